From an optimization exercise on the open Yosys and OpenROAD flow, aimed at small area and a short achievable clock period; shortcuts taken in it are not production practice. RTL that was checked went through simulation tests only; none was proved equivalent to the original. The runs stand in the order in which they began. Some may have run side by side, so a run need not build on the results above it, and the first need not be the original design. The series may have gaps, and a smaller design here may also do less where the tests do not look. No functional check of the RTL was part of runs 1, 4 to 17, 20, 21, 27, 28, 32 to 34, 39, 40, 44 and 55 to 57. In runs 36 to 57 the design's own scripts or RTL, not TritonCTS, make the clock network. The clock port is modelled as an ideal driver, which makes a skipped or thinned clock tree look cheaper than it is; a real chip needs a root buffer or a tree. Power is estimated from default activity; no workload was simulated.

===== flow/design.v =====
module kojisan_scale (
    input  wire        clk,
    input  wire        rst,
    input  wire        in_valid,
    input  wire        in_sel,
    input  wire [15:0] in_raw,
    output reg         out_valid,
    output reg         out_sel,
    output wire [31:0] out_q
);
    reg [15:0] raw_r;
    always @(posedge clk) begin
        if (rst) out_valid <= 1'b0;
        else     out_valid <= in_valid;
        out_sel <= in_sel;
        raw_r   <= in_raw;
    end
    wire [18:0] p5  = {1'b0, raw_r, 2'b00} + {3'b000, raw_r};
    wire [20:0] p25 = {p5, 2'b00} + {2'b00, p5};
    wire [23:0] n   = out_sel ? {1'b0, p25, 2'b00} : ({p25, 3'b000} - {3'b000, p25});
    wire [56:0] w = {1'b0, n, 8'd0, n} + {17'd0, n, 16'd0}
                  + (out_sel ? 57'h000000001000000 : 57'h1d3000001000000);
    assign out_q = w[56:25];
endmodule

===== flow/run.sh =====
#!/bin/bash
# synth_recipe.tcl (not shown) runs the flow's synth.tcl, then flattens the netlist and writes it again
# the make line also repeats each setting of config.mk as NAME=value (left out here)
make -C /OpenROAD-flow-scripts/flow DESIGN_CONFIG=/design/flow/config.mk WORK_HOME=/design/flow/orfs CLKGATE_MAP_FILE= SYNTH_SCRIPT=/design/flow/synth_recipe.tcl finish

===== flow/config.mk =====
export PLATFORM = sky130hd
export DESIGN_NAME = kojisan_scale
export DESIGN_NICKNAME = kojisan_scale
export VERILOG_FILES = /design/flow/design.v
export SDC_FILE = /design/flow/constraint.sdc
export NUM_CORES = 4
export LEC_CHECK = 0
export CAP_MARGIN = 20
export CORE_MARGIN = 2
export CORE_UTILIZATION = 40
export SLEW_MARGIN = 20

===== flow/constraint.sdc =====
create_clock -name core_clock -period 10.0 [get_ports {clk}]
set_input_delay 2.0000 -clock core_clock [delete_from_list [all_inputs] [get_ports {clk}]]
set_output_delay 2.0000 -clock core_clock [all_outputs]
set_load 0.01 [all_outputs]

==> flow_summary.yaml, run 1 <==
clock_tree:
  cts_hold_buffers: 0
  htreeDepth: 1
  tritoncts: "done"
  cts.clk_slew.worst_paths_ps: 50
  cts.sink_count: 18
  cts_root_buf: "clkbuf_16"
  numCtsBuffers: 3
  cts.path.max_buffers: 2
timing:
  worst_pin_slew_ps: 854.2
  finalHoldViolations: 0
  finalSetupViolCount: 0
  finalWorstSetupSlack_ps: 398.8
  fin_crit_ps: 9601
  totalNegativeSetupSlack_ps: 0
  grt_setup_unrepaired: "yes"
  relSlewSlack_pct: 42.56
  slew_violations: 0
  fmax_mhz: 104.2
  min_period_over_period_pct: 96.01
yosys:
  avgSynthCellArea_sq_um: 7.476
  ys_ff_latch: 18
  synthArstFlopShare_pct: 0
  syn-cell-area_sq_um: 4561
  synth.top_cell.area_share_pct: 17.28
  ys_types: 84
  ys_warn_count: 1
  synth_edf_count: 0
  ys_seq_area_share_pct: 7.901
  yosysTopAreaCell: "ha_1"
  yosys-top-cells-area: "ha_1 (17%), xnor2_1 (8.4%), dfxtp_1 (7.9%)"
  synth_ff_type: "dfxtp_1"
  postSynthCellCount: 610
global_routing:
  grt_pass1_wl_mm: 21.58
  grt_max_degree: 24
  antenna_found_initial: 0
  grt_overflow: 0
  grt_pass1_vias: 4818
  track_usage_pct: 20.41
finish:
  final_cell_mix: "buf_4 (125), ha_1 (53), inv_1 (48), a21oi_1 (47), xnor2_1 (42)"
  layout_commonest_cell: "buf_4"
  areaGrowthSynthToFinish_pct: 44.50
  layout-drive-gt1-share_pct: 29.56
  finalNetCount: 864
  antennaDiodeCount: 0
detailed_routing:
  routed_wl_mm: 13.69
  routed-via-count: 5023
  ant_nets: 0
  post-route-drc-count: 0
  first_pass_iters: 4
  vias_per_cell: 5.472
  first_iter_violations: 149
  wire_per_inst_um: 14.92
setup_path:
  slowest_stage: "or4_4"
  critical_path_class: "flop to primary output"
  path_max_fanout: 5
  max_stage_delay_ps: 490
  critPathRequiredTime_ps: 8000
  crit_top_cell: "buf_4"
  arrival_ps: 7600
  cp-start-kind: "flop"
  worstSetupEndpointType: "primary output"
job:
  drv_cap: 0
hold_path:
  hold_path.class: "primary input to flop"
floorplanning:
  dieHeight_um: 110.8
  start_util_pct: 41.52
  core.rowCount: 38
  ios: 54
  die_x_um: 110.8
  die-area_sq_um: 12270
  core-area_sq_um: 10980
placement:
  gp_congestion: 0.9752
  post-dp-hpwl_mm: 11.23
  pre_cts_ws_ps: -235.3
  port_buffers: 53
status:
  status: "complete, no violations"
what timing repair did:
action | 4_1_cts | 5_1_grt
gates resized for setup | 27 | 86
endpoints found under the setup margin | 32 | 32
setup buffers | 3 | 12
pin swaps | 10 | 33
path summary, 6_finish.rpt:
check	from	endpoint	cells after the start
min	in_raw[2]	raw_r[2]	1
max	raw_r[2]	out_q[30]	42
routing by layer:
layer,GRT usage (%),wire length (um),vias to the layer above
li1,-,-,2567
met2,38.40,7045,117
met4,4.833,242,0
met5,0,0,-
met1,25.12,5961,2323
met3,1.476,444,16
area by class of cell:
type,count,area (sq um)
clock buffers,4,88.84
fillers,1032,4393
inverters,53,198.9
multi-input cells,524,4268
flip-flops and latches,18,362.8
well taps,140,175.2
repair buffers,179,1496
cell families (layout without fill, tap and decap cells):
| group | Yosys count | after routing | synth area share [%] |
|---|---|---|---|
| compound gates | 206 | 206 | 32.13 |
| simple gates | 181 | 181 | 21.13 |
| buf+inv | 68 | 236 | 5.624 |
| fa+ha+maj | 65 | 65 | 18.16 |
| xor+xnor | 63 | 63 | 12.68 |
| flops | 18 | 18 | 7.901 |
| mux | 9 | 9 | 2.387 |
cells in the mapped netlist, types with 13 or more instances:
library cell,count
ha_1,63
a21oi_1,57
inv_1,50
nor2_1,46
xnor2_1,44
nand2_1,36
o21ai_0,36
a21o_1,30
dfxtp_1,18
xor2_1,17
nor3_1,15
nand3_1,14
clkbuf_1,13
worst max-delay path, delay by kind of cell, from the launching register on:
family,cells,cell delay [ps]
fa+ha+maj,5,1480
compound gates,17,2740
simple gates,9,1450
flops,1,330
xor+xnor,1,150
buf+inv,10,1190
through the flow:
| stage | cell area, sq um | util (%) | instances | hold WS, ps |
|---|---|---|---|---|
| 2_1_floorplan | 4561 | - | 610 | 2028 |
| 3_3_place_gp | 6042 | 55.01 | 899 | 2449 |
| 3_5_place_dp | 6042 | 55.01 | 899 | 2452 |
| 4_1_cts | 6202 | 56.47 | 906 | 2188 |
| 5_1_grt | 6590 | 60.00 | 918 | 2182 |
| 6_report | 6590 | 60.00 | 918 | 2189 |
state kept, by name, summed over array words and instances, names as in the netlist:
signal and flops:
out_sel 1, out_valid 1, raw_r 16
Power of run 1 is left out: the tool's default activity adds up to more than one toggle a clock period on the data nets, which glitch-free logic cannot reach.
==> run 2: changes to the inputs <==
==> flow/design.v (replaced) <==
module kojisan_scale (
    input  wire        clk,
    input  wire        rst,
    input  wire        in_valid,
    input  wire        in_sel,
    input  wire [15:0] in_raw,
    output reg         out_valid,
    output reg         out_sel,
    output wire [31:0] out_q
);
    wire [18:0] p5  = {1'b0, in_raw, 2'b00} + {3'b000, in_raw};
    wire [20:0] p25 = {p5, 2'b00} + {2'b00, p5};
    wire [23:0] n   = in_sel ? {1'b0, p25, 2'b00} : ({p25, 3'b000} - {3'b000, p25});
    reg  [23:0] n_r;
    always @(posedge clk) begin
        if (rst) out_valid <= 1'b0;
        else     out_valid <= in_valid;
        out_sel <= in_sel;
        n_r     <= n;
    end
    wire [56:0] w = {1'b0, n_r, 8'd0, n_r} + {17'd0, n_r, 16'd0}
                  + (out_sel ? 57'h000000001000000 : 57'h1d3000001000000);
    assign out_q = w[56:25];
endmodule
==> run 2 against run 1 <==
  * Die area fell by 6.5%
  * Utilization fell by 12 points
  * Maximum frequency rose by 17%
  * Sequential share of layout area rose by 4.9 points
  * Highest routed layer unchanged
==> flow_summary.yaml, run 2 <==
floorplanning:
  die-area_sq_um: 11470
  dieHeight_um: 107.1
  die_x_um: 107.1
  start_util_pct: 41.18
  ios: 54
  core.rowCount: 37
  core-area_sq_um: 10320
finish:
  layout-drive-gt1-share_pct: 4.026
  areaGrowthSynthToFinish_pct: 17.51
  top_register: "n_r"
  register_area_sq_um: 520.5
  finalNetCount: 706
  fillers: 1061
  antennaDiodeCount: 0
  final_cell_mix: "ha_1 (62), clkdlybuf4s50_1 (53), nor2_1 (52), a21oi_1 (50), nand2_1 (50)"
  layout_commonest_cell: "ha_1"
  multiInputGateArea_sq_um: 3542
  fin_area_sq_um: 4996
  reg_top3: "n_r: 24 flops, out_sel: 1 flops, out_valid: 1 flops"
  largest_reg_flops: 24
yosys:
  synthArstFlopShare_pct: 0
  ys_warn_count: 1
  synth_edf_count: 0
  synthMostInstantiatedCell: "ha_1"
  yosys-top-cells-area: "ha_1 (18%), dfxtp_1 (12%), xnor2_1 (8.9%)"
  ys_seq_area_share_pct: 12.24
  ys_types: 61
  netlist_top_cells_count: "ha_1 (62), nor2_1 (52), a21oi_1 (50), nand2_1 (50), xnor2_1 (43)"
  postSynthCellCount: 572
  synth.top_cell.area_share_pct: 18.25
  ys_ff_latch: 26
  avgSynthCellArea_sq_um: 7.433
  synth_ff_type: "dfxtp_1"
  syn-cell-area_sq_um: 4252
  yosysTopAreaCell: "ha_1"
setup_path:
  critical_path_class: "primary input to flop"
  crit_top_cell: "a21oi_1"
  arrival_ps: 8340
  critPathRequiredTime_ps: 10150
  max_stage_delay_ps: 590
  slowest_stage: "clkdlybuf4s50_1"
  path_max_fanout: 6
  cp-start-kind: "primary input"
  worstSetupEndpointType: "flop"
clock_tree:
  cts-resized-gates: 0
  cts.sink_count: 26
  cts.path.max_buffers: 2
  tritoncts: "done"
  cts_root_buf: "clkbuf_8"
  numCtsBuffers: 3
  cts.clk_slew.worst_paths_ps: 80
  cts_hold_buffers: 0
  htreeDepth: 1
  post_cts_buffers: 0
status:
  status: "complete, no violations"
timing:
  slew_violations: 0
  worst_pin_slew_ps: 663.5
  grt_setup_unrepaired: "no"
  finalWorstSetupSlack_ps: 1813
  fmax_mhz: 122.1
  fin_crit_ps: 8187
  finalSetupViolCount: 0
  min_period_over_period_pct: 81.87
  relSlewSlack_pct: 55.21
  finalHoldViolations: 0
  totalNegativeSetupSlack_ps: 0
detailed_routing:
  routed_wl_mm: 10.11
  first_pass_iters: 4
  first_iter_violations: 166
  post-route-drc-count: 0
  wire_per_inst_um: 13.36
  routed-via-count: 4090
  vias_per_cell: 5.403
  ant_nets: 0
placement:
  post-dp-hpwl_mm: 8.775
  port_buffers: 53
  pre_cts_ws_ps: 1605
  dpl_cell_area_sq_um: 4925
  gp_congestion: 0.9176
global_routing:
  grt_overflow: 0
  grt_pass1_vias: 3921
  grt_pass1_wl_mm: 17.40
  antenna_found_initial: 0
  track_usage_pct: 17.85
  grt_max_degree: 35
job:
  drv_cap: 0
hold_path:
  hold_path.class: "primary input to flop"
  worstHoldStart: "rst"
  holdPathEnd: "out_valid"
  holdPathStages: 2
-- run 2: changes by cell type in the layout (fill, tap and decap cells not counted), sizes merged, moves of 7 or more --
cell           change
dfxtp              +8
o21ai             -12
inv               -11
dlymetal6s2s      -17
nand2             +14
buf              -127
xor2               +9
a21oi              -7
clkdlybuf4s50     +26
o21a               +9
-- run 2: kinds of logic after synthesis --
group,Yosys count,synth area share [%]
DFF,26,12.24
buffers and inverters,50,4.444
xor gates and xnor gates,71,15.16
AOI/OAI and AO/OA,171,26.96
adders and majority gates,65,19.42
muxes,6,1.560
and+or+nand+nor,183,20.22
-- run 2: how the worst max path moves through the flow --
stage,startpoint,endpoint,slack (ps),cells after the start
after floorplan,in_raw[0],n_r[23],2870,28
after global placement,in_raw[0],n_r[23],1730,28
after detailed placement,in_raw[0],n_r[23],1600,29
after CTS,in_raw[0],n_r[23],1860,29
after global routing,in_raw[0],n_r[23],980,29
final,in_raw[0],n_r[23],1810,29
-- run 2: routing by layer --
metal	share of wire, %	wire length, um	vias to the layer above	track usage, %
li1	-	-	2146	-
met1	46	4646	1854	22.55
met2	50	5033	78	33.32
met3	2.9	295	12	0.7903
met4	1.3	134	0	3.803
met5	0	0	-	0
-- run 2: metrics by stage --
step | util (%) | hold slack, ps | instances
finish | 48.39 | 2266 | 757
CTS | 48.39 | 2260 | 757
global route | 48.39 | 2278 | 757
floorplan | - | 2028 | 572
global placement | 47.70 | 2528 | 753
detailed placement | 47.70 | 2543 | 753
-- run 2: layout make-up --
| type | count | area share (%) |
|---|---|---|
| Multi-Input combinational cell | 496 | 70.90 |
| Inverter | 41 | 3.080 |
| Timing Repair Buffer | 54 | 10.77 |
| Clock buffer | 3 | 0.8264 |
| Clock inverter | 1 | 0.6011 |
| Tap cell | 136 | 3.406 |
| Sequential cell | 26 | 10.42 |
-- run 2: critical path: cells and delay by family --
kind / cells / cell delay, ps
adders and majority gates: 4 / 1350
and+or+nand+nor: 5 / 540
buffers and inverters: 3 / 740
xor gates and xnor gates: 2 / 380
AOI/OAI and AO/OA: 12 / 2720
muxes: 3 / 600
Power of run 2 is not shown: the default activity estimate is doubtful for this run.
==> run 3: changes to the inputs <==
--- a/flow/config.mk
+++ b/flow/config.mk
@@ -7,2 +7,3 @@
 export LEC_CHECK = 0
+export ABC_CLOCK_PERIOD_IN_PS = 3000
 export CAP_MARGIN = 20
==> run 3 against run 2 <==
  * Worst hold slack unchanged
  * Routed wire length unchanged
  * First-iteration DRC count unchanged
  * Critical path depth is the same
  * Via count stayed put
  * Critical endpoint unchanged
  * Highest routed layer unchanged
==> flow_summary.yaml, run 3 <==
yosys:
  yosysTopAreaCell: "ha_1"
  ys_types: 61
  synthArstFlopShare_pct: 0
  ys_seq_area_share_pct: 12.24
  syn-cell-area_sq_um: 4252
  avgSynthCellArea_sq_um: 7.433
  postSynthCellCount: 572
  ys_ff_latch: 26
  ys_warn_count: 1
  yosys-top-cells-area: "ha_1 (18%), dfxtp_1 (12%), xnor2_1 (8.9%)"
  synth.top_cell.area_share_pct: 18.25
  synth_ff_type: "dfxtp_1"
  synthMostInstantiatedCell: "ha_1"
  netlist_top_cells_count: "ha_1 (62), nor2_1 (52), a21oi_1 (50), nand2_1 (50), xnor2_1 (43)"
  synth_edf_count: 0
detailed_routing:
  first_iter_violations: 166
  ant_nets: 0
  wire_per_inst_um: 13.36
  routed-via-count: 4090
  vias_per_cell: 5.403
  first_pass_iters: 4
  post-route-drc-count: 0
  routed_wl_mm: 10.11
global_routing:
  antenna_found_initial: 0
  grt_overflow: 0
  grt_pass1_wl_mm: 17.40
  grt_pass1_vias: 3921
  track_usage_pct: 17.85
  grt_max_degree: 35
floorplanning:
  start_util_pct: 41.18
  ios: 54
  core.rowCount: 37
  dieHeight_um: 107.1
  core-area_sq_um: 10320
  die_x_um: 107.1
  die-area_sq_um: 11470
finish:
  layout-drive-gt1-share_pct: 4.026
  layout_commonest_cell: "ha_1"
  top_register: "n_r"
  antennaDiodeCount: 0
  fin_area_sq_um: 4996
  reg_top3: "n_r: 24 flops, out_sel: 1 flops, out_valid: 1 flops"
  largest_reg_flops: 24
  areaGrowthSynthToFinish_pct: 17.51
  final_cell_mix: "ha_1 (62), clkdlybuf4s50_1 (53), nor2_1 (52), a21oi_1 (50), nand2_1 (50)"
  final_cells: 757
  finalNetCount: 706
setup_path:
  crit_top_cell: "a21oi_1"
  startpoint: "in_raw[0]"
  slowest_stage: "clkdlybuf4s50_1"
  cp-start-kind: "primary input"
  worstSetupEndpointType: "flop"
  arrival_ps: 8340
  critPathRequiredTime_ps: 10150
  path_max_fanout: 6
  max_stage_delay_ps: 590
  critical_path_class: "primary input to flop"
clock_tree:
  tritoncts: "done"
  cts.path.max_buffers: 2
  cts-resized-gates: 0
  cts.sink_count: 26
  post_cts_buffers: 0
  htreeDepth: 1
  cts.clk_slew.worst_paths_ps: 80
  numCtsBuffers: 3
  cts_root_buf: "clkbuf_8"
  cts_hold_buffers: 0
hold_path:
  worstHoldStart: "rst"
  holdPathStages: 2
  holdPathEnd: "out_valid"
  hold_path.class: "primary input to flop"
placement:
  gp_congestion: 0.9176
  port_buffers: 53
  post-dp-hpwl_mm: 8.775
  dpl_cell_area_sq_um: 4925
  post-place-cells: 753
timing:
  relSlewSlack_pct: 55.21
  fin_crit_ps: 8187
  finalHoldViolations: 0
  worst_pin_slew_ps: 663.5
  min_period_over_period_pct: 81.87
  slew_violations: 0
  grt_setup_unrepaired: "no"
  totalNegativeSetupSlack_ps: 0
  fmax_mhz: 122.1
  finalSetupViolCount: 0
status:
  status: "complete, no violations"
job:
  drv_cap: 0
[run 3: through the flow]
stage / setup slack [ps] / hold slack, ps / util [%]
4_1_cts: 1859 / 2260 / 48.39
6_report: 1813 / 2266 / 48.39
3_3_place_gp: 1727 / 2528 / 47.70
3_5_place_dp: 1605 / 2543 / 47.70
5_1_grt: 976.9 / 2278 / 48.39
2_1_floorplan: 2871 / 2028 / -
[run 3: cell type report]
cell class | count | area, sq um
Clock buffer | 3 | 41.29
Inverter | 41 | 153.9
Clock inverter | 1 | 30.03
Multi-Input combinational cell | 496 | 3542
Fill cell | 1061 | 5328
Sequential cell | 26 | 520.5
Tap cell | 136 | 170.2
Timing Repair Buffer | 54 | 538.0
[run 3: kinds of logic after synthesis]
family	synth area share (%)
XOR/XNOR	15.16
flip-flops	12.24
AO/OA/AOI/OAI	26.96
AND/OR/NAND/NOR	20.22
multiplexers	1.560
adder cells (fa/ha/maj)	19.42
buffers and inverters	4.444
[run 3: worst max path at each step]
| stage | to |
|---|---|
| global route | n_r[23] |
| floorplan | n_r[23] |
| global placement | n_r[23] |
| finish | n_r[23] |
| CTS | n_r[23] |
| detailed placement | n_r[23] |
[run 3: worst max-delay path, delay by kind of cell]
kind | cells | cell delay, ps
simple gates | 5 | 540
fa+ha+maj | 4 | 1350
buf+inv | 3 | 740
xor+xnor | 2 | 380
mux | 3 | 600
compound gates | 12 | 2720
[run 3: metal layers]
| metal | share of wire (%) | track usage (%) | vias up |
|---|---|---|---|
| met5 | 0 | 0 | - |
| met4 | 1.3 | 3.803 | 0 |
| met3 | 2.9 | 0.7903 | 12 |
| met2 | 50 | 33.32 | 78 |
| met1 | 46 | 22.55 | 1854 |
| li1 | - | - | 2146 |
Power of run 3 is not shown: the default activity estimate is doubtful for this run.
==> run 4: changes to the inputs <==
==> flow/design.v (replaced) <==
module kojisan_scale (
    input  wire        clk,
    input  wire        rst,
    input  wire        in_valid,
    input  wire        in_sel,
    input  wire [15:0] in_raw,
    output reg         out_valid,
    output reg         out_sel,
    output wire [31:0] out_q
);
    function automatic [31:0] radd(input [31:0] a, input [31:0] b, input cin);
        integer i;
        reg c;
        begin
            c = cin;
            for (i = 0; i < 32; i = i + 1) begin
                radd[i] = a[i] ^ b[i] ^ c;
                c = (a[i] & b[i]) | (c & (a[i] ^ b[i]));
            end
        end
    endfunction
    wire [31:0] r32 = {16'd0, in_raw};
    wire [31:0] p5  = radd(r32 << 2, r32, 1'b0);
    wire [31:0] p25 = radd(p5 << 2, p5, 1'b0);
    wire [31:0] n0  = in_sel ? (p25 << 2) : radd(p25 << 3, ~p25, 1'b1);
    reg  [23:0] n_r;
    always @(posedge clk) begin
        if (rst) out_valid <= 1'b0;
        else     out_valid <= in_valid;
        out_sel <= in_sel;
        n_r     <= n0[23:0];
    end
    wire [31:0] n = {8'd0, n_r};
    wire [31:0] cs  = radd({24'd0, n[23:16]}, {23'd0, n[8:0]}, 1'b0);
    wire        c25 = cs[8] | cs[9];
    wire [31:0] q0  = radd({n[24:0], 7'd0}, {17'd0, n[23:9]}, c25);
    assign out_q = out_sel ? q0 : radd(q0, 32'hE9800000, 1'b0);
endmodule
--- a/flow/config.mk
+++ b/flow/config.mk
@@ -7,3 +7,2 @@
 export LEC_CHECK = 0
-export ABC_CLOCK_PERIOD_IN_PS = 3000
 export CAP_MARGIN = 20
==> run 4 against run 3 <==
  * The layout now fails its checks (negative setup slack)
  * Maximum frequency is 22% lower
  * Sequential share of layout area is 0.83 points higher
  * Area after synthesis is 30% lower
  * Final area is 6.5% lower
  * Critical endpoint is now n_r[21]
  * Highest routed layer unchanged
==> flow_summary.yaml, run 4 <==
yosys:
  syn-cell-area_sq_um: 2960
  yosys-top-cells-area: "fa_1 (39%), ha_1 (19%), dfxtp_1 (18%)"
  avgSynthCellArea_sq_um: 11.75
  postSynthCellCount: 252
  ys_warn_count: 1
  synthArstFlopShare_pct: 0
  yosysTopAreaCell: "fa_1"
  synth_ff_type: "dfxtp_1"
  ys_ff_latch: 26
  netlist_top_cells_count: "inv_1 (64), fa_1 (57), ha_1 (46), dfxtp_1 (26), mux2i_1 (19)"
  synthMostInstantiatedCell: "inv_1"
  ys_seq_area_share_pct: 17.58
  ys_types: 22
  synth.top_cell.area_share_pct: 38.55
  synth_edf_count: 0
placement:
  port_buffers: 53
  post-place-cells: 468
  pre_cts_ws_ps: -1566
  post-dp-hpwl_mm: 5.205
  dpl_cell_area_sq_um: 4239
  gp_congestion: 0.8425
finish:
  layout_commonest_cell: "buf_4"
  reg_top3: "n_r: 24 flops, out_sel: 1 flops, out_valid: 1 flops"
  fillers: 577
  areaGrowthSynthToFinish_pct: 57.78
  final_cells: 473
  top_register: "n_r"
  final_core_util_pct: 64.74
  largest_reg_flops: 24
  antennaDiodeCount: 0
  final_cell_mix: "buf_4 (69), inv_1 (49), fa_2 (49), clkdlybuf4s50_1 (40), ha_4 (29)"
  finalNetCount: 498
  layout-drive-gt1-share_pct: 51.34
  fin_area_sq_um: 4671
detailed_routing:
  routed-via-count: 2071
  vias_per_cell: 4.378
  ant_nets: 0
  first_iter_violations: 49
  first_pass_iters: 4
  post-route-drc-count: 0
  wire_per_inst_um: 12.47
  routed_wl_mm: 5.897
floorplanning:
  core-area_sq_um: 7214
  dieHeight_um: 90.03
  ios: 54
  die_x_um: 90.03
  start_util_pct: 41.03
  core.rowCount: 31
  die-area_sq_um: 8105
timing:
  hold_slack_ps: 2091
  finalHoldViolations: 0
  finalWorstSetupSlack_ps: -559.0
  totalNegativeSetupSlack_ps: -2948
  slew_violations: 0
  grt_setup_unrepaired: "yes"
  worst_pin_slew_ps: 546.7
  min_period_over_period_pct: 105.6
  relSlewSlack_pct: 63.50
  finalSetupViolCount: 8
  fmax_mhz: 94.71
  fin_crit_ps: 10560
clock_tree:
  numCtsBuffers: 3
  htreeDepth: 1
  cts_hold_buffers: 0
  tritoncts: "done"
  cts.clk_slew.worst_paths_ps: 90
  cts.sink_count: 26
  cts_root_buf: "clkbuf_8"
  cts.path.max_buffers: 2
status:
  status: "complete, but fails checks"
  so_faults: "negative setup slack"
job:
  drv_cap: 0
global_routing:
  antenna_found_initial: 0
  grt_overflow: 0
  track_usage_pct: 15.60
  grt_max_degree: 30
  grt_pass1_wl_mm: 10.29
  grt_pass1_vias: 2337
setup_path:
  critPathRequiredTime_ps: 10150
  critical_path_buf_inv_count: 4
  cp_top_family: "adder cells"
  slowest_stage: "fa_2"
  crit_top_cell: "fa_2"
  critical_path_class: "primary input to flop"
  cp-start-kind: "primary input"
  arrival_ps: 10710
  max_stage_delay_ps: 570
  worstSetupEndpointType: "flop"
  path_max_fanout: 2
hold_path:
  hold_path.class: "primary input to flop"
  holdPathEnd: "n_r[3]"
  worstHoldStart: "in_raw[1]"
  holdPathStages: 4
-- run 4: cell types whose count changed after synthesis, moves of 13 or more --
cell | before | now
mux2i_1 | 4 | 19
nor2_1 | 52 | 2
ha_1 | 62 | 46
a21o_1 | 25 | 0
nand3_1 | 19 | 0
xnor2_1 | 43 | 2
a21oi_1 | 50 | 1
nor3_1 | 14 | 1
fa_1 | 2 | 57
nand2_1 | 50 | 6
xor2_1 | 25 | 4
inv_1 | 40 | 64
o21ai_0 | 32 | 7
-- run 4: cell type report --
| type | count | area [sq um] | area share, % |
|---|---|---|---|
| well taps | 99 | 123.9 | 2.652 |
| repair buffers | 122 | 1032 | 22.10 |
| clock inverters | 1 | 30.03 | 0.6429 |
| clock buffers | 3 | 41.29 | 0.8840 |
| inverters | 64 | 245.2 | 5.250 |
| flip-flops and latches | 26 | 525.5 | 11.25 |
| multi-input cells | 158 | 2673 | 57.22 |
-- run 4: kinds of logic (layout without fill, tap and decap cells) --
| logic type | count (synthesis) | count (layout) | synth area share [%] |
|---|---|---|---|
| muxes | 23 | 23 | 7.946 |
| DFF | 26 | 26 | 17.58 |
| AOI/OAI and AO/OA | 13 | 13 | 2.620 |
| adders and majority gates | 103 | 103 | 57.99 |
| xor gates and xnor gates | 6 | 6 | 1.775 |
| and+or+nand+nor | 13 | 13 | 2.029 |
| buffers and inverters | 68 | 190 | 10.06 |
-- run 4: worst max path at each step --
stage	start	to	depth (start not counted)
floorplan	in_raw[0]	n_r[23]	29
global placement	in_raw[0]	n_r[23]	30
detailed placement	in_raw[0]	n_r[23]	32
CTS	in_raw[2]	n_r[23]	30
global route	in_raw[2]	n_r[23]	30
finish	in_raw[2]	n_r[21]	28
-- run 4: repair_timing --
action,4_1_cts,5_1_grt
setup buffers,1,0
pin swaps,47,3
resized for setup,105,15
setup endpoints to repair,14,13
-- run 4: worst min-delay path, stage by stage --
cell and delay (ps):
buf_2 90, buf_4 130, nand2_1 50, o21ai_0 50
-- run 4: metal layers --
metal	GRT usage, %	part of all wire, %
met5	0	0
met4	5.000	2.0
met3	1.090	1.6
met2	29.32	53
met1	18.92	43
Power of run 4 is not shown: the default activity estimate is doubtful for this run.
==> run 5: changes to the inputs <==
--- a/flow/config.mk
+++ b/flow/config.mk
@@ -7,2 +7,3 @@
 export LEC_CHECK = 0
+export ABC_CLOCK_PERIOD_IN_PS = 3000
 export CAP_MARGIN = 20
==> run 5 against run 4 <==
  * Still fails the layout checks on negative setup slack
  * Maximum frequency is the same
  * Die area did not move
  * Synthesized cell count stayed put
  * First-iteration DRC count unchanged
  * Final area is the same
==> flow_summary.yaml, run 5 <==
finish:
  reg_top3: "n_r: 24 flops, out_sel: 1 flops, out_valid: 1 flops"
  antennaDiodeCount: 0
  areaGrowthSynthToFinish_pct: 57.78
  finalNetCount: 498
  layout_commonest_cell: "buf_4"
  top_register: "n_r"
  final_core_util_pct: 64.74
  largest_reg_flops: 24
  final_cell_mix: "buf_4 (69), inv_1 (49), fa_2 (49), clkdlybuf4s50_1 (40), ha_4 (29)"
  layout-drive-gt1-share_pct: 51.34
yosys:
  synthMostInstantiatedCell: "inv_1"
  ys_warn_count: 1
  netlist_top_cells_count: "inv_1 (64), fa_1 (57), ha_1 (46), dfxtp_1 (26), mux2i_1 (19)"
  avgSynthCellArea_sq_um: 11.75
  yosys-top-cells-area: "fa_1 (39%), ha_1 (19%), dfxtp_1 (18%)"
  postSynthCellCount: 252
  syn-cell-area_sq_um: 2960
  synth_ff_type: "dfxtp_1"
  synth.top_cell.area_share_pct: 38.55
  ys_seq_area_share_pct: 17.58
  ys_types: 22
  synthArstFlopShare_pct: 0
  yosysTopAreaCell: "fa_1"
  synth_edf_count: 0
  ys_ff_latch: 26
hold_path:
  worstHoldStart: "in_raw[1]"
  hold_path.class: "primary input to flop"
  holdPathStages: 4
  holdPathEnd: "n_r[3]"
setup_path:
  crit_top_cell: "fa_2"
  arrival_ps: 10710
  max_stage_delay_ps: 570
  worstSetupEndpointType: "flop"
  critPathRequiredTime_ps: 10150
  slowest_stage: "fa_2"
  critical_path_buf_inv_count: 4
  cp_top_family: "adder cells"
  path_max_fanout: 2
  startpoint: "in_raw[2]"
  cp-start-kind: "primary input"
  critical_path_class: "primary input to flop"
clock_tree:
  cts.clk_slew.worst_paths_ps: 90
  htreeDepth: 1
  cts.path.max_buffers: 2
  cts_root_buf: "clkbuf_8"
  cts.sink_count: 26
  numCtsBuffers: 3
  tritoncts: "done"
detailed_routing:
  first_iter_violations: 49
  wire_per_inst_um: 12.47
  post-route-drc-count: 0
  first_pass_iters: 4
  vias_per_cell: 4.378
  routed-via-count: 2071
  routed_wl_mm: 5.897
  ant_nets: 0
floorplanning:
  core.rowCount: 31
  die-area_sq_um: 8105
  core-area_sq_um: 7214
  dieHeight_um: 90.03
  ios: 54
  start_util_pct: 41.03
  die_x_um: 90.03
global_routing:
  antenna_found_initial: 0
  grt_pass1_wl_mm: 10.29
  grt_overflow: 0
  grt_max_degree: 30
  track_usage_pct: 15.60
  grt_pass1_vias: 2337
timing:
  min_period_over_period_pct: 105.6
  finalSetupViolCount: 8
  worst_pin_slew_ps: 546.7
  grt_setup_unrepaired: "yes"
  slew_violations: 0
  finalHoldViolations: 0
  fmax_mhz: 94.71
  fin_crit_ps: 10560
  finalWorstSetupSlack_ps: -559.0
  relSlewSlack_pct: 63.50
placement:
  gp_congestion: 0.8425
  post-dp-hpwl_mm: 5.205
  port_buffers: 53
job:
  drv_cap: 0
status:
  so_faults: "negative setup slack"
  status: "complete, but fails checks"
==> run 5: cell counts after synthesis <==
Identical to the previous run, type by type.
==> run 5: per-stage QoR <==
| step | std cells | setup TNS, ps | worst slack [ps] | cell area, sq um | hold slack [ps] |
|---|---|---|---|---|---|
| finish | 473 | -2948 | -559.0 | 4671 | 2091 |
| global route | 473 | -5020 | -836.6 | 4671 | 2095 |
| CTS | 473 | -3534 | -659.4 | 4626 | 2094 |
| detailed placement | 468 | -12070 | -1566 | 4239 | 2548 |
| global placement | 468 | -11030 | -1474 | 4239 | 2524 |
| floorplan | 252 | -3188 | -860.0 | 3132 | 2028 |
==> run 5: worst max-delay path by stage <==
stage / endpoint / cells past startpoint / slack, ps
6_report: n_r[21] / 28 / -560
5_1_grt: n_r[23] / 30 / -840
4_1_cts: n_r[23] / 30 / -660
3_5_place_dp: n_r[23] / 32 / -1570
2_1_floorplan: n_r[23] / 29 / -860
3_3_place_gp: n_r[23] / 30 / -1470
==> run 5: timing repair <==
action	CTS	global route
cloned	0	0
setup buffers	1	0
setup endpoints to repair	14	13
gates resized for setup	105	15
pin swaps	47	3
hold buffers	0	0
==> run 5: per-layer routing <==
metal | up-vias | wire, um | GRT usage, %
met5 | - | 0 | 0
met4 | 0 | 119 | 5.000
met3 | 7 | 93 | 1.090
met2 | 33 | 3125 | 29.32
met1 | 1014 | 2559 | 18.92
li1 | 1017 | - | -
==> run 5: layout make-up <==
class	count	area, sq um
Clock buffer	3	41.29
Clock inverter	1	30.03
Fill cell	577	2544
Inverter	64	245.2
Multi-Input combinational cell	158	2673
Sequential cell	26	525.5
Tap cell	99	123.9
Timing Repair Buffer	122	1032
==> run 5: cell families (layout without fill, tap and decap cells) <==
kind of cell,Yosys count,after routing,synth area share (%)
fa+ha+maj,103,103,57.99
buf+inv,68,190,10.06
flops,26,26,17.58
mux,23,23,7.946
compound gates,13,13,2.620
simple gates,13,13,2.029
xor+xnor,6,6,1.775
Power of run 5 is not shown: the default activity estimate is doubtful for this run.
==> run 6: changes to the inputs <==
==> flow/design.v (replaced) <==
module kojisan_scale (
    input  wire        clk,
    input  wire        rst,
    input  wire        in_valid,
    input  wire        in_sel,
    input  wire [15:0] in_raw,
    output reg         out_valid,
    output reg         out_sel,
    output wire [31:0] out_q
);
    wire [18:0] p5  = {1'b0, in_raw, 2'b00} + {3'b000, in_raw};
    wire [20:0] p25 = {p5, 2'b00} + {2'b00, p5};
    wire [23:0] n0  = in_sel ? {1'b0, p25, 2'b00} : ({p25, 3'b000} - {3'b000, p25});
    reg  [23:0] n;
    always @(posedge clk) begin
        if (rst) out_valid <= 1'b0;
        else     out_valid <= in_valid;
        out_sel <= in_sel;
        n       <= n0;
    end
    wire [9:0]  cs  = {2'b00, n[23:16]} + {1'b0, n[8:0]};
    wire        c25 = |cs[9:8];
    wire [31:0] q0  = {1'b0, n, 7'd0} + {17'd0, n[23:9]} + {31'd0, c25};
    assign out_q = {q0[31:23] + (out_sel ? 9'd0 : 9'h1D3), q0[22:0]};
endmodule
--- a/flow/config.mk
+++ b/flow/config.mk
@@ -7,3 +7,2 @@
 export LEC_CHECK = 0
-export ABC_CLOCK_PERIOD_IN_PS = 3000
 export CAP_MARGIN = 20
==> run 6 against run 5 <==
  * Now clean on timing, DRC and antenna
  * Worst hold slack better by 190 ps
  * First-iteration DRC count rose to 3.2 times the previous value
  * Critical path type is now flop to primary output
  * Sequential share of layout area down 1.1 points
  * Global-route usage up 1.8 points
  * Synthesized cell count up 130%
  * Area after synthesis up 48%
  * Worst setup slack better by 2900 ps
  * Flip-flop and latch count unchanged
==> flow_summary.yaml, run 6 <==
finish:
  antennaDiodeCount: 0
  fillers: 1095
  reg_top3: "n: 24 flops, out_sel: 1 flops, out_valid: 1 flops"
  areaGrowthSynthToFinish_pct: 16.56
  top_register: "n"
  finalNetCount: 705
  register_area_sq_um: 520.5
  largest_reg_flops: 24
  final_cell_mix: "ha_1 (64), xnor2_1 (60), clkdlybuf4s50_1 (53), nor2_1 (51)"
  layout_commonest_cell: "ha_1"
  multiInputGateArea_sq_um: 3642
  layout-drive-gt1-share_pct: 4.052
floorplanning:
  ios: 54
  die_x_um: 108.7
  start_util_pct: 40.78
  dieHeight_um: 108.7
  core-area_sq_um: 10750
  die-area_sq_um: 11810
  core.rowCount: 38
setup_path:
  cp-start-kind: "flop"
  arrival_ps: 5640
  critPathRequiredTime_ps: 8000
  worstSetupEndpointType: "primary output"
  endpoint: "out_q[31]"
  startpoint: "n[21]"
  critical_path_class: "flop to primary output"
  path_max_fanout: 7
timing:
  finalHoldViolations: 0
  finalSetupViolCount: 0
  fin_crit_ps: 7644
  relSlewSlack_pct: 56.09
  grt_setup_unrepaired: "no"
  min_period_over_period_pct: 76.44
  totalNegativeSetupSlack_ps: 0
  fmax_mhz: 130.8
  slew_violations: 0
  worst_pin_slew_ps: 652.7
yosys:
  synthMostInstantiatedCell: "ha_1"
  yosys-top-cells-area: "ha_1 (18%), xnor2_1 (12%), dfxtp_1 (12%)"
  ys_ff_latch: 26
  ys_types: 70
  ys_warn_count: 1
  synth_ff_type: "dfxtp_1"
  synthArstFlopShare_pct: 0
  syn-cell-area_sq_um: 4382
  postSynthCellCount: 569
  netlist_top_cells_count: "ha_1 (64), xnor2_1 (60), nor2_1 (51), a21oi_1 (46), inv_1 (46)"
  synth_edf_count: 0
  ys_seq_area_share_pct: 11.88
  synth.top_cell.area_share_pct: 18.28
  yosysTopAreaCell: "ha_1"
  avgSynthCellArea_sq_um: 7.701
detailed_routing:
  post-route-drc-count: 0
  routed-via-count: 4059
  routed_wl_mm: 9.958
  vias_per_cell: 5.362
  first_pass_iters: 4
  wire_per_inst_um: 13.15
  first_iter_violations: 157
  ant_nets: 0
global_routing:
  grt_max_degree: 39
  globalRoute.busiestLayer: "met2"
  grt_overflow: 0
  grt_pass1_wl_mm: 17.29
  track_usage_pct: 17.41
  gr-usage-met1_pct: 21.07
  gr-usage-met3_pct: 0.5977
  grt_pass1_vias: 3981
  grt_use_met2_pct: 33.97
  antenna_found_initial: 0
clock_tree:
  cts_root_buf: "clkbuf_8"
  cts-resized-gates: 0
  tritoncts: "done"
  cts.path.max_buffers: 2
  post_cts_buffers: 0
  numCtsBuffers: 3
  cts.sink_count: 26
  htreeDepth: 1
  cts_hold_buffers: 0
  cts.clk_slew.worst_paths_ps: 80
placement:
  gp_congestion: 0.8764
  post-dp-hpwl_mm: 8.608
  port_buffers: 53
hold_path:
  hold_path.class: "primary input to flop"
job:
  drv_cap: 0
status:
  status: "complete, no violations"
## run 6: cell types whose count changed in the layout (fill, tap and decap cells not counted), moves of 45 or more
cell | previous run | this run
fa_2 | 49 | 0
buf_4 | 69 | 1
xnor2_1 | 1 | 60
a21oi_1 | 1 | 46
nor2_1 | 2 | 51
ha_1 | 16 | 64
## run 6: through the flow
step / instances / utilization [%] / area (sq um) / setup WS, ps / hold WS (ps)
final: 757 / 47.53 / 5107 / 2356 / 2276
after global routing: 757 / 47.53 / 5107 / 1786 / 2277
after CTS: 757 / 47.53 / 5107 / 2288 / 2265
after detailed placement: 753 / 47.02 / 5052 / 2103 / 2546
after global placement: 753 / 47.02 / 5052 / 2268 / 2532
after floorplan: 569 / - / 4382 / 3243 / 2028
## run 6: metal layers
layer / part of all wire (%) / vias to the layer above
met5: 0 / -
met4: 0.74 / 0
met3: 3.0 / 5
met2: 50 / 73
met1: 46 / 1839
li1: - / 2142
## run 6: final cells by class
class,count,share of cell area [%]
clock buffer,4,1.078
inverter,47,3.454
multi-input combinational,486,71.31
sequential,26,10.19
tap,140,3.430
timing repair buffer,54,10.53
## run 6: worst min-delay path by stage
stage / from / endpoint / slack, ps / cells past startpoint
3_3_place_gp: rst / out_valid / 2530 / 2
5_1_grt: rst / out_valid / 2280 / 2
4_1_cts: rst / out_valid / 2270 / 2
2_1_floorplan: in_sel / out_sel / 2030 / 0
6_report: rst / out_valid / 2280 / 2
3_5_place_dp: rst / out_valid / 2550 / 2
## run 6: logic make-up after synthesis
group	share of synthesized area [%]
AOI/OAI and AO/OA	24.79
xor gates and xnor gates	17.56
adders and majority gates	19.87
buffers and inverters	4.997
DFF	11.88
muxes	0.7995
and+or+nand+nor	20.10
## run 6: worst max-delay path, stage by stage, from the launching register on
cell and delay (ps):
dfxtp_1 430, ha_1 350, a21o_1 220, a21o_1 180, a21oi_1 180, o21ai_0 130, or2_2 290, ha_1 210
ha_1 270, a31oi_1 260, nor3_1 130, nor4_1 480, nor3_1 190, and3_1 220, xor2_1 210, inv_1 90
fa_1 430, inv_1 90, a21oi_1 80, o21bai_1 140, a21oi_1 90, xnor2_1 150, clkdlybuf4s50_1 560
Power of run 6 is not shown: the default activity estimate is doubtful for this run.
==> run 7: changes to the inputs <==
==> flow/design.v (replaced) <==
module kojisan_scale (
    input  wire        clk,
    input  wire        rst,
    input  wire        in_valid,
    input  wire        in_sel,
    input  wire [15:0] in_raw,
    output reg         out_valid,
    output reg         out_sel,
    output wire [31:0] out_q
);
    wire [18:0] p5  = {1'b0, in_raw, 2'b00} + {3'b000, in_raw};
    wire [20:0] p25 = {p5, 2'b00} + {2'b00, p5};
    reg  [20:0] p_r;
    always @(posedge clk) begin
        if (rst) out_valid <= 1'b0;
        else     out_valid <= in_valid;
        out_sel <= in_sel;
        p_r     <= p25;
    end
    wire [23:0] n = out_sel ? {1'b0, p_r, 2'b00} : ({p_r, 3'b000} - {3'b000, p_r});
    wire [56:0] w = {1'b0, n, 8'd0, n} + {17'd0, n, 16'd0}
                  + (out_sel ? 57'h000000001000000 : 57'h1d3000001000000);
    assign out_q = w[56:25];
endmodule
==> run 7 against run 6 <==
  * Still clean
  * Cell count decreased by 1.2%
  * Flip-flop and latch count is 3 lower
  * Utilization rose by 0.68 points
  * Worst hold slack worse by 99 ps
  * First-iteration DRC count rose by 110%
  * Maximum frequency fell by 2.9%
  * Global-route usage increased by 0.17 points
  * Non-clock buffer count is 1 higher
  * Die area decreased by 1.5%
  * Clock-buffer cell count stayed put
  * Synthesized cell count decreased by 0.53%
  * Critical endpoint is now out_q[29]
==> flow_summary.yaml, run 7 <==
status:
  status: "complete, no violations"
detailed_routing:
  vias_per_cell: 5.610
  first_pass_iters: 5
  post-route-drc-count: 0
  wire_per_inst_um: 13.63
  ant_nets: 0
  routed_wl_mm: 10.20
  routed-via-count: 4196
  first_iter_violations: 322
job:
  drv_cap: 0
clock_tree:
  cts.sink_count: 23
  cts-resized-gates: 0
  cts_hold_buffers: 0
  tritoncts: "done"
  cts.path.max_buffers: 2
  htreeDepth: 1
  numCtsBuffers: 3
  post_cts_buffers: 0
  cts.clk_slew.worst_paths_ps: 70
  cts_root_buf: "clkbuf_8"
global_routing:
  antenna_found_initial: 0
  gr-usage-met1_pct: 22.74
  grt_overflow: 0
  globalRoute.busiestLayer: "met2"
  gr-usage-met3_pct: 0.7869
  grt_use_met2_pct: 31.27
  grt_max_degree: 37
  track_usage_pct: 17.58
  grt_pass1_vias: 3850
  grt_pass1_wl_mm: 17.05
finish:
  areaGrowthSynthToFinish_pct: 16.38
  antennaDiodeCount: 0
  layout_commonest_cell: "ha_1"
  fillers: 1047
  register_area_sq_um: 460.4
  multiInputGateArea_sq_um: 3670
  final_cell_mix: "ha_1 (62), clkdlybuf4s50_1 (53), a21oi_1 (47), nor2_1 (45), xnor2_1 (45)"
  largest_reg_flops: 21
  layout-drive-gt1-share_pct: 5.719
  reg_top3: "p_r: 21 flops, out_sel: 1 flops, out_valid: 1 flops"
  top_register: "p_r"
  finalNetCount: 697
yosys:
  yosys-top-cells-area: "ha_1 (18%), dfxtp_1 (11%), xnor2_1 (9.1%)"
  postSynthCellCount: 566
  avgSynthCellArea_sq_um: 7.624
  synthArstFlopShare_pct: 0
  ys_seq_area_share_pct: 10.67
  synthMostInstantiatedCell: "ha_1"
  ys_ff_latch: 23
  syn-cell-area_sq_um: 4315
  synth.top_cell.area_share_pct: 17.98
  netlist_top_cells_count: "ha_1 (62), a21oi_1 (47), nor2_1 (45), xnor2_1 (45), nand2_1 (42)"
  ys_warn_count: 1
  yosysTopAreaCell: "ha_1"
  synth_edf_count: 0
  ys_types: 70
  synth_ff_type: "dfxtp_1"
hold_path:
  holdPathStages: 1
  holdPathEnd: "out_sel"
  worstHoldStart: "in_sel"
  hold_path.class: "primary input to flop"
timing:
  totalNegativeSetupSlack_ps: 0
  slew_violations: 0
  grt_setup_unrepaired: "no"
  fmax_mhz: 127.0
  finalHoldViolations: 0
  min_period_over_period_pct: 78.71
  worst_pin_slew_ps: 624.7
  relSlewSlack_pct: 58.35
  finalSetupViolCount: 0
  fin_crit_ps: 7871
setup_path:
  arrival_ps: 5870
  worstSetupEndpointType: "primary output"
  path_max_fanout: 7
  cp-start-kind: "flop"
  critical_path_class: "flop to primary output"
  critPathRequiredTime_ps: 8000
placement:
  gp_congestion: 0.9545
  port_buffers: 53
  post-dp-hpwl_mm: 8.744
floorplanning:
  core.rowCount: 37
  ios: 54
  core-area_sq_um: 10420
  start_util_pct: 41.43
  die_x_um: 107.9
  die-area_sq_um: 11630
  dieHeight_um: 107.9
==> run 7: changes by cell type in the layout (fill, tap and decap cells not counted), moves of 7 or more <==
cell,change
a211oi_1,+9
inv_1,-11
nand2_1,+7
o21ai_0,+13
xnor2_1,-15
==> run 7: metal layers <==
metal  vias to the layer above  wire [um]
li1                       2165          -
met1                      1910       4780
met2                       107       4690
met3                        14        466
met4                         0        259
met5                         -          0
==> run 7: worst max path at each step <==
stage,startpoint,end,depth (start not counted)
floorplan,p_r[8],out_q[30],21
global placement,p_r[6],out_q[29],21
CTS,p_r[4],out_q[29],23
detailed placement,p_r[8],out_q[29],22
global route,p_r[4],out_q[30],23
finish,p_r[4],out_q[29],23
==> run 7: cell type report <==
class / count / area share, %
multi-input cells: 495 / 73.07
inverters: 35 / 2.616
flip-flops and latches: 23 / 9.168
clock buffers: 4 / 0.8969
repair buffers: 55 / 10.86
well taps: 136 / 3.388
==> run 7: stage by stage <==
| stage | hold slack (ps) | cells | worst slack [ps] | utilization [%] | instance area [sq um] |
|---|---|---|---|---|---|
| global placement | 2451 | 744 | 2522 | 47.78 | 4977 |
| detailed placement | 2461 | 744 | 2449 | 47.78 | 4977 |
| CTS | 2179 | 748 | 2135 | 48.22 | 5022 |
| finish | 2177 | 748 | 2129 | 48.22 | 5022 |
| global route | 2182 | 748 | 1650 | 48.22 | 5022 |
| floorplan | 2028 | 566 | 3540 | - | 4315 |
==> run 7: kinds of logic after synthesis <==
kind of cell               share of synthesized area, %
AOI/OAI and AO/OA                                 29.55
and+or+nand+nor                                   21.89
xor gates and xnor gates                          13.98
adders and majority gates                         18.90
buffers and inverters                             4.291
DFF                                               10.67
muxes                                            0.7248
==> run 7: worst max-delay path: stages, from the launching register on <==
cell and delay [ps]:
dfxtp_1 390, inv_1 60, ha_1 380, o21ai_1 110, a221oi_1 600, a21oi_1 170, nand3_1 120, a21oi_1 90
o21bai_1 140, a21oi_1 110, o21a_1 190, xnor2_1 110, o21ai_0 380, ha_1 340, and3_1 260, nand2_1 70
o21bai_1 280, nor2_1 90, nand4b_2 250, o311ai_4 370, a41o_1 260, and2_4 160, xor2_2 120, clkdlybuf4s50_1 540
Power of run 7 is not shown: the default activity estimate is doubtful for this run.
==> run 8: changes to the inputs <==
==> flow/design.v (replaced) <==
module kojisan_scale (
    input  wire        clk,
    input  wire        rst,
    input  wire        in_valid,
    input  wire        in_sel,
    input  wire [15:0] in_raw,
    output reg         out_valid,
    output reg         out_sel,
    output reg  [31:0] out_q
);
    reg [15:0] r1; reg s1, v1;
    reg [23:0] n2; reg s2, v2;
    wire [18:0] p5  = {1'b0, r1, 2'b00} + {3'b000, r1};
    wire [20:0] p25 = {p5, 2'b00} + {2'b00, p5};
    wire [23:0] n = s1 ? {1'b0, p25, 2'b00} : ({p25, 3'b000} - {3'b000, p25});
    wire [56:0] w = {1'b0, n2, 8'd0, n2} + {17'd0, n2, 16'd0}
                  + (s2 ? 57'h000000001000000 : 57'h1d3000001000000);
    always @(posedge clk) begin
        if (rst) begin v1 <= 1'b0; v2 <= 1'b0; out_valid <= 1'b0; end
        else begin v1 <= in_valid; v2 <= v1; out_valid <= v2; end
        r1 <= in_raw; s1 <= in_sel;
        n2 <= n;      s2 <= s1;
        out_q <= w[56:25]; out_sel <= s2;
    end
endmodule
==> run 8 against run 7 <==
  * Die area grew 29%
  * Via count grew 16%
  * Still clean
  * Sequential share of layout area grew 15 points
==> flow_summary.yaml, run 8 <==
status:
  status: "complete, no violations"
detailed_routing:
  post-route-drc-count: 0
  ant_nets: 0
  wire_per_inst_um: 13.81
  routed_wl_mm: 12.72
  routed-via-count: 4875
  first_iter_violations: 232
  first_pass_iters: 4
  vias_per_cell: 5.293
clock_tree:
  post_cts_buffers: 0
  htreeDepth: 3
  cts_root_buf: "clkbuf_16"
  cts.clk_slew.worst_paths_ps: 60
  cts.path.max_buffers: 2
  clk_latency_ps: 340
  cts_hold_buffers: 0
  numCtsBuffers: 9
  cts.sink_count: 78
  cts-resized-gates: 0
  tritoncts: "done"
timing:
  fin_crit_ps: 6444
  finalHoldViolations: 0
  fmax_mhz: 155.2
  min_period_over_period_pct: 64.44
  finalSetupViolCount: 0
  grt_setup_unrepaired: "no"
  hold_slack_ps: 348.0
  relSlewSlack_pct: 32.35
  totalNegativeSetupSlack_ps: 0
  slew_violations: 0
  worst_pin_slew_ps: 989.1
  fin_skew_ps: 10.04
finish:
  layout-drive-gt1-share_pct: 4.858
  antennaDiodeCount: 0
  areaGrowthSynthToFinish_pct: 17.58
  layout_commonest_cell: "dfxtp_1"
  fin_area_sq_um: 6585
  top_register: "out_q"
  fillers: 1386
  largest_reg_flops: 32
  final_cell_mix: "dfxtp_1 (78), ha_1 (62), nor2_1 (60), nand2_1 (55), clkdlybuf4s50_1 (53)"
  finalNetCount: 820
  reg_top3: "out_q: 32 flops, n2: 24 flops, r1: 16 flops"
setup_path:
  critPathRequiredTime_ps: 10220
  cp-start-kind: "flop"
  worstSetupEndpointType: "flop"
  path_max_fanout: 6
  arrival_ps: 6670
  critical_path_class: "flop to flop"
hold_path:
  hold_path.class: "flop to flop"
yosys:
  yosys-top-cells-area: "dfxtp_1 (28%), ha_1 (14%), xnor2_1 (6.6%)"
  synthArstFlopShare_pct: 0
  ys_warn_count: 1
  synth.top_cell.area_share_pct: 27.88
  synth_ff_type: "dfxtp_1"
  yosysTopAreaCell: "dfxtp_1"
  syn-cell-area_sq_um: 5600
  ys_seq_area_share_pct: 27.88
  postSynthCellCount: 692
  ys_types: 62
  synthMostInstantiatedCell: "dfxtp_1"
  synth_edf_count: 0
  avgSynthCellArea_sq_um: 8.093
  ys_ff_latch: 78
  netlist_top_cells_count: "dfxtp_1 (78), ha_1 (62), nor2_1 (60), nand2_1 (55), a21oi_1 (50)"
floorplanning:
  dieHeight_um: 122.3
  die-area_sq_um: 14960
  die_x_um: 122.3
  start_util_pct: 40.66
  ios: 54
  core.rowCount: 43
  core-area_sq_um: 13770
placement:
  port_buffers: 53
  post-dp-hpwl_mm: 10.15
  gp_congestion: 0.9116
  dpl_cell_area_sq_um: 6280
global_routing:
  grt_pass1_vias: 4626
  antenna_found_initial: 0
  grt_max_degree: 39
  track_usage_pct: 17.76
  grt_overflow: 0
  grt_pass1_wl_mm: 21.41
job:
  drv_cap: 0
==> run 8: changes by cell type in the layout (fill, tap and decap cells not counted), sizes merged, moves of 7 or more <==
cell	delta
dfxtp	+55
nor2	+15
inv	+13
nand2	+13
nand3	+12
nand4	+9
o21a	+7
xor2	-7
==> run 8: area by class of cell <==
class	instances	area (sq um)	area share [%]
multi-input combinational	547	3782	57.44
sequential	78	1562	23.71
timing repair buffer	54	538.0	8.170
clock buffer	9	225.2	3.420
tap	180	225.2	3.420
inverter	46	172.7	2.622
clock inverter	7	80.08	1.216
==> run 8: final timing paths <==
path	slack [ps]	endpoint	startpoint	cells past startpoint
max	3560	n2[23]	r1[0]	27
min reg2reg	350	out_sel	s2	0
min	350	out_sel	s2	0
max reg2reg	3560	n2[23]	r1[0]	27
==> run 8: critical path, cell delays in order, from the launching register on <==
cell and delay, ps:
dfxtp_1 430, ha_1 260, inv_1 70, fa_1 400
nor2b_1 160, o31a_1 170, nor2_1 60, o21ai_0 440
a21oi_1 160, xnor2_1 180, ha_1 260, a2111oi_0 310
nor3_1 170, a41oi_1 350, mux2i_1 230, a21oi_1 100
xnor2_1 210, inv_1 80, ha_1 340, and4_1 190
and3_1 180, a21oi_1 300, a31oi_1 200, a21o_1 210
a21oi_1 170, and3b_1 190, nor3b_2 200, mux2_4 310
==> run 8: metrics by stage <==
step                      utilization (%)  setup slack, ps  cells
after global routing                47.81             2969    921
after CTS                           47.81             3589    921
after floorplan                         -             4254    692
final                               47.81             3556    921
after detailed placement            45.59             3613    905
after global placement              45.59             3800    905
==> run 8: cell families (layout without fill, tap and decap cells) <==
logic type | after synthesis | after routing | share of synthesized area [%]
simple gates | 227 | 227 | 19.91
flops | 78 | 78 | 27.88
xor+xnor | 58 | 58 | 9.070
mux | 3 | 3 | 0.6255
buf+inv | 67 | 116 | 4.580
fa+ha+maj | 64 | 64 | 14.57
compound gates | 195 | 195 | 23.37
==> run 8: per-layer routing <==
| metal | GRT usage, % | part of all wire, % | vias to the layer above |
|---|---|---|---|
| met3 | 3.764 | 4.1 | 10 |
| met4 | 5.747 | 1.0 | 0 |
| met1 | 22.13 | 47 | 2196 |
| met2 | 30.49 | 48 | 96 |
| met5 | 0 | 0 | - |
| li1 | - | - | 2573 |
Power of run 8 is not shown: the default activity estimate is doubtful for this run.
==> run 9: changes to the inputs <==
==> flow/design.v (replaced) <==
module kojisan_scale (
    input  wire        clk,
    input  wire        rst,
    input  wire        in_valid,
    input  wire        in_sel,
    input  wire [15:0] in_raw,
    output reg         out_valid,
    output reg         out_sel,
    output reg  [31:0] out_q
);
    reg [15:0] r1; reg s1, v1;
    reg [20:0] p2; reg s2, v2;
    reg [23:0] n3; reg s3, v3;
    wire [18:0] p5  = {1'b0, r1, 2'b00} + {3'b000, r1};
    wire [20:0] p25 = {p5, 2'b00} + {2'b00, p5};
    wire [23:0] n = s2 ? {1'b0, p2, 2'b00} : ({p2, 3'b000} - {3'b000, p2});
    wire [56:0] w = {1'b0, n3, 8'd0, n3} + {17'd0, n3, 16'd0}
                  + (s3 ? 57'h000000001000000 : 57'h1d3000001000000);
    always @(posedge clk) begin
        if (rst) begin v1 <= 1'b0; v2 <= 1'b0; v3 <= 1'b0; out_valid <= 1'b0; end
        else begin v1 <= in_valid; v2 <= v1; v3 <= v2; out_valid <= v3; end
        r1 <= in_raw; s1 <= in_sel;
        p2 <= p25;    s2 <= s1;
        n3 <= n;      s3 <= s2;
        out_q <= w[56:25]; out_sel <= s3;
    end
endmodule
==> run 9 against run 8 <==
  * Still clean on timing, DRC and antenna
  * Clock skew down 5.1 ps
  * Utilization about the same
  * Sequential share of layout area up 5.3 points
  * Die area up 6.8%
  * Worst hold slack worse by 18 ps
  * Area after synthesis up 7.0%
  * Register-to-register slack better by 2500 ps
  * Flip-flop and latch count up 23
  * Final area up 5.9%
  * Critical path type unchanged
  * Critical endpoint is now p2[20]
==> flow_summary.yaml, run 9 <==
hold_path:
  hold_path.class: "flop to flop"
  holdPathStages: 0
  holdPathEnd: "s2"
  worstHoldStart: "s1"
floorplanning:
  ios: 54
  core-area_sq_um: 14590
  die_x_um: 126.4
  die-area_sq_um: 15980
  core.rowCount: 44
  start_util_pct: 41.09
  dieHeight_um: 126.4
placement:
  post-dp-hpwl_mm: 10.01
  post-place-cells: 904
  gp_congestion: 0.9319
  port_buffers: 53
finish:
  top_register: "out_q"
  largest_reg_flops: 32
  layout-drive-gt1-share_pct: 3.804
  areaGrowthSynthToFinish_pct: 16.32
  fillers: 1342
  final_cells: 920
  finalNetCount: 816
  register_area_sq_um: 2022
  antennaDiodeCount: 0
  multiInputGateArea_sq_um: 3742
  final_cell_mix: "dfxtp_1 (101), ha_1 (63), nand2_1 (55), a21oi_1 (53), clkdlybuf4s50_1 (53)"
  reg_top3: "out_q: 32 flops, n3: 24 flops, p2: 21 flops"
  layout_commonest_cell: "dfxtp_1"
setup_path:
  crit_top_cell: "a21o_1"
  arrival_ps: 4240
  reg2reg_depth: 15
  rrSetupSlack_ps: 6050
  critical_path_buf_inv_count: 0
  max_stage_delay_ps: 580
  r2r_end: "p2[20]"
  crit_chain: "ha_1 > a21o_1 > a21oi_1 > nand2_1 > a21o_1 > a21o_1 > and4_1 > a311o_1 > ha_1 > and3_1 > nand2_1 > o21ai_0 > a31oi_1 > a21oi_1 > a2bb2oi_1"
  cp-start-kind: "flop"
  worstSetupEndpointType: "flop"
  slowest_stage: "o21ai_0"
  r2r-start: "r1[3]"
  critPathRequiredTime_ps: 10280
  critical_path_class: "flop to flop"
  path_max_fanout: 5
  cp_top_family: "compound AO/OA/AOI/OAI gates"
timing:
  finalHoldViolations: 0
  relSlewSlack_pct: 52.07
  fin_crit_ps: 3952
  totalNegativeSetupSlack_ps: 0
  finalSetupViolCount: 0
  fmax_mhz: 253.0
  slew_violations: 0
  fin_skew_ps: 4.911
  worst_pin_slew_ps: 711.4
  min_period_over_period_pct: 39.52
  grt_setup_unrepaired: "no"
yosys:
  yosysTopAreaCell: "dfxtp_1"
  syn-cell-area_sq_um: 5994
  yosys.area_share.adder_pct: 13.82
  synth_mux_area_share_pct: 0.3548
  ys_warn_count: 1
  postSynthCellCount: 687
  synth_edf_count: 0
  yosys-top-cells-area: "dfxtp_1 (34%), ha_1 (13%), xnor2_1 (6.0%)"
  ys_ff_latch: 101
  yosys.area_share.xor_xnor_pct: 10.08
  synthMostInstantiatedCell: "dfxtp_1"
  synth.top_cell.area_share_pct: 33.73
  synth_comb_area_leader: "compound AO/OA/AOI/OAI gates"
  synthArstFlopShare_pct: 0
  synth_compound_area_share_pct: 22.38
  ys_types: 62
  netlist_top_cells_count: "dfxtp_1 (101), ha_1 (63), nand2_1 (55), a21oi_1 (53)"
  ys_seq_area_share_pct: 33.73
  synth_ff_type: "dfxtp_1"
  avgSynthCellArea_sq_um: 8.726
  synth-simple-area-share_pct: 15.80
detailed_routing:
  wl_met2_mm: 6.017
  dr_wl_met3_um: 518
  ant_nets: 0
  first_iter_violations: 336
  post-route-drc-count: 0
  first_pass_iters: 4
  wl_met1_mm: 5.600
  routed.top_layer: "met4"
  vias_per_cell: 5.283
  routed-via-count: 4860
  wire_per_inst_um: 13.73
  routed_wl_mm: 12.64
clock_tree:
  tritoncts: "done"
  cts-resized-gates: 0
  htreeDepth: 3
  cts.clk_slew.worst_paths_ps: 70
  cts.path.max_buffers: 2
  cts_hold_buffers: 0
  post_cts_buffers: 0
  clk_latency_ps: 350
  numCtsBuffers: 9
  cts_root_buf: "clkbuf_16"
  cts.sink_count: 101
status:
  status: "complete, no violations"
global_routing:
  grt_max_degree: 52
  grt_pass1_wl_mm: 21.84
  grt_overflow: 0
  grt_pass1_vias: 4802
  track_usage_pct: 16.35
  antenna_found_initial: 0
job:
  drv_cap: 0
run 9: changes by cell type after synthesis, sizes merged, moves of 6 or more:
cell | previous run | this run
dfxtp | 78 | 101
nor2 | 60 | 43
nand3 | 25 | 12
xor2 | 16 | 28
or3 | 10 | 1
a211oi | 13 | 5
a21o | 21 | 29
a31oi | 5 | 12
nand2b | 12 | 5
nand4b | 0 | 6
run 9: routing by layer:
layer | vias up | GRT usage [%]
li1 | 2546 | -
met1 | 2165 | 19.09
met2 | 118 | 28.18
met3 | 31 | 3.458
met4 | 0 | 8.403
met5 | - | 0
run 9: kinds of logic after synthesis:
| kind of cell | count (synthesis) |
|---|---|
| AOI/OAI and AO/OA | 202 |
| and+or+nand+nor | 187 |
| DFF | 101 |
| xor gates and xnor gates | 69 |
| adders and majority gates | 65 |
| buffers and inverters | 61 |
| muxes | 2 |
run 9: worst max path at each step:
stage,end,depth (start not counted),slack (ps),from
CTS,p2[20],15,6080,r1[1]
global route,p2[20],15,5720,r1[3]
detailed placement,p2[20],15,6120,r1[1]
finish,p2[20],15,6050,r1[3]
floorplan,p2[20],15,6570,r1[3]
global placement,p2[20],15,6250,r1[3]
run 9: through the flow:
| step | instance area [sq um] | utilization [%] | setup slack (ps) | hold WS [ps] |
|---|---|---|---|---|
| after floorplan | 5995 | - | 6572 | 309.6 |
| after global placement | 6683 | 45.81 | 6250 | 311.3 |
| after detailed placement | 6683 | 45.81 | 6122 | 316.7 |
| after CTS | 6973 | 47.80 | 6081 | 333.6 |
| after global routing | 6973 | 47.80 | 5724 | 357.4 |
| final | 6973 | 47.80 | 6048 | 329.8 |
run 9: cell type report:
class / count / area share [%]
flip-flops and latches: 101 / 29.00
multi-input cells: 525 / 53.67
repair buffers: 54 / 7.716
clock buffers: 10 / 3.427
well taps: 184 / 3.302
clock inverters: 6 / 0.7357
inverters: 40 / 2.153
Power of run 9 is not shown: the default activity estimate is doubtful for this run.
==> run 10: changes to the inputs <==
==> flow/design.v (replaced) <==
module kojisan_scale (
    input  wire        clk,
    input  wire        rst,
    input  wire        in_valid,
    input  wire        in_sel,
    input  wire [15:0] in_raw,
    output reg         out_valid,
    output reg         out_sel,
    output reg  [31:0] out_q
);
    reg [15:0] r1; reg s1, v1;
    reg [20:0] p2; reg s2, v2;
    wire [18:0] p5  = {1'b0, r1, 2'b00} + {3'b000, r1};
    wire [20:0] p25 = {p5, 2'b00} + {2'b00, p5};
    wire [23:0] n = s2 ? {1'b0, p2, 2'b00} : ({p2, 3'b000} - {3'b000, p2});
    wire [56:0] w = {1'b0, n, 8'd0, n} + {17'd0, n, 16'd0}
                  + (s2 ? 57'h000000001000000 : 57'h1d3000001000000);
    always @(posedge clk) begin
        if (rst) begin v1 <= 1'b0; v2 <= 1'b0; out_valid <= 1'b0; end
        else begin v1 <= in_valid; v2 <= v1; out_valid <= v2; end
        r1 <= in_raw; s1 <= in_sel;
        p2 <= p25;    s2 <= s1;
        out_q <= w[56:25]; out_sel <= s2;
    end
endmodule
==> run 10 against run 9 <==
  * Still clean
  * Synthesized cell count is 4.1% lower
  * Die area is 7.0% lower
  * Non-clock buffer count is 2 higher
  * Area after synthesis is 7.2% lower
  * Final area is 5.5% lower
  * Utilization is 0.23 points higher
  * Critical endpoint is now out_q[6]
==> flow_summary.yaml, run 10 <==
detailed_routing:
  vias_per_cell: 5.608
  post-route-drc-count: 0
  routed_wl_mm: 13.30
  first_pass_iters: 5
  first_iter_violations: 465
  routed-via-count: 5008
  ant_nets: 0
  wire_per_inst_um: 14.90
yosys:
  yosys.area_share.adder_pct: 14.67
  avgSynthCellArea_sq_um: 8.439
  synth_mux_area_share_pct: 0.8099
  synth-simple-area-share_pct: 18.70
  syn-cell-area_sq_um: 5562
  synthMostInstantiatedCell: "dfxtp_1"
  yosysTopAreaCell: "dfxtp_1"
  ys_ff_latch: 75
  yosys.area_share.xor_xnor_pct: 9.134
  postSynthCellCount: 659
  ys_warn_count: 1
  yosys-top-cells-area: "dfxtp_1 (27%), ha_1 (14%), xnor2_1 (5.5%)"
  ys_types: 77
  synth_compound_area_share_pct: 25.29
  synthArstFlopShare_pct: 0
  synth.top_cell.area_share_pct: 27.00
  netlist_top_cells_count: "dfxtp_1 (75), ha_1 (62), a21oi_1 (51), nand2_1 (45), inv_1 (43)"
  synth_comb_area_leader: "compound AO/OA/AOI/OAI gates"
  synth_ff_type: "dfxtp_1"
  ys_seq_area_share_pct: 27.00
  synth_edf_count: 0
floorplanning:
  ios: 54
  dieHeight_um: 121.9
  core-area_sq_um: 13720
  start_util_pct: 40.54
  die_x_um: 121.9
  core.rowCount: 43
  die-area_sq_um: 14860
setup_path:
  rrSetupSlack_ps: 4250
  r2r-start: "p2[5]"
  critPathRequiredTime_ps: 10200
  reg2reg_depth: 19
  arrival_ps: 5950
  path_max_fanout: 8
  cp-start-kind: "flop"
  worstSetupEndpointType: "flop"
  critical_path_class: "flop to flop"
  r2r_end: "out_q[6]"
global_routing:
  grt_max_degree: 45
  grt_pass1_wl_mm: 21.71
  grt_pass1_vias: 4626
  globalRoute.busiestLayer: "met2"
  gr-usage-met1_pct: 22.33
  antenna_found_initial: 0
  track_usage_pct: 18.38
  gr-usage-met3_pct: 2.622
  grt_overflow: 0
  grt_use_met2_pct: 31.46
hold_path:
  worstHoldStart: "s1"
  hold_path.class: "flop to flop"
  holdPathEnd: "s2"
  holdPathStages: 0
finish:
  largest_reg_flops: 32
  final_core_util_pct: 48.03
  fillers: 1341
  antennaDiodeCount: 0
  layout_commonest_cell: "dfxtp_1"
  reg_top3: "out_q: 32 flops, p2: 21 flops, r1: 16 flops"
  layout-drive-gt1-share_pct: 5.750
  final_cell_mix: "dfxtp_1 (75), ha_1 (62), clkdlybuf4s50_1 (53), a21oi_1 (51), nand2_1 (45)"
  finalNetCount: 792
  areaGrowthSynthToFinish_pct: 18.47
  top_register: "out_q"
clock_tree:
  clk_latency_ps: 350
  cts.sink_count: 75
  post_cts_buffers: 0
  cts.clk_slew.worst_paths_ps: 50
  numCtsBuffers: 9
  cts_hold_buffers: 0
  cts.path.max_buffers: 2
  htreeDepth: 3
  cts-resized-gates: 0
  cts_root_buf: "clkbuf_16"
  tritoncts: "done"
timing:
  grt_setup_unrepaired: "no"
  fin_crit_ps: 5746
  worst_pin_slew_ps: 785.0
  fin_skew_ps: 12.81
  slew_violations: 0
  fmax_mhz: 174.0
  relSlewSlack_pct: 46.31
  min_period_over_period_pct: 57.46
  finalSetupViolCount: 0
  totalNegativeSetupSlack_ps: 0
  finalWorstSetupSlack_ps: 4254
  finalHoldViolations: 0
placement:
  port_buffers: 53
  post-dp-hpwl_mm: 10.60
  pre_cts_ws_ps: 4318
  gp_congestion: 0.9007
job:
  drv_cap: 0
status:
  status: "complete, no violations"
run 10: cell types whose count changed after synthesis, moves of 7 or more:
cell / change
dfxtp_1: -26
nor3_1: +15
nand2_1: -10
a21o_1: -8
nand2b_1: +7
run 10: worst max-delay path: stages, from the launching register on:
cell,delay (ps)
dfxtp_1,390
inv_1,70
ha_1,240
or3_4,370
o22a_4,270
and4_1,210
o41ai_1,490
a21oi_1,210
nor4_1,300
nor4_1,120
o31ai_1,590
ha_1,440
a21o_1,220
a21o_1,170
a21oi_1,180
o21ai_0,220
a21oi_1,410
nand2_1,280
and3_1,280
xor2_1,140
run 10: cell type report:
| class | count | area (sq um) | area share, % |
|---|---|---|---|
| multi-input cells | 522 | 3815 | 57.90 |
| flip-flops and latches | 75 | 1501 | 22.79 |
| repair buffers | 56 | 553.0 | 8.393 |
| clock buffers | 12 | 256.5 | 3.893 |
| well taps | 180 | 225.2 | 3.418 |
| inverters | 44 | 165.2 | 2.507 |
| clock inverters | 4 | 72.57 | 1.101 |
run 10: kinds of logic after synthesis:
kind of cell | count (synthesis)
AOI/OAI and AO/OA | 198
xor gates and xnor gates | 58
adders and majority gates | 64
buffers and inverters | 62
DFF | 75
muxes | 4
and+or+nand+nor | 198
run 10: how the worst max path moves through the flow:
stage               startpoint        to  slack [ps]  depth (start not counted)
floorplan                p2[2]  out_q[6]        5230                         19
global placement         p2[3]  out_q[6]        4400                         19
detailed placement       p2[2]  out_q[6]        4320                         18
CTS                      p2[2]  out_q[6]        4300                         18
global route             p2[5]  out_q[6]        3820                         19
finish                   p2[5]  out_q[6]        4250                         19
run 10: per-stage QoR:
step / cells / instance area [sq um] / hold slack, ps
floorplan: 659 / 5562 / 309.6
global placement: 877 / 6260 / 313.3
detailed placement: 877 / 6260 / 313.8
CTS: 893 / 6589 / 326.6
global route: 893 / 6589 / 339.7
finish: 893 / 6589 / 323.9
run 10: metal layers:
metal / part of all wire (%) / vias up
met5: 0 / -
met4: 3.3 / 0
met3: 4.8 / 24
met2: 48 / 154
met1: 44 / 2320
li1: - / 2510
Power of run 10 is not shown: the default activity estimate is doubtful for this run.
==> run 11: changes to the inputs <==
==> flow/design.v (replaced) <==
module kojisan_scale (
    input  wire        clk,
    input  wire        rst,
    input  wire        in_valid,
    input  wire        in_sel,
    input  wire [15:0] in_raw,
    output reg         out_valid,
    output reg         out_sel,
    output reg  [31:0] out_q
);
    reg [15:0] r1; reg s1, v1;
    reg [20:0] p2; reg s2, v2;
    reg [23:0] n3; reg s3, v3;
    wire [20:0] p25 = {1'b0, r1, 4'b0000} + {2'b00, r1, 3'b000} + {5'b00000, r1};
    wire [23:0] n = s2 ? {1'b0, p2, 2'b00} : ({p2, 3'b000} - {3'b000, p2});
    wire [9:0]  cs  = {2'b00, n3[23:16]} + {1'b0, n3[8:0]};
    wire        c25 = |cs[9:8];
    wire [31:0] q0  = {1'b0, n3, 7'd0} + {17'd0, n3[23:9]} + {31'd0, c25};
    wire [31:0] q   = {q0[31:23] + (s3 ? 9'd0 : 9'h1D3), q0[22:0]};
    always @(posedge clk) begin
        if (rst) begin v1 <= 1'b0; v2 <= 1'b0; v3 <= 1'b0; out_valid <= 1'b0; end
        else begin v1 <= in_valid; v2 <= v1; v3 <= v2; out_valid <= v3; end
        r1 <= in_raw; s1 <= in_sel;
        p2 <= p25;    s2 <= s1;
        n3 <= n;      s3 <= s2;
        out_q <= q;   out_sel <= s3;
    end
endmodule
==> run 11 against run 10 <==
  * Via count decreased by 21%
  * Synthesized cell count decreased by 13%
  * Clock skew decreased by 6.0 ps
  * Largest cell class unchanged
  * Clock-buffer cell count decreased by 1
  * Area after synthesis decreased by 3.1%
  * Still clean on timing, DRC and antenna
  * Non-clock buffer count decreased by 2
  * Routed wire length decreased by 19%
  * Worst hold slack improved by 20 ps
  * First-iteration DRC count decreased by 51%
  * Utilization increased by 0.65 points
==> flow_summary.yaml, run 11 <==
clock_tree:
  clk_latency_ps: 350
  cts-resized-gates: 0
  post_cts_buffers: 0
  cts.clk_slew.worst_paths_ps: 70
  cts_hold_buffers: 0
  cts.sink_count: 101
  numCtsBuffers: 9
  tritoncts: "done"
  cts_root_buf: "clkbuf_16"
  htreeDepth: 3
  cts.path.max_buffers: 2
floorplanning:
  dieHeight_um: 120.1
  core.rowCount: 42
  die_x_um: 120.1
  start_util_pct: 40.86
  ios: 54
  die-area_sq_um: 14420
  core-area_sq_um: 13190
placement:
  post-place-cells: 792
  dpl_cell_area_sq_um: 6103
  port_buffers: 53
  pre_cts_ws_ps: 5185
  post-dp-hpwl_mm: 8.825
  gp_congestion: 0.8471
finish:
  final_cells: 808
  final_core_util_pct: 48.67
  final_cell_mix: "dfxtp_1 (101), ha_1 (55), clkdlybuf4s50_1 (53), nand2_1 (49), inv_1 (45)"
  reg_top3: "out_q: 32 flops, n3: 24 flops, p2: 21 flops"
  largest_reg_flops: 32
  finalNetCount: 716
  layout_commonest_cell: "dfxtp_1"
  fin_area_sq_um: 6420
  layout-drive-gt1-share_pct: 4.272
  fillers: 1234
  antennaDiodeCount: 0
  areaGrowthSynthToFinish_pct: 19.13
  top_register: "out_q"
yosys:
  yosysTopAreaCell: "dfxtp_1"
  yosys.area_share.xor_xnor_pct: 11.21
  ys_seq_area_share_pct: 37.52
  synthArstFlopShare_pct: 0
  yosys.area_share.adder_pct: 17.97
  synth_comb_area_leader: "adder cells"
  synthMostInstantiatedCell: "dfxtp_1"
  synth_compound_area_share_pct: 15.42
  postSynthCellCount: 571
  netlist_top_cells_count: "dfxtp_1 (101), ha_1 (55), nand2_1 (49), inv_1 (45), xnor2_1 (43)"
  synth_ff_type: "dfxtp_1"
  synth-simple-area-share_pct: 13.56
  synth_edf_count: 0
  avgSynthCellArea_sq_um: 9.438
  ys_types: 56
  synth_mux_area_share_pct: 0.3715
  ys_warn_count: 1
  syn-cell-area_sq_um: 5389
  ys_ff_latch: 101
  synth.top_cell.area_share_pct: 37.52
  yosys-top-cells-area: "dfxtp_1 (38%), ha_1 (13%), xnor2_1 (7.0%)"
detailed_routing:
  wl_met1_mm: 4.927
  first_iter_violations: 226
  routed.top_layer: "met4"
  ant_nets: 0
  routed-via-count: 3961
  dr_wl_met3_um: 340
  wl_met2_mm: 5.242
  wire_per_inst_um: 13.41
  first_pass_iters: 5
  post-route-drc-count: 0
  vias_per_cell: 4.902
  routed_wl_mm: 10.83
pwr:
  p_total_mw: 2.118
  ir_drop_mv: 0.1126
  p_leak_nw: 2.770
  p_per_area_nw_per_um2: 330.0
timing:
  fin_skew_ps: 6.847
  finalWorstSetupSlack_ps: 5155
  fmax_mhz: 206.4
  finalHoldViolations: 0
  hold_slack_ps: 343.9
  grt_setup_unrepaired: "no"
  slew_violations: 0
  totalNegativeSetupSlack_ps: 0
  relSlewSlack_pct: 56.63
  finalSetupViolCount: 0
  fin_crit_ps: 4845
  worst_pin_slew_ps: 642.1
  min_period_over_period_pct: 48.45
setup_path:
  path_max_fanout: 5
  startpoint: "n3[20]"
  cp-start-kind: "flop"
  endpoint: "out_q[31]"
  r2r-start: "n3[20]"
  critPathRequiredTime_ps: 10240
  rrSetupSlack_ps: 5150
  worstSetupEndpointType: "flop"
  reg2reg_depth: 19
  arrival_ps: 5080
  r2r_end: "out_q[31]"
  critical_path_class: "flop to flop"
global_routing:
  grt_overflow: 0
  grt_max_degree: 47
  track_usage_pct: 15.94
  grt_pass1_vias: 3950
  antenna_found_initial: 0
  grt_pass1_wl_mm: 18.26
job:
  drv_cap: 0
status:
  status: "complete, no violations"
hold_path:
  hold_path.class: "flop to flop"
run 11: changes by cell type after synthesis, sizes merged, moves of 7 or more:
| cell | delta |
|---|---|
| dfxtp | +26 |
| and2 | -7 |
| xnor2 | +8 |
| nor2 | -12 |
| a21oi | -19 |
| nor3 | -10 |
| ha | -7 |
| fa | +12 |
run 11: power by group:
group | total, mW | leakage, nW | switching, mW | internal [mW]
Sequential | 0.674 | 0.850 | 0.120 | 0.554
Clock | 0.370 | 0.146 | 0.150 | 0.220
Combinational | 1.07 | 1.77 | 0.560 | 0.514
Total | 2.12 | 2.77 | 0.829 | 1.29
run 11: final cells by class:
type / instances / area, sq um / area share, %
Clock inverter: 5 / 83.83 / 1.306
Inverter: 45 / 168.9 / 2.631
Clock buffer: 11 / 232.7 / 3.625
Timing Repair Buffer: 54 / 538.0 / 8.380
Tap cell: 176 / 220.2 / 3.430
Multi-Input combinational cell: 416 / 3154 / 49.13
Sequential cell: 101 / 2022 / 31.49
run 11: worst min-delay path by stage:
| stage | startpoint | endpoint | slack, ps | cells after the start |
|---|---|---|---|---|
| final | s1 | s2 | 340 | 0 |
| after floorplan | s1 | s2 | 310 | 0 |
| after detailed placement | s1 | s2 | 320 | 0 |
| after CTS | s1 | s2 | 350 | 0 |
| after global routing | s1 | s2 | 350 | 0 |
| after global placement | s1 | s2 | 320 | 0 |
run 11: logic make-up (layout without fill, tap and decap cells):
kind of cell,after synthesis,in the layout
muxes,2,2
adders and majority gates,69,69
and+or+nand+nor,149,149
AOI/OAI and AO/OA,127,127
buffers and inverters,54,115
xor gates and xnor gates,69,69
DFF,101,101
run 11: worst max-delay path, stage by stage (launching register included):
cell and delay [ps]:
dfxtp_1 410, ha_1 320, a21oi_1 200, a21boi_0 180, or3_1 350, a31oi_1 220, nand2b_1 90, ha_1 200
nand3_1 170, nor4_1 90, or4_1 510, or2_1 300, nor2b_1 180, xnor2_1 150, ha_1 180, inv_1 50
fa_1 410, o41a_1 470, a22oi_2 190, xnor2_1 90
run 11: routing by layer:
metal  vias to the layer above  GRT usage [%]
met4                         0          8.015
met1                      1763          18.92
met3                        20          2.567
li1                       2089              -
met5                         -              0
met2                        89          27.73
==> run 12: changes to the inputs <==
--- a/flow/design.v
+++ b/flow/design.v
@@ -13,8 +13,7 @@
     reg [23:0] n3; reg s3, v3;
-    wire [20:0] p25 = {1'b0, r1, 4'b0000} + {2'b00, r1, 3'b000} + {5'b00000, r1};
+    wire [18:0] p5  = {1'b0, r1, 2'b00} + {3'b000, r1};
+    wire [20:0] p25 = {p5, 2'b00} + {2'b00, p5};
     wire [23:0] n = s2 ? {1'b0, p2, 2'b00} : ({p2, 3'b000} - {3'b000, p2});
-    wire [9:0]  cs  = {2'b00, n3[23:16]} + {1'b0, n3[8:0]};
-    wire        c25 = |cs[9:8];
-    wire [31:0] q0  = {1'b0, n3, 7'd0} + {17'd0, n3[23:9]} + {31'd0, c25};
-    wire [31:0] q   = {q0[31:23] + (s3 ? 9'd0 : 9'h1D3), q0[22:0]};
+    wire [56:0] w = {1'b0, n3, 8'd0, n3} + {17'd0, n3, 16'd0}
+                  + (s3 ? 57'h000000001000000 : 57'h1d3000001000000);
     always @(posedge clk) begin
@@ -25,3 +24,3 @@
         n3 <= n;      s3 <= s2;
-        out_q <= q;   out_sel <= s3;
+        out_q <= w[56:25]; out_sel <= s3;
     end
--- a/flow/config.mk
+++ b/flow/config.mk
@@ -7,2 +7,3 @@
 export LEC_CHECK = 0
+export ABC_AREA = 1
 export CAP_MARGIN = 20
==> run 12 against run 11 <==
  * Highest routed layer unchanged
  * Still clean on timing, DRC and antenna
  * Utilization shrank 1.9 points
  * Maximum frequency up 52%
  * Non-clock buffer count is 1 higher
  * Die area is 28% higher
==> flow_summary.yaml, run 12 <==
global_routing:
  track_usage_pct: 19.76
  grt_max_degree: 31
  grt_pass1_vias: 6189
  antenna_found_initial: 0
  grt_overflow: 0
  grt_pass1_wl_mm: 28.89
floorplanning:
  core.rowCount: 48
  start_util_pct: 40.54
  dieHeight_um: 135.7
  ios: 54
  core-area_sq_um: 17120
  die-area_sq_um: 18420
  die_x_um: 135.7
clock_tree:
  tritoncts: "done"
  cts_root_buf: "clkbuf_16"
  cts_hold_buffers: 0
  cts.path.max_buffers: 2
  cts.sink_count: 101
  cts-resized-gates: 0
  htreeDepth: 3
  clk_latency_ps: 350
  numCtsBuffers: 9
  post_cts_buffers: 0
  cts.clk_slew.worst_paths_ps: 70
timing:
  min_period_over_period_pct: 31.88
  grt_setup_unrepaired: "no"
  worst_pin_slew_ps: 538.0
  slew_violations: 0
  finalHoldViolations: 0
  hold_slack_ps: 328.7
  finalSetupViolCount: 0
  fin_crit_ps: 3188
  relSlewSlack_pct: 64.08
  totalNegativeSetupSlack_ps: 0
  fmax_mhz: 313.7
  fin_skew_ps: 7.614
  finalWorstSetupSlack_ps: 6812
yosys:
  syn-cell-area_sq_um: 6939
  avgSynthCellArea_sq_um: 6.711
  ys_seq_area_share_pct: 29.14
  netlist_top_cells_count: "nand2_1 (289), inv_1 (142), dfxtp_1 (101), nor2_1 (89), nand3_1 (76)"
  synthMostInstantiatedCell: "nand2_1"
  yosysTopAreaCell: "dfxtp_1"
  ys_warn_count: 1
  ys_ff_latch: 101
  synth_edf_count: 0
  synthArstFlopShare_pct: 0
  synth_ff_type: "dfxtp_1"
  ys_types: 47
  synth.top_cell.area_share_pct: 29.14
  yosys-top-cells-area: "dfxtp_1 (29%), nand2_1 (16%), ha_1 (11%)"
  postSynthCellCount: 1034
finish:
  multiInputGateArea_sq_um: 4314
  largest_reg_flops: 32
  antennaDiodeCount: 0
  top_register: "out_q"
  layout_commonest_cell: "nand2_1"
  finalNetCount: 1177
  register_area_sq_um: 2022
  final_cell_mix: "nand2_1 (289), inv_1 (142), dfxtp_1 (101), nor2_1 (89), nand3_1 (76)"
  final_core_util_pct: 46.81
  areaGrowthSynthToFinish_pct: 15.45
  layout-drive-gt1-share_pct: 5.748
  reg_top3: "out_q: 32 flops, n3: 24 flops, p2: 21 flops"
  fillers: 1824
setup_path:
  path_max_fanout: 1
  critical_path_buf_inv_count: 1
  critical_path_class: "flop to primary output"
  critPathRequiredTime_ps: 8000
  reg2reg_depth: 17
  crit_chain: "clkdlybuf4s50_1"
  cp.depth: 1
  arrival_ps: 1190
  cp-start-kind: "flop"
  slowest_stage: "clkdlybuf4s50_1"
  worstSetupEndpointType: "primary output"
  cp_top_family: "buffers and inverters"
  max_stage_delay_ps: 530
pwr:
  p_leak_nw: 4.038
  p_per_area_nw_per_um2: 334.9
  ir_drop_mv: 0.1356
  p_total_mw: 2.683
detailed_routing:
  routed-via-count: 6556
  wire_per_inst_um: 13.03
  first_pass_iters: 5
  ant_nets: 0
  vias_per_cell: 4.963
  first_iter_violations: 284
  post-route-drc-count: 0
  routed_wl_mm: 17.21
hold_path:
  hold_path.class: "flop to flop"
  holdPathStages: 0
placement:
  gp_congestion: 0.8974
  port_buffers: 53
  pre_cts_ws_ps: 6849
  post-dp-hpwl_mm: 14.24
status:
  status: "complete, no violations"
job:
  drv_cap: 0
[run 12: final timing paths]
kind | start | end | slack [ps]
worst min-delay path | s1 | s2 | 330
worst min register to register | s1 | s2 | 330
worst max register to register | r1[0] | p2[16] | 6870
worst max-delay path | out_sel | out_sel | 6810
[run 12: area by class of cell]
type	count	share of cell area, %
repair buffers	55	6.809
multi-input cells	775	53.85
well taps	225	3.514
clock inverters	3	0.2343
flip-flops and latches	101	25.24
clock buffers	12	3.327
inverters	150	7.028
[run 12: metal layers]
| layer | GRT usage (%) | vias to the layer above | wire length [um] |
|---|---|---|---|
| met3 | 3.779 | 45 | 634 |
| met2 | 35.13 | 154 | 8429 |
| met5 | 0 | - | 0 |
| met4 | 10.42 | 0 | 866 |
| met1 | 22.33 | 2915 | 7281 |
| li1 | - | 3442 | - |
[run 12: power by group]
group | switching [mW] | internal [mW] | total [mW]
clock network | 0.149 | 0.188 | 0.336
registers | 0.124 | 0.567 | 0.691
logic | 1.02 | 0.634 | 1.66
[run 12: cell families (layout without fill, tap and decap cells)]
family,count (synthesis),after routing,share of synthesized area (%)
compound gates,130,130,10.40
xor+xnor,48,48,6.058
fa+ha+maj,65,65,11.94
buf+inv,158,220,8.691
flops,101,101,29.14
simple gates,532,532,33.77
[run 12: metrics by stage]
stage / std cells / area, sq um
finish: 1321 / 8011
global route: 1321 / 8011
CTS: 1321 / 8011
detailed placement: 1306 / 7726
global placement: 1306 / 7726
floorplan: 1034 / 6939
==> run 13: changes to the inputs <==
--- a/flow/design.v
+++ b/flow/design.v
@@ -13,7 +13,8 @@
     reg [23:0] n3; reg s3, v3;
-    wire [18:0] p5  = {1'b0, r1, 2'b00} + {3'b000, r1};
-    wire [20:0] p25 = {p5, 2'b00} + {2'b00, p5};
+    wire [20:0] p25 = {1'b0, r1, 4'b0000} + {2'b00, r1, 3'b000} + {5'b00000, r1};
     wire [23:0] n = s2 ? {1'b0, p2, 2'b00} : ({p2, 3'b000} - {3'b000, p2});
-    wire [56:0] w = {1'b0, n3, 8'd0, n3} + {17'd0, n3, 16'd0}
-                  + (s3 ? 57'h000000001000000 : 57'h1d3000001000000);
+    wire [9:0]  cs  = {2'b00, n3[23:16]} + {1'b0, n3[8:0]};
+    wire        c25 = |cs[9:8];
+    wire [31:0] q0  = {1'b0, n3, 7'd0} + {17'd0, n3[23:9]} + {31'd0, c25};
+    wire [31:0] q   = {q0[31:23] + (s3 ? 9'd0 : 9'h1D3), q0[22:0]};
     always @(posedge clk) begin
@@ -24,3 +25,3 @@
         n3 <= n;      s3 <= s2;
-        out_q <= w[56:25]; out_sel <= s3;
+        out_q <= q;   out_sel <= s3;
     end
==> run 13 against run 12 <==
  * Still clean
  * Global-route usage fell by 2.1 points
  * Power fell by 17%
  * Critical path depth rose by 22
  * Via count fell by 24%
  * Maximum frequency fell by 18%
  * Worst setup slack got worse by 720 ps
  * Die area fell by 13%
  * Synthesized cell count fell by 25%
  * Register-to-register slack got worse by 780 ps
  * Final area fell by 12%
  * Cell count fell by 22%
  * Flip-flop and latch count did not move
==> flow_summary.yaml, run 13 <==
clock_tree:
  htreeDepth: 3
  tritoncts: "done"
  post_cts_buffers: 0
  cts-resized-gates: 0
  clk_latency_ps: 350
  numCtsBuffers: 9
  cts_hold_buffers: 0
  cts.clk_slew.worst_paths_ps: 70
  cts.path.max_buffers: 2
  cts_root_buf: "clkbuf_16"
  cts.sink_count: 101
global_routing:
  grt_pass1_wl_mm: 22.47
  track_usage_pct: 17.69
  grt_overflow: 0
  grt_pass1_vias: 4811
  antenna_found_initial: 0
  grt_max_degree: 22
finish:
  layout-drive-gt1-share_pct: 6.517
  final_cells: 1028
  final_core_util_pct: 48.25
  areaGrowthSynthToFinish_pct: 17.50
  top_register: "out_q"
  largest_reg_flops: 32
  layout_commonest_cell: "nand2_1"
  finalNetCount: 928
  reg_top3: "out_q: 32 flops, n3: 24 flops, p2: 21 flops"
  antennaDiodeCount: 0
  final_cell_mix: "nand2_1 (168), inv_1 (111), dfxtp_1 (101), nor2_1 (57), ha_1 (55)"
floorplanning:
  start_util_pct: 41.06
  die_x_um: 126.4
  core-area_sq_um: 14590
  die-area_sq_um: 15970
  core.rowCount: 44
  ios: 54
  dieHeight_um: 126.4
yosys:
  postSynthCellCount: 779
  yosys.area_share.xor_xnor_pct: 6.997
  synthArstFlopShare_pct: 0
  synth-simple-area-share_pct: 24.46
  netlist_top_cells_count: "nand2_1 (168), inv_1 (111), dfxtp_1 (101), nor2_1 (57), ha_1 (55)"
  synth_comb_area_leader: "simple AND/OR/NAND/NOR gates"
  synth.top_cell.area_share_pct: 33.75
  yosys-top-cells-area: "dfxtp_1 (34%), ha_1 (11%), nand2_1 (11%)"
  ys_types: 41
  yosys.area_share.adder_pct: 16.17
  synth_compound_area_share_pct: 10.99
  ys_warn_count: 1
  synth_edf_count: 0
  synth_ff_type: "dfxtp_1"
  ys_seq_area_share_pct: 33.75
  ys_ff_latch: 101
  yosysTopAreaCell: "dfxtp_1"
  synth_mux_area_share_pct: 0.1671
  avgSynthCellArea_sq_um: 7.690
  syn-cell-area_sq_um: 5991
  synthMostInstantiatedCell: "nand2_1"
setup_path:
  cp-start-kind: "flop"
  r2r_end: "out_q[31]"
  arrival_ps: 4160
  critical_path_class: "flop to flop"
  r2r-start: "n3[17]"
  critPathRequiredTime_ps: 10250
  reg2reg_depth: 23
  path_max_fanout: 5
  rrSetupSlack_ps: 6090
  worstSetupEndpointType: "flop"
pwr:
  ir_drop_mv: 0.1340
  p_leak_nw: 3.395
  p_per_area_nw_per_um2: 317.5
detailed_routing:
  routed_wl_mm: 13.49
  first_pass_iters: 4
  routed-via-count: 4974
  vias_per_cell: 4.839
  ant_nets: 0
  first_iter_violations: 258
  post-route-drc-count: 0
  wire_per_inst_um: 13.12
timing:
  fmax_mhz: 255.7
  finalHoldViolations: 0
  worst_pin_slew_ps: 603.9
  totalNegativeSetupSlack_ps: 0
  finalSetupViolCount: 0
  fin_skew_ps: 7.725
  fin_crit_ps: 3910
  relSlewSlack_pct: 59.31
  min_period_over_period_pct: 39.10
  slew_violations: 0
  grt_setup_unrepaired: "no"
job:
  drv_cap: 0
status:
  status: "complete, no violations"
placement:
  post-dp-hpwl_mm: 11.35
  post-place-cells: 1012
  port_buffers: 53
  gp_congestion: 0.9218
hold_path:
  holdPathEnd: "s2"
  hold_path.class: "flop to flop"
  holdPathStages: 0
  worstHoldStart: "s1"
==> run 13: how the worst max path moves through the flow <==
stage,startpoint,to,slack [ps],cells past startpoint
3_5_place_dp,n3[17],out_q[31],6110,23
6_report,n3[17],out_q[31],6090,23
4_1_cts,n3[17],out_q[31],6090,23
2_1_floorplan,n3[17],out_q[31],6480,23
3_3_place_gp,n3[17],out_q[31],6200,22
5_1_grt,n3[17],out_q[31],5760,22
==> run 13: routing by layer <==
metal / global-route usage [%] / part of all wire, % / vias up
li1: - / - / 2641
met1: 19.53 / 42 / 2201
met2: 32.53 / 50 / 105
met3: 4.302 / 4.0 / 27
met4: 6.917 / 3.3 / 0
met5: 0 / 0 / -
==> run 13: kinds of logic after synthesis <==
| group | count (synthesis) |
|---|---|
| AOI/OAI and AO/OA | 119 |
| xor gates and xnor gates | 47 |
| adders and majority gates | 69 |
| buffers and inverters | 119 |
| DFF | 101 |
| muxes | 1 |
| and+or+nand+nor | 323 |
==> run 13: through the flow <==
step                hold slack [ps]  cell area [sq um]  worst slack (ps)  power [mW]
global route                  357.9               7039              5760       2.443
finish                        328.8               7039              6090       2.235
floorplan                     309.6               5991              6480       1.496
global placement              316.5               6739              6199       1.894
detailed placement            314.6               6739              6111       1.895
CTS                           330.8               7039              6085       2.252
==> run 13: critical path, stage by stage, from the launching register on <==
cell and delay [ps]:
dfxtp_1 410, ha_1 300, a21oi_1 360, o21ai_0 140, a21oi_1 230, nand2_1 90
ha_1 200, inv_1 90, nor2_4 50, nand2_2 110, nor2_1 50, nand2_1 90
o21ai_2 110, and2_1 190, nand2_1 70, xnor2_1 120, ha_1 190, inv_1 50
fa_1 390, nand3b_2 240, nor2_4 120, nand2_1 80, nand3_1 80, nand2_1 50
==> run 13: cell type report <==
class                   count  area (sq um)
repair buffers             54         538.0
multi-input cells         559          3521
flip-flops and latches    101          2022
clock buffers              10         229.0
well taps                 184         230.2
fillers                  1459          7550
inverters                 114         427.9
clock inverters             6         71.32
==> run 13: where the power goes <==
part | internal, mW | switching [mW]
Combinational | 0.507 | 0.724
Clock | 0.197 | 0.153
Sequential | 0.552 | 0.102
Total | 1.26 | 0.979
==> run 14: changes to the inputs <==
--- a/flow/design.v
+++ b/flow/design.v
@@ -13,8 +13,7 @@
     reg [23:0] n3; reg s3, v3;
-    wire [20:0] p25 = {1'b0, r1, 4'b0000} + {2'b00, r1, 3'b000} + {5'b00000, r1};
+    wire [18:0] p5  = {1'b0, r1, 2'b00} + {3'b000, r1};
+    wire [20:0] p25 = {p5, 2'b00} + {2'b00, p5};
     wire [23:0] n = s2 ? {1'b0, p2, 2'b00} : ({p2, 3'b000} - {3'b000, p2});
-    wire [9:0]  cs  = {2'b00, n3[23:16]} + {1'b0, n3[8:0]};
-    wire        c25 = |cs[9:8];
-    wire [31:0] q0  = {1'b0, n3, 7'd0} + {17'd0, n3[23:9]} + {31'd0, c25};
-    wire [31:0] q   = {q0[31:23] + (s3 ? 9'd0 : 9'h1D3), q0[22:0]};
+    wire [56:0] w = {1'b0, n3, 8'd0, n3} + {17'd0, n3, 16'd0}
+                  + (s3 ? 57'h000000001000000 : 57'h1d3000001000000);
     always @(posedge clk) begin
@@ -25,3 +24,3 @@
         n3 <= n;      s3 <= s2;
-        out_q <= q;   out_sel <= s3;
+        out_q <= w[56:25]; out_sel <= s3;
     end
==> flow/flow/run.sh (new file) <==
#!/bin/bash
set -euo pipefail
export BUFFER_PORTS_ARGS="-buffer_cell sky130_fd_sc_hd__buf_2"
bash standard.sh finish > standard_flow.log 2>&1
==> flow/standard.sh (new file) <==
#!/bin/bash
# synth_recipe.tcl (not shown) runs the flow's synth.tcl, then flattens the netlist and writes it again
# the make line also repeats each setting of config.mk as NAME=value (left out here)
make -C /OpenROAD-flow-scripts/flow DESIGN_CONFIG=/design/flow/config.mk WORK_HOME=/design/flow/orfs CLKGATE_MAP_FILE= SYNTH_SCRIPT=/design/flow/synth_recipe.tcl "${@:-finish}"
removed: flow/run.sh
==> run 14 against run 13 <==
  * Sequential power grew 5.0%
  * Worst setup slack gained 790 ps
  * Combinational power grew 28%
  * Cell count grew 28%
  * Register-to-register slack gained 790 ps
  * First-iteration DRC count shrank 25%
  * Final area grew 11%
==> flow_summary.yaml, run 14 <==
clock_tree:
  clk_latency_ps: 360
  cts_root_buf: "clkbuf_16"
  tritoncts: "done"
  cts-resized-gates: 0
  post_cts_buffers: 0
  cts.sink_count: 101
  htreeDepth: 3
  numCtsBuffers: 9
  cts.clk_slew.worst_paths_ps: 60
  cts_hold_buffers: 0
  cts.path.max_buffers: 2
detailed_routing:
  vias_per_cell: 4.916
  wire_per_inst_um: 12.95
  first_iter_violations: 194
  routed_wl_mm: 17.08
  first_pass_iters: 5
  post-route-drc-count: 0
  routed-via-count: 6484
  ant_nets: 0
global_routing:
  track_usage_pct: 19.75
  grt_overflow: 0
  grt_max_degree: 34
  antenna_found_initial: 0
  grt_pass1_vias: 6251
  grt_pass1_wl_mm: 28.59
timing:
  grt_setup_unrepaired: "no"
  min_period_over_period_pct: 31.16
  fin_skew_ps: 10.78
  finalHoldViolations: 0
  finalSetupViolCount: 0
  relSlewSlack_pct: 31.62
  worst_pin_slew_ps: 1025
  totalNegativeSetupSlack_ps: 0
  fmax_mhz: 321.0
  fin_crit_ps: 3116
  slew_violations: 0
finish:
  fillers: 1870
  register_area_sq_um: 2022
  layout_commonest_cell: "nand2_1"
  final_cell_mix: "nand2_1 (289), inv_1 (142), dfxtp_1 (101), nor2_1 (89), nand3_1 (76)"
  top_register: "out_q"
  areaGrowthSynthToFinish_pct: 12.28
  antennaDiodeCount: 0
  inverters_excl_clock: 150
  largest_class: "multi-input combinational cells"
  nFlopsAndLatches: 101
  final_core_util_pct: 45.52
  nonClkBufAreaFrac_pct: 3.405
  reg_top3: "out_q: 32 flops, n3: 24 flops, p2: 21 flops"
  largest_reg_flops: 32
  seq-cell-share_pct: 25.95
  layout-drive-gt1-share_pct: 10.42
  clockBufferCount: 10
  multiInputGateArea_sq_um: 4314
  clk_share_pct: 4.432
  finalNetCount: 1175
  n_all_buffers: 53
  multi_input_area_share_pct: 55.37
  nMultiInputCombCells: 775
yosys:
  yosysTopAreaCell: "dfxtp_1"
  ys_types: 47
  postSynthCellCount: 1034
  ys_ff_latch: 101
  synth_ff_type: "dfxtp_1"
  yosys-top-cells-area: "dfxtp_1 (29%), nand2_1 (16%), ha_1 (11%)"
  ys_warn_count: 1
  synth_edf_count: 0
  synth.top_cell.area_share_pct: 29.14
  avgSynthCellArea_sq_um: 6.711
  syn-cell-area_sq_um: 6939
  synthMostInstantiatedCell: "nand2_1"
  ys_seq_area_share_pct: 29.14
  synthArstFlopShare_pct: 0
  netlist_top_cells_count: "nand2_1 (289), inv_1 (142), dfxtp_1 (101), nor2_1 (89), nand3_1 (76)"
job:
  drv_cap: 0
placement:
  gp_congestion: 0.9020
  port_buffers: 53
  post-dp-hpwl_mm: 14.29
pwr:
  p_per_area_nw_per_um2: 341.7
  p_leak_nw: 4.055
  ir_drop_mv: 0.1404
setup_path:
  critPathRequiredTime_ps: 10240
  path_max_fanout: 5
  crit_chain: "ha_1 > inv_1 > fa_1 > o21ai_1 > a21oi_1 > o21ai_1 > xor2_1 > ha_1 > nand2_1 > inv_1 > a21oi_1 > nand2_1 > nand2_1 > nand3_1 > nand2_1 > nand2_1 > xor2_1"
  arrival_ps: 3360
  cp_top_family: "adder cells"
  crit_top_cell: "nand2_1"
  worstSetupEndpointType: "flop"
  critical_path_buf_inv_count: 2
  r2r-start: "r1[0]"
  startpoint: "r1[0]"
  max_stage_delay_ps: 390
  critical_path_class: "flop to flop"
  slowest_stage: "fa_1"
  cp-start-kind: "flop"
floorplanning:
  die-area_sq_um: 18420
  core.rowCount: 48
  core-area_sq_um: 17120
  die_x_um: 135.7
  dieHeight_um: 135.7
  taps: 225
  ios: 54
  start_util_pct: 40.54
status:
  status: "complete, no violations"
hold_path:
  hold_path.class: "flop to flop"
  worstHoldStart: "s1"
run 14: cell count changes after synthesis, sizes merged, moves of 4 or more:
cell and change:
a21oi +17, buf +4, fa -12, ha +8, inv +35, nand2 +120
nand3 +36, nor2 +35, nor3 +15, or2 -4, xnor2 -9, xor2 +10
run 14: final timing paths:
kind,end,slack [ps],cells past startpoint
hold reg to reg,s2,330,0
hold / removal,s2,330,0
setup / recovery,p2[16],6880,17
setup reg to reg,p2[16],6880,17
run 14: stage by stage:
| stage | setup slack (ps) | hold slack (ps) | cells | power (mW) | cell area (sq um) |
|---|---|---|---|---|---|
| 2_1_floorplan | 7196 | 309.6 | 1034 | 1.863 | 6939 |
| 3_3_place_gp | 6944 | 314.9 | 1304 | 2.253 | 7446 |
| 3_5_place_dp | 6874 | 318.6 | 1304 | 2.264 | 7446 |
| 4_1_cts | 6848 | 334.6 | 1319 | 2.678 | 7791 |
| 5_1_grt | 6508 | 349.1 | 1319 | 2.932 | 7791 |
| 6_report | 6884 | 330.4 | 1319 | 2.662 | 7791 |
run 14: cells by family (layout without fill, tap and decap cells):
| family | count (synthesis) | count (layout) | share of synthesized area, % |
|---|---|---|---|
| compound gates | 130 | 130 | 10.40 |
| xor+xnor | 48 | 48 | 6.058 |
| fa+ha+maj | 65 | 65 | 11.94 |
| buf+inv | 158 | 218 | 8.691 |
| flops | 101 | 101 | 29.14 |
| simple gates | 532 | 532 | 33.77 |
run 14: where the power goes:
| group | leakage, nW | switching, mW | internal (mW) | total, mW |
|---|---|---|---|---|
| combinational | 3.04 | 1.01 | 0.564 | 1.57 |
| clock | 0.165 | 0.152 | 0.251 | 0.403 |
| sequential | 0.851 | 0.121 | 0.566 | 0.687 |
run 14: routing by layer:
| metal | vias up | share of wire (%) | track usage [%] |
|---|---|---|---|
| li1 | 3447 | - | - |
| met1 | 2842 | 42 | 21.91 |
| met2 | 153 | 49 | 36.11 |
| met3 | 42 | 4.3 | 2.993 |
| met4 | 0 | 4.8 | 10.59 |
| met5 | - | 0 | 0 |
==> run 15: changes to the inputs <==
==> flow/flow/run.sh (replaced) <==
#!/bin/bash
set -euo pipefail
export BUFFER_PORTS_ARGS="-buffer_cell sky130_fd_sc_hd__buf_1"
bash standard.sh finish > standard_flow.log 2>&1
==> run 15 against run 14 <==
  * Critical path depth stayed put
  * Critical path type unchanged
  * Area after synthesis is the same
  * Critical endpoint unchanged
  * Sequential share of layout area grew 0.26 points
  * Sequential power is essentially flat
  * First-iteration DRC count is 41% higher
  * Largest cell class unchanged
  * Cell count up 0.23%
  * Combinational power hardly changed
  * Still clean
==> flow_summary.yaml, run 15 <==
timing:
  fmax_mhz: 324.0
  fin_crit_ps: 3087
  slew_violations: 0
  totalNegativeSetupSlack_ps: 0
  relSlewSlack_pct: 65.11
  fin_skew_ps: 7.311
  finalHoldViolations: 0
  hold_slack_ps: 329.1
  min_period_over_period_pct: 30.87
  finalSetupViolCount: 0
  grt_setup_unrepaired: "no"
  worst_pin_slew_ps: 522.7
pwr:
  seq_power_share_pct: 26.4
  p_leak_nw: 3.904
  p_per_area_nw_per_um2: 339.3
  power_frac_clock_pct: 14.1
  ir_drop_mv: 0.1683
  p_int_mw: 1.323
  combPwrFrac_pct: 59.5
  p_sw_mw: 1.295
  swShare_pct: 49.46
detailed_routing:
  routed.top_layer: "met4"
  dr_wl_met3_um: 651
  ant_nets: 0
  wl_met2_mm: 8.421
  first_pass_iters: 4
  post-route-drc-count: 0
  wire_per_inst_um: 12.90
  routed_wl_mm: 17.05
  routed-via-count: 6514
  first_iter_violations: 273
  wl_met1_mm: 7.253
  vias_per_cell: 4.927
finish:
  final_cell_mix: "nand2_1 (289), inv_1 (142), dfxtp_1 (101), nor2_1 (89), nand3_1 (76)"
  finalNetCount: 1177
  largest_reg_flops: 32
  top_register: "out_q"
  reg_top3: "out_q: 32 flops, n3: 24 flops, p2: 21 flops"
  layout-drive-gt1-share_pct: 5.834
  antennaDiodeCount: 0
  areaGrowthSynthToFinish_pct: 11.16
  final_core_util_pct: 45.07
  layout_commonest_cell: "nand2_1"
hold_path:
  hold_path.class: "flop to flop"
  holdPathStages: 0
  worstHoldStart: "s1"
  holdPathEnd: "s2"
setup_path:
  critical_path_buf_inv_count: 2
  rrSetupSlack_ps: 6910
  r2r_end: "p2[16]"
  arrival_ps: 3320
  startpoint: "r1[0]"
  slowest_stage: "dfxtp_1"
  worstSetupEndpointType: "flop"
  cp_top_family: "adder cells"
  cp-start-kind: "flop"
  crit_chain: "ha_1 > inv_1 > fa_1 > o21ai_1 > a21oi_1 > o21ai_1 > xor2_1 > ha_1 > nand2_1 > inv_1 > a21oi_1 > nand2_1 > nand2_1 > nand3_1 > nand2_1 > nand2_1 > xor2_1"
  max_stage_delay_ps: 390
  r2r-start: "r1[0]"
  path_max_fanout: 5
  critPathRequiredTime_ps: 10240
  reg2reg_depth: 17
  critical_path_class: "flop to flop"
  crit_top_cell: "nand2_1"
placement:
  post-dp-hpwl_mm: 14.29
  gp_congestion: 0.8789
  port_buffers: 53
yosys:
  yosys-top-cells-area: "dfxtp_1 (29%), nand2_1 (16%), ha_1 (11%)"
  ys_types: 47
  syn-cell-area_sq_um: 6939
  ys_seq_area_share_pct: 29.14
  netlist_top_cells_count: "nand2_1 (289), inv_1 (142), dfxtp_1 (101), nor2_1 (89), nand3_1 (76)"
  ys_ff_latch: 101
  postSynthCellCount: 1034
  synthMostInstantiatedCell: "nand2_1"
  synth_ff_type: "dfxtp_1"
  ys_warn_count: 1
  yosysTopAreaCell: "dfxtp_1"
  synthArstFlopShare_pct: 0
  avgSynthCellArea_sq_um: 6.711
  synth_edf_count: 0
  synth.top_cell.area_share_pct: 29.14
global_routing:
  grt_max_degree: 34
  antenna_found_initial: 0
  grt_pass1_vias: 6225
  grt_pass1_wl_mm: 28.36
  track_usage_pct: 19.58
  grt_overflow: 0
clock_tree:
  clk_latency_ps: 350
  cts.path.max_buffers: 2
  cts-resized-gates: 0
  numCtsBuffers: 9
  cts_root_buf: "clkbuf_16"
  post_cts_buffers: 0
  cts.sink_count: 101
  cts.clk_slew.worst_paths_ps: 70
  tritoncts: "done"
  htreeDepth: 3
  cts_hold_buffers: 0
floorplanning:
  start_util_pct: 40.54
  die_x_um: 135.7
  core-area_sq_um: 17120
  dieHeight_um: 135.7
  die-area_sq_um: 18420
  ios: 54
  core.rowCount: 48
status:
  status: "complete, no violations"
job:
  drv_cap: 0
## run 15: cell counts after synthesis
Identical to the previous run, type by type.
## run 15: cells by family after synthesis
group / count (synthesis) / share of synthesized area, %
DFF: 101 / 29.14
AOI/OAI and AO/OA: 130 / 10.40
and+or+nand+nor: 532 / 33.77
adders and majority gates: 65 / 11.94
xor gates and xnor gates: 48 / 6.058
buffers and inverters: 158 / 8.691
## run 15: power by group through the flow
stage               Sequential (mW)  Combinational [mW]  Clock [mW]
detailed placement            0.699                1.55           0
floorplan                     0.675                1.19           0
global placement              0.697                1.54           0
global route                  0.704                1.78       0.396
CTS                           0.690                1.56       0.381
finish                        0.690                1.56       0.370
## run 15: layout make-up
class | count | area, sq um
fill | 1843 | 9403
multi-input combinational | 775 | 4314
sequential | 101 | 2022
inverter | 150 | 563.0
tap | 225 | 281.5
clock buffer | 11 | 252.7
timing repair buffer | 55 | 214.0
clock inverter | 5 | 66.31
## run 15: worst reg2reg max path: stages, from the launching register on
cell and delay, ps:
dfxtp_1 390, ha_1 190, inv_1 50, fa_1 390, o21ai_1 260, a21oi_1 100
o21ai_1 190, xor2_1 220, ha_1 320, nand2_1 110, inv_1 50, a21oi_1 140
nand2_1 120, nand2_1 80, nand3_1 90, nand2_1 80, nand2_1 50, xor2_1 130
## run 15: metal layers
layer	vias to the layer above	global-route usage, %
li1	3445	-
met1	2897	21.24
met2	131	36.00
met3	41	4.340
met4	0	9.144
met5	-	0
## run 15: stage by stage
step | area (sq um) | setup WS [ps] | instances | power, mW
6_report | 7714 | 6913 | 1322 | 2.618
5_1_grt | 7714 | 6567 | 1322 | 2.881
4_1_cts | 7714 | 6862 | 1322 | 2.628
3_5_place_dp | 7395 | 6887 | 1306 | 2.248
3_3_place_gp | 7395 | 6961 | 1306 | 2.233
2_1_floorplan | 6939 | 7196 | 1034 | 1.863
## run 15: how the worst max path moves through the flow
| stage | end | slack, ps | cells past startpoint |
|---|---|---|---|
| after floorplan | p2[16] | 7200 | 17 |
| after global placement | p2[16] | 6960 | 17 |
| after detailed placement | p2[19] | 6890 | 15 |
| after CTS | p2[19] | 6860 | 15 |
| after global routing | p2[20] | 6570 | 21 |
| final | p2[16] | 6910 | 17 |
==> run 16: changes to the inputs <==
==> flow/design.v (replaced) <==
module kojisan_scale (
    input  wire        clk,
    input  wire        rst,
    input  wire        in_valid,
    input  wire        in_sel,
    input  wire [15:0] in_raw,
    output reg         out_valid,
    output reg         out_sel,
    output reg  [31:0] out_q
);
    function automatic [31:0] radd(input [31:0] a, input [31:0] b, input cin);
        integer i;
        reg c;
        begin
            c = cin;
            for (i = 0; i < 32; i = i + 1) begin
                radd[i] = a[i] ^ b[i] ^ c;
                c = (a[i] & b[i]) | (c & (a[i] ^ b[i]));
            end
        end
    endfunction
    reg [15:0] r1; reg s1, v1;
    reg [20:0] p2; reg s2, v2;
    reg [23:0] n3; reg s3, v3;
    wire [31:0] r32 = {16'd0, r1};
    wire [31:0] p5  = radd(r32 << 2, r32, 1'b0);
    wire [31:0] p25 = radd(p5 << 2, p5, 1'b0);
    wire [31:0] pp  = {11'd0, p2};
    wire [31:0] n   = s2 ? (pp << 2) : radd(pp << 3, ~pp, 1'b1);
    wire [31:0] nn  = {8'd0, n3};
    wire [31:0] cs  = radd({24'd0, nn[23:16]}, {23'd0, nn[8:0]}, 1'b0);
    wire        c25 = cs[8] | cs[9];
    wire [31:0] q0  = radd({nn[24:0], 7'd0}, {17'd0, nn[23:9]}, c25);
    wire [31:0] q   = s3 ? q0 : radd(q0, 32'hE9800000, 1'b0);
    always @(posedge clk) begin
        if (rst) begin v1 <= 1'b0; v2 <= 1'b0; v3 <= 1'b0; out_valid <= 1'b0; end
        else begin v1 <= in_valid; v2 <= v1; v3 <= v2; out_valid <= v3; end
        r1 <= in_raw; s1 <= in_sel;
        p2 <= p25[20:0]; s2 <= s1;
        n3 <= n[23:0];   s3 <= s2;
        out_q <= q;      out_sel <= s3;
    end
endmodule
==> flow/run.sh (new file) <==
#!/bin/bash
# synth_recipe.tcl (not shown) runs the flow's synth.tcl, then flattens the netlist and writes it again
# the make line also repeats each setting of config.mk as NAME=value (left out here)
make -C /OpenROAD-flow-scripts/flow DESIGN_CONFIG=/design/flow/config.mk WORK_HOME=/design/flow/orfs CLKGATE_MAP_FILE= SYNTH_SCRIPT=/design/flow/synth_recipe.tcl finish
--- a/flow/config.mk
+++ b/flow/config.mk
@@ -7,3 +7,2 @@
 export LEC_CHECK = 0
-export ABC_AREA = 1
 export CAP_MARGIN = 20
removed: flow/flow/run.sh
removed: flow/standard.sh
==> run 16 against run 15 <==
  * Still clean on timing, DRC and antenna
  * Cell count shrank 59%
  * Area after synthesis shrank 35%
  * Clock power down 22%
  * Synthesized cell count shrank 67%
  * Clock-buffer cell count is 1 lower
  * Sequential power is 3% lower
  * Maximum frequency shrank 66%
  * Utilization increased by 4.4 points
  * Register-to-register slack got worse by 5900 ps
  * Worst hold slack gained 14 ps
  * Final area down 30%
  * Clock skew grew 3.9 ps
  * Critical path type unchanged
  * Largest cell class unchanged
  * Largest power group unchanged
==> flow_summary.yaml, run 16 <==
setup_path:
  critical_path_buf_inv_count: 7
  arrival_ps: 9260
  reg2reg_depth: 44
  critical_path_class: "flop to flop"
  rrSetupSlack_ps: 1030
  startpoint: "n3[20]"
  r2r-start: "n3[20]"
  max_stage_delay_ps: 470
  slowest_stage: "dfxtp_1"
  worstSetupEndpointType: "flop"
  r2r_end: "out_q[30]"
  path_max_fanout: 3
  cp-start-kind: "flop"
  crit_top_cell: "ha_1"
  critPathRequiredTime_ps: 10280
  cp_top_family: "adder cells"
pwr:
  p_sw_uw: 555.6
  power_frac_clock_pct: 17.6
  p_int_mw: 1.081
  swShare_pct: 33.95
  ir_drop_mv: 0.1302
  p_leak_nw: 2.539
  p_total_mw: 1.636
  p_per_area_nw_per_um2: 303.6
  combPwrFrac_pct: 41.4
  seq_power_share_pct: 41.0
clock_tree:
  cts_hold_buffers: 0
  numCtsBuffers: 9
  post_cts_buffers: 0
  cts.sink_count: 101
  cts.clk_slew.worst_paths_ps: 100
  cts.path.max_buffers: 2
  clk_latency_ps: 350
  tritoncts: "done"
  htreeDepth: 3
  cts_root_buf: "clkbuf_8"
  cts-resized-gates: 0
yosys:
  synth_mux_area_share_pct: 5.472
  ys_types: 23
  netlist_top_cells_count: "dfxtp_1 (101), inv_1 (74), fa_1 (56), ha_1 (45), mux2i_1 (17)"
  yosysTopAreaCell: "dfxtp_1"
  ys_ff_latch: 101
  synth_edf_count: 0
  yosys-top-cells-area: "dfxtp_1 (45%), fa_1 (25%), ha_1 (13%)"
  syn-cell-area_sq_um: 4482
  synth_compound_area_share_pct: 1.619
  postSynthCellCount: 337
  avgSynthCellArea_sq_um: 13.30
  synth_ff_type: "dfxtp_1"
  synth.top_cell.area_share_pct: 45.11
  synthMostInstantiatedCell: "dfxtp_1"
  ys_warn_count: 1
  ys_seq_area_share_pct: 45.11
  synth_comb_area_leader: "adder cells"
  yosys.area_share.xor_xnor_pct: 1.340
  yosys.area_share.adder_pct: 37.58
  synth-simple-area-share_pct: 1.843
  synthArstFlopShare_pct: 0
finish:
  finalNetCount: 519
  final_core_util_pct: 49.49
  largest_reg_flops: 32
  areaGrowthSynthToFinish_pct: 20.24
  multiInputGateArea_sq_um: 2145
  final_cell_mix: "dfxtp_1 (101), inv_1 (74), fa_1 (56), clkdlybuf4s50_1 (53), ha_1 (45)"
  reg_top3: "out_q: 32 flops, n3: 24 flops, p2: 21 flops"
  layout-drive-gt1-share_pct: 6.452
  top_register: "out_q"
  antennaDiodeCount: 0
  fillers: 961
  layout_commonest_cell: "dfxtp_1"
  register_area_sq_um: 2022
status:
  status: "complete, no violations"
timing:
  fin_skew_ps: 11.20
  totalNegativeSetupSlack_ps: 0
  fmax_mhz: 111.4
  finalWorstSetupSlack_ps: 1027
  fin_crit_ps: 8973
  worst_pin_slew_ps: 483.8
  finalHoldViolations: 0
  slew_violations: 0
  relSlewSlack_pct: 67.71
  hold_slack_ps: 342.9
  grt_setup_unrepaired: "no"
  min_period_over_period_pct: 89.73
  finalSetupViolCount: 0
detailed_routing:
  wire_per_inst_um: 11.19
  ant_nets: 0
  routed_wl_mm: 6.077
  vias_per_cell: 4.153
  routed-via-count: 2255
  first_iter_violations: 51
  first_pass_iters: 4
  post-route-drc-count: 0
floorplanning:
  start_util_pct: 41.16
  dieHeight_um: 109.9
  die-area_sq_um: 12070
  core.rowCount: 38
  die_x_um: 109.9
  core-area_sq_um: 10890
  ios: 54
global_routing:
  grt_pass1_vias: 2362
  grt_pass1_wl_mm: 10.52
  grt_max_degree: 27
  track_usage_pct: 11.58
  antenna_found_initial: 0
  grt_overflow: 0
job:
  drv_cap: 0
placement:
  gp_congestion: 0.8808
  port_buffers: 53
  pre_cts_ws_ps: 1010
  post-dp-hpwl_mm: 4.918
hold_path:
  worstHoldStart: "s1"
  hold_path.class: "flop to flop"
  holdPathEnd: "s2"
  holdPathStages: 0
[run 16: worst max-delay path by stage]
stage | slack (ps) | to | depth (start not counted)
global placement | 1150 | out_q[30] | 44
global route | 530 | out_q[30] | 44
CTS | 1020 | out_q[30] | 44
detailed placement | 1010 | out_q[30] | 44
finish | 1030 | out_q[30] | 44
floorplan | 1510 | out_q[31] | 45
[run 16: area by class of cell]
cell class / count / share of cell area [%]
clock buffer: 10 / 2.554
clock inverter: 6 / 1.741
inverter: 74 / 5.154
multi-input combinational: 158 / 39.80
sequential: 101 / 37.52
tap: 140 / 3.251
timing repair buffer: 54 / 9.984
[run 16: cells by family after synthesis]
family	Yosys count
compound gates	12
simple gates	16
mux	23
buf+inv	78
xor+xnor	6
flops	101
fa+ha+maj	101
[run 16: power by group through the flow]
| stage | Sequential (mW) | Combinational, mW | Clock (mW) |
|---|---|---|---|
| detailed placement | 0.685 | 0.683 | 0 |
| global placement | 0.682 | 0.675 | 0 |
| global route | 0.691 | 0.801 | 0.319 |
| finish | 0.671 | 0.677 | 0.288 |
| CTS | 0.676 | 0.691 | 0.299 |
| floorplan | 0.692 | 0.389 | 0 |
[run 16: per-stage QoR]
stage / instance area [sq um] / instances
floorplan: 4482 / 337
global placement: 5157 / 527
detailed placement: 5157 / 527
CTS: 5389 / 543
global route: 5389 / 543
finish: 5389 / 543
[run 16: routing by layer]
metal,vias up,global-route usage (%),wire length (um)
met3,10,2.371,305
met4,0,6.510,182
met1,1039,15.22,2915
met2,57,17.79,2673
met5,-,0,0
li1,1149,-,-
==> run 17: changes to the inputs <==
--- a/flow/config.mk
+++ b/flow/config.mk
@@ -7,2 +7,3 @@
 export LEC_CHECK = 0
+export ABC_AREA = 1
 export CAP_MARGIN = 20
==> run 17 against run 16 <==
  * Worst setup slack lost 400 ps
  * Clock power shrank 15%
  * Power shrank 6.2%
  * Via count grew 5.9%
  * Clock-buffer cell count is the same
  * Critical path depth grew 13
  * First-iteration DRC count grew 31%
  * Highest routed layer unchanged
==> flow_summary.yaml, run 17 <==
yosys:
  synthMostInstantiatedCell: "dfxtp_1"
  yosys.area_share.xor_xnor_pct: 1.178
  ys_warn_count: 1
  avgSynthCellArea_sq_um: 11.59
  synth_compound_area_share_pct: 2.917
  synth_ff_type: "dfxtp_1"
  postSynthCellCount: 385
  synth-simple-area-share_pct: 4.797
  synth_mux_area_share_pct: 0
  synth_edf_count: 0
  yosys-top-cells-area: "dfxtp_1 (45%), fa_1 (25%), ha_1 (13%)"
  synthArstFlopShare_pct: 0
  ys_types: 12
  ys_seq_area_share_pct: 45.33
  yosys.area_share.adder_pct: 37.76
  synth.top_cell.area_share_pct: 45.33
  syn-cell-area_sq_um: 4461
  yosysTopAreaCell: "dfxtp_1"
  synth_comb_area_leader: "adder cells"
  ys_ff_latch: 101
  netlist_top_cells_count: "dfxtp_1 (101), inv_1 (88), fa_1 (56), ha_1 (45), nand2_1 (45)"
clock_tree:
  htreeDepth: 3
  cts-resized-gates: 0
  numCtsBuffers: 9
  post_cts_buffers: 0
  tritoncts: "done"
  clk_latency_ps: 360
  cts_hold_buffers: 0
  cts.clk_slew.worst_paths_ps: 100
  cts_root_buf: "clkbuf_8"
  cts.path.max_buffers: 2
  cts.sink_count: 101
detailed_routing:
  routed_wl_mm: 6.091
  first_iter_violations: 67
  vias_per_cell: 4.054
  routed-via-count: 2388
  first_pass_iters: 4
  wire_per_inst_um: 10.34
  ant_nets: 0
  post-route-drc-count: 0
placement:
  dpl_cell_area_sq_um: 5166
  post-dp-hpwl_mm: 4.896
  gp_congestion: 0.8368
  port_buffers: 53
setup_path:
  critical_path_class: "flop to flop"
  cp-start-kind: "flop"
  critical_path_buf_inv_count: 8
  path_max_fanout: 4
  slowest_stage: "dfxtp_1"
  max_stage_delay_ps: 420
  rrSetupSlack_ps: 620
  arrival_ps: 9650
  crit_top_cell: "ha_1"
  cp_top_family: "adder cells"
  critPathRequiredTime_ps: 10270
  worstSetupEndpointType: "flop"
finish:
  areaGrowthSynthToFinish_pct: 20.14
  fin_area_sq_um: 5359
  layout_commonest_cell: "dfxtp_1"
  final_cell_mix: "dfxtp_1 (101), inv_1 (88), fa_1 (56), clkdlybuf4s50_1 (53)"
  largest_reg_flops: 32
  multiInputGateArea_sq_um: 2081
  antennaDiodeCount: 0
  register_area_sq_um: 2022
  finalNetCount: 565
  layout-drive-gt1-share_pct: 3.786
  fillers: 987
  top_register: "out_q"
  reg_top3: "out_q: 32 flops, n3: 24 flops, p2: 21 flops"
timing:
  fin_skew_ps: 7.174
  finalHoldViolations: 0
  min_period_over_period_pct: 93.75
  finalSetupViolCount: 0
  totalNegativeSetupSlack_ps: 0
  relSlewSlack_pct: 62.01
  slew_violations: 0
  worst_pin_slew_ps: 569.1
  grt_setup_unrepaired: "no"
  fmax_mhz: 106.7
  fin_crit_ps: 9375
global_routing:
  grt_overflow: 0
  grt_max_degree: 33
  grt_pass1_wl_mm: 10.77
  antenna_found_initial: 0
  grt_pass1_vias: 2503
  track_usage_pct: 11.91
floorplanning:
  ios: 54
  die_x_um: 109.6
  die-area_sq_um: 12010
  core.rowCount: 38
  core-area_sq_um: 10840
  start_util_pct: 41.15
  dieHeight_um: 109.6
pwr:
  p_total_mw: 1.534
  p_per_area_nw_per_um2: 286.3
  p_leak_nw: 2.572
  ir_drop_mv: 0.1292
status:
  status: "complete, no violations"
job:
  drv_cap: 0
hold_path:
  hold_path.class: "flop to flop"
[run 17: cell families after synthesis]
family                     after synthesis
DFF                                    101
AOI/OAI and AO/OA                       26
xor gates and xnor gates                 6
buffers and inverters                   94
and+or+nand+nor                         57
adders and majority gates              101
[run 17: final cells by class]
type,instances,area share (%)
timing repair buffer,54,10.41
clock inverter,6,1.027
sequential,101,37.73
inverter,88,6.164
tap,140,3.269
multi-input combinational,190,38.83
clock buffer,10,2.568
[run 17: layer usage]
metal	global-route usage, %	wire length (um)	part of all wire, %
met1	14.21	2755	45
met2	19.71	2875	47
met3	3.616	317	5.2
met4	5.515	142	2.3
met5	0	0	0
[run 17: stage by stage]
step / utilization, % / std cells / setup slack, ps / hold slack [ps]
global placement: 47.40 / 572 / 804.7 / 316.4
floorplan: - / 385 / 1249 / 309.6
detailed placement: 47.66 / 573 / 603.1 / 315.0
global route: 49.43 / 589 / 64.93 / 351.8
finish: 49.43 / 589 / 624.7 / 337.2
CTS: 49.43 / 589 / 549.8 / 341.2
[run 17: power by group]
| group | internal, mW | switching, mW | total, mW | leakage (nW) |
|---|---|---|---|---|
| clock network | 0.102 | 0.143 | 0.246 | 0.0994 |
| registers | 0.565 | 0.103 | 0.668 | 0.850 |
| logic | 0.321 | 0.300 | 0.621 | 1.62 |
| total | 0.988 | 0.547 | 1.53 | 2.57 |
[run 17: final timing paths]
path,end,startpoint,depth (start not counted)
max reg2reg,out_q[31],n3[17],57
min,s2,s1,0
max,out_q[31],n3[17],57
min reg2reg,s2,s1,0
==> run 18: changes to the inputs <==
==> flow/design.v (replaced) <==
module kojisan_scale (
    input  wire        clk,
    input  wire        rst,
    input  wire        in_valid,
    input  wire        in_sel,
    input  wire [15:0] in_raw,
    output reg         out_valid,
    output reg         out_sel,
    output reg  [31:0] out_q
);
    reg [15:0] r1; reg s1, v1;
    reg [20:0] p2; reg s2, v2;
    reg [23:0] n3; reg s3, v3;
    wire [20:0] p25 = {1'b0, r1, 4'b0000} + {2'b00, r1, 3'b000} + {5'b00000, r1};
    wire [23:0] n = s2 ? {1'b0, p2, 2'b00} : ({p2, 3'b000} - {3'b000, p2});
    wire [56:0] w = {1'b0, n3, 8'd0, n3} + {17'd0, n3, 16'd0}
                  + (s3 ? 57'h000000001000000 : 57'h1d3000001000000);
    always @(posedge clk) begin
        if (rst) begin v1 <= 1'b0; v2 <= 1'b0; v3 <= 1'b0; out_valid <= 1'b0; end
        else begin v1 <= in_valid; v2 <= v1; v3 <= v2; out_valid <= v3; end
        r1 <= in_raw; s1 <= in_sel;
        p2 <= p25;    s2 <= s1;
        n3 <= n;      s3 <= s2;
        out_q <= w[56:25]; out_sel <= s3;
    end
endmodule
--- a/flow/config.mk
+++ b/flow/config.mk
@@ -7,3 +7,2 @@
 export LEC_CHECK = 0
-export ABC_AREA = 1
 export CAP_MARGIN = 20
==> run 18 against run 17 <==
  * Still clean on timing, DRC and antenna
  * Non-clock buffer count is the same
  * First-iteration DRC count grew to 4.4 times the previous value
  * Utilization decreased by 0.74 points
  * Cell count rose by 39%
  * Routed wire length up 76%
  * Critical endpoint is now out_valid
  * Largest cell class unchanged
  * Largest power group is now combinational logic
==> flow_summary.yaml, run 18 <==
yosys:
  avgSynthCellArea_sq_um: 9.231
  synth.top_cell.area_share_pct: 37.44
  synth_ff_type: "dfxtp_1"
  yosys-top-cells-area: "dfxtp_1 (37%), ha_1 (12%), xnor2_1 (5.0%)"
  ys_warn_count: 1
  yosysTopAreaCell: "dfxtp_1"
  netlist_top_cells_count: "dfxtp_1 (101), nand2_1 (61), ha_1 (53), a21oi_1 (50)"
  synthMostInstantiatedCell: "dfxtp_1"
  postSynthCellCount: 585
  synth_edf_count: 0
  ys_seq_area_share_pct: 37.44
  ys_types: 58
  ys_ff_latch: 101
  synthArstFlopShare_pct: 0
  syn-cell-area_sq_um: 5400
global_routing:
  grt_overflow: 0
  track_usage_pct: 15.85
  grt_pass1_vias: 3987
  grt_max_degree: 50
  antenna_found_initial: 0
  grt_pass1_wl_mm: 18.17
clock_tree:
  clk_latency_ps: 350
  numCtsBuffers: 9
  tritoncts: "done"
  cts_hold_buffers: 0
  cts_root_buf: "clkbuf_16"
  post_cts_buffers: 0
  htreeDepth: 3
  cts.path.max_buffers: 2
  cts.clk_slew.worst_paths_ps: 70
  cts-resized-gates: 0
  cts.sink_count: 101
finish:
  areaGrowthSynthToFinish_pct: 18.93
  finalNetCount: 723
  layout-drive-gt1-share_pct: 4.829
  reg_top3: "out_q: 32 flops, n3: 24 flops, p2: 21 flops"
  layout_commonest_cell: "dfxtp_1"
  fin_area_sq_um: 6422
  largest_reg_flops: 32
  top_register: "out_q"
  final_cell_mix: "dfxtp_1 (101), nand2_1 (61), ha_1 (53), clkdlybuf4s50_1 (53), a21oi_1 (50)"
  final_cells: 818
  antennaDiodeCount: 0
floorplanning:
  die-area_sq_um: 14450
  die_x_um: 120.2
  core-area_sq_um: 13190
  start_util_pct: 40.94
  core.rowCount: 42
  ios: 54
  dieHeight_um: 120.2
setup_path:
  arrival_ps: 1200
  critPathRequiredTime_ps: 8000
  slowest_stage: "clkdlybuf4s50_1"
  worstSetupEndpointType: "primary output"
  path_max_fanout: 1
  rrSetupSlack_ps: 6950
  cp-start-kind: "flop"
  critical_path_class: "flop to primary output"
  r2r-start: "r1[4]"
  critical_path_buf_inv_count: 1
  cp_top_family: "buffers and inverters"
  crit_chain: "clkdlybuf4s50_1"
  max_stage_delay_ps: 530
  startpoint: "out_valid"
pwr:
  p_total_mw: 2.142
  p_per_area_nw_per_um2: 333.5
  p_leak_nw: 2.745
  ir_drop_mv: 0.1204
hold_path:
  hold_path.class: "flop to flop"
  worstHoldStart: "s1"
placement:
  port_buffers: 53
  dpl_cell_area_sq_um: 6107
  post-place-cells: 802
  gp_congestion: 0.9497
  post-dp-hpwl_mm: 8.551
job:
  drv_cap: 0
timing:
  finalSetupViolCount: 0
  fmax_mhz: 312.9
  fin_crit_ps: 3196
  hold_slack_ps: 332.7
  finalHoldViolations: 0
  slew_violations: 0
  fin_skew_ps: 8.598
  min_period_over_period_pct: 31.96
  worst_pin_slew_ps: 456.5
  totalNegativeSetupSlack_ps: 0
  relSlewSlack_pct: 69.14
  grt_setup_unrepaired: "no"
detailed_routing:
  wire_per_inst_um: 13.10
  ant_nets: 0
  post-route-drc-count: 0
  first_iter_violations: 295
  first_pass_iters: 7
  routed_wl_mm: 10.71
  routed-via-count: 4144
  vias_per_cell: 5.066
status:
  status: "complete, no violations"
## run 18: per-layer routing
| layer | global-route usage, % | routed length (um) |
|---|---|---|
| met3 | 3.915 | 484 |
| met4 | 9.559 | 459 |
| met1 | 18.49 | 4847 |
| met5 | 0 | 0 |
| met2 | 26.24 | 4921 |
## run 18: cell type report
class,instances,area [sq um]
multi-input cells,435,3192
clock inverters,6,76.32
repair buffers,54,538.0
flip-flops and latches,101,2022
fillers,1269,6768
clock buffers,10,239.0
inverters,36,135.1
well taps,176,220.2
## run 18: logic make-up (layout without fill, tap and decap cells)
group	Yosys count	in the layout	synth area share (%)
AO/OA/AOI/OAI	155	155	18.30
XOR/XNOR	56	56	9.082
adder cells (fa/ha/maj)	66	66	17.10
buffers and inverters	49	106	3.452
flip-flops	101	101	37.44
multiplexers	1	1	0.1854
AND/OR/NAND/NOR	157	157	14.43
## run 18: report_power, final
part           switching, mW  internal (mW)  total, mW
sequential             0.112          0.553      0.665
clock                  0.152          0.205      0.356
combinational          0.596          0.524       1.12
## run 18: final timing paths
check,end,cells past startpoint
max,out_valid,1
min,s2,0
min reg2reg,s2,0
max reg2reg,p2[14],10
## run 18: per-stage QoR
stage / setup slack (ps) / utilization (%)
after global placement: 7078 / 46.30
final: 6804 / 48.69
after CTS: 6774 / 48.69
after floorplan: 7229 / -
after detailed placement: 6986 / 46.30
after global routing: 6745 / 48.69
==> run 19: changes to the inputs <==
==> flow/flow/run.sh (new file) <==
#!/bin/bash
set -euo pipefail
export BUFFER_PORTS_ARGS="-buffer_cell sky130_fd_sc_hd__buf_1"
bash standard.sh finish > standard_flow.log 2>&1
==> flow/standard.sh (new file) <==
#!/bin/bash
# synth_recipe.tcl (not shown) runs the flow's synth.tcl, then flattens the netlist and writes it again
# the make line also repeats each setting of config.mk as NAME=value (left out here)
make -C /OpenROAD-flow-scripts/flow DESIGN_CONFIG=/design/flow/config.mk WORK_HOME=/design/flow/orfs CLKGATE_MAP_FILE= SYNTH_SCRIPT=/design/flow/synth_recipe.tcl "${@:-finish}"
removed: flow/run.sh
==> run 19 against run 18 <==
  * Power decreased by 5.0%
  * Largest cell class unchanged
  * Cell count unchanged
  * Critical path type is now flop to flop
  * Flip-flop and latch count stayed put
  * First-iteration DRC count down 8.5%
  * Critical path depth up 9
  * Non-clock buffer count did not move
==> flow_summary.yaml, run 19 <==
status:
  status: "complete, no violations"
pwr:
  p_leak_nw: 2.595
  swShare_pct: 41.66
  power_frac_clock_pct: 17.1
  p_per_area_nw_per_um2: 334.6
  p_sw_uw: 847.7
  combPwrFrac_pct: 50.2
  p_total_mw: 2.035
  p_int_mw: 1.187
  ir_drop_mv: 0.1557
  seq_power_share_pct: 32.7
placement:
  gp_congestion: 0.9170
  post-dp-hpwl_mm: 8.266
  port_buffers: 53
yosys:
  synthMostInstantiatedCell: "dfxtp_1"
  postSynthCellCount: 585
  ys_types: 58
  yosysTopAreaCell: "dfxtp_1"
  yosys-top-cells-area: "dfxtp_1 (37%), ha_1 (12%), xnor2_1 (5.0%)"
  netlist_top_cells_count: "dfxtp_1 (101), nand2_1 (61), ha_1 (53), a21oi_1 (50)"
  synth_edf_count: 0
  avgSynthCellArea_sq_um: 9.231
  synthArstFlopShare_pct: 0
  syn-cell-area_sq_um: 5400
  synth_ff_type: "dfxtp_1"
  ys_warn_count: 1
  synth.top_cell.area_share_pct: 37.44
  ys_ff_latch: 101
  ys_seq_area_share_pct: 37.44
clock_tree:
  cts_root_buf: "clkbuf_16"
  cts_hold_buffers: 0
  numCtsBuffers: 9
  cts-resized-gates: 0
  cts.clk_slew.worst_paths_ps: 60
  cts.sink_count: 101
  clk_latency_ps: 350
  htreeDepth: 3
  post_cts_buffers: 0
  tritoncts: "done"
  cts.path.max_buffers: 2
global_routing:
  antenna_found_initial: 0
  track_usage_pct: 15.38
  grt_max_degree: 50
  grt_overflow: 0
  grt_pass1_wl_mm: 17.87
  grt_pass1_vias: 3983
setup_path:
  critical_path_class: "flop to flop"
  critPathRequiredTime_ps: 10230
  worstSetupEndpointType: "flop"
  max_stage_delay_ps: 440
  reg2reg_depth: 10
  arrival_ps: 3220
  crit_chain: "fa_1 > ha_1 > fa_1 > a21o_1 > a21o_1 > a21oi_1 > o21ai_1 > a21oi_1 > nor3_1 > a311o_1"
  slowest_stage: "dfxtp_1"
  cp-start-kind: "flop"
  path_max_fanout: 3
hold_path:
  hold_path.class: "flop to flop"
  holdPathStages: 0
timing:
  finalHoldViolations: 0
  grt_setup_unrepaired: "no"
  fin_skew_ps: 8.176
  fin_crit_ps: 2992
  worst_pin_slew_ps: 447.8
  slew_violations: 0
  finalSetupViolCount: 0
  totalNegativeSetupSlack_ps: 0
  min_period_over_period_pct: 29.92
  relSlewSlack_pct: 69.73
  fmax_mhz: 334.3
floorplanning:
  dieHeight_um: 120.2
  die-area_sq_um: 14450
  core.rowCount: 42
  core-area_sq_um: 13190
  die_x_um: 120.2
  ios: 54
  start_util_pct: 40.94
detailed_routing:
  routed_wl_mm: 10.29
  routed-via-count: 4046
  first_iter_violations: 270
  vias_per_cell: 4.946
  wire_per_inst_um: 12.58
  ant_nets: 0
  post-route-drc-count: 0
  first_pass_iters: 4
finish:
  final_cell_mix: "dfxtp_1 (101), nand2_1 (61), ha_1 (53), buf_1 (53), a21oi_1 (50)"
  layout_commonest_cell: "dfxtp_1"
  fillers: 1302
  reg_top3: "out_q: 32 flops, n3: 24 flops, p2: 21 flops"
  top_register: "out_q"
  layout-drive-gt1-share_pct: 4.829
  areaGrowthSynthToFinish_pct: 12.60
  finalNetCount: 723
  antennaDiodeCount: 0
  largest_reg_flops: 32
job:
  drv_cap: 0
run 19: worst max-delay path, delay by kind of cell (launching register included):
kind | cells | cell delay (ps)
AND/OR/NAND/NOR | 1 | 70
adder cells (fa/ha/maj) | 3 | 1080
AO/OA/AOI/OAI | 6 | 1280
flip-flops | 1 | 440
run 19: power groups by stage:
stage	combinational (mW)	sequential [mW]	clock (mW)
2_1_floorplan	0.794	0.661	0
3_3_place_gp	0.998	0.672	0
3_5_place_dp	1.01	0.674	0
4_1_cts	1.02	0.665	0.363
5_1_grt	1.16	0.681	0.377
6_report	1.02	0.665	0.349
run 19: logic make-up after synthesis:
kind of cell    synth area share [%]
fa+ha+maj                      17.10
flops                          37.44
mux                           0.1854
simple gates                   14.43
xor+xnor                       9.082
compound gates                 18.30
buf+inv                        3.452
run 19: per-layer routing:
layer	GRT usage (%)	wire (um)	vias up
li1	-	-	2139
met1	18.82	4701	1786
met2	25.07	4721	104
met3	4.198	547	17
met4	7.353	317	0
met5	0	0	-
run 19: path summary, 6_finish.rpt:
| kind | startpoint | end | slack [ps] |
|---|---|---|---|
| setup / recovery | r1[4] | p2[14] | 7010 |
| hold / removal | s1 | s2 | 330 |
| setup reg to reg | r1[4] | p2[14] | 7010 |
| hold reg to reg | s1 | s2 | 330 |
run 19: per-stage QoR:
step / std cells / hold slack, ps / util, % / setup WS, ps / instance area [sq um]
after floorplan: 585 / 309.6 / - / 7229 / 5400
after global placement: 802 / 312.5 / 43.79 / 7081 / 5776
after detailed placement: 802 / 316.4 / 43.79 / 7027 / 5776
after CTS: 818 / 332.1 / 46.10 / 6999 / 6081
after global routing: 818 / 333.7 / 46.10 / 6821 / 6081
final: 818 / 328.0 / 46.10 / 7008 / 6081
run 19: layout make-up:
type | count | area (sq um) | area share [%]
multi-input combinational | 435 | 3192 | 52.49
clock buffer | 9 | 225.2 | 3.704
inverter | 36 | 135.1 | 2.222
clock inverter | 7 | 80.08 | 1.317
sequential | 101 | 2022 | 33.25
timing repair buffer | 54 | 206.4 | 3.395
tap | 176 | 220.2 | 3.621
==> run 20: changes to the inputs <==
==> flow/design.v (replaced) <==
module kojisan_scale (
    input  wire        clk,
    input  wire        rst,
    input  wire        in_valid,
    input  wire        in_sel,
    input  wire [15:0] in_raw,
    output reg         out_valid,
    output reg         out_sel,
    output reg  [31:0] out_q
);
    reg [15:0] r1; reg s1, v1;
    reg [23:0] n3; reg s3, v3;
    wire [23:0] t1 = s1 ? {2'b0, r1, 6'b0} : {1'b0, r1, 7'b0};
    wire [23:0] t3 = s1 ? {6'b0, r1, 2'b0} : {4'b0, r1, 4'b0};
    wire [23:0] t4 = s1 ? 24'd0 : ~{8'd0, r1};
    wire [23:0] n  = t1 + {3'b0, r1, 5'b0} + t3 + t4 + {23'd0, ~s1};
    wire [56:0] w = {1'b0, n3, 8'd0, n3} + {17'd0, n3, 16'd0}
                  + (s3 ? 57'h000000001000000 : 57'h1d3000001000000);
    always @(posedge clk) begin
        if (rst) begin v1 <= 1'b0; v3 <= 1'b0; out_valid <= 1'b0; end
        else begin v1 <= in_valid; v3 <= v1; out_valid <= v3; end
        r1 <= in_raw; s1 <= in_sel;
        n3 <= n;      s3 <= s1;
        out_q <= w[56:25]; out_sel <= s3;
    end
endmodule
==> flow/run.sh (new file) <==
#!/bin/bash
# synth_recipe.tcl (not shown) runs the flow's synth.tcl, then flattens the netlist and writes it again
# the make line also repeats each setting of config.mk as NAME=value (left out here)
make -C /OpenROAD-flow-scripts/flow DESIGN_CONFIG=/design/flow/config.mk WORK_HOME=/design/flow/orfs CLKGATE_MAP_FILE= SYNTH_SCRIPT=/design/flow/synth_recipe.tcl finish
removed: flow/flow/run.sh
removed: flow/standard.sh
==> run 20 against run 19 <==
  * Via count decreased by 8.6%
  * Non-clock buffer count down 1
  * Global-route usage rose by 1.0 points
  * Clock-buffer cell count unchanged
  * Power is 15% lower
  * Synthesized cell count decreased by 9.1%
  * Cell count fell by 10%
  * Still clean on timing, DRC and antenna
  * Clock skew shrank 0.93 ps
  * First-iteration DRC count decreased by 19%
  * Worst setup slack worse by 1700 ps
  * Flip-flop and latch count is 23 lower
  * Die area fell by 11%
==> flow_summary.yaml, run 20 <==
timing:
  slew_violations: 0
  fin_crit_ps: 4704
  finalHoldViolations: 0
  relSlewSlack_pct: 35.28
  fin_skew_ps: 7.244
  grt_setup_unrepaired: "no"
  worst_pin_slew_ps: 970.8
  min_period_over_period_pct: 47.04
  finalSetupViolCount: 0
  totalNegativeSetupSlack_ps: 0
  fmax_mhz: 212.6
yosys:
  synth_edf_count: 0
  synth_ff_type: "dfxtp_1"
  ys_warn_count: 1
  ys_seq_area_share_pct: 32.56
  ys_types: 53
  synthArstFlopShare_pct: 0
  netlist_top_cells_count: "dfxtp_1 (78), inv_1 (62), a21oi_1 (53), nand2_1 (47), nor2_1 (44)"
  synth.top_cell.area_share_pct: 32.56
  postSynthCellCount: 532
  synthMostInstantiatedCell: "dfxtp_1"
  yosys-top-cells-area: "dfxtp_1 (33%), fa_1 (13%), ha_1 (11%)"
  avgSynthCellArea_sq_um: 9.015
  ys_ff_latch: 78
  yosysTopAreaCell: "dfxtp_1"
  syn-cell-area_sq_um: 4796
pwr:
  swShare_pct: 40.11
  p_leak_nw: 2.658
  ir_drop_mv: 0.09631
  power_frac_clock_pct: 17.9
  p_total_mw: 1.732
  seq_power_share_pct: 29.7
  p_int_mw: 1.037
  combPwrFrac_pct: 52.4
  p_per_area_nw_per_um2: 301.7
  p_sw_uw: 694.9
floorplanning:
  start_util_pct: 41.47
  die-area_sq_um: 12880
  core-area_sq_um: 11560
  ios: 54
  dieHeight_um: 113.5
  die_x_um: 113.5
  core.rowCount: 39
clock_tree:
  cts_root_buf: "clkbuf_16"
  numCtsBuffers: 9
  post_cts_buffers: 0
  htreeDepth: 3
  cts.clk_slew.worst_paths_ps: 60
  cts-resized-gates: 0
  tritoncts: "done"
  clk_latency_ps: 340
  cts_hold_buffers: 0
  cts.sink_count: 78
  cts.path.max_buffers: 2
global_routing:
  grt_pass1_vias: 3560
  grt_pass1_wl_mm: 16.88
  grt_overflow: 0
  antenna_found_initial: 0
  track_usage_pct: 16.43
  grt_max_degree: 56
setup_path:
  startpoint: "s1"
  max_stage_delay_ps: 960
  critPathRequiredTime_ps: 10270
  rrSetupSlack_ps: 5300
  critical_path_class: "flop to flop"
  endpoint: "n3[23]"
  r2r_end: "n3[23]"
  crit_chain: "inv_1 > a21boi_0 > fa_1 > fa_1 > inv_1 > ha_1 > a21o_1 > a21o_1 > a221oi_1 > o21ai_2 > a221o_1 > a21oi_1 > xnor2_1"
  arrival_ps: 4970
  cp.depth: 13
  reg2reg_depth: 13
  cp_top_family: "compound AO/OA/AOI/OAI gates"
  critical_path_buf_inv_count: 2
  worstSetupEndpointType: "flop"
  slowest_stage: "dfxtp_2"
  cp-start-kind: "flop"
  r2r-start: "s1"
  path_max_fanout: 55
finish:
  reg_top3: "out_q: 32 flops, n3: 24 flops, r1: 16 flops"
  final_cell_mix: "dfxtp_1 (77), inv_1 (62), a21oi_1 (53), clkdlybuf4s50_1 (53), nand2_1 (47)"
  finalNetCount: 678
  top_register: "out_q"
  largest_reg_flops: 32
  fillers: 1079
  layout-drive-gt1-share_pct: 4.907
  areaGrowthSynthToFinish_pct: 19.72
  layout_commonest_cell: "dfxtp_1"
  antennaDiodeCount: 0
detailed_routing:
  routed_wl_mm: 10.13
  routed-via-count: 3697
  ant_nets: 0
  first_pass_iters: 4
  first_iter_violations: 218
  wire_per_inst_um: 13.80
  post-route-drc-count: 0
  vias_per_cell: 5.037
placement:
  gp_congestion: 0.8804
  port_buffers: 53
  post-dp-hpwl_mm: 8.256
job:
  drv_cap: 0
hold_path:
  worstHoldStart: "s3"
  hold_path.class: "flop to flop"
  holdPathEnd: "out_sel"
  holdPathStages: 0
status:
  status: "complete, no violations"
-- run 20: cell count changes in the layout (fill, tap and decap cells not counted), moves of 7 or more --
cell,delta
o21ai_1,-9
nand2_1,-14
inv_1,+26
nor2_1,+12
dfxtp_1,-24
buf_1,-53
o21ai_0,-17
clkdlybuf4s50_1,+53
xor2_1,-8
a21o_1,+8
ha_1,-11
nor2b_1,-7
fa_1,+17
-- run 20: power groups by stage --
stage | registers, mW | logic [mW] | clock network (mW)
after floorplan | 0.528 | 0.607 | 0
after global placement | 0.520 | 0.901 | 0
after detailed placement | 0.523 | 0.906 | 0
after CTS | 0.516 | 0.911 | 0.319
after global routing | 0.528 | 1.01 | 0.336
final | 0.515 | 0.908 | 0.310
-- run 20: cell type report --
class / instances / area, sq um / area share [%]
multi-input combinational: 382 / 2953 / 51.43
tap: 143 / 178.9 / 3.116
timing repair buffer: 53 / 530.5 / 9.239
clock buffer: 9 / 225.2 / 3.922
clock inverter: 7 / 58.81 / 1.024
inverter: 62 / 232.7 / 4.053
sequential: 78 / 1563 / 27.22
-- run 20: layer usage --
| metal | vias up | global-route usage [%] | part of all wire (%) |
|---|---|---|---|
| met5 | - | 0 | 0 |
| met4 | 0 | 4.634 | 1.2 |
| met3 | 9 | 3.401 | 4.0 |
| met2 | 101 | 28.70 | 49 |
| met1 | 1697 | 20.63 | 45 |
| li1 | 1890 | - | - |
-- run 20: through the flow --
stage          setup slack, ps  util [%]  hold WS, ps  cell area [sq um]  cells
3_3_place_gp              5430     47.19        404.9               5458    718
3_5_place_dp              5318     47.19        397.3               5458    718
5_1_grt                   4801     49.65        410.3               5742    734
4_1_cts                   5298     49.65        402.2               5742    734
2_1_floorplan             5854         -        363.2               4800    533
6_report                  5296     49.65        398.9               5742    734
-- run 20: logic make-up after synthesis --
logic type / count (synthesis) / synth area share, %
xor+xnor: 44 / 8.035
compound gates: 124 / 16.51
simple gates: 138 / 12.97
mux: 2 / 0.4174
fa+ha+maj: 72 / 23.48
flops: 78 / 32.56
other cells: 1 / 0.07819
buf+inv: 73 / 5.948
==> run 21: changes to the inputs <==
--- a/flow/design.v
+++ b/flow/design.v
@@ -12,6 +12,3 @@
     reg [23:0] n3; reg s3, v3;
-    wire [23:0] t1 = s1 ? {2'b0, r1, 6'b0} : {1'b0, r1, 7'b0};
-    wire [23:0] t3 = s1 ? {6'b0, r1, 2'b0} : {4'b0, r1, 4'b0};
-    wire [23:0] t4 = s1 ? 24'd0 : ~{8'd0, r1};
-    wire [23:0] n  = t1 + {3'b0, r1, 5'b0} + t3 + t4 + {23'd0, ~s1};
+    wire [23:0] n  = s1 ? r1 * 24'd100 : r1 * 24'd175;
     wire [56:0] w = {1'b0, n3, 8'd0, n3} + {17'd0, n3, 16'd0}
==> run 21 against run 20 <==
  * Worst setup slack better by 36 ps
  * Die area grew 53%
  * Power rose by 43%
  * Critical endpoint is now n3[23]
  * Flip-flop and latch count unchanged
  * Routed wire length is 56% higher
  * Utilization shrank 2.9 points
==> flow_summary.yaml, run 21 <==
floorplanning:
  dieHeight_um: 140.4
  core-area_sq_um: 18090
  die-area_sq_um: 19700
  ios: 54
  start_util_pct: 41.12
  die_x_um: 140.4
  core.rowCount: 49
timing:
  fin_crit_ps: 4668
  slew_violations: 0
  grt_setup_unrepaired: "no"
  min_period_over_period_pct: 46.68
  fmax_mhz: 214.2
  finalWorstSetupSlack_ps: 5332
  worst_pin_slew_ps: 586.9
  finalHoldViolations: 0
  fin_skew_ps: 14.29
  totalNegativeSetupSlack_ps: 0
  finalSetupViolCount: 0
  relSlewSlack_pct: 60.64
finish:
  layout_commonest_cell: "inv_1"
  register_area_sq_um: 1562
  fin_area_sq_um: 8457
  layout-drive-gt1-share_pct: 4.509
  reg_top3: "out_q: 32 flops, n3: 24 flops, r1: 16 flops"
  finalNetCount: 1064
  fillers: 1751
  areaGrowthSynthToFinish_pct: 13.71
  final_cell_mix: "inv_1 (169), ha_1 (119), dfxtp_1 (78), fa_1 (64), clkdlybuf4s50_1 (53)"
  antennaDiodeCount: 0
  largest_reg_flops: 32
  top_register: "out_q"
  final_core_util_pct: 46.76
  multiInputGateArea_sq_um: 5124
global_routing:
  grt_overflow: 0
  antenna_found_initial: 0
  globalRoute.busiestLayer: "met2"
  track_usage_pct: 17.01
  grt_max_degree: 48
  grt_pass1_vias: 5441
  grt_use_met2_pct: 27.35
  grt_pass1_wl_mm: 26.96
  gr-usage-met3_pct: 2.598
  gr-usage-met1_pct: 23.79
clock_tree:
  cts.path.max_buffers: 2
  tritoncts: "done"
  htreeDepth: 3
  cts.sink_count: 78
  cts_root_buf: "clkbuf_16"
  numCtsBuffers: 9
  clk_latency_ps: 350
  cts-resized-gates: 0
  cts_hold_buffers: 0
  post_cts_buffers: 0
  cts.clk_slew.worst_paths_ps: 60
detailed_routing:
  first_pass_iters: 4
  post-route-drc-count: 0
  routed_wl_mm: 15.79
  vias_per_cell: 4.912
  first_iter_violations: 240
  wire_per_inst_um: 14.43
  ant_nets: 0
  routed-via-count: 5374
yosys:
  yosysTopAreaCell: "dfxtp_1"
  syn-cell-area_sq_um: 7437
  avgSynthCellArea_sq_um: 9.148
  ys_warn_count: 1
  ys_seq_area_share_pct: 21.00
  synth_ff_type: "dfxtp_1"
  synthArstFlopShare_pct: 0
  ys_ff_latch: 78
  netlist_top_cells_count: "inv_1 (169), ha_1 (119), dfxtp_1 (78), fa_1 (64), nand2_1 (44)"
  synth_edf_count: 0
  ys_types: 71
  yosys-top-cells-area: "dfxtp_1 (21%), ha_1 (20%), fa_1 (17%)"
  synthMostInstantiatedCell: "inv_1"
  synth.top_cell.area_share_pct: 21.00
  postSynthCellCount: 813
setup_path:
  arrival_ps: 4900
  path_max_fanout: 7
  max_stage_delay_ps: 570
  cp-start-kind: "flop"
  critical_path_buf_inv_count: 2
  cp_top_family: "adder cells"
  worstSetupEndpointType: "flop"
  critical_path_class: "flop to flop"
  critPathRequiredTime_ps: 10230
  crit_top_cell: "fa_1"
  slowest_stage: "dfxtp_1"
  crit_chain: "ha_1 > fa_1 > fa_1 > inv_1 > fa_1 > inv_1 > ha_1 > a21oi_1 > nor2_1 > a211oi_1 > a31o_4 > nor4b_2 > a211oi_2 > mux2_4"
pwr:
  p_sw_mw: 1.106
  p_leak_nw: 4.176
  p_int_mw: 1.367
  seq_power_share_pct: 20.9
  swShare_pct: 44.73
  power_frac_clock_pct: 14.3
  combPwrFrac_pct: 64.8
  p_per_area_nw_per_um2: 292.5
  ir_drop_mv: 0.1152
placement:
  gp_congestion: 0.8755
  dpl_cell_area_sq_um: 8144
  pre_cts_ws_ps: 5330
  post-dp-hpwl_mm: 13.29
  port_buffers: 53
job:
  drv_cap: 0
status:
  status: "complete, no violations"
hold_path:
  hold_path.class: "flop to flop"
==> run 21: cell count changes in the layout (fill, tap and decap cells not counted), sizes merged, moves of 5 or more <==
cell / previous run / this run
ha: 42 / 119
o21ai: 20 / 38
o21a: 2 / 7
inv: 64 / 169
nand4: 3 / 8
a21oi: 53 / 40
nor2: 44 / 37
fa: 30 / 64
a21o: 17 / 22
o31ai: 1 / 9
a211oi: 2 / 9
==> run 21: layer usage <==
layer | vias up | part of all wire, %
li1 | 2790 | -
met3 | 16 | 2.9
met4 | 0 | 1.4
met1 | 2479 | 51
met2 | 89 | 45
met5 | - | 0
==> run 21: area by class of cell <==
type	count	area share [%]
Multi-Input combinational cell	549	60.59
Sequential cell	78	18.46
Inverter	169	7.501
Timing Repair Buffer	54	6.362
Tap cell	229	3.388
Clock buffer	9	2.663
Clock inverter	6	1.036
==> run 21: path summary, 6_finish.rpt <==
kind         cells after the start  start  endpoint  slack, ps
min                              0     s3   out_sel        350
max reg2reg                     14  r1[5]    n3[23]       5330
max                             14  r1[5]    n3[23]       5330
min reg2reg                      0     s3   out_sel        350
==> run 21: power groups by stage <==
stage | sequential (mW) | combinational (mW) | clock (mW)
after floorplan | 0.530 | 1.18 | 0
after global placement | 0.524 | 1.60 | 0
after detailed placement | 0.526 | 1.59 | 0
after CTS | 0.519 | 1.60 | 0.362
after global routing | 0.531 | 1.80 | 0.376
final | 0.516 | 1.60 | 0.354
==> run 21: kinds of logic after synthesis <==
| group | share of synthesized area [%] |
|---|---|
| flops | 21.00 |
| compound gates | 14.70 |
| xor+xnor | 5.653 |
| mux | 0.9084 |
| fa+ha+maj | 37.25 |
| simple gates | 10.38 |
| buf+inv | 10.11 |
==> run 21: worst register-to-register path: cells and delay by family (launching register included) <==
family	cells	cell delay [ps]
muxes	1	310
DFF	1	570
and+or+nand+nor	2	120
adders and majority gates	5	2290
AOI/OAI and AO/OA	4	1170
buffers and inverters	2	90
==> run 21: stage by stage <==
stage	hold slack, ps	std cells	power, mW
after floorplan	330.8	813	1.706
after global placement	335.8	1079	2.120
after detailed placement	340.1	1079	2.119
after CTS	347.5	1094	2.485
after global routing	361.1	1094	2.712
final	348.1	1094	2.474
==> run 22: changes to the inputs <==
--- a/flow/design.v
+++ b/flow/design.v
@@ -11,4 +11,6 @@
     reg [15:0] r1; reg s1, v1;
+    reg [20:0] p2; reg s2, v2;
     reg [23:0] n3; reg s3, v3;
-    wire [23:0] n  = s1 ? r1 * 24'd100 : r1 * 24'd175;
+    wire [20:0] p25 = {1'b0, r1, 4'b0000} + {2'b00, r1, 3'b000} + {5'b00000, r1};
+    wire [23:0] n = s2 ? {1'b0, p2, 2'b00} : ({p2, 3'b000} - {3'b000, p2});
     wire [56:0] w = {1'b0, n3, 8'd0, n3} + {17'd0, n3, 16'd0}
@@ -16,6 +18,7 @@
     always @(posedge clk) begin
-        if (rst) begin v1 <= 1'b0; v3 <= 1'b0; out_valid <= 1'b0; end
-        else begin v1 <= in_valid; v3 <= v1; out_valid <= v3; end
+        if (rst) begin v1 <= 1'b0; v2 <= 1'b0; v3 <= 1'b0; out_valid <= 1'b0; end
+        else begin v1 <= in_valid; v2 <= v1; v3 <= v2; out_valid <= v3; end
         r1 <= in_raw; s1 <= in_sel;
-        n3 <= n;      s3 <= s1;
+        p2 <= p25;    s2 <= s1;
+        n3 <= n;      s3 <= s2;
         out_q <= w[56:25]; out_sel <= s3;
--- a/flow/config.mk
+++ b/flow/config.mk
@@ -10,2 +10,5 @@
 export CORE_UTILIZATION = 40
+export CTS_BUF_LIST = sky130_fd_sc_hd__clkbuf_8
+export CTS_CLUSTER_DIAMETER = 100
+export CTS_CLUSTER_SIZE = 40
 export SLEW_MARGIN = 20
==> run 22 against run 21 <==
  * Still clean on timing, DRC and antenna
  * Final area fell by 25%
  * Clock power is 25% lower
  * Flip-flop and latch count increased by 23
  * Critical path type is now flop to primary output
  * Critical endpoint is now out_valid
==> flow_summary.yaml, run 22 <==
status:
  status: "complete, no violations"
detailed_routing:
  post-route-drc-count: 0
  first_iter_violations: 294
  ant_nets: 0
  routed_wl_mm: 10.63
  wire_per_inst_um: 13.00
  first_pass_iters: 7
  vias_per_cell: 5.046
  routed-via-count: 4128
setup_path:
  cp-start-kind: "flop"
  critical_path_class: "flop to primary output"
  critPathRequiredTime_ps: 8000
  max_stage_delay_ps: 530
  cp.depth: 1
  arrival_ps: 1230
  cp_top_family: "buffers and inverters"
  crit_chain: "clkdlybuf4s50_1"
  path_max_fanout: 1
  slowest_stage: "clkdlybuf4s50_1"
  reg2reg_depth: 10
  worstSetupEndpointType: "primary output"
  critical_path_buf_inv_count: 1
  rrSetupSlack_ps: 6940
floorplanning:
  die-area_sq_um: 14450
  dieHeight_um: 120.2
  die_x_um: 120.2
  start_util_pct: 40.94
  core-area_sq_um: 13190
  core.rowCount: 42
  ios: 54
pwr:
  combPwrFrac_pct: 54.5
  p_total_mw: 2.050
  p_leak_nw: 2.699
  p_sw_uw: 847.2
  p_per_area_nw_per_um2: 324.4
  ir_drop_mv: 0.1444
  seq_power_share_pct: 32.4
  p_int_mw: 1.203
  swShare_pct: 41.32
  power_frac_clock_pct: 13.0
timing:
  grt_setup_unrepaired: "no"
  worst_pin_slew_ps: 450.7
  fin_crit_ps: 3230
  fin_skew_ps: 10.65
  finalSetupViolCount: 0
  min_period_over_period_pct: 32.30
  fmax_mhz: 309.6
  finalHoldViolations: 0
  totalNegativeSetupSlack_ps: 0
  slew_violations: 0
  relSlewSlack_pct: 69.53
clock_tree:
  cts.sink_count: 101
  htreeDepth: 3
  clk_latency_ps: 380
  cts.path.max_buffers: 2
  cts-resized-gates: 0
  cts.clk_slew.worst_paths_ps: 100
  tritoncts: "done"
  cts_root_buf: "clkbuf_8"
  cts_hold_buffers: 0
  numCtsBuffers: 9
  post_cts_buffers: 0
placement:
  gp_congestion: 0.9497
  post-dp-hpwl_mm: 8.551
  port_buffers: 53
finish:
  layout-drive-gt1-share_pct: 4.829
  finalNetCount: 723
  reg_top3: "out_q: 32 flops, n3: 24 flops, p2: 21 flops"
  top_register: "out_q"
  areaGrowthSynthToFinish_pct: 17.05
  layout_commonest_cell: "dfxtp_1"
  largest_reg_flops: 32
  final_cell_mix: "dfxtp_1 (101), nand2_1 (61), ha_1 (53), clkdlybuf4s50_1 (53), a21oi_1 (50)"
  antennaDiodeCount: 0
yosys:
  synth.top_cell.area_share_pct: 37.44
  synth_edf_count: 0
  avgSynthCellArea_sq_um: 9.231
  netlist_top_cells_count: "dfxtp_1 (101), nand2_1 (61), ha_1 (53), a21oi_1 (50)"
  postSynthCellCount: 585
  synthArstFlopShare_pct: 0
  synthMostInstantiatedCell: "dfxtp_1"
  ys_types: 58
  ys_warn_count: 1
  yosys-top-cells-area: "dfxtp_1 (37%), ha_1 (12%), xnor2_1 (5.0%)"
  syn-cell-area_sq_um: 5400
  ys_ff_latch: 101
  yosysTopAreaCell: "dfxtp_1"
  ys_seq_area_share_pct: 37.44
  synth_ff_type: "dfxtp_1"
global_routing:
  grt_pass1_wl_mm: 18.06
  grt_max_degree: 50
  antenna_found_initial: 0
  track_usage_pct: 15.55
  grt_overflow: 0
  grt_pass1_vias: 3991
hold_path:
  holdPathStages: 0
  hold_path.class: "flop to flop"
job:
  drv_cap: 0
-- run 22: power groups by stage --
stage                     combinational, mW  clock (mW)  sequential, mW
after floorplan                       0.794           0           0.661
after global placement                 1.09           0           0.673
after detailed placement               1.11           0           0.675
after CTS                              1.12       0.281           0.665
after global routing                   1.26       0.294           0.681
final                                  1.12       0.267           0.665
-- run 22: cell families after synthesis --
group	share of synthesized area [%]
DFF	37.44
buffers and inverters	3.452
and+or+nand+nor	14.43
xor gates and xnor gates	9.082
adders and majority gates	17.10
muxes	0.1854
AOI/OAI and AO/OA	18.30
-- run 22: per-layer routing --
| layer | wire length [um] | GRT usage, % | vias up |
|---|---|---|---|
| li1 | - | - | 2143 |
| met1 | 4864 | 18.46 | 1859 |
| met2 | 4924 | 26.17 | 105 |
| met3 | 469 | 3.632 | 21 |
| met4 | 374 | 8.015 | 0 |
| met5 | 0 | 0 | - |
-- run 22: worst paths after layout --
check,startpoint,endpoint
setup / recovery,out_valid,out_valid
hold / removal,s1,s2
setup reg to reg,r1[4],p2[14]
hold reg to reg,s1,s2
-- run 22: per-stage QoR --
step / worst slack, ps / utilization (%) / hold slack (ps) / instances / area (sq um)
finish: 6770 / 47.92 / 339.9 / 818 / 6321
global route: 6701 / 47.92 / 348.0 / 818 / 6321
CTS: 6732 / 47.92 / 345.7 / 818 / 6321
detailed placement: 6986 / 46.30 / 320.7 / 802 / 6107
global placement: 7078 / 46.30 / 310.7 / 802 / 6107
floorplan: 7229 / - / 309.6 / 585 / 5400
-- run 22: cell type report --
class	count	area (sq um)
Clock buffer	10	137.6
Clock inverter	6	76.32
Fill cell	1280	6869
Inverter	36	135.1
Multi-Input combinational cell	435	3192
Sequential cell	101	2022
Tap cell	176	220.2
Timing Repair Buffer	54	538.0
==> run 23: changes to the inputs <==
==> flow/flow/run.sh (new file) <==
#!/bin/bash
set -euo pipefail
export BUFFER_PORTS_ARGS="-buffer_cell sky130_fd_sc_hd__buf_1"
bash standard.sh finish > standard_flow.log 2>&1
==> flow/standard.sh (new file) <==
#!/bin/bash
# synth_recipe.tcl (not shown) runs the flow's synth.tcl, then flattens the netlist and writes it again
# the make line also repeats each setting of config.mk as NAME=value (left out here)
make -C /OpenROAD-flow-scripts/flow DESIGN_CONFIG=/design/flow/config.mk WORK_HOME=/design/flow/orfs CLKGATE_MAP_FILE= SYNTH_SCRIPT=/design/flow/synth_recipe.tcl "${@:-finish}"
--- a/flow/config.mk
+++ b/flow/config.mk
@@ -7,2 +7,3 @@
 export LEC_CHECK = 0
+export ABC_AREA = 1
 export CAP_MARGIN = 20
@@ -10,5 +11,2 @@
 export CORE_UTILIZATION = 40
-export CTS_BUF_LIST = sky130_fd_sc_hd__clkbuf_8
-export CTS_CLUSTER_DIAMETER = 100
-export CTS_CLUSTER_SIZE = 40
 export SLEW_MARGIN = 20
removed: flow/run.sh
==> run 23 against run 22 <==
  * Area after synthesis rose by 21%
  * Still clean on timing, DRC and antenna
  * Power rose by 9.8%
  * Flip-flop and latch count did not move
  * Clock-buffer cell count did not move
  * Routed wire length rose by 48%
  * Critical path type unchanged
  * Synthesized cell count rose by 65%
  * Worst hold slack got worse by 6.5 ps
  * Sequential share of layout area fell by 4.1 points
  * Worst setup slack improved by 410 ps
  * First-iteration DRC count rose by 15%
  * Clock power rose by 24%
==> flow_summary.yaml, run 23 <==
yosys:
  synthMostInstantiatedCell: "nand2_1"
  ys_ff_latch: 101
  postSynthCellCount: 968
  synthArstFlopShare_pct: 0
  ys_seq_area_share_pct: 31.01
  yosysTopAreaCell: "dfxtp_1"
  synth_edf_count: 0
  synth.top_cell.area_share_pct: 31.01
  ys_types: 39
  avgSynthCellArea_sq_um: 6.736
  netlist_top_cells_count: "nand2_1 (304), inv_1 (144), nor2_1 (107), dfxtp_1 (101), nand3_1 (62)"
  yosys-top-cells-area: "dfxtp_1 (31%), nand2_1 (18%), ha_1 (10%)"
  ys_warn_count: 1
  synth_ff_type: "dfxtp_1"
  syn-cell-area_sq_um: 6520
pwr:
  swShare_pct: 48.45
  p_per_area_nw_per_um2: 311.0
  ir_drop_mv: 0.1313
  p_seq_uw: 669
  top_power_group: "combinational logic"
  p_leak_nw: 3.763
  p_sw_mw: 1.091
  p_int_mw: 1.161
  comb-power_mw: 1.25
  seq_power_share_pct: 29.7
  pg_clk_uw: 332
  power_frac_clock_pct: 14.8
  combPwrFrac_pct: 55.5
finish:
  final_core_util_pct: 45.57
  layout_commonest_cell: "nand2_1"
  final_cell_mix: "nand2_1 (304), inv_1 (144), nor2_1 (107), dfxtp_1 (101), nand3_1 (62)"
  top_register: "out_q"
  reg_top3: "out_q: 32 flops, n3: 24 flops, p2: 21 flops"
  layout-drive-gt1-share_pct: 4.951
  antennaDiodeCount: 0
  finalNetCount: 1111
  areaGrowthSynthToFinish_pct: 11.03
  fillers: 1692
  largest_reg_flops: 32
hold_path:
  holdPathEnd: "s2"
  hold_path.class: "flop to flop"
  worstHoldStart: "s1"
  holdPathStages: 0
clock_tree:
  cts-resized-gates: 0
  clk_latency_ps: 360
  cts.path.max_buffers: 2
  cts.sink_count: 101
  htreeDepth: 3
  tritoncts: "done"
  numCtsBuffers: 9
  cts_hold_buffers: 0
  cts_root_buf: "clkbuf_16"
  post_cts_buffers: 0
  cts.clk_slew.worst_paths_ps: 70
floorplanning:
  core-area_sq_um: 15890
  dieHeight_um: 131.7
  die-area_sq_um: 17340
  die_x_um: 131.7
  start_util_pct: 41.04
  core.rowCount: 46
  ios: 54
setup_path:
  critical_path_class: "flop to primary output"
  critPathRequiredTime_ps: 8000
  max_stage_delay_ps: 320
  r2r-start: "r1[4]"
  critical_path_buf_inv_count: 1
  crit_chain: "buf_1"
  cp-start-kind: "flop"
  r2r_end: "p2[14]"
  slowest_stage: "dfxtp_1"
  worstSetupEndpointType: "primary output"
  startpoint: "out_q[26]"
  path_max_fanout: 1
  rrSetupSlack_ps: 7570
  reg2reg_depth: 11
  cp_top_family: "flip-flops"
  arrival_ps: 820
timing:
  slew_violations: 0
  fin_crit_ps: 2821
  fmax_mhz: 354.5
  finalHoldViolations: 0
  grt_setup_unrepaired: "no"
  fin_skew_ps: 12.17
  worst_pin_slew_ps: 995.7
  finalSetupViolCount: 0
  min_period_over_period_pct: 28.21
  totalNegativeSetupSlack_ps: 0
  relSlewSlack_pct: 33.54
detailed_routing:
  post-route-drc-count: 0
  wire_per_inst_um: 12.67
  routed_wl_mm: 15.79
  first_iter_violations: 338
  vias_per_cell: 4.637
  first_pass_iters: 7
  routed-via-count: 5778
  ant_nets: 0
placement:
  gp_congestion: 0.9387
  post-dp-hpwl_mm: 13.02
  port_buffers: 53
global_routing:
  grt_pass1_wl_mm: 26.13
  antenna_found_initial: 0
  track_usage_pct: 18.89
  grt_pass1_vias: 5401
  grt_overflow: 0
  grt_max_degree: 30
status:
  status: "complete, no violations"
job:
  drv_cap: 0
[run 23: cell types whose count changed in the layout (fill, tap and decap cells not counted), moves of 13 or more]
| cell | delta |
|---|---|
| nor2_1 | +75 |
| buf_1 | +53 |
| inv_1 | +108 |
| clkdlybuf4s50_1 | -53 |
| nand2_1 | +243 |
| nand3_1 | +52 |
| nor2b_1 | -13 |
| xnor2_1 | -26 |
[run 23: per-stage QoR]
| stage | cells | power (mW) | setup slack (ps) | hold slack, ps | cell area (sq um) |
|---|---|---|---|---|---|
| floorplan | 968 | 1.595 | 7669 | 309.6 | 6520 |
| global placement | 1230 | 1.919 | 7574 | 312.5 | 6954 |
| detailed placement | 1230 | 1.921 | 7552 | 319.2 | 6954 |
| CTS | 1246 | 2.263 | 7159 | 336.4 | 7239 |
| global route | 1246 | 2.487 | 7134 | 338.1 | 7239 |
| finish | 1246 | 2.251 | 7179 | 333.4 | 7239 |
[run 23: final cells by class]
class / instances / area (sq um) / area share, %
Inverter: 152 / 570.5 / 7.881
Clock buffer: 10 / 239.0 / 3.301
Tap cell: 216 / 270.3 / 3.733
Clock inverter: 6 / 46.29 / 0.6395
Multi-Input combinational cell: 707 / 3885 / 53.66
Sequential cell: 101 / 2022 / 27.93
Timing Repair Buffer: 54 / 206.4 / 2.852
[run 23: layer usage]
metal,up-vias,routed length (um),track usage (%)
met5,-,0,0
met4,0,554,8.394
met3,29,672,3.241
met2,142,7550,33.04
met1,2459,7010,22.67
li1,3148,-,-
[run 23: worst max-delay path by stage]
stage                     slack, ps  cells past startpoint         to
after floorplan                7670                      0   out_q[0]
after global placement         7570                      1  out_q[10]
after detailed placement       7550                      1  out_q[26]
after CTS                      7160                      1  out_q[26]
after global routing           7130                      1   out_q[1]
final                          7180                      1  out_q[26]
[run 23: cells by family after synthesis]
group,after synthesis,synth area share (%)
AOI/OAI and AO/OA,88,7.599
xor gates and xnor gates,27,3.627
adders and majority gates,66,14.16
buffers and inverters,160,9.403
DFF,101,31.01
and+or+nand+nor,526,34.20
==> run 24: changes to the inputs <==
--- a/flow/config.mk
+++ b/flow/config.mk
@@ -7,6 +7,5 @@
 export LEC_CHECK = 0
-export ABC_AREA = 1
 export CAP_MARGIN = 20
 export CORE_MARGIN = 2
-export CORE_UTILIZATION = 40
+export CORE_UTILIZATION = 60
 export SLEW_MARGIN = 20
==> run 24 against run 23 <==
  * Critical path depth is 9 higher
  * Routed wire length is 36% lower
  * Via count is 28% lower
  * Worst hold slack better by 1.4 ps
  * Area after synthesis is 17% lower
  * Worst setup slack worse by 200 ps
  * Flip-flop and latch count stayed put
  * Sequential power is 0.9% lower
==> flow_summary.yaml, run 24 <==
detailed_routing:
  first_iter_violations: 196
  first_pass_iters: 5
  post-route-drc-count: 0
  routed_wl_mm: 10.10
  routed-via-count: 4159
  wire_per_inst_um: 13.47
  ant_nets: 0
  vias_per_cell: 5.545
yosys:
  synthMostInstantiatedCell: "dfxtp_1"
  yosys-top-cells-area: "dfxtp_1 (37%), ha_1 (12%), xnor2_1 (5.0%)"
  ys_types: 58
  synth_edf_count: 0
  synth_ff_type: "dfxtp_1"
  synthArstFlopShare_pct: 0
  postSynthCellCount: 585
  netlist_top_cells_count: "dfxtp_1 (101), nand2_1 (61), ha_1 (53), a21oi_1 (50)"
  ys_seq_area_share_pct: 37.44
  synth.top_cell.area_share_pct: 37.44
  syn-cell-area_sq_um: 5400
  ys_warn_count: 1
  ys_ff_latch: 101
  yosysTopAreaCell: "dfxtp_1"
  avgSynthCellArea_sq_um: 9.231
setup_path:
  crit_chain: "fa_1 > ha_1 > fa_1 > a21o_1 > a21o_1 > a21oi_1 > o21ai_1 > a21oi_1 > nor3_1 > a311o_1"
  cp-start-kind: "flop"
  critical_path_class: "flop to flop"
  slowest_stage: "dfxtp_1"
  arrival_ps: 3270
  path_max_fanout: 3
  max_stage_delay_ps: 450
  critPathRequiredTime_ps: 10250
  worstSetupEndpointType: "flop"
pwr:
  p_per_area_nw_per_um2: 328.7
  p_leak_nw: 2.548
  ir_drop_mv: 0.1181
floorplanning:
  ios: 54
  core.rowCount: 34
  die_x_um: 98.87
  core-area_sq_um: 8721
  dieHeight_um: 98.87
  die-area_sq_um: 9775
  start_util_pct: 61.92
finish:
  finalNetCount: 723
  antennaDiodeCount: 0
  fin_area_sq_um: 5888
  top_register: "out_q"
  areaGrowthSynthToFinish_pct: 9.036
  layout_commonest_cell: "dfxtp_1"
  final_core_util_pct: 67.52
  reg_top3: "out_q: 32 flops, n3: 24 flops, p2: 21 flops"
  final_cell_mix: "dfxtp_1 (101), nand2_1 (61), ha_1 (53), buf_1 (53), a21oi_1 (50)"
  layout-drive-gt1-share_pct: 4.829
  largest_reg_flops: 32
global_routing:
  grt_pass1_wl_mm: 17.01
  antenna_found_initial: 0
  grt_overflow: 0
  track_usage_pct: 21.23
  grt_max_degree: 50
  grt_pass1_vias: 3893
clock_tree:
  htreeDepth: 3
  cts_root_buf: "clkbuf_8"
  cts-resized-gates: 0
  cts.clk_slew.worst_paths_ps: 110
  cts.path.max_buffers: 2
  post_cts_buffers: 0
  tritoncts: "done"
  cts.sink_count: 101
  numCtsBuffers: 9
  cts_hold_buffers: 0
  clk_latency_ps: 370
timing:
  grt_setup_unrepaired: "no"
  finalSetupViolCount: 0
  fin_crit_ps: 3022
  worst_pin_slew_ps: 536.0
  totalNegativeSetupSlack_ps: 0
  relSlewSlack_pct: 63.76
  slew_violations: 0
  finalHoldViolations: 0
  fmax_mhz: 330.9
  min_period_over_period_pct: 30.22
  fin_skew_ps: 15.22
hold_path:
  hold_path.class: "flop to flop"
placement:
  post-dp-hpwl_mm: 7.929
  port_buffers: 53
  dpl_cell_area_sq_um: 5690
  gp_congestion: 0.9371
status:
  status: "complete, no violations"
job:
  drv_cap: 0
-- run 24: critical path, delay by kind of cell, from the launching register on --
| kind | cells | cell delay, ps |
|---|---|---|
| fa+ha+maj | 3 | 1060 |
| simple gates | 1 | 70 |
| flops | 1 | 450 |
| compound gates | 6 | 1320 |
-- run 24: cells by family after synthesis --
kind of cell,share of synthesized area [%]
buffers and inverters,3.452
AO/OA/AOI/OAI,18.30
adder cells (fa/ha/maj),17.10
AND/OR/NAND/NOR,14.43
multiplexers,0.1854
XOR/XNOR,9.082
flip-flops,37.44
-- run 24: path summary, 6_finish.rpt --
path,depth (start not counted),slack (ps),end,start
max,10,6980,p2[14],r1[4]
max reg2reg,10,6980,p2[14],r1[4]
min,0,330,s2,s1
min reg2reg,0,330,s2,s1
-- run 24: where the power goes --
| part | switching, mW | leakage (nW) | total, mW | internal [mW] |
|---|---|---|---|---|
| Combinational | 0.584 | 1.60 | 1.02 | 0.436 |
| Clock | 0.153 | 0.101 | 0.252 | 0.0992 |
| Sequential | 0.111 | 0.851 | 0.663 | 0.552 |
| Total | 0.847 | 2.55 | 1.94 | 1.09 |
-- run 24: per-layer routing --
layer	up-vias	GRT usage, %	share of wire, %
li1	2152	-	-
met1	1883	25.29	45
met2	107	37.89	49
met3	17	4.326	4.1
met4	0	7.482	1.9
met5	-	0	0
-- run 24: area by class of cell --
type	instances	area, sq um
inverter	36	135.1
timing repair buffer	54	206.4
sequential	101	2022
tap	108	135.1
fill	730	2833
clock inverter	7	73.82
multi-input combinational	435	3192
clock buffer	9	123.9
-- run 24: through the flow --
step | hold WS, ps | std cells | worst slack, ps | power (mW)
2_1_floorplan | 309.6 | 585 | 7229 | 1.454
3_3_place_gp | 311.7 | 734 | 7081 | 1.664
3_5_place_dp | 321.9 | 734 | 7001 | 1.683
4_1_cts | 336.3 | 750 | 6990 | 1.940
5_1_grt | 335.2 | 750 | 6792 | 2.097
6_report | 334.8 | 750 | 6978 | 1.935
==> run 25: changes to the inputs <==
==> flow/flow/run.sh (replaced) <==
#!/bin/bash
set -euo pipefail
export BUFFER_PORTS_ARGS="-buffer_cell sky130_fd_sc_hd__buf_1"
export CTS_ARGS="-sink_clustering_enable -sink_clustering_size 150 -sink_clustering_max_diameter 1000 -buf_list sky130_fd_sc_hd__clkbuf_16 -root_buf sky130_fd_sc_hd__clkbuf_16 -repair_clock_nets"
bash standard.sh finish > standard_flow.log 2>&1
--- a/flow/config.mk
+++ b/flow/config.mk
@@ -9,3 +9,3 @@
 export CORE_MARGIN = 2
-export CORE_UTILIZATION = 60
+export CORE_UTILIZATION = 40
 export SLEW_MARGIN = 20
==> run 25 against run 24 <==
  * Flip-flop and latch count unchanged
  * Clock-buffer cell count did not move
  * Area after synthesis did not move
  * Clock skew down 7.0 ps
  * Clock power increased by 38%
  * Global-route usage down 5.8 points
  * Die area grew 48%
  * Critical path depth unchanged
  * Non-clock buffer count did not move
  * Worst hold slack got worse by 6.8 ps
  * Cell count is 9.1% higher
  * Critical endpoint unchanged
==> flow_summary.yaml, run 25 <==
placement:
  gp_congestion: 0.9170
  port_buffers: 53
  post-place-cells: 802
  pre_cts_ws_ps: 7027
  post-dp-hpwl_mm: 8.266
pwr:
  p_sw_uw: 847.7
  p_leak_nw: 2.595
  swShare_pct: 41.66
  power_frac_clock_pct: 17.1
  p_per_area_nw_per_um2: 334.6
  combPwrFrac_pct: 50.2
  seq_power_share_pct: 32.7
  p_total_mw: 2.035
  p_int_mw: 1.187
  ir_drop_mv: 0.1557
yosys:
  synthMostInstantiatedCell: "dfxtp_1"
  avgSynthCellArea_sq_um: 9.231
  yosysTopAreaCell: "dfxtp_1"
  synth_ff_type: "dfxtp_1"
  synth.top_cell.area_share_pct: 37.44
  yosys-top-cells-area: "dfxtp_1 (37%), ha_1 (12%), xnor2_1 (5.0%)"
  netlist_top_cells_count: "dfxtp_1 (101), nand2_1 (61), ha_1 (53), a21oi_1 (50)"
  synthArstFlopShare_pct: 0
  syn-cell-area_sq_um: 5400
  ys_ff_latch: 101
  synth_edf_count: 0
  postSynthCellCount: 585
  ys_warn_count: 1
  ys_types: 58
  ys_seq_area_share_pct: 37.44
finish:
  reg_top3: "out_q: 32 flops, n3: 24 flops, p2: 21 flops"
  layout-drive-gt1-share_pct: 4.829
  top_register: "out_q"
  final_cell_mix: "dfxtp_1 (101), nand2_1 (61), ha_1 (53), buf_1 (53), a21oi_1 (50)"
  layout_commonest_cell: "dfxtp_1"
  finalNetCount: 723
  antennaDiodeCount: 0
  final_cells: 818
  areaGrowthSynthToFinish_pct: 12.60
  largest_reg_flops: 32
floorplanning:
  start_util_pct: 40.94
  dieHeight_um: 120.2
  core-area_sq_um: 13190
  core.rowCount: 42
  die-area_sq_um: 14450
  die_x_um: 120.2
  ios: 54
detailed_routing:
  post-route-drc-count: 0
  first_iter_violations: 270
  routed_wl_mm: 10.29
  wire_per_inst_um: 12.58
  first_pass_iters: 4
  routed-via-count: 4046
  ant_nets: 0
  vias_per_cell: 4.946
setup_path:
  rrSetupSlack_ps: 7010
  critPathRequiredTime_ps: 10230
  arrival_ps: 3220
  cp-start-kind: "flop"
  worstSetupEndpointType: "flop"
  r2r-start: "r1[4]"
  r2r_end: "p2[14]"
  path_max_fanout: 3
  reg2reg_depth: 10
  critical_path_class: "flop to flop"
clock_tree:
  cts.path.max_buffers: 2
  tritoncts: "done"
  cts.clk_slew.worst_paths_ps: 60
  cts.sink_count: 101
  post_cts_buffers: 0
  numCtsBuffers: 9
  cts-resized-gates: 0
  clk_latency_ps: 350
  cts_root_buf: "clkbuf_16"
  htreeDepth: 3
  cts_hold_buffers: 0
timing:
  totalNegativeSetupSlack_ps: 0
  fmax_mhz: 334.3
  relSlewSlack_pct: 69.73
  fin_crit_ps: 2992
  worst_pin_slew_ps: 447.8
  finalWorstSetupSlack_ps: 7008
  grt_setup_unrepaired: "no"
  fin_skew_ps: 8.176
  min_period_over_period_pct: 29.92
  slew_violations: 0
  finalHoldViolations: 0
  finalSetupViolCount: 0
global_routing:
  track_usage_pct: 15.38
  antenna_found_initial: 0
  grt_overflow: 0
  grt_max_degree: 50
  grt_pass1_wl_mm: 17.87
  grt_pass1_vias: 3983
hold_path:
  hold_path.class: "flop to flop"
  worstHoldStart: "s1"
  holdPathEnd: "s2"
  holdPathStages: 0
status:
  status: "complete, no violations"
job:
  drv_cap: 0
[run 25: cell types whose count changed in the layout (fill, tap and decap cells not counted), sizes merged]
cell | before | now
clkinv | 2 | 1
clkinvlp | 0 | 1
inv | 41 | 40
bufinv | 0 | 1
[run 25: stage by stage]
step           util (%)  instance area (sq um)  hold slack (ps)
4_1_cts           46.10                   6081            332.1
3_3_place_gp      43.79                   5776            312.5
5_1_grt           46.10                   6081            333.7
3_5_place_dp      43.79                   5776            316.4
6_report          46.10                   6081            328.0
2_1_floorplan         -                   5400            309.6
[run 25: how the worst max path moves through the flow]
stage,startpoint,to,slack (ps),cells past startpoint
2_1_floorplan,r1[4],p2[14],7230,10
3_3_place_gp,r1[4],p2[14],7080,10
3_5_place_dp,r1[4],p2[14],7030,10
4_1_cts,r1[4],p2[14],7000,10
5_1_grt,r1[4],p2[14],6820,10
6_report,r1[4],p2[14],7010,10
[run 25: critical path, stage by stage (launching register included)]
cell	delay [ps]
dfxtp_1	440
fa_1	430
ha_1	240
fa_1	410
a21o_1	190
a21o_1	190
a21oi_1	200
o21ai_1	140
a21oi_1	280
nor3_1	70
a311o_1	280
[run 25: layout make-up]
class | count | area (sq um)
Inverter | 36 | 135.1
Timing Repair Buffer | 54 | 206.4
Sequential cell | 101 | 2022
Multi-Input combinational cell | 435 | 3192
Clock buffer | 9 | 225.2
Clock inverter | 7 | 80.08
Fill cell | 1302 | 7109
Tap cell | 176 | 220.2
[run 25: cells by family after synthesis]
family / Yosys count / synth area share (%)
flip-flops: 101 / 37.44
multiplexers: 1 / 0.1854
adder cells (fa/ha/maj): 66 / 17.10
AND/OR/NAND/NOR: 157 / 14.43
XOR/XNOR: 56 / 9.082
AO/OA/AOI/OAI: 155 / 18.30
buffers and inverters: 49 / 3.452
[run 25: power groups by stage]
stage	clock network, mW	logic, mW	registers (mW)
6_report	0.349	1.02	0.665
5_1_grt	0.377	1.16	0.681
4_1_cts	0.363	1.02	0.665
3_5_place_dp	0	1.01	0.674
3_3_place_gp	0	0.998	0.672
2_1_floorplan	0	0.794	0.661
[run 25: metal layers]
metal	wire length, um	vias to the layer above	global-route usage (%)
met5	0	-	0
met4	317	0	7.353
met3	547	17	4.198
met2	4721	104	25.07
met1	4701	1786	18.82
li1	-	2139	-
==> run 26: changes to the inputs <==
==> flow/flow/run.sh (replaced) <==
#!/bin/bash
set -euo pipefail
export BUFFER_PORTS_ARGS="-buffer_cell sky130_fd_sc_hd__buf_1"
export CTS_ARGS="-sink_clustering_enable -sink_clustering_size 150 -sink_clustering_max_diameter 1000 -buf_list sky130_fd_sc_hd__clkbuf_8 -root_buf sky130_fd_sc_hd__clkbuf_8 -repair_clock_nets"
bash standard.sh finish > standard_flow.log 2>&1
==> run 26 against run 25 <==
  * Critical endpoint unchanged
  * Highest routed layer unchanged
  * Register-to-register slack about the same
  * Sequential share of layout area up 0.56 points
  * Largest cell class unchanged
  * Clock power fell by 26%
==> flow_summary.yaml, run 26 <==
status:
  status: "complete, no violations"
timing:
  fin_crit_ps: 2982
  hold_slack_ps: 334.0
  relSlewSlack_pct: 69.73
  finalSetupViolCount: 0
  slew_violations: 0
  totalNegativeSetupSlack_ps: 0
  min_period_over_period_pct: 29.82
  worst_pin_slew_ps: 447.7
  grt_setup_unrepaired: "no"
  finalHoldViolations: 0
  fin_skew_ps: 12.29
  fmax_mhz: 335.3
placement:
  gp_congestion: 0.9170
  port_buffers: 53
  post-dp-hpwl_mm: 8.266
setup_path:
  slowest_stage: "dfxtp_1"
  cp_top_family: "compound AO/OA/AOI/OAI gates"
  crit_chain: "fa_1 > ha_1 > fa_1 > a21o_1 > a21o_1 > a21oi_1 > o21ai_1 > a21oi_1 > nor3_1 > a311o_1"
  arrival_ps: 3250
  r2r-start: "r1[4]"
  r2r_end: "p2[14]"
  path_max_fanout: 3
  critical_path_buf_inv_count: 0
  cp-start-kind: "flop"
  max_stage_delay_ps: 450
  cp.depth: 10
  endpoint: "p2[14]"
  critical_path_class: "flop to flop"
  worstSetupEndpointType: "flop"
  reg2reg_depth: 10
  critPathRequiredTime_ps: 10270
  rrSetupSlack_ps: 7020
  startpoint: "r1[4]"
yosys:
  syn-cell-area_sq_um: 5400
  synthArstFlopShare_pct: 0
  synth_ff_type: "dfxtp_1"
  postSynthCellCount: 585
  synth.top_cell.area_share_pct: 37.44
  netlist_top_cells_count: "dfxtp_1 (101), nand2_1 (61), ha_1 (53), a21oi_1 (50)"
  avgSynthCellArea_sq_um: 9.231
  ys_warn_count: 1
  yosys-top-cells-area: "dfxtp_1 (37%), ha_1 (12%), xnor2_1 (5.0%)"
  synth_edf_count: 0
  ys_seq_area_share_pct: 37.44
  ys_types: 58
  synthMostInstantiatedCell: "dfxtp_1"
  yosysTopAreaCell: "dfxtp_1"
  ys_ff_latch: 101
pwr:
  p_total_mw: 1.945
  p_per_area_nw_per_um2: 325.2
  p_leak_nw: 2.549
  ir_drop_mv: 0.1234
detailed_routing:
  wl_met1_mm: 4.711
  first_pass_iters: 4
  first_iter_violations: 213
  vias_per_cell: 4.945
  routed-via-count: 4045
  post-route-drc-count: 0
  wire_per_inst_um: 12.54
  routed.top_layer: "met4"
  dr_wl_met3_um: 516
  ant_nets: 0
  routed_wl_mm: 10.26
  wl_met2_mm: 4.704
finish:
  layout_commonest_cell: "dfxtp_1"
  finalNetCount: 723
  layout-drive-gt1-share_pct: 4.829
  largest_reg_flops: 32
  antennaDiodeCount: 0
  final_cell_mix: "dfxtp_1 (101), nand2_1 (61), ha_1 (53), buf_1 (53), a21oi_1 (50)"
  reg_top3: "out_q: 32 flops, n3: 24 flops, p2: 21 flops"
  areaGrowthSynthToFinish_pct: 10.73
  top_register: "out_q"
floorplanning:
  dieHeight_um: 120.2
  ios: 54
  die-area_sq_um: 14450
  start_util_pct: 40.94
  die_x_um: 120.2
  core-area_sq_um: 13190
  core.rowCount: 42
global_routing:
  grt_pass1_vias: 3971
  antenna_found_initial: 0
  grt_pass1_wl_mm: 17.84
  track_usage_pct: 15.34
  grt_overflow: 0
  grt_max_degree: 50
clock_tree:
  cts.clk_slew.worst_paths_ps: 90
  post_cts_buffers: 0
  cts.sink_count: 101
  cts-resized-gates: 0
  clk_latency_ps: 380
  cts.path.max_buffers: 2
  htreeDepth: 3
  tritoncts: "done"
  numCtsBuffers: 9
  cts_root_buf: "clkbuf_8"
  cts_hold_buffers: 0
job:
  drv_cap: 0
hold_path:
  hold_path.class: "flop to flop"
-- run 26: layer usage --
layer	vias up	global-route usage, %
met2	95	25.04
met4	0	7.574
met3	16	3.915
met5	-	0
li1	2138	-
met1	1796	18.82
-- run 26: logic make-up after synthesis --
| family | count (synthesis) | synth area share (%) |
|---|---|---|
| DFF | 101 | 37.44 |
| AOI/OAI and AO/OA | 155 | 18.30 |
| and+or+nand+nor | 157 | 14.43 |
| muxes | 1 | 0.1854 |
| adders and majority gates | 66 | 17.10 |
| xor gates and xnor gates | 56 | 9.082 |
| buffers and inverters | 49 | 3.452 |
-- run 26: worst register-to-register path: stages, from the launching register on --
cell and delay [ps]:
dfxtp_1 450, fa_1 430, ha_1 240, fa_1 410, a21o_1 190, a21o_1 190, a21oi_1 200, o21ai_1 140
a21oi_1 270, nor3_1 70, a311o_1 280
-- run 26: worst min path at each step --
| stage | slack [ps] | endpoint | depth (start not counted) | startpoint |
|---|---|---|---|---|
| 2_1_floorplan | 310 | s2 | 0 | s1 |
| 3_3_place_gp | 310 | s2 | 0 | s1 |
| 3_5_place_dp | 320 | s2 | 0 | s1 |
| 4_1_cts | 340 | s2 | 0 | s1 |
| 5_1_grt | 340 | s2 | 0 | s1 |
| 6_report | 330 | s2 | 0 | s1 |
-- run 26: layout make-up --
cell class / count / area (sq um)
Clock buffer: 9 / 123.9
Clock inverter: 7 / 80.08
Fill cell: 1308 / 7211
Inverter: 36 / 135.1
Multi-Input combinational cell: 435 / 3192
Sequential cell: 101 / 2022
Tap cell: 176 / 220.2
Timing Repair Buffer: 54 / 206.4
-- run 26: power by group --
| part | total (mW) | internal, mW | switching, mW |
|---|---|---|---|
| sequential | 0.664 | 0.552 | 0.112 |
| clock | 0.260 | 0.119 | 0.140 |
| combinational | 1.02 | 0.436 | 0.585 |
| total | 1.94 | 1.11 | 0.836 |
-- run 26: per-stage QoR --
step	cells	setup slack, ps	util, %	cell area [sq um]
floorplan	585	7229	-	5400
global placement	802	7081	43.79	5776
detailed placement	802	7027	43.79	5776
CTS	818	6998	45.33	5979
global route	818	6815	45.33	5979
finish	818	7018	45.33	5979
==> run 27: changes to the inputs <==
--- a/flow/design.v
+++ b/flow/design.v
@@ -15,4 +15,7 @@
     wire [23:0] n = s2 ? {1'b0, p2, 2'b00} : ({p2, 3'b000} - {3'b000, p2});
-    wire [56:0] w = {1'b0, n3, 8'd0, n3} + {17'd0, n3, 16'd0}
-                  + (s3 ? 57'h000000001000000 : 57'h1d3000001000000);
+    wire [8:0]  a   = {1'b0, n3[23:16]} + {1'b0, n3[7:0]};
+    wire [8:0]  b   = {1'b0, n3[15:8]} + 9'd1 + {8'd0, a[8]};
+    wire [8:0]  d   = a + {8'd0, b[8]};
+    wire [8:0]  nh  = {1'b0, n3[23:16]} + (s3 ? 9'd0 : 9'h1D3);
+    wire [16:0] hi  = {nh, n3[15:8]} + {16'd0, d[8]};
     always @(posedge clk) begin
@@ -23,3 +26,3 @@
         n3 <= n;      s3 <= s2;
-        out_q <= w[56:25]; out_sel <= s3;
+        out_q <= {hi, d[7:0], b[7:1]}; out_sel <= s3;
     end
==> flow/run.sh (new file) <==
#!/bin/bash
# synth_recipe.tcl (not shown) runs the flow's synth.tcl, then flattens the netlist and writes it again
# the make line also repeats each setting of config.mk as NAME=value (left out here)
make -C /OpenROAD-flow-scripts/flow DESIGN_CONFIG=/design/flow/config.mk WORK_HOME=/design/flow/orfs CLKGATE_MAP_FILE= SYNTH_SCRIPT=/design/flow/synth_recipe.tcl finish
removed: flow/flow/run.sh
removed: flow/standard.sh
==> run 27 against run 26 <==
  * Clock-buffer cell count rose by 1
  * Critical path type unchanged
  * Clock power rose by 23%
  * Highest routed layer unchanged
  * First-iteration DRC count rose by 15%
  * Synthesized cell count rose by 1.0%
==> flow_summary.yaml, run 27 <==
status:
  status: "complete, no violations"
floorplanning:
  core-area_sq_um: 13350
  die_x_um: 121.2
  core.rowCount: 42
  ios: 54
  die-area_sq_um: 14680
  start_util_pct: 41.14
  dieHeight_um: 121.2
  taps: 176
yosys:
  ys_ff_latch: 101
  yosysTopAreaCell: "dfxtp_1"
  ys_types: 54
  postSynthCellCount: 591
  ys_seq_area_share_pct: 36.82
  synth_edf_count: 0
  synthMostInstantiatedCell: "dfxtp_1"
  synth.top_cell.area_share_pct: 36.82
  synth_ff_type: "dfxtp_1"
  netlist_top_cells_count: "dfxtp_1 (101), ha_1 (58), inv_1 (52), xnor2_1 (50), nand2_1 (49)"
  ys_warn_count: 1
  syn-cell-area_sq_um: 5492
  synthArstFlopShare_pct: 0
  avgSynthCellArea_sq_um: 9.292
  yosys-top-cells-area: "dfxtp_1 (37%), ha_1 (13%), xnor2_1 (8.0%)"
finish:
  register_area_sq_um: 2022
  multiInputGateArea_sq_um: 3214
  nFlopsAndLatches: 101
  inverters_excl_clock: 52
  final_cell_mix: "dfxtp_1 (101), ha_1 (58), clkdlybuf4s50_1 (53), inv_1 (52), xnor2_1 (50)"
  areaGrowthSynthToFinish_pct: 17.73
  clk_share_pct: 4.258
  top_register: "out_q"
  largest_reg_flops: 32
  finalNetCount: 734
  clockBufferCount: 10
  nonClkBufAreaFrac_pct: 8.322
  seq-cell-share_pct: 31.28
  final_core_util_pct: 48.43
  multi_input_area_share_pct: 49.72
  layout-drive-gt1-share_pct: 4.180
  fillers: 1271
  antennaDiodeCount: 0
  largest_class: "multi-input combinational cells"
  n_all_buffers: 54
  layout_commonest_cell: "dfxtp_1"
  reg_top3: "out_q: 32 flops, n3: 24 flops, p2: 21 flops"
  fin_area_sq_um: 6465
  nMultiInputCombCells: 423
setup_path:
  critPathRequiredTime_ps: 10240
  worstSetupEndpointType: "flop"
  cp-start-kind: "flop"
  arrival_ps: 5180
  critical_path_class: "flop to flop"
  path_max_fanout: 6
detailed_routing:
  wire_per_inst_um: 12.83
  first_iter_violations: 246
  vias_per_cell: 4.934
  first_pass_iters: 4
  routed-via-count: 4056
  post-route-drc-count: 0
  ant_nets: 0
  routed_wl_mm: 10.55
timing:
  worst_pin_slew_ps: 585.4
  min_period_over_period_pct: 49.36
  finalWorstSetupSlack_ps: 5064
  finalSetupViolCount: 0
  slew_violations: 0
  totalNegativeSetupSlack_ps: 0
  finalHoldViolations: 0
  fmax_mhz: 202.6
  fin_skew_ps: 6.586
  fin_crit_ps: 4936
  relSlewSlack_pct: 60.43
  grt_setup_unrepaired: "no"
clock_tree:
  clk_latency_ps: 350
  post_cts_buffers: 0
  cts-resized-gates: 0
  cts_root_buf: "clkbuf_16"
  numCtsBuffers: 9
  htreeDepth: 3
  cts.path.max_buffers: 2
  tritoncts: "done"
  cts.sink_count: 101
  cts_hold_buffers: 0
  cts.clk_slew.worst_paths_ps: 70
global_routing:
  grt_max_degree: 48
  grt_pass1_wl_mm: 17.95
  grt_overflow: 0
  track_usage_pct: 15.54
  grt_pass1_vias: 3927
  antenna_found_initial: 0
job:
  drv_cap: 0
pwr:
  power_frac_clock_pct: 15.2
  p_leak_nw: 2.822
  p_int_mw: 1.260
  p_per_area_nw_per_um2: 326.1
  combPwrFrac_pct: 53.2
  p_sw_uw: 848.3
  swShare_pct: 40.23
  seq_power_share_pct: 31.6
  ir_drop_mv: 0.1446
placement:
  port_buffers: 53
  dpl_cell_area_sq_um: 6190
  gp_congestion: 0.8472
  post-dp-hpwl_mm: 8.529
  pre_cts_ws_ps: 5104
hold_path:
  hold_path.class: "flop to flop"
## run 27: logic make-up (layout without fill, tap and decap cells)
| group | count (synthesis) | in the layout | share of synthesized area, % |
|---|---|---|---|
| AOI/OAI and AO/OA | 140 | 140 | 16.88 |
| DFF | 101 | 101 | 36.82 |
| adders and majority gates | 73 | 73 | 18.68 |
| buffers and inverters | 67 | 122 | 4.648 |
| xor gates and xnor gates | 67 | 67 | 10.69 |
| and+or+nand+nor | 143 | 143 | 12.28 |
## run 27: routing by layer
metal  GRT usage (%)  wire length [um]  vias to the layer above
met4           4.741               159                        0
met1           18.20              4839                     1830
li1                -                 -                     2128
met2           27.18              5058                       87
met5               0                 0                        -
met3           4.793               488                       11
## run 27: path summary, 6_finish.rpt
check / start / end / slack, ps / cells past startpoint
max: n3[16] / out_q[27] / 5060 / 27
max reg2reg: n3[16] / out_q[27] / 5060 / 27
min reg2reg: s1 / s2 / 370 / 0
min: s1 / s2 / 370 / 0
## run 27: critical path, cell delays in order (launching register included)
cell	delay, ps
dfxtp_1	350
ha_1	180
inv_1	60
fa_1	400
nor2b_1	120
o21ai_0	100
a21boi_0	240
o21ai_0	130
a21boi_0	240
o21ai_0	220
nand2_1	130
ha_1	200
nand2_1	100
nor2_1	140
ha_1	190
ha_1	210
nand2_1	60
nor2_1	150
nand4_1	140
xnor2_1	160
ha_1	290
ha_1	230
nand3_1	170
o21ai_0	210
nand2_1	70
o21ai_0	90
a21oi_1	100
xnor2_1	140
## run 27: power groups by stage
stage / Combinational [mW] / Sequential (mW) / Clock, mW
after floorplan: 0.806 / 0.657 / 0
after global placement: 1.11 / 0.672 / 0
after detailed placement: 1.12 / 0.676 / 0
after CTS: 1.12 / 0.667 / 0.334
after global routing: 1.26 / 0.683 / 0.350
final: 1.12 / 0.666 / 0.320
## run 27: per-stage QoR
stage / power [mW] / std cells / hold slack (ps)
global route: 2.289 / 822 / 384.4
detailed placement: 1.796 / 806 / 354.3
CTS: 2.124 / 822 / 372.4
finish: 2.108 / 822 / 369.7
global placement: 1.778 / 806 / 369.2
floorplan: 1.463 / 591 / 309.6
==> run 28: changes to the inputs <==
==> flow/flow/run.sh (new file) <==
#!/bin/bash
set -euo pipefail
export BUFFER_PORTS_ARGS="-buffer_cell sky130_fd_sc_hd__buf_1"
bash standard.sh finish > standard_flow.log 2>&1
==> flow/standard.sh (new file) <==
#!/bin/bash
# synth_recipe.tcl (not shown) runs the flow's synth.tcl, then flattens the netlist and writes it again
# the make line also repeats each setting of config.mk as NAME=value (left out here)
make -C /OpenROAD-flow-scripts/flow DESIGN_CONFIG=/design/flow/config.mk WORK_HOME=/design/flow/orfs CLKGATE_MAP_FILE= SYNTH_SCRIPT=/design/flow/synth_recipe.tcl "${@:-finish}"
--- a/flow/config.mk
+++ b/flow/config.mk
@@ -10,2 +10,5 @@
 export CORE_UTILIZATION = 40
+export CTS_BUF_LIST = sky130_fd_sc_hd__clkbuf_8
+export CTS_CLUSTER_DIAMETER = 100
+export CTS_CLUSTER_SIZE = 40
 export SLEW_MARGIN = 20
removed: flow/run.sh
==> run 28 against run 27 <==
  * Maximum frequency shrank 2.0%
  * Clock-buffer cell count is the same
  * Final area shrank 5.9%
  * Combinational power shrank 7%
  * Critical endpoint unchanged
  * Still clean
  * Worst hold slack lost 22 ps
  * Non-clock buffer count is the same
==> flow_summary.yaml, run 28 <==
finish:
  final_core_util_pct: 45.56
  fillers: 1332
  antennaDiodeCount: 0
  final_cell_mix: "dfxtp_1 (101), ha_1 (58), buf_1 (53), inv_1 (52), xnor2_1 (50)"
  top_register: "out_q"
  fin_area_sq_um: 6081
  layout-drive-gt1-share_pct: 4.186
  areaGrowthSynthToFinish_pct: 10.73
  final_cells: 821
  finalNetCount: 734
  largest_reg_flops: 32
  reg_top3: "out_q: 32 flops, n3: 24 flops, p2: 21 flops"
  layout_commonest_cell: "dfxtp_1"
yosys:
  yosysTopAreaCell: "dfxtp_1"
  avgSynthCellArea_sq_um: 9.292
  synth.top_cell.area_share_pct: 36.82
  ys_seq_area_share_pct: 36.82
  ys_warn_count: 1
  synthArstFlopShare_pct: 0
  ys_ff_latch: 101
  ys_types: 54
  synth_ff_type: "dfxtp_1"
  yosys-top-cells-area: "dfxtp_1 (37%), ha_1 (13%), xnor2_1 (8.0%)"
  syn-cell-area_sq_um: 5492
  postSynthCellCount: 591
  netlist_top_cells_count: "dfxtp_1 (101), ha_1 (58), inv_1 (52), xnor2_1 (50), nand2_1 (49)"
  synthMostInstantiatedCell: "dfxtp_1"
  synth_edf_count: 0
detailed_routing:
  ant_nets: 0
  routed-via-count: 4105
  first_iter_violations: 294
  post-route-drc-count: 0
  vias_per_cell: 5.000
  wire_per_inst_um: 12.85
  routed_wl_mm: 10.55
  first_pass_iters: 4
clock_tree:
  tritoncts: "done"
  cts_root_buf: "clkbuf_8"
  cts-resized-gates: 0
  numCtsBuffers: 9
  cts.clk_slew.worst_paths_ps: 90
  cts.path.max_buffers: 2
  htreeDepth: 3
  cts.sink_count: 101
  clk_latency_ps: 380
  cts_hold_buffers: 0
  post_cts_buffers: 0
setup_path:
  critical_path_buf_inv_count: 0
  critical_path_class: "flop to flop"
  max_stage_delay_ps: 570
  r2r-start: "n3[18]"
  startpoint: "n3[18]"
  cp_top_family: "compound AO/OA/AOI/OAI gates"
  crit_top_cell: "ha_1"
  cp.depth: 25
  cp-start-kind: "flop"
  path_max_fanout: 12
  endpoint: "out_q[27]"
  r2r_end: "out_q[27]"
  worstSetupEndpointType: "flop"
  critPathRequiredTime_ps: 10270
  arrival_ps: 5310
  slowest_stage: "dfxtp_1"
  reg2reg_depth: 25
  rrSetupSlack_ps: 4960
timing:
  finalWorstSetupSlack_ps: 4963
  hold_slack_ps: 348.0
  finalHoldViolations: 0
  finalSetupViolCount: 0
  worst_pin_slew_ps: 557.0
  grt_setup_unrepaired: "no"
  slew_violations: 0
  totalNegativeSetupSlack_ps: 0
  fin_skew_ps: 12.29
  fin_crit_ps: 5037
  min_period_over_period_pct: 50.37
  fmax_mhz: 198.5
  relSlewSlack_pct: 62.34
global_routing:
  grt_overflow: 0
  antenna_found_initial: 0
  grt_max_degree: 48
  grt_pass1_wl_mm: 17.83
  grt_pass1_vias: 3961
  track_usage_pct: 15.31
floorplanning:
  ios: 54
  start_util_pct: 41.14
  die-area_sq_um: 14680
  core-area_sq_um: 13350
  die_x_um: 121.2
  core.rowCount: 42
  dieHeight_um: 121.2
pwr:
  ir_drop_mv: 0.1039
  seq_power_share_pct: 33.5
  p_sw_uw: 831.9
  swShare_pct: 42.00
  p_int_mw: 1.149
  p_total_mw: 1.981
  power_frac_clock_pct: 14.1
  combPwrFrac_pct: 52.4
  p_per_area_nw_per_um2: 325.8
  p_leak_nw: 2.657
placement:
  post-place-cells: 806
  port_buffers: 53
  pre_cts_ws_ps: 5050
  dpl_cell_area_sq_um: 5858
  gp_congestion: 0.8858
  post-dp-hpwl_mm: 8.532
job:
  drv_cap: 0
hold_path:
  hold_path.class: "flop to flop"
status:
  status: "complete, no violations"
==> run 28: cell count changes in the layout (fill, tap and decap cells not counted) <==
cell / change
bufinv_16: +2
clkbuf_16: -9
clkinv_2: -1
clkbuf_8: +10
inv_6: -2
clkinvlp_4: -1
clkbuf_1: -1
clkdlybuf4s50_1: -53
clkinv_4: +1
buf_1: +53
==> run 28: power by group through the flow <==
stage	combinational (mW)	sequential, mW	clock [mW]
global placement	1.02	0.671	0
detailed placement	1.04	0.675	0
finish	1.04	0.664	0.279
CTS	1.04	0.665	0.293
global route	1.18	0.680	0.307
floorplan	0.806	0.657	0
==> run 28: worst register-to-register path, cell delays in order (launching register included) <==
cell	delay, ps
dfxtp_1	570
ha_1	340
nor2b_1	140
o21ai_0	210
a21boi_0	150
o21ai_0	210
a21boi_0	140
o21ai_0	440
nand2_1	120
ha_1	250
nand2_1	100
nor2_1	50
ha_1	210
ha_1	230
nand2_1	70
nor2_1	50
nand4_1	100
xnor2_1	130
ha_1	300
ha_1	240
nand3_1	190
o21ai_0	260
nand2_1	80
o21ai_0	100
a21oi_1	100
xnor2_1	140
==> run 28: logic make-up (layout without fill, tap and decap cells) <==
logic type,after synthesis,after routing,synth area share [%]
simple gates,143,143,12.28
compound gates,140,140,16.88
flops,101,101,36.82
fa+ha+maj,73,73,18.68
xor+xnor,67,67,10.69
buf+inv,67,121,4.648
==> run 28: area by class of cell <==
type	instances	area [sq um]	area share [%]
clock buffer	10	137.6	2.263
sequential	101	2022	33.25
tap	176	220.2	3.621
inverter	52	195.2	3.210
clock inverter	5	85.08	1.399
multi-input combinational	423	3214	52.86
timing repair buffer	54	206.4	3.395
==> run 28: metal layers <==
layer  global-route usage (%)  vias up  wire length [um]
met1                    17.79     1857              4826
met4                    5.029        0               203
met2                    26.54      103              4978
li1                         -     2128                 -
met3                    5.028       17               541
met5                        0        -                 0
==> run 28: worst min path at each step <==
stage | slack, ps | to | cells after the start | startpoint
after floorplan | 310 | s2 | 0 | s1
after global placement | 320 | s2 | 0 | s1
after detailed placement | 320 | s2 | 0 | s1
after CTS | 350 | s2 | 0 | s1
after global routing | 360 | s2 | 0 | s1
final | 350 | s2 | 0 | s1
==> run 29: changes to the inputs <==
--- a/flow/design.v
+++ b/flow/design.v
@@ -15,7 +15,4 @@
     wire [23:0] n = s2 ? {1'b0, p2, 2'b00} : ({p2, 3'b000} - {3'b000, p2});
-    wire [8:0]  a   = {1'b0, n3[23:16]} + {1'b0, n3[7:0]};
-    wire [8:0]  b   = {1'b0, n3[15:8]} + 9'd1 + {8'd0, a[8]};
-    wire [8:0]  d   = a + {8'd0, b[8]};
-    wire [8:0]  nh  = {1'b0, n3[23:16]} + (s3 ? 9'd0 : 9'h1D3);
-    wire [16:0] hi  = {nh, n3[15:8]} + {16'd0, d[8]};
+    wire [56:0] w = {1'b0, n3, 8'd0, n3} + {17'd0, n3, 16'd0}
+                  + (s3 ? 57'h000000001000000 : 57'h1d3000001000000);
     always @(posedge clk) begin
@@ -26,3 +23,3 @@
         n3 <= n;      s3 <= s2;
-        out_q <= {hi, d[7:0], b[7:1]}; out_sel <= s3;
+        out_q <= w[56:25]; out_sel <= s3;
     end
==> flow/flow/run.sh (replaced) <==
#!/bin/bash
set -euo pipefail
export BUFFER_PORTS_ARGS="-buffer_cell sky130_fd_sc_hd__buf_1"
export SETUP_SLACK_MARGIN=7.1
bash standard.sh finish > standard_flow.log 2>&1
==> run 29 against run 28 <==
  * Via count down 0.73%
  * Maximum frequency up 77%
  * Synthesized cell count down 1.0%
  * Clock skew about the same
  * Cell count down 0.24%
  * Final area down 0.56%
  * Power down 0.92%
  * Worst setup slack better by 2200 ps
  * Utilization up 0.29 points
  * Worst hold slack worse by 14 ps
==> flow_summary.yaml, run 29 <==
floorplanning:
  core.rowCount: 42
  core-area_sq_um: 13190
  start_util_pct: 40.94
  ios: 54
  die_x_um: 120.2
  dieHeight_um: 120.2
  die-area_sq_um: 14450
pwr:
  p_total_mw: 1.963
  ir_drop_mv: 0.1238
  p_sw_uw: 841.3
  seq_power_share_pct: 33.9
  power_frac_clock_pct: 13.3
  combPwrFrac_pct: 52.9
  p_leak_nw: 2.612
  p_per_area_nw_per_um2: 324.6
  p_int_mw: 1.121
  swShare_pct: 42.87
yosys:
  syn-cell-area_sq_um: 5400
  synth_ff_type: "dfxtp_1"
  ys_seq_area_share_pct: 37.44
  ys_types: 58
  yosysTopAreaCell: "dfxtp_1"
  synth_edf_count: 0
  ys_ff_latch: 101
  netlist_top_cells_count: "dfxtp_1 (101), nand2_1 (61), ha_1 (53), a21oi_1 (50)"
  synthArstFlopShare_pct: 0
  synth.top_cell.area_share_pct: 37.44
  synthMostInstantiatedCell: "dfxtp_1"
  avgSynthCellArea_sq_um: 9.231
  postSynthCellCount: 585
  ys_warn_count: 1
  yosys-top-cells-area: "dfxtp_1 (37%), ha_1 (12%), xnor2_1 (5.0%)"
detailed_routing:
  ant_nets: 0
  post-route-drc-count: 0
  first_pass_iters: 4
  routed-via-count: 4075
  vias_per_cell: 4.976
  first_iter_violations: 230
  wire_per_inst_um: 12.60
  routed_wl_mm: 10.32
finish:
  final_core_util_pct: 45.85
  top_register: "out_q"
  final_cell_mix: "dfxtp_1 (98), nand2_1 (61), ha_1 (53), a21oi_1 (46), buf_1 (37)"
  fillers: 1292
  finalNetCount: 724
  areaGrowthSynthToFinish_pct: 11.98
  largest_reg_flops: 32
  reg_top3: "out_q: 32 flops, n3: 24 flops, p2: 21 flops"
  final_cells: 819
  antennaDiodeCount: 0
  layout_commonest_cell: "dfxtp_1"
  layout-drive-gt1-share_pct: 9.020
timing:
  min_period_over_period_pct: 28.46
  fin_crit_ps: 2846
  worst_pin_slew_ps: 410.9
  fmax_mhz: 351.4
  finalWorstSetupSlack_ps: 7154
  totalNegativeSetupSlack_ps: 0
  fin_skew_ps: 12.26
  relSlewSlack_pct: 72.40
  finalSetupViolCount: 0
  finalHoldViolations: 0
  grt_setup_unrepaired: "no"
  slew_violations: 0
setup_path:
  max_stage_delay_ps: 320
  critical_path_class: "flop to primary output"
  critical_path_buf_inv_count: 1
  critPathRequiredTime_ps: 8000
  arrival_ps: 850
  crit_chain: "buf_1"
  slowest_stage: "dfxtp_1"
  worstSetupEndpointType: "primary output"
  cp_top_family: "flip-flops"
  cp-start-kind: "flop"
  path_max_fanout: 1
clock_tree:
  cts.sink_count: 101
  numCtsBuffers: 9
  tritoncts: "done"
  cts_hold_buffers: 0
  cts_root_buf: "clkbuf_8"
  clk_latency_ps: 380
  cts.clk_slew.worst_paths_ps: 90
  cts.path.max_buffers: 2
  htreeDepth: 3
status:
  status: "complete, no violations"
placement:
  post-dp-hpwl_mm: 8.266
  gp_congestion: 0.9170
  pre_cts_ws_ps: 7027
  post-place-cells: 802
  port_buffers: 53
global_routing:
  track_usage_pct: 15.34
  antenna_found_initial: 0
  grt_pass1_vias: 3971
  grt_pass1_wl_mm: 17.84
  grt_overflow: 0
  grt_max_degree: 50
hold_path:
  hold_path.class: "flop to flop"
job:
  drv_cap: 0
-- run 29: cell count changes in the layout (fill, tap and decap cells not counted), sizes merged, moves of 7 or more --
cell    change
xor2        +8
xnor2      -19
clkbuf     +15
a21boi      -7
inv        -12
buf        -15
nand2      +11
a21oi      +18
-- run 29: metal layers --
metal / routed length (um) / track usage (%)
met1: 4772 / 18.82
met5: 0 / 0
met2: 4716 / 25.04
met3: 528 / 3.915
met4: 301 / 7.574
-- run 29: area by class of cell --
| class | instances | area (sq um) | share of cell area (%) |
|---|---|---|---|
| timing repair buffer | 55 | 234.0 | 3.869 |
| tap | 176 | 220.2 | 3.642 |
| clock inverter | 7 | 80.08 | 1.324 |
| inverter | 36 | 135.1 | 2.235 |
| sequential | 101 | 2026 | 33.50 |
| clock buffer | 9 | 123.9 | 2.048 |
| multi-input combinational | 435 | 3228 | 53.38 |
-- run 29: path summary, 6_finish.rpt --
kind	start	end	slack, ps	cells after the start
setup / recovery	out_q[8]	out_q[8]	7150	1
hold reg to reg	s1	s2	330	0
hold / removal	s1	s2	330	0
setup reg to reg	r1[4]	p2[18]	7260	10
-- run 29: metrics by stage --
stage          area [sq um]  hold WS [ps]
2_1_floorplan          5400         309.6
3_3_place_gp           5776         312.5
3_5_place_dp           5776         316.4
4_1_cts                5984         338.8
5_1_grt                6047         341.2
6_report               6047         334.0
-- run 29: timing repair --
item / CTS / global route
pin swaps: 0 / 3
endpoints found under the setup margin: 3 / 22
setup buffers: 0 / 1
gates resized for setup: 2 / 25
-- run 29: cells by family after synthesis --
group                    after synthesis  share of synthesized area (%)
buffers and inverters                 49                          3.452
AO/OA/AOI/OAI                        155                          18.30
AND/OR/NAND/NOR                      157                          14.43
multiplexers                           1                         0.1854
adder cells (fa/ha/maj)               66                          17.10
flip-flops                           101                          37.44
XOR/XNOR                              56                          9.082
-- run 29: power groups by stage --
stage	Sequential (mW)	Combinational (mW)	Clock [mW]
2_1_floorplan	0.661	0.794	0
3_3_place_gp	0.672	0.998	0
3_5_place_dp	0.674	1.01	0
4_1_cts	0.665	1.02	0.273
5_1_grt	0.681	1.17	0.288
6_report	0.665	1.04	0.260
==> run 30: changes to the inputs <==
==> flow/flow/run.sh (replaced) <==
#!/bin/bash
set -euo pipefail
export BUFFER_PORTS_ARGS="-buffer_cell sky130_fd_sc_hd__buf_1"
export SETUP_SLACK_MARGIN=7.2
bash standard.sh finish > standard_flow.log 2>&1
==> run 30 against run 29 <==
  * Clock-buffer cell count stayed put
  * Power rose by 1.2%
  * Register-to-register slack improved by 40 ps
  * Combinational power about the same
  * First-iteration DRC count increased by 3.5%
  * Still clean
  * Utilization increased by 0.58 points
  * Maximum frequency grew 0.95%
  * Non-clock buffer count increased by 2
  * Routed wire length hardly changed
  * Critical path depth unchanged
  * Highest routed layer unchanged
  * Sequential power about the same
==> flow_summary.yaml, run 30 <==
detailed_routing:
  vias_per_cell: 4.961
  routed.top_layer: "met4"
  post-route-drc-count: 0
  wl_met1_mm: 4.707
  wl_met2_mm: 4.743
  first_iter_violations: 238
  dr_wl_met3_um: 546
  routed-via-count: 4073
  routed_wl_mm: 10.33
  wire_per_inst_um: 12.58
  first_pass_iters: 4
  ant_nets: 0
floorplanning:
  start_util_pct: 40.94
  dieHeight_um: 120.2
  die-area_sq_um: 14450
  core-area_sq_um: 13190
  ios: 54
  die_x_um: 120.2
  core.rowCount: 42
finish:
  areaGrowthSynthToFinish_pct: 13.39
  register_area_sq_um: 2039
  layout_commonest_cell: "dfxtp_1"
  top_register: "out_q"
  layout-drive-gt1-share_pct: 13.64
  multiInputGateArea_sq_um: 3222
  final_core_util_pct: 46.42
  finalNetCount: 726
  fillers: 1289
  antennaDiodeCount: 0
  reg_top3: "out_q: 32 flops, n3: 24 flops, p2: 21 flops"
  largest_reg_flops: 32
  final_cell_mix: "dfxtp_1 (89), nand2_1 (61), ha_1 (52), a21oi_1 (46)"
yosys:
  yosys-top-cells-area: "dfxtp_1 (37%), ha_1 (12%), xnor2_1 (5.0%)"
  ys_warn_count: 1
  ys_ff_latch: 101
  ys_types: 58
  yosysTopAreaCell: "dfxtp_1"
  synth_edf_count: 0
  synthArstFlopShare_pct: 0
  postSynthCellCount: 585
  syn-cell-area_sq_um: 5400
  ys_seq_area_share_pct: 37.44
  synth.top_cell.area_share_pct: 37.44
  synth_ff_type: "dfxtp_1"
  synthMostInstantiatedCell: "dfxtp_1"
  netlist_top_cells_count: "dfxtp_1 (101), nand2_1 (61), ha_1 (53), a21oi_1 (50)"
  avgSynthCellArea_sq_um: 9.231
global_routing:
  track_usage_pct: 15.37
  antenna_found_initial: 0
  grt_pass1_vias: 3978
  grt_overflow: 0
  grt_pass1_wl_mm: 17.88
  grt_max_degree: 50
timing:
  fin_crit_ps: 2819
  grt_setup_unrepaired: "yes"
  fin_skew_ps: 12.66
  relSlewSlack_pct: 72.39
  fmax_mhz: 354.7
  totalNegativeSetupSlack_ps: 0
  slew_violations: 0
  finalHoldViolations: 0
  finalSetupViolCount: 0
  worst_pin_slew_ps: 411.0
  min_period_over_period_pct: 28.19
status:
  status: "complete, no violations"
pwr:
  p_leak_nw: 2.675
  ir_drop_mv: 0.1225
  p_per_area_nw_per_um2: 324.4
clock_tree:
  cts.path.max_buffers: 2
  clk_latency_ps: 380
  tritoncts: "done"
  cts.clk_slew.worst_paths_ps: 90
  numCtsBuffers: 9
  htreeDepth: 3
  cts.sink_count: 101
  cts_root_buf: "clkbuf_8"
setup_path:
  critical_path_class: "flop to primary output"
  cp_top_family: "flip-flops"
  critical_path_buf_inv_count: 1
  cp-start-kind: "flop"
  arrival_ps: 820
  critPathRequiredTime_ps: 8000
  crit_chain: "buf_2"
  slowest_stage: "dfxtp_1"
  max_stage_delay_ps: 320
  path_max_fanout: 1
  worstSetupEndpointType: "primary output"
placement:
  gp_congestion: 0.9170
  port_buffers: 53
  post-dp-hpwl_mm: 8.266
job:
  drv_cap: 0
hold_path:
  hold_path.class: "flop to flop"
[run 30: final timing paths]
kind | endpoint | depth (start not counted) | slack [ps] | startpoint
max | out_q[7] | 1 | 7180 | out_q[7]
max reg2reg | p2[18] | 10 | 7300 | r1[4]
min | s2 | 0 | 330 | s1
min reg2reg | s2 | 0 | 330 | s1
[run 30: through the flow]
stage                     hold WS [ps]  total power [mW]  std cells  cell area (sq um)  worst slack (ps)
after floorplan                  309.6             1.454        585               5400              7229
after global placement           312.5             1.670        802               5776              7081
after detailed placement         316.4             1.688        802               5776              7027
after CTS                        338.8             1.979        818               6056              7140
after global routing             341.2             2.166        821               6123              7119
final                            334.0             1.986        821               6123              7181
[run 30: area by class of cell]
cell class | instances | area share, %
multi-input combinational | 435 | 52.62
tap | 176 | 3.596
inverter | 36 | 2.207
timing repair buffer | 57 | 4.945
clock inverter | 7 | 1.308
sequential | 101 | 33.31
clock buffer | 9 | 2.023
[run 30: cell families after synthesis]
logic type,share of synthesized area [%]
mux,0.1854
fa+ha+maj,17.10
flops,37.44
xor+xnor,9.082
simple gates,14.43
buf+inv,3.452
compound gates,18.30
[run 30: repair_timing]
item | 4_1_cts | 5_1_grt
hold buffers | 0 | 0
pin swaps | 0 | 11
endpoints found under the setup margin | 39 | 40
setup buffers | 0 | 3
resized for setup | 44 | 16
[run 30: power breakdown]
group | total [mW] | leakage (nW) | switching, mW | internal [mW]
Combinational | 1.06 | 1.72 | 0.589 | 0.471
Clock | 0.260 | 0.103 | 0.141 | 0.119
Sequential | 0.667 | 0.851 | 0.112 | 0.555
Total | 1.99 | 2.67 | 0.841 | 1.15
[run 30: per-layer routing]
layer  global-route usage, %  vias to the layer above
met2                   25.04                      100
met1                   18.90                     1813
li1                        -                     2144
met4                   7.574                        0
met5                       0                        -
met3                   3.915                       16
==> run 31: changes to the inputs <==
==> flow/flow/run.sh (replaced) <==
#!/bin/bash
set -euo pipefail
export BUFFER_PORTS_ARGS="-buffer_cell sky130_fd_sc_hd__buf_1"
bash standard.sh finish > standard_flow.log 2>&1
==> run 31 against run 30 <==
  * Critical path type is now flop to flop
  * Sequential share of layout area grew 0.51 points
  * Routed wire length shrank 0.65%
  * Global-route usage is essentially flat
  * Critical path depth grew 9
  * Clock-buffer cell count is the same
  * First-iteration DRC count shrank 11%
  * Still clean
  * Highest routed layer unchanged
  * Flip-flop and latch count is the same
  * Worst setup slack lost 160 ps
  * Register-to-register slack lost 280 ps
==> flow_summary.yaml, run 31 <==
clock_tree:
  cts_hold_buffers: 0
  numCtsBuffers: 9
  cts-resized-gates: 0
  htreeDepth: 3
  cts_root_buf: "clkbuf_8"
  post_cts_buffers: 0
  cts.path.max_buffers: 2
  clk_latency_ps: 380
  tritoncts: "done"
  cts.sink_count: 101
  cts.clk_slew.worst_paths_ps: 90
timing:
  grt_setup_unrepaired: "no"
  worst_pin_slew_ps: 447.7
  min_period_over_period_pct: 29.82
  fin_crit_ps: 2982
  totalNegativeSetupSlack_ps: 0
  fmax_mhz: 335.3
  relSlewSlack_pct: 69.73
  fin_skew_ps: 12.29
  slew_violations: 0
  finalSetupViolCount: 0
  finalHoldViolations: 0
finish:
  layout-drive-gt1-share_pct: 4.829
  finalNetCount: 723
  reg_top3: "out_q: 32 flops, n3: 24 flops, p2: 21 flops"
  top_register: "out_q"
  areaGrowthSynthToFinish_pct: 10.73
  largest_reg_flops: 32
  antennaDiodeCount: 0
  layout_commonest_cell: "dfxtp_1"
  final_cell_mix: "dfxtp_1 (101), nand2_1 (61), ha_1 (53), buf_1 (53), a21oi_1 (50)"
  fin_area_sq_um: 5979
placement:
  dpl_cell_area_sq_um: 5776
  port_buffers: 53
  gp_congestion: 0.9170
  post-dp-hpwl_mm: 8.266
yosys:
  yosys.area_share.adder_pct: 17.10
  ys_warn_count: 1
  netlist_top_cells_count: "dfxtp_1 (101), nand2_1 (61), ha_1 (53), a21oi_1 (50)"
  ys_ff_latch: 101
  ys_seq_area_share_pct: 37.44
  synth.top_cell.area_share_pct: 37.44
  synthArstFlopShare_pct: 0
  syn-cell-area_sq_um: 5400
  avgSynthCellArea_sq_um: 9.231
  postSynthCellCount: 585
  yosys-top-cells-area: "dfxtp_1 (37%), ha_1 (12%), xnor2_1 (5.0%)"
  ys_types: 58
  synth_compound_area_share_pct: 18.30
  synth_mux_area_share_pct: 0.1854
  synth-simple-area-share_pct: 14.43
  yosys.area_share.xor_xnor_pct: 9.082
  synth_edf_count: 0
  synth_comb_area_leader: "compound AO/OA/AOI/OAI gates"
  yosysTopAreaCell: "dfxtp_1"
  synth_ff_type: "dfxtp_1"
  synthMostInstantiatedCell: "dfxtp_1"
setup_path:
  reg2reg_depth: 10
  slowest_stage: "dfxtp_1"
  cp_top_family: "compound AO/OA/AOI/OAI gates"
  path_max_fanout: 3
  arrival_ps: 3250
  worstSetupEndpointType: "flop"
  crit_chain: "fa_1 > ha_1 > fa_1 > a21o_1 > a21o_1 > a21oi_1 > o21ai_1 > a21oi_1 > nor3_1 > a311o_1"
  critical_path_class: "flop to flop"
  max_stage_delay_ps: 450
  critPathRequiredTime_ps: 10270
  critical_path_buf_inv_count: 0
  cp-start-kind: "flop"
  cp.depth: 10
floorplanning:
  core.rowCount: 42
  core-area_sq_um: 13190
  start_util_pct: 40.94
  ios: 54
  die_x_um: 120.2
  dieHeight_um: 120.2
  die-area_sq_um: 14450
detailed_routing:
  routed_wl_mm: 10.26
  wire_per_inst_um: 12.54
  ant_nets: 0
  first_pass_iters: 4
  routed-via-count: 4045
  vias_per_cell: 4.945
  post-route-drc-count: 0
  first_iter_violations: 213
pwr:
  combPwrFrac_pct: 52.5
  ir_drop_mv: 0.1234
  p_sw_uw: 836.5
  p_per_area_nw_per_um2: 325.2
  power_frac_clock_pct: 13.3
  p_leak_nw: 2.549
  swShare_pct: 43.01
  p_int_mw: 1.108
  seq_power_share_pct: 34.2
hold_path:
  holdPathStages: 0
  hold_path.class: "flop to flop"
global_routing:
  grt_overflow: 0
  antenna_found_initial: 0
  grt_pass1_vias: 3971
  track_usage_pct: 15.34
  grt_pass1_wl_mm: 17.84
  grt_max_degree: 50
status:
  status: "complete, no violations"
job:
  drv_cap: 0
-- run 31: power by group through the flow --
stage          logic, mW  clock network, mW  registers (mW)
3_5_place_dp        1.01                  0           0.674
6_report            1.02              0.260           0.664
5_1_grt             1.16              0.288           0.680
3_3_place_gp       0.998                  0           0.672
2_1_floorplan      0.794                  0           0.661
4_1_cts             1.02              0.273           0.665
-- run 31: per-stage QoR --
stage	cells	setup WS, ps	hold WS [ps]	total power, mW	utilization, %
final	818	7018	334.0	1.945	45.33
after global routing	818	6815	341.2	2.125	45.33
after CTS	818	6998	338.8	1.956	45.33
after detailed placement	802	7027	316.4	1.688	43.79
after global placement	802	7081	312.5	1.670	43.79
after floorplan	585	7229	309.6	1.454	-
-- run 31: metal layers --
metal  track usage [%]  vias up  wire, um
met3             3.915       16       516
met4             7.574        0       327
met1             18.82     1796      4711
li1                  -     2138         -
met5                 0        -         0
met2             25.04       95      4704
-- run 31: kinds of logic (layout without fill, tap and decap cells) --
family | count (synthesis) | in the layout
AND/OR/NAND/NOR | 157 | 157
AO/OA/AOI/OAI | 155 | 155
flip-flops | 101 | 101
adder cells (fa/ha/maj) | 66 | 66
XOR/XNOR | 56 | 56
buffers and inverters | 49 | 106
multiplexers | 1 | 1
-- run 31: worst paths after layout --
kind            end   from  slack [ps]
min              s2     s1         330
max          p2[14]  r1[4]        7020
min reg2reg      s2     s1         330
max reg2reg  p2[14]  r1[4]        7020
-- run 31: final cells by class --
cell class,instances,area (sq um)
Inverter,36,135.1
Sequential cell,101,2022
Tap cell,176,220.2
Multi-Input combinational cell,435,3192
Clock inverter,7,80.08
Timing Repair Buffer,54,206.4
Clock buffer,9,123.9
Fill cell,1308,7211
==> run 32: changes to the inputs <==
--- a/flow/design.v
+++ b/flow/design.v
@@ -10,2 +10,48 @@
 );
+    function automatic [31:0] bkadd(input [31:0] a, input [31:0] b, input cin);
+        reg [31:0] g, p, x;
+        integer l, i;
+        begin
+            x = a ^ b;
+            g = a & b;
+            p = x;
+            g[0] = g[0] | (p[0] & cin);
+            for (l = 0; l < 5; l = l + 1)
+                for (i = 0; i < 32; i = i + 1)
+                    if ((i % (2 << l)) == (2 << l) - 1) begin
+                        g[i] = g[i] | (p[i] & g[i - (1 << l)]);
+                        p[i] = p[i] & p[i - (1 << l)];
+                    end
+            for (l = 3; l >= 0; l = l - 1)
+                for (i = 0; i < 32; i = i + 1)
+                    if (i >= (3 << l) - 1 && (i % (2 << l)) == (1 << l) - 1) begin
+                        g[i] = g[i] | (p[i] & g[i - (1 << l)]);
+                        p[i] = p[i] & p[i - (1 << l)];
+                    end
+            bkadd = x ^ {g[30:0], cin};
+        end
+    endfunction
+    function automatic [63:0] bkadd64(input [63:0] a, input [63:0] b, input cin);
+        reg [63:0] g, p, x;
+        integer l, i;
+        begin
+            x = a ^ b;
+            g = a & b;
+            p = x;
+            g[0] = g[0] | (p[0] & cin);
+            for (l = 0; l < 6; l = l + 1)
+                for (i = 0; i < 64; i = i + 1)
+                    if ((i % (2 << l)) == (2 << l) - 1) begin
+                        g[i] = g[i] | (p[i] & g[i - (1 << l)]);
+                        p[i] = p[i] & p[i - (1 << l)];
+                    end
+            for (l = 4; l >= 0; l = l - 1)
+                for (i = 0; i < 64; i = i + 1)
+                    if (i >= (3 << l) - 1 && (i % (2 << l)) == (1 << l) - 1) begin
+                        g[i] = g[i] | (p[i] & g[i - (1 << l)]);
+                        p[i] = p[i] & p[i - (1 << l)];
+                    end
+            bkadd64 = x ^ {g[62:0], cin};
+        end
+    endfunction
     reg [15:0] r1; reg s1, v1;
@@ -14,5 +60,6 @@
     wire [20:0] p25 = {1'b0, r1, 4'b0000} + {2'b00, r1, 3'b000} + {5'b00000, r1};
-    wire [23:0] n = s2 ? {1'b0, p2, 2'b00} : ({p2, 3'b000} - {3'b000, p2});
-    wire [56:0] w = {1'b0, n3, 8'd0, n3} + {17'd0, n3, 16'd0}
-                  + (s3 ? 57'h000000001000000 : 57'h1d3000001000000);
+    wire [31:0] pp  = {11'd0, p2};
+    wire [31:0] n   = bkadd(pp << 3, ~(s2 ? pp << 2 : pp), 1'b1);
+    wire [63:0] w   = bkadd64({23'd0, 1'b0, n3, 8'h01, n3[23:16]},
+                              {23'd0, s3 ? 9'h000 : 9'h1D3, 8'h00, n3}, 1'b0);
     always @(posedge clk) begin
@@ -21,5 +68,5 @@
         r1 <= in_raw; s1 <= in_sel;
-        p2 <= p25;    s2 <= s1;
-        n3 <= n;      s3 <= s2;
-        out_q <= w[56:25]; out_sel <= s3;
+        p2 <= p25;       s2 <= s1;
+        n3 <= n[23:0];   s3 <= s2;
+        out_q <= w[40:9]; out_sel <= s3;
     end
==> run 32 against run 31 <==
  * Synthesized cell count down 26%
  * Combinational power down 23%
  * Maximum frequency down 4.5%
  * Worst hold slack better by 12 ps
  * Register-to-register slack worse by 140 ps
  * Clock skew up 3.9 ps
  * First-iteration DRC count down 80%
  * Routed wire length down 24%
  * Die area down 7.6%
  * Critical path type unchanged
  * Largest cell class unchanged
  * Highest routed layer unchanged
==> flow_summary.yaml, run 32 <==
status:
  status: "complete, no violations"
clock_tree:
  cts.clk_slew.worst_paths_ps: 100
  cts.path.max_buffers: 2
  cts.sink_count: 101
  post_cts_buffers: 0
  cts_hold_buffers: 0
  cts-resized-gates: 0
  clk_latency_ps: 390
  htreeDepth: 3
  tritoncts: "done"
  numCtsBuffers: 9
  cts_root_buf: "clkbuf_8"
setup_path:
  rrSetupSlack_ps: 6880
  reg2reg_depth: 12
  worstSetupEndpointType: "flop"
  endpoint: "n3[22]"
  arrival_ps: 3460
  r2r_end: "n3[22]"
  cp-start-kind: "flop"
  path_max_fanout: 24
  crit_chain: "buf_4 > mux2i_1 > ha_1 > and4_1 > a221oi_2 > o22ai_2 > a41oi_2 > o21a_1 > o21a_2 > o21a_1 > fa_1 > inv_1"
  max_stage_delay_ps: 400
  critPathRequiredTime_ps: 10340
  startpoint: "s2"
  cp.depth: 12
  cp_top_family: "compound AO/OA/AOI/OAI gates"
  critical_path_buf_inv_count: 2
  crit_top_cell: "o21a_1"
  r2r-start: "s2"
  slowest_stage: "fa_1"
  critical_path_class: "flop to flop"
yosys:
  synthArstFlopShare_pct: 0
  postSynthCellCount: 433
  ys_types: 43
  yosys-top-cells-area: "dfxtp_1 (41%), ha_1 (16%), fa_1 (12%)"
  syn-cell-area_sq_um: 4974
  synth_edf_count: 0
  ys_ff_latch: 101
  ys_seq_area_share_pct: 40.65
  avgSynthCellArea_sq_um: 11.49
  synthMostInstantiatedCell: "dfxtp_1"
  ys_warn_count: 1
  synth_ff_type: "dfxtp_1"
  netlist_top_cells_count: "dfxtp_1 (101), ha_1 (63), inv_1 (38), fa_1 (30), xor2_1 (22)"
  yosysTopAreaCell: "dfxtp_1"
  synth.top_cell.area_share_pct: 40.65
global_routing:
  track_usage_pct: 13.18
  grt_max_degree: 25
  antenna_found_initial: 0
  grt_pass1_vias: 3144
  grt_overflow: 0
  grt_pass1_wl_mm: 13.68
detailed_routing:
  routed_wl_mm: 7.826
  first_pass_iters: 4
  ant_nets: 0
  post-route-drc-count: 0
  routed-via-count: 3063
  wire_per_inst_um: 11.72
  vias_per_cell: 4.585
  first_iter_violations: 42
finish:
  final_cell_mix: "dfxtp_1 (101), ha_1 (63), buf_1 (53), inv_1 (38), fa_1 (30)"
  largest_reg_flops: 32
  final_core_util_pct: 46.19
  layout_commonest_cell: "dfxtp_1"
  reg_top3: "out_q: 32 flops, n3: 24 flops, p2: 21 flops"
  top_register: "out_q"
  areaGrowthSynthToFinish_pct: 12.03
  finalNetCount: 608
  layout-drive-gt1-share_pct: 5.400
  antennaDiodeCount: 0
  fin_area_sq_um: 5572
timing:
  finalHoldViolations: 0
  min_period_over_period_pct: 31.22
  finalSetupViolCount: 0
  fmax_mhz: 320.3
  fin_crit_ps: 3122
  slew_violations: 0
  fin_skew_ps: 16.15
  totalNegativeSetupSlack_ps: 0
  relSlewSlack_pct: 69.08
  grt_setup_unrepaired: "no"
  worst_pin_slew_ps: 462.0
pwr:
  p_total_mw: 1.711
  p_leak_nw: 2.567
  ir_drop_mv: 0.1213
  p_per_area_nw_per_um2: 307.2
floorplanning:
  die-area_sq_um: 13340
  core-area_sq_um: 12060
  start_util_pct: 41.23
  ios: 54
  dieHeight_um: 115.5
  die_x_um: 115.5
  core.rowCount: 40
hold_path:
  holdPathStages: 0
  hold_path.class: "flop to flop"
placement:
  post-dp-hpwl_mm: 6.566
  gp_congestion: 0.7913
  dpl_cell_area_sq_um: 5371
  port_buffers: 53
job:
  drv_cap: 0
run 32: changes by cell type in the layout (fill, tap and decap cells not counted), moves of 5 or more:
cell and change:
nor2_1 -17, ha_1 +10, mux2i_1 +18, xnor2_1 -12
o21ai_0 -27, fa_1 +17, nor2b_1 -6, a21oi_1 -29
nand2_1 -45, o21ai_1 -8, nand3_1 -5
run 32: cell type report:
| cell class | instances | area, sq um |
|---|---|---|
| Clock buffer | 10 | 137.6 |
| Clock inverter | 6 | 62.56 |
| Fill cell | 1162 | 6490 |
| Inverter | 38 | 142.6 |
| Multi-Input combinational cell | 291 | 2790 |
| Sequential cell | 101 | 2022 |
| Tap cell | 168 | 210.2 |
| Timing Repair Buffer | 54 | 206.4 |
run 32: metal layers:
metal	GRT usage [%]	vias up	routed length (um)
met3	5.073	10	398
li1	-	1597	-
met2	22.26	60	3692
met5	0	-	0
met1	15.14	1396	3577
met4	4.980	0	158
run 32: worst min path at each step:
stage               from  slack [ps]  endpoint
floorplan             s1         310        s2
global placement      s1         330        s2
detailed placement    s1         330        s2
CTS                   s1         350        s2
global route          s1         360        s2
finish                s1         350        s2
run 32: cell families after synthesis:
| group | synth area share, % |
|---|---|
| AO/OA/AOI/OAI | 9.836 |
| AND/OR/NAND/NOR | 6.843 |
| multiplexers | 4.277 |
| flip-flops | 40.65 |
| adder cells (fa/ha/maj) | 27.92 |
| buffers and inverters | 3.245 |
| XOR/XNOR | 7.220 |
run 32: per-stage QoR:
step	instances	worst slack (ps)	hold WS, ps
after global placement	652	6965	330.2
after floorplan	433	6873	309.6
after detailed placement	652	6857	329.7
after global routing	668	6628	359.0
after CTS	668	6845	353.7
final	668	6878	345.7
run 32: power by group:
part           internal [mW]  total [mW]  leakage, nW  switching, mW
clock                  0.104       0.250        0.103          0.145
combinational          0.361       0.790         1.61          0.430
sequential             0.568       0.671        0.851          0.104
total                   1.03        1.71         2.57          0.679
==> run 33: changes to the inputs <==
==> flow/flow/run.sh (replaced) <==
#!/bin/bash
set -euo pipefail
export BUFFER_PORTS_ARGS="-buffer_cell sky130_fd_sc_hd__buf_1"
export SETUP_SLACK_MARGIN=7.1
bash standard.sh finish > standard_flow.log 2>&1
==> run 33 against run 32 <==
  * Still clean on timing, DRC and antenna
  * Register-to-register slack improved by 230 ps
  * Die area stayed put
  * Clock power is 7% lower
  * Area after synthesis did not move
  * Critical path type unchanged
  * Critical endpoint is now n3[15]
  * Largest power group unchanged
==> flow_summary.yaml, run 33 <==
yosys:
  synth.top_cell.area_share_pct: 40.65
  ys_types: 43
  postSynthCellCount: 433
  yosys.area_share.adder_pct: 27.92
  synth_edf_count: 0
  syn-cell-area_sq_um: 4974
  ys_seq_area_share_pct: 40.65
  synth_ff_type: "dfxtp_1"
  synth_compound_area_share_pct: 9.836
  yosys-top-cells-area: "dfxtp_1 (41%), ha_1 (16%), fa_1 (12%)"
  netlist_top_cells_count: "dfxtp_1 (101), ha_1 (63), inv_1 (38), fa_1 (30), xor2_1 (22)"
  ys_ff_latch: 101
  yosys.area_share.xor_xnor_pct: 7.220
  synthMostInstantiatedCell: "dfxtp_1"
  synthArstFlopShare_pct: 0
  synth_comb_area_leader: "adder cells"
  avgSynthCellArea_sq_um: 11.49
  synth_mux_area_share_pct: 4.277
  ys_warn_count: 1
  yosysTopAreaCell: "dfxtp_1"
  synth-simple-area-share_pct: 6.843
pwr:
  p_seq_uw: 673
  comb-power_uw: 851
  p_per_area_nw_per_um2: 306.0
  combPwrFrac_pct: 48.5
  seq_power_share_pct: 38.3
  top_power_group: "combinational logic"
  swShare_pct: 39.38
  p_int_mw: 1.064
  p_sw_uw: 691.2
  p_leak_nw: 2.670
  ir_drop_mv: 0.1493
  pg_clk_uw: 232
  power_frac_clock_pct: 13.2
placement:
  post-dp-hpwl_mm: 6.364
  gp_congestion: 0.7965
  pre_cts_ws_ps: 6820
  port_buffers: 53
clock_tree:
  numCtsBuffers: 9
  cts.path.max_buffers: 2
  cts.clk_slew.worst_paths_ps: 100
  htreeDepth: 3
  clk_latency_ps: 380
  tritoncts: "done"
  cts.sink_count: 101
  cts_root_buf: "clkbuf_8"
detailed_routing:
  wl_met1_mm: 3.662
  wire_per_inst_um: 11.65
  routed.top_layer: "met4"
  first_iter_violations: 70
  dr_wl_met3_um: 379
  vias_per_cell: 4.536
  ant_nets: 0
  wl_met2_mm: 3.681
  first_pass_iters: 4
  routed_wl_mm: 7.907
  post-route-drc-count: 0
  routed-via-count: 3080
timing:
  worst_pin_slew_ps: 346.8
  totalNegativeSetupSlack_ps: 0
  finalWorstSetupSlack_ps: 7111
  fin_skew_ps: 10.17
  min_period_over_period_pct: 28.90
  finalSetupViolCount: 0
  fin_crit_ps: 2890
  relSlewSlack_pct: 76.63
  grt_setup_unrepaired: "yes"
  finalHoldViolations: 0
  fmax_mhz: 346.1
  slew_violations: 0
status:
  status: "complete, no violations"
finish:
  largest_reg_flops: 32
  areaGrowthSynthToFinish_pct: 15.32
  layout_commonest_cell: "dfxtp_1"
  fillers: 1114
  final_cell_mix: "dfxtp_1 (98), ha_1 (62), inv_1 (39), buf_1 (39), fa_1 (30)"
  reg_top3: "out_q: 32 flops, n3: 24 flops, p2: 21 flops"
  antennaDiodeCount: 0
  top_register: "out_q"
  layout-drive-gt1-share_pct: 11.55
  finalNetCount: 619
floorplanning:
  die-area_sq_um: 13340
  die_x_um: 115.5
  core.rowCount: 40
  dieHeight_um: 115.5
  ios: 54
  start_util_pct: 41.23
  core-area_sq_um: 12060
hold_path:
  worstHoldStart: "s1"
  holdPathStages: 0
  holdPathEnd: "s2"
  hold_path.class: "flop to flop"
job:
  drv_cap: 0
setup_path:
  path_max_fanout: 11
  reg2reg_depth: 12
  worstSetupEndpointType: "flop"
  arrival_ps: 3160
  critical_path_class: "flop to flop"
  r2r-start: "s2"
  rrSetupSlack_ps: 7110
  r2r_end: "n3[15]"
  cp-start-kind: "flop"
  critPathRequiredTime_ps: 10270
global_routing:
  grt_pass1_wl_mm: 13.60
  antenna_found_initial: 0
  grt_max_degree: 19
  grt_pass1_vias: 2986
  track_usage_pct: 13.15
  grt_overflow: 0
[run 33: cell counts after synthesis]
Identical to the previous run, type by type.
[run 33: worst max-delay path by stage]
stage	depth (start not counted)	slack (ps)	start	to
2_1_floorplan	13	7130	s2	n3[23]
3_3_place_gp	12	6970	s2	n3[22]
3_5_place_dp	12	6820	s2	n3[22]
4_1_cts	12	7060	s2	n3[23]
5_1_grt	12	6940	s2	n3[15]
6_report	12	7110	s2	n3[15]
[run 33: logic make-up (layout without fill, tap and decap cells)]
logic type | after synthesis | after routing
mux | 20 | 20
fa+ha+maj | 93 | 93
simple gates | 67 | 67
buf+inv | 41 | 119
flops | 101 | 101
xor+xnor | 41 | 41
compound gates | 70 | 70
[run 33: per-layer routing]
layer  global-route usage [%]  up-vias
met5                        0        -
met4                    5.542        0
met3                    4.289       13
met2                    21.17       63
met1                    16.24     1382
li1                         -     1622
[run 33: timing repair]
action                                  CTS  global route
gates resized for setup                   8            22
cloned                                    1             0
endpoints found under the setup margin   10            25
hold buffers                              0             0
setup buffers                             3             7
pin swaps                                 5             5
[run 33: area by class of cell]
class | instances | area [sq um] | share of cell area [%]
clock inverter | 7 | 58.81 | 1.025
sequential | 101 | 2026 | 35.32
timing repair buffer | 65 | 344.1 | 5.999
clock buffer | 9 | 123.9 | 2.160
tap | 168 | 210.2 | 3.665
multi-input combinational | 291 | 2830 | 49.35
inverter | 38 | 142.6 | 2.487
[run 33: worst max-delay path: stages (launching register included)]
cell and delay, ps:
dfxtp_2 360, buf_12 140, mux2i_2 220, ha_1 270
and4_1 200, a221oi_2 270, o22ai_2 130, a41oi_2 280
nor2b_1 110, o21ai_1 150, nand2b_1 100, fa_1 380
xor2_1 160
[run 33: per-stage QoR]
step	util (%)	cells	hold slack (ps)	instance area, sq um	total power, mW
3_3_place_gp	44.53	652	325.5	5371	1.473
3_5_place_dp	44.53	652	329.5	5371	1.489
4_1_cts	46.85	672	345.6	5650	1.745
5_1_grt	47.55	679	348.2	5736	1.934
2_1_floorplan	-	433	309.6	4981	1.265
6_report	47.55	679	334.4	5736	1.755
==> run 34: changes to the inputs <==
--- a/flow/design.v
+++ b/flow/design.v
@@ -10,25 +10,2 @@
 );
-    function automatic [31:0] bkadd(input [31:0] a, input [31:0] b, input cin);
-        reg [31:0] g, p, x;
-        integer l, i;
-        begin
-            x = a ^ b;
-            g = a & b;
-            p = x;
-            g[0] = g[0] | (p[0] & cin);
-            for (l = 0; l < 5; l = l + 1)
-                for (i = 0; i < 32; i = i + 1)
-                    if ((i % (2 << l)) == (2 << l) - 1) begin
-                        g[i] = g[i] | (p[i] & g[i - (1 << l)]);
-                        p[i] = p[i] & p[i - (1 << l)];
-                    end
-            for (l = 3; l >= 0; l = l - 1)
-                for (i = 0; i < 32; i = i + 1)
-                    if (i >= (3 << l) - 1 && (i % (2 << l)) == (1 << l) - 1) begin
-                        g[i] = g[i] | (p[i] & g[i - (1 << l)]);
-                        p[i] = p[i] & p[i - (1 << l)];
-                    end
-            bkadd = x ^ {g[30:0], cin};
-        end
-    endfunction
     function automatic [63:0] bkadd64(input [63:0] a, input [63:0] b, input cin);
@@ -61,3 +38,3 @@
     wire [31:0] pp  = {11'd0, p2};
-    wire [31:0] n   = bkadd(pp << 3, ~(s2 ? pp << 2 : pp), 1'b1);
+    wire [23:0] n   = s2 ? {1'b0, p2, 2'b00} : ({p2, 3'b000} - {3'b000, p2});
     wire [63:0] w   = bkadd64({23'd0, 1'b0, n3, 8'h01, n3[23:16]},
==> run 34 against run 33 <==
  * Non-clock buffer count down 10
  * Critical path depth down 11
  * Highest routed layer unchanged
  * Sequential power down 3%
  * Cell count up 20%
  * Power up 9.1%
  * Via count up 34%
  * Area after synthesis up 12%
==> flow_summary.yaml, run 34 <==
yosys:
  ys_types: 66
  ys_ff_latch: 101
  synth-simple-area-share_pct: 12.37
  synth_ff_type: "dfxtp_1"
  postSynthCellCount: 574
  yosys.area_share.adder_pct: 20.62
  yosys.area_share.xor_xnor_pct: 6.277
  avgSynthCellArea_sq_um: 9.724
  yosys-top-cells-area: "dfxtp_1 (36%), ha_1 (13%), fa_1 (7.2%)"
  synth_edf_count: 0
  yosysTopAreaCell: "dfxtp_1"
  synth.top_cell.area_share_pct: 36.23
  ys_warn_count: 1
  netlist_top_cells_count: "dfxtp_1 (101), ha_1 (60), inv_1 (48), nand2_1 (42), a21oi_1 (39)"
  synthArstFlopShare_pct: 0
  ys_seq_area_share_pct: 36.23
  synth_compound_area_share_pct: 18.27
  synthMostInstantiatedCell: "dfxtp_1"
  synth_comb_area_leader: "adder cells"
  syn-cell-area_sq_um: 5582
  synth_mux_area_share_pct: 0.5380
pwr:
  p_per_area_nw_per_um2: 312.2
  ir_drop_mv: 0.1051
  p_leak_nw: 2.679
finish:
  fillers: 1371
  finalNetCount: 727
  final_cell_mix: "dfxtp_1 (100), ha_1 (60), inv_1 (48), nand2_1 (42), a21oi_1 (39)"
  antennaDiodeCount: 0
  areaGrowthSynthToFinish_pct: 9.908
  layout-drive-gt1-share_pct: 9.019
  reg_top3: "out_q: 32 flops, n3: 24 flops, p2: 21 flops"
  top_register: "out_q"
  fin_area_sq_um: 6135
  layout_commonest_cell: "dfxtp_1"
  largest_reg_flops: 32
floorplanning:
  core-area_sq_um: 13770
  die-area_sq_um: 14910
  core.rowCount: 43
  dieHeight_um: 122.1
  start_util_pct: 40.53
  die_x_um: 122.1
  ios: 54
timing:
  slew_violations: 0
  fin_skew_ps: 9.463
  finalSetupViolCount: 0
  grt_setup_unrepaired: "yes"
  fin_crit_ps: 2845
  fmax_mhz: 351.4
  relSlewSlack_pct: 67.18
  finalHoldViolations: 0
  worst_pin_slew_ps: 492.3
  min_period_over_period_pct: 28.45
  totalNegativeSetupSlack_ps: 0
setup_path:
  endpoint: "out_q[8]"
  reg2reg_depth: 10
  cp-start-kind: "flop"
  critical_path_class: "flop to primary output"
  r2r_end: "p2[14]"
  r2r-start: "r1[0]"
  critPathRequiredTime_ps: 8000
  worstSetupEndpointType: "primary output"
  startpoint: "out_q[8]"
  arrival_ps: 850
  slowest_stage: "dfxtp_1"
  path_max_fanout: 1
  rrSetupSlack_ps: 7220
  cp.depth: 1
  cp_top_family: "flip-flops"
  critical_path_buf_inv_count: 1
  crit_chain: "buf_1"
  max_stage_delay_ps: 330
global_routing:
  grt_pass1_vias: 4035
  track_usage_pct: 15.82
  grt_overflow: 0
  grt_max_degree: 46
  antenna_found_initial: 0
  grt_pass1_wl_mm: 18.60
detailed_routing:
  wire_per_inst_um: 13.71
  vias_per_cell: 5.081
  ant_nets: 0
  post-route-drc-count: 0
  first_iter_violations: 215
  first_pass_iters: 4
  routed-via-count: 4126
  routed_wl_mm: 11.13
clock_tree:
  cts.clk_slew.worst_paths_ps: 100
  cts.path.max_buffers: 2
  cts_root_buf: "clkbuf_8"
  cts.sink_count: 101
  numCtsBuffers: 9
  htreeDepth: 3
  clk_latency_ps: 380
  cts_hold_buffers: 0
  tritoncts: "done"
placement:
  post-dp-hpwl_mm: 9.003
  dpl_cell_area_sq_um: 5876
  port_buffers: 53
  gp_congestion: 0.8771
hold_path:
  holdPathEnd: "s2"
  worstHoldStart: "s1"
  hold_path.class: "flop to flop"
  holdPathStages: 0
job:
  drv_cap: 0
status:
  status: "complete, no violations"
## run 34: cell count changes after synthesis, moves of 5 or more
cell | before | now
o21ai_0 | 9 | 31
nand2_1 | 16 | 42
inv_1 | 38 | 48
nor3_1 | 3 | 11
nor2_1 | 15 | 35
a211oi_1 | 0 | 9
mux2i_1 | 19 | 3
clkbuf_8 | 0 | 5
a21oi_1 | 21 | 39
o21a_1 | 4 | 9
nand3_1 | 5 | 12
fa_1 | 30 | 20
## run 34: per-layer routing
metal	vias up	track usage (%)	share of wire (%)
met5	-	0	0
met2	83	26.99	48
met1	1900	19.25	46
met4	0	6.106	2.5
met3	22	3.792	4.0
li1	2121	-	-
## run 34: area by class of cell
type	count	area, sq um	area share, %
Multi-Input combinational cell	412	3257	53.09
Sequential cell	101	2023	32.98
Timing Repair Buffer	55	232.7	3.794
Tap cell	180	225.2	3.671
Inverter	48	180.2	2.937
Clock buffer	10	137.6	2.244
Clock inverter	6	78.83	1.285
## run 34: cell families after synthesis
logic type / Yosys count
flip-flops: 101
XOR/XNOR: 40
AO/OA/AOI/OAI: 148
buffers and inverters: 61
AND/OR/NAND/NOR: 141
adder cells (fa/ha/maj): 80
multiplexers: 3
## run 34: per-stage QoR
stage | util (%) | hold WS, ps | worst slack [ps] | std cells | total power, mW
5_1_grt | 44.54 | 352.5 | 7028 | 812 | 2.093
4_1_cts | 44.28 | 339.2 | 7116 | 811 | 1.916
6_report | 44.54 | 336.9 | 7155 | 812 | 1.915
3_5_place_dp | 42.66 | 315.1 | 7106 | 795 | 1.638
3_3_place_gp | 42.66 | 313.6 | 7291 | 795 | 1.616
2_1_floorplan | - | 309.6 | 7431 | 574 | 1.425
## run 34: power breakdown
part / leakage [nW] / internal (mW) / total, mW / switching [mW]
sequential: 0.851 / 0.552 / 0.656 / 0.104
combinational: 1.72 / 0.414 / 0.993 / 0.579
clock: 0.111 / 0.127 / 0.267 / 0.140
total: 2.68 / 1.09 / 1.92 / 0.822
## run 34: what timing repair did
action,4_1_cts,5_1_grt
pin swaps,0,1
endpoints found under the setup margin,2,18
setup buffers,0,1
resized for setup,2,17
==> run 35: changes to the inputs <==
--- a/flow/design.v
+++ b/flow/design.v
@@ -10,2 +10,19 @@
 );
+    function automatic [31:0] skadd(input [31:0] a, input [31:0] b, input cin);
+        reg [31:0] g, p, x;
+        integer l, i;
+        begin
+            x = a ^ b;
+            g = a & b;
+            p = x;
+            g[0] = g[0] | (p[0] & cin);
+            for (l = 0; l < 5; l = l + 1)
+                for (i = 0; i < 32; i = i + 1)
+                    if (((i >> l) & 1) == 1) begin
+                        g[i] = g[i] | (p[i] & g[((i >> l) << l) - 1]);
+                        p[i] = p[i] & p[((i >> l) << l) - 1];
+                    end
+            skadd = x ^ {g[30:0], cin};
+        end
+    endfunction
     function automatic [63:0] bkadd64(input [63:0] a, input [63:0] b, input cin);
@@ -38,3 +55,3 @@
     wire [31:0] pp  = {11'd0, p2};
-    wire [23:0] n   = s2 ? {1'b0, p2, 2'b00} : ({p2, 3'b000} - {3'b000, p2});
+    wire [31:0] n   = skadd(pp << 3, ~(s2 ? pp << 2 : pp), 1'b1);
     wire [63:0] w   = bkadd64({23'd0, 1'b0, n3, 8'h01, n3[23:16]},
==> run 35 against run 34 <==
  * Still clean on timing, DRC and antenna
  * Combinational power decreased by 3.3%
  * Global-route usage is 2.2 points lower
  * Via count fell by 13%
  * Critical endpoint is now out_q[14]
  * Largest cell class unchanged
  * Largest power group unchanged
  * Highest routed layer unchanged
==> flow_summary.yaml, run 35 <==
pwr:
  seq_power_share_pct: 36.2
  ir_drop_mv: 0.09453
  p_per_area_nw_per_um2: 320.8
  p_sw_uw: 780.2
  power_frac_clock_pct: 12.3
  p_int_mw: 1.083
  p_leak_nw: 2.550
  combPwrFrac_pct: 51.5
  p_total_mw: 1.864
  swShare_pct: 41.86
yosys:
  synth_ff_type: "dfxtp_1"
  synth_comb_area_leader: "adder cells"
  synth_mux_area_share_pct: 3.708
  netlist_top_cells_count: "dfxtp_1 (101), ha_1 (64), inv_1 (33), a21oi_1 (32), nand2_1 (29)"
  yosys.area_share.adder_pct: 24.11
  yosys.area_share.xor_xnor_pct: 7.368
  postSynthCellCount: 491
  synth_compound_area_share_pct: 12.13
  ys_seq_area_share_pct: 38.66
  ys_types: 56
  yosysTopAreaCell: "dfxtp_1"
  yosys-top-cells-area: "dfxtp_1 (39%), ha_1 (15%), fa_1 (8.8%)"
  ys_warn_count: 1
  synth.top_cell.area_share_pct: 38.66
  synthArstFlopShare_pct: 0
  ys_ff_latch: 101
  synthMostInstantiatedCell: "dfxtp_1"
  synth_edf_count: 0
  avgSynthCellArea_sq_um: 10.65
  synth-simple-area-share_pct: 11.22
  syn-cell-area_sq_um: 5230
detailed_routing:
  post-route-drc-count: 0
  ant_nets: 0
  vias_per_cell: 4.921
  wire_per_inst_um: 12.37
  routed-via-count: 3573
  first_pass_iters: 4
  routed_wl_mm: 8.977
  first_iter_violations: 123
job:
  drv_cap: 0
setup_path:
  cp-start-kind: "flop"
  arrival_ps: 840
  slowest_stage: "dfxtp_1"
  startpoint: "out_q[14]"
  cp_top_family: "flip-flops"
  rrSetupSlack_ps: 7300
  reg2reg_depth: 10
  r2r-start: "r1[4]"
  crit_chain: "buf_1"
  critical_path_buf_inv_count: 1
  path_max_fanout: 1
  r2r_end: "p2[14]"
  worstSetupEndpointType: "primary output"
  critPathRequiredTime_ps: 8000
  max_stage_delay_ps: 330
  critical_path_class: "flop to primary output"
  cp.depth: 1
placement:
  post-place-cells: 711
  post-dp-hpwl_mm: 7.407
  port_buffers: 53
  gp_congestion: 0.8829
  dpl_cell_area_sq_um: 5623
global_routing:
  grt_overflow: 0
  globalRoute.busiestLayer: "met2"
  grt_pass1_wl_mm: 15.80
  grt_max_degree: 25
  grt_pass1_vias: 3525
  track_usage_pct: 13.66
  gr-usage-met1_pct: 17.10
  grt_use_met2_pct: 23.19
  antenna_found_initial: 0
  gr-usage-met3_pct: 3.330
finish:
  final_cell_mix: "dfxtp_1 (100), ha_1 (64), buf_1 (50), inv_1 (33), a21oi_1 (31)"
  reg_top3: "out_q: 32 flops, n3: 24 flops, p2: 21 flops"
  antennaDiodeCount: 0
  fin_area_sq_um: 5809
  finalNetCount: 657
  layout_commonest_cell: "dfxtp_1"
  top_register: "out_q"
  largest_reg_flops: 32
  final_core_util_pct: 45.85
  areaGrowthSynthToFinish_pct: 11.08
  final_cells: 726
  layout-drive-gt1-share_pct: 6.137
floorplanning:
  die-area_sq_um: 14010
  start_util_pct: 41.28
  core.rowCount: 41
  ios: 54
  core-area_sq_um: 12670
  dieHeight_um: 118.3
  die_x_um: 118.3
clock_tree:
  cts.sink_count: 101
  tritoncts: "done"
  htreeDepth: 3
  post_cts_buffers: 0
  cts-resized-gates: 1
  cts_root_buf: "clkbuf_8"
  cts.clk_slew.worst_paths_ps: 100
  numCtsBuffers: 9
  clk_latency_ps: 370
  cts.path.max_buffers: 2
  cts_hold_buffers: 0
timing:
  totalNegativeSetupSlack_ps: 0
  finalHoldViolations: 0
  worst_pin_slew_ps: 558.8
  relSlewSlack_pct: 62.75
  grt_setup_unrepaired: "yes"
  min_period_over_period_pct: 28.36
  finalSetupViolCount: 0
  fmax_mhz: 352.6
  fin_crit_ps: 2836
  fin_skew_ps: 13.29
  slew_violations: 0
hold_path:
  holdPathStages: 0
  hold_path.class: "flop to flop"
  holdPathEnd: "s2"
  worstHoldStart: "s1"
status:
  status: "complete, no violations"
run 35: cell count changes in the layout (fill, tap and decap cells not counted), sizes merged, moves of 4 or more:
cell,before,now
a211oi,11,4
a21oi,40,33
buf,40,50
clkbuf,25,12
ha,60,64
inv,51,37
mux2i,3,19
nand2,42,29
nand4,7,2
nor2,35,15
nor3,11,16
o21a,9,1
o21ai,36,14
run 35: worst max-delay path by stage:
stage / end / slack, ps
finish: out_q[14] / 7160
global route: p2[14] / 7100
CTS: out_q[17] / 7130
detailed placement: n3[17] / 7090
global placement: n3[16] / 6800
floorplan: n3[16] / 7270
run 35: cell type report:
cell class,count,area [sq um]
fillers,1232,6862
multi-input cells,352,3065
flip-flops and latches,101,2026
well taps,172,215.2
repair buffers,53,202.7
clock buffers,9,123.9
inverters,33,123.9
clock inverters,6,52.55
run 35: routing by layer:
layer	up-vias	part of all wire, %
met1	1624	47
met3	15	4.2
li1	1840	-
met4	0	1.5
met2	94	48
met5	-	0
run 35: logic make-up (layout without fill, tap and decap cells):
| group | after synthesis | in the layout |
|---|---|---|
| mux | 19 | 19 |
| xor+xnor | 44 | 44 |
| fa+ha+maj | 87 | 87 |
| flops | 101 | 101 |
| compound gates | 91 | 91 |
| simple gates | 111 | 111 |
| buf+inv | 38 | 101 |
run 35: power by group through the flow:
| stage | sequential (mW) | combinational (mW) | clock (mW) |
|---|---|---|---|
| floorplan | 0.690 | 0.716 | 0 |
| global placement | 0.685 | 0.933 | 0 |
| detailed placement | 0.687 | 0.962 | 0 |
| CTS | 0.678 | 0.966 | 0.242 |
| global route | 0.695 | 1.10 | 0.259 |
| finish | 0.675 | 0.960 | 0.229 |
run 35: stage by stage:
stage          worst slack [ps]  hold WS (ps)
2_1_floorplan              7265         309.6
3_3_place_gp               6795         347.4
3_5_place_dp               7093         339.9
4_1_cts                    7129         353.9
5_1_grt                    7096         367.9
6_report                   7164         349.8
==> run 36: changes to the inputs <==
==> flow/flow/run.sh (replaced) <==
#!/bin/bash
set -euo pipefail
export BUFFER_PORTS_ARGS="-buffer_cell sky130_fd_sc_hd__buf_1"
export SETUP_SLACK_MARGIN=7.1
bash standard.sh cts > standard_to_cts.log 2>&1
openroad -no_init -exit flow/clktree.tcl > clktree.log 2>&1
bash standard.sh finish > standard_finish.log 2>&1
==> flow/flow/clktree.tcl (new file) <==
# Replace the clock tree that CTS built with four clock buffers fed straight
# from the clock port, each driving one quarter of the flip-flops (split by
# position), then legalize. Reads and rewrites the 4_cts.odb of the standard flow.
set platform $::env(FLOW_HOME)/platforms/$::env(FLOW_PLATFORM)
set results orfs/results/$::env(FLOW_PLATFORM)/kojisan_scale/base
read_lef $platform/lef/sky130_fd_sc_hd.tlef
read_lef $platform/lef/sky130_fd_sc_hd_merged.lef
read_liberty $platform/lib/sky130_fd_sc_hd__tt_025C_1v80.lib
read_db $results/4_cts.odb
read_sdc $results/4_cts.sdc
proc rebuild_clock_tree {ngroup bufmaster} {
  set block [ord::get_db_block]
  set db [ord::get_db]
  set clkport [$block findBTerm clk]
  set clknet [$clkport getNet]
  # every cell on the clock tree below the port (buffers, inverters, dummy loads)
  set sinks {}
  set treecells {}
  set front [list $clknet]
  set seen [dict create]
  while {[llength $front]} {
    set net [lindex $front 0]; set front [lrange $front 1 end]
    foreach it [$net getITerms] {
      if {![$it isInputSignal] && [$it getIoType] ne "INPUT"} continue
      set inst [$it getInst]
      set m [$inst getMaster]
      if {[$m isSequential]} { lappend sinks $it; continue }
      if {[dict exists $seen [$inst getName]]} continue
      dict set seen [$inst getName] 1
      lappend treecells $inst
      foreach o [$inst getITerms] {
        if {[$o isOutputSignal] && [$o getNet] ne "NULL"} { lappend front [$o getNet] }
      }
    }
  }
  puts "clock tree: [llength $treecells] cells, [llength $sinks] sinks"
  # delete the old tree
  foreach inst $treecells {
    foreach o [$inst getITerms] {
      if {[$o isOutputSignal] && [$o getNet] ne "NULL"} {
        set n [$o getNet]
        foreach it [$n getITerms] { $it disconnect }
        odb::dbNet_destroy $n
      }
    }
    foreach it [$inst getITerms] { if {[$it getNet] ne "NULL"} { $it disconnect } }
    odb::dbInst_destroy $inst
  }
  # cluster sinks: split by x into two halves, then each by y (ngroup = 4), or by x only
  set pts {}
  foreach it $sinks {
    set inst [$it getInst]
    set bb [$inst getBBox]
    lappend pts [list [expr {([$bb xMin] + [$bb xMax]) / 2}] [expr {([$bb yMin] + [$bb yMax]) / 2}] $it]
  }
  set groups [list $pts]
  set axis 0
  while {[llength $groups] < $ngroup} {
    set next {}
    foreach g $groups {
      set s [lsort -integer -index $axis $g]
      set h [expr {[llength $s] / 2}]
      lappend next [lrange $s 0 [expr {$h - 1}]] [lrange $s $h end]
    }
    set groups $next
    set axis [expr {1 - $axis}]
  }
  set master [$db findMaster $bufmaster]
  set k 0
  foreach g $groups {
    set sx 0; set sy 0
    foreach p $g { incr sx [lindex $p 0]; incr sy [lindex $p 1] }
    set cx [expr {$sx / [llength $g]}]; set cy [expr {$sy / [llength $g]}]
    set inst [odb::dbInst_create $block $master clkbuf_flat_$k]
    $inst setLocation $cx $cy
    $inst setPlacementStatus PLACED
    set net [odb::dbNet_create $block clknet_flat_$k]
    $net setSigType CLOCK
    [$inst findITerm A] connect $clknet
    [$inst findITerm X] connect $net
    foreach p $g { [lindex $p 2] connect $net }
    puts "group $k: [llength $g] sinks at ($cx, $cy)"
    incr k
  }
}
rebuild_clock_tree 4 sky130_fd_sc_hd__clkbuf_16
detailed_placement
check_placement -verbose
source $platform/setRC.tcl
estimate_parasitics -placement
set_propagated_clock [all_clocks]
report_clock_skew
report_worst_slack -max
report_worst_slack -min
write_db $results/4_cts.odb
==> run 36 against run 35 <==
  * Critical endpoint is now p2[14]
  * Final area shrank 1.4%
  * Highest routed layer unchanged
  * Critical path depth up 9
  * Critical path type is now flop to flop
  * Worst hold slack got worse by 2.1 ps
  * Still clean
  * Synthesized cell count is the same
==> flow_summary.yaml, run 36 <==
status:
  status: "complete, no violations"
finish:
  top_register: "out_q"
  fillers: 1230
  areaGrowthSynthToFinish_pct: 9.545
  antennaDiodeCount: 0
  reg_top3: "out_q: 32 flops, n3: 24 flops, p2: 21 flops"
  final_cell_mix: "dfxtp_1 (100), ha_1 (64), buf_1 (53), inv_1 (33), a21oi_1 (31)"
  final_core_util_pct: 45.22
  layout-drive-gt1-share_pct: 3.683
  finalNetCount: 652
  largest_reg_flops: 32
  layout_commonest_cell: "dfxtp_1"
clock_tree:
  clk_latency_ps: 160
  cts_hold_buffers: 0
  cts-resized-gates: 1
  post_cts_buffers: 0
  cts.sink_count: 101
  cts.clk_slew.worst_paths_ps: 90
yosys:
  synthMostInstantiatedCell: "dfxtp_1"
  ys_types: 56
  syn-cell-area_sq_um: 5230
  ys_seq_area_share_pct: 38.66
  yosys-top-cells-area: "dfxtp_1 (39%), ha_1 (15%), fa_1 (8.8%)"
  netlist_top_cells_count: "dfxtp_1 (101), ha_1 (64), inv_1 (33), a21oi_1 (32), nand2_1 (29)"
  synthArstFlopShare_pct: 0
  yosysTopAreaCell: "dfxtp_1"
  synth_edf_count: 0
  synth_ff_type: "dfxtp_1"
  ys_ff_latch: 101
  ys_warn_count: 1
  postSynthCellCount: 491
  avgSynthCellArea_sq_um: 10.65
  synth.top_cell.area_share_pct: 38.66
pwr:
  p_leak_nw: 2.506
  ir_drop_mv: 0.09611
  p_per_area_nw_per_um2: 314.3
detailed_routing:
  ant_nets: 0
  routed-via-count: 3543
  routed_wl_mm: 9.000
  first_pass_iters: 4
  vias_per_cell: 4.955
  first_iter_violations: 120
  post-route-drc-count: 0
  wire_per_inst_um: 12.59
timing:
  finalHoldViolations: 0
  totalNegativeSetupSlack_ps: 0
  relSlewSlack_pct: 62.76
  slew_violations: 0
  fin_crit_ps: 2698
  min_period_over_period_pct: 26.98
  fmax_mhz: 370.7
  grt_setup_unrepaired: "no"
  worst_pin_slew_ps: 558.5
  fin_skew_ps: 8.975
  finalSetupViolCount: 0
floorplanning:
  dieHeight_um: 118.3
  die_x_um: 118.3
  ios: 54
  core.rowCount: 41
  core-area_sq_um: 12670
  start_util_pct: 41.28
  die-area_sq_um: 14010
setup_path:
  rrSetupSlack_ps: 7300
  arrival_ps: 2750
  worstSetupEndpointType: "flop"
  r2r-start: "r1[4]"
  startpoint: "r1[4]"
  cp-start-kind: "flop"
  critPathRequiredTime_ps: 10050
  path_max_fanout: 3
  reg2reg_depth: 10
  critical_path_class: "flop to flop"
  r2r_end: "p2[14]"
global_routing:
  gr-usage-met1_pct: 17.49
  gr-usage-met3_pct: 2.317
  grt_pass1_vias: 3477
  grt_use_met2_pct: 23.19
  track_usage_pct: 13.61
  grt_max_degree: 27
  grt_overflow: 0
  globalRoute.busiestLayer: "met2"
  grt_pass1_wl_mm: 15.84
  antenna_found_initial: 0
hold_path:
  hold_path.class: "flop to flop"
  holdPathStages: 0
  holdPathEnd: "s2"
  worstHoldStart: "s1"
placement:
  post-dp-hpwl_mm: 7.407
  gp_congestion: 0.8829
  port_buffers: 53
job:
  drv_cap: 0
run 36: how the worst max path moves through the flow:
stage	end	slack (ps)	cells past startpoint
3_5_place_dp	n3[17]	7090	9
4_1_cts	out_q[17]	7130	1
6_report	p2[14]	7300	10
3_3_place_gp	n3[16]	6800	9
2_1_floorplan	n3[16]	7270	11
5_1_grt	n3[17]	7100	9
run 36: power breakdown:
group,switching (mW),leakage (nW),internal (mW)
clock,0.0945,0.0493,0.0733
combinational,0.538,1.61,0.420
sequential,0.106,0.851,0.569
run 36: through the flow:
step / hold slack, ps / power (mW) / instances / worst slack (ps) / area, sq um
after floorplan: 309.6 / 1.406 / 491 / 7265 / 5230
after global placement: 347.4 / 1.618 / 711 / 6795 / 5622
after detailed placement: 339.9 / 1.649 / 711 / 7093 / 5623
after CTS: 353.9 / 1.885 / 726 / 7129 / 5802
after global routing: 365.5 / 1.991 / 715 / 7102 / 5729
final: 347.8 / 1.801 / 715 / 7302 / 5729
run 36: worst max-delay path: stages (launching register included):
cell      delay [ps]
dfxtp_1          380
fa_1             550
ha_1             210
inv_1             70
fa_1             390
nor2b_1          130
o21ai_1          100
a21oi_2          210
nor3_1           100
or3_1            360
o311ai_0          90
run 36: cell type report:
class / count / area [sq um] / area share [%]
Buffer: 4 / 100.1 / 1.747
Inverter: 33 / 123.9 / 2.162
Multi-Input combinational cell: 352 / 3065 / 53.51
Sequential cell: 101 / 2026 / 35.36
Tap cell: 172 / 215.2 / 3.756
Timing Repair Buffer: 53 / 198.9 / 3.472
run 36: logic make-up after synthesis:
family	Yosys count	synth area share [%]
flops	101	38.66
mux	19	3.708
xor+xnor	44	7.368
compound gates	91	12.13
buf+inv	38	2.799
fa+ha+maj	87	24.11
simple gates	111	11.22
run 36: layer usage:
| layer | wire length (um) | share of wire, % | vias to the layer above |
|---|---|---|---|
| met5 | 0 | 0 | - |
| met4 | 115 | 1.3 | 0 |
| met3 | 288 | 3.2 | 13 |
| met2 | 4325 | 48 | 77 |
| met1 | 4270 | 47 | 1624 |
| li1 | - | - | 1829 |
==> run 37: changes to the inputs <==
--- a/flow/flow/run.sh
+++ b/flow/flow/run.sh
@@ -3,3 +3,3 @@
 export BUFFER_PORTS_ARGS="-buffer_cell sky130_fd_sc_hd__buf_1"
-export SETUP_SLACK_MARGIN=7.1
+export SETUP_SLACK_MARGIN=7.25
 bash standard.sh cts > standard_to_cts.log 2>&1
==> run 37 against run 36 <==
  * Critical path type unchanged
  * Critical path depth stayed put
  * Worst hold slack gained 0.77 ps
  * Sequential power hardly changed
  * Area after synthesis stayed put
  * Maximum frequency up 3.2%
  * Still clean
==> flow_summary.yaml, run 37 <==
yosys:
  avgSynthCellArea_sq_um: 10.65
  synth_mux_area_share_pct: 3.708
  yosys.area_share.xor_xnor_pct: 7.368
  synthMostInstantiatedCell: "dfxtp_1"
  synth.top_cell.area_share_pct: 38.66
  yosys.area_share.adder_pct: 24.11
  synth_comb_area_leader: "adder cells"
  postSynthCellCount: 491
  synth_ff_type: "dfxtp_1"
  synthArstFlopShare_pct: 0
  ys_types: 56
  netlist_top_cells_count: "dfxtp_1 (101), ha_1 (64), inv_1 (33), a21oi_1 (32), nand2_1 (29)"
  ys_seq_area_share_pct: 38.66
  ys_ff_latch: 101
  synth-simple-area-share_pct: 11.22
  yosys-top-cells-area: "dfxtp_1 (39%), ha_1 (15%), fa_1 (8.8%)"
  ys_warn_count: 1
  yosysTopAreaCell: "dfxtp_1"
  synth_compound_area_share_pct: 12.13
  synth_edf_count: 0
  syn-cell-area_sq_um: 5230
status:
  status: "complete, no violations"
finish:
  areaGrowthSynthToFinish_pct: 11.79
  finalNetCount: 654
  fillers: 1205
  largest_reg_flops: 32
  antennaDiodeCount: 0
  layout_commonest_cell: "dfxtp_1"
  multiInputGateArea_sq_um: 3095
  layout-drive-gt1-share_pct: 12.29
  final_cell_mix: "dfxtp_1 (96), ha_1 (63), inv_1 (33), buf_2 (31), a21oi_1 (30)"
  top_register: "out_q"
  reg_top3: "out_q: 32 flops, n3: 24 flops, p2: 21 flops"
  register_area_sq_um: 2033
detailed_routing:
  vias_per_cell: 4.932
  routed_wl_mm: 9.137
  first_pass_iters: 5
  ant_nets: 0
  post-route-drc-count: 0
  wire_per_inst_um: 12.74
  first_iter_violations: 111
  routed-via-count: 3536
global_routing:
  grt_max_degree: 27
  antenna_found_initial: 0
  grt_pass1_vias: 3482
  grt_pass1_wl_mm: 15.90
  grt_overflow: 0
  track_usage_pct: 13.65
timing:
  totalNegativeSetupSlack_ps: 0
  fin_skew_ps: 7.393
  relSlewSlack_pct: 69.14
  hold_slack_ps: 348.5
  worst_pin_slew_ps: 460.9
  fmax_mhz: 382.7
  slew_violations: 0
  min_period_over_period_pct: 26.13
  finalHoldViolations: 0
  fin_crit_ps: 2613
  grt_setup_unrepaired: "yes"
  finalSetupViolCount: 0
floorplanning:
  die-area_sq_um: 14010
  die_x_um: 118.3
  dieHeight_um: 118.3
  ios: 54
  core-area_sq_um: 12670
  start_util_pct: 41.28
  core.rowCount: 41
clock_tree:
  cts_hold_buffers: 0
  cts.clk_slew.worst_paths_ps: 90
  clk_latency_ps: 160
  cts.sink_count: 101
setup_path:
  arrival_ps: 2730
  reg2reg_depth: 10
  cp-start-kind: "flop"
  r2r-start: "s2"
  rrSetupSlack_ps: 7390
  worstSetupEndpointType: "flop"
  critPathRequiredTime_ps: 10110
  r2r_end: "n3[16]"
  critical_path_class: "flop to flop"
  path_max_fanout: 13
hold_path:
  hold_path.class: "flop to flop"
  worstHoldStart: "s1"
  holdPathEnd: "s2"
  holdPathStages: 0
placement:
  post-dp-hpwl_mm: 7.407
  gp_congestion: 0.8829
  port_buffers: 53
job:
  drv_cap: 0
pwr:
  ir_drop_mv: 0.09504
  p_leak_nw: 2.622
  p_per_area_nw_per_um2: 313.8
## run 37: per-layer routing
| metal | track usage [%] | routed length [um] |
|---|---|---|
| met1 | 17.56 | 4344 |
| met5 | 0 | 0 |
| met2 | 23.27 | 4391 |
| met4 | 4.367 | 87 |
| met3 | 2.317 | 315 |
## run 37: worst max-delay path by stage
stage                         start         to  slack [ps]  depth (start not counted)
final                            s2     n3[16]        7390                         10
after global routing          r1[4]     p2[14]        7220                         10
after CTS                 out_q[23]  out_q[23]        7170                          1
after detailed placement         s2     n3[17]        7090                          9
after global placement           s2     n3[16]        6800                          9
after floorplan                  s2     n3[16]        7270                         11
## run 37: through the flow
stage	instances	setup slack [ps]	total power, mW	util [%]	instance area (sq um)
floorplan	491	7265	1.406	-	5230
global placement	711	6795	1.618	44.37	5622
detailed placement	711	7093	1.649	44.38	5623
CTS	726	7170	1.911	46.34	5872
global route	717	7218	2.026	46.14	5847
finish	717	7387	1.835	46.14	5847
## run 37: where the power goes
group | switching, mW | internal, mW
sequential | 0.105 | 0.569
combinational | 0.543 | 0.448
clock | 0.0957 | 0.0733
## run 37: area by class of cell
class / count / share of cell area, %
Timing Repair Buffer: 55 / 4.772
Buffer: 4 / 1.712
Tap cell: 172 / 3.681
Multi-Input combinational cell: 352 / 52.94
Sequential cell: 101 / 34.77
Inverter: 33 / 2.119
## run 37: cells by family after synthesis
group | after synthesis
and+or+nand+nor | 111
DFF | 101
AOI/OAI and AO/OA | 91
adders and majority gates | 87
xor gates and xnor gates | 44
buffers and inverters | 38
muxes | 19
## run 37: repair_timing
action / CTS / global route
setup endpoints to repair: 44 / 15
gates resized for setup: 43 / 9
setup buffers: 0 / 2
pin swaps: 1 / 3
## run 37: worst max-delay path, stage by stage, from the launching register on
cell and delay (ps):
dfxtp_4 510, buf_6 220, mux2i_1 220, ha_1 290, nand2_1 150, o21ai_0 140
a221oi_2 310, o21ai_4 150, inv_1 100, fa_1 410, inv_1 60
==> run 38: changes to the inputs <==
--- a/flow/design.v
+++ b/flow/design.v
@@ -51,7 +51,8 @@
     reg [15:0] r1; reg s1, v1;
-    reg [20:0] p2; reg s2, v2;
+    reg [18:0] a2; reg s2, v2;
     reg [23:0] n3; reg s3, v3;
-    wire [20:0] p25 = {1'b0, r1, 4'b0000} + {2'b00, r1, 3'b000} + {5'b00000, r1};
-    wire [31:0] pp  = {11'd0, p2};
-    wire [31:0] n   = skadd(pp << 3, ~(s2 ? pp << 2 : pp), 1'b1);
+    wire [31:0] rr  = {16'd0, r1};
+    wire [31:0] a   = skadd(rr << 3, ~rr, 1'b1);
+    wire [18:0] am  = s1 ? {1'b0, r1, 2'b00} : a[18:0];
+    wire [23:0] n   = {1'b0, a2, 4'b0000} + {2'b00, a2, 3'b000} + {5'b00000, a2};
     wire [63:0] w   = bkadd64({23'd0, 1'b0, n3, 8'h01, n3[23:16]},
@@ -62,4 +63,4 @@
         r1 <= in_raw; s1 <= in_sel;
-        p2 <= p25;       s2 <= s1;
-        n3 <= n[23:0];   s3 <= s2;
+        a2 <= am;        s2 <= s1;
+        n3 <= n;         s3 <= s2;
         out_q <= w[40:9]; out_sel <= s3;
==> run 38 against run 37 <==
  * Power fell by 18%
  * Clock skew grew 1.6 ps
  * Via count down 8.0%
  * Highest routed layer unchanged
  * Worst setup slack got worse by 47 ps
  * Synthesized cell count is 5.9% lower
  * Global-route usage rose by 0.71 points
  * Routed wire length fell by 3.4%
  * Cell count shrank 7.5%
  * Still clean on timing, DRC and antenna
  * Critical path depth down 2
  * Critical path type unchanged
==> flow_summary.yaml, run 38 <==
status:
  status: "complete, no violations"
clock_tree:
  cts.clk_slew.worst_paths_ps: 90
  post_cts_buffers: 0
  cts.sink_count: 99
  clk_latency_ps: 160
yosys:
  synthMostInstantiatedCell: "dfxtp_1"
  ys_types: 54
  yosysTopAreaCell: "dfxtp_1"
  netlist_top_cells_count: "dfxtp_1 (99), ha_1 (60), inv_1 (40), a21oi_1 (26), fa_1 (25)"
  synth_ff_type: "dfxtp_1"
  ys_seq_area_share_pct: 40.16
  ys_warn_count: 1
  postSynthCellCount: 462
  syn-cell-area_sq_um: 4935
  avgSynthCellArea_sq_um: 10.68
  synth_edf_count: 0
  synth.top_cell.area_share_pct: 40.16
  yosys-top-cells-area: "dfxtp_1 (40%), ha_1 (15%), fa_1 (10%)"
  ys_ff_latch: 99
  synthArstFlopShare_pct: 0
setup_path:
  worstSetupEndpointType: "flop"
  path_max_fanout: 4
  cp-start-kind: "flop"
  critPathRequiredTime_ps: 10100
  critical_path_class: "flop to flop"
  arrival_ps: 2760
detailed_routing:
  vias_per_cell: 4.905
  routed_wl_mm: 8.830
  first_pass_iters: 5
  post-route-drc-count: 0
  routed-via-count: 3252
  wire_per_inst_um: 13.32
  first_iter_violations: 114
  ant_nets: 0
finish:
  largest_reg_flops: 32
  finalNetCount: 623
  top_register: "out_q"
  antennaDiodeCount: 0
  areaGrowthSynthToFinish_pct: 11.61
  fin_area_sq_um: 5508
  reg_top3: "out_q: 32 flops, n3: 24 flops, a2: 19 flops"
  final_cell_mix: "dfxtp_1 (92), ha_1 (60), inv_1 (40), buf_2 (31), fa_1 (25)"
  layout_commonest_cell: "dfxtp_1"
  layout-drive-gt1-share_pct: 12.60
  final_core_util_pct: 45.85
  final_cells: 663
global_routing:
  grt_pass1_vias: 3356
  track_usage_pct: 14.36
  antenna_found_initial: 0
  grt_pass1_wl_mm: 15.26
  grt_max_degree: 34
  grt_overflow: 0
placement:
  port_buffers: 53
  gp_congestion: 0.8540
  dpl_cell_area_sq_um: 5306
  post-dp-hpwl_mm: 7.283
  post-place-cells: 659
  pre_cts_ws_ps: 7261
floorplanning:
  start_util_pct: 41.08
  core.rowCount: 40
  die_x_um: 115.1
  core-area_sq_um: 12010
  die-area_sq_um: 13240
  dieHeight_um: 115.1
  ios: 54
timing:
  fin_skew_ps: 8.962
  finalWorstSetupSlack_ps: 7340
  finalHoldViolations: 0
  grt_setup_unrepaired: "yes"
  totalNegativeSetupSlack_ps: 0
  hold_slack_ps: 361.4
  finalSetupViolCount: 0
  fmax_mhz: 375.9
  fin_crit_ps: 2660
  worst_pin_slew_ps: 921.4
  relSlewSlack_pct: 38.49
  min_period_over_period_pct: 26.60
  slew_violations: 0
job:
  drv_cap: 0
pwr:
  p_total_mw: 1.509
  ir_drop_mv: 0.08869
  p_leak_nw: 2.563
  p_per_area_nw_per_um2: 273.9
hold_path:
  hold_path.class: "flop to flop"
## run 38: changes by cell type in the layout (fill, tap and decap cells not counted), moves of 6 or more
cell     change
o21ai_0     +10
a21o_1      +10
a21oi_1      -6
xnor2_1      -7
inv_1        +7
nor3_1       -7
mux2i_1     -17
## run 38: routing by layer
layer | vias to the layer above | global-route usage [%] | share of wire [%]
li1 | 1711 | - | -
met1 | 1467 | 17.36 | 46
met2 | 68 | 25.69 | 48
met3 | 6 | 3.848 | 4.6
met4 | 0 | 3.052 | 1.1
met5 | - | 0 | 0
## run 38: cell type report
class | instances | area, sq um
Timing Repair Buffer | 53 | 260.3
Multi-Input combinational cell | 320 | 2823
Inverter | 40 | 150.1
Fill cell | 1151 | 6504
Buffer | 4 | 100.1
Tap cell | 147 | 183.9
Sequential cell | 99 | 1991
## run 38: final timing paths
| kind | from | endpoint | slack [ps] | cells past startpoint |
|---|---|---|---|---|
| min reg2reg | s2 | s3 | 360 | 0 |
| max | a2[9] | n3[21] | 7340 | 8 |
| max reg2reg | a2[9] | n3[21] | 7340 | 8 |
| min | s2 | s3 | 360 | 0 |
## run 38: worst max-delay path, cell delays in order, from the launching register on
cell and delay, ps:
dfxtp_1 440, fa_1 450, ha_1 370, a21o_1 190, a221o_1 350, a31oi_2 190
a21oi_2 100, or4_1 400, nand4_1 90
## run 38: what timing repair did
item	CTS	global route
gates cloned	0	0
endpoints found under the setup margin	35	10
resized for setup	41	9
hold buffers	0	0
## run 38: cell families (layout without fill, tap and decap cells)
logic type | Yosys count | in the layout | share of synthesized area, %
XOR/XNOR | 40 | 40 | 7.099
flip-flops | 99 | 99 | 40.16
buffers and inverters | 43 | 97 | 3.271
multiplexers | 4 | 4 | 0.8874
adder cells (fa/ha/maj) | 85 | 85 | 25.35
AND/OR/NAND/NOR | 86 | 86 | 8.925
AO/OA/AOI/OAI | 105 | 105 | 14.30
## run 38: power by group
| part | switching (mW) | internal (mW) | total (mW) | leakage (nW) |
|---|---|---|---|---|
| sequential | 0.0902 | 0.532 | 0.622 | 0.834 |
| clock | 0.0934 | 0.0733 | 0.167 | 0.0493 |
| combinational | 0.388 | 0.331 | 0.720 | 1.68 |
| total | 0.572 | 0.937 | 1.51 | 2.56 |
==> run 39: changes to the inputs <==
--- a/flow/design.v
+++ b/flow/design.v
@@ -50,2 +50,25 @@
     endfunction
+    function automatic [31:0] bkadd(input [31:0] a, input [31:0] b, input cin);
+        reg [31:0] g, p, x;
+        integer l, i;
+        begin
+            x = a ^ b;
+            g = a & b;
+            p = x;
+            g[0] = g[0] | (p[0] & cin);
+            for (l = 0; l < 5; l = l + 1)
+                for (i = 0; i < 32; i = i + 1)
+                    if ((i % (2 << l)) == (2 << l) - 1) begin
+                        g[i] = g[i] | (p[i] & g[i - (1 << l)]);
+                        p[i] = p[i] & p[i - (1 << l)];
+                    end
+            for (l = 3; l >= 0; l = l - 1)
+                for (i = 0; i < 32; i = i + 1)
+                    if (i >= (3 << l) - 1 && (i % (2 << l)) == (1 << l) - 1) begin
+                        g[i] = g[i] | (p[i] & g[i - (1 << l)]);
+                        p[i] = p[i] & p[i - (1 << l)];
+                    end
+            bkadd = x ^ {g[30:0], cin};
+        end
+    endfunction
     reg [15:0] r1; reg s1, v1;
@@ -56,3 +79,8 @@
     wire [18:0] am  = s1 ? {1'b0, r1, 2'b00} : a[18:0];
-    wire [23:0] n   = {1'b0, a2, 4'b0000} + {2'b00, a2, 3'b000} + {5'b00000, a2};
+    wire [31:0] t1  = {9'd0, a2, 4'b0000};
+    wire [31:0] t2  = {10'd0, a2, 3'b000};
+    wire [31:0] t3  = {13'd0, a2};
+    wire [31:0] cs  = t1 ^ t2 ^ t3;
+    wire [31:0] cc  = ((t1 & t2) | (t1 & t3) | (t2 & t3)) << 1;
+    wire [31:0] n   = bkadd(cs, cc, 1'b0);
     wire [63:0] w   = bkadd64({23'd0, 1'b0, n3, 8'h01, n3[23:16]},
@@ -64,3 +92,3 @@
         a2 <= am;        s2 <= s1;
-        n3 <= n;         s3 <= s2;
+        n3 <= n[23:0];   s3 <= s2;
         out_q <= w[40:9]; out_sel <= s3;
--- a/flow/flow/run.sh
+++ b/flow/flow/run.sh
@@ -3,3 +3,3 @@
 export BUFFER_PORTS_ARGS="-buffer_cell sky130_fd_sc_hd__buf_1"
-export SETUP_SLACK_MARGIN=7.25
+export SETUP_SLACK_MARGIN=7.35
 bash standard.sh cts > standard_to_cts.log 2>&1
==> run 39 against run 38 <==
  * Still clean
  * First-iteration DRC count decreased by 31%
  * Final area increased by 1.7%
  * Area after synthesis down 0.79%
  * Via count decreased by 6.8%
  * Largest cell class unchanged
  * Largest power group unchanged
==> flow_summary.yaml, run 39 <==
placement:
  pre_cts_ws_ps: 7113
  gp_congestion: 0.8794
  port_buffers: 53
  post-dp-hpwl_mm: 6.517
yosys:
  synth_ff_type: "dfxtp_1"
  synthMostInstantiatedCell: "dfxtp_1"
  postSynthCellCount: 433
  syn-cell-area_sq_um: 4896
  ys_seq_area_share_pct: 40.48
  ys_types: 54
  ys_warn_count: 1
  netlist_top_cells_count: "dfxtp_1 (99), ha_1 (60), inv_1 (54), fa_1 (33), nand2_1 (26)"
  synth.top_cell.area_share_pct: 40.48
  synthArstFlopShare_pct: 0
  synth_edf_count: 0
  yosysTopAreaCell: "dfxtp_1"
  avgSynthCellArea_sq_um: 11.31
  ys_ff_latch: 99
  yosys-top-cells-area: "dfxtp_1 (40%), ha_1 (15%), fa_1 (13%)"
setup_path:
  cp-start-kind: "flop"
  arrival_ps: 2900
  critPathRequiredTime_ps: 10050
  worstSetupEndpointType: "flop"
  critical_path_class: "flop to flop"
  reg2reg_depth: 10
  path_max_fanout: 4
floorplanning:
  core.rowCount: 40
  core-area_sq_um: 11960
  ios: 54
  start_util_pct: 40.93
  die_x_um: 114.6
  die-area_sq_um: 13140
  dieHeight_um: 114.6
timing:
  finalSetupViolCount: 0
  fmax_mhz: 351.4
  fin_skew_ps: 7.586
  finalHoldViolations: 0
  hold_slack_ps: 338.2
  totalNegativeSetupSlack_ps: 0
  grt_setup_unrepaired: "yes"
  relSlewSlack_pct: 74.38
  finalWorstSetupSlack_ps: 7154
  fin_crit_ps: 2846
  min_period_over_period_pct: 28.46
  worst_pin_slew_ps: 382.3
  slew_violations: 0
finish:
  layout-drive-gt1-share_pct: 18.71
  layout_commonest_cell: "dfxtp_1"
  antennaDiodeCount: 0
  areaGrowthSynthToFinish_pct: 14.41
  final_cell_mix: "dfxtp_1 (89), ha_1 (57), inv_1 (54), buf_2 (33), fa_1 (30)"
  top_register: "out_q"
  finalNetCount: 612
  reg_top3: "out_q: 32 flops, n3: 24 flops, a2: 19 flops"
  largest_reg_flops: 32
clock_tree:
  cts.sink_count: 99
  cts_hold_buffers: 0
  clk_latency_ps: 160
  cts.clk_slew.worst_paths_ps: 90
global_routing:
  antenna_found_initial: 0
  grt_max_degree: 32
  track_usage_pct: 13.22
  grt_pass1_wl_mm: 13.85
  grt_pass1_vias: 3116
  grt_overflow: 0
detailed_routing:
  routed_wl_mm: 7.876
  post-route-drc-count: 0
  wire_per_inst_um: 12.23
  ant_nets: 0
  first_pass_iters: 4
  routed-via-count: 3031
  vias_per_cell: 4.707
  first_iter_violations: 79
pwr:
  p_total_mw: 1.457
  p_per_area_nw_per_um2: 260.2
  ir_drop_mv: 0.09422
  p_leak_nw: 2.620
status:
  status: "complete, no violations"
hold_path:
  hold_path.class: "flop to flop"
  holdPathStages: 0
job:
  drv_cap: 0
run 39: report_power, final:
part	internal, mW	switching, mW	leakage [nW]	total (mW)
Combinational	0.323	0.356	1.74	0.679
Sequential	0.531	0.0800	0.836	0.611
Clock	0.0734	0.0945	0.0493	0.168
run 39: worst max-delay path: stages, from the launching register on:
cell and delay [ps]:
dfxtp_4 370, fa_1 570, ha_4 220, a21o_1 170, a21o_1 150, a221o_1 320, a41oi_2 230, nor3_2 90
o221a_2 260, ha_4 160, or2_4 210
run 39: final timing paths:
path | startpoint | endpoint | slack, ps
worst min-delay path | s2 | s3 | 340
worst max-delay path | a2[13] | n3[23] | 7150
worst max register to register | a2[13] | n3[23] | 7150
worst min register to register | s2 | s3 | 340
run 39: cells by family (layout without fill, tap and decap cells):
kind of cell | count (synthesis) | count (layout) | synth area share (%)
compound gates | 67 | 67 | 10.94
xor+xnor | 32 | 32 | 5.724
fa+ha+maj | 93 | 93 | 28.83
buf+inv | 57 | 121 | 4.447
flops | 99 | 99 | 40.48
mux | 4 | 4 | 0.9455
simple gates | 81 | 81 | 8.638
run 39: timing repair:
action,in CTS,in global routing
gates resized for setup,49,7
pin swaps,15,7
setup buffers,8,1
cloned,0,0
setup endpoints to repair,49,18
run 39: per-layer routing:
metal  global-route usage [%]  part of all wire (%)
met5                        0                     0
met2                    22.96                    48
met1                    16.06                    46
met3                    3.706                   4.3
met4                    3.577                   1.8
run 39: cell type report:
class / instances / area [sq um]
tap: 147 / 183.9
sequential: 99 / 2004
fill: 1090 / 6360
timing repair buffer: 63 / 322.8
buffer: 4 / 100.1
multi-input combinational: 277 / 2788
inverter: 54 / 202.7
run 39: metrics by stage:
stage               area [sq um]  cells  util [%]
finish                      5602    644     46.83
global route                5602    644     46.83
CTS                         5667    655     47.37
detailed placement          5316    631     44.45
global placement            5316    631     44.45
floorplan                   4941    433         -
==> run 40: changes to the inputs <==
--- a/flow/flow/run.sh
+++ b/flow/flow/run.sh
@@ -3,3 +3,3 @@
 export BUFFER_PORTS_ARGS="-buffer_cell sky130_fd_sc_hd__buf_1"
-export SETUP_SLACK_MARGIN=7.35
+export SETUP_SLACK_MARGIN=7.25
 bash standard.sh cts > standard_to_cts.log 2>&1
==> run 40 against run 39 <==
  * Maximum frequency increased by 0.96%
  * Register-to-register slack better by 30 ps
  * Flip-flop and latch count stayed put
  * First-iteration DRC count shrank 29%
  * Critical path depth is the same
  * Synthesized cell count unchanged
  * Die area is the same
  * Global-route usage about the same
  * Utilization increased by 0.084 points
==> flow_summary.yaml, run 40 <==
setup_path:
  max_stage_delay_ps: 570
  crit_chain: "fa_1 > ha_4 > a21o_1 > a21o_1 > a221o_1 > a41oi_2 > buf_4 > o21ai_2 > fa_2 > xor2_1"
  worstSetupEndpointType: "flop"
  cp_top_family: "adder cells"
  critical_path_class: "flop to flop"
  path_max_fanout: 4
  critical_path_buf_inv_count: 1
  slowest_stage: "fa_1"
  cp-start-kind: "flop"
  crit_top_cell: "a21o_1"
  critPathRequiredTime_ps: 10050
  arrival_ps: 2870
finish:
  layout_commonest_cell: "dfxtp_1"
  final_cell_mix: "dfxtp_1 (85), ha_1 (56), inv_1 (54), buf_2 (32), fa_1 (29)"
  final_core_util_pct: 46.91
  largest_reg_flops: 32
  reg_top3: "out_q: 32 flops, n3: 24 flops, a2: 19 flops"
  areaGrowthSynthToFinish_pct: 14.62
  layout-drive-gt1-share_pct: 19.92
  fin_area_sq_um: 5612
  top_register: "out_q"
  finalNetCount: 612
  antennaDiodeCount: 0
timing:
  grt_setup_unrepaired: "yes"
  fin_skew_ps: 7.820
  finalHoldViolations: 0
  fmax_mhz: 354.7
  min_period_over_period_pct: 28.19
  finalSetupViolCount: 0
  fin_crit_ps: 2819
  totalNegativeSetupSlack_ps: 0
  worst_pin_slew_ps: 633.0
  relSlewSlack_pct: 57.48
  slew_violations: 0
pwr:
  p_sw_uw: 534.6
  combPwrFrac_pct: 47.1
  ir_drop_mv: 0.1061
  p_leak_nw: 2.621
  seq_power_share_pct: 41.4
  swShare_pct: 36.27
  p_per_area_nw_per_um2: 262.7
  p_int_uw: 939.5
  power_frac_clock_pct: 11.5
global_routing:
  antenna_found_initial: 0
  grt_overflow: 0
  grt_pass1_vias: 3067
  grt_max_degree: 32
  grt_pass1_wl_mm: 13.94
  track_usage_pct: 13.26
yosys:
  ys_warn_count: 1
  yosys-top-cells-area: "dfxtp_1 (40%), ha_1 (15%), fa_1 (13%)"
  synth_ff_type: "dfxtp_1"
  ys_seq_area_share_pct: 40.48
  synth_edf_count: 0
  postSynthCellCount: 433
  synth.top_cell.area_share_pct: 40.48
  synthMostInstantiatedCell: "dfxtp_1"
  syn-cell-area_sq_um: 4896
  synthArstFlopShare_pct: 0
  netlist_top_cells_count: "dfxtp_1 (99), ha_1 (60), inv_1 (54), fa_1 (33), nand2_1 (26)"
  yosysTopAreaCell: "dfxtp_1"
  ys_types: 54
  avgSynthCellArea_sq_um: 11.31
  ys_ff_latch: 99
floorplanning:
  core-area_sq_um: 11960
  core.rowCount: 40
  die_x_um: 114.6
  ios: 54
  dieHeight_um: 114.6
  start_util_pct: 40.93
  die-area_sq_um: 13140
detailed_routing:
  wire_per_inst_um: 12.67
  ant_nets: 0
  first_iter_violations: 56
  post-route-drc-count: 0
  vias_per_cell: 4.730
  routed_wl_mm: 8.158
  first_pass_iters: 4
  routed-via-count: 3046
job:
  drv_cap: 0
placement:
  dpl_cell_area_sq_um: 5316
  port_buffers: 53
  gp_congestion: 0.8380
  post-dp-hpwl_mm: 6.668
clock_tree:
  cts.sink_count: 99
  cts.clk_slew.worst_paths_ps: 90
  cts_hold_buffers: 0
  clk_latency_ps: 160
hold_path:
  hold_path.class: "flop to flop"
status:
  status: "complete, no violations"
## run 40: cells by family after synthesis
family / after synthesis / share of synthesized area (%)
XOR/XNOR: 32 / 5.724
AND/OR/NAND/NOR: 81 / 8.638
AO/OA/AOI/OAI: 67 / 10.94
flip-flops: 99 / 40.48
buffers and inverters: 57 / 4.447
adder cells (fa/ha/maj): 93 / 28.83
multiplexers: 4 / 0.9455
## run 40: final timing paths
| check | startpoint | end | slack (ps) | cells after the start |
|---|---|---|---|---|
| max reg2reg | a2[13] | n3[19] | 7180 | 10 |
| min reg2reg | s2 | s3 | 330 | 0 |
| min | s2 | s3 | 330 | 0 |
| max | a2[13] | n3[19] | 7180 | 10 |
## run 40: timing repair
item	4_1_cts	5_1_grt
setup endpoints to repair	45	15
pin swaps	5	3
setup buffers	7	2
gates resized for setup	50	10
## run 40: cell type report
class	count	area, sq um
Multi-Input combinational cell	277	2791
Fill cell	1127	6350
Inverter	54	202.7
Tap cell	147	183.9
Timing Repair Buffer	63	329.1
Buffer	4	100.1
Sequential cell	99	2004
## run 40: power groups by stage
stage                     registers, mW  clock network, mW  logic (mW)
final                             0.610              0.169       0.695
after global routing              0.627              0.191       0.795
after CTS                         0.613              0.250       0.681
after detailed placement          0.623                  0       0.626
after global placement            0.619                  0       0.615
after floorplan                   0.641                  0       0.423
## run 40: per-layer routing
layer  up-vias  part of all wire [%]  global-route usage (%)
met4         0                   2.0                   4.797
met3        11                   3.4                   2.276
met5         -                     0                       0
met1      1411                    45                   15.65
li1       1574                     -                       -
met2        50                    50                   24.06
## run 40: through the flow
step	cells	setup slack, ps	hold slack [ps]	power, mW
3_3_place_gp	631	7118	313.0	1.235
5_1_grt	644	7061	347.7	1.614
6_report	644	7181	334.4	1.474
4_1_cts	654	7140	340.8	1.544
2_1_floorplan	433	7237	309.6	1.064
3_5_place_dp	631	7077	312.1	1.249
==> run 41: changes to the inputs <==
--- a/flow/design.v
+++ b/flow/design.v
@@ -50,25 +50,2 @@
     endfunction
-    function automatic [31:0] bkadd(input [31:0] a, input [31:0] b, input cin);
-        reg [31:0] g, p, x;
-        integer l, i;
-        begin
-            x = a ^ b;
-            g = a & b;
-            p = x;
-            g[0] = g[0] | (p[0] & cin);
-            for (l = 0; l < 5; l = l + 1)
-                for (i = 0; i < 32; i = i + 1)
-                    if ((i % (2 << l)) == (2 << l) - 1) begin
-                        g[i] = g[i] | (p[i] & g[i - (1 << l)]);
-                        p[i] = p[i] & p[i - (1 << l)];
-                    end
-            for (l = 3; l >= 0; l = l - 1)
-                for (i = 0; i < 32; i = i + 1)
-                    if (i >= (3 << l) - 1 && (i % (2 << l)) == (1 << l) - 1) begin
-                        g[i] = g[i] | (p[i] & g[i - (1 << l)]);
-                        p[i] = p[i] & p[i - (1 << l)];
-                    end
-            bkadd = x ^ {g[30:0], cin};
-        end
-    endfunction
     reg [15:0] r1; reg s1, v1;
@@ -79,8 +56,3 @@
     wire [18:0] am  = s1 ? {1'b0, r1, 2'b00} : a[18:0];
-    wire [31:0] t1  = {9'd0, a2, 4'b0000};
-    wire [31:0] t2  = {10'd0, a2, 3'b000};
-    wire [31:0] t3  = {13'd0, a2};
-    wire [31:0] cs  = t1 ^ t2 ^ t3;
-    wire [31:0] cc  = ((t1 & t2) | (t1 & t3) | (t2 & t3)) << 1;
-    wire [31:0] n   = bkadd(cs, cc, 1'b0);
+    wire [23:0] n   = {1'b0, a2, 4'b0000} + {2'b00, a2, 3'b000} + {5'b00000, a2};
     wire [63:0] w   = bkadd64({23'd0, 1'b0, n3, 8'h01, n3[23:16]},
@@ -92,3 +64,3 @@
         a2 <= am;        s2 <= s1;
-        n3 <= n[23:0];   s3 <= s2;
+        n3 <= n;         s3 <= s2;
         out_q <= w[40:9]; out_sel <= s3;
--- a/flow/flow/run.sh
+++ b/flow/flow/run.sh
@@ -3,3 +3,3 @@
 export BUFFER_PORTS_ARGS="-buffer_cell sky130_fd_sc_hd__buf_1"
-export SETUP_SLACK_MARGIN=7.25
+export SETUP_SLACK_MARGIN=7.35
 bash standard.sh cts > standard_to_cts.log 2>&1
==> run 41 against run 40 <==
  * Still clean on timing, DRC and antenna
  * Cell count grew 3.4%
  * Utilization grew 0.14 points
  * Worst hold slack improved by 28 ps
  * Routed wire length up 11%
  * Synthesized cell count rose by 6.7%
  * Area after synthesis grew 0.79%
  * Power rose by 5.8%
  * Maximum frequency rose by 8.3%
  * Clock skew hardly changed
  * Sequential share of layout area about the same
  * Die area grew 0.76%
  * Final area grew 0.71%
  * Critical path type is now flop to primary output
==> flow_summary.yaml, run 41 <==
global_routing:
  track_usage_pct: 14.40
  antenna_found_initial: 0
  grt_overflow: 0
  grt_pass1_wl_mm: 15.30
  grt_max_degree: 34
  grt_pass1_vias: 3363
placement:
  post-dp-hpwl_mm: 7.283
  port_buffers: 53
  gp_congestion: 0.8540
  post-place-cells: 659
floorplanning:
  start_util_pct: 41.08
  core.rowCount: 40
  core-area_sq_um: 12010
  dieHeight_um: 115.1
  die-area_sq_um: 13240
  ios: 54
  die_x_um: 115.1
yosys:
  syn-cell-area_sq_um: 4935
  ys_seq_area_share_pct: 40.16
  synthMostInstantiatedCell: "dfxtp_1"
  synth_edf_count: 0
  synthArstFlopShare_pct: 0
  synth_ff_type: "dfxtp_1"
  yosysTopAreaCell: "dfxtp_1"
  avgSynthCellArea_sq_um: 10.68
  yosys-top-cells-area: "dfxtp_1 (40%), ha_1 (15%), fa_1 (10%)"
  ys_warn_count: 1
  ys_types: 54
  synth.top_cell.area_share_pct: 40.16
  postSynthCellCount: 462
  netlist_top_cells_count: "dfxtp_1 (99), ha_1 (60), inv_1 (40), a21oi_1 (26), fa_1 (25)"
  ys_ff_latch: 99
pwr:
  p_leak_nw: 2.583
  swShare_pct: 37.78
  p_total_mw: 1.560
  ir_drop_mv: 0.08901
  p_sw_uw: 589.3
  p_int_uw: 970.7
  power_frac_clock_pct: 10.7
  combPwrFrac_pct: 49.2
  p_per_area_nw_per_um2: 276.0
  seq_power_share_pct: 40.1
setup_path:
  critical_path_class: "flop to primary output"
  path_max_fanout: 1
  critPathRequiredTime_ps: 8000
  rrSetupSlack_ps: 7430
  slowest_stage: "dfxtp_2"
  cp_top_family: "flip-flops"
  worstSetupEndpointType: "primary output"
  critical_path_buf_inv_count: 1
  arrival_ps: 600
  max_stage_delay_ps: 340
  crit_chain: "buf_6"
  cp-start-kind: "flop"
detailed_routing:
  ant_nets: 0
  post-route-drc-count: 0
  first_iter_violations: 115
  routed-via-count: 3292
  wire_per_inst_um: 13.55
  routed_wl_mm: 9.021
  first_pass_iters: 4
  vias_per_cell: 4.943
status:
  status: "complete, no violations"
clock_tree:
  cts.sink_count: 99
  clk_latency_ps: 160
  cts.clk_slew.worst_paths_ps: 90
timing:
  worst_pin_slew_ps: 922.5
  grt_setup_unrepaired: "yes"
  totalNegativeSetupSlack_ps: 0
  fin_skew_ps: 8.114
  relSlewSlack_pct: 38.42
  fmax_mhz: 384.1
  fin_crit_ps: 2604
  finalSetupViolCount: 0
  min_period_over_period_pct: 26.04
  finalHoldViolations: 0
  slew_violations: 0
finish:
  areaGrowthSynthToFinish_pct: 14.53
  final_cell_mix: "dfxtp_1 (79), ha_1 (54), inv_1 (40), buf_2 (31)"
  largest_reg_flops: 32
  final_cells: 666
  reg_top3: "out_q: 32 flops, n3: 24 flops, a2: 19 flops"
  layout-drive-gt1-share_pct: 17.73
  layout_commonest_cell: "dfxtp_1"
  top_register: "out_q"
  antennaDiodeCount: 0
  finalNetCount: 626
hold_path:
  hold_path.class: "flop to flop"
job:
  drv_cap: 0
[run 41: through the flow]
step | utilization [%] | hold WS, ps | worst slack, ps | cell area, sq um
2_1_floorplan | - | 309.6 | 7505 | 4935
3_3_place_gp | 44.18 | 355.2 | 7311 | 5306
3_5_place_dp | 44.18 | 349.0 | 7261 | 5306
4_1_cts | 46.76 | 355.8 | 7144 | 5617
5_1_grt | 47.05 | 365.0 | 7275 | 5652
6_report | 47.05 | 362.2 | 7396 | 5652
[run 41: layout make-up]
type / count / area (sq um)
buffer: 4 / 100.1
fill: 1130 / 6360
inverter: 40 / 150.1
multi-input combinational: 320 / 2915
sequential: 99 / 2019
tap: 147 / 183.9
timing repair buffer: 56 / 282.8
[run 41: per-layer routing]
layer	track usage, %	wire length [um]	share of wire [%]
met5	0	0	0
met3	3.848	423	4.7
met2	25.80	4357	48
met4	3.052	99	1.1
met1	17.36	4141	46
[run 41: cell families after synthesis]
family,count (synthesis),synth area share (%)
AO/OA/AOI/OAI,105,14.30
flip-flops,99,40.16
AND/OR/NAND/NOR,86,8.925
adder cells (fa/ha/maj),85,25.35
buffers and inverters,43,3.271
XOR/XNOR,40,7.099
multiplexers,4,0.8874
[run 41: power by group through the flow]
stage	registers (mW)	clock network, mW	logic, mW
after floorplan	0.643	0	0.483
after global placement	0.632	0	0.680
after detailed placement	0.634	0	0.689
after CTS	0.626	0.285	0.723
after global routing	0.642	0.192	0.876
final	0.625	0.167	0.768
[run 41: final timing paths]
path / from / to / cells past startpoint
worst max register to register: n3[21] / out_q[28] / 9
worst max-delay path: out_q[3] / out_q[3] / 1
worst min-delay path: s2 / s3 / 0
worst min register to register: s2 / s3 / 0
[run 41: timing repair]
| item | CTS | global route |
|---|---|---|
| gates resized for setup | 51 | 33 |
| setup buffers | 0 | 3 |
| pin swaps | 0 | 9 |
| setup endpoints to repair | 39 | 14 |
| hold buffers | 0 | 0 |
==> run 42: changes to the inputs <==
--- a/flow/config.mk
+++ b/flow/config.mk
@@ -9,6 +9,3 @@
 export CORE_MARGIN = 2
-export CORE_UTILIZATION = 40
-export CTS_BUF_LIST = sky130_fd_sc_hd__clkbuf_8
-export CTS_CLUSTER_DIAMETER = 100
-export CTS_CLUSTER_SIZE = 40
+export CORE_UTILIZATION = 60
 export SLEW_MARGIN = 20
==> run 42 against run 41 <==
  * Clock power about the same
  * Worst hold slack worse by 22 ps
  * Largest cell class unchanged
  * Routed wire length is 8.5% lower
  * Critical path depth grew 7
  * Highest routed layer unchanged
==> flow_summary.yaml, run 42 <==
global_routing:
  grt_overflow: 0
  antenna_found_initial: 0
  grt_pass1_wl_mm: 14.02
  track_usage_pct: 19.60
  grt_pass1_vias: 3236
  grt_max_degree: 34
setup_path:
  r2r-start: "a2[12]"
  cp-start-kind: "flop"
  startpoint: "a2[12]"
  path_max_fanout: 4
  worstSetupEndpointType: "flop"
  arrival_ps: 2740
  rrSetupSlack_ps: 7360
  reg2reg_depth: 8
  critPathRequiredTime_ps: 10100
  critical_path_class: "flop to flop"
  r2r_end: "n3[21]"
finish:
  multiInputGateArea_sq_um: 2828
  final_cells: 621
  final_cell_mix: "dfxtp_1 (87), ha_1 (59), inv_1 (40), buf_2 (33), fa_1 (25)"
  reg_top3: "out_q: 32 flops, n3: 24 flops, a2: 19 flops"
  largest_reg_flops: 32
  fillers: 665
  areaGrowthSynthToFinish_pct: 10.52
  top_register: "out_q"
  finalNetCount: 623
  register_area_sq_um: 1997
  layout-drive-gt1-share_pct: 14.34
  layout_commonest_cell: "dfxtp_1"
  antennaDiodeCount: 0
timing:
  fin_crit_ps: 2645
  grt_setup_unrepaired: "yes"
  finalHoldViolations: 0
  hold_slack_ps: 339.8
  finalSetupViolCount: 0
  totalNegativeSetupSlack_ps: 0
  fin_skew_ps: 7.073
  fmax_mhz: 378.1
  worst_pin_slew_ps: 977.6
  slew_violations: 0
  relSlewSlack_pct: 34.74
  min_period_over_period_pct: 26.45
  finalWorstSetupSlack_ps: 7355
yosys:
  synth_compound_area_share_pct: 14.30
  ys_seq_area_share_pct: 40.16
  syn-cell-area_sq_um: 4935
  yosys.area_share.adder_pct: 25.35
  postSynthCellCount: 462
  avgSynthCellArea_sq_um: 10.68
  netlist_top_cells_count: "dfxtp_1 (99), ha_1 (60), inv_1 (40), a21oi_1 (26), fa_1 (25)"
  synth_mux_area_share_pct: 0.8874
  yosysTopAreaCell: "dfxtp_1"
  synth.top_cell.area_share_pct: 40.16
  synth_edf_count: 0
  synth-simple-area-share_pct: 8.925
  yosys.area_share.xor_xnor_pct: 7.099
  yosys-top-cells-area: "dfxtp_1 (40%), ha_1 (15%), fa_1 (10%)"
  ys_types: 54
  ys_warn_count: 1
  ys_ff_latch: 99
  synth_comb_area_leader: "adder cells"
  synthMostInstantiatedCell: "dfxtp_1"
  synthArstFlopShare_pct: 0
  synth_ff_type: "dfxtp_1"
hold_path:
  worstHoldStart: "s2"
  holdPathEnd: "s3"
  holdPathStages: 0
  hold_path.class: "flop to flop"
placement:
  pre_cts_ws_ps: 7285
  post-place-cells: 617
  post-dp-hpwl_mm: 6.603
  gp_congestion: 0.8663
  port_buffers: 53
clock_tree:
  cts_hold_buffers: 0
  clk_latency_ps: 160
  cts.clk_slew.worst_paths_ps: 90
  cts.sink_count: 99
floorplanning:
  die_x_um: 94.69
  core.rowCount: 33
  start_util_pct: 60.98
  die-area_sq_um: 8966
  core-area_sq_um: 8093
  ios: 54
  dieHeight_um: 94.69
detailed_routing:
  vias_per_cell: 5.353
  ant_nets: 0
  first_pass_iters: 4
  routed-via-count: 3324
  wire_per_inst_um: 13.29
  first_iter_violations: 138
  post-route-drc-count: 0
  routed_wl_mm: 8.251
pwr:
  p_int_uw: 936.1
  p_leak_nw: 2.561
  ir_drop_mv: 0.1173
  swShare_pct: 37.80
  p_sw_uw: 568.9
  seq_power_share_pct: 41.4
  p_per_area_nw_per_um2: 275.9
  combPwrFrac_pct: 47.6
  power_frac_clock_pct: 11.1
job:
  drv_cap: 0
status:
  status: "complete, no violations"
run 42: changes by cell type in the layout (fill, tap and decap cells not counted), sizes merged:
cell | previous run | this run
buf | 56 | 53
run 42: timing repair:
| item | CTS | global route |
|---|---|---|
| pin swaps | 0 | 4 |
| setup endpoints to repair | 40 | 16 |
| setup buffers | 0 | 0 |
| gates resized for setup | 46 | 12 |
run 42: how the worst max path moves through the flow:
stage	end	cells after the start	slack, ps
floorplan	n3[21]	8	7510
global placement	n3[21]	8	7320
detailed placement	n3[21]	8	7280
CTS	out_q[1]	1	7160
global route	n3[21]	8	7200
finish	n3[21]	8	7360
run 42: power by group through the flow:
stage | clock (mW) | combinational [mW] | sequential [mW]
after floorplan | 0 | 0.483 | 0.643
after global placement | 0 | 0.664 | 0.628
after detailed placement | 0 | 0.679 | 0.631
after CTS | 0.248 | 0.711 | 0.621
after global routing | 0.187 | 0.813 | 0.639
final | 0.167 | 0.716 | 0.622
run 42: logic make-up (layout without fill, tap and decap cells):
| kind of cell | after synthesis | count (layout) |
|---|---|---|
| AOI/OAI and AO/OA | 105 | 105 |
| adders and majority gates | 85 | 85 |
| DFF | 99 | 99 |
| buffers and inverters | 43 | 97 |
| muxes | 4 | 4 |
| xor gates and xnor gates | 40 | 40 |
| and+or+nand+nor | 86 | 86 |
run 42: layout make-up:
type                       count  area share (%)
multi-input combinational    320           51.85
sequential                    99           36.61
timing repair buffer          53           4.542
inverter                      40           2.753
tap                          105           2.409
buffer                         4           1.835
run 42: per-stage QoR:
stage / power (mW) / area [sq um] / utilization [%]
global placement: 1.292 / 5254 / 64.92
finish: 1.505 / 5454 / 67.39
global route: 1.639 / 5454 / 67.39
floorplan: 1.125 / 4935 / -
CTS: 1.581 / 5518 / 68.18
detailed placement: 1.310 / 5254 / 64.92
run 42: metal layers:
metal	GRT usage, %	vias up	share of wire [%]
met5	0	-	0
met4	6.763	0	1.7
met3	2.474	11	3.3
met2	36.05	70	50
met1	23.47	1524	45
li1	-	1719	-
run 42: critical path, stage by stage, from the launching register on:
cell and delay [ps]:
dfxtp_1 440, fa_1 450, ha_1 360, a21o_1 190, a221o_1 350, a31oi_2 190, a21oi_2 100, or4_1 410
nand4_1 90
==> run 43: changes to the inputs <==
--- a/flow/config.mk
+++ b/flow/config.mk
@@ -9,3 +9,4 @@
 export CORE_MARGIN = 2
-export CORE_UTILIZATION = 60
+export CORE_UTILIZATION = 70
+export PLACE_DENSITY = 0.8
 export SLEW_MARGIN = 20
==> run 43 against run 42 <==
  * Still clean
  * Power grew 4.0%
  * Clock power is essentially flat
  * Routed wire length grew 10%
  * Global-route usage grew 4.5 points
  * Utilization grew 14 points
  * Clock skew grew 0.58 ps
  * Flip-flop and latch count is the same
  * First-iteration DRC count shrank 40%
  * Cell count shrank 0.81%
==> flow_summary.yaml, run 43 <==
timing:
  worst_pin_slew_ps: 938.4
  slew_violations: 0
  finalHoldViolations: 0
  fin_crit_ps: 2645
  hold_slack_ps: 333.2
  relSlewSlack_pct: 37.35
  min_period_over_period_pct: 26.45
  totalNegativeSetupSlack_ps: 0
  fmax_mhz: 378.1
  finalSetupViolCount: 0
  fin_skew_ps: 7.655
  grt_setup_unrepaired: "yes"
floorplanning:
  dieHeight_um: 87.96
  start_util_pct: 72.63
  core.rowCount: 30
  die-area_sq_um: 7737
  ios: 54
  die_x_um: 87.96
  core-area_sq_um: 6794
yosys:
  postSynthCellCount: 462
  synthArstFlopShare_pct: 0
  synth.top_cell.area_share_pct: 40.16
  ys_warn_count: 1
  yosys-top-cells-area: "dfxtp_1 (40%), ha_1 (15%), fa_1 (10%)"
  synthMostInstantiatedCell: "dfxtp_1"
  synth_ff_type: "dfxtp_1"
  yosysTopAreaCell: "dfxtp_1"
  netlist_top_cells_count: "dfxtp_1 (99), ha_1 (60), inv_1 (40), a21oi_1 (26), fa_1 (25)"
  avgSynthCellArea_sq_um: 10.68
  ys_types: 54
  synth_edf_count: 0
  syn-cell-area_sq_um: 4935
  ys_seq_area_share_pct: 40.16
  ys_ff_latch: 99
finish:
  final_cell_mix: "dfxtp_1 (81), ha_1 (55), inv_1 (40), buf_2 (34), nand2_1 (24)"
  finalNetCount: 627
  fin_area_sq_um: 5537
  top_register: "out_q"
  antennaDiodeCount: 0
  areaGrowthSynthToFinish_pct: 12.20
  reg_top3: "out_q: 32 flops, n3: 24 flops, a2: 19 flops"
  largest_reg_flops: 32
  layout-drive-gt1-share_pct: 17.31
  layout_commonest_cell: "dfxtp_1"
placement:
  post-dp-hpwl_mm: 6.799
  gp_congestion: 0.8931
  dpl_cell_area_sq_um: 5243
  port_buffers: 53
clock_tree:
  cts.sink_count: 99
  clk_latency_ps: 150
  cts_hold_buffers: 0
  cts.clk_slew.worst_paths_ps: 90
pwr:
  power_frac_clock_pct: 10.6
  ir_drop_mv: 0.1278
  p_sw_uw: 598.3
  swShare_pct: 38.22
  seq_power_share_pct: 39.9
  p_per_area_nw_per_um2: 282.7
  p_int_uw: 967.0
  p_leak_nw: 2.576
  combPwrFrac_pct: 49.6
setup_path:
  worstSetupEndpointType: "flop"
  r2r_end: "n3[21]"
  slowest_stage: "fa_1"
  cp-start-kind: "flop"
  reg2reg_depth: 8
  rrSetupSlack_ps: 7360
  crit_chain: "fa_1 > ha_4 > a21o_1 > a221o_1 > a31oi_2 > a21oi_2 > or4_1 > nand4_1"
  arrival_ps: 2730
  max_stage_delay_ps: 600
  critical_path_class: "flop to flop"
  path_max_fanout: 4
  r2r-start: "a2[8]"
  critPathRequiredTime_ps: 10090
global_routing:
  grt_pass1_wl_mm: 14.75
  track_usage_pct: 24.12
  grt_pass1_vias: 3353
  antenna_found_initial: 0
  grt_overflow: 0
  grt_max_degree: 34
detailed_routing:
  post-route-drc-count: 0
  ant_nets: 0
  routed-via-count: 3405
  first_iter_violations: 83
  routed_wl_mm: 9.083
  first_pass_iters: 4
  vias_per_cell: 5.528
  wire_per_inst_um: 14.75
hold_path:
  worstHoldStart: "s2"
  holdPathStages: 0
  hold_path.class: "flop to flop"
  holdPathEnd: "s3"
status:
  status: "complete, no violations"
job:
  drv_cap: 0
==> run 43: cell families after synthesis <==
logic type,synth area share [%]
compound gates,14.30
fa+ha+maj,25.35
buf+inv,3.271
flops,40.16
simple gates,8.925
mux,0.8874
xor+xnor,7.099
==> run 43: how the worst max path moves through the flow <==
stage	from	endpoint	slack [ps]	cells after the start
floorplan	a2[10]	n3[21]	7510	8
global placement	a2[5]	n3[21]	7320	8
detailed placement	n3[21]	out_q[28]	7250	9
CTS	out_q[20]	out_q[20]	7180	1
global route	a2[4]	n3[21]	7300	8
finish	a2[8]	n3[21]	7360	8
==> run 43: repair_timing <==
action | CTS | global route
setup buffers | 2 | 2
resized for setup | 46 | 29
setup endpoints to repair | 42 | 13
gates cloned | 0 | 0
pin swaps | 1 | 8
==> run 43: power groups by stage <==
stage / logic, mW / registers [mW] / clock network [mW]
after floorplan: 0.483 / 0.643 / 0
after global placement: 0.657 / 0.624 / 0
after detailed placement: 0.685 / 0.627 / 0
after CTS: 0.722 / 0.618 / 0.225
after global routing: 0.864 / 0.640 / 0.183
final: 0.776 / 0.624 / 0.165
==> run 43: final cells by class <==
class / count / area (sq um)
flip-flops and latches: 99 / 2012
well taps: 96 / 120.1
plain buffers: 4 / 100.1
repair buffers: 57 / 271.5
inverters: 40 / 150.1
fillers: 434 / 1257
multi-input cells: 320 / 2883
==> run 43: metrics by stage <==
step           std cells  worst slack, ps  util, %  power (mW)
6_report             616             7355    81.49       1.565
5_1_grt              616             7303    81.49       1.687
4_1_cts              625             7182    80.98       1.564
3_5_place_dp         608             7252    77.16       1.312
3_3_place_gp         608             7320    77.16       1.281
2_1_floorplan        462             7505        -       1.125
==> run 43: layer usage <==
metal	GRT usage, %	share of wire, %
met1	27.79	43
met2	46.14	53
met3	2.922	2.8
met4	7.552	1.7
met5	0	0
==> run 43: critical path, delay by kind of cell (launching register included) <==
kind | cells | cell delay (ps)
AND/OR/NAND/NOR | 2 | 540
AO/OA/AOI/OAI | 4 | 840
flip-flops | 1 | 360
adder cells (fa/ha/maj) | 2 | 840
==> run 44: changes to the inputs <==
--- a/flow/design.v
+++ b/flow/design.v
@@ -56,3 +56,8 @@
     wire [18:0] am  = s1 ? {1'b0, r1, 2'b00} : a[18:0];
-    wire [23:0] n   = {1'b0, a2, 4'b0000} + {2'b00, a2, 3'b000} + {5'b00000, a2};
+    wire [31:0] t1  = {9'd0, a2, 4'b0000};
+    wire [31:0] t2  = {10'd0, a2, 3'b000};
+    wire [31:0] t3  = {13'd0, a2};
+    wire [31:0] cs  = t1 ^ t2 ^ t3;
+    wire [31:0] cc  = ((t1 & t2) | (t1 & t3) | (t2 & t3)) << 1;
+    wire [31:0] n   = skadd(cs, cc, 1'b0);
     wire [63:0] w   = bkadd64({23'd0, 1'b0, n3, 8'h01, n3[23:16]},
@@ -64,3 +69,3 @@
         a2 <= am;        s2 <= s1;
-        n3 <= n;         s3 <= s2;
+        n3 <= n[23:0];   s3 <= s2;
         out_q <= w[40:9]; out_sel <= s3;
--- a/flow/config.mk
+++ b/flow/config.mk
@@ -9,4 +9,6 @@
 export CORE_MARGIN = 2
-export CORE_UTILIZATION = 70
-export PLACE_DENSITY = 0.8
+export CORE_UTILIZATION = 40
+export CTS_BUF_LIST = sky130_fd_sc_hd__clkbuf_8
+export CTS_CLUSTER_DIAMETER = 100
+export CTS_CLUSTER_SIZE = 40
 export SLEW_MARGIN = 20
==> run 44 against run 43 <==
  * Still clean
  * Power fell by 3.1%
  * Register-to-register slack worse by 170 ps
  * Clock power up 3%
  * Flip-flop and latch count did not move
  * First-iteration DRC count fell by 8.4%
  * Synthesized cell count decreased by 3.5%
  * Sequential power fell by 2%
  * Critical path type unchanged
  * Largest cell class unchanged
  * Largest power group unchanged
==> flow_summary.yaml, run 44 <==
setup_path:
  crit_chain: "fa_1 > ha_2 > fa_2 > a211oi_4 > nor3_2 > o2111ai_2 > a31oi_4 > o221a_2 > or3_1"
  worstSetupEndpointType: "flop"
  cp-start-kind: "flop"
  arrival_ps: 2860
  cp.depth: 9
  max_stage_delay_ps: 450
  r2r_end: "n3[23]"
  endpoint: "n3[23]"
  startpoint: "a2[1]"
  r2r-start: "a2[1]"
  rrSetupSlack_ps: 7190
  path_max_fanout: 3
  cp_top_family: "adder cells"
  critical_path_class: "flop to flop"
  critical_path_buf_inv_count: 0
  critPathRequiredTime_ps: 10050
  slowest_stage: "fa_1"
  reg2reg_depth: 9
timing:
  finalWorstSetupSlack_ps: 7187
  hold_slack_ps: 337.1
  fin_skew_ps: 7.423
  min_period_over_period_pct: 28.13
  worst_pin_slew_ps: 554.6
  finalHoldViolations: 0
  finalSetupViolCount: 0
  relSlewSlack_pct: 62.64
  totalNegativeSetupSlack_ps: 0
  slew_violations: 0
  fin_crit_ps: 2813
  fmax_mhz: 355.5
  grt_setup_unrepaired: "yes"
finish:
  fillers: 1134
  finalNetCount: 620
  multiInputGateArea_sq_um: 2899
  register_area_sq_um: 2009
  areaGrowthSynthToFinish_pct: 16.48
  final_cell_mix: "dfxtp_1 (83), ha_1 (56), inv_1 (46), buf_2 (34), fa_1 (27)"
  layout_commonest_cell: "dfxtp_1"
  largest_reg_flops: 32
  antennaDiodeCount: 0
  layout-drive-gt1-share_pct: 20.16
  final_cells: 658
  top_register: "out_q"
  fin_area_sq_um: 5704
  reg_top3: "out_q: 32 flops, n3: 24 flops, a2: 19 flops"
pwr:
  p_int_uw: 943.0
  p_per_area_nw_per_um2: 265.8
  p_leak_nw: 2.563
  ir_drop_mv: 0.09798
  swShare_pct: 37.80
  power_frac_clock_pct: 11.2
  combPwrFrac_pct: 48.5
  seq_power_share_pct: 40.3
  p_sw_uw: 573.2
detailed_routing:
  post-route-drc-count: 0
  routed-via-count: 3224
  routed_wl_mm: 8.503
  ant_nets: 0
  vias_per_cell: 4.900
  wire_per_inst_um: 12.92
  first_pass_iters: 6
  first_iter_violations: 76
job:
  drv_cap: 0
floorplanning:
  core-area_sq_um: 11960
  die-area_sq_um: 13140
  ios: 54
  die_x_um: 114.7
  core.rowCount: 40
  dieHeight_um: 114.7
  start_util_pct: 40.94
placement:
  port_buffers: 53
  gp_congestion: 0.8646
  dpl_cell_area_sq_um: 5299
  post-dp-hpwl_mm: 6.783
  pre_cts_ws_ps: 7134
  post-place-cells: 643
clock_tree:
  clk_latency_ps: 160
  cts.clk_slew.worst_paths_ps: 90
  cts.sink_count: 99
  cts_hold_buffers: 0
  cts-resized-gates: 49
  post_cts_buffers: 5
yosys:
  yosys-top-cells-area: "dfxtp_1 (40%), ha_1 (15%), fa_1 (11%)"
  ys_ff_latch: 99
  netlist_top_cells_count: "dfxtp_1 (99), ha_1 (59), inv_1 (46), fa_1 (28), nand2_1 (24)"
  avgSynthCellArea_sq_um: 10.98
  yosysTopAreaCell: "dfxtp_1"
  ys_warn_count: 1
  synth.top_cell.area_share_pct: 40.47
  postSynthCellCount: 446
  ys_types: 61
  synth_edf_count: 0
  ys_seq_area_share_pct: 40.47
  synth_ff_type: "dfxtp_1"
  syn-cell-area_sq_um: 4897
  synthArstFlopShare_pct: 0
  synthMostInstantiatedCell: "dfxtp_1"
status:
  status: "complete, no violations"
global_routing:
  grt_overflow: 0
  grt_pass1_vias: 3215
  grt_pass1_wl_mm: 14.34
  grt_max_degree: 38
  track_usage_pct: 13.53
  antenna_found_initial: 0
hold_path:
  worstHoldStart: "s2"
  hold_path.class: "flop to flop"
run 44: cell types whose count changed in the layout (fill, tap and decap cells not counted), moves of 3 or more:
cell,delta
o21bai_1,-3
inv_1,+6
nand4_1,-4
a21oi_1,-11
a21o_1,-8
buf_4,+6
fa_1,+4
o21ai_0,-6
ha_4,-3
xor2_1,-4
run 44: area by class of cell:
type,instances,share of cell area [%]
multi-input combinational,297,50.82
sequential,99,35.23
timing repair buffer,65,5.944
tap,147,3.224
inverter,46,3.027
buffer,4,1.755
run 44: stage by stage:
| step | util, % | total power, mW |
|---|---|---|
| 4_1_cts | 46.75 | 1.541 |
| 5_1_grt | 47.69 | 1.652 |
| 6_report | 47.69 | 1.516 |
| 3_5_place_dp | 44.30 | 1.268 |
| 3_3_place_gp | 44.30 | 1.254 |
| 2_1_floorplan | - | 1.084 |
run 44: cell families (layout without fill, tap and decap cells):
family | Yosys count | count (layout) | synth area share (%)
buffers and inverters | 50 | 115 | 3.832
AOI/OAI and AO/OA | 80 | 80 | 12.60
DFF | 99 | 99 | 40.47
and+or+nand+nor | 91 | 91 | 9.479
xor gates and xnor gates | 35 | 35 | 6.259
muxes | 4 | 4 | 0.8431
adders and majority gates | 87 | 87 | 26.52
run 44: worst register-to-register path: stages, from the launching register on:
cell and delay [ps]:
dfxtp_4 370, fa_1 460, ha_2 190, fa_2 370, a211oi_4 260, nor3_2 90, o2111ai_2 260, a31oi_4 130
o221a_2 250, or3_1 340
run 44: routing by layer:
layer / track usage (%) / part of all wire, %
met3: 2.541 / 3.9
met4: 4.065 / 1.8
met5: 0 / 0
met2: 24.85 / 49
met1: 15.91 / 46
run 44: worst min path at each step:
stage | cells after the start | end | slack [ps]
2_1_floorplan | 0 | s3 | 310
3_3_place_gp | 0 | s3 | 320
3_5_place_dp | 0 | s3 | 320
4_1_cts | 0 | s3 | 350
5_1_grt | 0 | s3 | 340
6_report | 0 | s3 | 340
run 44: power groups by stage:
stage               logic (mW)  clock network (mW)  registers (mW)
global placement         0.636                   0           0.619
floorplan                0.443                   0           0.641
detailed placement       0.645                   0           0.623
global route             0.831               0.192           0.628
CTS                      0.691               0.237           0.612
finish                   0.736               0.170           0.611
==> run 45: changes to the inputs <==
--- a/flow/design.v
+++ b/flow/design.v
@@ -56,8 +56,3 @@
     wire [18:0] am  = s1 ? {1'b0, r1, 2'b00} : a[18:0];
-    wire [31:0] t1  = {9'd0, a2, 4'b0000};
-    wire [31:0] t2  = {10'd0, a2, 3'b000};
-    wire [31:0] t3  = {13'd0, a2};
-    wire [31:0] cs  = t1 ^ t2 ^ t3;
-    wire [31:0] cc  = ((t1 & t2) | (t1 & t3) | (t2 & t3)) << 1;
-    wire [31:0] n   = skadd(cs, cc, 1'b0);
+    wire [23:0] n   = {1'b0, a2, 4'b0000} + {2'b00, a2, 3'b000} + {5'b00000, a2};
     wire [63:0] w   = bkadd64({23'd0, 1'b0, n3, 8'h01, n3[23:16]},
@@ -69,3 +64,3 @@
         a2 <= am;        s2 <= s1;
-        n3 <= n[23:0];   s3 <= s2;
+        n3 <= n;         s3 <= s2;
         out_q <= w[40:9]; out_sel <= s3;
--- a/flow/flow/run.sh
+++ b/flow/flow/run.sh
@@ -3,3 +3,4 @@
 export BUFFER_PORTS_ARGS="-buffer_cell sky130_fd_sc_hd__buf_1"
-export SETUP_SLACK_MARGIN=7.35
+export SETUP_SLACK_MARGIN=7.4
+export SKIP_CTS_REPAIR_TIMING=1
 bash standard.sh cts > standard_to_cts.log 2>&1
--- a/flow/config.mk
+++ b/flow/config.mk
@@ -9,6 +9,3 @@
 export CORE_MARGIN = 2
-export CORE_UTILIZATION = 40
-export CTS_BUF_LIST = sky130_fd_sc_hd__clkbuf_8
-export CTS_CLUSTER_DIAMETER = 100
-export CTS_CLUSTER_SIZE = 40
+export CORE_UTILIZATION = 60
 export SLEW_MARGIN = 20
==> run 45 against run 44 <==
  * Worst hold slack better by 5.4 ps
  * Largest cell class unchanged
  * Critical endpoint is now out_q[9]
  * Critical path depth is 8 lower
  * Clock power down 2%
  * Flip-flop and latch count did not move
  * Worst setup slack improved by 210 ps
  * First-iteration DRC count up 140%
  * Die area is 32% lower
  * Cell count decreased by 5.3%
  * Still clean
  * Synthesized cell count grew 3.6%
==> flow_summary.yaml, run 45 <==
timing:
  fmax_mhz: 384.8
  grt_setup_unrepaired: "yes"
  relSlewSlack_pct: 34.72
  min_period_over_period_pct: 25.99
  finalSetupViolCount: 0
  totalNegativeSetupSlack_ps: 0
  hold_slack_ps: 342.5
  fin_skew_ps: 6.860
  slew_violations: 0
  worst_pin_slew_ps: 977.9
  fin_crit_ps: 2599
  finalHoldViolations: 0
finish:
  largest_reg_flops: 32
  multiInputGateArea_sq_um: 2892
  top_register: "out_q"
  antennaDiodeCount: 0
  register_area_sq_um: 2033
  layout_commonest_cell: "dfxtp_1"
  fillers: 615
  final_cell_mix: "dfxtp_1 (62), ha_1 (54), inv_1 (40), dfxtp_2 (35)"
  areaGrowthSynthToFinish_pct: 15.26
  finalNetCount: 625
  layout-drive-gt1-share_pct: 20.66
  reg_top3: "out_q: 32 flops, n3: 24 flops, a2: 19 flops"
yosys:
  ys_warn_count: 1
  yosysTopAreaCell: "dfxtp_1"
  ys_ff_latch: 99
  netlist_top_cells_count: "dfxtp_1 (99), ha_1 (60), inv_1 (40), a21oi_1 (26), fa_1 (25)"
  postSynthCellCount: 462
  synthArstFlopShare_pct: 0
  avgSynthCellArea_sq_um: 10.68
  syn-cell-area_sq_um: 4935
  ys_types: 54
  synth_edf_count: 0
  ys_seq_area_share_pct: 40.16
  synthMostInstantiatedCell: "dfxtp_1"
  synth_ff_type: "dfxtp_1"
  synth.top_cell.area_share_pct: 40.16
  yosys-top-cells-area: "dfxtp_1 (40%), ha_1 (15%), fa_1 (10%)"
detailed_routing:
  routed_wl_mm: 8.485
  routed-via-count: 3348
  vias_per_cell: 5.374
  first_pass_iters: 4
  wire_per_inst_um: 13.62
  post-route-drc-count: 0
  first_iter_violations: 179
  ant_nets: 0
floorplanning:
  start_util_pct: 60.98
  core.rowCount: 33
  die-area_sq_um: 8966
  die_x_um: 94.69
  dieHeight_um: 94.69
  core-area_sq_um: 8093
  ios: 54
global_routing:
  grt_pass1_wl_mm: 13.82
  grt_overflow: 0
  antenna_found_initial: 0
  grt_pass1_vias: 3195
  track_usage_pct: 19.34
  grt_max_degree: 34
clock_tree:
  clk_latency_ps: 160
  cts.clk_slew.worst_paths_ps: 90
  cts.sink_count: 99
setup_path:
  cp_top_family: "flip-flops"
  cp.depth: 1
  r2r-start: "a2[1]"
  max_stage_delay_ps: 320
  cp-start-kind: "flop"
  arrival_ps: 600
  crit_chain: "buf_2"
  critical_path_buf_inv_count: 1
  slowest_stage: "dfxtp_1"
  path_max_fanout: 1
  reg2reg_depth: 8
  startpoint: "out_q[9]"
  critical_path_class: "flop to primary output"
  worstSetupEndpointType: "primary output"
  critPathRequiredTime_ps: 8000
hold_path:
  hold_path.class: "flop to flop"
  worstHoldStart: "s2"
  holdPathStages: 0
pwr:
  p_per_area_nw_per_um2: 282.7
  ir_drop_mv: 0.1174
  p_leak_nw: 2.609
job:
  drv_cap: 0
placement:
  gp_congestion: 0.8663
  post-dp-hpwl_mm: 6.603
  port_buffers: 53
status:
  status: "complete, no violations"
run 45: cells by family after synthesis:
family | after synthesis | share of synthesized area [%]
and+or+nand+nor | 86 | 8.925
AOI/OAI and AO/OA | 105 | 14.30
xor gates and xnor gates | 40 | 7.099
muxes | 4 | 0.8874
buffers and inverters | 43 | 3.271
adders and majority gates | 85 | 25.35
DFF | 99 | 40.16
run 45: through the flow:
step | total power [mW] | area, sq um | utilization, % | instances | setup slack (ps)
after floorplan | 1.125 | 4935 | - | 462 | 7505
after global placement | 1.292 | 5254 | 64.92 | 617 | 7318
after detailed placement | 1.310 | 5254 | 64.92 | 617 | 7285
after CTS | 1.552 | 5439 | 67.21 | 633 | 7133
after global routing | 1.739 | 5688 | 70.28 | 623 | 7290
final | 1.608 | 5688 | 70.28 | 623 | 7401
run 45: metal layers:
metal | wire length (um) | track usage, % | vias up
met4 | 113 | 6.280 | 0
met5 | 0 | 0 | -
li1 | - | - | 1722
met1 | 3770 | 23.32 | 1549
met3 | 248 | 2.474 | 9
met2 | 4352 | 35.52 | 68
run 45: final cells by class:
type                       count  area share (%)
multi-input combinational    320           50.84
tap                          105           2.310
timing repair buffer          55           6.709
buffer                         4           1.760
sequential                    99           35.75
inverter                      40           2.640
run 45: path summary, 6_finish.rpt:
kind | slack, ps | endpoint
setup / recovery | 7400 | out_q[9]
hold / removal | 340 | s3
setup reg to reg | 7420 | n3[21]
hold reg to reg | 340 | s3
run 45: report_power, final:
part	switching [mW]	total (mW)	internal [mW]	leakage (nW)
Clock	0.0930	0.166	0.0733	0.0493
Sequential	0.0997	0.643	0.543	0.836
Combinational	0.400	0.799	0.398	1.72
Total	0.593	1.61	1.01	2.61
run 45: worst reg2reg max path: cells and delay by family (launching register included):
kind / cells / cell delay, ps
fa+ha+maj: 2 / 890
simple gates: 2 / 500
compound gates: 4 / 780
flops: 1 / 350
==> run 46: changes to the inputs <==
--- a/flow/flow/run.sh
+++ b/flow/flow/run.sh
@@ -3,3 +3,3 @@
 export BUFFER_PORTS_ARGS="-buffer_cell sky130_fd_sc_hd__buf_1"
-export SETUP_SLACK_MARGIN=7.4
+export SETUP_SLACK_MARGIN=7.2
 export SKIP_CTS_REPAIR_TIMING=1
==> run 46 against run 45 <==
  * Flip-flop and latch count stayed put
  * Utilization is 3.9 points lower
  * Maximum frequency is 5.1% lower
  * Die area is the same
  * Critical path depth grew 7
  * Worst setup slack worse by 140 ps
  * Cell count is 0.32% lower
  * Routed wire length decreased by 3.4%
  * Via count shrank 1.1%
  * Sequential share of layout area increased by 1.2 points
  * Critical path type is now flop to flop
  * Critical endpoint is now n3[21]
==> flow_summary.yaml, run 46 <==
pwr:
  ir_drop_mv: 0.1173
  p_total_mw: 1.474
  p_per_area_nw_per_um2: 274.4
  p_leak_nw: 2.463
finish:
  layout_commonest_cell: "dfxtp_1"
  fillers: 669
  areaGrowthSynthToFinish_pct: 8.849
  layout-drive-gt1-share_pct: 4.457
  final_cell_mix: "dfxtp_1 (99), ha_1 (60), buf_1 (53), inv_1 (40), a21oi_1 (26)"
  antennaDiodeCount: 0
  final_cells: 621
  reg_top3: "out_q: 32 flops, n3: 24 flops, a2: 19 flops"
  top_register: "out_q"
  largest_reg_flops: 32
  finalNetCount: 623
timing:
  finalWorstSetupSlack_ps: 7261
  fin_crit_ps: 2739
  fmax_mhz: 365.1
  finalSetupViolCount: 0
  hold_slack_ps: 340.4
  worst_pin_slew_ps: 974.2
  grt_setup_unrepaired: "yes"
  relSlewSlack_pct: 34.96
  finalHoldViolations: 0
  totalNegativeSetupSlack_ps: 0
  slew_violations: 0
  min_period_over_period_pct: 27.39
  fin_skew_ps: 7.185
hold_path:
  hold_path.class: "flop to flop"
setup_path:
  arrival_ps: 2840
  cp-start-kind: "flop"
  path_max_fanout: 3
  worstSetupEndpointType: "flop"
  critPathRequiredTime_ps: 10100
  critical_path_class: "flop to flop"
detailed_routing:
  first_iter_violations: 162
  post-route-drc-count: 0
  routed_wl_mm: 8.195
  vias_per_cell: 5.330
  wire_per_inst_um: 13.20
  ant_nets: 0
  first_pass_iters: 4
  routed-via-count: 3310
global_routing:
  grt_pass1_wl_mm: 13.82
  track_usage_pct: 19.34
  antenna_found_initial: 0
  grt_max_degree: 34
  grt_overflow: 0
  grt_pass1_vias: 3195
yosys:
  avgSynthCellArea_sq_um: 10.68
  ys_seq_area_share_pct: 40.16
  synth_ff_type: "dfxtp_1"
  yosysTopAreaCell: "dfxtp_1"
  synth.top_cell.area_share_pct: 40.16
  synthArstFlopShare_pct: 0
  synthMostInstantiatedCell: "dfxtp_1"
  synth_edf_count: 0
  syn-cell-area_sq_um: 4935
  ys_types: 54
  ys_ff_latch: 99
  ys_warn_count: 1
  postSynthCellCount: 462
  yosys-top-cells-area: "dfxtp_1 (40%), ha_1 (15%), fa_1 (10%)"
  netlist_top_cells_count: "dfxtp_1 (99), ha_1 (60), inv_1 (40), a21oi_1 (26), fa_1 (25)"
placement:
  post-place-cells: 617
  pre_cts_ws_ps: 7285
  gp_congestion: 0.8663
  port_buffers: 53
  post-dp-hpwl_mm: 6.603
floorplanning:
  core-area_sq_um: 8093
  die_x_um: 94.69
  die-area_sq_um: 8966
  dieHeight_um: 94.69
  core.rowCount: 33
  ios: 54
  start_util_pct: 60.98
clock_tree:
  clk_latency_ps: 160
  cts.sink_count: 99
  cts.clk_slew.worst_paths_ps: 90
job:
  drv_cap: 0
status:
  status: "complete, no violations"
[run 46: cell counts after synthesis]
Identical to the previous run, type by type.
[run 46: final timing paths]
path	from	endpoint	slack [ps]	cells past startpoint
hold / removal	s2	s3	340	0
setup / recovery	a2[5]	n3[21]	7260	8
hold reg to reg	s2	s3	340	0
setup reg to reg	a2[5]	n3[21]	7260	8
[run 46: power by group]
| group | leakage [nW] | switching, mW | internal, mW |
|---|---|---|---|
| registers | 0.834 | 0.0910 | 0.530 |
| logic | 1.58 | 0.382 | 0.305 |
| clock network | 0.0493 | 0.0932 | 0.0733 |
[run 46: cell families (layout without fill, tap and decap cells)]
family | after synthesis | count (layout) | share of synthesized area (%)
buffers and inverters | 43 | 97 | 3.271
flip-flops | 99 | 99 | 40.16
adder cells (fa/ha/maj) | 85 | 85 | 25.35
AO/OA/AOI/OAI | 105 | 105 | 14.30
AND/OR/NAND/NOR | 86 | 86 | 8.925
XOR/XNOR | 40 | 40 | 7.099
multiplexers | 4 | 4 | 0.8874
[run 46: metrics by stage]
stage                     util, %  instance area, sq um
final                       66.37                  5371
after global routing        66.37                  5371
after CTS                   67.21                  5439
after detailed placement    64.92                  5254
after global placement      64.92                  5254
after floorplan                 -                  4935
[run 46: worst max-delay path, cell delays in order (launching register included)]
cell and delay (ps):
dfxtp_1 430, fa_1 500, ha_1 340, a211oi_1 330
o2111ai_2 220, a31oi_2 250, a21oi_2 110, or4_1 410
nand4_1 90
[run 46: area by class of cell]
cell class	instances	area (sq um)	share of cell area, %
multi-input combinational	320	2809	52.29
sequential	99	1982	36.90
timing repair buffer	53	198.9	3.704
inverter	40	150.1	2.795
tap	105	131.4	2.446
buffer	4	100.1	1.863
[run 46: layer usage]
layer  wire (um)  vias to the layer above  global-route usage (%)
met2        4111                       64                   35.52
met1        3704                     1516                   23.32
li1            -                     1721                       -
met5           0                        -                       0
met4         113                        0                   6.280
met3         265                        9                   2.474
==> run 47: changes to the inputs <==
--- a/flow/flow/run.sh
+++ b/flow/flow/run.sh
@@ -3,3 +3,3 @@
 export BUFFER_PORTS_ARGS="-buffer_cell sky130_fd_sc_hd__buf_1"
-export SETUP_SLACK_MARGIN=7.2
+export SETUP_SLACK_MARGIN=7.35
 export SKIP_CTS_REPAIR_TIMING=1
==> run 47 against run 46 <==
  * Via count is 0.18% higher
  * Sequential share of layout area is 0.46 points lower
  * Worst hold slack worse by 0.75 ps
  * Worst setup slack better by 110 ps
  * First-iteration DRC count is 19% lower
  * Cell count stayed put
  * Critical path depth is 7 lower
  * Sequential power is 0.6% higher
  * Final area is 2.5% higher
==> flow_summary.yaml, run 47 <==
detailed_routing:
  routed_wl_mm: 8.303
  post-route-drc-count: 0
  ant_nets: 0
  routed-via-count: 3316
  first_pass_iters: 4
  first_iter_violations: 131
  wire_per_inst_um: 13.37
  vias_per_cell: 5.340
finish:
  layout_commonest_cell: "dfxtp_1"
  reg_top3: "out_q: 32 flops, n3: 24 flops, a2: 19 flops"
  areaGrowthSynthToFinish_pct: 11.61
  largest_reg_flops: 32
  fin_area_sq_um: 5508
  top_register: "out_q"
  final_cells: 621
  antennaDiodeCount: 0
  layout-drive-gt1-share_pct: 14.73
  final_cell_mix: "dfxtp_1 (81), ha_1 (55), inv_1 (40), buf_1 (28), clkbuf_2 (25)"
  finalNetCount: 623
  final_core_util_pct: 68.06
pwr:
  seq_power_share_pct: 40.9
  combPwrFrac_pct: 48.2
  p_leak_nw: 2.539
  p_int_uw: 947.7
  p_per_area_nw_per_um2: 277.4
  p_sw_uw: 580.2
  power_frac_clock_pct: 10.9
  swShare_pct: 37.97
  ir_drop_mv: 0.1173
  p_total_mw: 1.528
hold_path:
  hold_path.class: "flop to flop"
  holdPathEnd: "s3"
  worstHoldStart: "s2"
  holdPathStages: 0
timing:
  slew_violations: 0
  fmax_mhz: 380.4
  grt_setup_unrepaired: "yes"
  fin_skew_ps: 7.073
  finalSetupViolCount: 0
  min_period_over_period_pct: 26.29
  finalHoldViolations: 0
  relSlewSlack_pct: 35.17
  worst_pin_slew_ps: 971.1
  fin_crit_ps: 2629
  totalNegativeSetupSlack_ps: 0
setup_path:
  arrival_ps: 630
  cp-start-kind: "flop"
  cp_top_family: "flip-flops"
  critical_path_class: "flop to primary output"
  r2r-start: "a2[1]"
  worstSetupEndpointType: "primary output"
  critPathRequiredTime_ps: 8000
  max_stage_delay_ps: 330
  slowest_stage: "dfxtp_1"
  rrSetupSlack_ps: 7430
  r2r_end: "n3[21]"
  crit_chain: "buf_1"
  path_max_fanout: 1
  reg2reg_depth: 8
  critical_path_buf_inv_count: 1
placement:
  post-place-cells: 617
  gp_congestion: 0.8663
  dpl_cell_area_sq_um: 5254
  port_buffers: 53
  post-dp-hpwl_mm: 6.603
yosys:
  yosysTopAreaCell: "dfxtp_1"
  synthArstFlopShare_pct: 0
  ys_types: 54
  syn-cell-area_sq_um: 4935
  netlist_top_cells_count: "dfxtp_1 (99), ha_1 (60), inv_1 (40), a21oi_1 (26), fa_1 (25)"
  synth_edf_count: 0
  yosys-top-cells-area: "dfxtp_1 (40%), ha_1 (15%), fa_1 (10%)"
  ys_seq_area_share_pct: 40.16
  synthMostInstantiatedCell: "dfxtp_1"
  synth.top_cell.area_share_pct: 40.16
  ys_ff_latch: 99
  synth_ff_type: "dfxtp_1"
  ys_warn_count: 1
  postSynthCellCount: 462
  avgSynthCellArea_sq_um: 10.68
floorplanning:
  dieHeight_um: 94.69
  ios: 54
  core.rowCount: 33
  die-area_sq_um: 8966
  core-area_sq_um: 8093
  start_util_pct: 60.98
  die_x_um: 94.69
job:
  drv_cap: 0
global_routing:
  antenna_found_initial: 0
  track_usage_pct: 19.34
  grt_max_degree: 34
  grt_pass1_vias: 3195
  grt_overflow: 0
  grt_pass1_wl_mm: 13.82
clock_tree:
  cts.sink_count: 99
  clk_latency_ps: 160
  cts.clk_slew.worst_paths_ps: 90
status:
  status: "complete, no violations"
run 47: cell counts after synthesis:
Identical to the previous run, type by type.
run 47: area by class of cell:
cell class | instances | area [sq um]
buffer | 4 | 100.1
multi-input combinational | 320 | 2889
inverter | 40 | 150.1
tap | 105 | 131.4
sequential | 99 | 2007
timing repair buffer | 53 | 230.2
fill | 654 | 2585
run 47: cell families (layout without fill, tap and decap cells):
logic type	Yosys count	in the layout	synth area share, %
fa+ha+maj	85	85	25.35
xor+xnor	40	40	7.099
flops	99	99	40.16
compound gates	105	105	14.30
simple gates	86	86	8.925
mux	4	4	0.8874
buf+inv	43	97	3.271
run 47: worst max path at each step:
stage               cells after the start  startpoint        to  slack [ps]
CTS                                     1    out_q[1]  out_q[1]        7130
floorplan                               8      a2[10]    n3[21]        7510
finish                                  1    out_q[9]  out_q[9]        7370
global placement                        8       a2[5]    n3[21]        7320
global route                            8       a2[5]    n3[21]        7290
detailed placement                      8       a2[5]    n3[21]        7280
run 47: through the flow:
stage	setup WS (ps)	hold slack [ps]
after floorplan	7505	309.6
after global placement	7318	338.7
after detailed placement	7285	321.3
after CTS	7133	346.3
after global routing	7293	357.0
final	7371	339.7
run 47: layer usage:
layer,wire [um],vias up,part of all wire [%],global-route usage [%]
met3,259,9,3.1,2.474
met2,4173,69,50,35.52
met1,3756,1519,45,23.32
met5,0,-,0,0
li1,-,1719,-,-
met4,113,0,1.4,6.280
run 47: power by group through the flow:
stage	Combinational (mW)	Sequential, mW	Clock, mW
2_1_floorplan	0.483	0.643	0
3_3_place_gp	0.664	0.628	0
3_5_place_dp	0.679	0.631	0
4_1_cts	0.683	0.621	0.248
5_1_grt	0.832	0.642	0.187
6_report	0.736	0.625	0.167
==> run 48: changes to the inputs <==
--- a/flow/flow/run.sh
+++ b/flow/flow/run.sh
@@ -3,3 +3,3 @@
 export BUFFER_PORTS_ARGS="-buffer_cell sky130_fd_sc_hd__buf_1"
-export SETUP_SLACK_MARGIN=7.35
+export SETUP_SLACK_MARGIN=7.3
 export SKIP_CTS_REPAIR_TIMING=1
==> run 48 against run 47 <==
  * Flip-flop and latch count unchanged
  * Die area is the same
  * Power shrank 1.0%
  * Critical path depth is the same
  * Maximum frequency hardly changed
  * Still clean on timing, DRC and antenna
  * Register-to-register slack about the same
  * Clock skew about the same
  * Clock power about the same
  * Area after synthesis stayed put
  * Routed wire length hardly changed
  * Critical path type unchanged
  * Global-route usage unchanged
  * Worst setup slack improved by 2.4 ps
  * Critical endpoint unchanged
==> flow_summary.yaml, run 48 <==
status:
  status: "complete, no violations"
timing:
  fin_skew_ps: 6.616
  min_period_over_period_pct: 26.26
  worst_pin_slew_ps: 976.9
  grt_setup_unrepaired: "no"
  fin_crit_ps: 2626
  fmax_mhz: 380.8
  slew_violations: 0
  finalSetupViolCount: 0
  relSlewSlack_pct: 34.78
  finalHoldViolations: 0
  totalNegativeSetupSlack_ps: 0
setup_path:
  slowest_stage: "dfxtp_1"
  cp_top_family: "flip-flops"
  critPathRequiredTime_ps: 8000
  rrSetupSlack_ps: 7420
  reg2reg_depth: 8
  cp-start-kind: "flop"
  startpoint: "out_q[9]"
  r2r-start: "a2[9]"
  path_max_fanout: 1
  critical_path_buf_inv_count: 1
  worstSetupEndpointType: "primary output"
  arrival_ps: 630
  crit_chain: "buf_1"
  critical_path_class: "flop to primary output"
  r2r_end: "n3[21]"
  max_stage_delay_ps: 330
pwr:
  ir_drop_mv: 0.1173
  p_per_area_nw_per_um2: 276.5
  p_leak_nw: 2.467
finish:
  final_cell_mix: "dfxtp_1 (83), ha_1 (56), buf_1 (53), inv_1 (40), fa_1 (25)"
  layout_commonest_cell: "dfxtp_1"
  antennaDiodeCount: 0
  largest_reg_flops: 32
  layout-drive-gt1-share_pct: 9.109
  fin_area_sq_um: 5469
  finalNetCount: 623
  reg_top3: "out_q: 32 flops, n3: 24 flops, a2: 19 flops"
  fillers: 654
  final_cells: 621
  areaGrowthSynthToFinish_pct: 10.83
  top_register: "out_q"
global_routing:
  antenna_found_initial: 0
  track_usage_pct: 19.34
  grt_pass1_vias: 3195
  grt_pass1_wl_mm: 13.82
  grt_max_degree: 34
  grt_overflow: 0
yosys:
  ys_seq_area_share_pct: 40.16
  syn-cell-area_sq_um: 4935
  netlist_top_cells_count: "dfxtp_1 (99), ha_1 (60), inv_1 (40), a21oi_1 (26), fa_1 (25)"
  yosys-top-cells-area: "dfxtp_1 (40%), ha_1 (15%), fa_1 (10%)"
  ys_ff_latch: 99
  yosysTopAreaCell: "dfxtp_1"
  avgSynthCellArea_sq_um: 10.68
  postSynthCellCount: 462
  ys_warn_count: 1
  synthArstFlopShare_pct: 0
  synth_ff_type: "dfxtp_1"
  ys_types: 54
  synth_edf_count: 0
  synthMostInstantiatedCell: "dfxtp_1"
  synth.top_cell.area_share_pct: 40.16
detailed_routing:
  post-route-drc-count: 0
  ant_nets: 0
  first_iter_violations: 134
  vias_per_cell: 5.357
  routed-via-count: 3327
  first_pass_iters: 4
  wire_per_inst_um: 13.38
  routed_wl_mm: 8.309
hold_path:
  hold_path.class: "flop to flop"
  worstHoldStart: "s2"
  holdPathEnd: "s3"
  holdPathStages: 0
placement:
  post-dp-hpwl_mm: 6.603
  post-place-cells: 617
  gp_congestion: 0.8663
  port_buffers: 53
  dpl_cell_area_sq_um: 5254
floorplanning:
  core.rowCount: 33
  dieHeight_um: 94.69
  start_util_pct: 60.98
  die-area_sq_um: 8966
  ios: 54
  core-area_sq_um: 8093
  die_x_um: 94.69
clock_tree:
  cts.sink_count: 99
  clk_latency_ps: 160
  cts.clk_slew.worst_paths_ps: 90
job:
  drv_cap: 0
[run 48: kinds of logic (layout without fill, tap and decap cells)]
logic type	after synthesis	after routing	share of synthesized area, %
xor gates and xnor gates	40	40	7.099
AOI/OAI and AO/OA	105	105	14.30
DFF	99	99	40.16
and+or+nand+nor	86	86	8.925
muxes	4	4	0.8874
buffers and inverters	43	97	3.271
adders and majority gates	85	85	25.35
[run 48: worst max-delay path by stage]
stage	end	slack [ps]	cells past startpoint
2_1_floorplan	n3[21]	7510	8
3_3_place_gp	n3[21]	7320	8
3_5_place_dp	n3[21]	7280	8
4_1_cts	out_q[1]	7130	1
5_1_grt	n3[20]	7290	8
6_report	out_q[9]	7370	1
[run 48: cell type report]
class / count / area (sq um) / area share [%]
multi-input combinational: 320 / 2884 / 52.73
sequential: 99 / 2004 / 36.65
timing repair buffer: 53 / 198.9 / 3.638
inverter: 40 / 150.1 / 2.745
tap: 105 / 131.4 / 2.402
buffer: 4 / 100.1 / 1.830
[run 48: report_power, final]
group / switching (mW) / internal (mW)
Clock: 0.0925 / 0.0733
Sequential: 0.0908 / 0.533
Combinational: 0.396 / 0.327
[run 48: routing by layer]
layer	GRT usage [%]	share of wire [%]	vias to the layer above
met5	0	0	-
met4	6.280	1.5	0
met3	2.474	3.2	15
met2	35.52	50	67
met1	23.32	45	1526
li1	-	-	1719
[run 48: metrics by stage]
step	power (mW)	hold slack, ps	util [%]	worst slack, ps
2_1_floorplan	1.125	309.6	-	7505
3_3_place_gp	1.292	338.7	64.92	7318
3_5_place_dp	1.310	321.3	64.92	7285
4_1_cts	1.552	346.3	67.21	7133
5_1_grt	1.645	357.6	67.58	7289
6_report	1.512	342.2	67.58	7374
==> run 49: changes to the inputs <==
--- a/flow/config.mk
+++ b/flow/config.mk
@@ -9,3 +9,3 @@
 export CORE_MARGIN = 2
-export CORE_UTILIZATION = 60
+export CORE_UTILIZATION = 40
 export SLEW_MARGIN = 20
==> run 49 against run 48 <==
  * Via count shrank 1.4%
  * Worst setup slack got worse by 10 ps
  * Sequential share of layout area shrank 0.18 points
  * Combinational power shrank 2%
  * Clock skew is 1.8 ps higher
  * Die area grew 48%
  * Utilization fell by 22 points
  * Final area rose by 0.30%
  * Critical endpoint is now out_q[3]
  * Largest cell class unchanged
  * Highest routed layer unchanged
==> flow_summary.yaml, run 49 <==
timing:
  finalHoldViolations: 0
  slew_violations: 0
  fin_skew_ps: 8.434
  totalNegativeSetupSlack_ps: 0
  fin_crit_ps: 2637
  relSlewSlack_pct: 38.92
  min_period_over_period_pct: 26.37
  fmax_mhz: 379.3
  grt_setup_unrepaired: "yes"
  worst_pin_slew_ps: 914.9
  finalSetupViolCount: 0
setup_path:
  critPathRequiredTime_ps: 8000
  max_stage_delay_ps: 330
  crit_chain: "buf_1"
  reg2reg_depth: 8
  critical_path_buf_inv_count: 1
  r2r_end: "n3[21]"
  cp_top_family: "flip-flops"
  slowest_stage: "dfxtp_1"
  cp.depth: 1
  r2r-start: "a2[11]"
  critical_path_class: "flop to primary output"
  arrival_ps: 640
  endpoint: "out_q[3]"
  path_max_fanout: 1
  worstSetupEndpointType: "primary output"
  rrSetupSlack_ps: 7400
  startpoint: "out_q[3]"
  cp-start-kind: "flop"
clock_tree:
  clk_latency_ps: 160
  cts.clk_slew.worst_paths_ps: 90
  cts.sink_count: 99
finish:
  top_register: "out_q"
  final_cell_mix: "dfxtp_1 (84), ha_1 (58), buf_1 (53), inv_1 (40)"
  largest_reg_flops: 32
  register_area_sq_um: 2001
  antennaDiodeCount: 0
  layout-drive-gt1-share_pct: 8.897
  reg_top3: "out_q: 32 flops, n3: 24 flops, a2: 19 flops"
  layout_commonest_cell: "dfxtp_1"
  final_core_util_pct: 45.67
  final_cells: 664
  fillers: 1164
  multiInputGateArea_sq_um: 2844
  finalNetCount: 624
  areaGrowthSynthToFinish_pct: 11.16
yosys:
  netlist_top_cells_count: "dfxtp_1 (99), ha_1 (60), inv_1 (40), a21oi_1 (26), fa_1 (25)"
  synth_edf_count: 0
  ys_seq_area_share_pct: 40.16
  synthArstFlopShare_pct: 0
  synth.top_cell.area_share_pct: 40.16
  synth_ff_type: "dfxtp_1"
  postSynthCellCount: 462
  ys_ff_latch: 99
  syn-cell-area_sq_um: 4935
  yosys-top-cells-area: "dfxtp_1 (40%), ha_1 (15%), fa_1 (10%)"
  synthMostInstantiatedCell: "dfxtp_1"
  ys_warn_count: 1
  ys_types: 54
  yosysTopAreaCell: "dfxtp_1"
  avgSynthCellArea_sq_um: 10.68
floorplanning:
  die-area_sq_um: 13240
  die_x_um: 115.1
  core-area_sq_um: 12010
  dieHeight_um: 115.1
  ios: 54
  start_util_pct: 41.08
  core.rowCount: 40
global_routing:
  grt_pass1_vias: 3320
  grt_pass1_wl_mm: 15.19
  antenna_found_initial: 0
  grt_max_degree: 34
  track_usage_pct: 14.24
  grt_overflow: 0
pwr:
  seq_power_share_pct: 41.6
  p_leak_nw: 2.466
  p_per_area_nw_per_um2: 272.9
  ir_drop_mv: 0.08765
  swShare_pct: 38.52
  power_frac_clock_pct: 11.1
  combPwrFrac_pct: 47.3
  p_int_uw: 920.5
  p_sw_uw: 576.7
detailed_routing:
  wire_per_inst_um: 13.31
  vias_per_cell: 4.940
  first_pass_iters: 4
  first_iter_violations: 87
  routed_wl_mm: 8.839
  ant_nets: 0
  post-route-drc-count: 0
  routed-via-count: 3280
placement:
  gp_congestion: 0.8540
  post-dp-hpwl_mm: 7.283
  port_buffers: 53
  post-place-cells: 659
job:
  drv_cap: 0
hold_path:
  hold_path.class: "flop to flop"
status:
  status: "complete, no violations"
run 49: power groups by stage:
stage / clock network, mW / registers [mW] / logic, mW
final: 0.167 / 0.623 / 0.707
after global routing: 0.193 / 0.641 / 0.812
after CTS: 0.374 / 0.626 / 0.693
after detailed placement: 0 / 0.634 / 0.689
after global placement: 0 / 0.632 / 0.680
after floorplan: 0 / 0.643 / 0.483
run 49: area by class of cell:
type / instances / share of cell area (%)
plain buffers: 4 / 1.825
repair buffers: 54 / 3.764
multi-input cells: 320 / 51.85
well taps: 147 / 3.353
flip-flops and latches: 99 / 36.47
inverters: 40 / 2.737
run 49: worst min path at each step:
| stage | slack (ps) | end | cells after the start | from |
|---|---|---|---|---|
| CTS | 360 | s3 | 0 | s2 |
| global route | 360 | s3 | 0 | s2 |
| finish | 360 | s3 | 0 | s2 |
| floorplan | 310 | s3 | 0 | s2 |
| detailed placement | 350 | s3 | 0 | s2 |
| global placement | 360 | s3 | 0 | s2 |
run 49: per-layer routing:
layer / GRT usage [%] / part of all wire (%) / routed length, um
met5: 0 / 0 / 0
met4: 4.096 / 1.3 / 118
met3: 2.425 / 3.7 / 327
met2: 25.69 / 49 / 4304
met1: 17.46 / 46 / 4088
run 49: cell families after synthesis:
family,after synthesis,synth area share [%]
flip-flops,99,40.16
adder cells (fa/ha/maj),85,25.35
AND/OR/NAND/NOR,86,8.925
XOR/XNOR,40,7.099
AO/OA/AOI/OAI,105,14.30
multiplexers,4,0.8874
buffers and inverters,43,3.271
run 49: metrics by stage:
step,instance area [sq um],worst slack [ps],power [mW],hold WS (ps)
after floorplan,4935,7505,1.125,309.6
after global placement,5306,7311,1.312,355.2
after detailed placement,5306,7261,1.323,349.0
after CTS,5622,7159,1.692,355.4
after global routing,5485,7285,1.646,364.7
final,5485,7363,1.497,359.7
==> run 50: changes to the inputs <==
--- a/flow/config.mk
+++ b/flow/config.mk
@@ -9,3 +9,3 @@
 export CORE_MARGIN = 2
-export CORE_UTILIZATION = 40
+export CORE_UTILIZATION = 50
 export SLEW_MARGIN = 20
==> run 50 against run 49 <==
  * Still clean
  * Power shrank 1.2%
  * Final area down 0.96%
  * Worst hold slack lost 24 ps
  * Critical path depth up 7
  * Combinational power is 2% lower
  * Flip-flop and latch count is the same
  * First-iteration DRC count grew 1.1%
  * Die area down 19%
  * Cell count shrank 2.1%
  * Largest cell class unchanged
  * Largest power group unchanged
==> flow_summary.yaml, run 50 <==
pwr:
  swShare_pct: 38.02
  combPwrFrac_pct: 47.0
  seq_power_share_pct: 41.9
  p_int_uw: 917.0
  power_frac_clock_pct: 11.1
  ir_drop_mv: 0.1092
  p_leak_nw: 2.468
  p_per_area_nw_per_um2: 272.3
  p_sw_uw: 562.5
timing:
  grt_setup_unrepaired: "yes"
  relSlewSlack_pct: 34.06
  finalWorstSetupSlack_ps: 7286
  slew_violations: 0
  totalNegativeSetupSlack_ps: 0
  finalSetupViolCount: 0
  fmax_mhz: 368.5
  fin_crit_ps: 2714
  worst_pin_slew_ps: 987.7
  finalHoldViolations: 0
  min_period_over_period_pct: 27.14
  fin_skew_ps: 5.269
job:
  drv_cap: 0
clock_tree:
  cts.sink_count: 99
  clk_latency_ps: 160
  cts.clk_slew.worst_paths_ps: 90
finish:
  largest_reg_flops: 32
  layout-drive-gt1-share_pct: 5.996
  top_register: "out_q"
  fillers: 856
  layout_commonest_cell: "dfxtp_1"
  reg_top3: "out_q: 32 flops, n3: 24 flops, a2: 19 flops"
  multiInputGateArea_sq_um: 2819
  final_cell_mix: "dfxtp_1 (92), ha_1 (60), buf_1 (53), inv_1 (40), a21oi_1 (26)"
  register_area_sq_um: 1991
  finalNetCount: 624
  areaGrowthSynthToFinish_pct: 10.09
  antennaDiodeCount: 0
detailed_routing:
  vias_per_cell: 5.092
  routed_wl_mm: 8.342
  ant_nets: 0
  wire_per_inst_um: 12.83
  post-route-drc-count: 0
  first_pass_iters: 4
  first_iter_violations: 88
  routed-via-count: 3310
yosys:
  syn-cell-area_sq_um: 4935
  synth_compound_area_share_pct: 14.30
  synthArstFlopShare_pct: 0
  synthMostInstantiatedCell: "dfxtp_1"
  ys_warn_count: 1
  postSynthCellCount: 462
  ys_seq_area_share_pct: 40.16
  yosys.area_share.xor_xnor_pct: 7.099
  synth.top_cell.area_share_pct: 40.16
  synth_ff_type: "dfxtp_1"
  synth_mux_area_share_pct: 0.8874
  ys_types: 54
  avgSynthCellArea_sq_um: 10.68
  yosys.area_share.adder_pct: 25.35
  ys_ff_latch: 99
  yosys-top-cells-area: "dfxtp_1 (40%), ha_1 (15%), fa_1 (10%)"
  synth-simple-area-share_pct: 8.925
  netlist_top_cells_count: "dfxtp_1 (99), ha_1 (60), inv_1 (40), a21oi_1 (26), fa_1 (25)"
  synth_edf_count: 0
  synth_comb_area_leader: "adder cells"
  yosysTopAreaCell: "dfxtp_1"
global_routing:
  grt_overflow: 0
  track_usage_pct: 17.25
  grt_pass1_wl_mm: 14.48
  grt_pass1_vias: 3250
  antenna_found_initial: 0
  grt_max_degree: 34
placement:
  post-dp-hpwl_mm: 6.924
  gp_congestion: 0.8272
  port_buffers: 53
  pre_cts_ws_ps: 7242
setup_path:
  r2r-start: "a2[13]"
  cp_top_family: "adder cells"
  cp-start-kind: "flop"
  endpoint: "n3[21]"
  critical_path_class: "flop to flop"
  path_max_fanout: 5
  cp.depth: 8
  rrSetupSlack_ps: 7290
  critical_path_buf_inv_count: 0
  startpoint: "a2[13]"
  worstSetupEndpointType: "flop"
  arrival_ps: 2800
  slowest_stage: "fa_1"
  critPathRequiredTime_ps: 10090
  crit_chain: "fa_1 > ha_1 > and3_4 > a221o_1 > a31oi_2 > a21oi_2 > or4_1 > nand4_1"
  reg2reg_depth: 8
  max_stage_delay_ps: 450
  r2r_end: "n3[21]"
floorplanning:
  core.rowCount: 36
  die_x_um: 103.3
  start_util_pct: 50.96
  dieHeight_um: 103.3
  core-area_sq_um: 9684
  ios: 54
  die-area_sq_um: 10680
status:
  status: "complete, no violations"
hold_path:
  hold_path.class: "flop to flop"
-- run 50: cell counts after synthesis --
Identical to the previous run, type by type.
-- run 50: cell families after synthesis --
group | Yosys count
AO/OA/AOI/OAI | 105
XOR/XNOR | 40
adder cells (fa/ha/maj) | 85
buffers and inverters | 43
flip-flops | 99
multiplexers | 4
AND/OR/NAND/NOR | 86
-- run 50: per-layer routing --
| metal | vias to the layer above | share of wire (%) | track usage [%] |
|---|---|---|---|
| met5 | - | 0 | 0 |
| met4 | 0 | 1.6 | 4.858 |
| met3 | 10 | 3.1 | 4.032 |
| met2 | 50 | 50 | 30.52 |
| met1 | 1535 | 46 | 20.97 |
| li1 | 1715 | - | - |
-- run 50: worst min path at each step --
stage	cells after the start	endpoint	start
6_report	0	s3	s2
5_1_grt	0	s3	s2
4_1_cts	0	s3	s2
3_5_place_dp	0	s3	s2
3_3_place_gp	0	s3	s2
2_1_floorplan	0	s3	s2
-- run 50: area by class of cell --
cell class                      count  share of cell area (%)
Buffer                              4                   1.842
Inverter                           40                   2.764
Multi-Input combinational cell    320                   51.89
Sequential cell                    99                   36.64
Tap cell                          133                   3.063
Timing Repair Buffer               54                   3.800
-- run 50: power by group through the flow --
stage | Combinational (mW) | Clock (mW) | Sequential, mW
3_5_place_dp | 0.684 | 0 | 0.631
4_1_cts | 0.688 | 0.264 | 0.621
3_3_place_gp | 0.667 | 0 | 0.627
6_report | 0.695 | 0.165 | 0.620
2_1_floorplan | 0.483 | 0 | 0.643
5_1_grt | 0.801 | 0.185 | 0.640
-- run 50: stage by stage --
step	hold WS (ps)	std cells	utilization (%)	cell area [sq um]	total power [mW]
final	335.8	650	56.10	5433	1.480
after detailed placement	320.0	645	54.61	5289	1.314
after floorplan	309.6	462	-	4935	1.125
after global routing	343.6	650	56.10	5433	1.626
after global placement	313.0	645	54.61	5289	1.294
after CTS	340.0	661	56.67	5488	1.573
==> run 51: changes to the inputs <==
--- a/flow/config.mk
+++ b/flow/config.mk
@@ -9,3 +9,4 @@
 export CORE_MARGIN = 2
-export CORE_UTILIZATION = 50
+export CORE_UTILIZATION = 40
+export GPL_TIMING_DRIVEN = 0
 export SLEW_MARGIN = 20
==> run 51 against run 50 <==
  * Still clean on timing, DRC and antenna
  * Register-to-register slack better by 100 ps
  * Combinational power is 2% higher
  * Clock power is essentially flat
  * First-iteration DRC count decreased by 6.8%
  * Maximum frequency rose by 3.2%
  * Cell count up 2.6%
  * Largest cell class unchanged
  * Largest power group unchanged
  * Highest routed layer unchanged
==> flow_summary.yaml, run 51 <==
yosys:
  avgSynthCellArea_sq_um: 10.68
  ys_seq_area_share_pct: 40.16
  yosys-top-cells-area: "dfxtp_1 (40%), ha_1 (15%), fa_1 (10%)"
  synthArstFlopShare_pct: 0
  yosysTopAreaCell: "dfxtp_1"
  synth_edf_count: 0
  synth.top_cell.area_share_pct: 40.16
  ys_warn_count: 1
  synth_ff_type: "dfxtp_1"
  syn-cell-area_sq_um: 4935
  netlist_top_cells_count: "dfxtp_1 (99), ha_1 (60), inv_1 (40), a21oi_1 (26), fa_1 (25)"
  postSynthCellCount: 462
  ys_ff_latch: 99
  synthMostInstantiatedCell: "dfxtp_1"
  ys_types: 54
floorplanning:
  core-area_sq_um: 12010
  die_x_um: 115.1
  ios: 54
  core.rowCount: 40
  die-area_sq_um: 13240
  dieHeight_um: 115.1
  start_util_pct: 41.08
pwr:
  p_int_uw: 927.7
  seq_power_share_pct: 41.4
  power_frac_clock_pct: 11.0
  swShare_pct: 38.03
  combPwrFrac_pct: 47.6
  p_leak_nw: 2.474
  p_sw_uw: 569.4
  p_per_area_nw_per_um2: 270.4
  ir_drop_mv: 0.1098
clock_tree:
  clk_latency_ps: 150
  cts.sink_count: 99
  cts.clk_slew.worst_paths_ps: 90
timing:
  slew_violations: 0
  fin_skew_ps: 6.327
  finalSetupViolCount: 0
  relSlewSlack_pct: 70.38
  worst_pin_slew_ps: 444.3
  grt_setup_unrepaired: "yes"
  min_period_over_period_pct: 26.29
  fmax_mhz: 380.4
  finalHoldViolations: 0
  totalNegativeSetupSlack_ps: 0
  fin_crit_ps: 2629
setup_path:
  cp_top_family: "flip-flops"
  cp-start-kind: "flop"
  worstSetupEndpointType: "primary output"
  critPathRequiredTime_ps: 8000
  path_max_fanout: 1
  crit_chain: "buf_1"
  slowest_stage: "dfxtp_1"
  max_stage_delay_ps: 330
  arrival_ps: 630
  critical_path_buf_inv_count: 1
  critical_path_class: "flop to primary output"
global_routing:
  grt_pass1_wl_mm: 14.23
  grt_max_degree: 26
  grt_overflow: 0
  grt_pass1_vias: 3175
  track_usage_pct: 13.49
  antenna_found_initial: 0
finish:
  layout-drive-gt1-share_pct: 9.808
  largest_reg_flops: 32
  final_cell_mix: "dfxtp_1 (81), ha_1 (58), buf_1 (53), inv_1 (40), nand2_1 (24)"
  final_core_util_pct: 46.09
  areaGrowthSynthToFinish_pct: 12.20
  top_register: "out_q"
  layout_commonest_cell: "dfxtp_1"
  reg_top3: "out_q: 32 flops, n3: 24 flops, a2: 19 flops"
  finalNetCount: 627
  antennaDiodeCount: 0
detailed_routing:
  routed-via-count: 3245
  vias_per_cell: 4.865
  first_pass_iters: 4
  ant_nets: 0
  first_iter_violations: 82
  wire_per_inst_um: 12.93
  routed_wl_mm: 8.626
  post-route-drc-count: 0
placement:
  post-dp-hpwl_mm: 7.039
  gp_congestion: 0.8782
  port_buffers: 53
job:
  drv_cap: 0
hold_path:
  hold_path.class: "flop to flop"
status:
  status: "complete, no violations"
-- run 51: cell count changes in the layout (fill, tap and decap cells not counted), sizes merged --
cell    change
clkbuf      +3
-- run 51: path summary, 6_finish.rpt --
kind	start	to	slack (ps)	cells past startpoint
worst min register to register	s2	s3	370	0
worst max-delay path	out_valid	out_valid	7370	1
worst min-delay path	s2	s3	370	0
worst max register to register	a2[11]	n3[21]	7390	8
-- run 51: final cells by class --
type | count | area, sq um
Buffer | 7 | 111.4
Timing Repair Buffer | 54 | 206.4
Multi-Input combinational cell | 320 | 2870
Fill cell | 1152 | 6475
Sequential cell | 99 | 2014
Inverter | 40 | 150.1
Tap cell | 147 | 183.9
-- run 51: power groups by stage --
stage          sequential (mW)  combinational, mW  clock [mW]
5_1_grt                  0.636              0.811       0.188
4_1_cts                  0.620              0.685       0.326
3_5_place_dp             0.629              0.680           0
3_3_place_gp             0.626              0.667           0
2_1_floorplan            0.643              0.483           0
6_report                 0.620              0.712       0.164
-- run 51: stage by stage --
stage,cell area [sq um],hold slack [ps],setup WS (ps),instances,power (mW)
6_report,5537,371.7,7371,667,1.497
4_1_cts,5597,361.7,7119,678,1.631
3_5_place_dp,5318,357.6,7135,662,1.309
2_1_floorplan,4935,309.6,7505,462,1.125
5_1_grt,5537,385.5,7265,667,1.635
3_3_place_gp,5318,359.2,7114,662,1.293
-- run 51: logic make-up (layout without fill, tap and decap cells) --
family,count (synthesis),in the layout,share of synthesized area (%)
buffers and inverters,43,101,3.271
DFF,99,99,40.16
adders and majority gates,85,85,25.35
AOI/OAI and AO/OA,105,105,14.30
and+or+nand+nor,86,86,8.925
muxes,4,4,0.8874
xor gates and xnor gates,40,40,7.099
-- run 51: layer usage --
layer / GRT usage (%) / up-vias / wire, um
li1: - / 1719 / -
met1: 16.71 / 1463 / 4036
met2: 23.69 / 55 / 4167
met3: 3.426 / 8 / 324
met4: 3.052 / 0 / 98
met5: 0 / - / 0
==> run 52: changes to the inputs <==
--- a/flow/config.mk
+++ b/flow/config.mk
@@ -10,3 +10,3 @@
 export CORE_UTILIZATION = 40
-export GPL_TIMING_DRIVEN = 0
+export PLACE_DENSITY = 0.75
 export SLEW_MARGIN = 20
==> run 52 against run 51 <==
  * Combinational power up 0.7%
  * Worst setup slack worse by 26 ps
  * Synthesized cell count did not move
  * Maximum frequency is 0.97% lower
  * Die area stayed put
  * Worst hold slack gained 5.8 ps
  * Critical path type is now flop to flop
  * Largest cell class unchanged
==> flow_summary.yaml, run 52 <==
global_routing:
  grt_pass1_wl_mm: 15.08
  grt_pass1_vias: 3395
  antenna_found_initial: 0
  grt_overflow: 0
  grt_max_degree: 34
  track_usage_pct: 14.29
detailed_routing:
  post-route-drc-count: 0
  first_pass_iters: 4
  wire_per_inst_um: 13.73
  ant_nets: 0
  first_iter_violations: 107
  routed-via-count: 3372
  vias_per_cell: 5.078
  routed_wl_mm: 9.118
timing:
  fin_crit_ps: 2654
  finalSetupViolCount: 0
  fin_skew_ps: 9.939
  totalNegativeSetupSlack_ps: 0
  fmax_mhz: 376.8
  grt_setup_unrepaired: "yes"
  worst_pin_slew_ps: 915.0
  min_period_over_period_pct: 26.54
  finalWorstSetupSlack_ps: 7346
  finalHoldViolations: 0
  relSlewSlack_pct: 38.92
  slew_violations: 0
floorplanning:
  core.rowCount: 40
  start_util_pct: 41.08
  die-area_sq_um: 13240
  core-area_sq_um: 12010
  dieHeight_um: 115.1
  die_x_um: 115.1
  ios: 54
finish:
  reg_top3: "out_q: 32 flops, n3: 24 flops, a2: 19 flops"
  antennaDiodeCount: 0
  final_cell_mix: "dfxtp_1 (82), ha_1 (57), buf_1 (53), inv_1 (40)"
  layout-drive-gt1-share_pct: 9.478
  top_register: "out_q"
  final_core_util_pct: 45.79
  layout_commonest_cell: "dfxtp_1"
  areaGrowthSynthToFinish_pct: 11.46
  fillers: 1147
  largest_reg_flops: 32
  finalNetCount: 624
setup_path:
  critical_path_class: "flop to flop"
  path_max_fanout: 5
  startpoint: "a2[10]"
  critPathRequiredTime_ps: 10090
  worstSetupEndpointType: "flop"
  arrival_ps: 2750
  endpoint: "n3[21]"
  r2r_end: "n3[21]"
  reg2reg_depth: 8
  r2r-start: "a2[10]"
  cp-start-kind: "flop"
  rrSetupSlack_ps: 7350
yosys:
  avgSynthCellArea_sq_um: 10.68
  ys_types: 54
  ys_warn_count: 1
  synthMostInstantiatedCell: "dfxtp_1"
  yosys.area_share.adder_pct: 25.35
  ys_seq_area_share_pct: 40.16
  yosys.area_share.xor_xnor_pct: 7.099
  synth_ff_type: "dfxtp_1"
  ys_ff_latch: 99
  synth_mux_area_share_pct: 0.8874
  synth_compound_area_share_pct: 14.30
  synthArstFlopShare_pct: 0
  synth.top_cell.area_share_pct: 40.16
  synth-simple-area-share_pct: 8.925
  netlist_top_cells_count: "dfxtp_1 (99), ha_1 (60), inv_1 (40), a21oi_1 (26), fa_1 (25)"
  yosysTopAreaCell: "dfxtp_1"
  syn-cell-area_sq_um: 4935
  synth_edf_count: 0
  postSynthCellCount: 462
  synth_comb_area_leader: "adder cells"
  yosys-top-cells-area: "dfxtp_1 (40%), ha_1 (15%), fa_1 (10%)"
placement:
  post-dp-hpwl_mm: 7.342
  pre_cts_ws_ps: 7241
  gp_congestion: 0.9183
  port_buffers: 53
hold_path:
  hold_path.class: "flop to flop"
pwr:
  ir_drop_mv: 0.09012
  p_per_area_nw_per_um2: 274.5
  power_frac_clock_pct: 11.2
  p_int_uw: 926.8
  p_sw_uw: 583.3
  seq_power_share_pct: 41.4
  combPwrFrac_pct: 47.4
  p_leak_nw: 2.467
  p_total_mw: 1.510
  swShare_pct: 38.63
status:
  status: "complete, no violations"
clock_tree:
  clk_latency_ps: 160
  cts.clk_slew.worst_paths_ps: 90
  cts.sink_count: 99
job:
  drv_cap: 0
-- run 52: how the worst min path moves through the flow --
stage / startpoint / depth (start not counted) / endpoint
5_1_grt: s2 / 0 / s3
2_1_floorplan: s2 / 0 / s3
3_5_place_dp: s2 / 0 / s3
4_1_cts: s2 / 0 / s3
3_3_place_gp: s2 / 0 / s3
6_report: s2 / 0 / s3
-- run 52: layout make-up --
| cell class | count | area (sq um) | area share, % |
|---|---|---|---|
| Timing Repair Buffer | 54 | 206.4 | 3.753 |
| Multi-Input combinational cell | 320 | 2856 | 51.93 |
| Tap cell | 147 | 183.9 | 3.344 |
| Buffer | 4 | 100.1 | 1.820 |
| Inverter | 40 | 150.1 | 2.730 |
| Sequential cell | 99 | 2003 | 36.42 |
-- run 52: cells by family (layout without fill, tap and decap cells) --
kind of cell               Yosys count  count (layout)
and+or+nand+nor                     86              86
buffers and inverters               43              98
DFF                                 99              99
xor gates and xnor gates            40              40
AOI/OAI and AO/OA                  105             105
adders and majority gates           85              85
muxes                                4               4
-- run 52: routing by layer --
layer	track usage [%]	vias up	wire, um
met1	16.78	1566	4078
met2	25.73	71	4481
li1	-	1727	-
met4	3.695	0	116
met3	3.954	8	441
met5	0	-	0
-- run 52: power groups by stage --
stage,registers (mW),logic [mW],clock network (mW)
6_report,0.625,0.717,0.168
5_1_grt,0.641,0.816,0.187
4_1_cts,0.625,0.690,0.365
3_5_place_dp,0.634,0.686,0
3_3_place_gp,0.629,0.672,0
2_1_floorplan,0.643,0.483,0
-- run 52: critical path: stages, from the launching register on --
cell and delay (ps):
dfxtp_2 360, fa_1 500, ha_1 400, and3_4 190
a221o_1 320, a31oi_2 200, a21oi_2 110, or4_1 410
nand4_1 90
-- run 52: per-stage QoR --
step	cell area, sq um	hold WS, ps	instances
detailed placement	5306	360.0	659
global route	5500	389.9	664
floorplan	4935	309.6	462
global placement	5306	355.1	659
CTS	5614	363.8	674
finish	5500	377.5	664
==> run 53: changes to the inputs <==
==> flow/flow/run.sh (replaced) <==
#!/bin/bash
set -euo pipefail
export BUFFER_PORTS_ARGS="-buffer_cell sky130_fd_sc_hd__buf_1"
export SETUP_SLACK_MARGIN=7.35
export SKIP_CTS_REPAIR_TIMING=1
bash standard.sh cts > standard_to_cts.log 2>&1
openroad -no_init -exit flow/clktree_ob2.tcl > clktree.log 2>&1
bash standard.sh finish > standard_finish.log 2>&1
==> flow/flow/clktree_ob2.tcl (new file) <==
# Replace the clock tree that CTS built with four clock buffers fed straight
# from the clock port, each driving one quarter of the flip-flops (split by
# position), then legalize. Reads and rewrites the 4_cts.odb of the standard flow.
set platform $::env(FLOW_HOME)/platforms/$::env(FLOW_PLATFORM)
set results orfs/results/$::env(FLOW_PLATFORM)/kojisan_scale/base
read_lef $platform/lef/sky130_fd_sc_hd.tlef
read_lef $platform/lef/sky130_fd_sc_hd_merged.lef
read_liberty $platform/lib/sky130_fd_sc_hd__tt_025C_1v80.lib
read_db $results/4_cts.odb
read_sdc $results/4_cts.sdc
proc rebuild_clock_tree {ngroup bufmaster} {
  set block [ord::get_db_block]
  set db [ord::get_db]
  set clkport [$block findBTerm clk]
  set clknet [$clkport getNet]
  # every cell on the clock tree below the port (buffers, inverters, dummy loads)
  set sinks {}
  set treecells {}
  set front [list $clknet]
  set seen [dict create]
  while {[llength $front]} {
    set net [lindex $front 0]; set front [lrange $front 1 end]
    foreach it [$net getITerms] {
      if {![$it isInputSignal] && [$it getIoType] ne "INPUT"} continue
      set inst [$it getInst]
      set m [$inst getMaster]
      if {[$m isSequential]} { lappend sinks $it; continue }
      if {[dict exists $seen [$inst getName]]} continue
      dict set seen [$inst getName] 1
      lappend treecells $inst
      foreach o [$inst getITerms] {
        if {[$o isOutputSignal] && [$o getNet] ne "NULL"} { lappend front [$o getNet] }
      }
    }
  }
  puts "clock tree: [llength $treecells] cells, [llength $sinks] sinks"
  # delete the old tree
  foreach inst $treecells {
    foreach o [$inst getITerms] {
      if {[$o isOutputSignal] && [$o getNet] ne "NULL"} {
        set n [$o getNet]
        foreach it [$n getITerms] { $it disconnect }
        odb::dbNet_destroy $n
      }
    }
    foreach it [$inst getITerms] { if {[$it getNet] ne "NULL"} { $it disconnect } }
    odb::dbInst_destroy $inst
  }
  # cluster sinks: split by x into two halves, then each by y (ngroup = 4), or by x only
  set pts {}
  foreach it $sinks {
    set inst [$it getInst]
    set bb [$inst getBBox]
    lappend pts [list [expr {([$bb xMin] + [$bb xMax]) / 2}] [expr {([$bb yMin] + [$bb yMax]) / 2}] $it]
  }
  set groups [list $pts]
  set axis 0
  while {[llength $groups] < $ngroup} {
    set next {}
    foreach g $groups {
      set s [lsort -integer -index $axis $g]
      set h [expr {[llength $s] / 2}]
      lappend next [lrange $s 0 [expr {$h - 1}]] [lrange $s $h end]
    }
    set groups $next
    set axis [expr {1 - $axis}]
  }
  set master [$db findMaster $bufmaster]
  set k 0
  foreach g $groups {
    set sx 0; set sy 0
    foreach p $g { incr sx [lindex $p 0]; incr sy [lindex $p 1] }
    set cx [expr {$sx / [llength $g]}]; set cy [expr {$sy / [llength $g]}]
    set inst [odb::dbInst_create $block $master clkbuf_flat_$k]
    $inst setLocation $cx $cy
    $inst setPlacementStatus PLACED
    set net [odb::dbNet_create $block clknet_flat_$k]
    $net setSigType CLOCK
    [$inst findITerm A] connect $clknet
    [$inst findITerm X] connect $net
    foreach p $g { [lindex $p 2] connect $net }
    puts "group $k: [llength $g] sinks at ($cx, $cy)"
    incr k
  }
}
rebuild_clock_tree 4 sky130_fd_sc_hd__clkbuf_16
# output port buffers: one size up from buf_1, to drive the port load faster
set b2 [[ord::get_db] findMaster sky130_fd_sc_hd__buf_2]
foreach bt [[ord::get_db_block] getBTerms] {
  if {[$bt getIoType] ne "OUTPUT"} continue
  foreach it [[$bt getNet] getITerms] {
    if {[$it isOutputSignal] && [[[$it getInst] getMaster] getName] eq "sky130_fd_sc_hd__buf_1"} {
      [$it getInst] swapMaster $b2
    }
  }
}
detailed_placement
check_placement -verbose
source $platform/setRC.tcl
estimate_parasitics -placement
set_propagated_clock [all_clocks]
report_clock_skew
report_worst_slack -max
report_worst_slack -min
write_db $results/4_cts.odb
--- a/flow/config.mk
+++ b/flow/config.mk
@@ -10,3 +10,2 @@
 export CORE_UTILIZATION = 40
-export PLACE_DENSITY = 0.75
 export SLEW_MARGIN = 20
removed: flow/flow/clktree.tcl
==> run 53 against run 52 <==
  * Largest power group unchanged
  * Sequential share of layout area down 0.53 points
  * Critical path type is now flop to primary output
  * Flip-flop and latch count is the same
  * Via count shrank 2.7%
  * Power up 2.0%
  * Worst hold slack worse by 18 ps
  * Critical path depth is 7 lower
  * Die area stayed put
  * Sequential power is essentially flat
  * Utilization is 0.71 points higher
  * Register-to-register slack better by 50 ps
  * First-iteration DRC count down 0.93%
==> flow_summary.yaml, run 53 <==
hold_path:
  worstHoldStart: "s2"
  holdPathStages: 0
  holdPathEnd: "s3"
  hold_path.class: "flop to flop"
timing:
  grt_setup_unrepaired: "yes"
  finalHoldViolations: 0
  finalSetupViolCount: 0
  min_period_over_period_pct: 26.13
  totalNegativeSetupSlack_ps: 0
  fin_crit_ps: 2613
  relSlewSlack_pct: 38.22
  worst_pin_slew_ps: 925.4
  slew_violations: 0
  fin_skew_ps: 9.326
  fmax_mhz: 382.7
setup_path:
  crit_chain: "buf_2"
  cp-start-kind: "flop"
  critPathRequiredTime_ps: 8000
  arrival_ps: 610
  critical_path_class: "flop to primary output"
  slowest_stage: "dfxtp_1"
  path_max_fanout: 1
  worstSetupEndpointType: "primary output"
  r2r_end: "n3[21]"
  max_stage_delay_ps: 330
  critical_path_buf_inv_count: 1
  cp.depth: 1
  r2r-start: "a2[11]"
  cp_top_family: "flip-flops"
  reg2reg_depth: 8
  rrSetupSlack_ps: 7400
global_routing:
  grt_pass1_vias: 3317
  antenna_found_initial: 0
  grt_overflow: 0
  grt_pass1_wl_mm: 15.19
  grt_max_degree: 34
  track_usage_pct: 14.24
pwr:
  ir_drop_mv: 0.08888
  p_int_uw: 958.0
  seq_power_share_pct: 40.5
  swShare_pct: 37.83
  p_per_area_nw_per_um2: 275.9
  combPwrFrac_pct: 48.7
  p_sw_uw: 583.0
  p_leak_nw: 2.577
  power_frac_clock_pct: 10.8
  p_total_mw: 1.541
placement:
  port_buffers: 53
  post-dp-hpwl_mm: 7.283
  gp_congestion: 0.8540
finish:
  layout-drive-gt1-share_pct: 16.92
  finalNetCount: 627
  antennaDiodeCount: 0
  reg_top3: "out_q: 32 flops, n3: 24 flops, a2: 19 flops"
  top_register: "out_q"
  layout_commonest_cell: "dfxtp_1"
  areaGrowthSynthToFinish_pct: 13.18
  fillers: 1140
  largest_reg_flops: 32
  final_cell_mix: "dfxtp_1 (83), ha_1 (55), inv_1 (40), buf_2 (34)"
yosys:
  avgSynthCellArea_sq_um: 10.68
  yosysTopAreaCell: "dfxtp_1"
  synthMostInstantiatedCell: "dfxtp_1"
  ys_seq_area_share_pct: 40.16
  ys_types: 54
  postSynthCellCount: 462
  ys_warn_count: 1
  syn-cell-area_sq_um: 4935
  netlist_top_cells_count: "dfxtp_1 (99), ha_1 (60), inv_1 (40), a21oi_1 (26), fa_1 (25)"
  synth_edf_count: 0
  synth_ff_type: "dfxtp_1"
  synthArstFlopShare_pct: 0
  yosys-top-cells-area: "dfxtp_1 (40%), ha_1 (15%), fa_1 (10%)"
  synth.top_cell.area_share_pct: 40.16
  ys_ff_latch: 99
detailed_routing:
  post-route-drc-count: 0
  routed-via-count: 3281
  first_pass_iters: 4
  dr_wl_met3_um: 314
  first_iter_violations: 106
  vias_per_cell: 4.919
  wl_met1_mm: 4.143
  ant_nets: 0
  wire_per_inst_um: 13.37
  routed.top_layer: "met4"
  routed_wl_mm: 8.916
  wl_met2_mm: 4.340
floorplanning:
  start_util_pct: 41.08
  die_x_um: 115.1
  core.rowCount: 40
  dieHeight_um: 115.1
  core-area_sq_um: 12010
  ios: 54
  die-area_sq_um: 13240
clock_tree:
  cts.sink_count: 99
  cts.clk_slew.worst_paths_ps: 90
  clk_latency_ps: 160
status:
  status: "complete, no violations"
job:
  drv_cap: 0
[run 53: cell counts after synthesis]
Identical to the previous run, type by type.
[run 53: metal layers]
layer / global-route usage [%] / vias to the layer above
li1: - / 1720
met1: 17.46 / 1487
met2: 25.69 / 66
met3: 2.425 / 8
met4: 4.096 / 0
met5: 0 / -
[run 53: how the worst max path moves through the flow]
stage / start / endpoint / slack (ps)
4_1_cts: out_q[10] / out_q[10] / 7160
5_1_grt: a2[5] / n3[21] / 7290
3_3_place_gp: a2[5] / n3[21] / 7310
3_5_place_dp: a2[5] / n3[21] / 7260
6_report: out_q[3] / out_q[3] / 7390
2_1_floorplan: a2[10] / n3[21] / 7510
[run 53: cell families (layout without fill, tap and decap cells)]
group | count (synthesis) | after routing | synth area share (%)
flip-flops | 99 | 99 | 40.16
multiplexers | 4 | 4 | 0.8874
AND/OR/NAND/NOR | 86 | 86 | 8.925
XOR/XNOR | 40 | 40 | 7.099
buffers and inverters | 43 | 101 | 3.271
adder cells (fa/ha/maj) | 85 | 85 | 25.35
AO/OA/AOI/OAI | 105 | 105 | 14.30
[run 53: final cells by class]
type	count	area [sq um]	area share (%)
Buffer	4	100.1	1.792
Inverter	40	150.1	2.688
Multi-Input combinational cell	320	2875	51.48
Sequential cell	99	2004	35.89
Tap cell	147	183.9	3.293
Timing Repair Buffer	57	271.5	4.861
[run 53: per-stage QoR]
step / area (sq um) / util, % / instances / setup WS [ps] / hold WS, ps
floorplan: 4935 / - / 462 / 7505 / 309.6
global placement: 5306 / 44.18 / 659 / 7311 / 355.2
detailed placement: 5306 / 44.18 / 659 / 7261 / 349.0
CTS: 5622 / 46.80 / 673 / 7159 / 355.4
global route: 5585 / 46.50 / 667 / 7286 / 364.9
finish: 5585 / 46.50 / 667 / 7387 / 359.4
[run 53: power by group through the flow]
| stage | combinational (mW) | clock, mW | sequential, mW |
|---|---|---|---|
| 2_1_floorplan | 0.483 | 0 | 0.643 |
| 3_3_place_gp | 0.680 | 0 | 0.632 |
| 3_5_place_dp | 0.689 | 0 | 0.634 |
| 4_1_cts | 0.693 | 0.374 | 0.626 |
| 5_1_grt | 0.857 | 0.193 | 0.641 |
| 6_report | 0.751 | 0.167 | 0.623 |
==> run 54: changes to the inputs <==
--- a/flow/flow/run.sh
+++ b/flow/flow/run.sh
@@ -3,3 +3,3 @@
 export BUFFER_PORTS_ARGS="-buffer_cell sky130_fd_sc_hd__buf_1"
-export SETUP_SLACK_MARGIN=7.35
+export SETUP_SLACK_MARGIN=7.3
 export SKIP_CTS_REPAIR_TIMING=1
==> run 54 against run 53 <==
  * Sequential share of layout area rose by 0.31 points
  * Worst hold slack barely moved
  * Flip-flop and latch count did not move
  * Clock power barely moved
  * Power fell by 1.8%
  * Still clean on timing, DRC and antenna
  * Register-to-register slack barely moved
  * Global-route usage did not move
  * Critical path depth did not move
==> flow_summary.yaml, run 54 <==
status:
  status: "complete, no violations"
timing:
  finalHoldViolations: 0
  finalSetupViolCount: 0
  grt_setup_unrepaired: "yes"
  hold_slack_ps: 359.8
  finalWorstSetupSlack_ps: 7388
  fin_skew_ps: 8.348
  relSlewSlack_pct: 39.03
  fmax_mhz: 382.9
  slew_violations: 0
  worst_pin_slew_ps: 913.4
  fin_crit_ps: 2612
  totalNegativeSetupSlack_ps: 0
  min_period_over_period_pct: 26.12
finish:
  layout-drive-gt1-share_pct: 15.47
  areaGrowthSynthToFinish_pct: 12.02
  multiInputGateArea_sq_um: 2844
  finalNetCount: 624
  reg_top3: "out_q: 32 flops, n3: 24 flops, a2: 19 flops"
  register_area_sq_um: 2001
  fillers: 1148
  final_core_util_pct: 46.02
  largest_reg_flops: 32
  antennaDiodeCount: 0
  top_register: "out_q"
  final_cell_mix: "dfxtp_1 (84), ha_1 (58), inv_1 (40), buf_2 (34)"
  layout_commonest_cell: "dfxtp_1"
job:
  drv_cap: 0
yosys:
  synth_ff_type: "dfxtp_1"
  ys_types: 54
  yosys-top-cells-area: "dfxtp_1 (40%), ha_1 (15%), fa_1 (10%)"
  ys_warn_count: 1
  synthMostInstantiatedCell: "dfxtp_1"
  ys_ff_latch: 99
  netlist_top_cells_count: "dfxtp_1 (99), ha_1 (60), inv_1 (40), a21oi_1 (26), fa_1 (25)"
  yosysTopAreaCell: "dfxtp_1"
  ys_seq_area_share_pct: 40.16
  syn-cell-area_sq_um: 4935
  postSynthCellCount: 462
  avgSynthCellArea_sq_um: 10.68
  synthArstFlopShare_pct: 0
  synth_edf_count: 0
  synth.top_cell.area_share_pct: 40.16
pwr:
  seq_power_share_pct: 41.0
  ir_drop_mv: 0.08809
  p_sw_uw: 575.2
  p_per_area_nw_per_um2: 273.8
  p_int_uw: 938.2
  p_leak_nw: 2.562
  combPwrFrac_pct: 48.0
  power_frac_clock_pct: 11.0
  swShare_pct: 38.01
  p_total_mw: 1.513
setup_path:
  crit_chain: "buf_2"
  cp-start-kind: "flop"
  worstSetupEndpointType: "primary output"
  cp_top_family: "flip-flops"
  path_max_fanout: 1
  slowest_stage: "dfxtp_1"
  critical_path_class: "flop to primary output"
  rrSetupSlack_ps: 7400
  reg2reg_depth: 8
  max_stage_delay_ps: 330
  arrival_ps: 610
  critical_path_buf_inv_count: 1
  r2r_end: "n3[21]"
  critPathRequiredTime_ps: 8000
  r2r-start: "a2[11]"
detailed_routing:
  ant_nets: 0
  first_pass_iters: 4
  vias_per_cell: 4.907
  routed-via-count: 3258
  routed_wl_mm: 8.854
  post-route-drc-count: 0
  first_iter_violations: 88
  wire_per_inst_um: 13.33
hold_path:
  hold_path.class: "flop to flop"
  worstHoldStart: "s2"
  holdPathStages: 0
  holdPathEnd: "s3"
clock_tree:
  cts.sink_count: 99
  cts.clk_slew.worst_paths_ps: 90
  clk_latency_ps: 160
floorplanning:
  core-area_sq_um: 12010
  die_x_um: 115.1
  core.rowCount: 40
  die-area_sq_um: 13240
  start_util_pct: 41.08
  ios: 54
  dieHeight_um: 115.1
placement:
  port_buffers: 53
  pre_cts_ws_ps: 7261
  gp_congestion: 0.8540
  post-dp-hpwl_mm: 7.283
global_routing:
  grt_max_degree: 34
  antenna_found_initial: 0
  grt_pass1_vias: 3317
  track_usage_pct: 14.24
  grt_pass1_wl_mm: 15.19
  grt_overflow: 0
-- run 54: worst max path at each step --
stage | from | end | slack (ps) | depth (start not counted)
after floorplan | a2[10] | n3[21] | 7510 | 8
after global placement | a2[5] | n3[21] | 7310 | 8
after detailed placement | a2[5] | n3[21] | 7260 | 8
after CTS | out_q[10] | out_q[10] | 7160 | 1
after global routing | a2[5] | n3[21] | 7280 | 8
final | out_q[3] | out_q[3] | 7390 | 1
-- run 54: area by class of cell --
| type | count | share of cell area [%] |
|---|---|---|
| Buffer | 4 | 1.811 |
| Inverter | 40 | 2.716 |
| Multi-Input combinational cell | 320 | 51.45 |
| Sequential cell | 99 | 36.19 |
| Tap cell | 147 | 3.327 |
| Timing Repair Buffer | 54 | 4.504 |
-- run 54: power by group through the flow --
stage / Clock (mW) / Sequential (mW) / Combinational [mW]
global placement: 0 / 0.632 / 0.680
detailed placement: 0 / 0.634 / 0.689
floorplan: 0 / 0.643 / 0.483
CTS: 0.374 / 0.626 / 0.693
global route: 0.193 / 0.638 / 0.831
finish: 0.167 / 0.621 / 0.726
-- run 54: logic make-up (layout without fill, tap and decap cells) --
family	count (synthesis)	count (layout)	synth area share [%]
xor gates and xnor gates	40	40	7.099
AOI/OAI and AO/OA	105	105	14.30
adders and majority gates	85	85	25.35
muxes	4	4	0.8874
buffers and inverters	43	98	3.271
DFF	99	99	40.16
and+or+nand+nor	86	86	8.925
-- run 54: per-stage QoR --
step | cell area, sq um | instances
floorplan | 4935 | 462
detailed placement | 5306 | 659
finish | 5528 | 664
global route | 5528 | 664
global placement | 5306 | 659
CTS | 5622 | 673
-- run 54: per-layer routing --
| layer | share of wire (%) | vias to the layer above | GRT usage (%) |
|---|---|---|---|
| li1 | - | 1714 | - |
| met1 | 46 | 1476 | 17.46 |
| met2 | 49 | 62 | 25.69 |
| met3 | 3.6 | 6 | 2.425 |
| met4 | 1.3 | 0 | 4.096 |
| met5 | 0 | - | 0 |
==> run 55: changes to the inputs <==
--- a/flow/design.v
+++ b/flow/design.v
@@ -56,3 +56,8 @@
     wire [18:0] am  = s1 ? {1'b0, r1, 2'b00} : a[18:0];
-    wire [23:0] n   = {1'b0, a2, 4'b0000} + {2'b00, a2, 3'b000} + {5'b00000, a2};
+    wire [31:0] t1  = {9'd0, a2, 4'b0000};
+    wire [31:0] t2  = {10'd0, a2, 3'b000};
+    wire [31:0] t3  = {13'd0, a2};
+    wire [31:0] cs  = t1 ^ t2 ^ t3;
+    wire [31:0] cc  = ((t1 & t2) | (t1 & t3) | (t2 & t3)) << 1;
+    wire [31:0] n   = cs + cc;
     wire [63:0] w   = bkadd64({23'd0, 1'b0, n3, 8'h01, n3[23:16]},
@@ -64,3 +69,3 @@
         a2 <= am;        s2 <= s1;
-        n3 <= n;         s3 <= s2;
+        n3 <= n[23:0];   s3 <= s2;
         out_q <= w[40:9]; out_sel <= s3;
--- a/flow/flow/run.sh
+++ b/flow/flow/run.sh
@@ -6,3 +6,3 @@
 bash standard.sh cts > standard_to_cts.log 2>&1
-openroad -no_init -exit flow/clktree_ob2.tcl > clktree.log 2>&1
+openroad -no_init -exit flow/clktree.tcl > clktree.log 2>&1
 bash standard.sh finish > standard_finish.log 2>&1
==> flow/flow/clktree.tcl: back to that of run 36 <==
removed: flow/flow/clktree_ob2.tcl
==> run 55 against run 54 <==
  * Via count increased by 8.6%
  * First-iteration DRC count increased by 52%
  * Sequential power about the same
  * Combinational power up 2%
  * Routed wire length is 3.1% higher
  * Critical path type is now flop to flop
  * Power increased by 0.66%
  * Highest routed layer unchanged
  * Critical path depth increased by 8
  * Utilization shrank 0.46 points
  * Still clean on timing, DRC and antenna
==> flow_summary.yaml, run 55 <==
finish:
  fillers: 1199
  finalNetCount: 657
  layout_commonest_cell: "dfxtp_1"
  layout-drive-gt1-share_pct: 8.182
  multiInputGateArea_sq_um: 3023
  reg_top3: "out_q: 32 flops, n3: 24 flops, a2: 19 flops"
  antennaDiodeCount: 0
  areaGrowthSynthToFinish_pct: 11.91
  register_area_sq_um: 2001
  final_cell_mix: "dfxtp_1 (86), ha_1 (58), buf_1 (53), inv_1 (36), nand2_1 (30)"
  top_register: "out_q"
  largest_reg_flops: 32
  final_core_util_pct: 45.56
floorplanning:
  core.rowCount: 41
  dieHeight_um: 116.9
  core-area_sq_um: 12520
  start_util_pct: 40.71
  die-area_sq_um: 13660
  ios: 54
  die_x_um: 116.9
timing:
  fin_crit_ps: 2712
  fin_skew_ps: 7.950
  fmax_mhz: 368.8
  grt_setup_unrepaired: "yes"
  worst_pin_slew_ps: 466.9
  finalHoldViolations: 0
  finalSetupViolCount: 0
  relSlewSlack_pct: 68.61
  min_period_over_period_pct: 27.12
  slew_violations: 0
  totalNegativeSetupSlack_ps: 0
detailed_routing:
  wire_per_inst_um: 12.65
  first_iter_violations: 134
  vias_per_cell: 4.899
  ant_nets: 0
  post-route-drc-count: 0
  routed_wl_mm: 9.131
  routed-via-count: 3537
  first_pass_iters: 4
yosys:
  yosys-top-cells-area: "dfxtp_1 (39%), ha_1 (15%), fa_1 (9.8%)"
  yosysTopAreaCell: "dfxtp_1"
  synth_edf_count: 0
  synthArstFlopShare_pct: 0
  syn-cell-area_sq_um: 5096
  ys_ff_latch: 99
  ys_seq_area_share_pct: 38.89
  synth.top_cell.area_share_pct: 38.89
  postSynthCellCount: 494
  ys_types: 57
  synth_ff_type: "dfxtp_1"
  synthMostInstantiatedCell: "dfxtp_1"
  netlist_top_cells_count: "dfxtp_1 (99), ha_1 (60), inv_1 (37), nand2_1 (30)"
  ys_warn_count: 1
  avgSynthCellArea_sq_um: 10.32
placement:
  gp_congestion: 0.8810
  port_buffers: 53
  post-dp-hpwl_mm: 7.368
setup_path:
  worstSetupEndpointType: "flop"
  crit_chain: "fa_1 > ha_2 > fa_2 > a211oi_4 > o21ai_2 > o211a_1 > o41a_1 > mux2i_1 > nand3_1"
  r2r-start: "a2[0]"
  path_max_fanout: 3
  critical_path_class: "flop to flop"
  startpoint: "a2[0]"
  critPathRequiredTime_ps: 10050
  rrSetupSlack_ps: 7290
  arrival_ps: 2770
  slowest_stage: "fa_1"
  max_stage_delay_ps: 480
  cp-start-kind: "flop"
global_routing:
  grt_pass1_vias: 3427
  grt_max_degree: 37
  grt_overflow: 0
  globalRoute.busiestLayer: "met2"
  gr-usage-met1_pct: 17.72
  grt_use_met2_pct: 24.89
  antenna_found_initial: 0
  track_usage_pct: 14.08
  gr-usage-met3_pct: 2.266
  grt_pass1_wl_mm: 15.37
hold_path:
  worstHoldStart: "s2"
  hold_path.class: "flop to flop"
pwr:
  ir_drop_mv: 0.1001
  p_leak_nw: 2.527
  p_per_area_nw_per_um2: 267.1
  p_total_mw: 1.523
clock_tree:
  cts.sink_count: 99
  cts.clk_slew.worst_paths_ps: 90
  clk_latency_ps: 160
job:
  drv_cap: 0
status:
  status: "complete, no violations"
-- run 55: cell types whose count changed after synthesis, sizes merged, moves of 4 or more --
cell and change:
a21o -6, nor2b +5, a2111oi +4, nor3 +6, nand2 +6, a211oi +4
nor2 +8, o21ai +6, xor2 -5
-- run 55: per-layer routing --
| layer | up-vias | part of all wire [%] |
|---|---|---|
| li1 | 1841 | - |
| met1 | 1604 | 47 |
| met2 | 83 | 49 |
| met3 | 9 | 3.5 |
| met4 | 0 | 1.3 |
| met5 | - | 0 |
-- run 55: cells by family after synthesis --
family | count (synthesis) | share of synthesized area, %
xor+xnor | 36 | 6.187
fa+ha+maj | 85 | 24.55
compound gates | 108 | 14.19
simple gates | 119 | 11.93
flops | 99 | 38.89
buf+inv | 41 | 3.020
mux | 6 | 1.228
-- run 55: stage by stage --
stage	setup WS [ps]	area [sq um]	instances	hold slack (ps)
5_1_grt	7164	5703	722	355.8
6_report	7288	5703	722	339.0
3_3_place_gp	7142	5503	716	319.1
2_1_floorplan	7315	5096	494	309.6
4_1_cts	7095	5823	732	328.6
3_5_place_dp	7121	5503	716	315.7
-- run 55: path summary, 6_finish.rpt --
kind | end | cells after the start
worst max-delay path | n3[22] | 9
worst min-delay path | s3 | 0
worst max register to register | n3[22] | 9
worst min register to register | s3 | 0
-- run 55: report_power, final --
group | leakage (nW) | switching [mW] | internal [mW] | total [mW]
logic | 1.64 | 0.412 | 0.325 | 0.737
clock network | 0.0493 | 0.0953 | 0.0733 | 0.169
registers | 0.835 | 0.0853 | 0.532 | 0.618
-- run 55: cell type report --
type | instances | area share (%)
Sequential cell | 99 | 35.08
Buffer | 4 | 1.755
Tap cell | 172 | 3.774
Inverter | 37 | 2.501
Timing Repair Buffer | 56 | 3.883
Multi-Input combinational cell | 354 | 53.01
-- run 55: critical path, delay by kind of cell (launching register included) --
kind / cells / cell delay [ps]
multiplexers: 1 / 160
adder cells (fa/ha/maj): 3 / 1130
AO/OA/AOI/OAI: 4 / 900
flip-flops: 1 / 350
AND/OR/NAND/NOR: 1 / 70
==> run 56: changes to the inputs <==
--- a/flow/design.v
+++ b/flow/design.v
@@ -10,3 +10,3 @@
 );
-    function automatic [31:0] skadd(input [31:0] a, input [31:0] b, input cin);
+    function automatic [31:0] bkadd(input [31:0] a, input [31:0] b, input cin);
         reg [31:0] g, p, x;
@@ -20,7 +20,13 @@
                 for (i = 0; i < 32; i = i + 1)
-                    if (((i >> l) & 1) == 1) begin
-                        g[i] = g[i] | (p[i] & g[((i >> l) << l) - 1]);
-                        p[i] = p[i] & p[((i >> l) << l) - 1];
+                    if ((i % (2 << l)) == (2 << l) - 1) begin
+                        g[i] = g[i] | (p[i] & g[i - (1 << l)]);
+                        p[i] = p[i] & p[i - (1 << l)];
                     end
-            skadd = x ^ {g[30:0], cin};
+            for (l = 3; l >= 0; l = l - 1)
+                for (i = 0; i < 32; i = i + 1)
+                    if (i >= (3 << l) - 1 && (i % (2 << l)) == (1 << l) - 1) begin
+                        g[i] = g[i] | (p[i] & g[i - (1 << l)]);
+                        p[i] = p[i] & p[i - (1 << l)];
+                    end
+            bkadd = x ^ {g[30:0], cin};
         end
@@ -54,10 +60,5 @@
     wire [31:0] rr  = {16'd0, r1};
-    wire [31:0] a   = skadd(rr << 3, ~rr, 1'b1);
+    wire [31:0] a   = bkadd(rr << 3, ~rr, 1'b1);
     wire [18:0] am  = s1 ? {1'b0, r1, 2'b00} : a[18:0];
-    wire [31:0] t1  = {9'd0, a2, 4'b0000};
-    wire [31:0] t2  = {10'd0, a2, 3'b000};
-    wire [31:0] t3  = {13'd0, a2};
-    wire [31:0] cs  = t1 ^ t2 ^ t3;
-    wire [31:0] cc  = ((t1 & t2) | (t1 & t3) | (t2 & t3)) << 1;
-    wire [31:0] n   = cs + cc;
+    wire [23:0] n   = {1'b0, a2, 4'b0000} + {2'b00, a2, 3'b000} + {5'b00000, a2};
     wire [63:0] w   = bkadd64({23'd0, 1'b0, n3, 8'h01, n3[23:16]},
@@ -69,3 +70,3 @@
         a2 <= am;        s2 <= s1;
-        n3 <= n[23:0];   s3 <= s2;
+        n3 <= n;         s3 <= s2;
         out_q <= w[40:9]; out_sel <= s3;
--- a/flow/flow/run.sh
+++ b/flow/flow/run.sh
@@ -6,3 +6,3 @@
 bash standard.sh cts > standard_to_cts.log 2>&1
-openroad -no_init -exit flow/clktree.tcl > clktree.log 2>&1
+openroad -no_init -exit flow/clktree_ob2.tcl > clktree.log 2>&1
 bash standard.sh finish > standard_finish.log 2>&1
==> flow/flow/clktree_ob2.tcl: back to that of run 53 <==
removed: flow/flow/clktree.tcl
==> run 56 against run 55 <==
  * Power increased by 2.7%
  * Utilization is 1.1 points higher
  * Critical path type unchanged
  * Worst setup slack improved by 59 ps
  * Largest cell class unchanged
  * Still clean on timing, DRC and antenna
==> flow_summary.yaml, run 56 <==
setup_path:
  path_max_fanout: 3
  cp-start-kind: "flop"
  r2r-start: "a2[0]"
  reg2reg_depth: 9
  r2r_end: "n3[20]"
  critPathRequiredTime_ps: 10010
  worstSetupEndpointType: "flop"
  critical_path_class: "flop to flop"
  rrSetupSlack_ps: 7350
  arrival_ps: 2660
placement:
  gp_congestion: 0.8621
  post-dp-hpwl_mm: 7.152
  port_buffers: 53
  pre_cts_ws_ps: 7194
floorplanning:
  ios: 54
  die_x_um: 116.0
  start_util_pct: 41.45
  die-area_sq_um: 13460
  core-area_sq_um: 12110
  core.rowCount: 40
  dieHeight_um: 116.0
timing:
  relSlewSlack_pct: 35.71
  fin_skew_ps: 6.894
  totalNegativeSetupSlack_ps: 0
  finalHoldViolations: 0
  min_period_over_period_pct: 26.53
  fmax_mhz: 377.0
  slew_violations: 0
  grt_setup_unrepaired: "yes"
  finalSetupViolCount: 0
  finalWorstSetupSlack_ps: 7347
  worst_pin_slew_ps: 963.0
  fin_crit_ps: 2653
detailed_routing:
  routed_wl_mm: 8.896
  wire_per_inst_um: 12.87
  post-route-drc-count: 0
  vias_per_cell: 4.821
  first_pass_iters: 4
  routed-via-count: 3331
  dr_wl_met3_um: 305
  wl_met1_mm: 4.291
  first_iter_violations: 157
  routed.top_layer: "met4"
  wl_met2_mm: 4.185
  ant_nets: 0
finish:
  layout_commonest_cell: "dfxtp_1"
  final_core_util_pct: 46.65
  largest_reg_flops: 32
  top_register: "out_q"
  reg_top3: "out_q: 32 flops, n3: 24 flops, a2: 19 flops"
  antennaDiodeCount: 0
  final_cell_mix: "dfxtp_1 (90), ha_1 (60), inv_1 (45), buf_2 (34), fa_1 (29)"
  layout-drive-gt1-share_pct: 14.34
  areaGrowthSynthToFinish_pct: 12.56
  finalNetCount: 635
hold_path:
  holdPathEnd: "s3"
  hold_path.class: "flop to flop"
  holdPathStages: 0
  worstHoldStart: "s2"
yosys:
  ys_types: 47
  synth-simple-area-share_pct: 9.247
  ys_ff_latch: 99
  yosys-top-cells-area: "dfxtp_1 (39%), ha_1 (15%), fa_1 (12%)"
  yosys.area_share.xor_xnor_pct: 6.456
  synth_mux_area_share_pct: 1.695
  synthArstFlopShare_pct: 0
  ys_seq_area_share_pct: 39.48
  ys_warn_count: 1
  syn-cell-area_sq_um: 5020
  synthMostInstantiatedCell: "dfxtp_1"
  postSynthCellCount: 467
  yosys.area_share.adder_pct: 26.77
  netlist_top_cells_count: "dfxtp_1 (99), ha_1 (61), inv_1 (45), fa_1 (29), nor2_1 (23)"
  yosysTopAreaCell: "dfxtp_1"
  synth_edf_count: 0
  synth_compound_area_share_pct: 12.69
  synth.top_cell.area_share_pct: 39.48
  synth_comb_area_leader: "adder cells"
  synth_ff_type: "dfxtp_1"
  avgSynthCellArea_sq_um: 10.75
global_routing:
  grt_overflow: 0
  track_usage_pct: 14.07
  antenna_found_initial: 0
  grt_pass1_vias: 3308
  grt_pass1_wl_mm: 15.17
  grt_max_degree: 31
pwr:
  p_leak_nw: 2.604
  ir_drop_mv: 0.09996
  p_total_mw: 1.565
  p_per_area_nw_per_um2: 277.0
clock_tree:
  cts.sink_count: 99
  clk_latency_ps: 160
  cts.clk_slew.worst_paths_ps: 90
status:
  status: "complete, no violations"
job:
  drv_cap: 0
[run 56: critical path, stage by stage (launching register included)]
cell and delay (ps):
dfxtp_1 360, fa_1 480, ha_1 260, fa_1 420, a21o_1 190, a21oi_2 170
o21ai_0 130, nand3_1 200, and2_4 180, o311ai_0 110
[run 56: area by class of cell]
class	count	area, sq um
Buffer	4	100.1
Fill cell	1154	6461
Inverter	45	168.9
Multi-Input combinational cell	319	2914
Sequential cell	99	1993
Tap cell	168	210.2
Timing Repair Buffer	56	264.0
[run 56: cell families after synthesis]
| family | count (synthesis) |
|---|---|
| DFF | 99 |
| adders and majority gates | 90 |
| buffers and inverters | 49 |
| AOI/OAI and AO/OA | 91 |
| xor gates and xnor gates | 37 |
| and+or+nand+nor | 93 |
| muxes | 8 |
[run 56: stage by stage]
step | std cells | hold slack (ps) | cell area [sq um]
after global placement | 684 | 358.2 | 5414
after CTS | 700 | 357.1 | 5702
after global routing | 691 | 376.8 | 5650
after floorplan | 467 | 309.6 | 5020
after detailed placement | 684 | 351.7 | 5414
final | 691 | 357.8 | 5650
[run 56: power breakdown]
part | internal [mW] | switching [mW]
clock | 0.0734 | 0.0958
sequential | 0.533 | 0.0879
combinational | 0.353 | 0.422
total | 0.960 | 0.605
[run 56: routing by layer]
metal  vias up  GRT usage [%]
met5         -              0
li1       1719              -
met2        71          23.59
met4         0          5.000
met3         7          2.040
met1      1534          18.63
[run 56: worst max-delay path by stage]
stage                   from  slack [ps]  cells past startpoint        end
CTS                 out_q[8]        7170                      1   out_q[8]
detailed placement     a2[4]        7190                      9     n3[20]
global placement       a2[5]        7270                      8     n3[23]
finish                 a2[0]        7350                      9     n3[20]
floorplan              a2[4]        7490                      9     n3[16]
global route              s3        7210                     10  out_q[30]
==> run 57: changes to the inputs <==
==> flow/design.v (replaced) <==
module kojisan_scale (
    input  wire        clk,
    input  wire        rst,
    input  wire        in_valid,
    input  wire        in_sel,
    input  wire [15:0] in_raw,
    output reg         out_valid,
    output reg         out_sel,
    output reg  [31:0] out_q
);
    function automatic [31:0] skadd(input [31:0] a, input [31:0] b, input cin);
        reg [31:0] g, p, x;
        integer l, i;
        begin
            x = a ^ b;
            g = a & b;
            p = x;
            g[0] = g[0] | (p[0] & cin);
            for (l = 0; l < 5; l = l + 1)
                for (i = 0; i < 32; i = i + 1)
                    if (((i >> l) & 1) == 1) begin
                        g[i] = g[i] | (p[i] & g[((i >> l) << l) - 1]);
                        p[i] = p[i] & p[((i >> l) << l) - 1];
                    end
            skadd = x ^ {g[30:0], cin};
        end
    endfunction
    function automatic [63:0] skadd64(input [63:0] a, input [63:0] b, input cin);
        reg [63:0] g, p, x;
        integer l, i;
        begin
            x = a ^ b;
            g = a & b;
            p = x;
            g[0] = g[0] | (p[0] & cin);
            for (l = 0; l < 6; l = l + 1)
                for (i = 0; i < 64; i = i + 1)
                    if (((i >> l) & 1) == 1) begin
                        g[i] = g[i] | (p[i] & g[((i >> l) << l) - 1]);
                        p[i] = p[i] & p[((i >> l) << l) - 1];
                    end
            skadd64 = x ^ {g[62:0], cin};
        end
    endfunction
    reg [15:0] r1; reg s1, v1;
    reg [18:0] a2; reg s2, v2;
    reg [23:0] n3; reg s3, v3;
    wire [31:0] rr  = {16'd0, r1};
    wire [31:0] a   = skadd(rr << 3, ~rr, 1'b1);
    wire [18:0] am  = s1 ? {1'b0, r1, 2'b00} : a[18:0];
    wire [23:0] n   = {1'b0, a2, 4'b0000} + {2'b00, a2, 3'b000} + {5'b00000, a2};
    wire [63:0] w   = skadd64({23'd0, 1'b0, n3, 8'h01, n3[23:16]},
                              {23'd0, s3 ? 9'h000 : 9'h1D3, 8'h00, n3}, 1'b0);
    always @(posedge clk) begin
        if (rst) begin v1 <= 1'b0; v2 <= 1'b0; v3 <= 1'b0; out_valid <= 1'b0; end
        else begin v1 <= in_valid; v2 <= v1; v3 <= v2; out_valid <= v3; end
        r1 <= in_raw; s1 <= in_sel;
        a2 <= am;        s2 <= s1;
        n3 <= n;         s3 <= s2;
        out_q <= w[40:9]; out_sel <= s3;
    end
endmodule
==> run 57 against run 56 <==
  * Still clean
  * First-iteration DRC count down 25%
  * Synthesized cell count up 13%
  * Maximum frequency about the same
  * Register-to-register slack about the same
  * Utilization down 0.55 points
  * Sequential power about the same
  * Power up 6.1%
  * Clock skew up 2.5 ps
  * Critical path type unchanged
  * Critical endpoint is now n3[17]
  * Largest power group unchanged
==> flow_summary.yaml, run 57 <==
floorplanning:
  die-area_sq_um: 14100
  dieHeight_um: 118.7
  start_util_pct: 41.38
  core-area_sq_um: 12720
  core.rowCount: 41
  die_x_um: 118.7
  ios: 54
placement:
  pre_cts_ws_ps: 7124
  dpl_cell_area_sq_um: 5622
  gp_congestion: 0.8668
  port_buffers: 53
  post-dp-hpwl_mm: 7.595
timing:
  fmax_mhz: 376.8
  fin_crit_ps: 2654
  grt_setup_unrepaired: "yes"
  slew_violations: 0
  finalHoldViolations: 0
  finalWorstSetupSlack_ps: 7346
  fin_skew_ps: 9.355
  min_period_over_period_pct: 26.54
  totalNegativeSetupSlack_ps: 0
  finalSetupViolCount: 0
  relSlewSlack_pct: 65.25
  worst_pin_slew_ps: 521.2
finish:
  top_register: "out_q"
  antennaDiodeCount: 0
  largest_reg_flops: 32
  layout_commonest_cell: "dfxtp_1"
  reg_top3: "out_q: 32 flops, n3: 24 flops, a2: 19 flops"
  layout-drive-gt1-share_pct: 13.17
  final_core_util_pct: 46.11
  fin_area_sq_um: 5866
  areaGrowthSynthToFinish_pct: 11.41
  finalNetCount: 671
  final_cell_mix: "dfxtp_1 (91), ha_1 (51), nand2_1 (38), inv_1 (34), buf_2 (34)"
yosys:
  ys_ff_latch: 99
  yosysTopAreaCell: "dfxtp_1"
  synth.top_cell.area_share_pct: 37.64
  netlist_top_cells_count: "dfxtp_1 (99), ha_1 (52), nand2_1 (38), inv_1 (34), a21oi_1 (31)"
  ys_warn_count: 1
  ys_types: 72
  synth_edf_count: 0
  synth_ff_type: "dfxtp_1"
  avgSynthCellArea_sq_um: 9.953
  synthArstFlopShare_pct: 0
  yosys-top-cells-area: "dfxtp_1 (38%), ha_1 (12%), fa_1 (7.6%)"
  synthMostInstantiatedCell: "dfxtp_1"
  ys_seq_area_share_pct: 37.64
  postSynthCellCount: 529
  syn-cell-area_sq_um: 5265
detailed_routing:
  vias_per_cell: 5.037
  routed_wl_mm: 9.602
  wire_per_inst_um: 12.82
  routed-via-count: 3773
  first_pass_iters: 4
  first_iter_violations: 118
  ant_nets: 0
  post-route-drc-count: 0
pwr:
  p_int_uw: 991.9
  combPwrFrac_pct: 52.9
  ir_drop_mv: 0.09526
  seq_power_share_pct: 37.2
  p_per_area_nw_per_um2: 283.1
  swShare_pct: 40.27
  p_leak_nw: 2.559
  power_frac_clock_pct: 9.9
  p_sw_uw: 668.8
  p_total_mw: 1.661
global_routing:
  track_usage_pct: 13.63
  grt_pass1_vias: 3529
  grt_pass1_wl_mm: 16.06
  grt_overflow: 0
  grt_max_degree: 37
  antenna_found_initial: 0
setup_path:
  rrSetupSlack_ps: 7350
  path_max_fanout: 3
  arrival_ps: 2740
  worstSetupEndpointType: "flop"
  reg2reg_depth: 8
  cp-start-kind: "flop"
  slowest_stage: "fa_1"
  max_stage_delay_ps: 520
  crit_chain: "fa_1 > ha_1 > a211o_1 > o211ai_1 > a211o_1 > a21oi_1 > or4_1 > o211ai_1"
  critPathRequiredTime_ps: 10080
  critical_path_class: "flop to flop"
status:
  status: "complete, no violations"
hold_path:
  holdPathStages: 0
  hold_path.class: "flop to flop"
clock_tree:
  cts.clk_slew.worst_paths_ps: 90
  clk_latency_ps: 160
  cts.sink_count: 99
job:
  drv_cap: 0
[run 57: changes by cell type after synthesis, sizes merged, moves of 5 or more]
cell / previous run / this run
nor2: 23 / 30
ha: 61 / 52
a21oi: 16 / 31
nand3: 7 / 12
fa: 29 / 20
nand2: 19 / 39
xnor2: 18 / 29
inv: 45 / 34
[run 57: logic make-up after synthesis]
logic type,after synthesis,synth area share (%)
buffers and inverters,46,3.660
AND/OR/NAND/NOR,128,12.48
multiplexers,6,1.188
XOR/XNOR,45,7.486
AO/OA/AOI/OAI,133,17.59
flip-flops,99,37.64
adder cells (fa/ha/maj),72,19.96
[run 57: routing by layer]
metal,GRT usage [%],up-vias,part of all wire (%)
met4,3.943,0,1.5
met1,17.93,1692,47
met5,0,-,0
li1,-,1985,-
met2,22.45,83,47
met3,2.992,13,4.1
[run 57: worst max-delay path, delay by kind of cell, from the launching register on]
family,cells,cell delay (ps)
compound gates,5,910
fa+ha+maj,2,860
flops,1,350
simple gates,1,470
[run 57: cell type report]
| type | count | area (sq um) |
|---|---|---|
| Timing Repair Buffer | 56 | 264.0 |
| Multi-Input combinational cell | 384 | 3167 |
| Fill cell | 1278 | 6857 |
| Buffer | 4 | 100.1 |
| Tap cell | 172 | 215.2 |
| Inverter | 34 | 127.6 |
| Sequential cell | 99 | 1992 |
[run 57: worst paths after layout]
| path | from | end |
|---|---|---|
| worst max register to register | a2[2] | n3[17] |
| worst max-delay path | a2[2] | n3[17] |
| worst min-delay path | s2 | s3 |
| worst min register to register | s2 | s3 |
[run 57: stage by stage]
step / hold WS, ps / std cells
after CTS: 346.2 / 759
final: 344.0 / 749
after global routing: 355.6 / 749
after floorplan: 309.6 / 529
after detailed placement: 329.5 / 743
after global placement: 341.1 / 743
[run 57: power groups by stage]
stage	sequential [mW]	combinational, mW	clock (mW)
3_5_place_dp	0.631	0.827	0
6_report	0.618	0.879	0.164
2_1_floorplan	0.636	0.631	0
4_1_cts	0.622	0.833	0.333
3_3_place_gp	0.629	0.811	0
5_1_grt	0.635	0.977	0.186

==> port drivers added, routing unchanged <==
How much do the figures lean on ideal ports? The routed layouts below were timed once more, with nothing changed but the port constraints. Step 1: set_driving_cell puts a clkbuf_16 on clk and a buf_2 on each other input, an assumption about the parent block. Step 2 adds t to the input delays and takes it off the output delays; t is the mean of the earliest and latest rising clock arrival at the registers after step 1. Input paths then give back, and output paths get back, about the clock's delay inside the block. a / b / c = no drivers / after step 1 / after step 2; a / b = the first two.
run	t (ns)	slack for setup (ns)	hold slack, ns	worst setup path after step 2	clock arrival spread, ns
run 1	0.276	0.399 / 0.367 / 0.643	2.189 / 2.182 / 2.458	register to output	0.002 / 0.002
run 2	0.285	1.813 / 1.814 / 1.529	2.266 / 2.264 / 2.549	input to register	0.001 / 0.002
run 3	0.285	1.813 / 1.814 / 1.529	2.266 / 2.264 / 2.549	input to register	0.001 / 0.002
run 4	0.296	-0.559 / -0.586 / -0.883	2.091 / 2.088 / 2.385	input to register	0.001 / 0.001
run 5	0.296	-0.559 / -0.586 / -0.883	2.091 / 2.088 / 2.385	input to register	0.001 / 0.001
run 6	0.286	2.356 / 2.330 / 2.098	2.276 / 2.276 / 2.562	input to register	0.002 / 0.001
run 7	0.290	2.129 / 2.100 / 2.390	2.177 / 2.169 / 2.459	register to output	0.002 / 0.002
run 8	0.376	3.556 / 3.556 / 3.556	0.348 / 0.348 / 0.348	register to register	0.010 / 0.010
run 9	0.391	6.048 / 6.048 / 6.048	0.330 / 0.330 / 0.330	register to register	0.005 / 0.005
run 10	0.389	4.254 / 4.254 / 4.254	0.324 / 0.324 / 0.324	register to register	0.013 / 0.013
run 11	0.383	5.155 / 5.155 / 5.155	0.344 / 0.344 / 0.344	register to register	0.007 / 0.006
run 12	0.391	6.812 / 6.769 / 6.870	0.329 / 0.329 / 0.329	register to register	0.008 / 0.008
run 13	0.391	6.090 / 6.090 / 6.090	0.329 / 0.329 / 0.329	register to register	0.007 / 0.008
run 14	0.399	6.884 / 6.884 / 6.884	0.330 / 0.330 / 0.330	register to register	0.010 / 0.010
run 15	0.391	6.913 / 6.913 / 6.913	0.329 / 0.329 / 0.329	register to register	0.010 / 0.010
run 16	0.380	1.027 / 1.027 / 1.027	0.343 / 0.343 / 0.343	register to register	0.013 / 0.013
run 17	0.391	0.625 / 0.625 / 0.625	0.337 / 0.337 / 0.337	register to register	0.007 / 0.008
run 18	0.389	6.804 / 6.765 / 6.946	0.333 / 0.333 / 0.333	register to register	0.008 / 0.009
run 19	0.385	7.008 / 7.008 / 7.008	0.328 / 0.328 / 0.328	register to register	0.009 / 0.008
run 20	0.370	5.296 / 5.296 / 5.296	0.399 / 0.399 / 0.399	register to register	0.007 / 0.008
run 21	0.386	5.332 / 5.332 / 5.332	0.348 / 0.348 / 0.348	register to register	0.014 / 0.014
run 22	0.405	6.770 / 6.736 / 6.942	0.340 / 0.340 / 0.340	register to register	0.012 / 0.012
run 23	0.397	7.179 / 7.137 / 7.534	0.333 / 0.333 / 0.333	register to output	0.012 / 0.012
run 24	0.398	6.978 / 6.978 / 6.978	0.335 / 0.335 / 0.335	register to register	0.016 / 0.016
run 25	0.385	7.008 / 7.008 / 7.008	0.328 / 0.328 / 0.328	register to register	0.009 / 0.008
run 26	0.408	7.018 / 7.018 / 7.018	0.334 / 0.334 / 0.334	register to register	0.013 / 0.013
run 27	0.387	5.064 / 5.064 / 5.064	0.370 / 0.370 / 0.370	register to register	0.007 / 0.007
run 28	0.413	4.963 / 4.963 / 4.963	0.348 / 0.348 / 0.348	register to register	0.013 / 0.013
run 29	0.408	7.154 / 7.123 / 7.257	0.334 / 0.334 / 0.334	register to register	0.014 / 0.014
run 30	0.409	7.181 / 7.150 / 7.303	0.334 / 0.334 / 0.334	register to register	0.014 / 0.014
run 31	0.408	7.018 / 7.018 / 7.018	0.334 / 0.334 / 0.334	register to register	0.013 / 0.013
run 32	0.410	6.878 / 6.878 / 6.878	0.346 / 0.346 / 0.346	register to register	0.017 / 0.017
run 33	0.402	7.110 / 7.111 / 7.111	0.334 / 0.334 / 0.334	register to register	0.012 / 0.012
run 34	0.404	7.155 / 7.121 / 7.224	0.337 / 0.337 / 0.337	register to register	0.010 / 0.009
run 35	0.390	7.164 / 7.133 / 7.301	0.350 / 0.350 / 0.350	register to register	0.014 / 0.014
run 36	0.237	7.302 / 7.282 / 7.303	0.348 / 0.348 / 0.348	register to register	0.011 / 0.010
run 37	0.238	7.387 / 7.317 / 7.386	0.349 / 0.349 / 0.349	register to register	0.009 / 0.008
run 38	0.238	7.340 / 7.311 / 7.340	0.361 / 0.361 / 0.361	register to register	0.009 / 0.009
run 39	0.237	7.154 / 7.154 / 7.154	0.338 / 0.338 / 0.338	register to register	0.008 / 0.007
run 40	0.236	7.181 / 7.181 / 7.181	0.334 / 0.334 / 0.334	register to register	0.009 / 0.009
run 41	0.239	7.396 / 7.310 / 7.430	0.362 / 0.362 / 0.362	register to register	0.008 / 0.009
run 42	0.232	7.355 / 7.320 / 7.355	0.340 / 0.340 / 0.340	register to register	0.008 / 0.008
run 43	0.228	7.355 / 7.313 / 7.355	0.333 / 0.333 / 0.333	register to register	0.007 / 0.008
run 44	0.233	7.187 / 7.187 / 7.187	0.337 / 0.337 / 0.337	register to register	0.008 / 0.009
run 45	0.232	7.401 / 7.322 / 7.423	0.343 / 0.343 / 0.343	register to register	0.008 / 0.009
run 46	0.232	7.261 / 7.261 / 7.261	0.340 / 0.340 / 0.340	register to register	0.008 / 0.008
run 47	0.232	7.371 / 7.292 / 7.426	0.340 / 0.340 / 0.340	register to register	0.008 / 0.008
run 48	0.231	7.374 / 7.295 / 7.421	0.342 / 0.342 / 0.342	register to register	0.008 / 0.008
run 49	0.238	7.363 / 7.278 / 7.403	0.360 / 0.360 / 0.360	register to register	0.008 / 0.008
run 50	0.233	7.286 / 7.284 / 7.286	0.336 / 0.336 / 0.336	register to register	0.005 / 0.006
run 51	0.235	7.371 / 7.287 / 7.387	0.372 / 0.372 / 0.372	register to register	0.007 / 0.007
run 52	0.238	7.346 / 7.275 / 7.346	0.378 / 0.378 / 0.378	register to register	0.010 / 0.010
run 53	0.238	7.387 / 7.302 / 7.398	0.359 / 0.360 / 0.360	register to register	0.009 / 0.009
run 54	0.238	7.388 / 7.303 / 7.403	0.360 / 0.360 / 0.360	register to register	0.008 / 0.008
run 55	0.235	7.288 / 7.276 / 7.288	0.339 / 0.339 / 0.339	register to register	0.008 / 0.008
run 56	0.238	7.347 / 7.309 / 7.348	0.358 / 0.358 / 0.358	register to register	0.008 / 0.009
run 57	0.236	7.346 / 7.321 / 7.346	0.344 / 0.344 / 0.344	register to register	0.010 / 0.010
